From an optimization exercise on the open Yosys and OpenROAD flow, aimed at a short achievable clock period and few clock cycles per item; shortcuts taken in it are not production practice.
Where RTL was checked, it was by simulation tests only, not by an equivalence proof against the original.
The runs stand in the order in which they began. Some may have run side by side, so a run need not build on the results above it, and the first need not be the original design.
Some runs may be left out. An edit can pass the tests and still lose a function that they never use.
For runs 3, 4 and 6, only the layout was checked, not whether the RTL still works.

`flow/run.sh`:
```
#!/bin/bash
# synth_recipe.tcl (not shown) runs the flow's synth.tcl, then flattens the netlist and writes it again
# the make line also repeats each setting of config.mk as NAME=value (left out here)
make -C /OpenROAD-flow-scripts/flow DESIGN_CONFIG=/design/flow/config.mk WORK_HOME=/design/flow/orfs CLKGATE_MAP_FILE= SYNTH_SCRIPT=/design/flow/synth_recipe.tcl finish
```
`flow/constraint.sdc`:
```
create_clock -name core_clock -period 8.0 [get_ports {clk}]
set_input_delay 1.6000 -clock core_clock [delete_from_list [all_inputs] [get_ports {clk}]]
set_output_delay 1.6000 -clock core_clock [all_outputs]
set_load 0.01 [all_outputs]
```
`flow/config.mk`:
```
export PLATFORM = sky130hd
export DESIGN_NAME = qse_framer
export DESIGN_NICKNAME = qse_framer
export VERILOG_FILES = /design/flow/design.v
export SDC_FILE = /design/flow/constraint.sdc
export NUM_CORES = 4
export LEC_CHECK = 0
export CAP_MARGIN = 20
export CORE_MARGIN = 2
export CORE_UTILIZATION = 40
export PLACE_DENSITY = 0.6
export SLEW_MARGIN = 20
```
`flow/design.v`:
```
module qse_framer (
    input  wire        clk,
    input  wire        rst,            
    input  wire        cmd_valid,
    output wire        cmd_ready,
    input  wire        cmd_load,       
    input  wire [31:0] cmd_seed,
    input  wire        cmd_scr,        
    input  wire [9:0]  cmd_ps_words,   
    input  wire [11:0] cmd_len,        
    input  wire        in_valid,
    output wire        in_ready,
    input  wire [31:0] in_data,
    output wire        out_valid,
    input  wire        out_ready,
    output wire [31:0] out_data,
    output wire        out_last
);
    localparam [31:0] LCG_A = 32'd1664525;
    localparam [31:0] LCG_C = 32'd1013904223;
    localparam [2:0] S_IDLE  = 3'd0,
                     S_PRE   = 3'd1,
                     S_FETCH = 3'd2,
                     S_BYTE  = 3'd3,
                     S_EMIT  = 3'd4,
                     S_CRC   = 3'd5;
    reg  [2:0]  state;
    reg  [31:0] scr_s;       
    reg  [31:0] crc;         
    reg         f_scr;       
    reg  [9:0]  f_words;
    reg  [11:0] f_len;
    reg  [1:0]  pre_cnt;     
    reg  [9:0]  word_idx;    
    reg  [1:0]  lane;        
    reg  [31:0] in_buf;
    reg  [31:0] out_buf;
    wire [11:0] byte_idx = {word_idx, lane};
    wire [11:0] word_base = {word_idx, 2'b00};
    wire [7:0] in_byte  = in_buf >> {lane, 3'b000};
    wire [7:0] raw_byte = (byte_idx < f_len) ? in_byte : 8'hFF;
    wire [7:0] enc_byte = f_scr ? (raw_byte ^ scr_s[31:24]) : raw_byte;
    function [31:0] crc32_byte;
        input [31:0] c;
        input [7:0]  b;
        integer k;
        reg [31:0] t;
        begin
            t = c ^ {24'd0, b};
            for (k = 0; k < 8; k = k + 1)
                t = t[0] ? ((t >> 1) ^ 32'hEDB88320) : (t >> 1);
            crc32_byte = t;
        end
    endfunction
    wire [31:0] crc_fin = ~crc;
    wire [31:0] pre_word = (pre_cnt == 2'd2) ? 32'h99999999 :
                           (pre_cnt == 2'd3) ? 32'hCCCCCCCC : 32'h00000000;
    assign cmd_ready = (state == S_IDLE);
    assign in_ready  = (state == S_FETCH);
    assign out_valid = (state == S_PRE) || (state == S_EMIT) || (state == S_CRC);
    assign out_data  = (state == S_PRE) ? pre_word :
                       (state == S_CRC) ? {crc_fin[7:0], crc_fin[15:8], crc_fin[23:16], crc_fin[31:24]} :
                       out_buf;
    assign out_last  = (state == S_CRC);
    always @(posedge clk) begin
        if (rst) begin
            state    <= S_IDLE;
            scr_s    <= 32'd0;
            crc      <= 32'hFFFFFFFF;
            f_scr    <= 1'b0;
            f_words  <= 10'd0;
            f_len    <= 12'd0;
            pre_cnt  <= 2'd0;
            word_idx <= 10'd0;
            lane     <= 2'd0;
            in_buf   <= 32'd0;
            out_buf  <= 32'd0;
        end else begin
            case (state)
                S_IDLE: begin
                    if (cmd_valid) begin
                        if (cmd_load) begin
                            scr_s <= cmd_seed;
                        end else begin
                            f_scr    <= cmd_scr;
                            f_words  <= cmd_ps_words;
                            f_len    <= cmd_len;
                            pre_cnt  <= 2'd0;
                            word_idx <= 10'd0;
                            lane     <= 2'd0;
                            crc      <= 32'hFFFFFFFF;
                            state    <= S_PRE;
                        end
                    end
                end
                S_PRE: begin
                    if (out_ready) begin
                        pre_cnt <= pre_cnt + 2'd1;
                        if (pre_cnt == 2'd3)
                            state <= (word_base < f_len) ? S_FETCH : S_BYTE;
                    end
                end
                S_FETCH: begin
                    if (in_valid) begin
                        in_buf <= in_data;
                        state  <= S_BYTE;
                    end
                end
                S_BYTE: begin
                    out_buf <= {enc_byte, out_buf[31:8]};
                    crc     <= crc32_byte(crc, enc_byte);
                    if (f_scr)
                        scr_s <= scr_s * LCG_A + LCG_C;
                    lane <= lane + 2'd1;
                    if (lane == 2'd3)
                        state <= S_EMIT;
                end
                S_EMIT: begin
                    if (out_ready) begin
                        if (word_idx == f_words - 10'd1) begin
                            state <= S_CRC;
                        end else begin
                            word_idx <= word_idx + 10'd1;
                            state    <= ({word_idx + 10'd1, 2'b00} < f_len) ? S_FETCH : S_BYTE;
                        end
                    end
                end
                S_CRC: begin
                    if (out_ready)
                        state <= S_IDLE;
                end
                default: state <= S_IDLE;
            endcase
        end
    end
endmodule
```
==> results.txt, run 1 <==
Synthesis:
- Of the synthesized area, sequential elements account for 0.2101.
- After synthesis, the netlist uses 68 different library cells.
- The share of synthesized area in the top cell type comes to 0.2101.
- The share of flip-flops with an asynchronous set or reset is 0.
- Ranked by instance count, the synthesized netlist is headed by 308 x inv_1, 245 x nand2_1, 194 x a21oi_1.
- The synthesized design contains 0 enable-type register cells.
- The synthesized net count is 2309.
- The post-synthesis area per instance is 8.456 um2.
- The number of instances in the synthesized netlist is 1893.
- Yosys attributes the largest share of cell area to dfxtp_1 21%, fa_1 17%, ha_1 15%.
- The synthesized area is 16010 um2.
- The count of synthesis-stage warnings from yosys is 1.
- The number of register bits inferred by synthesis is 168.
- Yosys instantiated no cell more often than inv_1.
- The largest area contributor in the netlist is dfxtp_1.
- For this run, the leading register cell type out of synthesis is dfxtp_1.

Clock tree:
- The number of buffers inserted by post-CTS setup repair is 0.
- The maximum number of buffers from clock root to sink is 2.
- The number of buffers inserted by hold repair at cts is 0.
- The clock net in this run drives a total of 168 sinks.
- After clock tree synthesis, the repair step resized 0 gates.
- CTS placed an instance of clkbuf_16 at the clock tree root.
- The register clock-pin slew on the reported worst setup and hold paths is 0.07 ns.
- The deepest level of the CTS H-tree is 4.
- At the later pin of the worst-skew pair, clock insertion delay measures 0.46 ns.
- TritonCTS built the clock tree.
- The number of buffers created by CTS is 17.

Timing:
- The minimum period implied by the final worst setup slack is 6.693 ns.
- The final count of pins violating max slew is 0.
- Setup repair after global routing left no endpoint under its margin.
- The final number of setup-violating endpoints is 0.
- Clock skew on the completed layout was measured at 0.007840 ns.
- The worst pin sits at a relative slew slack of 0.2695.
- The timing-limited maximum frequency is 149.4 MHz.
- The measured slew at the worst slew-check pin is 1.087 ns.
- In the finished design, the share of the clock period the worst path needs comes to 0.8366.
- The count of final hold-check violations is 0.
- The sum of negative setup slack is 0 ns.

Floorplan:
- The horizontal extent of the die is 204.0 um.
- 129 I/O pins were placed.
- The core region area is 39640 um2.
- Row generation in the floorplan step produced 73 rows.
- The starting utilization of the core area is 0.4038.
- The vertical extent of the die is 204.0 um.
- The die covers 41630 um2.

GRT:
- The number of global-route vias before repair is 13110.
- The maximum number of pins on one net before global-route repair is 87.
- For this run the aggregate overflow at the end of global routing stands at 0.
- The total routing usage reported by global routing is 0.2258.
- The wire length of the first global-routing pass is 72.16 mm.
- The number of antenna violations at the first check in global routing is 0.

Placement:
- The post-placement cell area is 17700 um2.
- At the end of routability-driven placement, the weighted congestion stood at 0.8924.
- The total instance count after detailed placement is 2473.
- The number of buffers added on ports is 128.
- The half-perimeter wire length of the detailed placement result is 35.32 mm.

Finish:
- For this run, the share of the core covered by cells in the final layout is 0.4632.
- The area used by multi-input combinational logic is 11190 um2.
- In the final layout, the share of cells above drive strength 1 is 0.04291.
- The count of inserted antenna diode cells is 0.
- The relative area change from synthesis to final layout is 14.71%.
- The cell area after layout is 18360 um2.
- The filler-free cell count of the finished design is 2506.
- The number of filler instances in the final layout is 3927.
- In the final design database the tool counted 2384 nets.
- The sequential cell area in the final layout is 3363 um2.

Route:
- The total routed wirelength is 44.83 mm.
- In this run the remaining antenna-violating nets after routing total 0.
- The routed length per placed instance is 17.89 um.
- The first routing iteration left 703 violations.
- Using the TritonRoute via totals, the vias-per-cell ratio works out to 5.121.
- The first detailed-routing pass ran for 5 iterations.
- After detailed routing, the number of remaining DRC violations is 0.
- Across all layers, the routed design uses 12830 vias.

Run:
- Max-cap violations in this run came to 0.

Critical path:
- Data on the critical path arrives at its endpoint at 7.01 ns.
- The worst setup path is of the flop to flop kind.
- At the worst endpoint, the required time is 8.32 ns.
- The type of origin of the critical path is a flop.
- The endpoint kind of the worst setup timing path is a flop.
- The maximum fanout encountered on the critical timing path is 11.

Run status:
- The flow ran to the end and the layout has no timing, DRC or antenna violations.

Worst hold path:
- The path class of the lowest-slack min-delay path is flop to flop.
placed cells by master (no fill, tap or decap), drive strengths merged, types with 9 or more instances in the layout:
cell type / Yosys / layout
nor2b: 9 / 9
inv: 308 / 312
o21ai: 64 / 64
nor2: 103 / 103
xnor2: 110 / 110
nor3: 26 / 26
dfxtp: 168 / 168
and3: 13 / 13
clkbuf: 72 / 20
clkdlybuf4s50: 0 / 127
fa: 137 / 137
o31ai: 10 / 10
nand2: 245 / 245
xor2: 41 / 41
buf: 10 / 11
nand2b: 11 / 11
o211ai: 15 / 15
nand3b: 15 / 15
a21o: 21 / 21
a21oi: 194 / 194
a211oi: 20 / 20
ha: 186 / 186
nand3: 17 / 17
logic make-up (layout without fill, tap and decap cells):
group / Yosys count / in the layout / share of synthesized area
buffers and inverters: 390 / 478 / 0.09318
adder cells (fa/ha/maj): 323 / 323 / 0.3167
flip-flops: 168 / 168 / 0.2101
XOR/XNOR: 151 / 151 / 0.09365
AO/OA/AOI/OAI: 388 / 388 / 0.1466
AND/OR/NAND/NOR: 462 / 462 / 0.1262
multiplexers: 11 / 11 / 0.01352
cell type report:
class / count / share of cell area
clock inverters: 12 / 0.008654
repair buffers: 138 / 0.07482
inverters: 308 / 0.06296
clock buffers: 20 / 0.02542
multi-input cells: 1335 / 0.6092
flip-flops and latches: 168 / 0.1832
well taps: 525 / 0.03578
stage by stage:
step,setup WS [ns],hold WS [ns]
finish,1.307,0.4527
global route,0.8614,0.4740
CTS,1.306,0.4540
detailed placement,1.338,0.4445
global placement,1.454,0.4399
floorplan,1.954,0.4315
worst paths after layout:
kind,start,to,slack (ns),depth (start not counted)
setup / recovery,scr_s[1]$_SDFFE_PP0P_,scr_s[30]$_SDFFE_PP0P_,1.31,23
hold / removal,in_buf[17]$_SDFFE_PP0P_,in_buf[17]$_SDFFE_PP0P_,0.45,2
setup reg to reg,scr_s[1]$_SDFFE_PP0P_,scr_s[30]$_SDFFE_PP0P_,1.31,23
hold reg to reg,in_buf[17]$_SDFFE_PP0P_,in_buf[17]$_SDFFE_PP0P_,0.45,2
registers in the layout (all words and copies together) (netlist names):
| signal | flops |
|---|---|
| out_buf | 32 |
| f_len | 12 |
| state | 3 |
| f_words | 10 |
| word_idx | 10 |
| f_scr | 1 |
| scr_s | 32 |
| crc | 32 |
| in_buf | 32 |
| lane | 2 |
| pre_cnt | 2 |
worst max-delay path, stage by stage, from the launching register on:
cell and delay (ns):
dfxtp_1 0.62, inv_1 0.22, ha_1 0.43, xor2_1 0.37, xor2_1 0.19, fa_1 0.57, inv_1 0.06, fa_1 0.50
fa_1 0.52, fa_1 0.55, inv_1 0.06, fa_1 0.53, inv_1 0.04, ha_1 0.33, inv_1 0.16, o21bai_1 0.09
a21o_1 0.19, a21o_1 0.17, a21oi_1 0.13, o21ai_0 0.12, a21oi_1 0.32, a21oi_1 0.14, xnor2_1 0.17, o22ai_1 0.08
per-layer routing:
layer / global-route usage / vias up / wire, um
met5: 0 / - / 0
met4: 0.06392 / 0 / 882
met3: 0.05214 / 52 / 2694
met2: 0.3597 / 319 / 20590
met1: 0.3065 / 6156 / 20660
li1: - / 6306 / -
Testbench counts, summed over its fixed seeds: cycles 120,510, bytes 84,816.
Power of run 1 is not shown: default switching activity piles up to over one toggle a cycle in this logic, so the estimate is an artifact.
--- run 2: outline of the changes from run 1 ---
flow/design.v: 136 -> 2188 lines; modules unchanged: 0
  qse_framer: edited, 136 -> 2188 lines, shown in part
==> module qse_framer as of run 2, first 20 of 2188 lines <==
module qse_framer (
    input  wire        clk,
    input  wire        rst,            
    input  wire        cmd_valid,
    output wire        cmd_ready,
    input  wire        cmd_load,       
    input  wire [31:0] cmd_seed,
    input  wire        cmd_scr,        
    input  wire [9:0]  cmd_ps_words,   
    input  wire [11:0] cmd_len,        
    input  wire        in_valid,
    output wire        in_ready,
    input  wire [31:0] in_data,
    output wire        out_valid,
    input  wire        out_ready,
    output wire [31:0] out_data,
    output wire        out_last
);
    function [127:0] mr_s0;
        input [31:0] x;
--- a/flow/config.mk
+++ b/flow/config.mk
@@ -7,2 +7,3 @@
 export LEC_CHECK = 0
+export ABC_CLOCK_PERIOD_IN_PS = 2500
 export CAP_MARGIN = 20
@@ -11,2 +12,3 @@
 export PLACE_DENSITY = 0.6
+export SETUP_SLACK_MARGIN = 5
 export SLEW_MARGIN = 20
==> run 2 against run 1 <==
  * Hold slack got worse by 0.14 ns
  * Worst setup slack better by 3.3 ns
  * Critical path depth fell by 5
  * Non-clock buffer count is 397 higher
  * First-iteration DRC count rose to 7.0 times the previous value
  * Clock-buffer cell count rose by 408
  * Global-route usage fell by 2.9 points
  * Register-to-register slack improved by 3.3 ns
  * Critical endpoint is now in_ready_q$_SDFF_PP0_
  * Highest routed layer is now met5
==> results.txt, run 2 <==
Route:
- The average vias per placed instance came to 5.030 (was 5.121).
- The routed length per placed instance came to 24.17 um (was 17.89 um).
- The total vias in the final route came to 61240 (was 12830).
- The number of design-rule violations left by the first detailed-router iteration is 4939 (was 703).
- The remaining antenna violation count after routing came to 0 (unchanged).
- The total routed wirelength is 294.3 mm (was 44.83 mm).
- The number of remaining DRC errors came to 0 (unchanged).
- The number of detailed-route iterations in the first pass is 5 (unchanged).

Finish:
- The filler-free cell count of the finished design is 12180 (was 2506).
- The fraction of layout cells with a size suffix above 1 is 0.2233 (was 0.04291).
- Most frequent cells in the layout: 1729 x edfxtp_1, 903 x inv_1, 898 x dfxtp_1 (was 308 x inv_1, 244 x nand2_1, 194 x a21oi_1).
- The register with the most flip-flops in the layout has 512 of them.
- The largest registers in the layout are kf_mem (512), of_mem (264), qk_mem (264).
- The number of nets in the finished design is 9050 (was 2384).
- The register with the most flip-flops is kf_mem.
- The number of filler instances in the final layout is 24860 (was 3927).
- The most frequent standard cell in the layout excluding fill and tap cells is edfxtp_1 (was inv_1).
- The relative area change from synthesis to final layout came to 17.71% (was 14.71%).

Run:
- The number of maximum-capacitance violations is 0 (unchanged).

GRT:
- The number of antenna violations at the first check in global routing is 19 (was 0).
- The total routing usage reported by global routing is 0.1968 (was 0.2258).
- The number of global-route vias before repair was 65040 (was 13110).
- The wire length of the first global-routing pass is 434.6 mm (was 72.16 mm).
- The residual overflow from global routing came to 0 (unchanged).
- The maximum number of pins on one net before global-route repair is 99 (was 87).

Synthesis:
- The dominant cell by count in the synthesized netlist is edfxtp_1 (was inv_1).
- The share of flip-flops with an asynchronous set or reset is 0 (unchanged).
- The count of synthesis-stage warnings from yosys is 1 (unchanged).
- The dominant synthesized flop cell was edfxtp_1 (was dfxtp_1).
- The synthesized net count is 8428 (was 2309).
- The sequential-to-total area share from yosys stat was 0.6090 (was 0.2101).
- Top post-synthesis cells by area: edfxtp_1 44%, dfxtp_1 17%, fa_1 12% (was dfxtp_1 21%, fa_1 17%, ha_1 15%).
- The number of instances in the synthesized netlist is 7398 (was 1893).
- The synthesized area is 117400 um2 (was 16010 um2).
- The post-synthesis area per instance is 15.87 um2 (was 8.456 um2).
- The largest area contributor in the netlist is edfxtp_1 (was dfxtp_1).
- The top-area cell type share of the netlist area is 0.4421 (was 0.2101).
- The count of cell types in the netlist is 85 (was 68).
- The number of enable flip-flop cells after synthesis is 1729 (was 0).
- The number of register bits inferred by synthesis is 2708 (was 168).
- Most common library cells after synthesis: 1729 x edfxtp_1, 992 x inv_1, 979 x dfxtp_1 (was 308 x inv_1, 245 x nand2_1, 194 x a21oi_1).

Critical path:
- The combined buffer and inverter count along the critical path was 3 (was 5).
- The standard cell with the maximum stage delay on the critical path is fa_2 (was dfxtp_1).
- The biggest cell delay along the critical path was 0.36 ns (was 0.62 ns).
- The setup slack of the worst register-to-register path is 4.61 ns (was 1.31 ns).
- List of cells traversed by the critical path: or2_4, ha_4, xor2_1, nand2_1, ha_1, inv_2, buf_6, fa_2, a211oi_2, nor2_2, o31ai_2, buf_4, a211oi_2, o21ai_2, a21oi_2, nor2_1, xor2_1, a41oi_1 (was inv_1, ha_1, xor2_1, xor2_1, fa_1, inv_1, fa_1, fa_1, fa_1, inv_1, fa_1, inv_1, ha_1, inv_1, o21bai_1, a21o_1, a21o_1, a21oi_1, o21ai_0, a21oi_1, a21oi_1, xnor2_1, o22ai_1).
- The arrival time at the worst endpoint was 4.17 ns (was 7.01 ns).
- The type of origin of the critical path is a flop (unchanged).
- The kind of cell adding the most delay to the critical path was adder cells (unchanged).
- The worst setup path category is flop to flop (unchanged).
- The beginning of the worst register-to-register path is c_len[1]$_DFF_P_ (was scr_s[1]$_SDFFE_PP0P_).
- The endpoint required time on the critical path came to 8.77 ns (was 8.32 ns).
- The reg-to-reg endpoint is in_ready_q$_SDFF_PP0_ (was scr_s[30]$_SDFFE_PP0P_).
- The path depth of the worst reg2reg path is 18 (was 23).
- The endpoint kind of the worst setup timing path is a flop (unchanged).
- The maximum fanout encountered on the critical timing path is 4 (was 11).

Clock tree:
- The number of clock sinks came to 2708 (was 168).
- The maximum number of buffers from clock root to sink is 4 (was 2).
- The number of buffers created by CTS is 295 (was 17).
- The clock latency of the later-clocked register in the worst-skew pair is 0.91 ns (was 0.46 ns).
- The clock root buffer master was clkbuf_16 (unchanged).
- The deepest level of the CTS H-tree came to 5 (was 4).
- The register clock-pin slew on the reported worst setup and hold paths is 0.06 ns (was 0.07 ns).
- The CTS tree is built (unchanged).

Timing:
- The max-slew headroom at the worst pin is 0.2598 (was 0.2695).
- The count of final hold-check violations is 0 (unchanged).
- The final number of setup-violating endpoints is 0 (unchanged).
- The final cycle utilization of the critical path was 0.4239 (was 0.8366).
- The measured slew at the worst slew-check pin was 1.102 ns (was 1.087 ns).
- The sum of negative setup slack is 0 ns (unchanged).
- The largest clock skew in the final design is 0.06814 ns (was 0.007840 ns).
- Unrepaired setup endpoints after global routing: true (was false).
- The final count of pins violating max slew is 0 (unchanged).
- The minimum period implied by the final worst setup slack came to 3.391 ns (was 6.693 ns).
- The timing-limited maximum frequency is 294.9 MHz (was 149.4 MHz).

Run status:
- Status: complete, no violations (unchanged).

Worst hold path:
- The hold-critical path endpoint is fb_t[3]$_DFF_P_ (was in_buf[17]$_SDFFE_PP0P_).
- The origin of the worst min-delay path is fa_t[3]$_DFF_P_ (was in_buf[17]$_SDFFE_PP0P_).
- The path class of the lowest-slack min-delay path is flop to flop (unchanged).
- The count of cells along the worst hold path is 0 (was 2).

Floorplan:
- The area of the die is 297900 um2 (was 41630 um2).
- The starting utilization of the core area came to 0.4027 (was 0.4038).
- The number of core rows is 198 (was 73).
- The horizontal extent of the die came to 545.8 um (was 204.0 um).
- The core region area is 291600 um2 (was 39640 um2).
- The vertical extent of the die is 545.8 um (was 204.0 um).
- The I/O pin count is 129 (unchanged).

Placement:
- The placer congestion estimate is 0.9041 (was 0.8924).
- The total instance count after detailed placement is 11330 (was 2473).
- The half-perimeter wire length of the detailed placement result is 187.4 mm (was 35.32 mm).
- The number of buffers added on ports is 128 (unchanged).
run 2: changes by cell type after synthesis, sizes merged, moves of 65 or more:
cell	previous run	this run
xnor2	110	606
inv	308	995
nor2	103	213
xor2	41	157
nor2b	9	93
edfxtp	0	1729
buf	10	79
clkbuf	72	137
fa	137	676
ha	186	261
mux4	8	412
mux2i	1	127
dfxtp	168	979
nand2	245	176
run 2: kinds of logic (layout without fill, tap and decap cells):
| kind of cell | after synthesis | after routing | share of synthesized area |
|---|---|---|---|
| other cells | 0 | 9 | 0 |
| flops | 2708 | 2708 | 0.6090 |
| xor+xnor | 763 | 763 | 0.05799 |
| compound gates | 464 | 466 | 0.02612 |
| fa+ha+maj | 937 | 937 | 0.1430 |
| simple gates | 725 | 728 | 0.02984 |
| mux | 588 | 588 | 0.09454 |
| buf+inv | 1213 | 2076 | 0.03945 |
run 2: per-stage QoR:
step                      instance area, um2  utilization  hold WS (ns)  setup slack (ns)
after floorplan                       118100            -        0.3096             4.342
after global placement                124600       0.4273        0.3102             3.408
after detailed placement              124600       0.4274        0.3121             3.352
after CTS                             136900       0.4696        0.3169             4.567
after global routing                  138200       0.4740        0.3191             4.447
final                                 138200       0.4741        0.3083             4.609
run 2: what timing repair did:
item	4_1_cts	5_1_grt
resized for setup	320	175
setup buffers	220	68
hold buffers	0	0
pin swaps	61	96
setup endpoints to repair	712	324
cloned	7	3
run 2: metal layers:
| metal | track usage | wire [um] |
|---|---|---|
| met2 | 0.3262 | 144100 |
| met1 | 0.2684 | 124800 |
| met5 | 0 | 36 |
| met3 | 0.02918 | 16650 |
| met4 | 0.05821 | 8638 |
run 2: how the worst max path moves through the flow:
| stage | start | endpoint | slack [ns] | cells after the start |
|---|---|---|---|---|
| 6_report | c_len[1]$_DFF_P_ | in_ready_q$_SDFF_PP0_ | 4.61 | 18 |
| 4_1_cts | c_len[1]$_DFF_P_ | in_ready_q$_SDFF_PP0_ | 4.57 | 16 |
| 3_5_place_dp | out_ready | of_ne$_SDFF_PP0_ | 3.35 | 11 |
| 3_3_place_gp | out_ready | of_ne$_SDFF_PP0_ | 3.41 | 11 |
| 5_1_grt | c_len[5]$_DFF_P_ | in_ready_q$_SDFF_PP0_ | 4.45 | 16 |
| 2_1_floorplan | out_ready | of_ne$_SDFF_PP0_ | 4.34 | 10 |
run 2: area by class of cell:
type | count | area [um2] | area share
sequential | 2708 | 71760 | 0.5191
multi-input combinational | 3482 | 43010 | 0.3111
clock buffer | 428 | 8567 | 0.06198
tap | 3900 | 4880 | 0.03530
timing repair buffer | 535 | 4766 | 0.03448
inverter | 997 | 3959 | 0.02864
clock inverter | 115 | 1259 | 0.009106
antenna | 9 | 22.52 | 0.0001629
timing repair inverter | 1 | 8.758 | 0.00006336
Testbench counts for the RTL of run 2, summed over its fixed seeds: cycles 21,262, bytes 84,816.
Power of run 2 is not shown: the default activity estimate is doubtful for this run.
--- run 3: outline of the changes from run 2 ---
flow/design.v: 2188 -> 1850 lines; modules unchanged: 0
  qse_framer: edited, 2188 -> 1850 lines, shown in part
==> module qse_framer as of run 3, first 29 of 1850 lines <==
module qse_framer (
    input  wire        clk,
    input  wire        rst,            
    input  wire        cmd_valid,
    output wire        cmd_ready,
    input  wire        cmd_load,       
    input  wire [31:0] cmd_seed,
    input  wire        cmd_scr,        
    input  wire [9:0]  cmd_ps_words,   
    input  wire [11:0] cmd_len,        
    input  wire        in_valid,
    output wire        in_ready,
    input  wire [31:0] in_data,
    output wire        out_valid,
    input  wire        out_ready,
    output wire [31:0] out_data,
    output wire        out_last
);
    function [63:0] mr_s0;
        input [31:0] x;
        reg t1, t2, t3, t4, t5, t6, t7, t8, t9, t10, t11, t12, t13, t14, t15, t16, t17, t18, t19, t20, t21, t22, t23, t24, t25, t26, t27, t28, t29, t30, t31, t32, t33, t34, t35, t36, t37, t38, t39, t40, t41, t42, t43, t44, t45, t46, t47, t48, t49, t50, t51, t52, t53, t54, t55, t56, t57, t58, t59, t60, t61, t62, t63, t64, t65, t66, t67, t68, t69, t70, t71, t72, t73, t74, t75, t76, t77, t78, t79, t80, t81, t82, t83, t84, t85, t86, t87, t88, t89, t90, t91, t92, t93, t94, t95, t96, t97, t98, t99, t100, t101, t102, t103, t104, t105, t106, t107, t108, t109, t110, t111, t112, t113, t114, t115, t116, t117, t118, t119, t120, t121, t122, t123, t124, t125, t126, t127, t128, t129, t130, t131, t132, t133, t134, t135, t136, t137, t138, t139, t140, t141, t142, t143, t144, t145, t146, t147, t148, t149, t150, t151, t152, t153, t154;
        begin
            t1 = x[25] ^ x[20];
            t2 = x[25] & x[20];
            t3 = x[26] ^ x[21];
            t4 = x[26] & x[21];
            t5 = x[27] ^ x[22] ^ x[11];
            t6 = (x[27] & x[22]) | (x[27] & x[11]) | (x[22] & x[11]);
            t7 = x[28] ^ x[23] ^ x[12];
--- a/flow/config.mk
+++ b/flow/config.mk
@@ -10,4 +10,4 @@
 export CORE_MARGIN = 2
-export CORE_UTILIZATION = 40
-export PLACE_DENSITY = 0.6
+export CORE_UTILIZATION = 55
+export PLACE_DENSITY = 0.65
 export SETUP_SLACK_MARGIN = 5
==> run 3 against run 2 <==
  * Via count down 32%
  * Register-to-register slack got worse by 0.25 ns
  * Clock skew decreased by 0.036 ns
  * Still clean on timing, DRC and antenna
  * Wire length shrank 39%
  * First-iteration DRC count is 34% lower
  * Non-clock buffer count is 150 lower
  * Final cell count shrank 37%
  * Largest cell class unchanged
  * Synthesized cell count fell by 28%
  * Worst setup slack got worse by 0.25 ns
  * Clock-buffer cell count decreased by 200
==> results.txt, run 3 <==
Route:
- The average vias per placed instance is 5.453 (was 5.030).
- The remaining antenna violation count after routing is 0 (unchanged).
- The total routed wirelength is 178.7 mm (was 294.3 mm).
- The number of remaining DRC errors is 0 (unchanged).
- The number of detailed-route iterations in the first pass was 5 (unchanged).
- The routed length per placed instance is 23.34 um (was 24.17 um).
- The total vias in the final route is 41760 (was 61240).
- The number of design-rule violations left by the first detailed-router iteration is 3275 (was 4939).

Worst hold path:
- The hold-critical path endpoint was I1[1]$_DFF_P_ (was fb_t[3]$_DFF_P_).
- The path class of the lowest-slack min-delay path is flop to flop (unchanged).
- The count of cells along the worst hold path is 0 (unchanged).
- The origin of the worst min-delay path was P1[37]$_DFF_P_ (was fa_t[3]$_DFF_P_).

Synthesis:
- Most common library cells after synthesis: 940 x edfxtp_1, 774 x inv_1, 631 x dfxtp_1 (was 1729 x edfxtp_1, 992 x inv_1, 979 x dfxtp_1).
- The share of flip-flops with an asynchronous set or reset came to 0 (unchanged).
- The dominant cell by count in the synthesized netlist is edfxtp_1 (unchanged).
- The largest area contributor in the netlist is edfxtp_1 (unchanged).
- The count of synthesis-stage warnings from yosys is 1 (unchanged).
- The count of cell types in the netlist is 70 (was 85).
- Top post-synthesis cells by area: edfxtp_1 38%, dfxtp_1 17%, fa_1 14% (was edfxtp_1 44%, dfxtp_1 17%, fa_1 12%).
- The post-synthesis area per instance was 14.17 um2 (was 15.87 um2).
- The complex-gate fraction of the synthesized area is 0.04090 (was 0.02612).
- The sequential-to-total area share from yosys stat is 0.5433 (was 0.6090).
- The number of instances in the synthesized netlist is 5308 (was 7398).
- The number of register bits inferred by synthesis is 1571 (was 2708).
- The synthesized area is 75200 um2 (was 117400 um2).
- The number of enable flip-flop cells after synthesis is 940 (was 1729).
- The post-synthesis mux area share is 0.06798 (was 0.09454).
- The largest family of logic cells by synthesized area is adder cells (unchanged).
- The top-area cell type share of the netlist area is 0.3753 (was 0.4421).
- The synthesized net count is 6309 (was 8428).
- The post-synthesis share of cell area spent on xor and xnor gates was 0.05800 (was 0.05799).
- The adder and majority cell fraction of the synthesized area was 0.2032 (was 0.1430).
- The post-synthesis simple-gate area fraction came to 0.04193 (was 0.02984).
- The dominant synthesized flop cell is edfxtp_1 (unchanged).

Clock tree:
- The CTS tree is built (unchanged).
- The number of clock sinks is 1571 (was 2708).
- The number of buffers created by CTS is 163 (was 295).
- The number of buffers inserted by hold repair at cts is 0 (unchanged).
- The clock latency of the later-clocked register in the worst-skew pair was 0.79 ns (was 0.91 ns).
- The clock root buffer master is clkbuf_16 (unchanged).
- The maximum number of buffers from clock root to sink is 3 (was 4).
- The register clock-pin slew on the reported worst setup and hold paths was 0.06 ns (about the same).
- The deepest level of the CTS H-tree is 4 (was 5).

Critical path:
- List of cells traversed by the critical path: fa_1, ha_4, a21o_1, a21o_1, a21o_1, a221o_1, and3_1, a221o_1, o41a_1, a21oi_2, o21bai_1, xnor2_2 (was or2_4, ha_4, xor2_1, nand2_1, ha_1, inv_2, buf_6, fa_2, a211oi_2, nor2_2, o31ai_2, buf_4, a211oi_2, o21ai_2, a21oi_2, nor2_1, xor2_1, a41oi_1).
- The arrival time at the worst endpoint came to 4.20 ns (was 4.17 ns).
- The standard cell with the maximum stage delay on the critical path was fa_1 (was fa_2).
- The type of origin of the critical path is a flop (unchanged).
- The setup slack of the worst register-to-register path is 4.36 ns (was 4.61 ns).
- The maximum fanout encountered on the critical timing path is 8 (was 4).
- The endpoint kind of the worst setup timing path is a flop (unchanged).
- The biggest cell delay along the critical path is 0.57 ns (was 0.36 ns).
- The reg-to-reg endpoint is kf_mem[4][15]$_DFFE_PP_ (was in_ready_q$_SDFF_PP0_).
- The kind of cell adding the most delay to the critical path is compound AO/OA/AOI/OAI gates (was adder cells).
- The endpoint required time on the critical path came to 8.56 ns (was 8.77 ns).
- The path depth of the worst reg2reg path came to 12 (was 18).
- The most numerous cell on the critical path is a21o_1.
- The worst setup path category is flop to flop (unchanged).
- The combined buffer and inverter count along the critical path is 0 (was 3).
- The beginning of the worst register-to-register path is fa_1[85]$_DFF_P_ (was c_len[1]$_DFF_P_).

Timing:
- The sum of negative setup slack is 0 ns (unchanged).
- Unrepaired setup endpoints after global routing: true (unchanged).
- The final cycle utilization of the critical path is 0.4555 (was 0.4239).
- The max-slew headroom at the worst pin came to 0.2595 (was 0.2598).
- The measured slew at the worst slew-check pin was 1.111 ns (was 1.102 ns).
- The count of final hold-check violations is 0 (unchanged).
- The final number of setup-violating endpoints came to 0 (unchanged).
- The minimum period implied by the final worst setup slack is 3.644 ns (was 3.391 ns).
- The final count of pins violating max slew is 0 (unchanged).
- The largest clock skew in the final design is 0.03209 ns (was 0.06814 ns).
- The timing-limited maximum frequency is 274.4 MHz (was 294.9 MHz).

GRT:
- The maximum number of pins on one net before global-route repair is 92 (was 99).
- The number of antenna violations at the first check in global routing is 4 (was 19).
- The wire length of the first global-routing pass came to 270.6 mm (was 434.6 mm).
- The number of global-route vias before repair came to 43710 (was 65040).
- The total routing usage reported by global routing came to 0.2596 (was 0.1968).
- The residual overflow from global routing came to 0 (unchanged).

Placement:
- The placer congestion estimate was 0.9388 (was 0.9041).
- The number of buffers added on ports is 128 (unchanged).
- The half-perimeter wire length of the detailed placement result was 122.9 mm (was 187.4 mm).

Finish:
- The fraction of layout cells with a size suffix above 1 is 0.1880 (was 0.2233).
- Most frequent cells in the layout: 940 x edfxtp_1, 718 x inv_1, 596 x dfxtp_1 (was 1729 x edfxtp_1, 903 x inv_1, 898 x dfxtp_1).
- Registers with the most flip-flops: kf_mem (256), of_mem (132), qk_mem (132) (was kf_mem (512), of_mem (264), qk_mem (264)).
- The number of nets in the finished design is 6742 (was 9050).
- The most frequent standard cell in the layout excluding fill and tap cells was edfxtp_1 (unchanged).
- The register with the most flip-flops is kf_mem (unchanged).
- The relative area change from synthesis to final layout was 16.26% (was 17.71%).
- The number of flip-flops in the largest register is 256 (was 512).

Floorplan:
- The vertical extent of the die was 373.8 um (was 545.8 um).
- The starting utilization of the core area is 0.5544 (was 0.4027).
- The core region area is 135600 um2 (was 291600 um2).
- The area of the die was 139700 um2 (was 297900 um2).
- The number of core rows is 135 (was 198).
- The horizontal extent of the die was 373.8 um (was 545.8 um).
- The I/O pin count was 129 (unchanged).

Run:
- The number of maximum-capacitance violations is 0 (unchanged).

Run status:
- Status: complete, no violations (unchanged).
-- run 3: layout make-up --
type	count	area [um2]
fill	9989	48210
clock inverter	73	839.6
timing repair buffer	385	3296
multi-input combinational	2843	32550
inverter	777	3034
tap	1781	2228
clock buffer	228	4544
antenna	1	2.502
sequential	1571	40930
-- run 3: worst max-delay path by stage --
stage	startpoint	end	depth (start not counted)
after global routing	fa_1[85]$_DFF_P_	kf_mem[7][15]$_DFFE_PP_	12
final	fa_1[85]$_DFF_P_	kf_mem[4][15]$_DFFE_PP_	12
after CTS	fa_2[13]$_DFF_P_	kf_mem[0][22]$_DFFE_PP_	11
after detailed placement	out_ready	of_cnt[2]$_SDFF_PP0_	10
after floorplan	fe[9]$_DFFE_PP_	fa_1[55]$_DFF_P_	8
after global placement	out_ready	of_cnt[2]$_SDFF_PP0_	10
-- run 3: worst reg2reg max path: cells and delay by family, from the launching register on --
family                     cells  cell delay (ns)
and+or+nand+nor                1             0.16
adders and majority gates      2             0.78
DFF                            1             0.32
xor gates and xnor gates       1             0.31
AOI/OAI and AO/OA              8             1.85
-- run 3: per-layer routing --
metal	up-vias	GRT usage	wire length (um)
li1	18860	-	-
met1	21310	0.3600	76800
met2	1265	0.4143	84350
met3	330	0.04580	10960
met4	0	0.09503	6622
met5	-	0	0
-- run 3: metrics by stage --
step | std cells | instance area, um2 | utilization | hold WS [ns] | worst slack [ns]
final | 7659 | 87430 | 0.6446 | 0.3577 | 4.356
after global routing | 7658 | 87430 | 0.6446 | 0.3620 | 4.234
after CTS | 7595 | 86210 | 0.6356 | 0.3566 | 4.413
after detailed placement | 7177 | 79240 | 0.5842 | 0.3408 | 4.037
after global placement | 7177 | 79240 | 0.5842 | 0.3351 | 4.058
after floorplan | 5308 | 75440 | - | 0.3290 | 4.447
-- run 3: cells by family after synthesis --
logic type,Yosys count
compound gates,491
xor+xnor,498
fa+ha+maj,908
buf+inv,895
flops,1571
mux,268
simple gates,677
-- run 3: what timing repair did --
item / CTS / global route
pin swaps: 82 / 124
setup buffers: 116 / 60
resized for setup: 335 / 179
gates cloned: 1 / 1
setup endpoints to repair: 379 / 260
Power of run 3 is not shown: the default activity estimate is doubtful for this run.
==> inputs of run 4 (changes only) <==
--- a/flow/design.v
+++ b/flow/design.v
@@ -1564,3 +1564,18 @@
     localparam integer DKF = 8;      
-    localparam integer NCR = 5;      
+    localparam integer NOF = 4;      
+    function [7:0] therm;
+        input [7:0] t;
+        input       inc, dec;
+        begin
+            if (inc && !dec)
+                therm = {t[6:0], 1'b1};
+            else if (dec && !inc)
+                therm = {1'b0, t[7:1]};
+            else
+                therm = t;
+        end
+    endfunction
+    reg        r_rst;
+    wire       gate_rst = rst || r_rst;
+    always @(posedge clk) r_rst <= rst;
     reg        cmd_ready_q;
@@ -1576,3 +1591,3 @@
         c_len  <= cmd_len;
-        c_v    <= !rst && cmd_valid && cmd_ready_q;
+        c_v    <= !gate_rst && cmd_valid && cmd_ready_q;
     end
@@ -1583,6 +1598,6 @@
     reg  [1:0]  qi_wp, qi_rp;
-    reg  [2:0]  qi_cnt;
-    reg         qi_ne;
+    reg  [DCQ-1:0] qi_th;
     wire        qi_pop;
     wire [27:0] qi_head = qi_mem[qi_rp];
+    wire        qi_ne = qi_th[0];
     wire        qk_push = c_v && (c_load || c_scr);
@@ -1591,6 +1606,10 @@
     reg  [1:0]  qk_wp, qk_rp;
-    reg  [2:0]  qk_cnt;
-    reg         qk_ne;
+    reg  [DCQ-1:0] qk_th;
     wire        qk_pop;
     wire [32:0] qk_head = qk_mem[qk_rp];
+    wire        qk_ne = qk_th[0];
+    wire [1:0] qi_n = {1'b0, qi_push} + {1'b0, cmd_ready_q};
+    wire [1:0] qk_n = {1'b0, qk_push} + {1'b0, cmd_ready_q};
+    wire qi_room = (qi_n == 2'd0) ? !qi_th[DCQ-1] : (qi_n == 2'd1) ? !qi_th[DCQ-2] : !qi_th[DCQ-3];
+    wire qk_room = (qk_n == 2'd0) ? !qk_th[DCQ-1] : (qk_n == 2'd1) ? !qk_th[DCQ-2] : !qk_th[DCQ-3];
     always @(posedge clk) begin
@@ -1598,17 +1617,13 @@
         if (qk_push) qk_mem[qk_wp] <= qk_wdat;
-        if (rst) begin
-            qi_wp <= 2'd0; qi_rp <= 2'd0; qi_cnt <= 3'd0; qi_ne <= 1'b0;
-            qk_wp <= 2'd0; qk_rp <= 2'd0; qk_cnt <= 3'd0; qk_ne <= 1'b0;
-            cmd_ready_q <= 1'b0;
+        cmd_ready_q <= !gate_rst && qi_room && qk_room;
+        if (r_rst) begin
+            qi_wp <= 2'd0; qi_rp <= 2'd0; qi_th <= {DCQ{1'b0}};
+            qk_wp <= 2'd0; qk_rp <= 2'd0; qk_th <= {DCQ{1'b0}};
         end else begin
-            qi_wp  <= qi_wp + {1'b0, qi_push};
-            qi_rp  <= qi_rp + {1'b0, qi_pop};
-            qi_cnt <= qi_cnt + {2'd0, qi_push} - {2'd0, qi_pop};
-            qi_ne  <= qi_push || (qi_cnt > 3'd1) || (qi_cnt == 3'd1 && !qi_pop);
-            qk_wp  <= qk_wp + {1'b0, qk_push};
-            qk_rp  <= qk_rp + {1'b0, qk_pop};
-            qk_cnt <= qk_cnt + {2'd0, qk_push} - {2'd0, qk_pop};
-            qk_ne  <= qk_push || (qk_cnt > 3'd1) || (qk_cnt == 3'd1 && !qk_pop);
-            cmd_ready_q <= ({1'b0, qi_cnt} + {3'd0, qi_push} + {3'd0, cmd_ready_q} + 4'd1 <= DCQ) &&
-                           ({1'b0, qk_cnt} + {3'd0, qk_push} + {3'd0, cmd_ready_q} + 4'd1 <= DCQ);
+            qi_wp <= qi_wp + {1'b0, qi_push};
+            qi_rp <= qi_rp + {1'b0, qi_pop};
+            qi_th <= therm({{(8-DCQ){1'b0}}, qi_th}, qi_push, qi_pop);
+            qk_wp <= qk_wp + {1'b0, qk_push};
+            qk_rp <= qk_rp + {1'b0, qk_pop};
+            qk_th <= therm({{(8-DCQ){1'b0}}, qk_th}, qk_push, qk_pop);
         end
@@ -1621,5 +1636,5 @@
     reg [1:0]  if_wp, if_rp;
-    reg [2:0]  if_cnt;
-    reg        if_ne;
-    reg [10:0] add_w;            
+    reg [DIF-1:0] if_th;
+    reg [13:0] add_a, add_b;     
+    reg [2:0]  add_ge;           
     reg [13:0] owed;             
@@ -1627,11 +1642,23 @@
     wire [31:0] if_head = if_mem[if_rp];
+    wire       if_ne = if_th[0];
     wire [10:0] c_words = c_len[11:2] + {10'd0, c_len[1:0] != 2'd0};
-    wire [13:0] owed_n  = owed + {3'd0, add_w} - {13'd0, i_v};
+    wire        ow_ge3 = (owed[13:2] != 12'd0) || (owed[1:0] == 2'd3);
+    wire        ow_eq2 = (owed == 14'd2);
+    wire        ow_eq1 = (owed == 14'd1);
+    wire [1:0]  ow_need = {1'b0, i_v} + {1'b0, in_ready_q};    
+    wire        ow_ok = ow_ge3 ||
+                        (ow_eq2 && (ow_need != 2'd2 || add_ge[0])) ||
+                        (ow_eq1 && (ow_need == 2'd0 || (ow_need == 2'd1 ? add_ge[0] : add_ge[1]))) ||
+                        (ow_need == 2'd0 ? add_ge[0] : ow_need == 2'd1 ? add_ge[1] : add_ge[2]) &&
+                        !ow_ge3 && !ow_eq2 && !ow_eq1;
+    wire [1:0]  if_n = {1'b0, i_v} + {1'b0, in_ready_q};
+    wire        if_room = (if_n == 2'd0) ? !if_th[DIF-1] : (if_n == 2'd1) ? !if_th[DIF-2] : !if_th[DIF-3];
     always @(posedge clk) begin
         i_d <= in_data;
-        i_v <= !rst && in_valid && in_ready_q;
+        i_v <= !gate_rst && in_valid && in_ready_q;
         if (i_v) if_mem[if_wp] <= i_d;
-        if (rst) begin
-            if_wp <= 2'd0; if_rp <= 2'd0; if_cnt <= 3'd0; if_ne <= 1'b0;
-            add_w <= 11'd0; owed <= 14'd0; in_ready_q <= 1'b0;
+        in_ready_q <= !gate_rst && ow_ok && if_room;
+        if (r_rst) begin
+            if_wp <= 2'd0; if_rp <= 2'd0; if_th <= {DIF{1'b0}};
+            add_a <= 14'd0; add_b <= 14'h3FFF; add_ge <= 3'd0; owed <= 14'd0;
         end else begin
@@ -1639,8 +1666,7 @@
             if_rp  <= if_rp + {1'b0, if_pop};
-            if_cnt <= if_cnt + {2'd0, i_v} - {2'd0, if_pop};
-            if_ne  <= i_v || (if_cnt > 3'd1) || (if_cnt == 3'd1 && !if_pop);
-            add_w  <= qi_push ? c_words : 11'd0;
-            owed   <= owed_n;
-            in_ready_q <= (owed_n > {13'd0, in_ready_q}) &&
-                          ({1'b0, if_cnt} + {3'd0, i_v} + {3'd0, in_ready_q} + 4'd1 <= DIF);
+            if_th  <= therm({{(8-DIF){1'b0}}, if_th}, i_v, if_pop);
+            add_a  <= qi_push ? {3'd0, c_words} : 14'd0;
+            add_b  <= qi_push ? {3'd0, c_words} - 14'd1 : 14'h3FFF;
+            add_ge <= qi_push ? {c_len > 12'd8, c_len > 12'd4, c_len != 12'd0} : 3'd0;
+            owed   <= owed + (i_v ? add_b : add_a);
         end
@@ -1652,4 +1678,5 @@
     reg [95:0] P1;               
+    reg [63:0] P2;               
     reg [31:0] I1;               
-    reg [1:0]  ld_sr;
+    reg [2:0]  ld_sr;
     reg        inj;              
@@ -1657,5 +1684,5 @@
     reg        wl_nz, wl_one;
-    reg [3:0]  kf_alloc;         
+    reg [DKF-1:0] ka_th;         
     reg        kf_room;
-    wire ld_ok   = ld_sr[1];
+    wire ld_ok   = ld_sr[2];
     wire adv     = wl_nz && kf_room && ld_ok;
@@ -1666,3 +1693,6 @@
     wire [31:0] ring_t = R1[31:0] + R1[63:32];
-    wire [63:0] p1r    = m4_s1(P1);
+    wire [31:0] r0_alt = k_load ? qk_head[31:0] : I1;
+    wire        r0_alt_en  = k_load || (adv && inj);
+    wire        r0_ring_en = !k_load && adv && !inj;
+    wire        r0_hold    = !k_load && !adv;
     wire        kf_pop;
@@ -1670,20 +1700,19 @@
         P1 <= m4_s0(SD);
-        I1 <= p1r[31:0] + p1r[63:32];
-        if (adv) R1 <= mr_s0(R0);
-        if (rst) begin
-            R0 <= 32'd0; SD <= 32'd0; inj <= 1'b1; ld_sr <= 2'd0;
+        P2 <= m4_s1(P1);
+        I1 <= P2[31:0] + P2[63:32];
+        R1 <= (mr_s0(R0) & {64{adv}}) | (R1 & {64{!adv}});
+        R0 <= r_rst ? 32'd0 :
+              (r0_alt & {32{r0_alt_en}}) | (ring_t & {32{r0_ring_en}}) | (R0 & {32{r0_hold}});
+        if (r_rst) begin
+            SD <= 32'd0; inj <= 1'b1; ld_sr <= 3'd0;
             wl <= 10'd0; wl_nz <= 1'b0; wl_one <= 1'b0;
-            kf_alloc <= 4'd0; kf_room <= 1'b1;
+            ka_th <= {DKF{1'b0}}; kf_room <= 1'b1;
         end else begin
             if (k_load) begin
-                R0 <= qk_head[31:0];
                 SD <= qk_head[31:0];
                 inj <= 1'b1;
-                ld_sr <= 2'd0;
+                ld_sr <= 3'd0;
             end else begin
-                ld_sr <= {ld_sr[0], 1'b1};
-                if (adv) begin
-                    R0  <= inj ? I1 : ring_t;
-                    inj <= 1'b0;
-                end
+                ld_sr <= {ld_sr[1:0], 1'b1};
+                if (adv) inj <= 1'b0;
             end
@@ -1698,14 +1727,22 @@
             end
-            kf_alloc <= kf_alloc + {3'd0, adv} - {3'd0, kf_pop};
-            kf_room  <= kf_alloc + {3'd0, adv} < DKF;
+            ka_th   <= therm(ka_th, adv, kf_pop);
+            kf_room <= !(ka_th[DKF-1] || (adv && ka_th[DKF-2]));
         end
     end
-    reg        fe_v, fa_v;
-    reg [31:0] fe;               
-    reg [7:0]  fa_t;
+    reg        fe_v, fa_v, fb_v;
+    reg [31:0] fe;
+    reg [7:0]  fa_t, fb_t;
     reg [95:0] fa_1, fa_2, fa_3;
+    reg [16:0] fb_1, fb_2, fb_3;
+    wire [63:0] kr1 = k1_s1(fa_1);
+    wire [63:0] kr2 = k2_s1(fa_2);
+    wire [63:0] kr3 = k3_s1(fa_3);
+    wire [24:0] kl1 = {1'b0, kr1[23:0]} + {1'b0, kr1[55:32]};
+    wire [24:0] kl2 = {1'b0, kr2[23:0]} + {1'b0, kr2[55:32]};
+    wire [24:0] kl3 = {1'b0, kr3[23:0]} + {1'b0, kr3[55:32]};
     always @(posedge clk) begin
-        fe_v <= !rst && adv;
-        fa_v <= !rst && fe_v;
-        if (adv) fe <= R0;
+        fe_v <= !r_rst && adv;
+        fa_v <= !r_rst && fe_v;
+        fb_v <= !r_rst && fa_v;
+        fe   <= R0;
         fa_t <= fe[31:24];
@@ -1714,24 +1751,24 @@
         fa_3 <= k3_s0(fe);
+        fb_t <= fa_t;
+        fb_1 <= {kl1[24], kr1[63:56], kr1[31:24]};
+        fb_2 <= {kl2[24], kr2[63:56], kr2[31:24]};
+        fb_3 <= {kl3[24], kr3[63:56], kr3[31:24]};
     end
-    wire [63:0] kr1 = k1_s1(fa_1);
-    wire [63:0] kr2 = k2_s1(fa_2);
-    wire [63:0] kr3 = k3_s1(fa_3);
-    wire [31:0] kb1 = kr1[31:0] + kr1[63:32];
-    wire [31:0] kb2 = kr2[31:0] + kr2[63:32];
-    wire [31:0] kb3 = kr3[31:0] + kr3[63:32];
-    wire [31:0] kf_wdat = {kb3[31:24], kb2[31:24], kb1[31:24], fa_t};
+    wire [7:0] kb1 = fb_1[7:0] + fb_1[15:8] + {7'd0, fb_1[16]};
+    wire [7:0] kb2 = fb_2[7:0] + fb_2[15:8] + {7'd0, fb_2[16]};
+    wire [7:0] kb3 = fb_3[7:0] + fb_3[15:8] + {7'd0, fb_3[16]};
+    wire [31:0] kf_wdat = {kb3, kb2, kb1, fb_t};
     reg [31:0] kf_mem [0:DKF-1];
     reg [2:0]  kf_wp, kf_rp;
-    reg [3:0]  kf_cnt;
-    reg        kf_ne;
+    reg [DKF-1:0] kf_th;
     wire [31:0] kf_head = kf_mem[kf_rp];
+    wire        kf_ne = kf_th[0];
     always @(posedge clk) begin
-        if (fa_v) kf_mem[kf_wp] <= kf_wdat;
-        if (rst) begin
-            kf_wp <= 3'd0; kf_rp <= 3'd0; kf_cnt <= 4'd0; kf_ne <= 1'b0;
+        if (fb_v) kf_mem[kf_wp] <= kf_wdat;
+        if (r_rst) begin
+            kf_wp <= 3'd0; kf_rp <= 3'd0; kf_th <= {DKF{1'b0}};
         end else begin
-            kf_wp  <= kf_wp + {2'd0, fa_v};
-            kf_rp  <= kf_rp + {2'd0, kf_pop};
-            kf_cnt <= kf_cnt + {3'd0, fa_v} - {3'd0, kf_pop};
-            kf_ne  <= fa_v || (kf_cnt > 4'd1) || (kf_cnt == 4'd1 && !kf_pop);
+            kf_wp <= kf_wp + {2'd0, fb_v};
+            kf_rp <= kf_rp + {2'd0, kf_pop};
+            kf_th <= therm(kf_th, fb_v, kf_pop);
         end
@@ -1745,4 +1782,3 @@
     reg [3:0]  lv;               
-    reg [2:0]  cr;               
-    reg        cr_nz;
+    reg [NOF-1:0] cr_th;         
     reg        o_v;
@@ -1750,3 +1786,3 @@
     wire need_key = st_pay && cur_scr;
-    wire go       = cur_v && cr_nz && (!need_in || if_ne) && (!need_key || kf_ne);
+    wire go       = cur_v && cr_th[0] && (!need_in || if_ne) && (!need_key || kf_ne);
     wire fin      = go && st_crc;
@@ -1757,42 +1793,26 @@
     wire [11:0] blft_n = (blft > 12'd4) ? blft - 12'd4 : 12'd0;
+    wire ld   = qi_pop;
+    wire sp   = go && st_pay;
+    wire spre = go && st_pre;
+    wire hold_p = !ld && !sp;            
+    wire hold_c = !ld && !go;            
+    wire pre_end = spre && (pidx == 2'd3);
+    wire pay_end = sp && pay_last;
+    wire [11:0] lv_n = {blft > 12'd7, blft > 12'd6, blft > 12'd5, blft > 12'd4};
     always @(posedge clk) begin
-        if (rst) begin
+        cur_scr  <= (qi_head[22] & ld) | (cur_scr & !ld);
+        pay_left <= (qi_head[9:0] & {10{ld}}) | ((pay_left - 10'd1) & {10{sp}}) | (pay_left & {10{hold_p}});
+        pay_last <= (qi_head[23] & ld) | ((pay_left == 10'd2) & sp) | (pay_last & hold_p);
+        blft     <= (qi_head[21:10] & {12{ld}}) | (blft_n & {12{sp}}) | (blft & {12{hold_p}});
+        lv       <= (qi_head[27:24] & {4{ld}}) | (lv_n[3:0] & {4{sp}}) | (lv & {4{hold_p}});
+        pidx     <= ((pidx + 2'd1) & {2{spre}}) | (pidx & {2{hold_c}});
+        if (r_rst) begin
             cur_v <= 1'b0; st_pre <= 1'b0; st_pay <= 1'b0; st_crc <= 1'b0;
-            cr <= NCR; cr_nz <= 1'b1;
+            cr_th <= {NOF{1'b1}};
         end else begin
-            if (qi_pop) begin
-                cur_v    <= 1'b1;
-                cur_scr  <= qi_head[22];
-                st_pre   <= 1'b1;
-                st_pay   <= 1'b0;
-                st_crc   <= 1'b0;
-                pidx     <= 2'd0;
-                pay_left <= qi_head[9:0];
-                pay_last <= qi_head[23];
-                blft     <= qi_head[21:10];
-                lv       <= qi_head[27:24];
-            end else if (fin) begin
-                cur_v  <= 1'b0;
-                st_crc <= 1'b0;
-            end else if (go) begin
-                if (st_pre) begin
-                    pidx <= pidx + 2'd1;
-                    if (pidx == 2'd3) begin
-                        st_pre <= 1'b0;
-                        st_pay <= 1'b1;
-                    end
-                end
-                if (st_pay) begin
-                    pay_left <= pay_left - 10'd1;
-                    pay_last <= pay_left == 10'd2;
-                    blft     <= blft_n;
-                    lv       <= {blft > 12'd7, blft > 12'd6, blft > 12'd5, blft > 12'd4};
-                    if (pay_last) begin
-                        st_pay <= 1'b0;
-                        st_crc <= 1'b1;
-                    end
-                end
-            end
-            cr    <= cr - {2'd0, go} + {2'd0, o_pop};
-            cr_nz <= o_pop || (cr != {2'd0, go});
+            cur_v  <= ld || (cur_v && !fin);
+            st_pre <= ld || (st_pre && !pre_end);
+            st_pay <= !ld && (pre_end || (st_pay && !pay_end));
+            st_crc <= !ld && (pay_end || (st_crc && !fin));
+            cr_th  <= therm({{(8-NOF){1'b0}}, cr_th}, o_pop, go);
         end
@@ -1805,3 +1825,3 @@
     always @(posedge clk) begin
-        s1_v   <= !rst && go;
+        s1_v   <= !r_rst && go;
         s1_pre <= st_pre;
@@ -1813,6 +1833,4 @@
     always @(posedge clk) begin
-        if (s1_v && s1_pay)
-            crc <= crc_m32(crc ^ s1_d);
-        else if (s1_v && s1_pre)
-            crc <= 32'hFFFFFFFF;
+        crc <= (crc_m32(crc ^ s1_d) & {32{s1_v && s1_pay}}) | {32{s1_v && s1_pre}} |
+               (crc & {32{!s1_v || s1_crc}});
     end
@@ -1820,26 +1838,26 @@
     wire [32:0] of_wdat  = s1_crc ? {1'b1, crc_word} : {1'b0, s1_d};
-    reg [32:0] of_mem [0:NCR-2];
-    reg [1:0]  of_wp, of_rp;
-    reg [2:0]  of_cnt;
-    reg        of_ne;
+    reg [32:0] of_mem [0:NOF-1];
+    reg [1:0]  of_wp, of_hp, of_sp;      
+    reg [NOF-1:0] of_th;                 
     reg [31:0] o_data;
     reg        o_last;
-    wire [32:0] of_head = of_mem[of_rp];
+    wire        of_ne   = of_th[0];
     wire        o_take  = !o_v || out_ready;
-    wire        of_pop  = o_take && of_ne;
+    wire        of_ld   = o_take && of_ne;
+    wire [32:0] of_next = of_mem[of_hp];
+    wire [32:0] of_show = of_mem[of_sp];
     always @(posedge clk) begin
         if (s1_v) of_mem[of_wp] <= of_wdat;
-        if (o_take) begin
-            o_data <= of_head[31:0];
-            o_last <= of_head[32];
-        end
-        if (rst) begin
-            of_wp <= 2'd0; of_rp <= 2'd0; of_cnt <= 3'd0; of_ne <= 1'b0;
-            o_v <= 1'b0;
+        o_data <= o_take ? of_next[31:0] : of_show[31:0];
+        o_last <= o_take ? of_next[32]   : of_show[32];
+        o_v <= !gate_rst && (of_ne || (o_v && !out_ready));
+        if (r_rst) begin
+            of_wp <= 2'd0; of_hp <= 2'd0; of_sp <= 2'd3; of_th <= {NOF{1'b0}};
         end else begin
-            of_wp  <= of_wp + {1'b0, s1_v};
-            of_rp  <= of_rp + {1'b0, of_pop};
-            of_cnt <= of_cnt + {2'd0, s1_v} - {2'd0, of_pop};
-            of_ne  <= s1_v || (of_cnt > 3'd1) || (of_cnt == 3'd1 && !of_pop);
-            if (o_take) o_v <= of_ne;
+            of_wp <= of_wp + {1'b0, s1_v};
+            if (of_ld) begin
+                of_hp <= of_hp + 2'd1;
+                of_sp <= of_hp;
+            end
+            of_th <= therm({{(8-NOF){1'b0}}, of_th}, s1_v, of_ld);
         end
==> run 4 against run 3 <==
  * Synthesized area increased by 5.5%
  * Clock-buffer cell count up 37
  * Sequential share of layout area up 0.76 points
  * Register-to-register slack improved by 0.67 ns
  * First-iteration DRC count fell by 4.8%
  * Clock skew increased by 0.014 ns
  * Flip-flop and latch count increased by 160
  * Largest cell class unchanged
  * Worst setup slack gained 0.67 ns
  * Final cell count is 6.0% higher
  * Non-clock buffer count is 78 lower
  * Global-route usage down 0.37 points
  * Still clean on timing, DRC and antenna
  * Utilization fell by 1.5 points
  * Critical path type unchanged
==> results.txt, run 4 <==
Finish:
- The number of filler instances in the final layout is 10810 (was 9989).
- The relative area change from synthesis to final layout was 13.80% (was 16.26%).
- Registers with the most flip-flops: kf_mem (256), of_mem (132), qk_mem (132) (unchanged).
- The number of flip-flops in the largest register was 256 (unchanged).
- The fraction of layout cells with a size suffix above 1 is 0.1565 (was 0.1880).
- The number of nets in the finished design is 7018 (was 6742).
- The most frequent standard cell in the layout excluding fill and tap cells was dfxtp_1 (was edfxtp_1).
- The register with the most flip-flops is kf_mem (unchanged).
- Most frequent cells in the layout: 864 x dfxtp_1, 819 x edfxtp_1, 690 x inv_1 (was 940 x edfxtp_1, 718 x inv_1, 596 x dfxtp_1).

Synthesis:
- The count of cell types in the netlist came to 85 (was 70).
- The complex-gate fraction of the synthesized area is 0.04939 (was 0.04090).
- The number of instances in the synthesized netlist is 5733 (was 5308).
- The synthesized net count is 6698 (was 6309).
- Top post-synthesis cells by area: edfxtp_1 31%, dfxtp_1 23%, fa_1 13% (was edfxtp_1 38%, dfxtp_1 17%, fa_1 14%).
- The share of flip-flops with an asynchronous set or reset is 0 (unchanged).
- The count of synthesis-stage warnings from yosys is 1 (unchanged).
- The post-synthesis share of cell area spent on xor and xnor gates is 0.05613 (was 0.05800).
- The post-synthesis simple-gate area fraction is 0.04544 (was 0.04193).
- The adder and majority cell fraction of the synthesized area is 0.1866 (was 0.2032).
- The synthesized area is 79360 um2 (was 75200 um2).
- The number of register bits inferred by synthesis is 1731 (was 1571).
- The largest family of logic cells by synthesized area was adder cells (unchanged).
- The top-area cell type share of the netlist area is 0.3099 (was 0.3753).
- The sequential-to-total area share from yosys stat came to 0.5400 (was 0.5433).
- The dominant cell by count in the synthesized netlist is dfxtp_1 (was edfxtp_1).
- The number of enable flip-flop cells after synthesis is 819 (was 940).
- The dominant synthesized flop cell is dfxtp_1 (was edfxtp_1).
- The largest area contributor in the netlist is edfxtp_1 (unchanged).
- The post-synthesis mux area share is 0.08042 (was 0.06798).
- The post-synthesis area per instance is 13.84 um2 (was 14.17 um2).
- Most common library cells after synthesis: 912 x dfxtp_1, 819 x edfxtp_1, 713 x inv_1 (was 940 x edfxtp_1, 774 x inv_1, 631 x dfxtp_1).

Worst hold path:
- The path class of the lowest-slack min-delay path is flop to flop (unchanged).
- The count of cells along the worst hold path is 0 (unchanged).
- The origin of the worst min-delay path was fa_t[4]$_DFF_P_ (was P1[37]$_DFF_P_).
- The hold-critical path endpoint is fb_t[4]$_DFF_P_ (was I1[1]$_DFF_P_).

Critical path:
- The endpoint kind of the worst setup timing path is a flop (unchanged).
- The type of origin of the critical path was a flop (unchanged).
- The arrival time at the worst endpoint is 3.70 ns (was 4.20 ns).
- The reg-to-reg endpoint is fa_2[63]$_DFF_P_ (was kf_mem[4][15]$_DFFE_PP_).
- The beginning of the worst register-to-register path is fe[17]$_DFF_P_ (was fa_1[85]$_DFF_P_).
- The setup slack of the worst register-to-register path is 5.02 ns (was 4.36 ns).
- The path depth of the worst reg2reg path is 9 (was 12).
- The endpoint required time on the critical path is 8.73 ns (was 8.56 ns).
- The maximum fanout encountered on the critical timing path is 7 (was 8).
- The worst setup path category was flop to flop (unchanged).

Route:
- The remaining antenna violation count after routing came to 0 (unchanged).
- The number of detailed-route iterations in the first pass is 7 (was 5).
- The total vias in the final route is 44240 (was 41760).
- The number of remaining DRC errors was 0 (unchanged).
- The total routed wirelength was 186.2 mm (was 178.7 mm).
- The average vias per placed instance is 5.449 (was 5.453).
- The routed length per placed instance is 22.94 um (was 23.34 um).
- The number of design-rule violations left by the first detailed-router iteration is 3119 (was 3275).

Timing:
- The count of final hold-check violations came to 0 (unchanged).
- The measured slew at the worst slew-check pin is 1.075 ns (was 1.111 ns).
- The timing-limited maximum frequency is 336.1 MHz (was 274.4 MHz).
- The minimum period implied by the final worst setup slack is 2.976 ns (was 3.644 ns).
- The final cycle utilization of the critical path is 0.3720 (was 0.4555).
- The sum of negative setup slack came to 0 ns (unchanged).
- The largest clock skew in the final design came to 0.04617 ns (was 0.03209 ns).
- The final count of pins violating max slew is 0 (unchanged).
- The max-slew headroom at the worst pin is 0.2814 (was 0.2595).
- Unrepaired setup endpoints after global routing: true (unchanged).
- The final number of setup-violating endpoints is 0 (unchanged).

Clock tree:
- The number of buffers inserted by hold repair at cts is 0 (unchanged).
- The register clock-pin slew on the reported worst setup and hold paths is 0.07 ns (was 0.06 ns).
- The clock latency of the later-clocked register in the worst-skew pair is 0.80 ns (was 0.79 ns).
- The deepest level of the CTS H-tree is 4 (unchanged).
- The number of buffers created by CTS came to 176 (was 163).
- The maximum number of buffers from clock root to sink is 3 (unchanged).
- The number of clock sinks is 1731 (was 1571).
- The clock root buffer master is clkbuf_16 (unchanged).
- The CTS tree is built (unchanged).

GRT:
- The number of global-route vias before repair is 45730 (was 43710).
- The number of antenna violations at the first check in global routing came to 8 (was 4).
- The maximum number of pins on one net before global-route repair was 82 (was 92).
- The total routing usage reported by global routing is 0.2560 (was 0.2596).
- The residual overflow from global routing was 0 (unchanged).
- The wire length of the first global-routing pass is 281.3 mm (was 270.6 mm).

Placement:
- The placer congestion estimate is 0.9429 (was 0.9388).
- The number of buffers added on ports is 128 (unchanged).
- The half-perimeter wire length of the detailed placement result is 129.5 mm (was 122.9 mm).

Floorplan:
- The core region area came to 143500 um2 (was 135600 um2).
- The starting utilization of the core area is 0.5531 (was 0.5544).
- The vertical extent of the die was 383.9 um (was 373.8 um).
- The horizontal extent of the die is 383.9 um (was 373.8 um).
- The I/O pin count was 129 (unchanged).
- The number of core rows came to 139 (was 135).
- The area of the die is 147300 um2 (was 139700 um2).

Run:
- The number of maximum-capacitance violations is 0 (unchanged).

Run status:
- Status: complete, no violations (unchanged).
-- run 4: changes by cell type after synthesis, moves of 61 or more --
cell	change
edfxtp_1	-121
dfxtp_1	+281
inv_1	-61
nor2_1	+97
a21oi_1	+89
-- run 4: layer usage --
| layer | up-vias | part of all wire | GRT usage |
|---|---|---|---|
| met2 | 1243 | 0.48 | 0.4199 |
| met3 | 318 | 0.053 | 0.03902 |
| met1 | 22480 | 0.43 | 0.3529 |
| li1 | 20190 | - | - |
| met5 | - | 0.00014 | 0 |
| met4 | 4 | 0.031 | 0.08148 |
-- run 4: repair_timing --
action | CTS | global route
gates cloned | 0 | 2
gates resized for setup | 176 | 55
setup buffers | 65 | 45
endpoints found under the setup margin | 180 | 96
pin swaps | 3 | 12
-- run 4: how the worst max path moves through the flow --
stage / depth (start not counted) / slack, ns / endpoint / startpoint
2_1_floorplan: 8 / 4.98 / fa_1[55]$_DFF_P_ / fe[11]$_DFF_P_
3_3_place_gp: 7 / 3.81 / of_th[1]$_SDFFE_PP0P_ / out_ready
3_5_place_dp: 6 / 3.82 / of_th[0]$_SDFFE_PP0P_ / out_ready
4_1_cts: 8 / 4.90 / fa_2[63]$_DFF_P_ / fe[8]$_DFF_P_
5_1_grt: 9 / 4.96 / fa_2[63]$_DFF_P_ / fe[17]$_DFF_P_
6_report: 9 / 5.02 / fa_2[63]$_DFF_P_ / fe[17]$_DFF_P_
-- run 4: cell type report --
cell class              instances  area (um2)  area share
flip-flops and latches       1731       42970      0.4758
multi-input cells            3122       33560      0.3716
clock buffers                 265        5151     0.05704
inverters                     715        2758     0.03053
repair buffers                307        2678     0.02965
well taps                    1903        2381     0.02636
clock inverters                66       790.8    0.008756
diodes                          9       22.52   0.0002494
-- run 4: through the flow --
step / instances / instance area, um2 / util / hold WS (ns) / worst slack [ns]
after floorplan: 5733 / 79470 / - / 0.3096 / 4.983
after global placement: 7662 / 83110 / 0.5792 / 0.3132 / 3.809
after detailed placement: 7664 / 83150 / 0.5795 / 0.3121 / 3.823
after CTS: 8060 / 89720 / 0.6253 / 0.3002 / 4.902
after global routing: 8117 / 90310 / 0.6294 / 0.3076 / 4.957
final: 8118 / 90310 / 0.6294 / 0.3019 / 5.024
-- run 4: cell families (layout without fill, tap and decap cells) --
logic type	Yosys count	in the layout
simple gates	786	788
xor+xnor	474	474
other cells	0	9
buf+inv	882	1353
fa+ha+maj	872	872
mux	348	348
compound gates	640	640
flops	1731	1731
-- run 4: critical path, cell delays in order (launching register included) --
cell and delay (ns):
dfxtp_4 0.46, clkinvlp_4 0.23, buf_4 0.24, fa_1 0.55, inv_1 0.06, fa_1 0.47
fa_1 0.39, xnor2_1 0.19, xnor2_1 0.17, xnor2_1 0.14
Power of run 4 is not shown: the default activity estimate is doubtful for this run.
==> inputs of run 5 (changes only) <==
--- a/flow/design.v
+++ b/flow/design.v
@@ -1577,5 +1577,2 @@
     endfunction
-    reg        r_rst;
-    wire       gate_rst = rst || r_rst;
-    always @(posedge clk) r_rst <= rst;
     reg        cmd_ready_q;
@@ -1591,3 +1588,3 @@
         c_len  <= cmd_len;
-        c_v    <= !gate_rst && cmd_valid && cmd_ready_q;
+        c_v    <= !rst && cmd_valid && cmd_ready_q;
     end
@@ -1617,6 +1614,6 @@
         if (qk_push) qk_mem[qk_wp] <= qk_wdat;
-        cmd_ready_q <= !gate_rst && qi_room && qk_room;
-        if (r_rst) begin
+        if (rst) begin
             qi_wp <= 2'd0; qi_rp <= 2'd0; qi_th <= {DCQ{1'b0}};
             qk_wp <= 2'd0; qk_rp <= 2'd0; qk_th <= {DCQ{1'b0}};
+            cmd_ready_q <= 1'b0;
         end else begin
@@ -1628,2 +1625,3 @@
             qk_th <= therm({{(8-DCQ){1'b0}}, qk_th}, qk_push, qk_pop);
+            cmd_ready_q <= qi_room && qk_room;
         end
@@ -1637,3 +1635,3 @@
     reg [DIF-1:0] if_th;
-    reg [13:0] add_a, add_b;     
+    reg [10:0] add_w;            
     reg [2:0]  add_ge;           
@@ -1657,8 +1655,7 @@
         i_d <= in_data;
-        i_v <= !gate_rst && in_valid && in_ready_q;
+        i_v <= !rst && in_valid && in_ready_q;
         if (i_v) if_mem[if_wp] <= i_d;
-        in_ready_q <= !gate_rst && ow_ok && if_room;
-        if (r_rst) begin
+        if (rst) begin
             if_wp <= 2'd0; if_rp <= 2'd0; if_th <= {DIF{1'b0}};
-            add_a <= 14'd0; add_b <= 14'h3FFF; add_ge <= 3'd0; owed <= 14'd0;
+            add_w <= 11'd0; add_ge <= 3'd0; owed <= 14'd0; in_ready_q <= 1'b0;
         end else begin
@@ -1667,6 +1664,6 @@
             if_th  <= therm({{(8-DIF){1'b0}}, if_th}, i_v, if_pop);
-            add_a  <= qi_push ? {3'd0, c_words} : 14'd0;
-            add_b  <= qi_push ? {3'd0, c_words} - 14'd1 : 14'h3FFF;
+            add_w  <= qi_push ? c_words : 11'd0;
             add_ge <= qi_push ? {c_len > 12'd8, c_len > 12'd4, c_len != 12'd0} : 3'd0;
-            owed   <= owed + (i_v ? add_b : add_a);
+            owed   <= owed + {3'd0, add_w} - {13'd0, i_v};
+            in_ready_q <= ow_ok && if_room;
         end
@@ -1694,5 +1691,2 @@
     wire [31:0] r0_alt = k_load ? qk_head[31:0] : I1;
-    wire        r0_alt_en  = k_load || (adv && inj);
-    wire        r0_ring_en = !k_load && adv && !inj;
-    wire        r0_hold    = !k_load && !adv;
     wire        kf_pop;
@@ -1702,7 +1696,5 @@
         I1 <= P2[31:0] + P2[63:32];
-        R1 <= (mr_s0(R0) & {64{adv}}) | (R1 & {64{!adv}});
-        R0 <= r_rst ? 32'd0 :
-              (r0_alt & {32{r0_alt_en}}) | (ring_t & {32{r0_ring_en}}) | (R0 & {32{r0_hold}});
-        if (r_rst) begin
-            SD <= 32'd0; inj <= 1'b1; ld_sr <= 3'd0;
+        if (adv) R1 <= mr_s0(R0);
+        if (rst) begin
+            R0 <= 32'd0; SD <= 32'd0; inj <= 1'b1; ld_sr <= 3'd0;
             wl <= 10'd0; wl_nz <= 1'b0; wl_one <= 1'b0;
@@ -1710,2 +1702,4 @@
         end else begin
+            if (k_load || adv)
+                R0 <= (k_load || inj) ? r0_alt : ring_t;
             if (k_load) begin
@@ -1743,5 +1737,5 @@
     always @(posedge clk) begin
-        fe_v <= !r_rst && adv;
-        fa_v <= !r_rst && fe_v;
-        fb_v <= !r_rst && fa_v;
+        fe_v <= !rst && adv;
+        fa_v <= !rst && fe_v;
+        fb_v <= !rst && fa_v;
         fe   <= R0;
@@ -1767,3 +1761,3 @@
         if (fb_v) kf_mem[kf_wp] <= kf_wdat;
-        if (r_rst) begin
+        if (rst) begin
             kf_wp <= 3'd0; kf_rp <= 3'd0; kf_th <= {DKF{1'b0}};
@@ -1793,18 +1787,4 @@
     wire [11:0] blft_n = (blft > 12'd4) ? blft - 12'd4 : 12'd0;
-    wire ld   = qi_pop;
-    wire sp   = go && st_pay;
-    wire spre = go && st_pre;
-    wire hold_p = !ld && !sp;            
-    wire hold_c = !ld && !go;            
-    wire pre_end = spre && (pidx == 2'd3);
-    wire pay_end = sp && pay_last;
-    wire [11:0] lv_n = {blft > 12'd7, blft > 12'd6, blft > 12'd5, blft > 12'd4};
     always @(posedge clk) begin
-        cur_scr  <= (qi_head[22] & ld) | (cur_scr & !ld);
-        pay_left <= (qi_head[9:0] & {10{ld}}) | ((pay_left - 10'd1) & {10{sp}}) | (pay_left & {10{hold_p}});
-        pay_last <= (qi_head[23] & ld) | ((pay_left == 10'd2) & sp) | (pay_last & hold_p);
-        blft     <= (qi_head[21:10] & {12{ld}}) | (blft_n & {12{sp}}) | (blft & {12{hold_p}});
-        lv       <= (qi_head[27:24] & {4{ld}}) | (lv_n[3:0] & {4{sp}}) | (lv & {4{hold_p}});
-        pidx     <= ((pidx + 2'd1) & {2{spre}}) | (pidx & {2{hold_c}});
-        if (r_rst) begin
+        if (rst) begin
             cur_v <= 1'b0; st_pre <= 1'b0; st_pay <= 1'b0; st_crc <= 1'b0;
@@ -1812,7 +1792,36 @@
         end else begin
-            cur_v  <= ld || (cur_v && !fin);
-            st_pre <= ld || (st_pre && !pre_end);
-            st_pay <= !ld && (pre_end || (st_pay && !pay_end));
-            st_crc <= !ld && (pay_end || (st_crc && !fin));
-            cr_th  <= therm({{(8-NOF){1'b0}}, cr_th}, o_pop, go);
+            if (qi_pop) begin
+                cur_v    <= 1'b1;
+                cur_scr  <= qi_head[22];
+                st_pre   <= 1'b1;
+                st_pay   <= 1'b0;
+                st_crc   <= 1'b0;
+                pidx     <= 2'd0;
+                pay_left <= qi_head[9:0];
+                pay_last <= qi_head[23];
+                blft     <= qi_head[21:10];
+                lv       <= qi_head[27:24];
+            end else if (fin) begin
+                cur_v  <= 1'b0;
+                st_crc <= 1'b0;
+            end else if (go) begin
+                if (st_pre) begin
+                    pidx <= pidx + 2'd1;
+                    if (pidx == 2'd3) begin
+                        st_pre <= 1'b0;
+                        st_pay <= 1'b1;
+                    end
+                end
+                if (st_pay) begin
+                    pay_left <= pay_left - 10'd1;
+                    pay_last <= pay_left == 10'd2;
+                    blft     <= blft_n;
+                    lv       <= {blft > 12'd7, blft > 12'd6, blft > 12'd5, blft > 12'd4};
+                    if (pay_last) begin
+                        st_pay <= 1'b0;
+                        st_crc <= 1'b1;
+                    end
+                end
+            end
+            cr_th <= therm({{(8-NOF){1'b0}}, cr_th}, o_pop, go);
         end
@@ -1825,3 +1834,3 @@
     always @(posedge clk) begin
-        s1_v   <= !r_rst && go;
+        s1_v   <= !rst && go;
         s1_pre <= st_pre;
@@ -1833,4 +1842,6 @@
     always @(posedge clk) begin
-        crc <= (crc_m32(crc ^ s1_d) & {32{s1_v && s1_pay}}) | {32{s1_v && s1_pre}} |
-               (crc & {32{!s1_v || s1_crc}});
+        if (s1_v && s1_pay)
+            crc <= crc_m32(crc ^ s1_d);
+        else if (s1_v && s1_pre)
+            crc <= 32'hFFFFFFFF;
     end
@@ -1852,5 +1863,5 @@
         o_last <= o_take ? of_next[32]   : of_show[32];
-        o_v <= !gate_rst && (of_ne || (o_v && !out_ready));
-        if (r_rst) begin
+        if (rst) begin
             of_wp <= 2'd0; of_hp <= 2'd0; of_sp <= 2'd3; of_th <= {NOF{1'b0}};
+            o_v <= 1'b0;
         end else begin
@@ -1862,2 +1873,3 @@
             of_th <= therm({{(8-NOF){1'b0}}, of_th}, s1_v, of_ld);
+            o_v   <= of_ne || (o_v && !out_ready);
         end
==> run 5 against run 4 <==
  * Still clean
  * Hold slack improved by 0.015 ns
  * Synthesized cell count fell by 2.6%
  * Global-route usage fell by 0.71 points
  * Synthesized area fell by 0.99%
  * Via count fell by 3.4%
  * Sequential share of layout area rose by 0.62 points
  * Clock-buffer cell count fell by 5
  * Final cell count fell by 1.9%
  * Wire length fell by 3.8%
  * Flip-flop and latch count fell by 19
  * Clock skew rose by 0.0049 ns
  * Maximum frequency fell by 0.36%
  * Critical endpoint is now R0[31]$_SDFFE_PP0P_
  * Largest cell class unchanged
  * Highest routed layer unchanged
==> results.txt, run 5 <==
Timing:
- The final cycle utilization of the critical path is 0.3733 (was 0.3720).
- The largest clock skew in the final design is 0.05105 ns (was 0.04617 ns).
- The timing-limited maximum frequency came to 334.9 MHz (was 336.1 MHz).
- The max-slew headroom at the worst pin was 0.1533 (was 0.2814).
- The final count of pins violating max slew is 0 (unchanged).
- The minimum period implied by the final worst setup slack is 2.986 ns (was 2.976 ns).
- The measured slew at the worst slew-check pin is 1.261 ns (was 1.075 ns).
- The count of final hold-check violations is 0 (unchanged).
- The sum of negative setup slack is 0 ns (unchanged).
- The final number of setup-violating endpoints is 0 (unchanged).
- Unrepaired setup endpoints after global routing: true (unchanged).

GRT:
- The met1 demand-to-capacity share in global routing is 0.3481 (was 0.3529).
- The met3 track demand over resource in global routing is 0.03889 (was 0.03902).
- The total routing usage reported by global routing is 0.2488 (was 0.2560).
- The maximum number of pins on one net before global-route repair is 65 (was 82).
- The busiest metal layer after global routing is met2 (unchanged).
- The number of global-route vias before repair is 44030 (was 45730).
- The residual overflow from global routing is 0 (unchanged).
- The number of antenna violations at the first check in global routing came to 4 (was 8).
- The wire length of the first global-routing pass came to 272.0 mm (was 281.3 mm).
- The global routing usage on met2 is 0.4090 (was 0.4199).

Critical path:
- The type of origin of the critical path was a flop (unchanged).
- The standard cell with the maximum stage delay on the critical path is edfxtp_1 (was fa_1).
- The worst setup path category was flop to flop (unchanged).
- The endpoint required time on the critical path is 8.67 ns (was 8.73 ns).
- The path depth of the worst reg2reg path is 10 (was 9).
- The maximum fanout encountered on the critical timing path is 3 (was 7).
- The combined buffer and inverter count along the critical path came to 0 (was 3).
- The endpoint kind of the worst setup timing path is a flop (unchanged).
- The setup slack of the worst register-to-register path is 5.01 ns (was 5.02 ns).
- The arrival time at the worst endpoint is 3.65 ns (was 3.70 ns).
- The beginning of the worst register-to-register path was R1[7]$_DFFE_PP_ (was fe[17]$_DFF_P_).
- The kind of cell adding the most delay to the critical path is compound AO/OA/AOI/OAI gates (was adder cells).
- List of cells traversed by the critical path: ha_4, or3_4, o22a_1, a221o_2, a21oi_2, o211ai_1, o31ai_2, o21ai_1, xnor2_1, a32o_1 (was clkinvlp_4, buf_4, fa_1, inv_1, fa_1, fa_1, xnor2_1, xnor2_1, xnor2_1).
- The reg-to-reg endpoint is R0[31]$_SDFFE_PP0P_ (was fa_2[63]$_DFF_P_).
- The biggest cell delay along the critical path is 0.42 ns (was 0.55 ns).

Floorplan:
- The starting utilization of the core area came to 0.5543 (was 0.5531).
- The number of core rows came to 138 (was 139).
- The area of the die is 145900 um2 (was 147300 um2).
- The horizontal extent of the die is 382.0 um (was 383.9 um).
- The core region area is 141800 um2 (was 143500 um2).
- The I/O pin count came to 129 (unchanged).
- The vertical extent of the die was 382.0 um (was 383.9 um).

Route:
- The routed length per placed instance is 22.49 um (was 22.94 um).
- The remaining antenna violation count after routing was 0 (unchanged).
- The total vias in the final route is 42710 (was 44240).
- The number of design-rule violations left by the first detailed-router iteration is 2675 (was 3119).
- The number of remaining DRC errors is 0 (unchanged).
- The total routed wirelength came to 179.2 mm (was 186.2 mm).
- The number of detailed-route iterations in the first pass is 7 (unchanged).
- The average vias per placed instance is 5.362 (was 5.449).

Synthesis:
- The dominant cell by count in the synthesized netlist is edfxtp_1 (was dfxtp_1).
- The number of instances in the synthesized netlist is 5582 (was 5733).
- The count of synthesis-stage warnings from yosys is 1 (unchanged).
- The number of register bits inferred by synthesis came to 1712 (was 1731).
- The share of flip-flops with an asynchronous set or reset is 0 (unchanged).
- Top post-synthesis cells by area: edfxtp_1 34%, dfxtp_1 21%, fa_1 13% (was edfxtp_1 31%, dfxtp_1 23%, fa_1 13%).
- The top-area cell type share of the netlist area is 0.3363 (was 0.3099).
- Most common library cells after synthesis: 880 x edfxtp_1, 832 x dfxtp_1, 770 x inv_1 (was 912 x dfxtp_1, 819 x edfxtp_1, 713 x inv_1).
- The post-synthesis area per instance is 14.08 um2 (was 13.84 um2).
- The synthesized net count was 6552 (was 6698).
- The largest area contributor in the netlist is edfxtp_1 (unchanged).
- The dominant synthesized flop cell was edfxtp_1 (was dfxtp_1).
- The sequential-to-total area share from yosys stat is 0.5483 (was 0.5400).
- The number of enable flip-flop cells after synthesis is 880 (was 819).
- The count of cell types in the netlist was 74 (was 85).
- The synthesized area is 78580 um2 (was 79360 um2).

Clock tree:
- The number of buffers created by CTS was 174 (was 176).
- The CTS tree is built (unchanged).
- The number of clock sinks is 1712 (was 1731).
- The clock root buffer master is clkbuf_16 (unchanged).
- The register clock-pin slew on the reported worst setup and hold paths is 0.06 ns (was 0.07 ns).
- The maximum number of buffers from clock root to sink is 3 (unchanged).
- The deepest level of the CTS H-tree is 4 (unchanged).
- The clock latency of the later-clocked register in the worst-skew pair is 0.79 ns (was 0.80 ns).

Worst hold path:
- The count of cells along the worst hold path is 0 (unchanged).
- The hold-critical path endpoint was fb_t[6]$_DFF_P_ (was fb_t[4]$_DFF_P_).
- The path class of the lowest-slack min-delay path is flop to flop (unchanged).
- The origin of the worst min-delay path is fa_t[6]$_DFF_P_ (was fa_t[4]$_DFF_P_).

Finish:
- Most frequent cells in the layout: 880 x edfxtp_1, 785 x dfxtp_1, 747 x inv_1 (was 864 x dfxtp_1, 819 x edfxtp_1, 690 x inv_1).
- The number of nets in the finished design came to 6893 (was 7018).
- The count of inserted antenna diode cells came to 0 (was 9).
- The number of flip-flops in the largest register is 256 (unchanged).
- The relative area change from synthesis to final layout is 14.08% (was 13.80%).
- The fraction of layout cells with a size suffix above 1 is 0.1542 (was 0.1565).
- The register with the most flip-flops is kf_mem (unchanged).
- The most frequent standard cell in the layout excluding fill and tap cells is edfxtp_1 (was dfxtp_1).
- The number of filler instances in the final layout was 10550 (was 10810).
- Registers with the most flip-flops: kf_mem (256), of_mem (132), qk_mem (132) (unchanged).

Run:
- The number of maximum-capacitance violations is 0 (unchanged).

Run status:
- Status: complete, no violations (unchanged).

Placement:
- The placer congestion estimate came to 0.9294 (was 0.9429).
- The number of buffers added on ports is 128 (unchanged).
- The half-perimeter wire length of the detailed placement result is 125.1 mm (was 129.5 mm).
run 5: worst max-delay path by stage:
stage	from	endpoint	slack, ns	cells past startpoint
2_1_floorplan	fe[11]$_DFF_P_	fa_1[55]$_DFF_P_	4.98	8
3_3_place_gp	rst	add_w[10]$_SDFF_PP0_	3.95	6
3_5_place_dp	rst	add_w[10]$_SDFF_PP0_	3.93	6
4_1_cts	o_data[26]$_DFF_P_	out_data[26]	5.00	1
5_1_grt	owed[0]$_SDFF_PP0_	owed[12]$_SDFF_PP0_	4.89	15
6_report	R1[7]$_DFFE_PP_	R0[31]$_SDFFE_PP0P_	5.01	10
run 5: through the flow:
step	hold slack [ns]	worst slack [ns]	cells	instance area [um2]	utilization
6_report	0.3172	5.014	7965	89640	0.6324
5_1_grt	0.3220	4.888	7965	89640	0.6324
2_1_floorplan	0.3096	4.983	5582	78700	-
3_5_place_dp	0.3121	3.930	7532	82530	0.5822
4_1_cts	0.3221	5.000	7917	89080	0.6284
3_3_place_gp	0.3102	3.946	7532	82530	0.5822
run 5: logic make-up (layout without fill, tap and decap cells):
logic type / count (synthesis) / after routing / synth area share
AND/OR/NAND/NOR: 732 / 732 / 0.04269
flip-flops: 1712 / 1712 / 0.5483
AO/OA/AOI/OAI: 491 / 492 / 0.03836
multiplexers: 365 / 365 / 0.08324
buffers and inverters: 919 / 1411 / 0.04396
XOR/XNOR: 486 / 486 / 0.05436
adder cells (fa/ha/maj): 877 / 877 / 0.1891
run 5: final cells by class:
class	count	area (um2)	share of cell area
Clock buffer	260	5066	0.05652
Tap cell	1890	2365	0.02638
Sequential cell	1712	43210	0.4820
Clock inverter	68	895.9	0.009994
Inverter	772	2980	0.03325
Timing Repair Buffer	311	2641	0.02947
Multi-Input combinational cell	2952	32490	0.3624
run 5: per-layer routing:
metal / vias to the layer above / wire, um / part of all wire
met2: 1065 / 87210 / 0.49
met1: 21780 / 78180 / 0.44
met3: 293 / 9195 / 0.051
met4: 2 / 4557 / 0.025
li1: 19570 / - / -
met5: - / 13 / 0.000073
run 5: timing repair:
item	in CTS	in global routing
cloned	1	0
endpoints found under the setup margin	188	83
hold buffers	0	0
setup buffers	56	47
pin swaps	14	18
resized for setup	187	49
Testbench counts for the RTL of run 5, summed over its fixed seeds: cycles 21,255, bytes 84,816.
Power of run 5 is not shown: the default activity estimate is doubtful for this run.
==> inputs of run 6 (changes only) <==
==> flow/design.v: back to that of run 4 <==
--- a/flow/config.mk
+++ b/flow/config.mk
@@ -10,4 +10,6 @@
 export CORE_MARGIN = 2
-export CORE_UTILIZATION = 55
-export PLACE_DENSITY = 0.65
+export CORE_UTILIZATION = 70
+export CTS_CLUSTER_DIAMETER = 120
+export CTS_CLUSTER_SIZE = 30
+export PLACE_DENSITY = 0.8
 export SETUP_SLACK_MARGIN = 5
==> run 6 against run 5 <==
  * Still clean
  * Via count rose by 4.8%
  * Flip-flop and latch count rose by 19
  * Final cell count fell by 6.0%
  * Worst setup slack got worse by 0.061 ns
  * Design area fell by 4.4%
  * Sequential share of layout area rose by 1.9 points
  * Maximum frequency fell by 2.0%
  * Highest routed layer is now met4
==> results.txt, run 6 <==
Finish:
- The number of flip-flops in the largest register is 256 (unchanged).
- The number of nets in the finished design came to 6895 (was 6893).
- Registers with the most flip-flops: kf_mem (256), of_mem (132), qk_mem (132) (unchanged).
- The fraction of layout cells with a size suffix above 1 came to 0.1219 (was 0.1542).
- The relative area change from synthesis to final layout is 8.036% (was 14.08%).
- The register with the most flip-flops is kf_mem (unchanged).
- Most frequent cells in the layout: 871 x dfxtp_1, 819 x edfxtp_1, 689 x inv_1 (was 880 x edfxtp_1, 785 x dfxtp_1, 747 x inv_1).
- The most frequent standard cell in the layout excluding fill and tap cells is dfxtp_1 (was edfxtp_1).

GRT:
- The total routing usage reported by global routing is 0.3187 (was 0.2488).
- The residual overflow from global routing is 0 (unchanged).
- The number of antenna violations at the first check in global routing is 7 (was 4).
- The number of global-route vias before repair is 46080 (was 44030).
- The maximum number of pins on one net before global-route repair is 80 (was 65).
- The wire length of the first global-routing pass is 276.5 mm (was 272.0 mm).

Floorplan:
- The number of core rows came to 123 (was 138).
- The core region area is 112500 um2 (was 141800 um2).
- The starting utilization of the core area was 0.7054 (was 0.5543).
- The vertical extent of the die is 340.7 um (was 382.0 um).
- The horizontal extent of the die is 340.7 um (was 382.0 um).
- The area of the die is 116100 um2 (was 145900 um2).
- The I/O pin count was 129 (unchanged).

Timing:
- The max-slew headroom at the worst pin is 0.2700 (was 0.1533).
- The measured slew at the worst slew-check pin is 1.092 ns (was 1.261 ns).
- The final number of setup-violating endpoints came to 0 (unchanged).
- The final cycle utilization of the critical path is 0.3809 (was 0.3733).
- The count of final hold-check violations is 0 (unchanged).
- The timing-limited maximum frequency is 328.2 MHz (was 334.9 MHz).
- The largest clock skew in the final design is 0.03184 ns (was 0.05105 ns).
- The final count of pins violating max slew was 0 (unchanged).
- Unrepaired setup endpoints after global routing: true (unchanged).
- The minimum period implied by the final worst setup slack was 3.047 ns (was 2.986 ns).
- The sum of negative setup slack is 0 ns (unchanged).

Critical path:
- The path depth of the worst reg2reg path came to 8 (was 10).
- The worst setup path category was flop to flop (unchanged).
- The endpoint required time on the critical path is 8.59 ns (was 8.67 ns).
- The maximum fanout encountered on the critical timing path is 7 (was 3).
- The reg-to-reg endpoint is fa_1[60]$_DFF_P_ (was R0[31]$_SDFFE_PP0P_).
- The endpoint kind of the worst setup timing path is a flop (unchanged).
- The beginning of the worst register-to-register path is fe[17]$_DFF_P_ (was R1[7]$_DFFE_PP_).
- The type of origin of the critical path is a flop (unchanged).
- The setup slack of the worst register-to-register path is 4.95 ns (was 5.01 ns).
- The arrival time at the worst endpoint is 3.63 ns (was 3.65 ns).

Synthesis:
- The count of cell types in the netlist is 85 (was 74).
- The sequential-to-total area share from yosys stat is 0.5400 (was 0.5483).
- The top-area cell type share of the netlist area is 0.3099 (was 0.3363).
- The dominant synthesized flop cell is dfxtp_1 (was edfxtp_1).
- The share of flip-flops with an asynchronous set or reset is 0 (unchanged).
- The number of instances in the synthesized netlist was 5733 (was 5582).
- The synthesized area is 79360 um2 (was 78580 um2).
- Most common library cells after synthesis: 912 x dfxtp_1, 819 x edfxtp_1, 713 x inv_1 (was 880 x edfxtp_1, 832 x dfxtp_1, 770 x inv_1).
- The number of register bits inferred by synthesis is 1731 (was 1712).
- The largest area contributor in the netlist is edfxtp_1 (unchanged).
- The dominant cell by count in the synthesized netlist is dfxtp_1 (was edfxtp_1).
- The synthesized net count is 6698 (was 6552).
- The post-synthesis area per instance was 13.84 um2 (was 14.08 um2).
- The count of synthesis-stage warnings from yosys came to 1 (unchanged).
- Top post-synthesis cells by area: edfxtp_1 31%, dfxtp_1 23%, fa_1 13% (was edfxtp_1 34%, dfxtp_1 21%, fa_1 13%).
- The number of enable flip-flop cells after synthesis is 819 (was 880).

Route:
- The wire length on met3 is 12.96 mm (was 9.195 mm).
- The routed length per placed instance came to 24.28 um (was 22.49 um).
- The total vias in the final route is 44770 (was 42710).
- The number of remaining DRC errors is 0 (unchanged).
- The sum of routed wire segments on met1 is 71.92 mm (was 78.18 mm).
- The uppermost signal routing layer after detailed routing was met4 (was met5).
- The total routed wirelength came to 181.8 mm (was 179.2 mm).
- The routed wire length on met2 is 88.55 mm (was 87.21 mm).
- The number of detailed-route iterations in the first pass was 6 (was 7).
- The average vias per placed instance is 5.979 (was 5.362).
- The remaining antenna violation count after routing came to 0 (unchanged).
- The number of design-rule violations left by the first detailed-router iteration came to 3999 (was 2675).

Clock tree:
- The clock latency of the later-clocked register in the worst-skew pair is 0.71 ns (was 0.79 ns).
- The number of clock sinks came to 1731 (was 1712).
- The number of buffers created by CTS came to 68 (was 174).
- The register clock-pin slew on the reported worst setup and hold paths is 0.12 ns (was 0.06 ns).
- The clock root buffer master is clkbuf_16 (unchanged).
- The number of buffers inserted by hold repair at cts is 0 (unchanged).
- The maximum number of buffers from clock root to sink is 3 (unchanged).
- The deepest level of the CTS H-tree is 3 (was 4).
- The CTS tree is built (unchanged).

Placement:
- The number of buffers added on ports was 128 (unchanged).
- The placer congestion estimate is 0.9806 (was 0.9294).
- The half-perimeter wire length of the detailed placement result is 127.4 mm (was 125.1 mm).

Worst hold path:
- The origin of the worst min-delay path is fa_t[2]$_DFF_P_ (was fa_t[6]$_DFF_P_).
- The path class of the lowest-slack min-delay path is flop to flop (unchanged).
- The count of cells along the worst hold path came to 0 (unchanged).
- The hold-critical path endpoint is fb_t[2]$_DFF_P_ (was fb_t[6]$_DFF_P_).

Run:
- The number of maximum-capacitance violations is 0 (unchanged).

Run status:
- Status: complete, no violations (unchanged).
run 6: changes by cell type after synthesis, sizes merged, moves of 40 or more:
cell	delta
edfxtp	-61
nor2	+50
o21ai	+40
inv	-56
dfxtp	+80
a21oi	+61
run 6: layer usage:
metal / global-route usage / vias up
li1: - / 19840
met2: 0.5205 / 1850
met4: 0.1298 / 0
met5: 0 / -
met1: 0.4386 / 22680
met3: 0.04417 / 398
run 6: worst max path at each step:
stage / from / to / slack [ns] / cells past startpoint
6_report: fe[17]$_DFF_P_ / fa_1[60]$_DFF_P_ / 4.95 / 8
5_1_grt: flop / R0[28]$_SDFF_PP0_ / 4.84 / 11
4_1_cts: o_data[3]$_DFF_P_ / out_data[3] / 5.00 / 1
3_5_place_dp: out_ready / of_th[2]$_SDFFE_PP0P_ / 4.21 / 8
3_3_place_gp: out_ready / of_th[2]$_SDFFE_PP0P_ / 4.25 / 8
2_1_floorplan: fe[11]$_DFF_P_ / fa_1[55]$_DFF_P_ / 4.98 / 8
run 6: layout make-up:
cell class	count	area, um2
antenna	7	17.52
clock buffer	111	1873
clock inverter	10	151.4
fill	6781	26760
inverter	715	2760
multi-input combinational	3121	33540
sequential	1731	42960
tap	1500	1877
timing repair buffer	293	2561
run 6: cells by family (layout without fill, tap and decap cells):
| family | Yosys count | in the layout | synth area share |
|---|---|---|---|
| DFF | 1731 | 1731 | 0.5400 |
| and+or+nand+nor | 786 | 787 | 0.04544 |
| buffers and inverters | 882 | 1129 | 0.04209 |
| other | 0 | 7 | 0 |
| xor gates and xnor gates | 474 | 474 | 0.05613 |
| muxes | 348 | 348 | 0.08042 |
| AOI/OAI and AO/OA | 640 | 640 | 0.04939 |
| adders and majority gates | 872 | 872 | 0.1866 |
run 6: metrics by stage:
step                instances  setup WS (ns)  cell area, um2    util  hold WS (ns)
floorplan                5733          4.983           79470       -        0.3096
global placement         7254          4.248           82570  0.7339        0.3128
detailed placement       7255          4.208           82590  0.7342        0.3121
CTS                      7457          5.000           85350  0.7587        0.3127
global route             7487          4.841           85740  0.7621        0.3303
finish                   7488          4.953           85740  0.7621        0.3213
run 6: repair_timing:
action                                  CTS  global route
setup buffers                            80            24
pin swaps                                 5             9
endpoints found under the setup margin  172            80
cloned                                    1             0
resized for setup                        97            53
run 6: critical path: stages, from the launching register on:
cell and delay (ns):
dfxtp_4 0.39, clkinvlp_4 0.21, buf_4 0.21, fa_1 0.54, fa_1 0.57, inv_1 0.05, fa_1 0.40, inv_1 0.11
fa_1 0.43
Power of run 6 is not shown: the default activity estimate is doubtful for this run.
==> run 7: too many edits to list; what changed since run 6 <==
flow/design.v: 1868 -> 1892 lines; modules unchanged: 0
  qse_framer: edited, 1868 -> 1892 lines, shown in part
==> module qse_framer, changes in run 7, first 6 of 886 lines <==
@@ -465,5 +465,5 @@
     endfunction
-    function [95:0] k1_s0;
+    function [127:0] k1_s0;
         input [31:0] x;
-        reg t1, t2, t3, t4, t5, t6, t7, t8, t9, t10, t11, t12, t13, t14, t15, t16, t17, t18, t19, t20, t21, t22, t23, t24, t25, t26, t27, t28, t29, t30, t31, t32, t33, t34, t35, t36, t37, t38, t39, t40, t41, t42, t43, t44, t45, t46, t47, t48, t49, t50, t51, t52, t53, t54, t55, t56, t57, t58, t59, t60, t61, t62, t63, t64, t65, t66, t67, t68, t69, t70, t71, t72, t73, t74, t75, t76, t77, t78, t79, t80, t81, t82, t83, t84, t85, t86, t87, t88, t89, t90, t91, t92, t93, t94, t95, t96, t97, t98, t99, t100, t101, t102, t103, t104, t105, t106, t107, t108, t109, t110, t111, t112, t113, t114, t115, t116, t117, t118, t119, t120, t121, t122, t123, t124, t125, t126, t127, t128, t129, t130, t131, t132, t133, t134, t135, t136, t137, t138, t139, t140, t141, t142, t143, t144, t145, t146, t147, t148, t149, t150, t151, t152, t153, t154, t155, t156, t157, t158, t159, t160, t161, t162, t163, t164, t165, t166, t167, t168, t169, t170, t171, t172, t173, t174, t175, t176, t177, t178, t179, t180, t181, t182, t183, t184, t185, t186, t187, t188, t189, t190, t191, t192, t193, t194, t195, t196, t197, t198, t199, t200, t201, t202, t203, t204, t205, t206, t207, t208, t209, t210, t211, t212, t213, t214, t215, t216, t217, t218, t219, t220, t221, t222, t223, t224, t225, t226, t227, t228, t229, t230, t231, t232, t233, t234, t235, t236, t237, t238, t239, t240, t241, t242, t243, t244, t245, t246, t247, t248, t249, t250, t251, t252, t253, t254, t255, t256, t257, t258, t259, t260, t261, t262, t263, t264, t265, t266, t267, t268, t269, t270, t271, t272, t273, t274, t275, t276, t277, t278, t279, t280;
removed: flow/run.sh
==> flow/flow/run.sh (new file) <==
#!/bin/bash
set -euo pipefail
bash standard.sh SETUP_SLACK_MARGIN=5.7 finish > standard_flow.log 2>&1
==> flow/standard.sh (new file) <==
#!/bin/bash
# synth_recipe.tcl (not shown) runs the flow's synth.tcl, then flattens the netlist and writes it again
# the make line also repeats each setting of config.mk as NAME=value (left out here)
make -C /OpenROAD-flow-scripts/flow DESIGN_CONFIG=/design/flow/config.mk WORK_HOME=/design/flow/orfs CLKGATE_MAP_FILE= SYNTH_SCRIPT=/design/flow/synth_recipe.tcl "${@:-finish}"
--- a/flow/config.mk
+++ b/flow/config.mk
@@ -10,7 +10,6 @@
 export CORE_MARGIN = 2
-export CORE_UTILIZATION = 70
+export CORE_UTILIZATION = 60
 export CTS_CLUSTER_DIAMETER = 120
 export CTS_CLUSTER_SIZE = 30
-export PLACE_DENSITY = 0.8
-export SETUP_SLACK_MARGIN = 5
+export PLACE_DENSITY = 0.7
 export SLEW_MARGIN = 20
==> run 7 against run 6 <==
  * Critical path type is now flop to output pin
  * Largest cell class unchanged
  * Utilization decreased by 7.5 points
  * Critical endpoint is now cmd_ready
  * Synthesized cell count increased by 3.2%
  * Design area increased by 12%
==> results.txt, run 7 <==
Run status:
- Status: complete, no violations (unchanged).

Run:
- The number of maximum-capacitance violations is 0 (unchanged).

Clock tree:
- The clock root buffer master was clkbuf_16 (unchanged).
- The register clock-pin slew on the reported worst setup and hold paths is 0.11 ns (was 0.12 ns).
- The maximum number of buffers from clock root to sink is 3 (unchanged).
- The number of clock sinks is 1965 (was 1731).
- The number of buffers created by CTS is 76 (was 68).
- The deepest level of the CTS H-tree came to 3 (unchanged).
- The clock latency of the later-clocked register in the worst-skew pair was 0.75 ns (was 0.71 ns).
- The CTS tree is built (unchanged).

Synthesis:
- The count of synthesis-stage warnings from yosys is 1 (unchanged).
- The dominant synthesized flop cell is dfxtp_1 (unchanged).
- The largest area contributor in the netlist is edfxtp_1 (unchanged).
- Top post-synthesis cells by area: edfxtp_1 29%, dfxtp_1 27%, fa_1 12% (was edfxtp_1 31%, dfxtp_1 23%, fa_1 13%).
- The dominant cell by count in the synthesized netlist is dfxtp_1 (unchanged).
- The number of register bits inferred by synthesis is 1965 (was 1731).
- The number of enable flip-flop cells after synthesis is 819 (unchanged).
- The share of flip-flops with an asynchronous set or reset came to 0 (unchanged).
- The number of instances in the synthesized netlist came to 5917 (was 5733).
- The synthesized area is 83950 um2 (was 79360 um2).
- Most common library cells after synthesis: 1146 x dfxtp_1, 819 x edfxtp_1, 674 x inv_1 (was 912 x dfxtp_1, 819 x edfxtp_1, 713 x inv_1).
- The top-area cell type share of the netlist area came to 0.2930 (was 0.3099).
- The count of cell types in the netlist is 80 (was 85).
- The sequential-to-total area share from yosys stat is 0.5662 (was 0.5400).
- The synthesized net count is 6885 (was 6698).
- The post-synthesis area per instance is 14.19 um2 (was 13.84 um2).

Finish:
- The register with the most flip-flops is kf_mem (unchanged).
- The cell area after layout is 95710 um2 (was 85740 um2).
- The fraction of layout cells with a size suffix above 1 came to 0.2242 (was 0.1219).
- The most frequent standard cell in the layout excluding fill and tap cells is dfxtp_1 (unchanged).
- The sequential cell area in the final layout is 47900 um2 (was 42960 um2).
- Registers with the most flip-flops: kf_mem (256), of_mem (132), qk_mem (132) (unchanged).
- The relative area change from synthesis to final layout is 14.01% (was 8.036%).
- The number of nets in the finished design was 7294 (was 6895).
- The number of flip-flops in the largest register came to 256 (unchanged).
- Most frequent cells in the layout: 998 x dfxtp_1, 819 x edfxtp_1, 586 x inv_1 (was 871 x dfxtp_1, 819 x edfxtp_1, 689 x inv_1).
- The number of filler instances in the final layout is 9639 (was 6781).
- The area used by multi-input combinational logic came to 35890 um2 (was 33540 um2).

Route:
- The total vias in the final route is 46200 (was 44770).
- The number of detailed-route iterations in the first pass is 5 (was 6).
- The remaining antenna violation count after routing is 0 (unchanged).
- The number of design-rule violations left by the first detailed-router iteration is 3865 (was 3999).
- The routed length per placed instance is 24.03 um (was 24.28 um).
- The number of remaining DRC errors is 0 (unchanged).
- The average vias per placed instance is 5.593 (was 5.979).
- The total routed wirelength is 198.5 mm (was 181.8 mm).

Floorplan:
- The number of core rows is 137 (was 123).
- The area of the die is 142900 um2 (was 116100 um2).
- The horizontal extent of the die is 378.1 um (was 340.7 um).
- The vertical extent of the die is 378.1 um (was 340.7 um).
- The starting utilization of the core area is 0.6031 (was 0.7054).
- The I/O pin count is 129 (unchanged).
- The core region area came to 139200 um2 (was 112500 um2).

Critical path:
- The arrival time at the worst endpoint was 1.28 ns (was 3.63 ns).
- The kind of cell adding the most delay to the critical path was flip-flops (was adder cells).
- The worst setup path category is flop to output pin (was flop to flop).
- The combined buffer and inverter count along the critical path is 1 (was 4).
- The biggest cell delay along the critical path came to 0.43 ns (was 0.57 ns).
- The type of origin of the critical path is a flop (unchanged).
- List of cells traversed by the critical path: buf_6 (was clkinvlp_4, buf_4, fa_1, fa_1, inv_1, fa_1, inv_1, fa_1).
- The endpoint kind of the worst setup timing path is an output pin (was flop).
- The critical path depth in cells was 1 (was 8).
- The endpoint required time on the critical path came to 6.40 ns (was 8.59 ns).
- The maximum fanout encountered on the critical timing path was 2 (was 7).
- The setup slack of the worst register-to-register path is 5.24 ns (was 4.95 ns).
- The path depth of the worst reg2reg path is 8 (unchanged).
- The standard cell with the maximum stage delay on the critical path was dfxtp_4 (was fa_1).

Timing:
- The final number of setup-violating endpoints is 0 (unchanged).
- The timing-limited maximum frequency was 347.4 MHz (was 328.2 MHz).
- The count of final hold-check violations was 0 (unchanged).
- The sum of negative setup slack is 0 ns (unchanged).
- The measured slew at the worst slew-check pin came to 0.9858 ns (was 1.092 ns).
- The minimum period implied by the final worst setup slack is 2.878 ns (was 3.047 ns).
- The largest clock skew in the final design was 0.04097 ns (was 0.03184 ns).
- The final cycle utilization of the critical path was 0.3598 (was 0.3809).
- Unrepaired setup endpoints after global routing: true (unchanged).
- The max-slew headroom at the worst pin came to 0.3412 (was 0.2700).
- The final count of pins violating max slew is 0 (unchanged).

GRT:
- The wire length of the first global-routing pass came to 296.9 mm (was 276.5 mm).
- The maximum number of pins on one net before global-route repair was 64 (was 80).
- The number of antenna violations at the first check in global routing is 2 (was 7).
- The residual overflow from global routing is 0 (unchanged).
- The total routing usage reported by global routing came to 0.2807 (was 0.3187).
- The number of global-route vias before repair was 47180 (was 46080).

Placement:
- The placer congestion estimate was 0.9470 (was 0.9806).
- The post-placement cell area is 88110 um2 (was 82590 um2).
- The number of buffers added on ports is 128 (unchanged).
- The half-perimeter wire length of the detailed placement result came to 133.5 mm (was 127.4 mm).

Worst hold path:
- The count of cells along the worst hold path is 0 (unchanged).
- The path class of the lowest-slack min-delay path was flop to flop (unchanged).
-- run 7: changes by cell type in the layout (fill, tap and decap cells not counted), moves of 49 or more --
cell	before	now
a21oi_1	257	181
buf_4	156	279
buf_6	4	74
dfxtp_1	871	998
dfxtp_2	17	75
dfxtp_4	24	73
fa_1	508	448
fa_2	11	73
inv_1	689	586
-- run 7: per-layer routing --
| metal | share of wire | up-vias | track usage |
|---|---|---|---|
| met4 | 0.040 | 2 | 0.09223 |
| met3 | 0.063 | 347 | 0.04832 |
| met1 | 0.42 | 23570 | 0.3880 |
| met5 | 0.000035 | - | 0 |
| met2 | 0.48 | 1423 | 0.4550 |
| li1 | - | 20850 | - |
-- run 7: logic make-up (layout without fill, tap and decap cells) --
group	count (synthesis)	after routing	synth area share
AO/OA/AOI/OAI	612	612	0.04462
XOR/XNOR	480	480	0.05216
adder cells (fa/ha/maj)	875	875	0.1770
buffers and inverters	835	1295	0.03771
flip-flops	1965	1965	0.5662
multiplexers	375	375	0.07929
other	0	2	0
AND/OR/NAND/NOR	775	780	0.04298
-- run 7: final timing paths --
kind                       start                to
max          cmd_ready_o$_DFF_P_         cmd_ready
min             fb_3[58]$_DFF_P_  fc_3[10]$_DFF_P_
max reg2reg    R0[30]$_SDFF_PP0_  R1[62]$_DFFE_PP_
min reg2reg     fb_3[58]$_DFF_P_  fc_3[10]$_DFF_P_
-- run 7: per-stage QoR --
step | hold slack (ns) | util | cells | worst slack, ns
6_report | 0.3280 | 0.6876 | 8260 | 5.122
5_1_grt | 0.3210 | 0.6876 | 8258 | 5.078
4_1_cts | 0.3148 | 0.6757 | 8191 | 5.083
3_5_place_dp | 0.3121 | 0.6330 | 7822 | 4.421
3_3_place_gp | 0.3114 | 0.6330 | 7822 | 4.440
2_1_floorplan | 0.3096 | - | 5917 | 5.137
-- run 7: layout make-up --
type                    instances  share of cell area
diodes                          2          0.00005229
repair inverters                1          0.00009151
repair buffers                484             0.04779
multi-input cells            3122              0.3750
clock buffers                 124             0.02196
flip-flops and latches       1965              0.5005
inverters                     676             0.02837
well taps                    1876             0.02452
clock inverters                10            0.001673
-- run 7: what timing repair did --
item / 4_1_cts / 5_1_grt
gates cloned: 6 / 2
hold buffers: 0 / 0
endpoints found under the setup margin: 747 / 435
resized for setup: 606 / 276
setup buffers: 229 / 65
pin swaps: 147 / 140
-- run 7: worst reg2reg max path: stages, from the launching register on --
cell and delay [ns]:
dfxtp_4 0.39, inv_2 0.04, fa_1 0.52, inv_1 0.05, fa_1 0.47, inv_1 0.05, fa_2 0.52, inv_2 0.05
fa_2 0.41
Testbench counts for the RTL of run 7, summed over its fixed seeds: cycles 21,261, bytes 84,816.
Power of run 7 is not shown: the default activity estimate is doubtful for this run.
==> inputs of run 8 (changes only) <==
--- a/flow/config.mk
+++ b/flow/config.mk
@@ -11,4 +11,4 @@
 export CORE_UTILIZATION = 60
-export CTS_CLUSTER_DIAMETER = 120
-export CTS_CLUSTER_SIZE = 30
+export CTS_CLUSTER_DIAMETER = 100
+export CTS_CLUSTER_SIZE = 20
 export PLACE_DENSITY = 0.7
==> run 8 against run 7 <==
  * Flip-flop and latch count stayed put
  * Still clean on timing, DRC and antenna
  * Highest routed layer unchanged
  * Utilization is 0.92 points higher
  * Via count is 0.92% higher
  * Largest cell class unchanged
==> results.txt, run 8 <==
GRT:
- The residual overflow from global routing was 0 (unchanged).
- The number of global-route vias before repair is 47600 (was 47180).
- The maximum number of pins on one net before global-route repair is 64 (unchanged).
- The wire length of the first global-routing pass came to 298.7 mm (was 296.9 mm).
- The total routing usage reported by global routing was 0.2825 (was 0.2807).
- The number of antenna violations at the first check in global routing is 5 (was 2).

Finish:
- The number of filler instances in the final layout is 9449 (was 9639).
- The cell area after layout came to 97000 um2 (was 95710 um2).
- The most frequent standard cell in the layout excluding fill and tap cells is dfxtp_1 (unchanged).
- The register with the most flip-flops is kf_mem (unchanged).
- The fraction of layout cells with a size suffix above 1 is 0.2328 (was 0.2242).
- Registers with the most flip-flops: kf_mem (256), of_mem (132), qk_mem (132) (unchanged).
- Most frequent cells in the layout: 998 x dfxtp_1, 819 x edfxtp_1, 581 x inv_1 (was 998 x dfxtp_1, 819 x edfxtp_1, 586 x inv_1).
- The relative area change from synthesis to final layout is 15.54% (was 14.01%).
- The sequential cell area in the final layout is 47900 um2 (about the same).
- The number of nets in the finished design is 7339 (was 7294).
- The area used by multi-input combinational logic came to 36100 um2 (was 35890 um2).
- The number of flip-flops in the largest register is 256 (unchanged).
- The count of inserted antenna diode cells is 0 (was 2).

Critical path:
- The combined buffer and inverter count along the critical path is 1 (unchanged).
- List of cells traversed by the critical path: buf_6 (unchanged).
- The endpoint kind of the worst setup timing path was an output pin (unchanged).
- The biggest cell delay along the critical path is 0.42 ns (was 0.43 ns).
- The endpoint required time on the critical path is 6.40 ns (about the same).
- The beginning of the worst register-to-register path is R0[30]$_SDFF_PP0_ (unchanged).
- The arrival time at the worst endpoint is 1.32 ns (was 1.28 ns).
- The reg-to-reg endpoint was R1[62]$_DFFE_PP_ (unchanged).
- The standard cell with the maximum stage delay on the critical path is dfxtp_4 (unchanged).
- The maximum fanout encountered on the critical timing path was 2 (unchanged).
- The path depth of the worst reg2reg path is 8 (unchanged).
- The setup slack of the worst register-to-register path is 5.27 ns (was 5.24 ns).
- The worst setup path category is flop to output pin (unchanged).
- The type of origin of the critical path is a flop (unchanged).
- The kind of cell adding the most delay to the critical path is flip-flops (unchanged).

Run status:
- Status: complete, no violations (unchanged).

Clock tree:
- The number of buffers inserted by hold repair at cts came to 0 (unchanged).
- The number of buffers created by CTS is 109 (was 76).
- The CTS tree is built (unchanged).
- The clock root buffer master is clkbuf_16 (unchanged).
- The register clock-pin slew on the reported worst setup and hold paths came to 0.09 ns (was 0.11 ns).
- The maximum number of buffers from clock root to sink came to 3 (unchanged).
- The clock latency of the later-clocked register in the worst-skew pair came to 0.78 ns (was 0.75 ns).
- The deepest level of the CTS H-tree is 3 (unchanged).
- The number of clock sinks was 1965 (unchanged).

Timing:
- The largest clock skew in the final design came to 0.05258 ns (was 0.04097 ns).
- The final count of pins violating max slew is 0 (unchanged).
- The final cycle utilization of the critical path came to 0.3644 (was 0.3598).
- The timing-limited maximum frequency is 343.0 MHz (was 347.4 MHz).
- Unrepaired setup endpoints after global routing: true (unchanged).
- The final number of setup-violating endpoints is 0 (unchanged).
- The measured slew at the worst slew-check pin is 0.9830 ns (was 0.9858 ns).
- The minimum period implied by the final worst setup slack was 2.915 ns (was 2.878 ns).
- The sum of negative setup slack is 0 ns (unchanged).
- The max-slew headroom at the worst pin was 0.3431 (was 0.3412).
- The count of final hold-check violations is 0 (unchanged).

Worst hold path:
- The origin of the worst min-delay path is fa_t[0]$_DFF_P_ (was fb_3[58]$_DFF_P_).
- The count of cells along the worst hold path was 0 (unchanged).
- The hold-critical path endpoint is fb_t[0]$_DFF_P_ (was fc_3[10]$_DFF_P_).
- The path class of the lowest-slack min-delay path is flop to flop (unchanged).

Synthesis:
- The number of instances in the synthesized netlist is 5917 (unchanged).
- The adder and majority cell fraction of the synthesized area was 0.1770 (unchanged).
- The post-synthesis share of cell area spent on xor and xnor gates is 0.05216 (unchanged).
- The top-area cell type share of the netlist area was 0.2930 (unchanged).
- The count of synthesis-stage warnings from yosys is 1 (unchanged).
- Most common library cells after synthesis: 1146 x dfxtp_1, 819 x edfxtp_1, 674 x inv_1 (unchanged).
- The dominant cell by count in the synthesized netlist was dfxtp_1 (unchanged).
- The dominant synthesized flop cell was dfxtp_1 (unchanged).
- Top post-synthesis cells by area: edfxtp_1 29%, dfxtp_1 27%, fa_1 12% (unchanged).
- The post-synthesis area per instance is 14.19 um2 (unchanged).
- The share of flip-flops with an asynchronous set or reset is 0 (unchanged).
- The post-synthesis mux area share is 0.07929 (unchanged).
- The synthesized area is 83950 um2 (unchanged).
- The number of register bits inferred by synthesis is 1965 (unchanged).
- The number of enable flip-flop cells after synthesis is 819 (unchanged).
- The complex-gate fraction of the synthesized area is 0.04462 (unchanged).
- The synthesized net count is 6885 (unchanged).
- The largest area contributor in the netlist is edfxtp_1 (unchanged).
- The largest family of logic cells by synthesized area is adder cells (unchanged).
- The post-synthesis simple-gate area fraction is 0.04298 (unchanged).
- The sequential-to-total area share from yosys stat is 0.5662 (unchanged).
- The count of cell types in the netlist is 80 (unchanged).

Placement:
- The number of buffers added on ports is 128 (unchanged).
- The placer congestion estimate was 0.9470 (unchanged).
- The half-perimeter wire length of the detailed placement result is 133.5 mm (unchanged).
- The post-placement cell area came to 88110 um2 (unchanged).

Floorplan:
- The area of the die is 142900 um2 (unchanged).
- The core region area is 139200 um2 (unchanged).
- The vertical extent of the die came to 378.1 um (unchanged).
- The I/O pin count is 129 (unchanged).
- The number of core rows is 137 (unchanged).
- The starting utilization of the core area is 0.6031 (unchanged).
- The horizontal extent of the die was 378.1 um (unchanged).

Route:
- The routed length per placed instance is 24.02 um (was 24.03 um).
- The average vias per placed instance is 5.599 (was 5.593).
- The number of detailed-route iterations in the first pass is 5 (unchanged).
- The remaining antenna violation count after routing came to 0 (unchanged).
- The total vias in the final route is 46630 (was 46200).
- The number of remaining DRC errors came to 0 (unchanged).
- The total routed wirelength is 200.0 mm (was 198.5 mm).
- The number of design-rule violations left by the first detailed-router iteration is 3807 (was 3865).

Run:
- The number of maximum-capacitance violations is 0 (unchanged).
[run 8: cell counts after synthesis]
No cell type changed its count.
[run 8: worst max path at each step]
stage	from	to	depth (start not counted)
3_3_place_gp	out_ready	of_th[2]$_SDFFE_PP0P_	9
4_1_cts	cmd_ready_o$_DFF_P_	cmd_ready	1
2_1_floorplan	c_load$_DFF_P_	qk_mem[2][0]$_DFFE_PP_	5
6_report	cmd_ready_o$_DFF_P_	cmd_ready	1
5_1_grt	cmd_ready_o$_DFF_P_	cmd_ready	1
3_5_place_dp	out_ready	of_th[1]$_SDFFE_PP0P_	9
[run 8: what timing repair did]
action	CTS	global route
gates resized for setup	613	319
pin swaps	145	153
setup endpoints to repair	745	487
setup buffers	225	83
cloned	6	0
[run 8: cell families (layout without fill, tap and decap cells)]
| kind of cell | count (synthesis) | count (layout) |
|---|---|---|
| and+or+nand+nor | 775 | 778 |
| AOI/OAI and AO/OA | 612 | 612 |
| adders and majority gates | 875 | 875 |
| xor gates and xnor gates | 480 | 480 |
| muxes | 375 | 375 |
| buffers and inverters | 835 | 1366 |
| DFF | 1965 | 1965 |
[run 8: per-stage QoR]
step / hold WS, ns / worst slack [ns] / util / cells
final: 0.3176 / 5.085 / 0.6969 / 8327
after global routing: 0.3122 / 5.054 / 0.6969 / 8327
after CTS: 0.3116 / 5.045 / 0.6823 / 8244
after detailed placement: 0.3121 / 4.421 / 0.6330 / 7822
after global placement: 0.3114 / 4.440 / 0.6330 / 7822
after floorplan: 0.3096 / 5.137 / - / 5917
[run 8: worst reg2reg max path, stage by stage (launching register included)]
cell     delay, ns
dfxtp_4       0.38
inv_2         0.04
fa_1          0.52
inv_1         0.05
fa_1          0.47
inv_1         0.05
fa_2          0.52
inv_2         0.04
fa_2          0.40
[run 8: cell type report]
| cell class | count | share of cell area |
|---|---|---|
| timing repair buffer | 498 | 0.04899 |
| inverter | 676 | 0.02794 |
| clock buffer | 180 | 0.03087 |
| timing repair inverter | 1 | 0.00009030 |
| sequential | 1965 | 0.4938 |
| clock inverter | 11 | 0.001870 |
| tap | 1876 | 0.02420 |
| multi-input combinational | 3120 | 0.3722 |
[run 8: routing by layer]
layer	GRT usage	share of wire
met1	0.3872	0.41
met2	0.4547	0.48
met3	0.05155	0.068
met4	0.1029	0.040
met5	0	0.000065
Power of run 8 is not shown: the default activity estimate is doubtful for this run.
==> inputs of run 9 (changes only) <==
--- a/flow/design.v
+++ b/flow/design.v
@@ -1618,6 +1618,6 @@
     wire qk_room = (qk_n == 2'd0) ? !qk_th[DCQ-1] : (qk_n == 2'd1) ? !qk_th[DCQ-2] : !qk_th[DCQ-3];
-    wire [1:0] qi_no = {1'b0, qi_push} + {1'b0, cmd_ready_o};
-    wire [1:0] qk_no = {1'b0, qk_push} + {1'b0, cmd_ready_o};
-    wire qi_room_o = (qi_no == 2'd0) ? !qi_th[DCQ-1] : (qi_no == 2'd1) ? !qi_th[DCQ-2] : !qi_th[DCQ-3];
-    wire qk_room_o = (qk_no == 2'd0) ? !qk_th[DCQ-1] : (qk_no == 2'd1) ? !qk_th[DCQ-2] : !qk_th[DCQ-3];
+    wire qi_room_o = !(qi_th[DCQ-1] || (qi_th[DCQ-2] && (qi_push || cmd_ready_q)) ||
+                       (qi_th[DCQ-3] && qi_push && cmd_ready_q));
+    wire qk_room_o = !(qk_th[DCQ-1] || (qk_th[DCQ-2] && (qk_push || cmd_ready_q)) ||
+                       (qk_th[DCQ-3] && qk_push && cmd_ready_q));
     always @(posedge clk) begin
@@ -1665,10 +1665,11 @@
     wire        if_room = (if_n == 2'd0) ? !if_th[DIF-1] : (if_n == 2'd1) ? !if_th[DIF-2] : !if_th[DIF-3];
-    wire [1:0]  ow_need_o = {1'b0, i_v} + {1'b0, in_ready_o};
+    wire        nd2 = i_v && in_ready_q;             
+    wire        nd0 = !i_v && !in_ready_q;           
     wire        ow_ok_o = ow_ge3 ||
-                          (ow_eq2 && (ow_need_o != 2'd2 || add_ge[0])) ||
-                          (ow_eq1 && (ow_need_o == 2'd0 || (ow_need_o == 2'd1 ? add_ge[0] : add_ge[1]))) ||
-                          (ow_need_o == 2'd0 ? add_ge[0] : ow_need_o == 2'd1 ? add_ge[1] : add_ge[2]) &&
-                          !ow_ge3 && !ow_eq2 && !ow_eq1;
-    wire [1:0]  if_no = {1'b0, i_v} + {1'b0, in_ready_o};
-    wire        if_room_o = (if_no == 2'd0) ? !if_th[DIF-1] : (if_no == 2'd1) ? !if_th[DIF-2] : !if_th[DIF-3];
+                          (ow_eq2 && !(nd2 && !add_ge[0])) ||
+                          (ow_eq1 && (add_ge[1] || (add_ge[0] && !nd2) || nd0)) ||
+                          (!ow_ge3 && !ow_eq2 && !ow_eq1 &&
+                           (add_ge[2] || (add_ge[1] && !nd2) || (add_ge[0] && nd0)));
+    wire        if_room_o = !(if_th[DIF-1] || (if_th[DIF-2] && (i_v || in_ready_q)) ||
+                              (if_th[DIF-3] && nd2));
     always @(posedge clk) begin
@@ -1876,3 +1877,3 @@
         o_v   <= !gate_rst && (of_ne || (o_v && !out_ready));
-        o_v_o <= !gate_rst && (of_ne || (o_v_o && !out_ready));
+        o_v_o <= !gate_rst && !(!of_ne && o_take);
         if (r_rst) begin
==> flow/flow/run.sh (replaced) <==
#!/bin/bash
set -euo pipefail
M="SETUP_SLACK_MARGIN=5.7"
R="orfs/results/${FLOW_PLATFORM:-sky130hd}/qse_framer/base"
bash standard.sh $M place > standard_place.log 2>&1
ODB_IN="$R/3_place.odb" openroad -no_init -exit flow/move_out_ffs.tcl > move_out_ffs.log 2>&1
bash standard.sh $M finish > standard_finish.log 2>&1
==> flow/flow/move_out_ffs.tcl (new file) <==
# Put each flip-flop whose only load is an output port's buffer right next to
# that buffer (which sits at the port), then legalize the placement.
read_db $::env(ODB_IN)
set block [ord::get_db_block]
set moved 0
foreach bt [$block getBTerms] {
  if {[$bt getIoType] ne "OUTPUT"} { continue }
  set buf ""
  foreach it [[$bt getNet] getITerms] { if {[$it isOutputSignal]} { set buf [$it getInst] } }
  if {$buf eq ""} { continue }
  set a [$buf findITerm A]
  if {$a eq "NULL" || $a eq ""} { continue }
  set n2 [$a getNet]
  if {[llength [$n2 getITerms]] != 2} { continue }
  set ff ""
  foreach it [$n2 getITerms] { if {[$it isOutputSignal]} { set ff [$it getInst] } }
  if {$ff eq "" || ![string match "*df*" [[$ff getMaster] getName]]} { continue }
  set loc [$buf getLocation]
  $ff setLocation [lindex $loc 0] [lindex $loc 1]
  $ff setPlacementStatus PLACED
  incr moved
}
puts "moved $moved flip-flops next to their output buffers"
detailed_placement
check_placement -verbose
write_db $::env(ODB_IN)
==> run 9 against run 8 <==
  * Still clean
  * Hold slack worse by 0.00096 ns
  * Synthesized area down 0.61%
  * Via count down 1.8%
  * Register-to-register slack barely moved
  * Global-route usage shrank 0.77 points
  * Clock-buffer cell count shrank 4
==> results.txt, run 9 <==
Synthesis:
- The count of cell types in the netlist is 73 (was 80).
- The post-synthesis area per instance is 14.22 um2 (was 14.19 um2).
- The post-synthesis simple-gate area fraction is 0.04229 (was 0.04298).
- The post-synthesis share of cell area spent on xor and xnor gates is 0.05164 (was 0.05216).
- The sequential-to-total area share from yosys stat is 0.5694 (was 0.5662).
- The largest family of logic cells by synthesized area is adder cells (unchanged).
- The synthesized net count is 6834 (was 6885).
- The number of enable flip-flop cells after synthesis is 819 (unchanged).
- The number of register bits inferred by synthesis is 1964 (was 1965).
- The dominant synthesized flop cell is dfxtp_1 (unchanged).
- The adder and majority cell fraction of the synthesized area is 0.1776 (was 0.1770).
- The share of flip-flops with an asynchronous set or reset is 0 (unchanged).
- The count of synthesis-stage warnings from yosys is 1 (unchanged).
- The largest area contributor in the netlist is edfxtp_1 (unchanged).
- The number of instances in the synthesized netlist is 5869 (was 5917).
- The dominant cell by count in the synthesized netlist was dfxtp_1 (unchanged).
- The post-synthesis mux area share is 0.07967 (was 0.07929).
- Most common library cells after synthesis: 1145 x dfxtp_1, 819 x edfxtp_1, 666 x inv_1 (was 1146 x dfxtp_1, 819 x edfxtp_1, 674 x inv_1).
- The synthesized area came to 83440 um2 (was 83950 um2).
- Top post-synthesis cells by area: edfxtp_1 29%, dfxtp_1 27%, fa_1 12% (unchanged).
- The top-area cell type share of the netlist area is 0.2947 (was 0.2930).
- The complex-gate fraction of the synthesized area was 0.04193 (was 0.04462).

Critical path:
- The maximum fanout encountered on the critical timing path is 2 (unchanged).
- The arrival time at the worst endpoint came to 1.23 ns (was 1.32 ns).
- The type of origin of the critical path is a flop (unchanged).
- The beginning of the critical path is o_v$_DFF_P_ (was cmd_ready_o$_DFF_P_).
- The combined buffer and inverter count along the critical path is 1 (unchanged).
- The endpoint required time on the critical path is 6.40 ns (about the same).
- The kind of cell adding the most delay to the critical path was flip-flops (unchanged).
- The biggest cell delay along the critical path is 0.35 ns (was 0.42 ns).
- The path depth of the worst reg2reg path is 8 (unchanged).
- The critical path depth in cells is 1 (unchanged).
- The endpoint kind of the worst setup timing path is an output pin (unchanged).
- The standard cell with the maximum stage delay on the critical path was dfxtp_4 (unchanged).
- List of cells traversed by the critical path: buf_6 (unchanged).
- The worst setup path category is flop to output pin (unchanged).
- The beginning of the worst register-to-register path is R0[30]$_SDFF_PP0_ (unchanged).

Timing:
- The sum of negative setup slack is 0 ns (unchanged).
- The largest clock skew in the final design was 0.02900 ns (was 0.05258 ns).
- The count of final hold-check violations is 0 (unchanged).
- The measured slew at the worst slew-check pin came to 1.012 ns (was 0.9830 ns).
- Unrepaired setup endpoints after global routing: true (unchanged).
- The final count of pins violating max slew is 0 (unchanged).
- The max-slew headroom at the worst pin was 0.3238 (was 0.3431).
- The final number of setup-violating endpoints is 0 (unchanged).
- The final cycle utilization of the critical path is 0.3535 (was 0.3644).
- The minimum period implied by the final worst setup slack was 2.828 ns (was 2.915 ns).
- The timing-limited maximum frequency is 353.6 MHz (was 343.0 MHz).
- The smallest hold slack is 0.3166 ns (was 0.3176 ns).

Worst hold path:
- The path class of the lowest-slack min-delay path was flop to flop (unchanged).
- The count of cells along the worst hold path came to 0 (unchanged).
- The origin of the worst min-delay path is fa_t[0]$_DFF_P_ (unchanged).

Floorplan:
- The number of core rows is 136 (was 137).
- The core region area was 137800 um2 (was 139200 um2).
- The I/O pin count is 129 (unchanged).
- The horizontal extent of the die is 376.9 um (was 378.1 um).
- The starting utilization of the core area is 0.6054 (was 0.6031).
- The area of the die is 142100 um2 (was 142900 um2).
- The vertical extent of the die is 376.9 um (was 378.1 um).

Route:
- The total routed wirelength was 192.9 mm (was 200.0 mm).
- The number of remaining DRC errors is 0 (unchanged).
- The average vias per placed instance was 5.630 (was 5.599).
- The number of detailed-route iterations in the first pass came to 6 (was 5).
- The total vias in the final route came to 45800 (was 46630).
- The number of design-rule violations left by the first detailed-router iteration was 4014 (was 3807).
- The remaining antenna violation count after routing came to 0 (unchanged).
- The routed length per placed instance is 23.71 um (was 24.02 um).

Clock tree:
- The number of clock sinks was 1964 (was 1965).
- The deepest level of the CTS H-tree is 3 (unchanged).
- The maximum number of buffers from clock root to sink is 3 (unchanged).
- The register clock-pin slew on the reported worst setup and hold paths is 0.08 ns (was 0.09 ns).
- The CTS tree is built (unchanged).
- The clock root buffer master was clkbuf_16 (unchanged).
- The clock latency of the later-clocked register in the worst-skew pair is 0.77 ns (was 0.78 ns).
- The number of buffers created by CTS came to 108 (was 109).

Finish:
- Registers with the most flip-flops: kf_mem (256), of_mem (132), qk_mem (132) (unchanged).
- The most frequent standard cell in the layout excluding fill and tap cells is dfxtp_1 (unchanged).
- The number of nets in the finished design is 7230 (was 7339).
- Most frequent cells in the layout: 1011 x dfxtp_1, 819 x edfxtp_1, 575 x inv_1 (was 998 x dfxtp_1, 819 x edfxtp_1, 581 x inv_1).
- The number of filler instances in the final layout came to 9420 (was 9449).
- The number of flip-flops in the largest register came to 256 (unchanged).
- The fraction of layout cells with a size suffix above 1 is 0.2162 (was 0.2328).
- The register with the most flip-flops is kf_mem (unchanged).
- The relative area change from synthesis to final layout was 14.09% (was 15.54%).
- The filler-free cell count of the finished design came to 8135 (was 8327).

Run:
- The number of maximum-capacitance violations came to 0 (unchanged).

Placement:
- The number of buffers added on ports came to 128 (unchanged).
- The placer congestion estimate came to 0.9232 (was 0.9470).
- The total instance count after detailed placement is 7695 (was 7822).
- The half-perimeter wire length of the detailed placement result is 128.5 mm (was 133.5 mm).

GRT:
- The maximum number of pins on one net before global-route repair came to 87 (was 64).
- The wire length of the first global-routing pass came to 291.3 mm (was 298.7 mm).
- The number of global-route vias before repair was 47400 (was 47600).
- The residual overflow from global routing is 0 (unchanged).
- The total routing usage reported by global routing is 0.2747 (was 0.2825).
- The number of antenna violations at the first check in global routing is 3 (was 5).

Run status:
- Status: complete, no violations (unchanged).
run 9: cells by family (layout without fill, tap and decap cells):
logic type | count (synthesis) | in the layout
AOI/OAI and AO/OA | 586 | 586
xor gates and xnor gates | 486 | 486
adders and majority gates | 872 | 872
buffers and inverters | 827 | 1294
DFF | 1964 | 1964
muxes | 374 | 374
other | 0 | 1
and+or+nand+nor | 760 | 764
run 9: final timing paths:
check | slack, ns | to
setup / recovery | 5.17 | out_valid
hold / removal | 0.32 | fb_t[0]$_DFF_P_
setup reg to reg | 5.27 | R1[62]$_DFFE_PP_
hold reg to reg | 0.32 | fb_t[0]$_DFF_P_
run 9: routing by layer:
layer | part of all wire | vias up | GRT usage
met2 | 0.48 | 1450 | 0.4425
met3 | 0.063 | 282 | 0.04093
li1 | - | 20660 | -
met4 | 0.030 | 0 | 0.08008
met1 | 0.43 | 23410 | 0.3919
met5 | 0 | - | 0
run 9: cell type report:
type | count | area (um2) | share of cell area
well taps | 1794 | 2245 | 0.02358
inverters | 668 | 2670 | 0.02805
diodes | 1 | 2.502 | 0.00002629
multi-input cells | 3082 | 35230 | 0.3700
clock inverters | 9 | 122.6 | 0.001288
flip-flops and latches | 1964 | 47830 | 0.5024
repair buffers | 441 | 4104 | 0.04311
clock buffers | 176 | 3000 | 0.03152
run 9: stage by stage:
step                area (um2)    util  setup slack (ns)
global placement         87540  0.6351             4.416
CTS                      93700  0.6798             5.124
floorplan                84170       -             5.357
finish                   95200  0.6907             5.172
detailed placement       87540  0.6351             4.419
global route             95200  0.6907             5.142
run 9: repair_timing:
item | 4_1_cts | 5_1_grt
hold endpoints to repair | 0 | 0
resized for setup | 541 | 241
hold buffers | 0 | 0
setup buffers | 190 | 58
pin swaps | 121 | 131
setup endpoints to repair | 720 | 381
gates cloned | 5 | 1
Testbench counts for the RTL of run 9, summed over its fixed seeds: cycles 21,261, bytes 84,816.
Power of run 9 is not shown: the default activity estimate is doubtful for this run.
==> inputs of run 10 (changes only) <==
--- a/flow/design.v
+++ b/flow/design.v
@@ -18,162 +18,302 @@
 );
-    function [63:0] mr_s0;
+    function [127:0] mr_s0;
         input [31:0] x;
-        reg t1, t2, t3, t4, t5, t6, t7, t8, t9, t10, t11, t12, t13, t14, t15, t16, t17, t18, t19, t20, t21, t22, t23, t24, t25, t26, t27, t28, t29, t30, t31, t32, t33, t34, t35, t36, t37, t38, t39, t40, t41, t42, t43, t44, t45, t46, t47, t48, t49, t50, t51, t52, t53, t54, t55, t56, t57, t58, t59, t60, t61, t62, t63, t64, t65, t66, t67, t68, t69, t70, t71, t72, t73, t74, t75, t76, t77, t78, t79, t80, t81, t82, t83, t84, t85, t86, t87, t88, t89, t90, t91, t92, t93, t94, t95, t96, t97, t98, t99, t100, t101, t102, t103, t104, t105, t106, t107, t108, t109, t110, t111, t112, t113, t114, t115, t116, t117, t118, t119, t120, t121, t122, t123, t124, t125, t126, t127, t128, t129, t130, t131, t132, t133, t134, t135, t136, t137, t138, t139, t140, t141, t142, t143, t144, t145, t146, t147, t148, t149, t150, t151, t152, t153, t154;
+        reg t1, t2, t3, t4, t5, t6, t7, t8, t9, t10, t11, t12, t13, t14, t15, t16, t17, t18, t19, t20, t21, t22, t23, t24, t25, t26, t27, t28, t29, t30, t31, t32, t33, t34, t35, t36, t37, t38, t39, t40, t41, t42, t43, t44, t45, t46, t47, t48, t49, t50, t51, t52, t53, t54, t55, t56, t57, t58, t59, t60, t61, t62, t63, t64, t65, t66, t67, t68, t69, t70, t71, t72, t73, t74, t75, t76, t77, t78, t79, t80, t81, t82, t83, t84, t85, t86, t87, t88, t89, t90, t91, t92, t93, t94, t95, t96, t97, t98, t99, t100, t101, t102, t103, t104, t105, t106, t107, t108, t109, t110, t111, t112, t113, t114, t115, t116, t117, t118, t119, t120, t121, t122, t123, t124, t125, t126, t127, t128, t129, t130, t131, t132, t133, t134, t135, t136, t137, t138, t139, t140, t141, t142, t143, t144, t145, t146, t147, t148, t149, t150, t151, t152, t153, t154, t155, t156, t157, t158, t159, t160, t161, t162, t163, t164, t165, t166, t167, t168, t169, t170, t171, t172, t173, t174, t175, t176, t177, t178, t179, t180;
         begin
-            t1 = x[25] ^ x[20];
-            t2 = x[25] & x[20];
-            t3 = x[26] ^ x[21];
-            t4 = x[26] & x[21];
-            t5 = x[27] ^ x[22] ^ x[11];
-            t6 = (x[27] & x[22]) | (x[27] & x[11]) | (x[22] & x[11]);
-            t7 = x[28] ^ x[23] ^ x[12];
-            t8 = (x[28] & x[23]) | (x[28] & x[12]) | (x[23] & x[12]);
-            t9 = x[29] ^ x[24] ^ x[13];
-            t10 = (x[29] & x[24]) | (x[29] & x[13]) | (x[24] & x[13]);
-            t11 = x[10] ^ x[6];
-            t12 = x[10] & x[6];
-            t13 = x[30] ^ x[25] ^ x[14];
-            t14 = (x[30] & x[25]) | (x[30] & x[14]) | (x[25] & x[14]);
-            t15 = x[11] ^ x[7] ^ x[5];
-            t16 = (x[11] & x[7]) | (x[11] & x[5]) | (x[7] & x[5]);
-            t17 = x[3] ^ ~x[1];
-            t18 = x[3] & ~x[1];
-            t19 = x[31] ^ x[26] ^ x[15];
-            t20 = (x[31] & x[26]) | (x[31] & x[15]) | (x[26] & x[15]);
-            t21 = x[12] ^ x[8] ^ x[6];
-            t22 = (x[12] & x[8]) | (x[12] & x[6]) | (x[8] & x[6]);
-            t23 = ~(x[4] ^ ~x[2]);
-            t24 = x[4] | ~x[2];
-            t25 = x[19] ^ x[14];
-            t26 = x[19] & x[14];
-            t27 = x[20] ^ x[15] ^ x[4];
-            t28 = (x[20] & x[15]) | (x[20] & x[4]) | (x[15] & x[4]);
-            t29 = x[21] ^ x[16];
-            t30 = x[21] & x[16];
-            t31 = x[22] ^ x[17] ^ x[6];
-            t32 = (x[22] & x[17]) | (x[22] & x[6]) | (x[17] & x[6]);
-            t33 = x[23] ^ x[18] ^ x[7];
-            t34 = (x[23] & x[18]) | (x[23] & x[7]) | (x[18] & x[7]);
-            t35 = x[4] ^ x[0];
-            t36 = x[4] & x[0];
-            t37 = x[24] ^ x[19] ^ x[8];
-            t38 = (x[24] & x[19]) | (x[24] & x[8]) | (x[19] & x[8]);
-            t39 = ~(x[5] ^ x[1]);
-            t40 = x[5] | x[1];
-            t41 = t1 ^ x[9] ^ x[6];
-            t42 = (t1 & x[9]) | (t1 & x[6]) | (x[9] & x[6]);
-            t43 = ~(x[2] ^ x[0]);
-            t44 = x[2] | x[0];
-            t45 = t2 ^ t3 ^ x[10];
-            t46 = (t2 & t3) | (t2 & x[10]) | (t3 & x[10]);
-            t47 = x[7] ^ x[3] ^ x[1];
-            t48 = (x[7] & x[3]) | (x[7] & x[1]) | (x[3] & x[1]);
-            t49 = t4 ^ t5 ^ x[8];
-            t50 = (t4 & t5) | (t4 & x[8]) | (t5 & x[8]);
-            t51 = x[4] ^ x[2] ^ x[0];
-            t52 = (x[4] & x[2]) | (x[4] & x[0]) | (x[2] & x[0]);
-            t53 = t6 ^ t7 ^ x[9];
-            t54 = (t6 & t7) | (t6 & x[9]) | (t7 & x[9]);
-            t55 = x[5] ^ x[3] ^ x[1];
-            t56 = (x[5] & x[3]) | (x[5] & x[1]) | (x[3] & x[1]);
-            t57 = t8 ^ t9 ^ t11;
-            t58 = (t8 & t9) | (t8 & t11) | (t9 & t11);
-            t59 = x[4] ^ x[2] ^ ~x[0];
-            t60 = (x[4] & x[2]) | (x[4] & ~x[0]) | (x[2] & ~x[0]);
-            t61 = t10 ^ t12 ^ t13;
-            t62 = (t10 & t12) | (t10 & t13) | (t12 & t13);
-            t63 = ~(t15 ^ t17);
-            t64 = t15 | t17;
-            t65 = t14 ^ t16 ^ t18;
-            t66 = (t14 & t16) | (t14 & t18) | (t16 & t18);
-            t67 = t19 ^ t21 ^ t23;
-            t68 = (t19 & t21) | (t19 & t23) | (t21 & t23);
-            t69 = x[16] ^ x[11];
-            t70 = x[16] & x[11];
-            t71 = x[17] ^ x[12];
-            t72 = x[17] & x[12];
-            t73 = x[18] ^ x[13];
-            t74 = x[18] & x[13];
-            t75 = t25 ^ x[3] ^ x[0];
-            t76 = (t25 & x[3]) | (t25 & x[0]) | (x[3] & x[0]);
-            t77 = t26 ^ t27 ^ x[1];
-            t78 = (t26 & t27) | (t26 & x[1]) | (t27 & x[1]);
-            t79 = t28 ^ t29 ^ x[5];
-            t80 = (t28 & t29) | (t28 & x[5]) | (t29 & x[5]);
-            t81 = t30 ^ t31 ^ x[3];
-            t82 = (t30 & t31) | (t30 & x[3]) | (t31 & x[3]);
-            t83 = t32 ^ t33 ^ t35;
-            t84 = (t32 & t33) | (t32 & t35) | (t33 & t35);
-            t85 = t34 ^ t36 ^ t37;
-            t86 = (t34 & t36) | (t34 & t37) | (t36 & t37);
-            t87 = t38 ^ t40 ^ t41;
-            t88 = (t38 & t40) | (t38 & t41) | (t40 & t41);
-            t89 = t42 ^ t44 ^ t45;
-            t90 = (t42 & t44) | (t42 & t45) | (t44 & t45);
-            t91 = t46 ^ t48 ^ t49;
-            t92 = (t46 & t48) | (t46 & t49) | (t48 & t49);
-            t93 = t50 ^ t52 ^ t53;
-            t94 = (t50 & t52) | (t50 & t53) | (t52 & t53);
-            t95 = t54 ^ t56 ^ t57;
-            t96 = (t54 & t56) | (t54 & t57) | (t56 & t57);
-            t97 = t58 ^ t60 ^ t61;
-            t98 = (t58 & t60) | (t58 & t61) | (t60 & t61);
-            t99 = t62 ^ t64 ^ t65;
-            t100 = (t62 & t64) | (t62 & t65) | (t64 & t65);
-            t101 = x[5] ^ x[0];
-            t102 = x[5] & x[0];
-            t103 = x[6] ^ x[1];
-            t104 = x[6] & x[1];
-            t105 = ~(x[7] ^ x[2]);
-            t106 = x[7] | x[2];
-            t107 = ~(x[8] ^ x[3]);
-            t108 = x[8] | x[3];
-            t109 = ~(x[9] ^ x[4]);
-            t110 = x[9] | x[4];
-            t111 = ~(x[10] ^ x[5]);
-            t112 = x[10] | x[5];
-            t113 = ~(x[11] ^ x[6]);
-            t114 = x[11] | x[6];
-            t115 = ~(x[12] ^ x[7]);
-            t116 = x[12] | x[7];
-            t117 = x[13] ^ x[8];
-            t118 = x[13] & x[8];
-            t119 = ~(x[14] ^ x[9]);
-            t120 = x[14] | x[9];
-            t121 = x[15] ^ x[10];
-            t122 = x[15] & x[10];
-            t123 = ~(t69 ^ x[0]);
-            t124 = t69 | x[0];
-            t125 = t70 ^ t71 ^ x[1];
-            t126 = (t70 & t71) | (t70 & x[1]) | (t71 & x[1]);
-            t127 = t72 ^ t73 ^ x[2];
-            t128 = (t72 & t73) | (t72 & x[2]) | (t73 & x[2]);
-            t129 = ~(t74 ^ t75);
-            t130 = t74 | t75;
-            t131 = ~(t76 ^ t77);
-            t132 = t76 | t77;
-            t133 = t78 ^ t79 ^ x[2];
-            t134 = (t78 & t79) | (t78 & x[2]) | (t79 & x[2]);
-            t135 = ~(t80 ^ t81);
-            t136 = t80 | t81;
-            t137 = ~(t82 ^ t83);
-            t138 = t82 | t83;
-            t139 = t84 ^ t85 ^ t39;
-            t140 = (t84 & t85) | (t84 & t39) | (t85 & t39);
-            t141 = t86 ^ t87 ^ t43;
-            t142 = (t86 & t87) | (t86 & t43) | (t87 & t43);
-            t143 = t88 ^ t89 ^ t47;
-            t144 = (t88 & t89) | (t88 & t47) | (t89 & t47);
-            t145 = t90 ^ t91 ^ t51;
-            t146 = (t90 & t91) | (t90 & t51) | (t91 & t51);
-            t147 = t92 ^ t93 ^ t55;
-            t148 = (t92 & t93) | (t92 & t55) | (t93 & t55);
-            t149 = t94 ^ t95 ^ t59;
-            t150 = (t94 & t95) | (t94 & t59) | (t95 & t59);
-            t151 = t96 ^ t97 ^ t63;
-            t152 = (t96 & t97) | (t96 & t63) | (t97 & t63);
-            t153 = t98 ^ t99 ^ t67;
-            t154 = (t98 & t99) | (t98 & t67) | (t99 & t67);
-            mr_s0[31:0] = {t152, t150, t148, t146, t144, t142, t140, t138, t136, t134, t132, t130, t128, t126, t124, t122, t120, t118, t116, t114, t112, t110, t108, t106, t104, t102, t101, x[4], x[3], x[2], x[1], x[0]};
-            mr_s0[63:32] = {t153, t151, t149, t147, t145, t143, t141, t139, t137, t135, t133, t131, t129, t127, t125, t123, t121, t119, t117, t115, t113, t111, t109, t107, t105, t103, 1'b1, 1'b0, 1'b1, 1'b0, 1'b0, 1'b0};
+            t1 = x[24] ^ ~x[20];
+            t2 = x[24] & ~x[20];
+            t3 = x[25] ^ ~x[21];
+            t4 = x[25] & ~x[21];
+            t5 = x[26] ^ ~x[22] ^ ~x[20];
+            t6 = (x[26] & ~x[22]) | (x[26] & ~x[20]) | (~x[22] & ~x[20]);
+            t7 = x[27] ^ ~x[23] ^ ~x[21];
+            t8 = (x[27] & ~x[23]) | (x[27] & ~x[21]) | (~x[23] & ~x[21]);
+            t9 = x[28] ^ ~x[24] ^ ~x[22];
+            t10 = (x[28] & ~x[24]) | (x[28] & ~x[22]) | (~x[24] & ~x[22]);
+            t11 = x[29] ^ ~x[25] ^ ~x[23];
+            t12 = (x[29] & ~x[25]) | (x[29] & ~x[23]) | (~x[25] & ~x[23]);
+            t13 = x[30] ^ ~x[26] ^ ~x[24];
+            t14 = (x[30] & ~x[26]) | (x[30] & ~x[24]) | (~x[26] & ~x[24]);
+            t15 = x[21] ^ ~x[19];
+            t16 = x[21] & ~x[19];
+            t17 = x[31] ^ ~x[27] ^ ~x[25];
+            t18 = (x[31] & ~x[27]) | (x[31] & ~x[25]) | (~x[27] & ~x[25]);
+            t19 = x[22] ^ ~x[20] ^ ~x[18];
+            t20 = (x[22] & ~x[20]) | (x[22] & ~x[18]) | (~x[20] & ~x[18]);
+            t21 = x[14] ^ ~x[10];
+            t22 = x[14] & ~x[10];
+            t23 = x[15] ^ ~x[11];
+            t24 = x[15] & ~x[11];
+            t25 = x[16] ^ ~x[12] ^ ~x[10];
+            t26 = (x[16] & ~x[12]) | (x[16] & ~x[10]) | (~x[12] & ~x[10]);
+            t27 = x[17] ^ ~x[13];
+            t28 = x[17] & ~x[13];
+            t29 = x[18] ^ ~x[14];
+            t30 = x[18] & ~x[14];
+            t31 = x[19] ^ ~x[15];
+            t32 = x[19] & ~x[15];
+            t33 = x[20] ^ ~x[16] ^ ~x[14];
+            t34 = (x[20] & ~x[16]) | (x[20] & ~x[14]) | (~x[16] & ~x[14]);
+            t35 = x[11] ^ ~x[9];
+            t36 = x[11] & ~x[9];
+            t37 = x[21] ^ ~x[17] ^ ~x[15];
+            t38 = (x[21] & ~x[17]) | (x[21] & ~x[15]) | (~x[17] & ~x[15]);
+            t39 = x[12] ^ ~x[10];
+            t40 = x[12] & ~x[10];
+            t41 = x[22] ^ ~x[18] ^ ~x[16];
+            t42 = (x[22] & ~x[18]) | (x[22] & ~x[16]) | (~x[18] & ~x[16]);
+            t43 = x[13] ^ ~x[11] ^ ~x[9];
+            t44 = (x[13] & ~x[11]) | (x[13] & ~x[9]) | (~x[11] & ~x[9]);
+            t45 = x[2] ^ x[0];
+            t46 = x[2] & x[0];
+            t47 = x[23] ^ ~x[19] ^ ~x[17];
+            t48 = (x[23] & ~x[19]) | (x[23] & ~x[17]) | (~x[19] & ~x[17]);
+            t49 = x[14] ^ ~x[12] ^ ~x[10];
+            t50 = (x[14] & ~x[12]) | (x[14] & ~x[10]) | (~x[12] & ~x[10]);
+            t51 = ~(x[3] ^ x[1]);
+            t52 = x[3] | x[1];
+            t53 = t1 ^ ~x[18] ^ x[15];
+            t54 = (t1 & ~x[18]) | (t1 & x[15]) | (~x[18] & x[15]);
+            t55 = ~x[13] ^ ~x[11] ^ x[4];
+            t56 = (~x[13] & ~x[11]) | (~x[13] & x[4]) | (~x[11] & x[4]);
+            t57 = ~(x[2] ^ ~x[0]);
+            t58 = x[2] | ~x[0];
+            t59 = t2 ^ t3 ^ ~x[19];
+            t60 = (t2 & t3) | (t2 & ~x[19]) | (t3 & ~x[19]);
+            t61 = x[16] ^ ~x[14] ^ ~x[12];
+            t62 = (x[16] & ~x[14]) | (x[16] & ~x[12]) | (~x[14] & ~x[12]);
+            t63 = x[5] ^ x[3] ^ ~x[1];
+            t64 = (x[5] & x[3]) | (x[5] & ~x[1]) | (x[3] & ~x[1]);
+            t65 = t4 ^ t5 ^ x[17];
+            t66 = (t4 & t5) | (t4 & x[17]) | (t5 & x[17]);
+            t67 = ~x[15] ^ ~x[13] ^ x[6];
+            t68 = (~x[15] & ~x[13]) | (~x[15] & x[6]) | (~x[13] & x[6]);
+            t69 = ~(x[4] ^ ~x[2]);
+            t70 = x[4] | ~x[2];
+            t71 = t6 ^ t7 ^ x[18];
+            t72 = (t6 & t7) | (t6 & x[18]) | (t7 & x[18]);
+            t73 = ~x[16] ^ ~x[14] ^ x[7];
+            t74 = (~x[16] & ~x[14]) | (~x[16] & x[7]) | (~x[14] & x[7]);
+            t75 = ~(x[5] ^ ~x[3]);
+            t76 = x[5] | ~x[3];
+            t77 = t8 ^ t9 ^ x[19];
+            t78 = (t8 & t9) | (t8 & x[19]) | (t9 & x[19]);
+            t79 = ~x[17] ^ ~x[15] ^ x[8];
+            t80 = (~x[17] & ~x[15]) | (~x[17] & x[8]) | (~x[15] & x[8]);
+            t81 = x[6] ^ ~x[4] ^ ~x[0];
+            t82 = (x[6] & ~x[4]) | (x[6] & ~x[0]) | (~x[4] & ~x[0]);
+            t83 = t10 ^ t11 ^ x[20];
+            t84 = (t10 & t11) | (t10 & x[20]) | (t11 & x[20]);
+            t85 = ~x[18] ^ ~x[16] ^ x[9];
+            t86 = (~x[18] & ~x[16]) | (~x[18] & x[9]) | (~x[16] & x[9]);
+            t87 = x[7] ^ ~x[5] ^ ~x[1];
+            t88 = (x[7] & ~x[5]) | (x[7] & ~x[1]) | (~x[5] & ~x[1]);
+            t89 = t12 ^ t13 ^ t15;
+            t90 = (t12 & t13) | (t12 & t15) | (t13 & t15);
+            t91 = ~x[17] ^ x[10] ^ x[8];
+            t92 = (~x[17] & x[10]) | (~x[17] & x[8]) | (x[10] & x[8]);
+            t93 = ~x[6] ^ ~x[2] ^ ~x[0];
+            t94 = (~x[6] & ~x[2]) | (~x[6] & ~x[0]) | (~x[2] & ~x[0]);
+            t95 = t14 ^ t16 ^ t17;
+            t96 = (t14 & t16) | (t14 & t17) | (t16 & t17);
+            t97 = t19 ^ x[11] ^ x[9];
+            t98 = (t19 & x[11]) | (t19 & x[9]) | (x[11] & x[9]);
+            t99 = ~x[7] ^ ~x[3] ^ ~x[1];
+            t100 = (~x[7] & ~x[3]) | (~x[7] & ~x[1]) | (~x[3] & ~x[1]);
+            t101 = x[11] ^ ~x[7];
+            t102 = x[11] & ~x[7];
+            t103 = x[12] ^ ~x[8] ^ ~x[6];
+            t104 = (x[12] & ~x[8]) | (x[12] & ~x[6]) | (~x[8] & ~x[6]);
+            t105 = x[13] ^ ~x[9] ^ ~x[7];
+            t106 = (x[13] & ~x[9]) | (x[13] & ~x[7]) | (~x[9] & ~x[7]);
+            t107 = x[4] ^ ~x[2];
+            t108 = x[4] & ~x[2];
+            t109 = t21 ^ ~x[8] ^ x[5];
+            t110 = (t21 & ~x[8]) | (t21 & x[5]) | (~x[8] & x[5]);
+            t111 = ~(~x[3] ^ ~x[1]);
+            t112 = ~x[3] | ~x[1];
+            t113 = t22 ^ t23 ^ ~x[9];
+            t114 = (t22 & t23) | (t22 & ~x[9]) | (t23 & ~x[9]);
+            t115 = x[6] ^ ~x[4] ^ ~x[2];
+            t116 = (x[6] & ~x[4]) | (x[6] & ~x[2]) | (~x[4] & ~x[2]);
+            t117 = t24 ^ t25 ^ x[7];
+            t118 = (t24 & t25) | (t24 & x[7]) | (t25 & x[7]);
+            t119 = ~(~x[5] ^ ~x[3]);
+            t120 = ~x[5] | ~x[3];
+            t121 = t26 ^ t27 ^ ~x[11];
+            t122 = (t26 & t27) | (t26 & ~x[11]) | (t27 & ~x[11]);
+            t123 = x[8] ^ ~x[6] ^ ~x[4];
+            t124 = (x[8] & ~x[6]) | (x[8] & ~x[4]) | (~x[6] & ~x[4]);
+            t125 = t28 ^ t29 ^ ~x[12];
+            t126 = (t28 & t29) | (t28 & ~x[12]) | (t29 & ~x[12]);
+            t127 = x[9] ^ ~x[7] ^ ~x[5];
+            t128 = (x[9] & ~x[7]) | (x[9] & ~x[5]) | (~x[7] & ~x[5]);
+            t129 = t30 ^ t31 ^ ~x[13];
+            t130 = (t30 & t31) | (t30 & ~x[13]) | (t31 & ~x[13]);
+            t131 = x[10] ^ ~x[8] ^ ~x[6];
+            t132 = (x[10] & ~x[8]) | (x[10] & ~x[6]) | (~x[8] & ~x[6]);
+            t133 = t32 ^ t33 ^ t35;
+            t134 = (t32 & t33) | (t32 & t35) | (t33 & t35);
+            t135 = ~(~x[7] ^ x[0]);
+            t136 = ~x[7] | x[0];
+            t137 = t34 ^ t36 ^ t37;
+            t138 = (t34 & t36) | (t34 & t37) | (t36 & t37);
+            t139 = t39 ^ ~x[8] ^ x[1];
+            t140 = (t39 & ~x[8]) | (t39 & x[1]) | (~x[8] & x[1]);
+            t141 = t38 ^ t40 ^ t41;
+            t142 = (t38 & t40) | (t38 & t41) | (t40 & t41);
+            t143 = ~(t43 ^ t45);
+            t144 = t43 | t45;
+            t145 = t42 ^ t44 ^ t46;
+            t146 = (t42 & t44) | (t42 & t46) | (t44 & t46);
+            t147 = t47 ^ t49 ^ t51;
+            t148 = (t47 & t49) | (t47 & t51) | (t49 & t51);
+            t149 = t48 ^ t50 ^ t52;
+            t150 = (t48 & t50) | (t48 & t52) | (t50 & t52);
+            t151 = t53 ^ t55 ^ t57;
+            t152 = (t53 & t55) | (t53 & t57) | (t55 & t57);
+            t153 = t54 ^ t56 ^ t58;
+            t154 = (t54 & t56) | (t54 & t58) | (t56 & t58);
+            t155 = t59 ^ t61 ^ t63;
+            t156 = (t59 & t61) | (t59 & t63) | (t61 & t63);
+            t157 = t60 ^ t62 ^ t64;
+            t158 = (t60 & t62) | (t60 & t64) | (t62 & t64);
+            t159 = t65 ^ t67 ^ t69;
+            t160 = (t65 & t67) | (t65 & t69) | (t67 & t69);
+            t161 = t66 ^ t68 ^ t70;
+            t162 = (t66 & t68) | (t66 & t70) | (t68 & t70);
+            t163 = t71 ^ t73 ^ t75;
+            t164 = (t71 & t73) | (t71 & t75) | (t73 & t75);
+            t165 = t72 ^ t74 ^ t76;
+            t166 = (t72 & t74) | (t72 & t76) | (t74 & t76);
+            t167 = t77 ^ t79 ^ t81;
+            t168 = (t77 & t79) | (t77 & t81) | (t79 & t81);
+            t169 = t78 ^ t80 ^ t82;
+            t170 = (t78 & t80) | (t78 & t82) | (t80 & t82);
+            t171 = t83 ^ t85 ^ t87;
+            t172 = (t83 & t85) | (t83 & t87) | (t85 & t87);
+            t173 = t84 ^ t86 ^ t88;
+            t174 = (t84 & t86) | (t84 & t88) | (t86 & t88);
+            t175 = t89 ^ t91 ^ t93;
+            t176 = (t89 & t91) | (t89 & t93) | (t91 & t93);
+            t177 = t90 ^ t92 ^ t94;
+            t178 = (t90 & t92) | (t90 & t94) | (t92 & t94);
+            t179 = t95 ^ t97 ^ t99;
+            t180 = (t95 & t97) | (t95 & t99) | (t97 & t99);
+            mr_s0[31:0] = {t174, t170, t166, t162, t158, t154, t150, t146, t142, t138, t134, t130, t126, t122, t118, t114, t110, t106, t104, t102, t101, x[10], x[9], x[8], x[7], x[6], x[5], x[4], x[3], x[2], x[1], x[0]};
+            mr_s0[63:32] = {t176, t172, t168, t164, t160, t156, t152, t148, t144, t140, t136, t132, t128, t124, t120, t116, t112, t108, t105, t103, ~x[5], ~x[6], ~x[5], ~x[4], ~x[3], ~x[2], ~x[1], ~x[0], 1'b1, 1'b1, 1'b0, 1'b0};
+            mr_s0[95:64] = {t177, t173, t169, t165, t161, t157, t153, t149, t145, t141, t137, t133, t129, t125, t121, t117, t113, t109, t107, x[3], x[2], ~x[4], ~x[3], ~x[2], ~x[1], ~x[0], 1'b1, 1'b0, 1'b0, 1'b0, 1'b0, 1'b0};
+            mr_s0[127:96] = {t179, t175, t171, t167, t163, t159, t155, t151, t147, t143, t139, t135, t131, t127, t123, t119, t115, t111, ~x[0], ~x[1], ~x[0], x[1], x[0], 1'b1, 1'b1, 1'b0, 1'b0, 1'b0, 1'b0, 1'b0, 1'b0, 1'b0};
+        end
+    endfunction
+    function [63:0] mr_s1;
+        input [127:0] x;
+        reg t1, t2, t3, t4, t5, t6, t7, t8, t9, t10, t11, t12, t13, t14, t15, t16, t17, t18, t19, t20, t21, t22, t23, t24, t25, t26, t27, t28, t29, t30, t31, t32, t33, t34, t35, t36, t37, t38, t39, t40, t41, t42, t43, t44, t45, t46, t47, t48, t49, t50, t51, t52, t53, t54, t55, t56, t57, t58, t59, t60, t61, t62, t63, t64, t65, t66, t67, t68, t69, t70, t71, t72, t73, t74, t75, t76, t77, t78, t79, t80, t81, t82, t83, t84, t85, t86, t87, t88, t89, t90, t91, t92, t93, t94, t95, t96, t97, t98, t99, t100, t101, t102, t103, t104;
+        begin
+            t1 = x[7] ^ x[39];
+            t2 = x[7] & x[39];
+            t3 = x[8] ^ x[40] ^ x[72];
+            t4 = (x[8] & x[40]) | (x[8] & x[72]) | (x[40] & x[72]);
+            t5 = x[9] ^ x[41] ^ x[73];
+            t6 = (x[9] & x[41]) | (x[9] & x[73]) | (x[41] & x[73]);
+            t7 = x[10] ^ x[42] ^ x[74];
+            t8 = (x[10] & x[42]) | (x[10] & x[74]) | (x[42] & x[74]);
+            t9 = x[11] ^ x[43] ^ x[75];
+            t10 = (x[11] & x[43]) | (x[11] & x[75]) | (x[43] & x[75]);
+            t11 = x[12] ^ x[44] ^ x[76];
+            t12 = (x[12] & x[44]) | (x[12] & x[76]) | (x[44] & x[76]);
+            t13 = x[13] ^ x[45] ^ x[77];
+            t14 = (x[13] & x[45]) | (x[13] & x[77]) | (x[45] & x[77]);
+            t15 = x[14] ^ x[46] ^ x[78];
+            t16 = (x[14] & x[46]) | (x[14] & x[78]) | (x[46] & x[78]);
+            t17 = x[15] ^ x[47] ^ x[79];
+            t18 = (x[15] & x[47]) | (x[15] & x[79]) | (x[47] & x[79]);
+            t19 = x[16] ^ x[48] ^ x[80];
+            t20 = (x[16] & x[48]) | (x[16] & x[80]) | (x[48] & x[80]);
+            t21 = x[17] ^ x[49] ^ x[81];
+            t22 = (x[17] & x[49]) | (x[17] & x[81]) | (x[49] & x[81]);
+            t23 = x[18] ^ x[50] ^ x[82];
+            t24 = (x[18] & x[50]) | (x[18] & x[82]) | (x[50] & x[82]);
+            t25 = x[19] ^ x[51] ^ x[83];
+            t26 = (x[19] & x[51]) | (x[19] & x[83]) | (x[51] & x[83]);
+            t27 = x[20] ^ x[52] ^ x[84];
+            t28 = (x[20] & x[52]) | (x[20] & x[84]) | (x[52] & x[84]);
+            t29 = x[21] ^ x[53] ^ x[85];
+            t30 = (x[21] & x[53]) | (x[21] & x[85]) | (x[53] & x[85]);
+            t31 = x[22] ^ x[54] ^ x[86];
+            t32 = (x[22] & x[54]) | (x[22] & x[86]) | (x[54] & x[86]);
+            t33 = x[23] ^ x[55] ^ x[87];
+            t34 = (x[23] & x[55]) | (x[23] & x[87]) | (x[55] & x[87]);
+            t35 = x[24] ^ x[56] ^ x[88];
+            t36 = (x[24] & x[56]) | (x[24] & x[88]) | (x[56] & x[88]);
+            t37 = x[25] ^ x[57] ^ x[89];
+            t38 = (x[25] & x[57]) | (x[25] & x[89]) | (x[57] & x[89]);
+            t39 = x[26] ^ x[58] ^ x[90];
+            t40 = (x[26] & x[58]) | (x[26] & x[90]) | (x[58] & x[90]);
+            t41 = x[27] ^ x[59] ^ x[91];
+            t42 = (x[27] & x[59]) | (x[27] & x[91]) | (x[59] & x[91]);
+            t43 = x[28] ^ x[60] ^ x[92];
+            t44 = (x[28] & x[60]) | (x[28] & x[92]) | (x[60] & x[92]);
+            t45 = x[29] ^ x[61] ^ x[93];
+            t46 = (x[29] & x[61]) | (x[29] & x[93]) | (x[61] & x[93]);
+            t47 = x[30] ^ x[62] ^ x[94];
+            t48 = (x[30] & x[62]) | (x[30] & x[94]) | (x[62] & x[94]);
+            t49 = x[31] ^ x[63] ^ x[95];
+            t50 = (x[31] & x[63]) | (x[31] & x[95]) | (x[63] & x[95]);
+            t51 = x[5] ^ x[37];
+            t52 = x[5] & x[37];
+            t53 = x[6] ^ x[38] ^ x[70];
+            t54 = (x[6] & x[38]) | (x[6] & x[70]) | (x[38] & x[70]);
+            t55 = ~(t1 ^ x[71]);
+            t56 = t1 | x[71];
+            t57 = ~(t2 ^ t3);
+            t58 = t2 | t3;
+            t59 = t4 ^ t5 ^ x[105];
+            t60 = (t4 & t5) | (t4 & x[105]) | (t5 & x[105]);
+            t61 = t6 ^ t7 ^ x[106];
+            t62 = (t6 & t7) | (t6 & x[106]) | (t7 & x[106]);
+            t63 = t8 ^ t9 ^ x[107];
+            t64 = (t8 & t9) | (t8 & x[107]) | (t9 & x[107]);
+            t65 = t10 ^ t11 ^ x[108];
+            t66 = (t10 & t11) | (t10 & x[108]) | (t11 & x[108]);
+            t67 = t12 ^ t13 ^ x[109];
+            t68 = (t12 & t13) | (t12 & x[109]) | (t13 & x[109]);
+            t69 = t14 ^ t15 ^ x[110];
+            t70 = (t14 & t15) | (t14 & x[110]) | (t15 & x[110]);
+            t71 = t16 ^ t17 ^ x[111];
+            t72 = (t16 & t17) | (t16 & x[111]) | (t17 & x[111]);
+            t73 = t18 ^ t19 ^ x[112];
+            t74 = (t18 & t19) | (t18 & x[112]) | (t19 & x[112]);
+            t75 = t20 ^ t21 ^ x[113];
+            t76 = (t20 & t21) | (t20 & x[113]) | (t21 & x[113]);
+            t77 = t22 ^ t23 ^ x[114];
+            t78 = (t22 & t23) | (t22 & x[114]) | (t23 & x[114]);
+            t79 = t24 ^ t25 ^ x[115];
+            t80 = (t24 & t25) | (t24 & x[115]) | (t25 & x[115]);
+            t81 = t26 ^ t27 ^ x[116];
+            t82 = (t26 & t27) | (t26 & x[116]) | (t27 & x[116]);
+            t83 = t28 ^ t29 ^ x[117];
+            t84 = (t28 & t29) | (t28 & x[117]) | (t29 & x[117]);
+            t85 = t30 ^ t31 ^ x[118];
+            t86 = (t30 & t31) | (t30 & x[118]) | (t31 & x[118]);
+            t87 = t32 ^ t33 ^ x[119];
+            t88 = (t32 & t33) | (t32 & x[119]) | (t33 & x[119]);
+            t89 = t34 ^ t35 ^ x[120];
+            t90 = (t34 & t35) | (t34 & x[120]) | (t35 & x[120]);
+            t91 = t36 ^ t37 ^ x[121];
+            t92 = (t36 & t37) | (t36 & x[121]) | (t37 & x[121]);
+            t93 = t38 ^ t39 ^ x[122];
+            t94 = (t38 & t39) | (t38 & x[122]) | (t39 & x[122]);
+            t95 = t40 ^ t41 ^ x[123];
+            t96 = (t40 & t41) | (t40 & x[123]) | (t41 & x[123]);
+            t97 = t42 ^ t43 ^ x[124];
+            t98 = (t42 & t43) | (t42 & x[124]) | (t43 & x[124]);
+            t99 = t44 ^ t45 ^ x[125];
+            t100 = (t44 & t45) | (t44 & x[125]) | (t45 & x[125]);
+            t101 = t46 ^ t47 ^ x[126];
+            t102 = (t46 & t47) | (t46 & x[126]) | (t47 & x[126]);
+            t103 = t48 ^ t49 ^ x[127];
+            t104 = (t48 & t49) | (t48 & x[127]) | (t49 & x[127]);
+            mr_s1[31:0] = {t102, t100, t98, t96, t94, t92, t90, t88, t86, t84, t82, t80, t78, t76, t74, t72, t70, t68, t66, t64, t62, t60, t58, t56, t54, t52, t51, x[4], x[3], x[2], x[1], x[0]};
+            mr_s1[63:32] = {t103, t101, t99, t97, t95, t93, t91, t89, t87, t85, t83, t81, t79, t77, t75, t73, t71, t69, t67, t65, t63, t61, t59, t57, t55, t53, 1'b1, x[36], 1'b1, 1'b1, 1'b0, 1'b0};
         end
@@ -465,2 +605,173 @@
     endfunction
+    function [95:0] m8_s0;
+        input [31:0] x;
+        reg t1, t2, t3, t4, t5, t6, t7, t8, t9, t10, t11, t12, t13, t14, t15, t16, t17, t18, t19, t20, t21, t22, t23, t24, t25, t26, t27, t28, t29, t30, t31, t32, t33, t34, t35, t36, t37, t38, t39, t40, t41, t42, t43, t44, t45, t46, t47, t48, t49, t50, t51, t52, t53, t54, t55, t56, t57, t58, t59, t60, t61, t62, t63, t64, t65, t66, t67, t68, t69, t70, t71, t72, t73, t74, t75, t76, t77, t78, t79, t80, t81, t82, t83, t84, t85, t86, t87, t88, t89, t90, t91, t92, t93, t94, t95, t96, t97, t98, t99, t100;
+        begin
+            t1 = x[25] ^ x[20];
+            t2 = x[25] & x[20];
+            t3 = x[26] ^ x[21];
+            t4 = x[26] & x[21];
+            t5 = x[27] ^ x[22] ^ x[11];
+            t6 = (x[27] & x[22]) | (x[27] & x[11]) | (x[22] & x[11]);
+            t7 = x[28] ^ x[23] ^ x[12];
+            t8 = (x[28] & x[23]) | (x[28] & x[12]) | (x[23] & x[12]);
+            t9 = x[29] ^ x[24] ^ x[13];
+            t10 = (x[29] & x[24]) | (x[29] & x[13]) | (x[24] & x[13]);
+            t11 = x[10] ^ x[6];
+            t12 = x[10] & x[6];
+            t13 = x[30] ^ x[25] ^ x[14];
+            t14 = (x[30] & x[25]) | (x[30] & x[14]) | (x[25] & x[14]);
+            t15 = x[11] ^ x[7] ^ x[5];
+            t16 = (x[11] & x[7]) | (x[11] & x[5]) | (x[7] & x[5]);
+            t17 = x[3] ^ ~x[1];
+            t18 = x[3] & ~x[1];
+            t19 = x[31] ^ x[26] ^ x[15];
+            t20 = (x[31] & x[26]) | (x[31] & x[15]) | (x[26] & x[15]);
+            t21 = x[12] ^ x[8] ^ x[6];
+            t22 = (x[12] & x[8]) | (x[12] & x[6]) | (x[8] & x[6]);
+            t23 = ~(x[4] ^ ~x[2]);
+            t24 = x[4] | ~x[2];
+            t25 = x[19] ^ x[14];
+            t26 = x[19] & x[14];
+            t27 = x[20] ^ x[15] ^ x[4];
+            t28 = (x[20] & x[15]) | (x[20] & x[4]) | (x[15] & x[4]);
+            t29 = x[21] ^ x[16];
+            t30 = x[21] & x[16];
+            t31 = x[22] ^ x[17] ^ x[6];
+            t32 = (x[22] & x[17]) | (x[22] & x[6]) | (x[17] & x[6]);
+            t33 = x[23] ^ x[18] ^ x[7];
+            t34 = (x[23] & x[18]) | (x[23] & x[7]) | (x[18] & x[7]);
+            t35 = x[4] ^ x[0];
+            t36 = x[4] & x[0];
+            t37 = x[24] ^ x[19] ^ x[8];
+            t38 = (x[24] & x[19]) | (x[24] & x[8]) | (x[19] & x[8]);
+            t39 = ~(x[5] ^ x[1]);
+            t40 = x[5] | x[1];
+            t41 = t1 ^ x[9] ^ x[6];
+            t42 = (t1 & x[9]) | (t1 & x[6]) | (x[9] & x[6]);
+            t43 = ~(x[2] ^ x[0]);
+            t44 = x[2] | x[0];
+            t45 = t2 ^ t3 ^ x[10];
+            t46 = (t2 & t3) | (t2 & x[10]) | (t3 & x[10]);
+            t47 = x[7] ^ x[3] ^ x[1];
+            t48 = (x[7] & x[3]) | (x[7] & x[1]) | (x[3] & x[1]);
+            t49 = t4 ^ t5 ^ x[8];
+            t50 = (t4 & t5) | (t4 & x[8]) | (t5 & x[8]);
+            t51 = x[4] ^ x[2] ^ x[0];
+            t52 = (x[4] & x[2]) | (x[4] & x[0]) | (x[2] & x[0]);
+            t53 = t6 ^ t7 ^ x[9];
+            t54 = (t6 & t7) | (t6 & x[9]) | (t7 & x[9]);
+            t55 = x[5] ^ x[3] ^ x[1];
+            t56 = (x[5] & x[3]) | (x[5] & x[1]) | (x[3] & x[1]);
+            t57 = t8 ^ t9 ^ t11;
+            t58 = (t8 & t9) | (t8 & t11) | (t9 & t11);
+            t59 = x[4] ^ x[2] ^ ~x[0];
+            t60 = (x[4] & x[2]) | (x[4] & ~x[0]) | (x[2] & ~x[0]);
+            t61 = t10 ^ t12 ^ t13;
+            t62 = (t10 & t12) | (t10 & t13) | (t12 & t13);
+            t63 = ~(t15 ^ t17);
+            t64 = t15 | t17;
+            t65 = t14 ^ t16 ^ t18;
+            t66 = (t14 & t16) | (t14 & t18) | (t16 & t18);
+            t67 = t19 ^ t21 ^ t23;
+            t68 = (t19 & t21) | (t19 & t23) | (t21 & t23);
+            t69 = x[16] ^ x[11];
+            t70 = x[16] & x[11];
+            t71 = x[17] ^ x[12];
+            t72 = x[17] & x[12];
+            t73 = x[18] ^ x[13];
+            t74 = x[18] & x[13];
+            t75 = t25 ^ x[3] ^ x[0];
+            t76 = (t25 & x[3]) | (t25 & x[0]) | (x[3] & x[0]);
+            t77 = t26 ^ t27 ^ x[1];
+            t78 = (t26 & t27) | (t26 & x[1]) | (t27 & x[1]);
+            t79 = t28 ^ t29 ^ x[5];
+            t80 = (t28 & t29) | (t28 & x[5]) | (t29 & x[5]);
+            t81 = t30 ^ t31 ^ x[3];
+            t82 = (t30 & t31) | (t30 & x[3]) | (t31 & x[3]);
+            t83 = t32 ^ t33 ^ t35;
+            t84 = (t32 & t33) | (t32 & t35) | (t33 & t35);
+            t85 = t34 ^ t36 ^ t37;
+            t86 = (t34 & t36) | (t34 & t37) | (t36 & t37);
+            t87 = t38 ^ t40 ^ t41;
+            t88 = (t38 & t40) | (t38 & t41) | (t40 & t41);
+            t89 = t42 ^ t44 ^ t45;
+            t90 = (t42 & t44) | (t42 & t45) | (t44 & t45);
+            t91 = t46 ^ t48 ^ t49;
+            t92 = (t46 & t48) | (t46 & t49) | (t48 & t49);
+            t93 = t50 ^ t52 ^ t53;
+            t94 = (t50 & t52) | (t50 & t53) | (t52 & t53);
+            t95 = t54 ^ t56 ^ t57;
+            t96 = (t54 & t56) | (t54 & t57) | (t56 & t57);
+            t97 = t58 ^ t60 ^ t61;
+            t98 = (t58 & t60) | (t58 & t61) | (t60 & t61);
+            t99 = t62 ^ t64 ^ t65;
+            t100 = (t62 & t64) | (t62 & t65) | (t64 & t65);
+            m8_s0[31:0] = {t98, t96, t94, t92, t90, t88, t86, t84, t82, t80, t78, t76, t74, t72, t70, t69, x[15], x[14], x[13], x[12], x[11], x[10], x[9], x[8], x[7], x[6], x[5], x[4], x[3], x[2], x[1], x[0]};
+            m8_s0[63:32] = {t99, t97, t95, t93, t91, t89, t87, t85, t83, t81, t79, t77, t75, t73, t71, x[0], x[10], x[9], x[8], x[7], x[6], x[5], x[4], x[3], x[2], x[1], x[0], 1'b0, 1'b1, 1'b0, 1'b0, 1'b0};
+            m8_s0[95:64] = {t67, t63, t59, t55, t51, t47, t43, t39, 1'b1, 1'b1, x[2], 1'b1, 1'b1, x[2], x[1], 1'b1, 1'b0, 1'b1, 1'b0, 1'b1, 1'b1, 1'b1, 1'b1, 1'b1, 1'b1, 1'b0, 1'b1, 1'b0, 1'b0, 1'b0, 1'b0, 1'b0};
+        end
+    endfunction
+    function [63:0] m8_s1;
+        input [95:0] x;
+        reg t1, t2, t3, t4, t5, t6, t7, t8, t9, t10, t11, t12, t13, t14, t15, t16, t17, t18, t19, t20, t21, t22, t23, t24, t25, t26, t27, t28, t29, t30, t31, t32, t33, t34, t35, t36, t37, t38, t39, t40, t41, t42, t43, t44, t45, t46, t47, t48, t49, t50, t51, t52, t53, t54;
+        begin
+            t1 = x[5] ^ x[37];
+            t2 = x[5] & x[37];
+            t3 = x[6] ^ x[38];
+            t4 = x[6] & x[38];
+            t5 = ~(x[7] ^ x[39]);
+            t6 = x[7] | x[39];
+            t7 = ~(x[8] ^ x[40]);
+            t8 = x[8] | x[40];
+            t9 = ~(x[9] ^ x[41]);
+            t10 = x[9] | x[41];
+            t11 = ~(x[10] ^ x[42]);
+            t12 = x[10] | x[42];
+            t13 = ~(x[11] ^ x[43]);
+            t14 = x[11] | x[43];
+            t15 = ~(x[12] ^ x[44]);
+            t16 = x[12] | x[44];
+            t17 = x[13] ^ x[45];
+            t18 = x[13] & x[45];
+            t19 = ~(x[14] ^ x[46]);
+            t20 = x[14] | x[46];
+            t21 = x[15] ^ x[47];
+            t22 = x[15] & x[47];
+            t23 = ~(x[16] ^ x[48]);
+            t24 = x[16] | x[48];
+            t25 = x[17] ^ x[49] ^ x[81];
+            t26 = (x[17] & x[49]) | (x[17] & x[81]) | (x[49] & x[81]);
+            t27 = x[18] ^ x[50] ^ x[82];
+            t28 = (x[18] & x[50]) | (x[18] & x[82]) | (x[50] & x[82]);
+            t29 = ~(x[19] ^ x[51]);
+            t30 = x[19] | x[51];
+            t31 = ~(x[20] ^ x[52]);
+            t32 = x[20] | x[52];
+            t33 = x[21] ^ x[53] ^ x[85];
+            t34 = (x[21] & x[53]) | (x[21] & x[85]) | (x[53] & x[85]);
+            t35 = ~(x[22] ^ x[54]);
+            t36 = x[22] | x[54];
+            t37 = ~(x[23] ^ x[55]);
+            t38 = x[23] | x[55];
+            t39 = x[24] ^ x[56] ^ x[88];
+            t40 = (x[24] & x[56]) | (x[24] & x[88]) | (x[56] & x[88]);
+            t41 = x[25] ^ x[57] ^ x[89];
+            t42 = (x[25] & x[57]) | (x[25] & x[89]) | (x[57] & x[89]);
+            t43 = x[26] ^ x[58] ^ x[90];
+            t44 = (x[26] & x[58]) | (x[26] & x[90]) | (x[58] & x[90]);
+            t45 = x[27] ^ x[59] ^ x[91];
+            t46 = (x[27] & x[59]) | (x[27] & x[91]) | (x[59] & x[91]);
+            t47 = x[28] ^ x[60] ^ x[92];
+            t48 = (x[28] & x[60]) | (x[28] & x[92]) | (x[60] & x[92]);
+            t49 = x[29] ^ x[61] ^ x[93];
+            t50 = (x[29] & x[61]) | (x[29] & x[93]) | (x[61] & x[93]);
+            t51 = x[30] ^ x[62] ^ x[94];
+            t52 = (x[30] & x[62]) | (x[30] & x[94]) | (x[62] & x[94]);
+            t53 = x[31] ^ x[63] ^ x[95];
+            t54 = (x[31] & x[63]) | (x[31] & x[95]) | (x[63] & x[95]);
+            m8_s1[31:0] = {t52, t50, t48, t46, t44, t42, t40, t38, t36, t34, t32, t30, t28, t26, t24, t22, t20, t18, t16, t14, t12, t10, t8, t6, t4, t2, t1, x[4], x[3], x[2], x[1], x[0]};
+            m8_s1[63:32] = {t53, t51, t49, t47, t45, t43, t41, t39, t37, t35, t33, t31, t29, t27, t25, t23, t21, t19, t17, t15, t13, t11, t9, t7, t5, t3, 1'b1, 1'b0, 1'b1, 1'b0, 1'b0, 1'b0};
+        end
+    endfunction
     function [127:0] k1_s0;
@@ -1694,10 +2005,11 @@
     assign in_ready = in_ready_o;
-    reg [31:0] R0;               
-    reg [63:0] R1;               
-    reg [31:0] SD;               
-    reg [95:0] P1;               
-    reg [63:0] P2;               
-    reg [31:0] I1;               
-    reg [2:0]  ld_sr;
-    reg        inj;              
+    reg [31:0]  R0;              
+    reg [127:0] R1;              
+    reg [63:0]  R2;              
+    reg [31:0]  SD;              
+    reg [95:0]  P1, Q1;          
+    reg [63:0]  P2, Q2;          
+    reg [31:0]  I1, I2;          
+    reg [2:0]   ld_sr;
+    reg [1:0]   inj;             
     reg [9:0]  wl;               
@@ -1712,6 +2024,6 @@
     wire k_frame = qk_pop && !qk_head[32];
-    wire [31:0] ring_t = R1[31:0] + R1[63:32];
-    wire [31:0] r0_alt = k_load ? qk_head[31:0] : I1;
-    wire        r0_alt_en  = k_load || (adv && inj);
-    wire        r0_ring_en = !k_load && adv && !inj;
+    wire [31:0] ring_t = R2[31:0] + R2[63:32];
+    wire [31:0] r0_alt = k_load ? qk_head[31:0] : inj[1] ? I1 : I2;
+    wire        r0_alt_en  = k_load || (adv && inj != 2'd0);
+    wire        r0_ring_en = !k_load && adv && inj == 2'd0;
     wire        r0_hold    = !k_load && !adv;
@@ -1722,3 +2034,9 @@
         I1 <= P2[31:0] + P2[63:32];
-        if (adv) R1 <= mr_s0(R0);
+        Q1 <= m8_s0(SD);
+        Q2 <= m8_s1(Q1);
+        I2 <= Q2[31:0] + Q2[63:32];
+        if (adv) begin
+            R1 <= mr_s0(R0);
+            R2 <= mr_s1(R1);
+        end
         R0 <= r_rst ? 32'd0 :
@@ -1726,3 +2044,3 @@
         if (r_rst) begin
-            SD <= 32'd0; inj <= 1'b1; ld_sr <= 3'd0;
+            SD <= 32'd0; inj <= 2'd2; ld_sr <= 3'd0;
             wl <= 10'd0; wl_nz <= 1'b0; wl_one <= 1'b0;
@@ -1732,3 +2050,3 @@
                 SD <= qk_head[31:0];
-                inj <= 1'b1;
+                inj <= 2'd2;
                 ld_sr <= 3'd0;
@@ -1736,3 +2054,3 @@
                 ld_sr <= {ld_sr[1:0], 1'b1};
-                if (adv) inj <= 1'b0;
+                if (adv) inj <= inj - {1'b0, inj != 2'd0};
             end
==> run 10 against run 9 <==
  * Still clean on timing, DRC and antenna
  * Via count up 11%
  * Synthesized area up 12%
  * First-iteration DRC count down 0.25%
  * Maximum frequency down 0.61%
  * Critical endpoint unchanged
  * Largest cell class unchanged
==> results.txt, run 10 <==
Clock tree:
- The number of clock sinks is 2193 (was 1964).
- The register clock-pin slew on the reported worst setup and hold paths is 0.08 ns (about the same).
- The maximum number of buffers from clock root to sink is 3 (unchanged).
- The clock root buffer master is clkbuf_16 (unchanged).
- The deepest level of the CTS H-tree is 3 (unchanged).
- The CTS tree is built (unchanged).
- The number of buffers created by CTS is 120 (was 108).
- The clock latency of the later-clocked register in the worst-skew pair is 0.78 ns (was 0.77 ns).

Worst hold path:
- The count of cells along the worst hold path is 0 (unchanged).
- The origin of the worst min-delay path is fb_2[29]$_DFF_P_ (was fa_t[0]$_DFF_P_).
- The hold-critical path endpoint was fc_2[5]$_DFF_P_ (was fb_t[0]$_DFF_P_).
- The path class of the lowest-slack min-delay path is flop to flop (unchanged).

Critical path:
- The maximum fanout encountered on the critical timing path came to 2 (unchanged).
- The endpoint required time on the critical path came to 6.40 ns (about the same).
- The arrival time at the worst endpoint is 1.25 ns (was 1.23 ns).
- List of cells traversed by the critical path: buf_6 (unchanged).
- The reg-to-reg endpoint is R0[17]$_SDFF_PP0_ (was R1[62]$_DFFE_PP_).
- The standard cell with the maximum stage delay on the critical path is dfxtp_4 (unchanged).
- The type of origin of the critical path is a flop (unchanged).
- The kind of cell adding the most delay to the critical path is flip-flops (unchanged).
- The setup slack of the worst register-to-register path is 5.26 ns (was 5.27 ns).
- The path depth of the worst reg2reg path is 10 (was 8).
- The endpoint kind of the worst setup timing path was an output pin (unchanged).
- The biggest cell delay along the critical path is 0.37 ns (was 0.35 ns).
- The combined buffer and inverter count along the critical path is 1 (unchanged).
- The beginning of the worst register-to-register path is R2[4]$_DFFE_PP_ (was R0[30]$_SDFF_PP0_).
- The worst setup path category is flop to output pin (unchanged).

Synthesis:
- The largest area contributor in the netlist is edfxtp_1 (unchanged).
- The share of flip-flops with an asynchronous set or reset is 0 (unchanged).
- The synthesized net count is 7580 (was 6834).
- The dominant cell by count in the synthesized netlist is dfxtp_1 (unchanged).
- The sequential-to-total area share from yosys stat is 0.5683 (was 0.5694).
- Top post-synthesis cells by area: edfxtp_1 29%, dfxtp_1 27%, fa_1 13% (was edfxtp_1 29%, dfxtp_1 27%, fa_1 12%).
- The top-area cell type share of the netlist area came to 0.2946 (was 0.2947).
- The post-synthesis area per instance is 14.46 um2 (was 14.22 um2).
- The number of register bits inferred by synthesis was 2193 (was 1964).
- Most common library cells after synthesis: 1277 x dfxtp_1, 916 x edfxtp_1, 748 x inv_1 (was 1145 x dfxtp_1, 819 x edfxtp_1, 666 x inv_1).
- The count of cell types in the netlist is 90 (was 73).
- The dominant synthesized flop cell is dfxtp_1 (unchanged).
- The number of enable flip-flop cells after synthesis is 916 (was 819).
- The number of instances in the synthesized netlist is 6457 (was 5869).
- The synthesized area is 93380 um2 (was 83440 um2).
- The count of synthesis-stage warnings from yosys came to 1 (unchanged).

Timing:
- The timing-limited maximum frequency came to 351.5 MHz (was 353.6 MHz).
- The minimum period implied by the final worst setup slack came to 2.845 ns (was 2.828 ns).
- The final count of pins violating max slew is 0 (unchanged).
- Unrepaired setup endpoints after global routing: true (unchanged).
- The sum of negative setup slack is 0 ns (unchanged).
- The max-slew headroom at the worst pin is 0.3014 (was 0.3238).
- The final number of setup-violating endpoints is 0 (unchanged).
- The measured slew at the worst slew-check pin is 1.045 ns (was 1.012 ns).
- The count of final hold-check violations is 0 (unchanged).
- The final cycle utilization of the critical path is 0.3557 (was 0.3535).
- The largest clock skew in the final design is 0.04706 ns (was 0.02900 ns).

Floorplan:
- The number of core rows is 144 (was 136).
- The I/O pin count is 129 (unchanged).
- The horizontal extent of the die was 398.5 um (was 376.9 um).
- The vertical extent of the die was 398.5 um (was 376.9 um).
- The core region area was 154200 um2 (was 137800 um2).
- The starting utilization of the core area is 0.6055 (was 0.6054).
- The area of the die came to 158800 um2 (was 142100 um2).

Finish:
- The count of inserted antenna diode cells is 0 (was 1).
- The most frequent standard cell in the layout excluding fill and tap cells is dfxtp_1 (unchanged).
- The relative area change from synthesis to final layout came to 15.08% (was 14.09%).
- The number of filler instances in the final layout is 10310 (was 9420).
- The register with the most flip-flops is kf_mem (unchanged).
- The number of flip-flops in the largest register was 256 (unchanged).
- Registers with the most flip-flops: kf_mem (256), of_mem (132), qk_mem (132) (unchanged).
- The cell area after layout came to 107500 um2 (was 95200 um2).
- Most frequent cells in the layout: 1137 x dfxtp_1, 916 x edfxtp_1, 649 x inv_1 (was 1011 x dfxtp_1, 819 x edfxtp_1, 575 x inv_1).
- The fraction of layout cells with a size suffix above 1 came to 0.2242 (was 0.2162).
- The number of nets in the finished design is 8100 (was 7230).

Route:
- The routed length per placed instance is 24.66 um (was 23.71 um).
- The total vias in the final route is 50990 (was 45800).
- The number of detailed-route iterations in the first pass is 5 (was 6).
- The remaining antenna violation count after routing is 0 (unchanged).
- The average vias per placed instance is 5.600 (was 5.630).
- The number of design-rule violations left by the first detailed-router iteration is 4004 (was 4014).
- The total routed wirelength is 224.5 mm (was 192.9 mm).
- The number of remaining DRC errors is 0 (unchanged).

Placement:
- The placer congestion estimate is 0.9278 (was 0.9232).
- The half-perimeter wire length of the detailed placement result is 150.6 mm (was 128.5 mm).
- The number of buffers added on ports was 128 (unchanged).
- The post-placement cell area is 97770 um2 (was 87540 um2).

GRT:
- The maximum number of pins on one net before global-route repair came to 115 (was 87).
- The residual overflow from global routing came to 0 (unchanged).
- The number of global-route vias before repair is 52400 (was 47400).
- The number of antenna violations at the first check in global routing is 8 (was 3).
- The total routing usage reported by global routing was 0.2833 (was 0.2747).
- The wire length of the first global-routing pass was 331.8 mm (was 291.3 mm).

Run status:
- Status: complete, no violations (unchanged).

Run:
- The number of maximum-capacitance violations came to 0 (unchanged).
[run 10: cell type report]
type                    count  area (um2)  share of cell area
clock inverters            10       171.4            0.001595
inverters                 751        2993             0.02785
repair inverters            2       23.77           0.0002212
flip-flops and latches   2193       53410              0.4970
clock buffers             196        3288             0.03060
repair buffers            546        5126             0.04770
well taps                2044        2557             0.02380
multi-input cells        3363       39900              0.3713
[run 10: kinds of logic after synthesis]
logic type / count (synthesis) / share of synthesized area
XOR/XNOR: 530 / 0.05199
buffers and inverters: 907 / 0.03673
flip-flops: 2193 / 0.5683
adder cells (fa/ha/maj): 1030 / 0.1886
AND/OR/NAND/NOR: 767 / 0.03791
AO/OA/AOI/OAI: 631 / 0.04265
multiplexers: 399 / 0.07384
[run 10: what timing repair did]
item                                    4_1_cts  5_1_grt
setup buffers                               239      112
pin swaps                                   192      189
resized for setup                           661      252
endpoints found under the setup margin      707      399
gates cloned                                  6        8
hold buffers                                  0        0
endpoints found under the hold margin         0        0
[run 10: how the worst max path moves through the flow]
| stage | start | endpoint | slack (ns) | cells past startpoint |
|---|---|---|---|---|
| floorplan | c_load$_DFF_P_ | qk_mem[2][0]$_DFFE_PP_ | 5.16 | 5 |
| global placement | out_ready | of_th[1]$_SDFFE_PP0P_ | 4.39 | 8 |
| detailed placement | out_ready | of_th[1]$_SDFFE_PP0P_ | 4.42 | 8 |
| CTS | o_v$_DFF_P_ | out_valid | 5.09 | 1 |
| global route | o_v$_DFF_P_ | out_valid | 5.10 | 1 |
| finish | o_v$_DFF_P_ | out_valid | 5.15 | 1 |
[run 10: per-stage QoR]
stage	hold slack [ns]	setup WS, ns	instances	utilization
floorplan	0.3096	5.162	6457	-
global placement	0.3099	4.395	8533	0.6339
global route	0.3282	5.095	9105	0.6968
finish	0.3209	5.155	9105	0.6968
CTS	0.3230	5.089	8984	0.6831
detailed placement	0.3121	4.416	8533	0.6339
[run 10: metal layers]
layer | routed length [um] | vias to the layer above | track usage
li1 | - | 22890 | -
met1 | 92660 | 26010 | 0.3918
met2 | 108100 | 1692 | 0.4621
met3 | 15580 | 390 | 0.04816
met4 | 8185 | 4 | 0.08982
met5 | 27 | - | 0
Testbench counts for the RTL of run 10, summed over its fixed seeds: cycles 21,261, bytes 84,816.
Power of run 10 is not shown: the default activity estimate is doubtful for this run.
==> inputs of run 11 (changes only) <==
--- a/flow/design.v
+++ b/flow/design.v
@@ -2195,3 +2195,3 @@
         o_v   <= !gate_rst && (of_ne || (o_v && !out_ready));
-        o_v_o <= !gate_rst && !(!of_ne && o_take);
+        o_v_o <= !gate_rst && (of_ne || (o_v_o && !out_ready));
         if (r_rst) begin
--- a/flow/config.mk
+++ b/flow/config.mk
@@ -12,3 +12,3 @@
 export CTS_CLUSTER_DIAMETER = 100
-export CTS_CLUSTER_SIZE = 20
+export CTS_CLUSTER_SIZE = 24
 export PLACE_DENSITY = 0.7
==> run 11 against run 10 <==
  * Still clean
  * Clock skew down 0.012 ns
  * Non-clock buffer count is 5 lower
  * Final cell count is essentially flat
  * Flip-flop and latch count is 1 higher
  * Synthesized area is essentially flat
  * Global-route usage increased by 0.82 points
  * Critical path type unchanged
  * Largest cell class unchanged
==> results.txt, run 11 <==
Clock tree:
- The CTS tree is built (unchanged).
- The register clock-pin slew on the reported worst setup and hold paths is 0.09 ns (was 0.08 ns).
- The maximum number of buffers from clock root to sink is 3 (unchanged).
- The clock root buffer master is clkbuf_16 (unchanged).
- The clock latency of the later-clocked register in the worst-skew pair is 0.78 ns (about the same).
- The number of clock sinks is 2194 (was 2193).
- The number of buffers created by CTS is 102 (was 120).
- The deepest level of the CTS H-tree is 3 (unchanged).

GRT:
- The wire length of the first global-routing pass came to 339.3 mm (was 331.8 mm).
- The total routing usage reported by global routing is 0.2915 (was 0.2833).
- The residual overflow from global routing came to 0 (unchanged).
- The number of global-route vias before repair came to 53060 (was 52400).
- The maximum number of pins on one net before global-route repair came to 97 (was 115).
- The number of antenna violations at the first check in global routing is 19 (was 8).

Placement:
- The post-placement cell area is 97980 um2 (was 97770 um2).
- The number of buffers added on ports is 128 (unchanged).
- The half-perimeter wire length of the detailed placement result came to 155.3 mm (was 150.6 mm).
- The total instance count after detailed placement is 8579 (was 8533).
- The placer congestion estimate is 0.9650 (was 0.9278).

Synthesis:
- The top-area cell type share of the netlist area is 0.2944 (was 0.2946).
- Top post-synthesis cells by area: edfxtp_1 29%, dfxtp_1 27%, fa_1 13% (unchanged).
- The sequential-to-total area share from yosys stat came to 0.5683 (about the same).
- The count of synthesis-stage warnings from yosys is 1 (unchanged).
- The largest area contributor in the netlist is edfxtp_1 (unchanged).
- The number of instances in the synthesized netlist is 6486 (was 6457).
- The synthesized area came to 93420 um2 (was 93380 um2).
- The post-synthesis area per instance is 14.40 um2 (was 14.46 um2).
- The dominant synthesized flop cell is dfxtp_1 (unchanged).
- The number of enable flip-flop cells after synthesis is 916 (unchanged).
- The dominant cell by count in the synthesized netlist is dfxtp_1 (unchanged).
- The count of cell types in the netlist is 87 (was 90).
- Most common library cells after synthesis: 1278 x dfxtp_1, 916 x edfxtp_1, 743 x inv_1 (was 1277 x dfxtp_1, 916 x edfxtp_1, 748 x inv_1).
- The number of register bits inferred by synthesis is 2194 (was 2193).
- The synthesized net count is 7609 (was 7580).
- The share of flip-flops with an asynchronous set or reset came to 0 (unchanged).

Route:
- The total vias in the final route is 51310 (was 50990).
- The routed length per placed instance is 25.09 um (was 24.66 um).
- The total routed wirelength was 228.6 mm (was 224.5 mm).
- The number of design-rule violations left by the first detailed-router iteration is 3980 (was 4004).
- The remaining antenna violation count after routing is 0 (unchanged).
- The average vias per placed instance was 5.630 (was 5.600).
- The number of remaining DRC errors is 0 (unchanged).
- The number of detailed-route iterations in the first pass was 6 (was 5).

Timing:
- The minimum period implied by the final worst setup slack is 2.808 ns (was 2.845 ns).
- The final count of pins violating max slew is 0 (unchanged).
- Unrepaired setup endpoints after global routing: true (unchanged).
- The timing-limited maximum frequency is 356.1 MHz (was 351.5 MHz).
- The smallest hold slack is 0.3264 ns (was 0.3209 ns).
- The largest clock skew in the final design is 0.03541 ns (was 0.04706 ns).
- The final number of setup-violating endpoints was 0 (unchanged).
- The final cycle utilization of the critical path came to 0.3510 (was 0.3557).
- The sum of negative setup slack is 0 ns (unchanged).
- The measured slew at the worst slew-check pin is 1.045 ns (about the same).
- The max-slew headroom at the worst pin is 0.3019 (was 0.3014).
- The count of final hold-check violations was 0 (unchanged).

Worst hold path:
- The count of cells along the worst hold path is 0 (unchanged).
- The path class of the lowest-slack min-delay path is flop to flop (unchanged).
- The origin of the worst min-delay path is fb_3[60]$_DFF_P_ (was fb_2[29]$_DFF_P_).
- The hold-critical path endpoint is fc_3[12]$_DFF_P_ (was fc_2[5]$_DFF_P_).

Finish:
- The fraction of layout cells with a size suffix above 1 is 0.2201 (was 0.2242).
- The number of flip-flops in the largest register is 256 (unchanged).
- The most frequent standard cell in the layout excluding fill and tap cells is dfxtp_1 (unchanged).
- Registers with the most flip-flops: kf_mem (256), of_mem (132), qk_mem (132) (unchanged).
- The relative area change from synthesis to final layout was 14.40% (was 15.08%).
- The filler-free cell count of the finished design is 9113 (was 9105).
- The number of nets in the finished design is 8107 (was 8100).
- Most frequent cells in the layout: 1140 x dfxtp_1, 916 x edfxtp_1, 647 x inv_1 (was 1137 x dfxtp_1, 916 x edfxtp_1, 649 x inv_1).
- The cell area after layout came to 106900 um2 (was 107500 um2).
- The register with the most flip-flops was kf_mem (unchanged).

Critical path:
- The path depth of the worst reg2reg path is 10 (unchanged).
- The reg-to-reg endpoint is R0[28]$_SDFF_PP0_ (was R0[17]$_SDFF_PP0_).
- The setup slack of the worst register-to-register path came to 5.25 ns (was 5.26 ns).
- The beginning of the worst register-to-register path is R2[39]$_DFFE_PP_ (was R2[4]$_DFFE_PP_).
- The standard cell with the maximum stage delay on the critical path was dfxtp_2 (was dfxtp_4).
- List of cells traversed by the critical path: buf_6 (unchanged).
- The biggest cell delay along the critical path was 0.36 ns (was 0.37 ns).
- The maximum fanout encountered on the critical timing path came to 1 (was 2).
- The combined buffer and inverter count along the critical path is 1 (unchanged).
- The kind of cell adding the most delay to the critical path is flip-flops (unchanged).
- The endpoint required time on the critical path is 6.40 ns (about the same).
- The endpoint kind of the worst setup timing path was an output pin (unchanged).
- The type of origin of the critical path is a flop (unchanged).
- The arrival time at the worst endpoint was 1.21 ns (was 1.25 ns).
- The worst setup path category is flop to output pin (unchanged).

Floorplan:
- The I/O pin count is 129 (unchanged).
- The horizontal extent of the die is 398.6 um (was 398.5 um).
- The number of core rows is 144 (unchanged).
- The core region area is 154400 um2 (was 154200 um2).
- The vertical extent of the die is 398.6 um (was 398.5 um).
- The area of the die is 158900 um2 (was 158800 um2).
- The starting utilization of the core area is 0.6050 (was 0.6055).

Run:
- The number of maximum-capacitance violations is 0 (unchanged).

Run status:
- Status: complete, no violations (unchanged).
==> run 11: cell count changes after synthesis, sizes merged, moves of 5 or more <==
cell | previous run | this run
nor2 | 264 | 276
a211oi | 24 | 32
xnor2 | 430 | 440
and3 | 18 | 25
clkbuf | 120 | 126
xor2 | 99 | 91
buf | 36 | 31
inv | 748 | 743
a211o | 10 | 5
a21oi | 231 | 226
==> run 11: layout make-up <==
cell class                      count  area, um2
Clock inverter                     10      177.7
Fill cell                       10580      47540
Clock buffer                      170       2839
Sequential cell                  2194      53410
Antenna cell                        9      22.52
Timing Repair Buffer              541       5046
Multi-Input combinational cell   3397      39770
Timing Repair inverter              2      27.53
Inverter                          746       3014
Tap cell                         2044       2557
==> run 11: how the worst max path moves through the flow <==
stage                           start                endpoint  slack (ns)  depth (start not counted)
detailed placement          out_ready   of_th[2]$_SDFFE_PP0P_        4.43                          9
global route        o_data[3]$_DFF_P_             out_data[3]        5.14                          1
floorplan              c_load$_DFF_P_  qk_mem[2][0]$_DFFE_PP_        5.16                          5
global placement            out_ready   of_th[2]$_SDFFE_PP0P_        4.39                          9
finish              o_data[3]$_DFF_P_             out_data[3]        5.19                          1
CTS                 o_data[7]$_DFF_P_             out_data[7]        5.13                          1
==> run 11: layer usage <==
metal | routed length, um | track usage | vias up
met5 | 23 | 0 | -
met4 | 9932 | 0.1145 | 4
met3 | 14890 | 0.04555 | 433
met2 | 109200 | 0.4686 | 1667
met1 | 94640 | 0.4027 | 26250
li1 | - | - | 22960
==> run 11: repair_timing <==
action | CTS | global route
resized for setup | 629 | 290
cloned | 10 | 2
setup buffers | 258 | 75
pin swaps | 176 | 185
hold buffers | 0 | 0
endpoints found under the setup margin | 780 | 376
==> run 11: cells by family after synthesis <==
logic type,count (synthesis),share of synthesized area
buf+inv,903,0.03660
mux,400,0.07392
fa+ha+maj,1030,0.1885
xor+xnor,531,0.05047
flops,2194,0.5683
simple gates,787,0.03896
compound gates,641,0.04322
==> run 11: metrics by stage <==
step / utilization / worst slack [ns]
CTS: 0.6806 / 5.133
global placement: 0.6344 / 4.392
finish: 0.6921 / 5.192
floorplan: - / 5.162
detailed placement: 0.6345 / 4.428
global route: 0.6921 / 5.138
Testbench counts for the RTL of run 11, summed over its fixed seeds: cycles 21,261, bytes 84,816.
Power of run 11 is not shown: the default activity estimate is doubtful for this run.
==> inputs of run 12 (changes only) <==
--- a/flow/config.mk
+++ b/flow/config.mk
@@ -10,6 +10,6 @@
 export CORE_MARGIN = 2
-export CORE_UTILIZATION = 60
+export CORE_UTILIZATION = 70
 export CTS_CLUSTER_DIAMETER = 100
 export CTS_CLUSTER_SIZE = 24
-export PLACE_DENSITY = 0.7
+export PLACE_DENSITY = 0.8
 export SLEW_MARGIN = 20
==> run 12 against run 11 <==
  * Still clean on timing, DRC and antenna
  * Global-route usage rose by 5.0 points
  * Wire length rose by 3.0%
  * Hold slack improved by 0.0033 ns
  * Synthesized area did not move
  * Critical path type unchanged
  * Highest routed layer unchanged
==> results.txt, run 12 <==
Finish:
- The cell area after layout is 106100 um2 (was 106900 um2).
- The sequential cell area in the final layout is 53410 um2 (about the same).
- The register with the most flip-flops is kf_mem (unchanged).
- The most frequent standard cell in the layout excluding fill and tap cells is dfxtp_1 (unchanged).
- The number of flip-flops in the largest register is 256 (unchanged).
- The relative area change from synthesis to final layout is 13.62% (was 14.40%).
- The area used by multi-input combinational logic is 39720 um2 (was 39770 um2).
- Registers with the most flip-flops: kf_mem (256), of_mem (132), qk_mem (132) (unchanged).
- Most frequent cells in the layout: 1149 x dfxtp_1, 916 x edfxtp_1, 647 x inv_1 (was 1140 x dfxtp_1, 916 x edfxtp_1, 647 x inv_1).
- The number of nets in the finished design is 8088 (was 8107).
- The fraction of layout cells with a size suffix above 1 is 0.2151 (was 0.2201).
- The number of filler instances in the final layout came to 7035 (was 10580).

Route:
- The uppermost signal routing layer after detailed routing is met5 (unchanged).
- The total routed wirelength is 235.5 mm (was 228.6 mm).
- The wire length on met3 came to 20.72 mm (was 14.89 mm).
- The number of design-rule violations left by the first detailed-router iteration is 5441 (was 3980).
- The sum of routed wire segments on met1 is 88.87 mm (was 94.64 mm).
- The routed length per placed instance is 26.69 um (was 25.09 um).
- The average vias per placed instance came to 6.019 (was 5.630).
- The remaining antenna violation count after routing was 0 (unchanged).
- The number of remaining DRC errors was 0 (unchanged).
- The number of detailed-route iterations in the first pass is 5 (was 6).
- The total vias in the final route is 53100 (was 51310).
- The routed wire length on met2 is 112.5 mm (was 109.2 mm).

GRT:
- The residual overflow from global routing is 0 (unchanged).
- The number of global-route vias before repair is 54820 (was 53060).
- The total routing usage reported by global routing is 0.3414 (was 0.2915).
- The number of antenna violations at the first check in global routing is 14 (was 19).
- The maximum number of pins on one net before global-route repair is 84 (was 97).
- The wire length of the first global-routing pass came to 341.2 mm (was 339.3 mm).

Clock tree:
- The clock latency of the later-clocked register in the worst-skew pair is 0.77 ns (was 0.78 ns).
- The number of buffers inserted by hold repair at cts is 0 (unchanged).
- The number of buffers created by CTS is 102 (unchanged).
- The CTS tree is built (unchanged).
- The deepest level of the CTS H-tree was 3 (unchanged).
- The maximum number of buffers from clock root to sink is 3 (unchanged).
- The clock root buffer master is clkbuf_16 (unchanged).
- The number of clock sinks is 2194 (unchanged).
- The register clock-pin slew on the reported worst setup and hold paths is 0.09 ns (about the same).

Timing:
- The sum of negative setup slack is 0 ns (unchanged).
- The final cycle utilization of the critical path was 0.3512 (was 0.3510).
- The largest clock skew in the final design was 0.05916 ns (was 0.03541 ns).
- The minimum period implied by the final worst setup slack is 2.810 ns (was 2.808 ns).
- Unrepaired setup endpoints after global routing: true (unchanged).
- The max-slew headroom at the worst pin is 0.2730 (was 0.3019).
- The timing-limited maximum frequency came to 355.9 MHz (was 356.1 MHz).
- The measured slew at the worst slew-check pin was 1.088 ns (was 1.045 ns).
- The final number of setup-violating endpoints is 0 (unchanged).
- The count of final hold-check violations is 0 (unchanged).
- The final count of pins violating max slew was 0 (unchanged).

Critical path:
- The endpoint required time on the critical path is 6.40 ns (about the same).
- The combined buffer and inverter count along the critical path is 1 (unchanged).
- The kind of cell adding the most delay to the critical path was flip-flops (unchanged).
- The path depth of the worst reg2reg path is 10 (unchanged).
- The standard cell with the maximum stage delay on the critical path is dfxtp_1 (was dfxtp_2).
- The arrival time at the worst endpoint is 1.21 ns (about the same).
- The worst setup path category is flop to output pin (unchanged).
- The beginning of the worst register-to-register path is R2[40]$_DFFE_PP_ (was R2[39]$_DFFE_PP_).
- The setup slack of the worst register-to-register path was 5.27 ns (was 5.25 ns).
- The biggest cell delay along the critical path is 0.35 ns (was 0.36 ns).
- List of cells traversed by the critical path: buf_6 (unchanged).
- The endpoint kind of the worst setup timing path is an output pin (unchanged).
- The reg-to-reg endpoint was R0[22]$_SDFF_PP0_ (was R0[28]$_SDFF_PP0_).
- The maximum fanout encountered on the critical timing path is 1 (unchanged).
- The type of origin of the critical path is a flop (unchanged).

Floorplan:
- The core region area is 133000 um2 (was 154400 um2).
- The horizontal extent of the die is 369.3 um (was 398.6 um).
- The number of core rows came to 134 (was 144).
- The vertical extent of the die came to 369.3 um (was 398.6 um).
- The area of the die came to 136400 um2 (was 158900 um2).
- The I/O pin count is 129 (unchanged).
- The starting utilization of the core area is 0.7026 (was 0.6050).

Synthesis:
- The number of instances in the synthesized netlist is 6486 (unchanged).
- The share of flip-flops with an asynchronous set or reset came to 0 (unchanged).
- The sequential-to-total area share from yosys stat is 0.5683 (unchanged).
- The number of enable flip-flop cells after synthesis is 916 (unchanged).
- Top post-synthesis cells by area: edfxtp_1 29%, dfxtp_1 27%, fa_1 13% (unchanged).
- The dominant synthesized flop cell was dfxtp_1 (unchanged).
- The synthesized area came to 93420 um2 (unchanged).
- The largest area contributor in the netlist is edfxtp_1 (unchanged).
- The top-area cell type share of the netlist area was 0.2944 (unchanged).
- The synthesized net count is 7609 (unchanged).
- Most common library cells after synthesis: 1278 x dfxtp_1, 916 x edfxtp_1, 743 x inv_1 (unchanged).
- The dominant cell by count in the synthesized netlist was dfxtp_1 (unchanged).
- The count of cell types in the netlist is 87 (unchanged).
- The post-synthesis area per instance is 14.40 um2 (unchanged).
- The count of synthesis-stage warnings from yosys is 1 (unchanged).
- The number of register bits inferred by synthesis is 2194 (unchanged).

Worst hold path:
- The path class of the lowest-slack min-delay path is flop to flop (unchanged).
- The hold-critical path endpoint was fc_3[10]$_DFF_P_ (was fc_3[12]$_DFF_P_).
- The count of cells along the worst hold path is 0 (unchanged).
- The origin of the worst min-delay path is fb_3[58]$_DFF_P_ (was fb_3[60]$_DFF_P_).

Placement:
- The number of buffers added on ports is 128 (unchanged).
- The half-perimeter wire length of the detailed placement result is 154.5 mm (was 155.3 mm).
- The placer congestion estimate was 0.9482 (was 0.9650).
- The post-placement cell area is 97600 um2 (was 97980 um2).

Run status:
- Status: complete, no violations (unchanged).

Run:
- The number of maximum-capacitance violations was 0 (unchanged).
==> run 12: cell counts after synthesis <==
No cell type changed its count.
==> run 12: timing repair <==
action,4_1_cts,5_1_grt
pin swaps,159,184
endpoints found under the setup margin,778,468
resized for setup,575,301
endpoints found under the hold margin,0,0
setup buffers,236,83
gates cloned,7,3
==> run 12: worst reg2reg max path: cells and delay by family (launching register included) <==
kind                       cells  cell delay [ns]
adders and majority gates      1             0.28
DFF                            1             0.44
AOI/OAI and AO/OA              5             1.46
xor gates and xnor gates       1             0.16
and+or+nand+nor                3             0.29
==> run 12: kinds of logic (layout without fill, tap and decap cells) <==
kind of cell | after synthesis | count (layout) | synth area share
AOI/OAI and AO/OA | 641 | 642 | 0.04322
xor gates and xnor gates | 531 | 531 | 0.05047
adders and majority gates | 1030 | 1030 | 0.1885
buffers and inverters | 903 | 1448 | 0.03660
DFF | 2194 | 2194 | 0.5683
muxes | 400 | 400 | 0.07392
other | 0 | 13 | 0
and+or+nand+nor | 787 | 795 | 0.03896
==> run 12: how the worst max path moves through the flow <==
stage	slack, ns	start	endpoint	cells after the start
2_1_floorplan	5.16	c_load$_DFF_P_	qk_mem[2][0]$_DFFE_PP_	5
3_3_place_gp	4.44	out_ready	of_th[2]$_SDFFE_PP0P_	9
3_5_place_dp	4.41	out_ready	of_th[2]$_SDFFE_PP0P_	9
4_1_cts	5.15	o_data[29]$_DFF_P_	out_data[29]	1
5_1_grt	5.12	o_data[8]$_DFF_P_	out_data[8]	1
6_report	5.19	o_data[8]$_DFF_P_	out_data[8]	1
==> run 12: final cells by class <==
type | count | area share
multi-input cells | 3398 | 0.3742
repair buffers | 522 | 0.04475
well taps | 1768 | 0.02084
clock buffers | 168 | 0.02658
flip-flops and latches | 2194 | 0.5032
inverters | 746 | 0.02832
diodes | 13 | 0.0003065
repair inverters | 1 | 0.0001533
clock inverters | 11 | 0.001650
==> run 12: per-stage QoR <==
stage                 util  hold WS, ns  std cells  setup WS, ns
floorplan                -       0.3096       6486         5.162
CTS                 0.7839       0.3087       8722         5.147
global route        0.7982       0.3233       8819         5.122
detailed placement  0.7341       0.3121       8300         4.406
global placement    0.7340       0.3106       8300         4.438
finish              0.7983       0.3296       8821         5.190
==> run 12: routing by layer <==
metal / vias to the layer above / GRT usage
met5: - / 0
met4: 2 / 0.1544
met3: 636 / 0.06658
met2: 2575 / 0.5481
met1: 26960 / 0.4572
li1: 22920 / -
Power of run 12 is not shown: the default activity estimate is doubtful for this run.
==> inputs of run 13 (changes only) <==
--- a/flow/flow/run.sh
+++ b/flow/flow/run.sh
@@ -6,2 +6,3 @@
 ODB_IN="$R/3_place.odb" openroad -no_init -exit flow/move_out_ffs.tcl > move_out_ffs.log 2>&1
-bash standard.sh $M finish > standard_finish.log 2>&1
+CTS="CTS_ARGS=-sink_clustering_enable -repair_clock_nets -sink_clustering_size 24 -sink_clustering_max_diameter 100 -apply_ndr half"
+bash standard.sh $M "$CTS" finish > standard_finish.log 2>&1
--- a/flow/config.mk
+++ b/flow/config.mk
@@ -10,6 +10,6 @@
 export CORE_MARGIN = 2
-export CORE_UTILIZATION = 70
+export CORE_UTILIZATION = 60
 export CTS_CLUSTER_DIAMETER = 100
 export CTS_CLUSTER_SIZE = 24
-export PLACE_DENSITY = 0.8
+export PLACE_DENSITY = 0.7
 export SLEW_MARGIN = 20
==> run 13 against run 12 <==
  * Utilization fell by 11 points
  * Flip-flop and latch count did not move
  * Sequential share of layout area fell by 0.34 points
  * Hold slack got worse by 0.0033 ns
  * Wire length fell by 2.9%
  * Worst setup slack improved by 0.0014 ns
  * Global-route usage fell by 5.0 points
  * Synthesized cell count did not move
  * Die area rose by 16%
  * Via count fell by 3.4%
  * Design area rose by 0.69%
  * Clock skew fell by 0.024 ns
  * Critical endpoint is now out_data[3]
==> results.txt, run 13 <==
Timing:
- Unrepaired setup endpoints after global routing: true (unchanged).
- The final cycle utilization of the critical path is 0.3510 (was 0.3512).
- The largest clock skew in the final design is 0.03541 ns (was 0.05916 ns).
- The sum of negative setup slack came to 0 ns (unchanged).
- The max-slew headroom at the worst pin is 0.3019 (was 0.2730).
- The minimum period implied by the final worst setup slack is 2.808 ns (was 2.810 ns).
- The count of final hold-check violations was 0 (unchanged).
- The measured slew at the worst slew-check pin is 1.045 ns (was 1.088 ns).
- The final number of setup-violating endpoints came to 0 (unchanged).
- The final count of pins violating max slew was 0 (unchanged).
- The timing-limited maximum frequency is 356.1 MHz (was 355.9 MHz).

Synthesis:
- The share of flip-flops with an asynchronous set or reset is 0 (unchanged).
- Top post-synthesis cells by area: edfxtp_1 29%, dfxtp_1 27%, fa_1 13% (unchanged).
- The count of cell types in the netlist was 87 (unchanged).
- The synthesized net count is 7609 (unchanged).
- The number of register bits inferred by synthesis came to 2194 (unchanged).
- The post-synthesis area per instance is 14.40 um2 (unchanged).
- The number of instances in the synthesized netlist is 6486 (unchanged).
- The largest area contributor in the netlist was edfxtp_1 (unchanged).
- The count of synthesis-stage warnings from yosys is 1 (unchanged).
- Most common library cells after synthesis: 1278 x dfxtp_1, 916 x edfxtp_1, 743 x inv_1 (unchanged).
- The dominant synthesized flop cell is dfxtp_1 (unchanged).
- The number of enable flip-flop cells after synthesis is 916 (unchanged).
- The top-area cell type share of the netlist area came to 0.2944 (unchanged).
- The sequential-to-total area share from yosys stat came to 0.5683 (unchanged).
- The dominant cell by count in the synthesized netlist is dfxtp_1 (unchanged).
- The synthesized area is 93420 um2 (unchanged).

Finish:
- The register with the most flip-flops is kf_mem (unchanged).
- The relative area change from synthesis to final layout came to 14.40% (was 13.62%).
- The fraction of layout cells with a size suffix above 1 is 0.2201 (was 0.2151).
- The number of nets in the finished design is 8107 (was 8088).
- The most frequent standard cell in the layout excluding fill and tap cells is dfxtp_1 (unchanged).
- The number of flip-flops in the largest register came to 256 (unchanged).
- Registers with the most flip-flops: kf_mem (256), of_mem (132), qk_mem (132) (unchanged).
- The number of filler instances in the final layout is 10580 (was 7035).
- Most frequent cells in the layout: 1140 x dfxtp_1, 916 x edfxtp_1, 647 x inv_1 (was 1149 x dfxtp_1, 916 x edfxtp_1, 647 x inv_1).

GRT:
- The global routing usage on met2 is 0.4686 (was 0.5481).
- The met3 track demand over resource in global routing is 0.04555 (was 0.06658).
- The number of antenna violations at the first check in global routing came to 19 (was 14).
- The total routing usage reported by global routing was 0.2915 (was 0.3414).
- The maximum number of pins on one net before global-route repair is 97 (was 84).
- The wire length of the first global-routing pass is 339.3 mm (was 341.2 mm).
- The number of global-route vias before repair came to 53060 (was 54820).
- The residual overflow from global routing is 0 (unchanged).
- The busiest metal layer after global routing is met2 (unchanged).
- The met1 demand-to-capacity share in global routing is 0.4027 (was 0.4572).

Route:
- The number of design-rule violations left by the first detailed-router iteration is 3980 (was 5441).
- The total routed wirelength is 228.6 mm (was 235.5 mm).
- The number of detailed-route iterations in the first pass came to 6 (was 5).
- The remaining antenna violation count after routing was 0 (unchanged).
- The average vias per placed instance is 5.630 (was 6.019).
- The number of remaining DRC errors is 0 (unchanged).
- The total vias in the final route is 51310 (was 53100).
- The routed length per placed instance is 25.09 um (was 26.69 um).

Critical path:
- The worst setup path category is flop to output pin (unchanged).
- The type of origin of the critical path is a flop (unchanged).
- The endpoint kind of the worst setup timing path is an output pin (unchanged).
- The arrival time at the worst endpoint came to 1.21 ns (about the same).
- The combined buffer and inverter count along the critical path was 1 (unchanged).
- The standard cell with the maximum stage delay on the critical path is dfxtp_2 (was dfxtp_1).
- The maximum fanout encountered on the critical timing path is 1 (unchanged).
- List of cells traversed by the critical path: buf_6 (unchanged).
- The biggest cell delay along the critical path is 0.36 ns (was 0.35 ns).
- The endpoint required time on the critical path was 6.40 ns (about the same).
- The kind of cell adding the most delay to the critical path was flip-flops (unchanged).

Run status:
- Status: complete, no violations (unchanged).

Placement:
- The number of buffers added on ports came to 128 (unchanged).
- The placer congestion estimate is 0.9650 (was 0.9482).
- The half-perimeter wire length of the detailed placement result is 155.3 mm (was 154.5 mm).

Clock tree:
- The number of buffers inserted by hold repair at cts is 0 (unchanged).
- The clock root buffer master is clkbuf_16 (unchanged).
- The maximum number of buffers from clock root to sink came to 3 (unchanged).
- The clock latency of the later-clocked register in the worst-skew pair was 0.78 ns (was 0.77 ns).
- The number of buffers created by CTS is 102 (unchanged).
- The deepest level of the CTS H-tree is 3 (unchanged).
- The number of clock sinks is 2194 (unchanged).
- The CTS tree is built (unchanged).
- The register clock-pin slew on the reported worst setup and hold paths came to 0.09 ns (about the same).

Run:
- The number of maximum-capacitance violations is 0 (unchanged).

Worst hold path:
- The path class of the lowest-slack min-delay path is flop to flop (unchanged).

Floorplan:
- The starting utilization of the core area is 0.6050 (was 0.7026).
- The core region area was 154400 um2 (was 133000 um2).
- The I/O pin count is 129 (unchanged).
- The area of the die is 158900 um2 (was 136400 um2).
- The horizontal extent of the die is 398.6 um (was 369.3 um).
- The number of core rows is 144 (was 134).
- The vertical extent of the die is 398.6 um (was 369.3 um).
## run 13: final cells by class
type	count	area, um2	area share
tap	2044	2557	0.02393
clock inverter	10	177.7	0.001662
timing repair inverter	2	27.53	0.0002576
multi-input combinational	3397	39770	0.3722
inverter	746	3014	0.02820
timing repair buffer	541	5046	0.04722
sequential	2194	53410	0.4998
clock buffer	170	2839	0.02656
antenna	9	22.52	0.0002107
## run 13: what timing repair did
item	in CTS	in global routing
pin swaps	176	185
setup endpoints to repair	780	376
resized for setup	629	290
setup buffers	258	75
gates cloned	10	2
## run 13: worst paths after layout
check                                    endpoint  cells after the start  slack [ns]         startpoint
worst min-delay path             fc_3[12]$_DFF_P_                      0        0.33   fb_3[60]$_DFF_P_
worst max register to register  R0[28]$_SDFF_PP0_                     10        5.25   R2[39]$_DFFE_PP_
worst min register to register   fc_3[12]$_DFF_P_                      0        0.33   fb_3[60]$_DFF_P_
worst max-delay path                  out_data[3]                      1        5.19  o_data[3]$_DFF_P_
## run 13: metrics by stage
step           area (um2)  instances  hold WS [ns]    util  worst slack (ns)
6_report           106900       9113        0.3264  0.6921             5.192
5_1_grt            106900       9111        0.3254  0.6921             5.138
4_1_cts            105100       9027        0.3280  0.6806             5.133
3_5_place_dp        97980       8579        0.3121  0.6345             4.428
3_3_place_gp        97950       8578        0.3105  0.6344             4.392
2_1_floorplan       94150       6486        0.3096       -             5.162
## run 13: layer usage
metal	vias up	share of wire	wire length, um
li1	22960	-	-
met1	26250	0.41	94640
met2	1667	0.48	109200
met3	433	0.065	14890
met4	4	0.043	9932
met5	-	0.00010	23
## run 13: logic make-up after synthesis
kind of cell	Yosys count	share of synthesized area
AOI/OAI and AO/OA	641	0.04322
buffers and inverters	903	0.03660
and+or+nand+nor	787	0.03896
DFF	2194	0.5683
xor gates and xnor gates	531	0.05047
adders and majority gates	1030	0.1885
muxes	400	0.07392
Power of run 13 is not shown: the default activity estimate is doubtful for this run.
==> inputs of run 14 (changes only) <==
--- a/flow/design.v
+++ b/flow/design.v
@@ -20,188 +20,102 @@
         input [31:0] x;
-        reg t1, t2, t3, t4, t5, t6, t7, t8, t9, t10, t11, t12, t13, t14, t15, t16, t17, t18, t19, t20, t21, t22, t23, t24, t25, t26, t27, t28, t29, t30, t31, t32, t33, t34, t35, t36, t37, t38, t39, t40, t41, t42, t43, t44, t45, t46, t47, t48, t49, t50, t51, t52, t53, t54, t55, t56, t57, t58, t59, t60, t61, t62, t63, t64, t65, t66, t67, t68, t69, t70, t71, t72, t73, t74, t75, t76, t77, t78, t79, t80, t81, t82, t83, t84, t85, t86, t87, t88, t89, t90, t91, t92, t93, t94, t95, t96, t97, t98, t99, t100, t101, t102, t103, t104, t105, t106, t107, t108, t109, t110, t111, t112, t113, t114, t115, t116, t117, t118, t119, t120, t121, t122, t123, t124, t125, t126, t127, t128, t129, t130, t131, t132, t133, t134, t135, t136, t137, t138, t139, t140, t141, t142, t143, t144, t145, t146, t147, t148, t149, t150, t151, t152, t153, t154, t155, t156, t157, t158, t159, t160, t161, t162, t163, t164, t165, t166, t167, t168, t169, t170, t171, t172, t173, t174, t175, t176, t177, t178, t179, t180;
+        reg t1, t2, t3, t4, t5, t6, t7, t8, t9, t10, t11, t12, t13, t14, t15, t16, t17, t18, t19, t20, t21, t22, t23, t24, t25, t26, t27, t28, t29, t30, t31, t32, t33, t34, t35, t36, t37, t38, t39, t40, t41, t42, t43, t44, t45, t46, t47, t48, t49, t50, t51, t52, t53, t54, t55, t56, t57, t58, t59, t60, t61, t62, t63, t64, t65, t66, t67, t68, t69, t70, t71, t72, t73, t74, t75, t76, t77, t78, t79, t80, t81, t82, t83, t84, t85, t86, t87, t88, t89, t90, t91, t92, t93, t94;
         begin
-            t1 = x[24] ^ ~x[20];
-            t2 = x[24] & ~x[20];
-            t3 = x[25] ^ ~x[21];
-            t4 = x[25] & ~x[21];
-            t5 = x[26] ^ ~x[22] ^ ~x[20];
-            t6 = (x[26] & ~x[22]) | (x[26] & ~x[20]) | (~x[22] & ~x[20]);
-            t7 = x[27] ^ ~x[23] ^ ~x[21];
-            t8 = (x[27] & ~x[23]) | (x[27] & ~x[21]) | (~x[23] & ~x[21]);
-            t9 = x[28] ^ ~x[24] ^ ~x[22];
-            t10 = (x[28] & ~x[24]) | (x[28] & ~x[22]) | (~x[24] & ~x[22]);
-            t11 = x[29] ^ ~x[25] ^ ~x[23];
-            t12 = (x[29] & ~x[25]) | (x[29] & ~x[23]) | (~x[25] & ~x[23]);
-            t13 = x[30] ^ ~x[26] ^ ~x[24];
-            t14 = (x[30] & ~x[26]) | (x[30] & ~x[24]) | (~x[26] & ~x[24]);
-            t15 = x[21] ^ ~x[19];
-            t16 = x[21] & ~x[19];
-            t17 = x[31] ^ ~x[27] ^ ~x[25];
-            t18 = (x[31] & ~x[27]) | (x[31] & ~x[25]) | (~x[27] & ~x[25]);
-            t19 = x[22] ^ ~x[20] ^ ~x[18];
-            t20 = (x[22] & ~x[20]) | (x[22] & ~x[18]) | (~x[20] & ~x[18]);
-            t21 = x[14] ^ ~x[10];
-            t22 = x[14] & ~x[10];
-            t23 = x[15] ^ ~x[11];
-            t24 = x[15] & ~x[11];
-            t25 = x[16] ^ ~x[12] ^ ~x[10];
-            t26 = (x[16] & ~x[12]) | (x[16] & ~x[10]) | (~x[12] & ~x[10]);
-            t27 = x[17] ^ ~x[13];
-            t28 = x[17] & ~x[13];
-            t29 = x[18] ^ ~x[14];
-            t30 = x[18] & ~x[14];
-            t31 = x[19] ^ ~x[15];
-            t32 = x[19] & ~x[15];
-            t33 = x[20] ^ ~x[16] ^ ~x[14];
-            t34 = (x[20] & ~x[16]) | (x[20] & ~x[14]) | (~x[16] & ~x[14]);
-            t35 = x[11] ^ ~x[9];
-            t36 = x[11] & ~x[9];
-            t37 = x[21] ^ ~x[17] ^ ~x[15];
-            t38 = (x[21] & ~x[17]) | (x[21] & ~x[15]) | (~x[17] & ~x[15]);
-            t39 = x[12] ^ ~x[10];
-            t40 = x[12] & ~x[10];
-            t41 = x[22] ^ ~x[18] ^ ~x[16];
-            t42 = (x[22] & ~x[18]) | (x[22] & ~x[16]) | (~x[18] & ~x[16]);
-            t43 = x[13] ^ ~x[11] ^ ~x[9];
-            t44 = (x[13] & ~x[11]) | (x[13] & ~x[9]) | (~x[11] & ~x[9]);
-            t45 = x[2] ^ x[0];
-            t46 = x[2] & x[0];
-            t47 = x[23] ^ ~x[19] ^ ~x[17];
-            t48 = (x[23] & ~x[19]) | (x[23] & ~x[17]) | (~x[19] & ~x[17]);
-            t49 = x[14] ^ ~x[12] ^ ~x[10];
-            t50 = (x[14] & ~x[12]) | (x[14] & ~x[10]) | (~x[12] & ~x[10]);
-            t51 = ~(x[3] ^ x[1]);
-            t52 = x[3] | x[1];
-            t53 = t1 ^ ~x[18] ^ x[15];
-            t54 = (t1 & ~x[18]) | (t1 & x[15]) | (~x[18] & x[15]);
-            t55 = ~x[13] ^ ~x[11] ^ x[4];
-            t56 = (~x[13] & ~x[11]) | (~x[13] & x[4]) | (~x[11] & x[4]);
-            t57 = ~(x[2] ^ ~x[0]);
-            t58 = x[2] | ~x[0];
-            t59 = t2 ^ t3 ^ ~x[19];
-            t60 = (t2 & t3) | (t2 & ~x[19]) | (t3 & ~x[19]);
-            t61 = x[16] ^ ~x[14] ^ ~x[12];
-            t62 = (x[16] & ~x[14]) | (x[16] & ~x[12]) | (~x[14] & ~x[12]);
-            t63 = x[5] ^ x[3] ^ ~x[1];
-            t64 = (x[5] & x[3]) | (x[5] & ~x[1]) | (x[3] & ~x[1]);
-            t65 = t4 ^ t5 ^ x[17];
-            t66 = (t4 & t5) | (t4 & x[17]) | (t5 & x[17]);
-            t67 = ~x[15] ^ ~x[13] ^ x[6];
-            t68 = (~x[15] & ~x[13]) | (~x[15] & x[6]) | (~x[13] & x[6]);
-            t69 = ~(x[4] ^ ~x[2]);
-            t70 = x[4] | ~x[2];
-            t71 = t6 ^ t7 ^ x[18];
-            t72 = (t6 & t7) | (t6 & x[18]) | (t7 & x[18]);
-            t73 = ~x[16] ^ ~x[14] ^ x[7];
-            t74 = (~x[16] & ~x[14]) | (~x[16] & x[7]) | (~x[14] & x[7]);
-            t75 = ~(x[5] ^ ~x[3]);
-            t76 = x[5] | ~x[3];
-            t77 = t8 ^ t9 ^ x[19];
-            t78 = (t8 & t9) | (t8 & x[19]) | (t9 & x[19]);
-            t79 = ~x[17] ^ ~x[15] ^ x[8];
-            t80 = (~x[17] & ~x[15]) | (~x[17] & x[8]) | (~x[15] & x[8]);
-            t81 = x[6] ^ ~x[4] ^ ~x[0];
-            t82 = (x[6] & ~x[4]) | (x[6] & ~x[0]) | (~x[4] & ~x[0]);
-            t83 = t10 ^ t11 ^ x[20];
-            t84 = (t10 & t11) | (t10 & x[20]) | (t11 & x[20]);
-            t85 = ~x[18] ^ ~x[16] ^ x[9];
-            t86 = (~x[18] & ~x[16]) | (~x[18] & x[9]) | (~x[16] & x[9]);
-            t87 = x[7] ^ ~x[5] ^ ~x[1];
-            t88 = (x[7] & ~x[5]) | (x[7] & ~x[1]) | (~x[5] & ~x[1]);
-            t89 = t12 ^ t13 ^ t15;
-            t90 = (t12 & t13) | (t12 & t15) | (t13 & t15);
-            t91 = ~x[17] ^ x[10] ^ x[8];
-            t92 = (~x[17] & x[10]) | (~x[17] & x[8]) | (x[10] & x[8]);
-            t93 = ~x[6] ^ ~x[2] ^ ~x[0];
-            t94 = (~x[6] & ~x[2]) | (~x[6] & ~x[0]) | (~x[2] & ~x[0]);
-            t95 = t14 ^ t16 ^ t17;
-            t96 = (t14 & t16) | (t14 & t17) | (t16 & t17);
-            t97 = t19 ^ x[11] ^ x[9];
-            t98 = (t19 & x[11]) | (t19 & x[9]) | (x[11] & x[9]);
-            t99 = ~x[7] ^ ~x[3] ^ ~x[1];
-            t100 = (~x[7] & ~x[3]) | (~x[7] & ~x[1]) | (~x[3] & ~x[1]);
-            t101 = x[11] ^ ~x[7];
-            t102 = x[11] & ~x[7];
-            t103 = x[12] ^ ~x[8] ^ ~x[6];
-            t104 = (x[12] & ~x[8]) | (x[12] & ~x[6]) | (~x[8] & ~x[6]);
-            t105 = x[13] ^ ~x[9] ^ ~x[7];
-            t106 = (x[13] & ~x[9]) | (x[13] & ~x[7]) | (~x[9] & ~x[7]);
-            t107 = x[4] ^ ~x[2];
-            t108 = x[4] & ~x[2];
-            t109 = t21 ^ ~x[8] ^ x[5];
-            t110 = (t21 & ~x[8]) | (t21 & x[5]) | (~x[8] & x[5]);
-            t111 = ~(~x[3] ^ ~x[1]);
-            t112 = ~x[3] | ~x[1];
-            t113 = t22 ^ t23 ^ ~x[9];
-            t114 = (t22 & t23) | (t22 & ~x[9]) | (t23 & ~x[9]);
-            t115 = x[6] ^ ~x[4] ^ ~x[2];
-            t116 = (x[6] & ~x[4]) | (x[6] & ~x[2]) | (~x[4] & ~x[2]);
-            t117 = t24 ^ t25 ^ x[7];
-            t118 = (t24 & t25) | (t24 & x[7]) | (t25 & x[7]);
-            t119 = ~(~x[5] ^ ~x[3]);
-            t120 = ~x[5] | ~x[3];
-            t121 = t26 ^ t27 ^ ~x[11];
-            t122 = (t26 & t27) | (t26 & ~x[11]) | (t27 & ~x[11]);
-            t123 = x[8] ^ ~x[6] ^ ~x[4];
-            t124 = (x[8] & ~x[6]) | (x[8] & ~x[4]) | (~x[6] & ~x[4]);
-            t125 = t28 ^ t29 ^ ~x[12];
-            t126 = (t28 & t29) | (t28 & ~x[12]) | (t29 & ~x[12]);
-            t127 = x[9] ^ ~x[7] ^ ~x[5];
-            t128 = (x[9] & ~x[7]) | (x[9] & ~x[5]) | (~x[7] & ~x[5]);
-            t129 = t30 ^ t31 ^ ~x[13];
-            t130 = (t30 & t31) | (t30 & ~x[13]) | (t31 & ~x[13]);
-            t131 = x[10] ^ ~x[8] ^ ~x[6];
-            t132 = (x[10] & ~x[8]) | (x[10] & ~x[6]) | (~x[8] & ~x[6]);
-            t133 = t32 ^ t33 ^ t35;
-            t134 = (t32 & t33) | (t32 & t35) | (t33 & t35);
-            t135 = ~(~x[7] ^ x[0]);
-            t136 = ~x[7] | x[0];
-            t137 = t34 ^ t36 ^ t37;
-            t138 = (t34 & t36) | (t34 & t37) | (t36 & t37);
-            t139 = t39 ^ ~x[8] ^ x[1];
-            t140 = (t39 & ~x[8]) | (t39 & x[1]) | (~x[8] & x[1]);
-            t141 = t38 ^ t40 ^ t41;
-            t142 = (t38 & t40) | (t38 & t41) | (t40 & t41);
-            t143 = ~(t43 ^ t45);
-            t144 = t43 | t45;
-            t145 = t42 ^ t44 ^ t46;
-            t146 = (t42 & t44) | (t42 & t46) | (t44 & t46);
-            t147 = t47 ^ t49 ^ t51;
-            t148 = (t47 & t49) | (t47 & t51) | (t49 & t51);
-            t149 = t48 ^ t50 ^ t52;
-            t150 = (t48 & t50) | (t48 & t52) | (t50 & t52);
-            t151 = t53 ^ t55 ^ t57;
-            t152 = (t53 & t55) | (t53 & t57) | (t55 & t57);
-            t153 = t54 ^ t56 ^ t58;
-            t154 = (t54 & t56) | (t54 & t58) | (t56 & t58);
-            t155 = t59 ^ t61 ^ t63;
-            t156 = (t59 & t61) | (t59 & t63) | (t61 & t63);
-            t157 = t60 ^ t62 ^ t64;
-            t158 = (t60 & t62) | (t60 & t64) | (t62 & t64);
-            t159 = t65 ^ t67 ^ t69;
-            t160 = (t65 & t67) | (t65 & t69) | (t67 & t69);
-            t161 = t66 ^ t68 ^ t70;
-            t162 = (t66 & t68) | (t66 & t70) | (t68 & t70);
-            t163 = t71 ^ t73 ^ t75;
-            t164 = (t71 & t73) | (t71 & t75) | (t73 & t75);
-            t165 = t72 ^ t74 ^ t76;
-            t166 = (t72 & t74) | (t72 & t76) | (t74 & t76);
-            t167 = t77 ^ t79 ^ t81;
-            t168 = (t77 & t79) | (t77 & t81) | (t79 & t81);
-            t169 = t78 ^ t80 ^ t82;
-            t170 = (t78 & t80) | (t78 & t82) | (t80 & t82);
-            t171 = t83 ^ t85 ^ t87;
-            t172 = (t83 & t85) | (t83 & t87) | (t85 & t87);
-            t173 = t84 ^ t86 ^ t88;
-            t174 = (t84 & t86) | (t84 & t88) | (t86 & t88);
-            t175 = t89 ^ t91 ^ t93;
-            t176 = (t89 & t91) | (t89 & t93) | (t91 & t93);
-            t177 = t90 ^ t92 ^ t94;
-            t178 = (t90 & t92) | (t90 & t94) | (t92 & t94);
-            t179 = t95 ^ t97 ^ t99;
-            t180 = (t95 & t97) | (t95 & t99) | (t97 & t99);
-            mr_s0[31:0] = {t174, t170, t166, t162, t158, t154, t150, t146, t142, t138, t134, t130, t126, t122, t118, t114, t110, t106, t104, t102, t101, x[10], x[9], x[8], x[7], x[6], x[5], x[4], x[3], x[2], x[1], x[0]};
-            mr_s0[63:32] = {t176, t172, t168, t164, t160, t156, t152, t148, t144, t140, t136, t132, t128, t124, t120, t116, t112, t108, t105, t103, ~x[5], ~x[6], ~x[5], ~x[4], ~x[3], ~x[2], ~x[1], ~x[0], 1'b1, 1'b1, 1'b0, 1'b0};
-            mr_s0[95:64] = {t177, t173, t169, t165, t161, t157, t153, t149, t145, t141, t137, t133, t129, t125, t121, t117, t113, t109, t107, x[3], x[2], ~x[4], ~x[3], ~x[2], ~x[1], ~x[0], 1'b1, 1'b0, 1'b0, 1'b0, 1'b0, 1'b0};
-            mr_s0[127:96] = {t179, t175, t171, t167, t163, t159, t155, t151, t147, t143, t139, t135, t131, t127, t123, t119, t115, t111, ~x[0], ~x[1], ~x[0], x[1], x[0], 1'b1, 1'b1, 1'b0, 1'b0, 1'b0, 1'b0, 1'b0, 1'b0, 1'b0};
+            t1 = x[31] ^ x[25];
+            t2 = x[31] & x[25];
+            t3 = x[22] ^ x[16];
+            t4 = x[22] & x[16];
+            t5 = x[23] ^ x[17] ^ x[13];
+            t6 = (x[23] & x[17]) | (x[23] & x[13]) | (x[17] & x[13]);
+            t7 = x[24] ^ x[18] ^ x[14];
+            t8 = (x[24] & x[18]) | (x[24] & x[14]) | (x[18] & x[14]);
+            t9 = x[25] ^ x[19] ^ x[15];
+            t10 = (x[25] & x[19]) | (x[25] & x[15]) | (x[19] & x[15]);
+            t11 = x[26] ^ x[20] ^ x[16];
+            t12 = (x[26] & x[20]) | (x[26] & x[16]) | (x[20] & x[16]);
+            t13 = x[9] ^ x[6];
+            t14 = x[9] & x[6];
+            t15 = x[27] ^ x[21] ^ x[17];
+            t16 = (x[27] & x[21]) | (x[27] & x[17]) | (x[21] & x[17]);
+            t17 = x[10] ^ x[7] ^ x[5];
+            t18 = (x[10] & x[7]) | (x[10] & x[5]) | (x[7] & x[5]);
+            t19 = ~x[3] ^ ~x[0];
+            t20 = ~x[3] & ~x[0];
+            t21 = x[28] ^ x[22] ^ x[18];
+            t22 = (x[28] & x[22]) | (x[28] & x[18]) | (x[22] & x[18]);
+            t23 = x[11] ^ x[8] ^ x[6];
+            t24 = (x[11] & x[8]) | (x[11] & x[6]) | (x[8] & x[6]);
+            t25 = ~x[4] ^ ~x[1];
+            t26 = ~x[4] & ~x[1];
+            t27 = x[29] ^ x[23] ^ x[19];
+            t28 = (x[29] & x[23]) | (x[29] & x[19]) | (x[23] & x[19]);
+            t29 = x[12] ^ x[9] ^ x[7];
+            t30 = (x[12] & x[9]) | (x[12] & x[7]) | (x[9] & x[7]);
+            t31 = ~x[5] ^ ~x[2];
+            t32 = ~x[5] & ~x[2];
+            t33 = x[30] ^ x[24] ^ x[20];
+            t34 = (x[30] & x[24]) | (x[30] & x[20]) | (x[24] & x[20]);
+            t35 = x[13] ^ x[10] ^ x[8];
+            t36 = (x[13] & x[10]) | (x[13] & x[8]) | (x[10] & x[8]);
+            t37 = ~x[6] ^ ~x[3];
+            t38 = ~x[6] & ~x[3];
+            t39 = t1 ^ x[21] ^ x[14];
+            t40 = (t1 & x[21]) | (t1 & x[14]) | (x[21] & x[14]);
+            t41 = x[11] ^ x[9] ^ ~x[7];
+            t42 = (x[11] & x[9]) | (x[11] & ~x[7]) | (x[9] & ~x[7]);
+            t43 = ~(~x[4] ^ x[0]);
+            t44 = ~x[4] | x[0];
+            t45 = x[17] ^ x[11];
+            t46 = x[17] & x[11];
+            t47 = x[18] ^ x[12] ^ x[8];
+            t48 = (x[18] & x[12]) | (x[18] & x[8]) | (x[12] & x[8]);
+            t49 = x[19] ^ x[13];
+            t50 = x[19] & x[13];
+            t51 = x[20] ^ x[14] ^ x[10];
+            t52 = (x[20] & x[14]) | (x[20] & x[10]) | (x[14] & x[10]);
+            t53 = x[21] ^ x[15] ^ x[11];
+            t54 = (x[21] & x[15]) | (x[21] & x[11]) | (x[15] & x[11]);
+            t55 = t3 ^ x[12] ^ x[5];
+            t56 = (t3 & x[12]) | (t3 & x[5]) | (x[12] & x[5]);
+            t57 = x[2] ^ x[0];
+            t58 = x[2] & x[0];
+            t59 = t4 ^ t5 ^ x[6];
+            t60 = (t4 & t5) | (t4 & x[6]) | (t5 & x[6]);
+            t61 = ~(x[3] ^ x[1]);
+            t62 = x[3] | x[1];
+            t63 = t6 ^ t7 ^ x[7];
+            t64 = (t6 & t7) | (t6 & x[7]) | (t7 & x[7]);
+            t65 = x[4] ^ x[2] ^ ~x[0];
+            t66 = (x[4] & x[2]) | (x[4] & ~x[0]) | (x[2] & ~x[0]);
+            t67 = t8 ^ t9 ^ x[8];
+            t68 = (t8 & t9) | (t8 & x[8]) | (t9 & x[8]);
+            t69 = x[5] ^ x[3] ^ ~x[1];
+            t70 = (x[5] & x[3]) | (x[5] & ~x[1]) | (x[3] & ~x[1]);
+            t71 = t10 ^ t11 ^ t13;
+            t72 = (t10 & t11) | (t10 & t13) | (t11 & t13);
+            t73 = ~(x[4] ^ ~x[2]);
+            t74 = x[4] | ~x[2];
+            t75 = t12 ^ t14 ^ t15;
+            t76 = (t12 & t14) | (t12 & t15) | (t14 & t15);
+            t77 = ~(t17 ^ t19);
+            t78 = t17 | t19;
+            t79 = t16 ^ t18 ^ t20;
+            t80 = (t16 & t18) | (t16 & t20) | (t18 & t20);
+            t81 = t21 ^ t23 ^ t25;
+            t82 = (t21 & t23) | (t21 & t25) | (t23 & t25);
+            t83 = t22 ^ t24 ^ t26;
+            t84 = (t22 & t24) | (t22 & t26) | (t24 & t26);
+            t85 = t27 ^ t29 ^ t31;
+            t86 = (t27 & t29) | (t27 & t31) | (t29 & t31);
+            t87 = t28 ^ t30 ^ t32;
+            t88 = (t28 & t30) | (t28 & t32) | (t30 & t32);
+            t89 = t33 ^ t35 ^ t37;
+            t90 = (t33 & t35) | (t33 & t37) | (t35 & t37);
+            t91 = t34 ^ t36 ^ t38;
+            t92 = (t34 & t36) | (t34 & t38) | (t36 & t38);
+            t93 = t39 ^ t41 ^ t43;
+            t94 = (t39 & t41) | (t39 & t43) | (t41 & t43);
+            mr_s0[31:0] = {t88, t84, t80, t76, t72, t68, t64, t60, t56, t54, t52, t50, t48, t46, t45, x[16], x[15], x[14], x[13], x[12], x[11], x[10], x[9], x[8], x[7], x[6], x[5], x[4], x[3], x[2], x[1], x[0]};
+            mr_s0[63:32] = {t90, t86, t82, t78, t74, t70, t66, t62, t58, t55, t53, t51, t49, t47, x[7], x[10], x[9], x[8], x[7], x[6], x[5], x[4], x[3], x[2], x[1], x[0], 1'b0, 1'b1, 1'b0, 1'b0, 1'b0, 1'b0};
+            mr_s0[95:64] = {t91, t87, t83, t79, t75, t71, t67, t63, t59, t57, x[4], x[3], x[9], x[1], x[0], x[6], x[5], x[4], x[3], x[2], x[1], x[0], 1'b0, 1'b0, 1'b0, 1'b1, 1'b0, 1'b0, 1'b0, 1'b0, 1'b0, 1'b0};
+            mr_s0[127:96] = {t93, t89, t85, t81, t77, t73, t69, t65, t61, 1'b1, x[1], x[0], x[2], 1'b1, 1'b1, 1'b0, 1'b1, 1'b0, 1'b1, 1'b1, 1'b0, 1'b1, 1'b0, 1'b0, 1'b0, 1'b0, 1'b0, 1'b0, 1'b0, 1'b0, 1'b0, 1'b0};
         end
@@ -210,110 +124,102 @@
         input [127:0] x;
-        reg t1, t2, t3, t4, t5, t6, t7, t8, t9, t10, t11, t12, t13, t14, t15, t16, t17, t18, t19, t20, t21, t22, t23, t24, t25, t26, t27, t28, t29, t30, t31, t32, t33, t34, t35, t36, t37, t38, t39, t40, t41, t42, t43, t44, t45, t46, t47, t48, t49, t50, t51, t52, t53, t54, t55, t56, t57, t58, t59, t60, t61, t62, t63, t64, t65, t66, t67, t68, t69, t70, t71, t72, t73, t74, t75, t76, t77, t78, t79, t80, t81, t82, t83, t84, t85, t86, t87, t88, t89, t90, t91, t92, t93, t94, t95, t96, t97, t98, t99, t100, t101, t102, t103, t104;
+        reg t1, t2, t3, t4, t5, t6, t7, t8, t9, t10, t11, t12, t13, t14, t15, t16, t17, t18, t19, t20, t21, t22, t23, t24, t25, t26, t27, t28, t29, t30, t31, t32, t33, t34, t35, t36, t37, t38, t39, t40, t41, t42, t43, t44, t45, t46, t47, t48, t49, t50, t51, t52, t53, t54, t55, t56, t57, t58, t59, t60, t61, t62, t63, t64, t65, t66, t67, t68, t69, t70, t71, t72, t73, t74, t75, t76, t77, t78, t79, t80, t81, t82, t83, t84, t85, t86, t87, t88, t89, t90, t91, t92, t93, t94, t95, t96;
         begin
-            t1 = x[7] ^ x[39];
-            t2 = x[7] & x[39];
-            t3 = x[8] ^ x[40] ^ x[72];
-            t4 = (x[8] & x[40]) | (x[8] & x[72]) | (x[40] & x[72]);
-            t5 = x[9] ^ x[41] ^ x[73];
-            t6 = (x[9] & x[41]) | (x[9] & x[73]) | (x[41] & x[73]);
-            t7 = x[10] ^ x[42] ^ x[74];
-            t8 = (x[10] & x[42]) | (x[10] & x[74]) | (x[42] & x[74]);
-            t9 = x[11] ^ x[43] ^ x[75];
-            t10 = (x[11] & x[43]) | (x[11] & x[75]) | (x[43] & x[75]);
-            t11 = x[12] ^ x[44] ^ x[76];
-            t12 = (x[12] & x[44]) | (x[12] & x[76]) | (x[44] & x[76]);
-            t13 = x[13] ^ x[45] ^ x[77];
-            t14 = (x[13] & x[45]) | (x[13] & x[77]) | (x[45] & x[77]);
-            t15 = x[14] ^ x[46] ^ x[78];
-            t16 = (x[14] & x[46]) | (x[14] & x[78]) | (x[46] & x[78]);
-            t17 = x[15] ^ x[47] ^ x[79];
-            t18 = (x[15] & x[47]) | (x[15] & x[79]) | (x[47] & x[79]);
-            t19 = x[16] ^ x[48] ^ x[80];
-            t20 = (x[16] & x[48]) | (x[16] & x[80]) | (x[48] & x[80]);
-            t21 = x[17] ^ x[49] ^ x[81];
-            t22 = (x[17] & x[49]) | (x[17] & x[81]) | (x[49] & x[81]);
-            t23 = x[18] ^ x[50] ^ x[82];
-            t24 = (x[18] & x[50]) | (x[18] & x[82]) | (x[50] & x[82]);
-            t25 = x[19] ^ x[51] ^ x[83];
-            t26 = (x[19] & x[51]) | (x[19] & x[83]) | (x[51] & x[83]);
-            t27 = x[20] ^ x[52] ^ x[84];
-            t28 = (x[20] & x[52]) | (x[20] & x[84]) | (x[52] & x[84]);
-            t29 = x[21] ^ x[53] ^ x[85];
-            t30 = (x[21] & x[53]) | (x[21] & x[85]) | (x[53] & x[85]);
-            t31 = x[22] ^ x[54] ^ x[86];
-            t32 = (x[22] & x[54]) | (x[22] & x[86]) | (x[54] & x[86]);
-            t33 = x[23] ^ x[55] ^ x[87];
-            t34 = (x[23] & x[55]) | (x[23] & x[87]) | (x[55] & x[87]);
-            t35 = x[24] ^ x[56] ^ x[88];
-            t36 = (x[24] & x[56]) | (x[24] & x[88]) | (x[56] & x[88]);
-            t37 = x[25] ^ x[57] ^ x[89];
-            t38 = (x[25] & x[57]) | (x[25] & x[89]) | (x[57] & x[89]);
-            t39 = x[26] ^ x[58] ^ x[90];
-            t40 = (x[26] & x[58]) | (x[26] & x[90]) | (x[58] & x[90]);
-            t41 = x[27] ^ x[59] ^ x[91];
-            t42 = (x[27] & x[59]) | (x[27] & x[91]) | (x[59] & x[91]);
-            t43 = x[28] ^ x[60] ^ x[92];
-            t44 = (x[28] & x[60]) | (x[28] & x[92]) | (x[60] & x[92]);
-            t45 = x[29] ^ x[61] ^ x[93];
-            t46 = (x[29] & x[61]) | (x[29] & x[93]) | (x[61] & x[93]);
-            t47 = x[30] ^ x[62] ^ x[94];
-            t48 = (x[30] & x[62]) | (x[30] & x[94]) | (x[62] & x[94]);
-            t49 = x[31] ^ x[63] ^ x[95];
-            t50 = (x[31] & x[63]) | (x[31] & x[95]) | (x[63] & x[95]);
-            t51 = x[5] ^ x[37];
-            t52 = x[5] & x[37];
-            t53 = x[6] ^ x[38] ^ x[70];
-            t54 = (x[6] & x[38]) | (x[6] & x[70]) | (x[38] & x[70]);
-            t55 = ~(t1 ^ x[71]);
-            t56 = t1 | x[71];
-            t57 = ~(t2 ^ t3);
-            t58 = t2 | t3;
-            t59 = t4 ^ t5 ^ x[105];
-            t60 = (t4 & t5) | (t4 & x[105]) | (t5 & x[105]);
-            t61 = t6 ^ t7 ^ x[106];
-            t62 = (t6 & t7) | (t6 & x[106]) | (t7 & x[106]);
-            t63 = t8 ^ t9 ^ x[107];
-            t64 = (t8 & t9) | (t8 & x[107]) | (t9 & x[107]);
-            t65 = t10 ^ t11 ^ x[108];
-            t66 = (t10 & t11) | (t10 & x[108]) | (t11 & x[108]);
-            t67 = t12 ^ t13 ^ x[109];
-            t68 = (t12 & t13) | (t12 & x[109]) | (t13 & x[109]);
-            t69 = t14 ^ t15 ^ x[110];
-            t70 = (t14 & t15) | (t14 & x[110]) | (t15 & x[110]);
-            t71 = t16 ^ t17 ^ x[111];
-            t72 = (t16 & t17) | (t16 & x[111]) | (t17 & x[111]);
-            t73 = t18 ^ t19 ^ x[112];
-            t74 = (t18 & t19) | (t18 & x[112]) | (t19 & x[112]);
-            t75 = t20 ^ t21 ^ x[113];
-            t76 = (t20 & t21) | (t20 & x[113]) | (t21 & x[113]);
-            t77 = t22 ^ t23 ^ x[114];
-            t78 = (t22 & t23) | (t22 & x[114]) | (t23 & x[114]);
-            t79 = t24 ^ t25 ^ x[115];
-            t80 = (t24 & t25) | (t24 & x[115]) | (t25 & x[115]);
-            t81 = t26 ^ t27 ^ x[116];
-            t82 = (t26 & t27) | (t26 & x[116]) | (t27 & x[116]);
-            t83 = t28 ^ t29 ^ x[117];
-            t84 = (t28 & t29) | (t28 & x[117]) | (t29 & x[117]);
-            t85 = t30 ^ t31 ^ x[118];
-            t86 = (t30 & t31) | (t30 & x[118]) | (t31 & x[118]);
-            t87 = t32 ^ t33 ^ x[119];
-            t88 = (t32 & t33) | (t32 & x[119]) | (t33 & x[119]);
-            t89 = t34 ^ t35 ^ x[120];
-            t90 = (t34 & t35) | (t34 & x[120]) | (t35 & x[120]);
-            t91 = t36 ^ t37 ^ x[121];
-            t92 = (t36 & t37) | (t36 & x[121]) | (t37 & x[121]);
-            t93 = t38 ^ t39 ^ x[122];
-            t94 = (t38 & t39) | (t38 & x[122]) | (t39 & x[122]);
-            t95 = t40 ^ t41 ^ x[123];
-            t96 = (t40 & t41) | (t40 & x[123]) | (t41 & x[123]);
-            t97 = t42 ^ t43 ^ x[124];
-            t98 = (t42 & t43) | (t42 & x[124]) | (t43 & x[124]);
-            t99 = t44 ^ t45 ^ x[125];
-            t100 = (t44 & t45) | (t44 & x[125]) | (t45 & x[125]);
-            t101 = t46 ^ t47 ^ x[126];
-            t102 = (t46 & t47) | (t46 & x[126]) | (t47 & x[126]);
-            t103 = t48 ^ t49 ^ x[127];
-            t104 = (t48 & t49) | (t48 & x[127]) | (t49 & x[127]);
-            mr_s1[31:0] = {t102, t100, t98, t96, t94, t92, t90, t88, t86, t84, t82, t80, t78, t76, t74, t72, t70, t68, t66, t64, t62, t60, t58, t56, t54, t52, t51, x[4], x[3], x[2], x[1], x[0]};
-            mr_s1[63:32] = {t103, t101, t99, t97, t95, t93, t91, t89, t87, t85, t83, t81, t79, t77, t75, t73, t71, t69, t67, t65, t63, t61, t59, t57, t55, t53, 1'b1, x[36], 1'b1, 1'b1, 1'b0, 1'b0};
+            t1 = x[10] ^ x[42];
+            t2 = x[10] & x[42];
+            t3 = x[11] ^ x[43];
+            t4 = x[11] & x[43];
+            t5 = x[12] ^ x[44] ^ x[76];
+            t6 = (x[12] & x[44]) | (x[12] & x[76]) | (x[44] & x[76]);
+            t7 = x[13] ^ x[45] ^ x[77];
+            t8 = (x[13] & x[45]) | (x[13] & x[77]) | (x[45] & x[77]);
+            t9 = x[14] ^ x[46];
+            t10 = x[14] & x[46];
+            t11 = x[15] ^ x[47] ^ x[79];
+            t12 = (x[15] & x[47]) | (x[15] & x[79]) | (x[47] & x[79]);
+            t13 = x[16] ^ x[48];
+            t14 = x[16] & x[48];
+            t15 = x[17] ^ x[49] ^ x[81];
+            t16 = (x[17] & x[49]) | (x[17] & x[81]) | (x[49] & x[81]);
+            t17 = x[18] ^ x[50] ^ x[82];
+            t18 = (x[18] & x[50]) | (x[18] & x[82]) | (x[50] & x[82]);
+            t19 = x[19] ^ x[51] ^ x[83];
+            t20 = (x[19] & x[51]) | (x[19] & x[83]) | (x[51] & x[83]);
+            t21 = x[20] ^ x[52] ^ x[84];
+            t22 = (x[20] & x[52]) | (x[20] & x[84]) | (x[52] & x[84]);
+            t23 = x[21] ^ x[53] ^ x[85];
+            t24 = (x[21] & x[53]) | (x[21] & x[85]) | (x[53] & x[85]);
+            t25 = x[22] ^ x[54] ^ x[86];
+            t26 = (x[22] & x[54]) | (x[22] & x[86]) | (x[54] & x[86]);
+            t27 = x[23] ^ x[55] ^ x[87];
+            t28 = (x[23] & x[55]) | (x[23] & x[87]) | (x[55] & x[87]);
+            t29 = x[24] ^ x[56] ^ x[88];
+            t30 = (x[24] & x[56]) | (x[24] & x[88]) | (x[56] & x[88]);
+            t31 = x[25] ^ x[57] ^ x[89];
+            t32 = (x[25] & x[57]) | (x[25] & x[89]) | (x[57] & x[89]);
+            t33 = x[26] ^ x[58] ^ x[90];
+            t34 = (x[26] & x[58]) | (x[26] & x[90]) | (x[58] & x[90]);
+            t35 = x[27] ^ x[59] ^ x[91];
+            t36 = (x[27] & x[59]) | (x[27] & x[91]) | (x[59] & x[91]);
+            t37 = x[28] ^ x[60] ^ x[92];
+            t38 = (x[28] & x[60]) | (x[28] & x[92]) | (x[60] & x[92]);
+            t39 = x[29] ^ x[61] ^ x[93];
+            t40 = (x[29] & x[61]) | (x[29] & x[93]) | (x[61] & x[93]);
+            t41 = x[30] ^ x[62] ^ x[94];
+            t42 = (x[30] & x[62]) | (x[30] & x[94]) | (x[62] & x[94]);
+            t43 = x[31] ^ x[63] ^ x[95];
+            t44 = (x[31] & x[63]) | (x[31] & x[95]) | (x[63] & x[95]);
+            t45 = x[6] ^ x[38];
+            t46 = x[6] & x[38];
+            t47 = x[7] ^ x[39];
+            t48 = x[7] & x[39];
+            t49 = x[8] ^ x[40];
+            t50 = x[8] & x[40];
+            t51 = x[9] ^ x[41];
+            t52 = x[9] & x[41];
+            t53 = ~(t1 ^ x[74]);
+            t54 = t1 | x[74];
+            t55 = t2 ^ t3 ^ x[75];
+            t56 = (t2 & t3) | (t2 & x[75]) | (t3 & x[75]);
+            t57 = ~(t4 ^ t5);
+            t58 = t4 | t5;
+            t59 = ~(t6 ^ t7);
+            t60 = t6 | t7;
+            t61 = t8 ^ t9 ^ x[78];
+            t62 = (t8 & t9) | (t8 & x[78]) | (t9 & x[78]);
+            t63 = ~(t10 ^ t11);
+            t64 = t10 | t11;
+            t65 = t12 ^ t13 ^ x[80];
+            t66 = (t12 & t13) | (t12 & x[80]) | (t13 & x[80]);
+            t67 = ~(t14 ^ t15);
+            t68 = t14 | t15;
+            t69 = ~(t16 ^ t17);
+            t70 = t16 | t17;
+            t71 = t18 ^ t19 ^ x[115];
+            t72 = (t18 & t19) | (t18 & x[115]) | (t19 & x[115]);
+            t73 = t20 ^ t21 ^ x[116];
+            t74 = (t20 & t21) | (t20 & x[116]) | (t21 & x[116]);
+            t75 = t22 ^ t23 ^ x[117];
+            t76 = (t22 & t23) | (t22 & x[117]) | (t23 & x[117]);
+            t77 = ~(t24 ^ t25);
+            t78 = t24 | t25;
+            t79 = t26 ^ t27 ^ x[119];
+            t80 = (t26 & t27) | (t26 & x[119]) | (t27 & x[119]);
+            t81 = t28 ^ t29 ^ x[120];
+            t82 = (t28 & t29) | (t28 & x[120]) | (t29 & x[120]);
+            t83 = t30 ^ t31 ^ x[121];
+            t84 = (t30 & t31) | (t30 & x[121]) | (t31 & x[121]);
+            t85 = t32 ^ t33 ^ x[122];
+            t86 = (t32 & t33) | (t32 & x[122]) | (t33 & x[122]);
+            t87 = t34 ^ t35 ^ x[123];
+            t88 = (t34 & t35) | (t34 & x[123]) | (t35 & x[123]);
+            t89 = t36 ^ t37 ^ x[124];
+            t90 = (t36 & t37) | (t36 & x[124]) | (t37 & x[124]);
+            t91 = t38 ^ t39 ^ x[125];
+            t92 = (t38 & t39) | (t38 & x[125]) | (t39 & x[125]);
+            t93 = t40 ^ t41 ^ x[126];
+            t94 = (t40 & t41) | (t40 & x[126]) | (t41 & x[126]);
+            t95 = t42 ^ t43 ^ x[127];
+            t96 = (t42 & t43) | (t42 & x[127]) | (t43 & x[127]);
+            mr_s1[31:0] = {t94, t92, t90, t88, t86, t84, t82, t80, t78, t76, t74, t72, t70, t68, t66, t64, t62, t60, t58, t56, t54, t52, t50, t48, t46, t45, x[5], x[4], x[3], x[2], x[1], x[0]};
+            mr_s1[63:32] = {t95, t93, t91, t89, t87, t85, t83, t81, t79, t77, t75, t73, t71, t69, t67, t65, t63, t61, t59, t57, t55, t53, t51, t49, t47, 1'b1, 1'b0, 1'b1, 1'b0, 1'b0, 1'b0, 1'b0};
         end
@@ -776,2 +682,303 @@
     endfunction
+    function [95:0] mc_s0;
+        input [31:0] x;
+        reg t1, t2, t3, t4, t5, t6, t7, t8, t9, t10, t11, t12, t13, t14, t15, t16, t17, t18, t19, t20, t21, t22, t23, t24, t25, t26, t27, t28, t29, t30, t31, t32, t33, t34, t35, t36, t37, t38, t39, t40, t41, t42, t43, t44, t45, t46, t47, t48, t49, t50, t51, t52, t53, t54, t55, t56, t57, t58, t59, t60, t61, t62, t63, t64, t65, t66, t67, t68, t69, t70, t71, t72, t73, t74, t75, t76, t77, t78, t79, t80, t81, t82, t83, t84, t85, t86, t87, t88, t89, t90, t91, t92, t93, t94, t95, t96, t97, t98, t99, t100, t101, t102, t103, t104, t105, t106, t107, t108, t109, t110, t111, t112, t113, t114, t115, t116, t117, t118, t119, t120, t121, t122, t123, t124, t125, t126, t127, t128, t129, t130, t131, t132, t133, t134, t135, t136, t137, t138, t139, t140, t141, t142, t143, t144, t145, t146, t147, t148, t149, t150, t151, t152, t153, t154, t155, t156, t157, t158, t159, t160, t161, t162, t163, t164, t165, t166, t167, t168, t169, t170, t171, t172, t173, t174, t175, t176, t177, t178, t179, t180, t181, t182, t183, t184, t185, t186, t187, t188, t189, t190, t191, t192, t193, t194, t195, t196, t197, t198, t199, t200, t201, t202, t203, t204, t205, t206, t207, t208, t209, t210, t211, t212, t213, t214, t215, t216, t217, t218, t219, t220, t221, t222, t223, t224, t225, t226, t227, t228, t229, t230;
+        begin
+            t1 = x[24] ^ ~x[20];
+            t2 = x[24] & ~x[20];
+            t3 = x[25] ^ ~x[21];
+            t4 = x[25] & ~x[21];
+            t5 = x[26] ^ ~x[22] ^ ~x[20];
+            t6 = (x[26] & ~x[22]) | (x[26] & ~x[20]) | (~x[22] & ~x[20]);
+            t7 = x[27] ^ ~x[23] ^ ~x[21];
+            t8 = (x[27] & ~x[23]) | (x[27] & ~x[21]) | (~x[23] & ~x[21]);
+            t9 = x[28] ^ ~x[24] ^ ~x[22];
+            t10 = (x[28] & ~x[24]) | (x[28] & ~x[22]) | (~x[24] & ~x[22]);
+            t11 = x[29] ^ ~x[25] ^ ~x[23];
+            t12 = (x[29] & ~x[25]) | (x[29] & ~x[23]) | (~x[25] & ~x[23]);
+            t13 = x[30] ^ ~x[26] ^ ~x[24];
+            t14 = (x[30] & ~x[26]) | (x[30] & ~x[24]) | (~x[26] & ~x[24]);
+            t15 = x[21] ^ ~x[19];
+            t16 = x[21] & ~x[19];
+            t17 = x[31] ^ ~x[27] ^ ~x[25];
+            t18 = (x[31] & ~x[27]) | (x[31] & ~x[25]) | (~x[27] & ~x[25]);
+            t19 = x[22] ^ ~x[20] ^ ~x[18];
+            t20 = (x[22] & ~x[20]) | (x[22] & ~x[18]) | (~x[20] & ~x[18]);
+            t21 = x[14] ^ ~x[10];
+            t22 = x[14] & ~x[10];
+            t23 = x[15] ^ ~x[11];
+            t24 = x[15] & ~x[11];
+            t25 = x[16] ^ ~x[12] ^ ~x[10];
+            t26 = (x[16] & ~x[12]) | (x[16] & ~x[10]) | (~x[12] & ~x[10]);
+            t27 = x[17] ^ ~x[13];
+            t28 = x[17] & ~x[13];
+            t29 = x[18] ^ ~x[14];
+            t30 = x[18] & ~x[14];
+            t31 = x[19] ^ ~x[15];
+            t32 = x[19] & ~x[15];
+            t33 = x[20] ^ ~x[16] ^ ~x[14];
+            t34 = (x[20] & ~x[16]) | (x[20] & ~x[14]) | (~x[16] & ~x[14]);
+            t35 = x[11] ^ ~x[9];
+            t36 = x[11] & ~x[9];
+            t37 = x[21] ^ ~x[17] ^ ~x[15];
+            t38 = (x[21] & ~x[17]) | (x[21] & ~x[15]) | (~x[17] & ~x[15]);
+            t39 = x[12] ^ ~x[10];
+            t40 = x[12] & ~x[10];
+            t41 = x[22] ^ ~x[18] ^ ~x[16];
+            t42 = (x[22] & ~x[18]) | (x[22] & ~x[16]) | (~x[18] & ~x[16]);
+            t43 = x[13] ^ ~x[11] ^ ~x[9];
+            t44 = (x[13] & ~x[11]) | (x[13] & ~x[9]) | (~x[11] & ~x[9]);
+            t45 = x[2] ^ x[0];
+            t46 = x[2] & x[0];
+            t47 = x[23] ^ ~x[19] ^ ~x[17];
+            t48 = (x[23] & ~x[19]) | (x[23] & ~x[17]) | (~x[19] & ~x[17]);
+            t49 = x[14] ^ ~x[12] ^ ~x[10];
+            t50 = (x[14] & ~x[12]) | (x[14] & ~x[10]) | (~x[12] & ~x[10]);
+            t51 = ~(x[3] ^ x[1]);
+            t52 = x[3] | x[1];
+            t53 = t1 ^ ~x[18] ^ x[15];
+            t54 = (t1 & ~x[18]) | (t1 & x[15]) | (~x[18] & x[15]);
+            t55 = ~x[13] ^ ~x[11] ^ x[4];
+            t56 = (~x[13] & ~x[11]) | (~x[13] & x[4]) | (~x[11] & x[4]);
+            t57 = ~(x[2] ^ ~x[0]);
+            t58 = x[2] | ~x[0];
+            t59 = t2 ^ t3 ^ ~x[19];
+            t60 = (t2 & t3) | (t2 & ~x[19]) | (t3 & ~x[19]);
+            t61 = x[16] ^ ~x[14] ^ ~x[12];
+            t62 = (x[16] & ~x[14]) | (x[16] & ~x[12]) | (~x[14] & ~x[12]);
+            t63 = x[5] ^ x[3] ^ ~x[1];
+            t64 = (x[5] & x[3]) | (x[5] & ~x[1]) | (x[3] & ~x[1]);
+            t65 = t4 ^ t5 ^ x[17];
+            t66 = (t4 & t5) | (t4 & x[17]) | (t5 & x[17]);
+            t67 = ~x[15] ^ ~x[13] ^ x[6];
+            t68 = (~x[15] & ~x[13]) | (~x[15] & x[6]) | (~x[13] & x[6]);
+            t69 = ~(x[4] ^ ~x[2]);
+            t70 = x[4] | ~x[2];
+            t71 = t6 ^ t7 ^ x[18];
+            t72 = (t6 & t7) | (t6 & x[18]) | (t7 & x[18]);
+            t73 = ~x[16] ^ ~x[14] ^ x[7];
+            t74 = (~x[16] & ~x[14]) | (~x[16] & x[7]) | (~x[14] & x[7]);
+            t75 = ~(x[5] ^ ~x[3]);
+            t76 = x[5] | ~x[3];
+            t77 = t8 ^ t9 ^ x[19];
+            t78 = (t8 & t9) | (t8 & x[19]) | (t9 & x[19]);
+            t79 = ~x[17] ^ ~x[15] ^ x[8];
+            t80 = (~x[17] & ~x[15]) | (~x[17] & x[8]) | (~x[15] & x[8]);
+            t81 = x[6] ^ ~x[4] ^ ~x[0];
+            t82 = (x[6] & ~x[4]) | (x[6] & ~x[0]) | (~x[4] & ~x[0]);
+            t83 = t10 ^ t11 ^ x[20];
+            t84 = (t10 & t11) | (t10 & x[20]) | (t11 & x[20]);
+            t85 = ~x[18] ^ ~x[16] ^ x[9];
+            t86 = (~x[18] & ~x[16]) | (~x[18] & x[9]) | (~x[16] & x[9]);
+            t87 = x[7] ^ ~x[5] ^ ~x[1];
+            t88 = (x[7] & ~x[5]) | (x[7] & ~x[1]) | (~x[5] & ~x[1]);
+            t89 = t12 ^ t13 ^ t15;
+            t90 = (t12 & t13) | (t12 & t15) | (t13 & t15);
+            t91 = ~x[17] ^ x[10] ^ x[8];
+            t92 = (~x[17] & x[10]) | (~x[17] & x[8]) | (x[10] & x[8]);
+            t93 = ~x[6] ^ ~x[2] ^ ~x[0];
+            t94 = (~x[6] & ~x[2]) | (~x[6] & ~x[0]) | (~x[2] & ~x[0]);
+            t95 = t14 ^ t16 ^ t17;
+            t96 = (t14 & t16) | (t14 & t17) | (t16 & t17);
+            t97 = t19 ^ x[11] ^ x[9];
+            t98 = (t19 & x[11]) | (t19 & x[9]) | (x[11] & x[9]);
+            t99 = ~x[7] ^ ~x[3] ^ ~x[1];
+            t100 = (~x[7] & ~x[3]) | (~x[7] & ~x[1]) | (~x[3] & ~x[1]);
+            t101 = x[11] ^ ~x[7];
+            t102 = x[11] & ~x[7];
+            t103 = x[12] ^ ~x[8] ^ ~x[6];
+            t104 = (x[12] & ~x[8]) | (x[12] & ~x[6]) | (~x[8] & ~x[6]);
+            t105 = x[13] ^ ~x[9] ^ ~x[7];
+            t106 = (x[13] & ~x[9]) | (x[13] & ~x[7]) | (~x[9] & ~x[7]);
+            t107 = x[4] ^ ~x[2];
+            t108 = x[4] & ~x[2];
+            t109 = t21 ^ ~x[8] ^ x[5];
+            t110 = (t21 & ~x[8]) | (t21 & x[5]) | (~x[8] & x[5]);
+            t111 = ~(~x[3] ^ ~x[1]);
+            t112 = ~x[3] | ~x[1];
+            t113 = t22 ^ t23 ^ ~x[9];
+            t114 = (t22 & t23) | (t22 & ~x[9]) | (t23 & ~x[9]);
+            t115 = x[6] ^ ~x[4] ^ ~x[2];
+            t116 = (x[6] & ~x[4]) | (x[6] & ~x[2]) | (~x[4] & ~x[2]);
+            t117 = t24 ^ t25 ^ x[7];
+            t118 = (t24 & t25) | (t24 & x[7]) | (t25 & x[7]);
+            t119 = ~(~x[5] ^ ~x[3]);
+            t120 = ~x[5] | ~x[3];
+            t121 = t26 ^ t27 ^ ~x[11];
+            t122 = (t26 & t27) | (t26 & ~x[11]) | (t27 & ~x[11]);
+            t123 = x[8] ^ ~x[6] ^ ~x[4];
+            t124 = (x[8] & ~x[6]) | (x[8] & ~x[4]) | (~x[6] & ~x[4]);
+            t125 = t28 ^ t29 ^ ~x[12];
+            t126 = (t28 & t29) | (t28 & ~x[12]) | (t29 & ~x[12]);
+            t127 = x[9] ^ ~x[7] ^ ~x[5];
+            t128 = (x[9] & ~x[7]) | (x[9] & ~x[5]) | (~x[7] & ~x[5]);
+            t129 = t30 ^ t31 ^ ~x[13];
+            t130 = (t30 & t31) | (t30 & ~x[13]) | (t31 & ~x[13]);
+            t131 = x[10] ^ ~x[8] ^ ~x[6];
+            t132 = (x[10] & ~x[8]) | (x[10] & ~x[6]) | (~x[8] & ~x[6]);
+            t133 = t32 ^ t33 ^ t35;
+            t134 = (t32 & t33) | (t32 & t35) | (t33 & t35);
+            t135 = ~(~x[7] ^ x[0]);
+            t136 = ~x[7] | x[0];
+            t137 = t34 ^ t36 ^ t37;
+            t138 = (t34 & t36) | (t34 & t37) | (t36 & t37);
+            t139 = t39 ^ ~x[8] ^ x[1];
+            t140 = (t39 & ~x[8]) | (t39 & x[1]) | (~x[8] & x[1]);
+            t141 = t38 ^ t40 ^ t41;
+            t142 = (t38 & t40) | (t38 & t41) | (t40 & t41);
+            t143 = ~(t43 ^ t45);
+            t144 = t43 | t45;
+            t145 = t42 ^ t44 ^ t46;
+            t146 = (t42 & t44) | (t42 & t46) | (t44 & t46);
+            t147 = t47 ^ t49 ^ t51;
+            t148 = (t47 & t49) | (t47 & t51) | (t49 & t51);
+            t149 = t48 ^ t50 ^ t52;
+            t150 = (t48 & t50) | (t48 & t52) | (t50 & t52);
+            t151 = t53 ^ t55 ^ t57;
+            t152 = (t53 & t55) | (t53 & t57) | (t55 & t57);
+            t153 = t54 ^ t56 ^ t58;
+            t154 = (t54 & t56) | (t54 & t58) | (t56 & t58);
+            t155 = t59 ^ t61 ^ t63;
+            t156 = (t59 & t61) | (t59 & t63) | (t61 & t63);
+            t157 = t60 ^ t62 ^ t64;
+            t158 = (t60 & t62) | (t60 & t64) | (t62 & t64);
+            t159 = t65 ^ t67 ^ t69;
+            t160 = (t65 & t67) | (t65 & t69) | (t67 & t69);
+            t161 = t66 ^ t68 ^ t70;
+            t162 = (t66 & t68) | (t66 & t70) | (t68 & t70);
+            t163 = t71 ^ t73 ^ t75;
+            t164 = (t71 & t73) | (t71 & t75) | (t73 & t75);
+            t165 = t72 ^ t74 ^ t76;
+            t166 = (t72 & t74) | (t72 & t76) | (t74 & t76);
+            t167 = t77 ^ t79 ^ t81;
+            t168 = (t77 & t79) | (t77 & t81) | (t79 & t81);
+            t169 = t78 ^ t80 ^ t82;
+            t170 = (t78 & t80) | (t78 & t82) | (t80 & t82);
+            t171 = t83 ^ t85 ^ t87;
+            t172 = (t83 & t85) | (t83 & t87) | (t85 & t87);
+            t173 = t84 ^ t86 ^ t88;
+            t174 = (t84 & t86) | (t84 & t88) | (t86 & t88);
+            t175 = t89 ^ t91 ^ t93;
+            t176 = (t89 & t91) | (t89 & t93) | (t91 & t93);
+            t177 = t90 ^ t92 ^ t94;
+            t178 = (t90 & t92) | (t90 & t94) | (t92 & t94);
+            t179 = t95 ^ t97 ^ t99;
+            t180 = (t95 & t97) | (t95 & t99) | (t97 & t99);
+            t181 = x[7] ^ ~x[3];
+            t182 = x[7] & ~x[3];
+            t183 = x[8] ^ ~x[4] ^ ~x[2];
+            t184 = (x[8] & ~x[4]) | (x[8] & ~x[2]) | (~x[4] & ~x[2]);
+            t185 = x[9] ^ ~x[5] ^ ~x[3];
+            t186 = (x[9] & ~x[5]) | (x[9] & ~x[3]) | (~x[5] & ~x[3]);
+            t187 = x[10] ^ ~x[6] ^ ~x[4];
+            t188 = (x[10] & ~x[6]) | (x[10] & ~x[4]) | (~x[6] & ~x[4]);
+            t189 = t101 ^ ~x[5] ^ x[2];
+            t190 = (t101 & ~x[5]) | (t101 & x[2]) | (~x[5] & x[2]);
+            t191 = t102 ^ t103 ^ x[3];
+            t192 = (t102 & t103) | (t102 & x[3]) | (t103 & x[3]);
+            t193 = t104 ^ t105 ^ t107;
+            t194 = (t104 & t105) | (t104 & t107) | (t105 & t107);
+            t195 = t106 ^ t108 ^ t109;
+            t196 = (t106 & t108) | (t106 & t109) | (t108 & t109);
+            t197 = t110 ^ t112 ^ t113;
+            t198 = (t110 & t112) | (t110 & t113) | (t112 & t113);
+            t199 = t114 ^ t116 ^ t117;
+            t200 = (t114 & t116) | (t114 & t117) | (t116 & t117);
+            t201 = t118 ^ t120 ^ t121;
+            t202 = (t118 & t120) | (t118 & t121) | (t120 & t121);
+            t203 = t122 ^ t124 ^ t125;
+            t204 = (t122 & t124) | (t122 & t125) | (t124 & t125);
+            t205 = t126 ^ t128 ^ t129;
+            t206 = (t126 & t128) | (t126 & t129) | (t128 & t129);
+            t207 = t130 ^ t132 ^ t133;
+            t208 = (t130 & t132) | (t130 & t133) | (t132 & t133);
+            t209 = t134 ^ t136 ^ t137;
+            t210 = (t134 & t136) | (t134 & t137) | (t136 & t137);
+            t211 = t138 ^ t140 ^ t141;
+            t212 = (t138 & t140) | (t138 & t141) | (t140 & t141);
+            t213 = t142 ^ t144 ^ t145;
+            t214 = (t142 & t144) | (t142 & t145) | (t144 & t145);
+            t215 = t146 ^ t148 ^ t149;
+            t216 = (t146 & t148) | (t146 & t149) | (t148 & t149);
+            t217 = t150 ^ t152 ^ t153;
+            t218 = (t150 & t152) | (t150 & t153) | (t152 & t153);
+            t219 = t154 ^ t156 ^ t157;
+            t220 = (t154 & t156) | (t154 & t157) | (t156 & t157);
+            t221 = t158 ^ t160 ^ t161;
+            t222 = (t158 & t160) | (t158 & t161) | (t160 & t161);
+            t223 = t162 ^ t164 ^ t165;
+            t224 = (t162 & t164) | (t162 & t165) | (t164 & t165);
+            t225 = t166 ^ t168 ^ t169;
+            t226 = (t166 & t168) | (t166 & t169) | (t168 & t169);
+            t227 = t170 ^ t172 ^ t173;
+            t228 = (t170 & t172) | (t170 & t173) | (t172 & t173);
+            t229 = t174 ^ t176 ^ t177;
+            t230 = (t174 & t176) | (t174 & t177) | (t176 & t177);
+            mc_s0[31:0] = {t228, t226, t224, t222, t220, t218, t216, t214, t212, t210, t208, t206, t204, t202, t200, t198, t196, t194, t192, t190, t188, t186, t184, t182, t181, x[6], x[5], x[4], x[3], x[2], x[1], x[0]};
+            mc_s0[63:32] = {t229, t227, t225, t223, t221, t219, t217, t215, t213, t211, t209, t207, t205, t203, t201, t199, t197, t195, t193, t191, t189, t187, t185, t183, ~x[1], ~x[2], ~x[1], ~x[0], 1'b1, 1'b1, 1'b0, 1'b0};
+            mc_s0[95:64] = {t179, t175, t171, t167, t163, t159, t155, t151, t147, t143, t139, t135, t131, t127, t123, t119, t115, t111, ~x[0], ~x[1], ~x[0], x[1], x[0], 1'b1, 1'b1, ~x[0], 1'b1, 1'b0, 1'b0, 1'b0, 1'b0, 1'b0};
+        end
+    endfunction
+    function [63:0] mc_s1;
+        input [95:0] x;
+        reg t1, t2, t3, t4, t5, t6, t7, t8, t9, t10, t11, t12, t13, t14, t15, t16, t17, t18, t19, t20, t21, t22, t23, t24, t25, t26, t27, t28, t29, t30, t31, t32, t33, t34, t35, t36, t37, t38, t39, t40, t41, t42, t43, t44, t45, t46, t47, t48, t49, t50, t51, t52, t53, t54;
+        begin
+            t1 = x[5] ^ x[37];
+            t2 = x[5] & x[37];
+            t3 = x[6] ^ x[38] ^ x[70];
+            t4 = (x[6] & x[38]) | (x[6] & x[70]) | (x[38] & x[70]);
+            t5 = ~(x[7] ^ x[39]);
+            t6 = x[7] | x[39];
+            t7 = ~(x[8] ^ x[40]);
+            t8 = x[8] | x[40];
+            t9 = x[9] ^ x[41] ^ x[73];
+            t10 = (x[9] & x[41]) | (x[9] & x[73]) | (x[41] & x[73]);
+            t11 = x[10] ^ x[42] ^ x[74];
+            t12 = (x[10] & x[42]) | (x[10] & x[74]) | (x[42] & x[74]);
+            t13 = x[11] ^ x[43] ^ x[75];
+            t14 = (x[11] & x[43]) | (x[11] & x[75]) | (x[43] & x[75]);
+            t15 = x[12] ^ x[44] ^ x[76];
+            t16 = (x[12] & x[44]) | (x[12] & x[76]) | (x[44] & x[76]);
+            t17 = x[13] ^ x[45] ^ x[77];
+            t18 = (x[13] & x[45]) | (x[13] & x[77]) | (x[45] & x[77]);
+            t19 = x[14] ^ x[46] ^ x[78];
+            t20 = (x[14] & x[46]) | (x[14] & x[78]) | (x[46] & x[78]);
+            t21 = x[15] ^ x[47] ^ x[79];
+            t22 = (x[15] & x[47]) | (x[15] & x[79]) | (x[47] & x[79]);
+            t23 = x[16] ^ x[48] ^ x[80];
+            t24 = (x[16] & x[48]) | (x[16] & x[80]) | (x[48] & x[80]);
+            t25 = x[17] ^ x[49] ^ x[81];
+            t26 = (x[17] & x[49]) | (x[17] & x[81]) | (x[49] & x[81]);
+            t27 = x[18] ^ x[50] ^ x[82];
+            t28 = (x[18] & x[50]) | (x[18] & x[82]) | (x[50] & x[82]);
+            t29 = x[19] ^ x[51] ^ x[83];
+            t30 = (x[19] & x[51]) | (x[19] & x[83]) | (x[51] & x[83]);
+            t31 = x[20] ^ x[52] ^ x[84];
+            t32 = (x[20] & x[52]) | (x[20] & x[84]) | (x[52] & x[84]);
+            t33 = x[21] ^ x[53] ^ x[85];
+            t34 = (x[21] & x[53]) | (x[21] & x[85]) | (x[53] & x[85]);
+            t35 = x[22] ^ x[54] ^ x[86];
+            t36 = (x[22] & x[54]) | (x[22] & x[86]) | (x[54] & x[86]);
+            t37 = x[23] ^ x[55] ^ x[87];
+            t38 = (x[23] & x[55]) | (x[23] & x[87]) | (x[55] & x[87]);
+            t39 = x[24] ^ x[56] ^ x[88];
+            t40 = (x[24] & x[56]) | (x[24] & x[88]) | (x[56] & x[88]);
+            t41 = x[25] ^ x[57] ^ x[89];
+            t42 = (x[25] & x[57]) | (x[25] & x[89]) | (x[57] & x[89]);
+            t43 = x[26] ^ x[58] ^ x[90];
+            t44 = (x[26] & x[58]) | (x[26] & x[90]) | (x[58] & x[90]);
+            t45 = x[27] ^ x[59] ^ x[91];
+            t46 = (x[27] & x[59]) | (x[27] & x[91]) | (x[59] & x[91]);
+            t47 = x[28] ^ x[60] ^ x[92];
+            t48 = (x[28] & x[60]) | (x[28] & x[92]) | (x[60] & x[92]);
+            t49 = x[29] ^ x[61] ^ x[93];
+            t50 = (x[29] & x[61]) | (x[29] & x[93]) | (x[61] & x[93]);
+            t51 = x[30] ^ x[62] ^ x[94];
+            t52 = (x[30] & x[62]) | (x[30] & x[94]) | (x[62] & x[94]);
+            t53 = x[31] ^ x[63] ^ x[95];
+            t54 = (x[31] & x[63]) | (x[31] & x[95]) | (x[63] & x[95]);
+            mc_s1[31:0] = {t52, t50, t48, t46, t44, t42, t40, t38, t36, t34, t32, t30, t28, t26, t24, t22, t20, t18, t16, t14, t12, t10, t8, t6, t4, t2, t1, x[4], x[3], x[2], x[1], x[0]};
+            mc_s1[63:32] = {t53, t51, t49, t47, t45, t43, t41, t39, t37, t35, t33, t31, t29, t27, t25, t23, t21, t19, t17, t15, t13, t11, t9, t7, t5, t3, 1'b1, x[36], 1'b1, 1'b1, 1'b0, 1'b0};
+        end
+    endfunction
     function [127:0] k1_s0;
@@ -2008,6 +2215,8 @@
     reg [63:0]  R2;              
+    reg [16:0]  R3l;             
+    reg [31:0]  R3h;             
     reg [31:0]  SD;              
-    reg [95:0]  P1, Q1;          
-    reg [63:0]  P2, Q2;          
-    reg [31:0]  I1, I2;          
+    reg [95:0]  P1, Q1, U1;      
+    reg [63:0]  P2, Q2, U2;      
+    reg [31:0]  I1, I2, I3;      
     reg [2:0]   ld_sr;
@@ -2024,4 +2233,5 @@
     wire k_frame = qk_pop && !qk_head[32];
-    wire [31:0] ring_t = R2[31:0] + R2[63:32];
-    wire [31:0] r0_alt = k_load ? qk_head[31:0] : inj[1] ? I1 : I2;
+    wire [15:0] ring_h = R3h[15:0] + R3h[31:16] + {15'd0, R3l[16]};
+    wire [31:0] ring_t = {ring_h, R3l[15:0]};
+    wire [31:0] r0_alt = k_load ? qk_head[31:0] : (inj == 2'd3) ? I1 : (inj == 2'd2) ? I2 : I3;
     wire        r0_alt_en  = k_load || (adv && inj != 2'd0);
@@ -2037,5 +2247,10 @@
         I2 <= Q2[31:0] + Q2[63:32];
+        U1 <= mc_s0(SD);
+        U2 <= mc_s1(U1);
+        I3 <= U2[31:0] + U2[63:32];
         if (adv) begin
-            R1 <= mr_s0(R0);
-            R2 <= mr_s1(R1);
+            R1  <= mr_s0(R0);
+            R2  <= mr_s1(R1);
+            R3l <= {1'b0, R2[15:0]} + {1'b0, R2[47:32]};
+            R3h <= {R2[63:48], R2[31:16]};
         end
@@ -2044,3 +2259,3 @@
         if (r_rst) begin
-            SD <= 32'd0; inj <= 2'd2; ld_sr <= 3'd0;
+            SD <= 32'd0; inj <= 2'd3; ld_sr <= 3'd0;
             wl <= 10'd0; wl_nz <= 1'b0; wl_one <= 1'b0;
@@ -2050,3 +2265,3 @@
                 SD <= qk_head[31:0];
-                inj <= 2'd2;
+                inj <= 2'd3;
                 ld_sr <= 3'd0;
==> flow/flow/run.sh (replaced) <==
#!/bin/bash
set -euo pipefail
M="SETUP_SLACK_MARGIN=5.7"
R="orfs/results/${FLOW_PLATFORM:-sky130hd}/qse_framer/base"
bash standard.sh $M place > standard_place.log 2>&1
ODB_IN="$R/3_place.odb" openroad -no_init -exit flow/move_out_ffs.tcl > move_out_ffs.log 2>&1
bash standard.sh $M finish > standard_finish.log 2>&1
==> run 14 against run 13 <==
  * Now fails the layout checks on antenna rules
  * Maximum frequency decreased by 5.6%
  * Wire length increased by 10%
  * Design area increased by 8.2%
  * Synthesized cell count increased by 9.3%
  * Synthesized area increased by 7.5%
  * Clock skew increased by 0.0012 ns
  * Global-route usage increased by 0.44 points
  * First-iteration DRC count increased by 39%
  * Clock-buffer cell count increased by 2
  * Utilization increased by 0.19 points
  * Final cell count increased by 9.3%
==> results.txt, run 14 <==
Run status:
- Status: failed layout checks (was complete, no violations).
- The layout checks failed on antenna rules.

GRT:
- The total routing usage reported by global routing came to 0.2960 (was 0.2915).
- The number of antenna violations at the first check in global routing is 6 (was 19).
- The number of global-route vias before repair came to 57320 (was 53060).
- The wire length of the first global-routing pass is 368.3 mm (was 339.3 mm).
- The residual overflow from global routing was 0 (unchanged).
- The maximum number of pins on one net before global-route repair is 96 (was 97).

Clock tree:
- The maximum number of buffers from clock root to sink is 3 (unchanged).
- The deepest level of the CTS H-tree is 3 (unchanged).
- The number of buffers inserted by hold repair at cts is 0 (unchanged).
- The clock latency of the later-clocked register in the worst-skew pair is 0.79 ns (was 0.78 ns).
- The register clock-pin slew on the reported worst setup and hold paths is 0.10 ns (was 0.09 ns).
- The number of buffers created by CTS was 109 (was 102).
- The number of clock sinks is 2360 (was 2194).
- The clock root buffer master is clkbuf_16 (unchanged).
- The CTS tree is built (unchanged).

Timing:
- The final count of pins violating max slew is 0 (unchanged).
- The final cycle utilization of the critical path is 0.3719 (was 0.3510).
- The sum of negative setup slack is 0 ns (unchanged).
- The largest clock skew in the final design is 0.03664 ns (was 0.03541 ns).
- Unrepaired setup endpoints after global routing: true (unchanged).
- The measured slew at the worst slew-check pin came to 1.287 ns (was 1.045 ns).
- The minimum period implied by the final worst setup slack is 2.975 ns (was 2.808 ns).
- The final number of setup-violating endpoints is 0 (unchanged).
- The count of final hold-check violations is 0 (unchanged).
- The timing-limited maximum frequency came to 336.1 MHz (was 356.1 MHz).
- The max-slew headroom at the worst pin is 0.1368 (was 0.3019).

Critical path:
- The beginning of the worst register-to-register path is U2[20]$_DFF_P_ (was R2[39]$_DFFE_PP_).
- The biggest cell delay along the critical path is 1.05 ns (was 0.36 ns).
- The maximum fanout encountered on the critical timing path is 6 (was 1).
- The arrival time at the worst endpoint is 3.64 ns (was 1.21 ns).
- The critical path depth in cells came to 7 (was 1).
- The standard cell with the maximum stage delay on the critical path is a211oi_1 (was dfxtp_2).
- The capturing element of the worst setup path is I3[31]$_DFF_P_ (was out_data[3]).
- The setup slack of the worst register-to-register path came to 5.02 ns (was 5.25 ns).
- The worst setup path category is flop to flop (was flop to output pin).
- The path depth of the worst reg2reg path is 7 (was 10).
- List of cells traversed by the critical path: ha_1, a211oi_1, nand3b_1, o2111ai_2, o2111a_2, a311oi_2, xnor2_1 (was buf_6).
- The beginning of the critical path was U2[20]$_DFF_P_ (was o_data[3]$_DFF_P_).
- The kind of cell adding the most delay to the critical path is compound AO/OA/AOI/OAI gates (was flip-flops).
- The endpoint kind of the worst setup timing path was a flop (was output pin).
- The reg-to-reg endpoint is I3[31]$_DFF_P_ (was R0[28]$_SDFF_PP0_).
- The type of origin of the critical path is a flop (unchanged).
- The combined buffer and inverter count along the critical path is 0 (was 1).
- The endpoint required time on the critical path is 8.67 ns (was 6.40 ns).

Synthesis:
- The largest area contributor in the netlist is dfxtp_1 (was edfxtp_1).
- The count of cell types in the netlist is 81 (was 87).
- The share of flip-flops with an asynchronous set or reset was 0 (unchanged).
- The dominant synthesized flop cell is dfxtp_1 (unchanged).
- The synthesized net count is 8328 (was 7609).
- The top-area cell type share of the netlist area is 0.2847 (was 0.2944).
- The synthesized area is 100400 um2 (was 93420 um2).
- The count of synthesis-stage warnings from yosys is 1 (unchanged).
- Top post-synthesis cells by area: dfxtp_1 28%, edfxtp_1 28%, fa_1 14% (was edfxtp_1 29%, dfxtp_1 27%, fa_1 13%).
- The sequential-to-total area share from yosys stat is 0.5635 (was 0.5683).
- The number of enable flip-flop cells after synthesis was 932 (was 916).
- Most common library cells after synthesis: 1428 x dfxtp_1, 932 x edfxtp_1, 900 x inv_1 (was 1278 x dfxtp_1, 916 x edfxtp_1, 743 x inv_1).
- The post-synthesis area per instance is 14.16 um2 (was 14.40 um2).
- The dominant cell by count in the synthesized netlist was dfxtp_1 (unchanged).
- The number of instances in the synthesized netlist is 7090 (was 6486).
- The number of register bits inferred by synthesis is 2360 (was 2194).

Route:
- The total routed wirelength came to 251.8 mm (was 228.6 mm).
- The remaining antenna violation count after routing is 1 (was 0).
- The number of remaining DRC errors is 0 (unchanged).
- The number of detailed-route iterations in the first pass is 8 (was 6).
- The average vias per placed instance came to 5.636 (was 5.630).
- The total vias in the final route is 56150 (was 51310).
- The routed length per placed instance came to 25.27 um (was 25.09 um).
- The number of design-rule violations left by the first detailed-router iteration was 5538 (was 3980).

Run:
- The number of maximum-capacitance violations came to 0 (unchanged).

Floorplan:
- The vertical extent of the die came to 413.1 um (was 398.6 um).
- The starting utilization of the core area is 0.6025 (was 0.6050).
- The number of core rows is 150 (was 144).
- The core region area is 166700 um2 (was 154400 um2).
- The I/O pin count came to 129 (unchanged).
- The area of the die is 170600 um2 (was 158900 um2).
- The horizontal extent of the die was 413.1 um (was 398.6 um).

Placement:
- The number of buffers added on ports is 128 (unchanged).
- The half-perimeter wire length of the detailed placement result was 166.0 mm (was 155.3 mm).
- The placer congestion estimate is 0.9128 (was 0.9650).

Finish:
- The register with the most flip-flops is kf_mem (unchanged).
- The relative area change from synthesis to final layout is 15.21% (was 14.40%).
- The number of flip-flops in the largest register is 256 (unchanged).
- Most frequent cells in the layout: 1290 x dfxtp_1, 932 x edfxtp_1, 747 x inv_1 (was 1140 x dfxtp_1, 916 x edfxtp_1, 647 x inv_1).
- The number of filler instances in the final layout was 11190 (was 10580).
- The most frequent standard cell in the layout excluding fill and tap cells is dfxtp_1 (unchanged).
- The area used by multi-input combinational logic was 43230 um2 (was 39770 um2).
- The number of nets in the finished design is 8909 (was 8107).
- The fraction of layout cells with a size suffix above 1 was 0.2307 (was 0.2201).
- The sequential cell area in the final layout is 56890 um2 (was 53410 um2).
- Registers with the most flip-flops: kf_mem (256), of_mem (132), qk_mem (132) (unchanged).

Worst hold path:
- The path class of the lowest-slack min-delay path is flop to flop (unchanged).
==> run 14: worst register-to-register path, cell delays in order, from the launching register on <==
cell,delay [ns]
dfxtp_1,0.34
ha_1,0.42
a211oi_1,1.05
nand3b_1,0.25
o2111ai_2,0.14
o2111a_2,0.21
a311oi_2,0.26
xnor2_1,0.20
==> run 14: layout make-up <==
class / count / area share
well taps: 2204 / 0.02384
diodes: 17 / 0.0003678
clock inverters: 9 / 0.001266
clock buffers: 172 / 0.02581
multi-input cells: 3663 / 0.3737
flip-flops and latches: 2360 / 0.4918
repair inverters: 2 / 0.0001514
inverters: 904 / 0.03157
repair buffers: 631 / 0.05150
==> run 14: worst min-delay path by stage <==
stage	start	cells past startpoint	slack, ns	to
2_1_floorplan	P2[0]$_DFF_P_	0	0.31	I3[0]$_DFF_P_
3_3_place_gp	fb_3[56]$_DFF_P_	0	0.31	fc_3[8]$_DFF_P_
3_5_place_dp	fb_3[26]$_DFF_P_	0	0.31	fc_3[2]$_DFF_P_
4_1_cts	fb_1[29]$_DFF_P_	0	0.33	fc_1[5]$_DFF_P_
5_1_grt	fb_1[25]$_DFF_P_	0	0.33	fc_1[1]$_DFF_P_
6_report	fb_t[1]$_DFF_P_	0	0.33	fc_t[1]$_DFF_P_
==> run 14: what timing repair did <==
action	in CTS	in global routing
setup buffers	306	125
pin swaps	219	234
setup endpoints to repair	953	460
resized for setup	680	376
cloned	8	3
==> run 14: metrics by stage <==
step | area [um2] | std cells | hold WS [ns] | utilization | worst slack (ns)
floorplan | 101400 | 7090 | 0.3096 | - | 5.199
finish | 115700 | 9962 | 0.3289 | 0.6941 | 5.025
global route | 115600 | 9949 | 0.3350 | 0.6939 | 5.073
global placement | 105300 | 9322 | 0.3112 | 0.6318 | 4.427
CTS | 113100 | 9817 | 0.3332 | 0.6786 | 5.102
detailed placement | 105300 | 9322 | 0.3121 | 0.6318 | 4.406
==> run 14: metal layers <==
layer	global-route usage	part of all wire
met2	0.4709	0.47
met3	0.04327	0.068
met1	0.4127	0.42
met5	0	0.00011
met4	0.1203	0.048
==> run 14: cell families after synthesis <==
family,count (synthesis),share of synthesized area
AND/OR/NAND/NOR,827,0.03765
AO/OA/AOI/OAI,732,0.04562
buffers and inverters,1073,0.04030
flip-flops,2360,0.5635
XOR/XNOR,555,0.05004
adder cells (fa/ha/maj),1145,0.1943
multiplexers,398,0.06859
Testbench counts for the RTL of run 14, summed over its fixed seeds: cycles 21,261, bytes 84,816.
Power of run 14 is not shown: the default activity estimate is doubtful for this run.
==> inputs of run 15 (changes only) <==
--- a/flow/design.v
+++ b/flow/design.v
@@ -20,102 +20,188 @@
         input [31:0] x;
-        reg t1, t2, t3, t4, t5, t6, t7, t8, t9, t10, t11, t12, t13, t14, t15, t16, t17, t18, t19, t20, t21, t22, t23, t24, t25, t26, t27, t28, t29, t30, t31, t32, t33, t34, t35, t36, t37, t38, t39, t40, t41, t42, t43, t44, t45, t46, t47, t48, t49, t50, t51, t52, t53, t54, t55, t56, t57, t58, t59, t60, t61, t62, t63, t64, t65, t66, t67, t68, t69, t70, t71, t72, t73, t74, t75, t76, t77, t78, t79, t80, t81, t82, t83, t84, t85, t86, t87, t88, t89, t90, t91, t92, t93, t94;
+        reg t1, t2, t3, t4, t5, t6, t7, t8, t9, t10, t11, t12, t13, t14, t15, t16, t17, t18, t19, t20, t21, t22, t23, t24, t25, t26, t27, t28, t29, t30, t31, t32, t33, t34, t35, t36, t37, t38, t39, t40, t41, t42, t43, t44, t45, t46, t47, t48, t49, t50, t51, t52, t53, t54, t55, t56, t57, t58, t59, t60, t61, t62, t63, t64, t65, t66, t67, t68, t69, t70, t71, t72, t73, t74, t75, t76, t77, t78, t79, t80, t81, t82, t83, t84, t85, t86, t87, t88, t89, t90, t91, t92, t93, t94, t95, t96, t97, t98, t99, t100, t101, t102, t103, t104, t105, t106, t107, t108, t109, t110, t111, t112, t113, t114, t115, t116, t117, t118, t119, t120, t121, t122, t123, t124, t125, t126, t127, t128, t129, t130, t131, t132, t133, t134, t135, t136, t137, t138, t139, t140, t141, t142, t143, t144, t145, t146, t147, t148, t149, t150, t151, t152, t153, t154, t155, t156, t157, t158, t159, t160, t161, t162, t163, t164, t165, t166, t167, t168, t169, t170, t171, t172, t173, t174, t175, t176, t177, t178, t179, t180;
         begin
-            t1 = x[31] ^ x[25];
-            t2 = x[31] & x[25];
-            t3 = x[22] ^ x[16];
-            t4 = x[22] & x[16];
-            t5 = x[23] ^ x[17] ^ x[13];
-            t6 = (x[23] & x[17]) | (x[23] & x[13]) | (x[17] & x[13]);
-            t7 = x[24] ^ x[18] ^ x[14];
-            t8 = (x[24] & x[18]) | (x[24] & x[14]) | (x[18] & x[14]);
-            t9 = x[25] ^ x[19] ^ x[15];
-            t10 = (x[25] & x[19]) | (x[25] & x[15]) | (x[19] & x[15]);
-            t11 = x[26] ^ x[20] ^ x[16];
-            t12 = (x[26] & x[20]) | (x[26] & x[16]) | (x[20] & x[16]);
-            t13 = x[9] ^ x[6];
-            t14 = x[9] & x[6];
-            t15 = x[27] ^ x[21] ^ x[17];
-            t16 = (x[27] & x[21]) | (x[27] & x[17]) | (x[21] & x[17]);
-            t17 = x[10] ^ x[7] ^ x[5];
-            t18 = (x[10] & x[7]) | (x[10] & x[5]) | (x[7] & x[5]);
-            t19 = ~x[3] ^ ~x[0];
-            t20 = ~x[3] & ~x[0];
-            t21 = x[28] ^ x[22] ^ x[18];
-            t22 = (x[28] & x[22]) | (x[28] & x[18]) | (x[22] & x[18]);
-            t23 = x[11] ^ x[8] ^ x[6];
-            t24 = (x[11] & x[8]) | (x[11] & x[6]) | (x[8] & x[6]);
-            t25 = ~x[4] ^ ~x[1];
-            t26 = ~x[4] & ~x[1];
-            t27 = x[29] ^ x[23] ^ x[19];
-            t28 = (x[29] & x[23]) | (x[29] & x[19]) | (x[23] & x[19]);
-            t29 = x[12] ^ x[9] ^ x[7];
-            t30 = (x[12] & x[9]) | (x[12] & x[7]) | (x[9] & x[7]);
-            t31 = ~x[5] ^ ~x[2];
-            t32 = ~x[5] & ~x[2];
-            t33 = x[30] ^ x[24] ^ x[20];
-            t34 = (x[30] & x[24]) | (x[30] & x[20]) | (x[24] & x[20]);
-            t35 = x[13] ^ x[10] ^ x[8];
-            t36 = (x[13] & x[10]) | (x[13] & x[8]) | (x[10] & x[8]);
-            t37 = ~x[6] ^ ~x[3];
-            t38 = ~x[6] & ~x[3];
-            t39 = t1 ^ x[21] ^ x[14];
-            t40 = (t1 & x[21]) | (t1 & x[14]) | (x[21] & x[14]);
-            t41 = x[11] ^ x[9] ^ ~x[7];
-            t42 = (x[11] & x[9]) | (x[11] & ~x[7]) | (x[9] & ~x[7]);
-            t43 = ~(~x[4] ^ x[0]);
-            t44 = ~x[4] | x[0];
-            t45 = x[17] ^ x[11];
-            t46 = x[17] & x[11];
-            t47 = x[18] ^ x[12] ^ x[8];
-            t48 = (x[18] & x[12]) | (x[18] & x[8]) | (x[12] & x[8]);
-            t49 = x[19] ^ x[13];
-            t50 = x[19] & x[13];
-            t51 = x[20] ^ x[14] ^ x[10];
-            t52 = (x[20] & x[14]) | (x[20] & x[10]) | (x[14] & x[10]);
-            t53 = x[21] ^ x[15] ^ x[11];
-            t54 = (x[21] & x[15]) | (x[21] & x[11]) | (x[15] & x[11]);
-            t55 = t3 ^ x[12] ^ x[5];
-            t56 = (t3 & x[12]) | (t3 & x[5]) | (x[12] & x[5]);
-            t57 = x[2] ^ x[0];
-            t58 = x[2] & x[0];
-            t59 = t4 ^ t5 ^ x[6];
-            t60 = (t4 & t5) | (t4 & x[6]) | (t5 & x[6]);
-            t61 = ~(x[3] ^ x[1]);
-            t62 = x[3] | x[1];
-            t63 = t6 ^ t7 ^ x[7];
-            t64 = (t6 & t7) | (t6 & x[7]) | (t7 & x[7]);
-            t65 = x[4] ^ x[2] ^ ~x[0];
-            t66 = (x[4] & x[2]) | (x[4] & ~x[0]) | (x[2] & ~x[0]);
-            t67 = t8 ^ t9 ^ x[8];
-            t68 = (t8 & t9) | (t8 & x[8]) | (t9 & x[8]);
-            t69 = x[5] ^ x[3] ^ ~x[1];
-            t70 = (x[5] & x[3]) | (x[5] & ~x[1]) | (x[3] & ~x[1]);
-            t71 = t10 ^ t11 ^ t13;
-            t72 = (t10 & t11) | (t10 & t13) | (t11 & t13);
-            t73 = ~(x[4] ^ ~x[2]);
-            t74 = x[4] | ~x[2];
-            t75 = t12 ^ t14 ^ t15;
-            t76 = (t12 & t14) | (t12 & t15) | (t14 & t15);
-            t77 = ~(t17 ^ t19);
-            t78 = t17 | t19;
-            t79 = t16 ^ t18 ^ t20;
-            t80 = (t16 & t18) | (t16 & t20) | (t18 & t20);
-            t81 = t21 ^ t23 ^ t25;
-            t82 = (t21 & t23) | (t21 & t25) | (t23 & t25);
-            t83 = t22 ^ t24 ^ t26;
-            t84 = (t22 & t24) | (t22 & t26) | (t24 & t26);
-            t85 = t27 ^ t29 ^ t31;
-            t86 = (t27 & t29) | (t27 & t31) | (t29 & t31);
-            t87 = t28 ^ t30 ^ t32;
-            t88 = (t28 & t30) | (t28 & t32) | (t30 & t32);
-            t89 = t33 ^ t35 ^ t37;
-            t90 = (t33 & t35) | (t33 & t37) | (t35 & t37);
-            t91 = t34 ^ t36 ^ t38;
-            t92 = (t34 & t36) | (t34 & t38) | (t36 & t38);
-            t93 = t39 ^ t41 ^ t43;
-            t94 = (t39 & t41) | (t39 & t43) | (t41 & t43);
-            mr_s0[31:0] = {t88, t84, t80, t76, t72, t68, t64, t60, t56, t54, t52, t50, t48, t46, t45, x[16], x[15], x[14], x[13], x[12], x[11], x[10], x[9], x[8], x[7], x[6], x[5], x[4], x[3], x[2], x[1], x[0]};
-            mr_s0[63:32] = {t90, t86, t82, t78, t74, t70, t66, t62, t58, t55, t53, t51, t49, t47, x[7], x[10], x[9], x[8], x[7], x[6], x[5], x[4], x[3], x[2], x[1], x[0], 1'b0, 1'b1, 1'b0, 1'b0, 1'b0, 1'b0};
-            mr_s0[95:64] = {t91, t87, t83, t79, t75, t71, t67, t63, t59, t57, x[4], x[3], x[9], x[1], x[0], x[6], x[5], x[4], x[3], x[2], x[1], x[0], 1'b0, 1'b0, 1'b0, 1'b1, 1'b0, 1'b0, 1'b0, 1'b0, 1'b0, 1'b0};
-            mr_s0[127:96] = {t93, t89, t85, t81, t77, t73, t69, t65, t61, 1'b1, x[1], x[0], x[2], 1'b1, 1'b1, 1'b0, 1'b1, 1'b0, 1'b1, 1'b1, 1'b0, 1'b1, 1'b0, 1'b0, 1'b0, 1'b0, 1'b0, 1'b0, 1'b0, 1'b0, 1'b0, 1'b0};
+            t1 = x[24] ^ ~x[20];
+            t2 = x[24] & ~x[20];
+            t3 = x[25] ^ ~x[21];
+            t4 = x[25] & ~x[21];
+            t5 = x[26] ^ ~x[22] ^ ~x[20];
+            t6 = (x[26] & ~x[22]) | (x[26] & ~x[20]) | (~x[22] & ~x[20]);
+            t7 = x[27] ^ ~x[23] ^ ~x[21];
+            t8 = (x[27] & ~x[23]) | (x[27] & ~x[21]) | (~x[23] & ~x[21]);
+            t9 = x[28] ^ ~x[24] ^ ~x[22];
+            t10 = (x[28] & ~x[24]) | (x[28] & ~x[22]) | (~x[24] & ~x[22]);
+            t11 = x[29] ^ ~x[25] ^ ~x[23];
+            t12 = (x[29] & ~x[25]) | (x[29] & ~x[23]) | (~x[25] & ~x[23]);
+            t13 = x[30] ^ ~x[26] ^ ~x[24];
+            t14 = (x[30] & ~x[26]) | (x[30] & ~x[24]) | (~x[26] & ~x[24]);
+            t15 = x[21] ^ ~x[19];
+            t16 = x[21] & ~x[19];
+            t17 = x[31] ^ ~x[27] ^ ~x[25];
+            t18 = (x[31] & ~x[27]) | (x[31] & ~x[25]) | (~x[27] & ~x[25]);
+            t19 = x[22] ^ ~x[20] ^ ~x[18];
+            t20 = (x[22] & ~x[20]) | (x[22] & ~x[18]) | (~x[20] & ~x[18]);
+            t21 = x[14] ^ ~x[10];
+            t22 = x[14] & ~x[10];
+            t23 = x[15] ^ ~x[11];
+            t24 = x[15] & ~x[11];
+            t25 = x[16] ^ ~x[12] ^ ~x[10];
+            t26 = (x[16] & ~x[12]) | (x[16] & ~x[10]) | (~x[12] & ~x[10]);
+            t27 = x[17] ^ ~x[13];
+            t28 = x[17] & ~x[13];
+            t29 = x[18] ^ ~x[14];
+            t30 = x[18] & ~x[14];
+            t31 = x[19] ^ ~x[15];
+            t32 = x[19] & ~x[15];
+            t33 = x[20] ^ ~x[16] ^ ~x[14];
+            t34 = (x[20] & ~x[16]) | (x[20] & ~x[14]) | (~x[16] & ~x[14]);
+            t35 = x[11] ^ ~x[9];
+            t36 = x[11] & ~x[9];
+            t37 = x[21] ^ ~x[17] ^ ~x[15];
+            t38 = (x[21] & ~x[17]) | (x[21] & ~x[15]) | (~x[17] & ~x[15]);
+            t39 = x[12] ^ ~x[10];
+            t40 = x[12] & ~x[10];
+            t41 = x[22] ^ ~x[18] ^ ~x[16];
+            t42 = (x[22] & ~x[18]) | (x[22] & ~x[16]) | (~x[18] & ~x[16]);
+            t43 = x[13] ^ ~x[11] ^ ~x[9];
+            t44 = (x[13] & ~x[11]) | (x[13] & ~x[9]) | (~x[11] & ~x[9]);
+            t45 = x[2] ^ x[0];
+            t46 = x[2] & x[0];
+            t47 = x[23] ^ ~x[19] ^ ~x[17];
+            t48 = (x[23] & ~x[19]) | (x[23] & ~x[17]) | (~x[19] & ~x[17]);
+            t49 = x[14] ^ ~x[12] ^ ~x[10];
+            t50 = (x[14] & ~x[12]) | (x[14] & ~x[10]) | (~x[12] & ~x[10]);
+            t51 = ~(x[3] ^ x[1]);
+            t52 = x[3] | x[1];
+            t53 = t1 ^ ~x[18] ^ x[15];
+            t54 = (t1 & ~x[18]) | (t1 & x[15]) | (~x[18] & x[15]);
+            t55 = ~x[13] ^ ~x[11] ^ x[4];
+            t56 = (~x[13] & ~x[11]) | (~x[13] & x[4]) | (~x[11] & x[4]);
+            t57 = ~(x[2] ^ ~x[0]);
+            t58 = x[2] | ~x[0];
+            t59 = t2 ^ t3 ^ ~x[19];
+            t60 = (t2 & t3) | (t2 & ~x[19]) | (t3 & ~x[19]);
+            t61 = x[16] ^ ~x[14] ^ ~x[12];
+            t62 = (x[16] & ~x[14]) | (x[16] & ~x[12]) | (~x[14] & ~x[12]);
+            t63 = x[5] ^ x[3] ^ ~x[1];
+            t64 = (x[5] & x[3]) | (x[5] & ~x[1]) | (x[3] & ~x[1]);
+            t65 = t4 ^ t5 ^ x[17];
+            t66 = (t4 & t5) | (t4 & x[17]) | (t5 & x[17]);
+            t67 = ~x[15] ^ ~x[13] ^ x[6];
+            t68 = (~x[15] & ~x[13]) | (~x[15] & x[6]) | (~x[13] & x[6]);
+            t69 = ~(x[4] ^ ~x[2]);
+            t70 = x[4] | ~x[2];
+            t71 = t6 ^ t7 ^ x[18];
+            t72 = (t6 & t7) | (t6 & x[18]) | (t7 & x[18]);
+            t73 = ~x[16] ^ ~x[14] ^ x[7];
+            t74 = (~x[16] & ~x[14]) | (~x[16] & x[7]) | (~x[14] & x[7]);
+            t75 = ~(x[5] ^ ~x[3]);
+            t76 = x[5] | ~x[3];
+            t77 = t8 ^ t9 ^ x[19];
+            t78 = (t8 & t9) | (t8 & x[19]) | (t9 & x[19]);
+            t79 = ~x[17] ^ ~x[15] ^ x[8];
+            t80 = (~x[17] & ~x[15]) | (~x[17] & x[8]) | (~x[15] & x[8]);
+            t81 = x[6] ^ ~x[4] ^ ~x[0];
+            t82 = (x[6] & ~x[4]) | (x[6] & ~x[0]) | (~x[4] & ~x[0]);
+            t83 = t10 ^ t11 ^ x[20];
+            t84 = (t10 & t11) | (t10 & x[20]) | (t11 & x[20]);
+            t85 = ~x[18] ^ ~x[16] ^ x[9];
+            t86 = (~x[18] & ~x[16]) | (~x[18] & x[9]) | (~x[16] & x[9]);
+            t87 = x[7] ^ ~x[5] ^ ~x[1];
+            t88 = (x[7] & ~x[5]) | (x[7] & ~x[1]) | (~x[5] & ~x[1]);
+            t89 = t12 ^ t13 ^ t15;
+            t90 = (t12 & t13) | (t12 & t15) | (t13 & t15);
+            t91 = ~x[17] ^ x[10] ^ x[8];
+            t92 = (~x[17] & x[10]) | (~x[17] & x[8]) | (x[10] & x[8]);
+            t93 = ~x[6] ^ ~x[2] ^ ~x[0];
+            t94 = (~x[6] & ~x[2]) | (~x[6] & ~x[0]) | (~x[2] & ~x[0]);
+            t95 = t14 ^ t16 ^ t17;
+            t96 = (t14 & t16) | (t14 & t17) | (t16 & t17);
+            t97 = t19 ^ x[11] ^ x[9];
+            t98 = (t19 & x[11]) | (t19 & x[9]) | (x[11] & x[9]);
+            t99 = ~x[7] ^ ~x[3] ^ ~x[1];
+            t100 = (~x[7] & ~x[3]) | (~x[7] & ~x[1]) | (~x[3] & ~x[1]);
+            t101 = x[11] ^ ~x[7];
+            t102 = x[11] & ~x[7];
+            t103 = x[12] ^ ~x[8] ^ ~x[6];
+            t104 = (x[12] & ~x[8]) | (x[12] & ~x[6]) | (~x[8] & ~x[6]);
+            t105 = x[13] ^ ~x[9] ^ ~x[7];
+            t106 = (x[13] & ~x[9]) | (x[13] & ~x[7]) | (~x[9] & ~x[7]);
+            t107 = x[4] ^ ~x[2];
+            t108 = x[4] & ~x[2];
+            t109 = t21 ^ ~x[8] ^ x[5];
+            t110 = (t21 & ~x[8]) | (t21 & x[5]) | (~x[8] & x[5]);
+            t111 = ~(~x[3] ^ ~x[1]);
+            t112 = ~x[3] | ~x[1];
+            t113 = t22 ^ t23 ^ ~x[9];
+            t114 = (t22 & t23) | (t22 & ~x[9]) | (t23 & ~x[9]);
+            t115 = x[6] ^ ~x[4] ^ ~x[2];
+            t116 = (x[6] & ~x[4]) | (x[6] & ~x[2]) | (~x[4] & ~x[2]);
+            t117 = t24 ^ t25 ^ x[7];
+            t118 = (t24 & t25) | (t24 & x[7]) | (t25 & x[7]);
+            t119 = ~(~x[5] ^ ~x[3]);
+            t120 = ~x[5] | ~x[3];
+            t121 = t26 ^ t27 ^ ~x[11];
+            t122 = (t26 & t27) | (t26 & ~x[11]) | (t27 & ~x[11]);
+            t123 = x[8] ^ ~x[6] ^ ~x[4];
+            t124 = (x[8] & ~x[6]) | (x[8] & ~x[4]) | (~x[6] & ~x[4]);
+            t125 = t28 ^ t29 ^ ~x[12];
+            t126 = (t28 & t29) | (t28 & ~x[12]) | (t29 & ~x[12]);
+            t127 = x[9] ^ ~x[7] ^ ~x[5];
+            t128 = (x[9] & ~x[7]) | (x[9] & ~x[5]) | (~x[7] & ~x[5]);
+            t129 = t30 ^ t31 ^ ~x[13];
+            t130 = (t30 & t31) | (t30 & ~x[13]) | (t31 & ~x[13]);
+            t131 = x[10] ^ ~x[8] ^ ~x[6];
+            t132 = (x[10] & ~x[8]) | (x[10] & ~x[6]) | (~x[8] & ~x[6]);
+            t133 = t32 ^ t33 ^ t35;
+            t134 = (t32 & t33) | (t32 & t35) | (t33 & t35);
+            t135 = ~(~x[7] ^ x[0]);
+            t136 = ~x[7] | x[0];
+            t137 = t34 ^ t36 ^ t37;
+            t138 = (t34 & t36) | (t34 & t37) | (t36 & t37);
+            t139 = t39 ^ ~x[8] ^ x[1];
+            t140 = (t39 & ~x[8]) | (t39 & x[1]) | (~x[8] & x[1]);
+            t141 = t38 ^ t40 ^ t41;
+            t142 = (t38 & t40) | (t38 & t41) | (t40 & t41);
+            t143 = ~(t43 ^ t45);
+            t144 = t43 | t45;
+            t145 = t42 ^ t44 ^ t46;
+            t146 = (t42 & t44) | (t42 & t46) | (t44 & t46);
+            t147 = t47 ^ t49 ^ t51;
+            t148 = (t47 & t49) | (t47 & t51) | (t49 & t51);
+            t149 = t48 ^ t50 ^ t52;
+            t150 = (t48 & t50) | (t48 & t52) | (t50 & t52);
+            t151 = t53 ^ t55 ^ t57;
+            t152 = (t53 & t55) | (t53 & t57) | (t55 & t57);
+            t153 = t54 ^ t56 ^ t58;
+            t154 = (t54 & t56) | (t54 & t58) | (t56 & t58);
+            t155 = t59 ^ t61 ^ t63;
+            t156 = (t59 & t61) | (t59 & t63) | (t61 & t63);
+            t157 = t60 ^ t62 ^ t64;
+            t158 = (t60 & t62) | (t60 & t64) | (t62 & t64);
+            t159 = t65 ^ t67 ^ t69;
+            t160 = (t65 & t67) | (t65 & t69) | (t67 & t69);
+            t161 = t66 ^ t68 ^ t70;
+            t162 = (t66 & t68) | (t66 & t70) | (t68 & t70);
+            t163 = t71 ^ t73 ^ t75;
+            t164 = (t71 & t73) | (t71 & t75) | (t73 & t75);
+            t165 = t72 ^ t74 ^ t76;
+            t166 = (t72 & t74) | (t72 & t76) | (t74 & t76);
+            t167 = t77 ^ t79 ^ t81;
+            t168 = (t77 & t79) | (t77 & t81) | (t79 & t81);
+            t169 = t78 ^ t80 ^ t82;
+            t170 = (t78 & t80) | (t78 & t82) | (t80 & t82);
+            t171 = t83 ^ t85 ^ t87;
+            t172 = (t83 & t85) | (t83 & t87) | (t85 & t87);
+            t173 = t84 ^ t86 ^ t88;
+            t174 = (t84 & t86) | (t84 & t88) | (t86 & t88);
+            t175 = t89 ^ t91 ^ t93;
+            t176 = (t89 & t91) | (t89 & t93) | (t91 & t93);
+            t177 = t90 ^ t92 ^ t94;
+            t178 = (t90 & t92) | (t90 & t94) | (t92 & t94);
+            t179 = t95 ^ t97 ^ t99;
+            t180 = (t95 & t97) | (t95 & t99) | (t97 & t99);
+            mr_s0[31:0] = {t174, t170, t166, t162, t158, t154, t150, t146, t142, t138, t134, t130, t126, t122, t118, t114, t110, t106, t104, t102, t101, x[10], x[9], x[8], x[7], x[6], x[5], x[4], x[3], x[2], x[1], x[0]};
+            mr_s0[63:32] = {t176, t172, t168, t164, t160, t156, t152, t148, t144, t140, t136, t132, t128, t124, t120, t116, t112, t108, t105, t103, ~x[5], ~x[6], ~x[5], ~x[4], ~x[3], ~x[2], ~x[1], ~x[0], 1'b1, 1'b1, 1'b0, 1'b0};
+            mr_s0[95:64] = {t177, t173, t169, t165, t161, t157, t153, t149, t145, t141, t137, t133, t129, t125, t121, t117, t113, t109, t107, x[3], x[2], ~x[4], ~x[3], ~x[2], ~x[1], ~x[0], 1'b1, 1'b0, 1'b0, 1'b0, 1'b0, 1'b0};
+            mr_s0[127:96] = {t179, t175, t171, t167, t163, t159, t155, t151, t147, t143, t139, t135, t131, t127, t123, t119, t115, t111, ~x[0], ~x[1], ~x[0], x[1], x[0], 1'b1, 1'b1, 1'b0, 1'b0, 1'b0, 1'b0, 1'b0, 1'b0, 1'b0};
         end
@@ -124,102 +210,110 @@
         input [127:0] x;
-        reg t1, t2, t3, t4, t5, t6, t7, t8, t9, t10, t11, t12, t13, t14, t15, t16, t17, t18, t19, t20, t21, t22, t23, t24, t25, t26, t27, t28, t29, t30, t31, t32, t33, t34, t35, t36, t37, t38, t39, t40, t41, t42, t43, t44, t45, t46, t47, t48, t49, t50, t51, t52, t53, t54, t55, t56, t57, t58, t59, t60, t61, t62, t63, t64, t65, t66, t67, t68, t69, t70, t71, t72, t73, t74, t75, t76, t77, t78, t79, t80, t81, t82, t83, t84, t85, t86, t87, t88, t89, t90, t91, t92, t93, t94, t95, t96;
+        reg t1, t2, t3, t4, t5, t6, t7, t8, t9, t10, t11, t12, t13, t14, t15, t16, t17, t18, t19, t20, t21, t22, t23, t24, t25, t26, t27, t28, t29, t30, t31, t32, t33, t34, t35, t36, t37, t38, t39, t40, t41, t42, t43, t44, t45, t46, t47, t48, t49, t50, t51, t52, t53, t54, t55, t56, t57, t58, t59, t60, t61, t62, t63, t64, t65, t66, t67, t68, t69, t70, t71, t72, t73, t74, t75, t76, t77, t78, t79, t80, t81, t82, t83, t84, t85, t86, t87, t88, t89, t90, t91, t92, t93, t94, t95, t96, t97, t98, t99, t100, t101, t102, t103, t104;
         begin
-            t1 = x[10] ^ x[42];
-            t2 = x[10] & x[42];
-            t3 = x[11] ^ x[43];
-            t4 = x[11] & x[43];
-            t5 = x[12] ^ x[44] ^ x[76];
-            t6 = (x[12] & x[44]) | (x[12] & x[76]) | (x[44] & x[76]);
-            t7 = x[13] ^ x[45] ^ x[77];
-            t8 = (x[13] & x[45]) | (x[13] & x[77]) | (x[45] & x[77]);
-            t9 = x[14] ^ x[46];
-            t10 = x[14] & x[46];
-            t11 = x[15] ^ x[47] ^ x[79];
-            t12 = (x[15] & x[47]) | (x[15] & x[79]) | (x[47] & x[79]);
-            t13 = x[16] ^ x[48];
-            t14 = x[16] & x[48];
-            t15 = x[17] ^ x[49] ^ x[81];
-            t16 = (x[17] & x[49]) | (x[17] & x[81]) | (x[49] & x[81]);
-            t17 = x[18] ^ x[50] ^ x[82];
-            t18 = (x[18] & x[50]) | (x[18] & x[82]) | (x[50] & x[82]);
-            t19 = x[19] ^ x[51] ^ x[83];
-            t20 = (x[19] & x[51]) | (x[19] & x[83]) | (x[51] & x[83]);
-            t21 = x[20] ^ x[52] ^ x[84];
-            t22 = (x[20] & x[52]) | (x[20] & x[84]) | (x[52] & x[84]);
-            t23 = x[21] ^ x[53] ^ x[85];
-            t24 = (x[21] & x[53]) | (x[21] & x[85]) | (x[53] & x[85]);
-            t25 = x[22] ^ x[54] ^ x[86];
-            t26 = (x[22] & x[54]) | (x[22] & x[86]) | (x[54] & x[86]);
-            t27 = x[23] ^ x[55] ^ x[87];
-            t28 = (x[23] & x[55]) | (x[23] & x[87]) | (x[55] & x[87]);
-            t29 = x[24] ^ x[56] ^ x[88];
-            t30 = (x[24] & x[56]) | (x[24] & x[88]) | (x[56] & x[88]);
-            t31 = x[25] ^ x[57] ^ x[89];
-            t32 = (x[25] & x[57]) | (x[25] & x[89]) | (x[57] & x[89]);
-            t33 = x[26] ^ x[58] ^ x[90];
-            t34 = (x[26] & x[58]) | (x[26] & x[90]) | (x[58] & x[90]);
-            t35 = x[27] ^ x[59] ^ x[91];
-            t36 = (x[27] & x[59]) | (x[27] & x[91]) | (x[59] & x[91]);
-            t37 = x[28] ^ x[60] ^ x[92];
-            t38 = (x[28] & x[60]) | (x[28] & x[92]) | (x[60] & x[92]);
-            t39 = x[29] ^ x[61] ^ x[93];
-            t40 = (x[29] & x[61]) | (x[29] & x[93]) | (x[61] & x[93]);
-            t41 = x[30] ^ x[62] ^ x[94];
-            t42 = (x[30] & x[62]) | (x[30] & x[94]) | (x[62] & x[94]);
-            t43 = x[31] ^ x[63] ^ x[95];
-            t44 = (x[31] & x[63]) | (x[31] & x[95]) | (x[63] & x[95]);
-            t45 = x[6] ^ x[38];
-            t46 = x[6] & x[38];
-            t47 = x[7] ^ x[39];
-            t48 = x[7] & x[39];
-            t49 = x[8] ^ x[40];
-            t50 = x[8] & x[40];
-            t51 = x[9] ^ x[41];
-            t52 = x[9] & x[41];
-            t53 = ~(t1 ^ x[74]);
-            t54 = t1 | x[74];
-            t55 = t2 ^ t3 ^ x[75];
-            t56 = (t2 & t3) | (t2 & x[75]) | (t3 & x[75]);
-            t57 = ~(t4 ^ t5);
-            t58 = t4 | t5;
-            t59 = ~(t6 ^ t7);
-            t60 = t6 | t7;
-            t61 = t8 ^ t9 ^ x[78];
-            t62 = (t8 & t9) | (t8 & x[78]) | (t9 & x[78]);
-            t63 = ~(t10 ^ t11);
-            t64 = t10 | t11;
-            t65 = t12 ^ t13 ^ x[80];
-            t66 = (t12 & t13) | (t12 & x[80]) | (t13 & x[80]);
-            t67 = ~(t14 ^ t15);
-            t68 = t14 | t15;
-            t69 = ~(t16 ^ t17);
-            t70 = t16 | t17;
-            t71 = t18 ^ t19 ^ x[115];
-            t72 = (t18 & t19) | (t18 & x[115]) | (t19 & x[115]);
-            t73 = t20 ^ t21 ^ x[116];
-            t74 = (t20 & t21) | (t20 & x[116]) | (t21 & x[116]);
-            t75 = t22 ^ t23 ^ x[117];
-            t76 = (t22 & t23) | (t22 & x[117]) | (t23 & x[117]);
-            t77 = ~(t24 ^ t25);
-            t78 = t24 | t25;
-            t79 = t26 ^ t27 ^ x[119];
-            t80 = (t26 & t27) | (t26 & x[119]) | (t27 & x[119]);
-            t81 = t28 ^ t29 ^ x[120];
-            t82 = (t28 & t29) | (t28 & x[120]) | (t29 & x[120]);
-            t83 = t30 ^ t31 ^ x[121];
-            t84 = (t30 & t31) | (t30 & x[121]) | (t31 & x[121]);
-            t85 = t32 ^ t33 ^ x[122];
-            t86 = (t32 & t33) | (t32 & x[122]) | (t33 & x[122]);
-            t87 = t34 ^ t35 ^ x[123];
-            t88 = (t34 & t35) | (t34 & x[123]) | (t35 & x[123]);
-            t89 = t36 ^ t37 ^ x[124];
-            t90 = (t36 & t37) | (t36 & x[124]) | (t37 & x[124]);
-            t91 = t38 ^ t39 ^ x[125];
-            t92 = (t38 & t39) | (t38 & x[125]) | (t39 & x[125]);
-            t93 = t40 ^ t41 ^ x[126];
-            t94 = (t40 & t41) | (t40 & x[126]) | (t41 & x[126]);
-            t95 = t42 ^ t43 ^ x[127];
-            t96 = (t42 & t43) | (t42 & x[127]) | (t43 & x[127]);
-            mr_s1[31:0] = {t94, t92, t90, t88, t86, t84, t82, t80, t78, t76, t74, t72, t70, t68, t66, t64, t62, t60, t58, t56, t54, t52, t50, t48, t46, t45, x[5], x[4], x[3], x[2], x[1], x[0]};
-            mr_s1[63:32] = {t95, t93, t91, t89, t87, t85, t83, t81, t79, t77, t75, t73, t71, t69, t67, t65, t63, t61, t59, t57, t55, t53, t51, t49, t47, 1'b1, 1'b0, 1'b1, 1'b0, 1'b0, 1'b0, 1'b0};
+            t1 = x[7] ^ x[39];
+            t2 = x[7] & x[39];
+            t3 = x[8] ^ x[40] ^ x[72];
+            t4 = (x[8] & x[40]) | (x[8] & x[72]) | (x[40] & x[72]);
+            t5 = x[9] ^ x[41] ^ x[73];
+            t6 = (x[9] & x[41]) | (x[9] & x[73]) | (x[41] & x[73]);
+            t7 = x[10] ^ x[42] ^ x[74];
+            t8 = (x[10] & x[42]) | (x[10] & x[74]) | (x[42] & x[74]);
+            t9 = x[11] ^ x[43] ^ x[75];
+            t10 = (x[11] & x[43]) | (x[11] & x[75]) | (x[43] & x[75]);
+            t11 = x[12] ^ x[44] ^ x[76];
+            t12 = (x[12] & x[44]) | (x[12] & x[76]) | (x[44] & x[76]);
+            t13 = x[13] ^ x[45] ^ x[77];
+            t14 = (x[13] & x[45]) | (x[13] & x[77]) | (x[45] & x[77]);
+            t15 = x[14] ^ x[46] ^ x[78];
+            t16 = (x[14] & x[46]) | (x[14] & x[78]) | (x[46] & x[78]);
+            t17 = x[15] ^ x[47] ^ x[79];
+            t18 = (x[15] & x[47]) | (x[15] & x[79]) | (x[47] & x[79]);
+            t19 = x[16] ^ x[48] ^ x[80];
+            t20 = (x[16] & x[48]) | (x[16] & x[80]) | (x[48] & x[80]);
+            t21 = x[17] ^ x[49] ^ x[81];
+            t22 = (x[17] & x[49]) | (x[17] & x[81]) | (x[49] & x[81]);
+            t23 = x[18] ^ x[50] ^ x[82];
+            t24 = (x[18] & x[50]) | (x[18] & x[82]) | (x[50] & x[82]);
+            t25 = x[19] ^ x[51] ^ x[83];
+            t26 = (x[19] & x[51]) | (x[19] & x[83]) | (x[51] & x[83]);
+            t27 = x[20] ^ x[52] ^ x[84];
+            t28 = (x[20] & x[52]) | (x[20] & x[84]) | (x[52] & x[84]);
+            t29 = x[21] ^ x[53] ^ x[85];
+            t30 = (x[21] & x[53]) | (x[21] & x[85]) | (x[53] & x[85]);
+            t31 = x[22] ^ x[54] ^ x[86];
+            t32 = (x[22] & x[54]) | (x[22] & x[86]) | (x[54] & x[86]);
+            t33 = x[23] ^ x[55] ^ x[87];
+            t34 = (x[23] & x[55]) | (x[23] & x[87]) | (x[55] & x[87]);
+            t35 = x[24] ^ x[56] ^ x[88];
+            t36 = (x[24] & x[56]) | (x[24] & x[88]) | (x[56] & x[88]);
+            t37 = x[25] ^ x[57] ^ x[89];
+            t38 = (x[25] & x[57]) | (x[25] & x[89]) | (x[57] & x[89]);
+            t39 = x[26] ^ x[58] ^ x[90];
+            t40 = (x[26] & x[58]) | (x[26] & x[90]) | (x[58] & x[90]);
+            t41 = x[27] ^ x[59] ^ x[91];
+            t42 = (x[27] & x[59]) | (x[27] & x[91]) | (x[59] & x[91]);
+            t43 = x[28] ^ x[60] ^ x[92];
+            t44 = (x[28] & x[60]) | (x[28] & x[92]) | (x[60] & x[92]);
+            t45 = x[29] ^ x[61] ^ x[93];
+            t46 = (x[29] & x[61]) | (x[29] & x[93]) | (x[61] & x[93]);
+            t47 = x[30] ^ x[62] ^ x[94];
+            t48 = (x[30] & x[62]) | (x[30] & x[94]) | (x[62] & x[94]);
+            t49 = x[31] ^ x[63] ^ x[95];
+            t50 = (x[31] & x[63]) | (x[31] & x[95]) | (x[63] & x[95]);
+            t51 = x[5] ^ x[37];
+            t52 = x[5] & x[37];
+            t53 = x[6] ^ x[38] ^ x[70];
+            t54 = (x[6] & x[38]) | (x[6] & x[70]) | (x[38] & x[70]);
+            t55 = ~(t1 ^ x[71]);
+            t56 = t1 | x[71];
+            t57 = ~(t2 ^ t3);
+            t58 = t2 | t3;
+            t59 = t4 ^ t5 ^ x[105];
+            t60 = (t4 & t5) | (t4 & x[105]) | (t5 & x[105]);
+            t61 = t6 ^ t7 ^ x[106];
+            t62 = (t6 & t7) | (t6 & x[106]) | (t7 & x[106]);
+            t63 = t8 ^ t9 ^ x[107];
+            t64 = (t8 & t9) | (t8 & x[107]) | (t9 & x[107]);
+            t65 = t10 ^ t11 ^ x[108];
+            t66 = (t10 & t11) | (t10 & x[108]) | (t11 & x[108]);
+            t67 = t12 ^ t13 ^ x[109];
+            t68 = (t12 & t13) | (t12 & x[109]) | (t13 & x[109]);
+            t69 = t14 ^ t15 ^ x[110];
+            t70 = (t14 & t15) | (t14 & x[110]) | (t15 & x[110]);
+            t71 = t16 ^ t17 ^ x[111];
+            t72 = (t16 & t17) | (t16 & x[111]) | (t17 & x[111]);
+            t73 = t18 ^ t19 ^ x[112];
+            t74 = (t18 & t19) | (t18 & x[112]) | (t19 & x[112]);
+            t75 = t20 ^ t21 ^ x[113];
+            t76 = (t20 & t21) | (t20 & x[113]) | (t21 & x[113]);
+            t77 = t22 ^ t23 ^ x[114];
+            t78 = (t22 & t23) | (t22 & x[114]) | (t23 & x[114]);
+            t79 = t24 ^ t25 ^ x[115];
+            t80 = (t24 & t25) | (t24 & x[115]) | (t25 & x[115]);
+            t81 = t26 ^ t27 ^ x[116];
+            t82 = (t26 & t27) | (t26 & x[116]) | (t27 & x[116]);
+            t83 = t28 ^ t29 ^ x[117];
+            t84 = (t28 & t29) | (t28 & x[117]) | (t29 & x[117]);
+            t85 = t30 ^ t31 ^ x[118];
+            t86 = (t30 & t31) | (t30 & x[118]) | (t31 & x[118]);
+            t87 = t32 ^ t33 ^ x[119];
+            t88 = (t32 & t33) | (t32 & x[119]) | (t33 & x[119]);
+            t89 = t34 ^ t35 ^ x[120];
+            t90 = (t34 & t35) | (t34 & x[120]) | (t35 & x[120]);
+            t91 = t36 ^ t37 ^ x[121];
+            t92 = (t36 & t37) | (t36 & x[121]) | (t37 & x[121]);
+            t93 = t38 ^ t39 ^ x[122];
+            t94 = (t38 & t39) | (t38 & x[122]) | (t39 & x[122]);
+            t95 = t40 ^ t41 ^ x[123];
+            t96 = (t40 & t41) | (t40 & x[123]) | (t41 & x[123]);
+            t97 = t42 ^ t43 ^ x[124];
+            t98 = (t42 & t43) | (t42 & x[124]) | (t43 & x[124]);
+            t99 = t44 ^ t45 ^ x[125];
+            t100 = (t44 & t45) | (t44 & x[125]) | (t45 & x[125]);
+            t101 = t46 ^ t47 ^ x[126];
+            t102 = (t46 & t47) | (t46 & x[126]) | (t47 & x[126]);
+            t103 = t48 ^ t49 ^ x[127];
+            t104 = (t48 & t49) | (t48 & x[127]) | (t49 & x[127]);
+            mr_s1[31:0] = {t102, t100, t98, t96, t94, t92, t90, t88, t86, t84, t82, t80, t78, t76, t74, t72, t70, t68, t66, t64, t62, t60, t58, t56, t54, t52, t51, x[4], x[3], x[2], x[1], x[0]};
+            mr_s1[63:32] = {t103, t101, t99, t97, t95, t93, t91, t89, t87, t85, t83, t81, t79, t77, t75, t73, t71, t69, t67, t65, t63, t61, t59, t57, t55, t53, 1'b1, x[36], 1'b1, 1'b1, 1'b0, 1'b0};
         end
@@ -682,303 +776,2 @@
     endfunction
-    function [95:0] mc_s0;
-        input [31:0] x;
-        reg t1, t2, t3, t4, t5, t6, t7, t8, t9, t10, t11, t12, t13, t14, t15, t16, t17, t18, t19, t20, t21, t22, t23, t24, t25, t26, t27, t28, t29, t30, t31, t32, t33, t34, t35, t36, t37, t38, t39, t40, t41, t42, t43, t44, t45, t46, t47, t48, t49, t50, t51, t52, t53, t54, t55, t56, t57, t58, t59, t60, t61, t62, t63, t64, t65, t66, t67, t68, t69, t70, t71, t72, t73, t74, t75, t76, t77, t78, t79, t80, t81, t82, t83, t84, t85, t86, t87, t88, t89, t90, t91, t92, t93, t94, t95, t96, t97, t98, t99, t100, t101, t102, t103, t104, t105, t106, t107, t108, t109, t110, t111, t112, t113, t114, t115, t116, t117, t118, t119, t120, t121, t122, t123, t124, t125, t126, t127, t128, t129, t130, t131, t132, t133, t134, t135, t136, t137, t138, t139, t140, t141, t142, t143, t144, t145, t146, t147, t148, t149, t150, t151, t152, t153, t154, t155, t156, t157, t158, t159, t160, t161, t162, t163, t164, t165, t166, t167, t168, t169, t170, t171, t172, t173, t174, t175, t176, t177, t178, t179, t180, t181, t182, t183, t184, t185, t186, t187, t188, t189, t190, t191, t192, t193, t194, t195, t196, t197, t198, t199, t200, t201, t202, t203, t204, t205, t206, t207, t208, t209, t210, t211, t212, t213, t214, t215, t216, t217, t218, t219, t220, t221, t222, t223, t224, t225, t226, t227, t228, t229, t230;
-        begin
-            t1 = x[24] ^ ~x[20];
-            t2 = x[24] & ~x[20];
-            t3 = x[25] ^ ~x[21];
-            t4 = x[25] & ~x[21];
-            t5 = x[26] ^ ~x[22] ^ ~x[20];
-            t6 = (x[26] & ~x[22]) | (x[26] & ~x[20]) | (~x[22] & ~x[20]);
-            t7 = x[27] ^ ~x[23] ^ ~x[21];
-            t8 = (x[27] & ~x[23]) | (x[27] & ~x[21]) | (~x[23] & ~x[21]);
-            t9 = x[28] ^ ~x[24] ^ ~x[22];
-            t10 = (x[28] & ~x[24]) | (x[28] & ~x[22]) | (~x[24] & ~x[22]);
-            t11 = x[29] ^ ~x[25] ^ ~x[23];
-            t12 = (x[29] & ~x[25]) | (x[29] & ~x[23]) | (~x[25] & ~x[23]);
-            t13 = x[30] ^ ~x[26] ^ ~x[24];
-            t14 = (x[30] & ~x[26]) | (x[30] & ~x[24]) | (~x[26] & ~x[24]);
-            t15 = x[21] ^ ~x[19];
-            t16 = x[21] & ~x[19];
-            t17 = x[31] ^ ~x[27] ^ ~x[25];
-            t18 = (x[31] & ~x[27]) | (x[31] & ~x[25]) | (~x[27] & ~x[25]);
-            t19 = x[22] ^ ~x[20] ^ ~x[18];
-            t20 = (x[22] & ~x[20]) | (x[22] & ~x[18]) | (~x[20] & ~x[18]);
-            t21 = x[14] ^ ~x[10];
-            t22 = x[14] & ~x[10];
-            t23 = x[15] ^ ~x[11];
-            t24 = x[15] & ~x[11];
-            t25 = x[16] ^ ~x[12] ^ ~x[10];
-            t26 = (x[16] & ~x[12]) | (x[16] & ~x[10]) | (~x[12] & ~x[10]);
-            t27 = x[17] ^ ~x[13];
-            t28 = x[17] & ~x[13];
-            t29 = x[18] ^ ~x[14];
-            t30 = x[18] & ~x[14];
-            t31 = x[19] ^ ~x[15];
-            t32 = x[19] & ~x[15];
-            t33 = x[20] ^ ~x[16] ^ ~x[14];
-            t34 = (x[20] & ~x[16]) | (x[20] & ~x[14]) | (~x[16] & ~x[14]);
-            t35 = x[11] ^ ~x[9];
-            t36 = x[11] & ~x[9];
-            t37 = x[21] ^ ~x[17] ^ ~x[15];
-            t38 = (x[21] & ~x[17]) | (x[21] & ~x[15]) | (~x[17] & ~x[15]);
-            t39 = x[12] ^ ~x[10];
-            t40 = x[12] & ~x[10];
-            t41 = x[22] ^ ~x[18] ^ ~x[16];
-            t42 = (x[22] & ~x[18]) | (x[22] & ~x[16]) | (~x[18] & ~x[16]);
-            t43 = x[13] ^ ~x[11] ^ ~x[9];
-            t44 = (x[13] & ~x[11]) | (x[13] & ~x[9]) | (~x[11] & ~x[9]);
-            t45 = x[2] ^ x[0];
-            t46 = x[2] & x[0];
-            t47 = x[23] ^ ~x[19] ^ ~x[17];
-            t48 = (x[23] & ~x[19]) | (x[23] & ~x[17]) | (~x[19] & ~x[17]);
-            t49 = x[14] ^ ~x[12] ^ ~x[10];
-            t50 = (x[14] & ~x[12]) | (x[14] & ~x[10]) | (~x[12] & ~x[10]);
-            t51 = ~(x[3] ^ x[1]);
-            t52 = x[3] | x[1];
-            t53 = t1 ^ ~x[18] ^ x[15];
-            t54 = (t1 & ~x[18]) | (t1 & x[15]) | (~x[18] & x[15]);
-            t55 = ~x[13] ^ ~x[11] ^ x[4];
-            t56 = (~x[13] & ~x[11]) | (~x[13] & x[4]) | (~x[11] & x[4]);
-            t57 = ~(x[2] ^ ~x[0]);
-            t58 = x[2] | ~x[0];
-            t59 = t2 ^ t3 ^ ~x[19];
-            t60 = (t2 & t3) | (t2 & ~x[19]) | (t3 & ~x[19]);
-            t61 = x[16] ^ ~x[14] ^ ~x[12];
-            t62 = (x[16] & ~x[14]) | (x[16] & ~x[12]) | (~x[14] & ~x[12]);
-            t63 = x[5] ^ x[3] ^ ~x[1];
-            t64 = (x[5] & x[3]) | (x[5] & ~x[1]) | (x[3] & ~x[1]);
-            t65 = t4 ^ t5 ^ x[17];
-            t66 = (t4 & t5) | (t4 & x[17]) | (t5 & x[17]);
-            t67 = ~x[15] ^ ~x[13] ^ x[6];
-            t68 = (~x[15] & ~x[13]) | (~x[15] & x[6]) | (~x[13] & x[6]);
-            t69 = ~(x[4] ^ ~x[2]);
-            t70 = x[4] | ~x[2];
-            t71 = t6 ^ t7 ^ x[18];
-            t72 = (t6 & t7) | (t6 & x[18]) | (t7 & x[18]);
-            t73 = ~x[16] ^ ~x[14] ^ x[7];
-            t74 = (~x[16] & ~x[14]) | (~x[16] & x[7]) | (~x[14] & x[7]);
-            t75 = ~(x[5] ^ ~x[3]);
-            t76 = x[5] | ~x[3];
-            t77 = t8 ^ t9 ^ x[19];
-            t78 = (t8 & t9) | (t8 & x[19]) | (t9 & x[19]);
-            t79 = ~x[17] ^ ~x[15] ^ x[8];
-            t80 = (~x[17] & ~x[15]) | (~x[17] & x[8]) | (~x[15] & x[8]);
-            t81 = x[6] ^ ~x[4] ^ ~x[0];
-            t82 = (x[6] & ~x[4]) | (x[6] & ~x[0]) | (~x[4] & ~x[0]);
-            t83 = t10 ^ t11 ^ x[20];
-            t84 = (t10 & t11) | (t10 & x[20]) | (t11 & x[20]);
-            t85 = ~x[18] ^ ~x[16] ^ x[9];
-            t86 = (~x[18] & ~x[16]) | (~x[18] & x[9]) | (~x[16] & x[9]);
-            t87 = x[7] ^ ~x[5] ^ ~x[1];
-            t88 = (x[7] & ~x[5]) | (x[7] & ~x[1]) | (~x[5] & ~x[1]);
-            t89 = t12 ^ t13 ^ t15;
-            t90 = (t12 & t13) | (t12 & t15) | (t13 & t15);
-            t91 = ~x[17] ^ x[10] ^ x[8];
-            t92 = (~x[17] & x[10]) | (~x[17] & x[8]) | (x[10] & x[8]);
-            t93 = ~x[6] ^ ~x[2] ^ ~x[0];
-            t94 = (~x[6] & ~x[2]) | (~x[6] & ~x[0]) | (~x[2] & ~x[0]);
-            t95 = t14 ^ t16 ^ t17;
-            t96 = (t14 & t16) | (t14 & t17) | (t16 & t17);
-            t97 = t19 ^ x[11] ^ x[9];
-            t98 = (t19 & x[11]) | (t19 & x[9]) | (x[11] & x[9]);
-            t99 = ~x[7] ^ ~x[3] ^ ~x[1];
-            t100 = (~x[7] & ~x[3]) | (~x[7] & ~x[1]) | (~x[3] & ~x[1]);
-            t101 = x[11] ^ ~x[7];
-            t102 = x[11] & ~x[7];
-            t103 = x[12] ^ ~x[8] ^ ~x[6];
-            t104 = (x[12] & ~x[8]) | (x[12] & ~x[6]) | (~x[8] & ~x[6]);
-            t105 = x[13] ^ ~x[9] ^ ~x[7];
-            t106 = (x[13] & ~x[9]) | (x[13] & ~x[7]) | (~x[9] & ~x[7]);
-            t107 = x[4] ^ ~x[2];
-            t108 = x[4] & ~x[2];
-            t109 = t21 ^ ~x[8] ^ x[5];
-            t110 = (t21 & ~x[8]) | (t21 & x[5]) | (~x[8] & x[5]);
-            t111 = ~(~x[3] ^ ~x[1]);
-            t112 = ~x[3] | ~x[1];
-            t113 = t22 ^ t23 ^ ~x[9];
-            t114 = (t22 & t23) | (t22 & ~x[9]) | (t23 & ~x[9]);
-            t115 = x[6] ^ ~x[4] ^ ~x[2];
-            t116 = (x[6] & ~x[4]) | (x[6] & ~x[2]) | (~x[4] & ~x[2]);
-            t117 = t24 ^ t25 ^ x[7];
-            t118 = (t24 & t25) | (t24 & x[7]) | (t25 & x[7]);
-            t119 = ~(~x[5] ^ ~x[3]);
-            t120 = ~x[5] | ~x[3];
-            t121 = t26 ^ t27 ^ ~x[11];
-            t122 = (t26 & t27) | (t26 & ~x[11]) | (t27 & ~x[11]);
-            t123 = x[8] ^ ~x[6] ^ ~x[4];
-            t124 = (x[8] & ~x[6]) | (x[8] & ~x[4]) | (~x[6] & ~x[4]);
-            t125 = t28 ^ t29 ^ ~x[12];
-            t126 = (t28 & t29) | (t28 & ~x[12]) | (t29 & ~x[12]);
-            t127 = x[9] ^ ~x[7] ^ ~x[5];
-            t128 = (x[9] & ~x[7]) | (x[9] & ~x[5]) | (~x[7] & ~x[5]);
-            t129 = t30 ^ t31 ^ ~x[13];
-            t130 = (t30 & t31) | (t30 & ~x[13]) | (t31 & ~x[13]);
-            t131 = x[10] ^ ~x[8] ^ ~x[6];
-            t132 = (x[10] & ~x[8]) | (x[10] & ~x[6]) | (~x[8] & ~x[6]);
-            t133 = t32 ^ t33 ^ t35;
-            t134 = (t32 & t33) | (t32 & t35) | (t33 & t35);
-            t135 = ~(~x[7] ^ x[0]);
-            t136 = ~x[7] | x[0];
-            t137 = t34 ^ t36 ^ t37;
-            t138 = (t34 & t36) | (t34 & t37) | (t36 & t37);
-            t139 = t39 ^ ~x[8] ^ x[1];
-            t140 = (t39 & ~x[8]) | (t39 & x[1]) | (~x[8] & x[1]);
-            t141 = t38 ^ t40 ^ t41;
-            t142 = (t38 & t40) | (t38 & t41) | (t40 & t41);
-            t143 = ~(t43 ^ t45);
-            t144 = t43 | t45;
-            t145 = t42 ^ t44 ^ t46;
-            t146 = (t42 & t44) | (t42 & t46) | (t44 & t46);
-            t147 = t47 ^ t49 ^ t51;
-            t148 = (t47 & t49) | (t47 & t51) | (t49 & t51);
-            t149 = t48 ^ t50 ^ t52;
-            t150 = (t48 & t50) | (t48 & t52) | (t50 & t52);
-            t151 = t53 ^ t55 ^ t57;
-            t152 = (t53 & t55) | (t53 & t57) | (t55 & t57);
-            t153 = t54 ^ t56 ^ t58;
-            t154 = (t54 & t56) | (t54 & t58) | (t56 & t58);
-            t155 = t59 ^ t61 ^ t63;
-            t156 = (t59 & t61) | (t59 & t63) | (t61 & t63);
-            t157 = t60 ^ t62 ^ t64;
-            t158 = (t60 & t62) | (t60 & t64) | (t62 & t64);
-            t159 = t65 ^ t67 ^ t69;
-            t160 = (t65 & t67) | (t65 & t69) | (t67 & t69);
-            t161 = t66 ^ t68 ^ t70;
-            t162 = (t66 & t68) | (t66 & t70) | (t68 & t70);
-            t163 = t71 ^ t73 ^ t75;
-            t164 = (t71 & t73) | (t71 & t75) | (t73 & t75);
-            t165 = t72 ^ t74 ^ t76;
-            t166 = (t72 & t74) | (t72 & t76) | (t74 & t76);
-            t167 = t77 ^ t79 ^ t81;
-            t168 = (t77 & t79) | (t77 & t81) | (t79 & t81);
-            t169 = t78 ^ t80 ^ t82;
-            t170 = (t78 & t80) | (t78 & t82) | (t80 & t82);
-            t171 = t83 ^ t85 ^ t87;
-            t172 = (t83 & t85) | (t83 & t87) | (t85 & t87);
-            t173 = t84 ^ t86 ^ t88;
-            t174 = (t84 & t86) | (t84 & t88) | (t86 & t88);
-            t175 = t89 ^ t91 ^ t93;
-            t176 = (t89 & t91) | (t89 & t93) | (t91 & t93);
-            t177 = t90 ^ t92 ^ t94;
-            t178 = (t90 & t92) | (t90 & t94) | (t92 & t94);
-            t179 = t95 ^ t97 ^ t99;
-            t180 = (t95 & t97) | (t95 & t99) | (t97 & t99);
-            t181 = x[7] ^ ~x[3];
-            t182 = x[7] & ~x[3];
-            t183 = x[8] ^ ~x[4] ^ ~x[2];
-            t184 = (x[8] & ~x[4]) | (x[8] & ~x[2]) | (~x[4] & ~x[2]);
-            t185 = x[9] ^ ~x[5] ^ ~x[3];
-            t186 = (x[9] & ~x[5]) | (x[9] & ~x[3]) | (~x[5] & ~x[3]);
-            t187 = x[10] ^ ~x[6] ^ ~x[4];
-            t188 = (x[10] & ~x[6]) | (x[10] & ~x[4]) | (~x[6] & ~x[4]);
-            t189 = t101 ^ ~x[5] ^ x[2];
-            t190 = (t101 & ~x[5]) | (t101 & x[2]) | (~x[5] & x[2]);
-            t191 = t102 ^ t103 ^ x[3];
-            t192 = (t102 & t103) | (t102 & x[3]) | (t103 & x[3]);
-            t193 = t104 ^ t105 ^ t107;
-            t194 = (t104 & t105) | (t104 & t107) | (t105 & t107);
-            t195 = t106 ^ t108 ^ t109;
-            t196 = (t106 & t108) | (t106 & t109) | (t108 & t109);
-            t197 = t110 ^ t112 ^ t113;
-            t198 = (t110 & t112) | (t110 & t113) | (t112 & t113);
-            t199 = t114 ^ t116 ^ t117;
-            t200 = (t114 & t116) | (t114 & t117) | (t116 & t117);
-            t201 = t118 ^ t120 ^ t121;
-            t202 = (t118 & t120) | (t118 & t121) | (t120 & t121);
-            t203 = t122 ^ t124 ^ t125;
-            t204 = (t122 & t124) | (t122 & t125) | (t124 & t125);
-            t205 = t126 ^ t128 ^ t129;
-            t206 = (t126 & t128) | (t126 & t129) | (t128 & t129);
-            t207 = t130 ^ t132 ^ t133;
-            t208 = (t130 & t132) | (t130 & t133) | (t132 & t133);
-            t209 = t134 ^ t136 ^ t137;
-            t210 = (t134 & t136) | (t134 & t137) | (t136 & t137);
-            t211 = t138 ^ t140 ^ t141;
-            t212 = (t138 & t140) | (t138 & t141) | (t140 & t141);
-            t213 = t142 ^ t144 ^ t145;
-            t214 = (t142 & t144) | (t142 & t145) | (t144 & t145);
-            t215 = t146 ^ t148 ^ t149;
-            t216 = (t146 & t148) | (t146 & t149) | (t148 & t149);
-            t217 = t150 ^ t152 ^ t153;
-            t218 = (t150 & t152) | (t150 & t153) | (t152 & t153);
-            t219 = t154 ^ t156 ^ t157;
-            t220 = (t154 & t156) | (t154 & t157) | (t156 & t157);
-            t221 = t158 ^ t160 ^ t161;
-            t222 = (t158 & t160) | (t158 & t161) | (t160 & t161);
-            t223 = t162 ^ t164 ^ t165;
-            t224 = (t162 & t164) | (t162 & t165) | (t164 & t165);
-            t225 = t166 ^ t168 ^ t169;
-            t226 = (t166 & t168) | (t166 & t169) | (t168 & t169);
-            t227 = t170 ^ t172 ^ t173;
-            t228 = (t170 & t172) | (t170 & t173) | (t172 & t173);
-            t229 = t174 ^ t176 ^ t177;
-            t230 = (t174 & t176) | (t174 & t177) | (t176 & t177);
-            mc_s0[31:0] = {t228, t226, t224, t222, t220, t218, t216, t214, t212, t210, t208, t206, t204, t202, t200, t198, t196, t194, t192, t190, t188, t186, t184, t182, t181, x[6], x[5], x[4], x[3], x[2], x[1], x[0]};
-            mc_s0[63:32] = {t229, t227, t225, t223, t221, t219, t217, t215, t213, t211, t209, t207, t205, t203, t201, t199, t197, t195, t193, t191, t189, t187, t185, t183, ~x[1], ~x[2], ~x[1], ~x[0], 1'b1, 1'b1, 1'b0, 1'b0};
-            mc_s0[95:64] = {t179, t175, t171, t167, t163, t159, t155, t151, t147, t143, t139, t135, t131, t127, t123, t119, t115, t111, ~x[0], ~x[1], ~x[0], x[1], x[0], 1'b1, 1'b1, ~x[0], 1'b1, 1'b0, 1'b0, 1'b0, 1'b0, 1'b0};
-        end
-    endfunction
-    function [63:0] mc_s1;
-        input [95:0] x;
-        reg t1, t2, t3, t4, t5, t6, t7, t8, t9, t10, t11, t12, t13, t14, t15, t16, t17, t18, t19, t20, t21, t22, t23, t24, t25, t26, t27, t28, t29, t30, t31, t32, t33, t34, t35, t36, t37, t38, t39, t40, t41, t42, t43, t44, t45, t46, t47, t48, t49, t50, t51, t52, t53, t54;
-        begin
-            t1 = x[5] ^ x[37];
-            t2 = x[5] & x[37];
-            t3 = x[6] ^ x[38] ^ x[70];
-            t4 = (x[6] & x[38]) | (x[6] & x[70]) | (x[38] & x[70]);
-            t5 = ~(x[7] ^ x[39]);
-            t6 = x[7] | x[39];
-            t7 = ~(x[8] ^ x[40]);
-            t8 = x[8] | x[40];
-            t9 = x[9] ^ x[41] ^ x[73];
-            t10 = (x[9] & x[41]) | (x[9] & x[73]) | (x[41] & x[73]);
-            t11 = x[10] ^ x[42] ^ x[74];
-            t12 = (x[10] & x[42]) | (x[10] & x[74]) | (x[42] & x[74]);
-            t13 = x[11] ^ x[43] ^ x[75];
-            t14 = (x[11] & x[43]) | (x[11] & x[75]) | (x[43] & x[75]);
-            t15 = x[12] ^ x[44] ^ x[76];
-            t16 = (x[12] & x[44]) | (x[12] & x[76]) | (x[44] & x[76]);
-            t17 = x[13] ^ x[45] ^ x[77];
-            t18 = (x[13] & x[45]) | (x[13] & x[77]) | (x[45] & x[77]);
-            t19 = x[14] ^ x[46] ^ x[78];
-            t20 = (x[14] & x[46]) | (x[14] & x[78]) | (x[46] & x[78]);
-            t21 = x[15] ^ x[47] ^ x[79];
-            t22 = (x[15] & x[47]) | (x[15] & x[79]) | (x[47] & x[79]);
-            t23 = x[16] ^ x[48] ^ x[80];
-            t24 = (x[16] & x[48]) | (x[16] & x[80]) | (x[48] & x[80]);
-            t25 = x[17] ^ x[49] ^ x[81];
-            t26 = (x[17] & x[49]) | (x[17] & x[81]) | (x[49] & x[81]);
-            t27 = x[18] ^ x[50] ^ x[82];
-            t28 = (x[18] & x[50]) | (x[18] & x[82]) | (x[50] & x[82]);
-            t29 = x[19] ^ x[51] ^ x[83];
-            t30 = (x[19] & x[51]) | (x[19] & x[83]) | (x[51] & x[83]);
-            t31 = x[20] ^ x[52] ^ x[84];
-            t32 = (x[20] & x[52]) | (x[20] & x[84]) | (x[52] & x[84]);
-            t33 = x[21] ^ x[53] ^ x[85];
-            t34 = (x[21] & x[53]) | (x[21] & x[85]) | (x[53] & x[85]);
-            t35 = x[22] ^ x[54] ^ x[86];
-            t36 = (x[22] & x[54]) | (x[22] & x[86]) | (x[54] & x[86]);
-            t37 = x[23] ^ x[55] ^ x[87];
-            t38 = (x[23] & x[55]) | (x[23] & x[87]) | (x[55] & x[87]);
-            t39 = x[24] ^ x[56] ^ x[88];
-            t40 = (x[24] & x[56]) | (x[24] & x[88]) | (x[56] & x[88]);
-            t41 = x[25] ^ x[57] ^ x[89];
-            t42 = (x[25] & x[57]) | (x[25] & x[89]) | (x[57] & x[89]);
-            t43 = x[26] ^ x[58] ^ x[90];
-            t44 = (x[26] & x[58]) | (x[26] & x[90]) | (x[58] & x[90]);
-            t45 = x[27] ^ x[59] ^ x[91];
-            t46 = (x[27] & x[59]) | (x[27] & x[91]) | (x[59] & x[91]);
-            t47 = x[28] ^ x[60] ^ x[92];
-            t48 = (x[28] & x[60]) | (x[28] & x[92]) | (x[60] & x[92]);
-            t49 = x[29] ^ x[61] ^ x[93];
-            t50 = (x[29] & x[61]) | (x[29] & x[93]) | (x[61] & x[93]);
-            t51 = x[30] ^ x[62] ^ x[94];
-            t52 = (x[30] & x[62]) | (x[30] & x[94]) | (x[62] & x[94]);
-            t53 = x[31] ^ x[63] ^ x[95];
-            t54 = (x[31] & x[63]) | (x[31] & x[95]) | (x[63] & x[95]);
-            mc_s1[31:0] = {t52, t50, t48, t46, t44, t42, t40, t38, t36, t34, t32, t30, t28, t26, t24, t22, t20, t18, t16, t14, t12, t10, t8, t6, t4, t2, t1, x[4], x[3], x[2], x[1], x[0]};
-            mc_s1[63:32] = {t53, t51, t49, t47, t45, t43, t41, t39, t37, t35, t33, t31, t29, t27, t25, t23, t21, t19, t17, t15, t13, t11, t9, t7, t5, t3, 1'b1, x[36], 1'b1, 1'b1, 1'b0, 1'b0};
-        end
-    endfunction
     function [127:0] k1_s0;
@@ -2115,3 +1908,4 @@
     end
-    wire        qi_push = c_v && !c_load;
+    wire        qi_new  = c_v && !c_load;           
+    wire        qi_push;                             
     wire [27:0] qi_wdat = {c_len > 12'd3, c_len > 12'd2, c_len > 12'd1, c_len != 12'd0,
@@ -2123,4 +1917,7 @@
     wire [27:0] qi_head = qi_mem[qi_rp];
+    wire        qi_byp;                              
+    wire [27:0] qi_src  = qi_byp ? qi_wdat : qi_head;
     wire        qi_ne = qi_th[0];
-    wire        qk_push = c_v && (c_load || c_scr);
+    wire        qk_new  = c_v && (c_load || c_scr);
+    wire        qk_push;
     wire [32:0] qk_wdat = {c_load, c_load ? c_seed : {22'd0, c_pw}};
@@ -2131,11 +1928,13 @@
     wire [32:0] qk_head = qk_mem[qk_rp];
+    wire        qk_byp;
+    wire [32:0] qk_src  = qk_byp ? qk_wdat : qk_head;
     wire        qk_ne = qk_th[0];
-    wire [1:0] qi_n = {1'b0, qi_push} + {1'b0, cmd_ready_q};
-    wire [1:0] qk_n = {1'b0, qk_push} + {1'b0, cmd_ready_q};
+    wire [1:0] qi_n = {1'b0, qi_new} + {1'b0, cmd_ready_q};
+    wire [1:0] qk_n = {1'b0, qk_new} + {1'b0, cmd_ready_q};
     wire qi_room = (qi_n == 2'd0) ? !qi_th[DCQ-1] : (qi_n == 2'd1) ? !qi_th[DCQ-2] : !qi_th[DCQ-3];
     wire qk_room = (qk_n == 2'd0) ? !qk_th[DCQ-1] : (qk_n == 2'd1) ? !qk_th[DCQ-2] : !qk_th[DCQ-3];
-    wire qi_room_o = !(qi_th[DCQ-1] || (qi_th[DCQ-2] && (qi_push || cmd_ready_q)) ||
-                       (qi_th[DCQ-3] && qi_push && cmd_ready_q));
-    wire qk_room_o = !(qk_th[DCQ-1] || (qk_th[DCQ-2] && (qk_push || cmd_ready_q)) ||
-                       (qk_th[DCQ-3] && qk_push && cmd_ready_q));
+    wire qi_room_o = !(qi_th[DCQ-1] || (qi_th[DCQ-2] && (qi_new || cmd_ready_q)) ||
+                       (qi_th[DCQ-3] && qi_new && cmd_ready_q));
+    wire qk_room_o = !(qk_th[DCQ-1] || (qk_th[DCQ-2] && (qk_new || cmd_ready_q)) ||
+                       (qk_th[DCQ-3] && qk_new && cmd_ready_q));
     always @(posedge clk) begin
@@ -2205,5 +2004,5 @@
             if_th  <= therm({{(8-DIF){1'b0}}, if_th}, i_v, if_pop);
-            add_a  <= qi_push ? {3'd0, c_words} : 14'd0;
-            add_b  <= qi_push ? {3'd0, c_words} - 14'd1 : 14'h3FFF;
-            add_ge <= qi_push ? {c_len > 12'd8, c_len > 12'd4, c_len != 12'd0} : 3'd0;
+            add_a  <= qi_new ? {3'd0, c_words} : 14'd0;
+            add_b  <= qi_new ? {3'd0, c_words} - 14'd1 : 14'h3FFF;
+            add_ge <= qi_new ? {c_len > 12'd8, c_len > 12'd4, c_len != 12'd0} : 3'd0;
             owed   <= owed + (i_v ? add_b : add_a);
@@ -2215,8 +2014,6 @@
     reg [63:0]  R2;              
-    reg [16:0]  R3l;             
-    reg [31:0]  R3h;             
     reg [31:0]  SD;              
-    reg [95:0]  P1, Q1, U1;      
-    reg [63:0]  P2, Q2, U2;      
-    reg [31:0]  I1, I2, I3;      
+    reg [95:0]  P1, Q1;          
+    reg [63:0]  P2, Q2;          
+    reg [31:0]  I1, I2;          
     reg [2:0]   ld_sr;
@@ -2230,8 +2027,10 @@
     wire k_need  = !wl_nz || (adv && wl_one);
-    assign qk_pop = k_need && qk_ne;
-    wire k_load  = qk_pop && qk_head[32];
-    wire k_frame = qk_pop && !qk_head[32];
-    wire [15:0] ring_h = R3h[15:0] + R3h[31:16] + {15'd0, R3l[16]};
-    wire [31:0] ring_t = {ring_h, R3l[15:0]};
-    wire [31:0] r0_alt = k_load ? qk_head[31:0] : (inj == 2'd3) ? I1 : (inj == 2'd2) ? I2 : I3;
+    assign qk_pop  = k_need && qk_ne;
+    assign qk_byp  = k_need && !qk_ne && qk_new;     
+    assign qk_push = qk_new && !qk_byp;
+    wire k_take  = qk_pop || qk_byp;
+    wire k_load  = k_take && qk_src[32];
+    wire k_frame = k_take && !qk_src[32];
+    wire [31:0] ring_t = R2[31:0] + R2[63:32];
+    wire [31:0] r0_alt = k_load ? qk_src[31:0] : inj[1] ? I1 : I2;
     wire        r0_alt_en  = k_load || (adv && inj != 2'd0);
@@ -2247,10 +2046,5 @@
         I2 <= Q2[31:0] + Q2[63:32];
-        U1 <= mc_s0(SD);
-        U2 <= mc_s1(U1);
-        I3 <= U2[31:0] + U2[63:32];
         if (adv) begin
-            R1  <= mr_s0(R0);
-            R2  <= mr_s1(R1);
-            R3l <= {1'b0, R2[15:0]} + {1'b0, R2[47:32]};
-            R3h <= {R2[63:48], R2[31:16]};
+            R1 <= mr_s0(R0);
+            R2 <= mr_s1(R1);
         end
@@ -2259,3 +2053,3 @@
         if (r_rst) begin
-            SD <= 32'd0; inj <= 2'd3; ld_sr <= 3'd0;
+            SD <= 32'd0; inj <= 2'd2; ld_sr <= 3'd0;
             wl <= 10'd0; wl_nz <= 1'b0; wl_one <= 1'b0;
@@ -2264,4 +2058,4 @@
             if (k_load) begin
-                SD <= qk_head[31:0];
-                inj <= 2'd3;
+                SD <= qk_src[31:0];
+                inj <= 2'd2;
                 ld_sr <= 3'd0;
@@ -2272,5 +2066,5 @@
             if (k_frame) begin
-                wl     <= qk_head[9:0];
+                wl     <= qk_src[9:0];
                 wl_nz  <= 1'b1;
-                wl_one <= qk_head[9:0] == 10'd1;
+                wl_one <= qk_src[9:0] == 10'd1;
             end else if (adv) begin
@@ -2345,3 +2139,5 @@
     wire fin      = go && st_crc;
-    assign qi_pop = (!cur_v || fin) && qi_ne;
+    assign qi_pop  = (!cur_v || fin) && qi_ne;
+    assign qi_byp  = (!cur_v || fin) && !qi_ne && qi_new;    
+    assign qi_push = qi_new && !qi_byp;
     assign if_pop = go && need_in;
@@ -2350,3 +2146,3 @@
     wire [11:0] blft_n = (blft > 12'd4) ? blft - 12'd4 : 12'd0;
-    wire ld   = qi_pop;
+    wire ld   = qi_pop || qi_byp;
     wire sp   = go && st_pay;
@@ -2359,7 +2155,7 @@
     always @(posedge clk) begin
-        if (ld) cur_scr <= qi_head[22];
-        pay_left <= (qi_head[9:0] & {10{ld}}) | ((pay_left - 10'd1) & {10{sp}}) | (pay_left & {10{hold_p}});
-        pay_last <= (qi_head[23] & ld) | ((pay_left == 10'd2) & sp) | (pay_last & hold_p);
-        blft     <= (qi_head[21:10] & {12{ld}}) | (blft_n & {12{sp}}) | (blft & {12{hold_p}});
-        lv       <= (qi_head[27:24] & {4{ld}}) | (lv_n[3:0] & {4{sp}}) | (lv & {4{hold_p}});
+        if (ld) cur_scr <= qi_src[22];
+        pay_left <= (qi_src[9:0] & {10{ld}}) | ((pay_left - 10'd1) & {10{sp}}) | (pay_left & {10{hold_p}});
+        pay_last <= (qi_src[23] & ld) | ((pay_left == 10'd2) & sp) | (pay_last & hold_p);
+        blft     <= (qi_src[21:10] & {12{ld}}) | (blft_n & {12{sp}}) | (blft & {12{hold_p}});
+        lv       <= (qi_src[27:24] & {4{ld}}) | (lv_n[3:0] & {4{sp}}) | (lv & {4{hold_p}});
         pidx     <= ((pidx + 2'd1) & {2{spre}}) | (pidx & {2{hold_c}});
@@ -2403,2 +2199,3 @@
     wire        of_ld   = o_take && of_ne;
+    wire        of_dir  = o_take && !of_ne && s1_v;      
     wire [32:0] of_next = of_mem[of_hp];
@@ -2407,6 +2204,6 @@
         if (s1_v) of_mem[of_wp] <= of_wdat;
-        o_data <= o_take ? of_next[31:0] : of_show[31:0];
-        o_last <= o_take ? of_next[32]   : of_show[32];
-        o_v   <= !gate_rst && (of_ne || (o_v && !out_ready));
-        o_v_o <= !gate_rst && (of_ne || (o_v_o && !out_ready));
+        o_data <= !o_take ? of_show[31:0] : of_ne ? of_next[31:0] : of_wdat[31:0];
+        o_last <= !o_take ? of_show[32]   : of_ne ? of_next[32]   : of_wdat[32];
+        o_v   <= !gate_rst && (of_ne || s1_v || (o_v && !out_ready));
+        o_v_o <= !gate_rst && (of_ne || s1_v || (o_v_o && !out_ready));
         if (r_rst) begin
@@ -2415,3 +2212,3 @@
             of_wp <= of_wp + {1'b0, s1_v};
-            if (of_ld) begin
+            if (of_ld || of_dir) begin
                 of_hp <= of_hp + 2'd1;
@@ -2419,3 +2216,3 @@
             end
-            of_th <= therm({{(8-NOF){1'b0}}, of_th}, s1_v, of_ld);
+            of_th <= therm({{(8-NOF){1'b0}}, of_th}, s1_v && !of_dir, of_ld);
         end
==> run 15 against run 14 <==
  * Now clean on timing, DRC and antenna
  * Register-to-register slack better by 0.30 ns
  * Largest cell class unchanged
  * Clock skew is 0.0024 ns higher
  * Via count decreased by 5.0%
  * Final cell count fell by 6.5%
  * Critical endpoint is now in_ready
==> results.txt, run 15 <==
Route:
- The total routed wirelength came to 229.7 mm (was 251.8 mm).
- The number of detailed-route iterations in the first pass is 5 (was 8).
- The total vias in the final route is 53350 (was 56150).
- The number of design-rule violations left by the first detailed-router iteration was 4111 (was 5538).
- The average vias per placed instance is 5.728 (was 5.636).
- The number of remaining DRC errors was 0 (unchanged).
- The routed length per placed instance is 24.66 um (was 25.27 um).
- The remaining antenna violation count after routing is 0 (was 1).

Clock tree:
- The number of buffers inserted by hold repair at cts came to 0 (unchanged).
- The number of clock sinks is 2194 (was 2360).
- The CTS tree is built (unchanged).
- The register clock-pin slew on the reported worst setup and hold paths was 0.09 ns (was 0.10 ns).
- The maximum number of buffers from clock root to sink was 3 (unchanged).
- The number of buffers created by CTS is 102 (was 109).
- The clock root buffer master is clkbuf_16 (unchanged).
- The deepest level of the CTS H-tree is 3 (unchanged).
- The clock latency of the later-clocked register in the worst-skew pair is 0.76 ns (was 0.79 ns).

Synthesis:
- The synthesized area is 94660 um2 (was 100400 um2).
- The number of register bits inferred by synthesis came to 2194 (was 2360).
- The post-synthesis area per instance is 14.17 um2 (was 14.16 um2).
- Most common library cells after synthesis: 1278 x dfxtp_1, 916 x edfxtp_1, 745 x inv_1 (was 1428 x dfxtp_1, 932 x edfxtp_1, 900 x inv_1).
- The synthesized net count is 7802 (was 8328).
- The count of cell types in the netlist is 87 (was 81).
- The share of flip-flops with an asynchronous set or reset was 0 (unchanged).
- The number of enable flip-flop cells after synthesis is 916 (was 932).
- The dominant synthesized flop cell was dfxtp_1 (unchanged).
- The number of instances in the synthesized netlist came to 6679 (was 7090).
- The count of synthesis-stage warnings from yosys is 1 (unchanged).
- Top post-synthesis cells by area: edfxtp_1 29%, dfxtp_1 27%, fa_1 13% (was dfxtp_1 28%, edfxtp_1 28%, fa_1 14%).
- The dominant cell by count in the synthesized netlist is dfxtp_1 (unchanged).
- The sequential-to-total area share from yosys stat was 0.5609 (was 0.5635).
- The largest area contributor in the netlist is edfxtp_1 (was dfxtp_1).
- The top-area cell type share of the netlist area is 0.2906 (was 0.2847).

Finish:
- Most frequent cells in the layout: 1136 x dfxtp_1, 916 x edfxtp_1, 643 x inv_1 (was 1290 x dfxtp_1, 932 x edfxtp_1, 747 x inv_1).
- The most frequent standard cell in the layout excluding fill and tap cells was dfxtp_1 (unchanged).
- The fraction of layout cells with a size suffix above 1 is 0.2232 (was 0.2307).
- The number of nets in the finished design came to 8304 (was 8909).
- Registers with the most flip-flops: kf_mem (256), of_mem (132), qk_mem (132) (unchanged).
- The cell area after layout is 108900 um2 (was 115700 um2).
- The relative area change from synthesis to final layout is 15.02% (was 15.21%).
- The number of flip-flops in the largest register is 256 (unchanged).
- The register with the most flip-flops is kf_mem (unchanged).

Critical path:
- The endpoint kind of the worst setup timing path is an output pin (was flop).
- The kind of cell adding the most delay to the critical path is flip-flops (was compound AO/OA/AOI/OAI gates).
- List of cells traversed by the critical path: buf_6 (was ha_1, a211oi_1, nand3b_1, o2111ai_2, o2111a_2, a311oi_2, xnor2_1).
- The worst setup path category is flop to output pin (was flop to flop).
- The reg-to-reg endpoint is R0[30]$_SDFF_PP0_ (was I3[31]$_DFF_P_).
- The biggest cell delay along the critical path is 0.34 ns (was 1.05 ns).
- The setup slack of the worst register-to-register path came to 5.32 ns (was 5.02 ns).
- The standard cell with the maximum stage delay on the critical path is dfxtp_2 (was a211oi_1).
- The arrival time at the worst endpoint came to 1.21 ns (was 3.64 ns).
- The beginning of the worst register-to-register path is R2[40]$_DFFE_PP_ (was U2[20]$_DFF_P_).
- The type of origin of the critical path is a flop (unchanged).
- The maximum fanout encountered on the critical timing path is 1 (was 6).
- The path depth of the worst reg2reg path is 10 (was 7).
- The combined buffer and inverter count along the critical path is 1 (was 0).
- The endpoint required time on the critical path was 6.40 ns (was 8.67 ns).

Timing:
- The largest clock skew in the final design was 0.03903 ns (was 0.03664 ns).
- The worst-case setup margin in the final layout is 5.191 ns (was 5.025 ns).
- The final count of pins violating max slew was 0 (unchanged).
- The minimum period implied by the final worst setup slack is 2.809 ns (was 2.975 ns).
- The sum of negative setup slack is 0 ns (unchanged).
- Unrepaired setup endpoints after global routing: true (unchanged).
- The max-slew headroom at the worst pin is 0.3112 (was 0.1368).
- The final cycle utilization of the critical path is 0.3511 (was 0.3719).
- The measured slew at the worst slew-check pin was 1.031 ns (was 1.287 ns).
- The timing-limited maximum frequency came to 356.0 MHz (was 336.1 MHz).
- The final number of setup-violating endpoints is 0 (unchanged).
- The count of final hold-check violations came to 0 (unchanged).

Placement:
- The number of buffers added on ports came to 128 (unchanged).
- The half-perimeter wire length of the detailed placement result came to 151.9 mm (was 166.0 mm).
- The post-placement cell area is 99150 um2 (was 105300 um2).
- The worst-case setup slack after placement is 4.284 ns (was 4.406 ns).
- The placer congestion estimate is 0.9360 (was 0.9128).

Floorplan:
- The vertical extent of the die is 401.2 um (was 413.1 um).
- The area of the die is 161000 um2 (was 170600 um2).
- The core region area came to 156400 um2 (was 166700 um2).
- The number of core rows is 145 (was 150).
- The horizontal extent of the die came to 401.2 um (was 413.1 um).
- The starting utilization of the core area is 0.6053 (was 0.6025).
- The I/O pin count is 129 (unchanged).

Worst hold path:
- The count of cells along the worst hold path was 0 (unchanged).
- The hold-critical path endpoint is fc_3[13]$_DFF_P_ (was fc_t[1]$_DFF_P_).
- The path class of the lowest-slack min-delay path was flop to flop (unchanged).
- The origin of the worst min-delay path is fb_3[61]$_DFF_P_ (was fb_t[1]$_DFF_P_).

GRT:
- The maximum number of pins on one net before global-route repair is 89 (was 96).
- The number of antenna violations at the first check in global routing is 8 (was 6).
- The number of global-route vias before repair was 54880 (was 57320).
- The wire length of the first global-routing pass is 342.8 mm (was 368.3 mm).
- The total routing usage reported by global routing came to 0.2851 (was 0.2960).
- The residual overflow from global routing was 0 (unchanged).

Run:
- The number of maximum-capacitance violations is 0 (unchanged).

Run status:
- Status: complete, no violations (was failed layout checks).
-- run 15: timing repair --
action | 4_1_cts | 5_1_grt
cloned | 21 | 3
gates resized for setup | 698 | 330
endpoints found under the hold margin | 0 | 0
pin swaps | 150 | 174
setup endpoints to repair | 854 | 510
setup buffers | 245 | 112
-- run 15: metrics by stage --
stage	instances	hold slack (ns)	utilization
2_1_floorplan	6679	0.3096	-
3_3_place_gp	8753	0.3107	0.6339
3_5_place_dp	8754	0.3121	0.6340
4_1_cts	9197	0.3173	0.6812
5_1_grt	9312	0.3254	0.6962
6_report	9314	0.3240	0.6962
-- run 15: cell families (layout without fill, tap and decap cells) --
logic type	count (synthesis)	count (layout)	synth area share
flip-flops	2194	2194	0.5609
adder cells (fa/ha/maj)	1030	1030	0.1860
buffers and inverters	929	1497	0.03729
AND/OR/NAND/NOR	888	894	0.04456
AO/OA/AOI/OAI	705	706	0.04786
XOR/XNOR	512	512	0.04847
multiplexers	421	421	0.07492
other	0	2	0
-- run 15: final cells by class --
| type | count | area (um2) |
|---|---|---|
| diodes | 2 | 5.005 |
| flip-flops and latches | 2194 | 53420 |
| fillers | 10580 | 47510 |
| inverters | 746 | 3005 |
| clock buffers | 169 | 2856 |
| clock inverters | 8 | 85.08 |
| well taps | 2058 | 2575 |
| repair buffers | 574 | 5723 |
| multi-input cells | 3563 | 41200 |
-- run 15: metal layers --
metal	vias to the layer above	track usage	routed length (um)	part of all wire
li1	23750	-	-	-
met1	27270	0.3964	95630	0.42
met2	1864	0.4599	109000	0.47
met3	469	0.04043	14490	0.063
met4	2	0.1090	10530	0.046
met5	-	0	9	0.000039
-- run 15: worst max path at each step --
stage | startpoint | endpoint | slack, ns | cells after the start
2_1_floorplan | i_v$_DFF_P_ | owed[13]$_SDFF_PP0_ | 5.21 | 13
3_3_place_gp | out_ready | of_th[2]$_SDFFE_PP0P_ | 4.26 | 8
3_5_place_dp | out_ready | of_th[1]$_SDFFE_PP0P_ | 4.28 | 8
4_1_cts | in_ready_o$_DFF_P_ | in_ready | 5.13 | 1
5_1_grt | in_ready_o$_DFF_P_ | in_ready | 5.13 | 1
6_report | in_ready_o$_DFF_P_ | in_ready | 5.19 | 1
Testbench counts for the RTL of run 15, summed over its fixed seeds: cycles 21,245, bytes 84,816.
Power of run 15 is not shown: the default activity estimate is doubtful for this run.
==> inputs of run 16 (changes only) <==
--- a/flow/flow/move_out_ffs.tcl
+++ b/flow/flow/move_out_ffs.tcl
@@ -1,5 +1,6 @@
-# Put each flip-flop whose only load is an output port's buffer right next to
-# that buffer (which sits at the port), then legalize the placement.
+# Put each output port's buffer at the port, and each flip-flop whose only
+# load is that buffer right next to it, then legalize the placement.
 read_db $::env(ODB_IN)
 set block [ord::get_db_block]
+set core [$block getCoreArea]
 set moved 0
@@ -10,2 +11,12 @@
   if {$buf eq ""} { continue }
+  # the port's position, pulled inside the core area
+  set pb [$bt getBBox]
+  set px [expr {([$pb xMin] + [$pb xMax]) / 2}]
+  set py [expr {([$pb yMin] + [$pb yMax]) / 2}]
+  set w [[$buf getMaster] getWidth]
+  set h [[$buf getMaster] getHeight]
+  set px [expr {max([$core xMin], min($px, [$core xMax] - 2 * $w))}]
+  set py [expr {max([$core yMin], min($py, [$core yMax] - 2 * $h))}]
+  $buf setLocation $px $py
+  $buf setPlacementStatus PLACED
   set a [$buf findITerm A]
@@ -17,4 +28,3 @@
   if {$ff eq "" || ![string match "*df*" [[$ff getMaster] getName]]} { continue }
-  set loc [$buf getLocation]
-  $ff setLocation [lindex $loc 0] [lindex $loc 1]
+  $ff setLocation $px $py
   $ff setPlacementStatus PLACED
@@ -22,3 +32,3 @@
 }
-puts "moved $moved flip-flops next to their output buffers"
+puts "moved $moved flip-flops and the output buffers next to the output ports"
 detailed_placement
==> run 16 against run 15 <==
  * Utilization about the same
  * Synthesized area did not move
  * Sequential share of layout area hardly changed
  * Largest cell class unchanged
  * Flip-flop and latch count is the same
  * First-iteration DRC count grew 0.29%
  * Critical path type unchanged
  * Clock-buffer cell count is the same
  * Final cell count is essentially flat
  * Non-clock buffer count fell by 8
  * Register-to-register slack lost 0.02 ns
==> results.txt, run 16 <==
Critical path:
- The maximum fanout encountered on the critical timing path is 1 (unchanged).
- The arrival time at the worst endpoint is 1.22 ns (was 1.21 ns).
- The standard cell with the maximum stage delay on the critical path is dfxtp_2 (unchanged).
- The type of origin of the critical path is a flop (unchanged).
- The endpoint required time on the critical path came to 6.40 ns (about the same).
- List of cells traversed by the critical path: buf_6 (unchanged).
- The kind of cell adding the most delay to the critical path is flip-flops (unchanged).
- The endpoint kind of the worst setup timing path is an output pin (unchanged).
- The biggest cell delay along the critical path is 0.36 ns (was 0.34 ns).
- The worst setup path category is flop to output pin (unchanged).
- The combined buffer and inverter count along the critical path is 1 (unchanged).

Floorplan:
- The vertical extent of the die is 401.2 um (unchanged).
- The number of core rows came to 145 (unchanged).
- The starting utilization of the core area was 0.6053 (unchanged).
- The horizontal extent of the die is 401.2 um (unchanged).
- The core region area is 156400 um2 (unchanged).
- The area of the die was 161000 um2 (unchanged).
- The I/O pin count was 129 (unchanged).

Worst hold path:
- The path class of the lowest-slack min-delay path is flop to flop (unchanged).

Timing:
- The max-slew headroom at the worst pin is 0.3146 (was 0.3112).
- The minimum period implied by the final worst setup slack is 2.821 ns (was 2.809 ns).
- The largest clock skew in the final design is 0.03562 ns (was 0.03903 ns).
- The measured slew at the worst slew-check pin is 1.026 ns (was 1.031 ns).
- The final count of pins violating max slew is 0 (unchanged).
- The final number of setup-violating endpoints came to 0 (unchanged).
- The count of final hold-check violations is 0 (unchanged).
- The timing-limited maximum frequency is 354.5 MHz (was 356.0 MHz).
- The sum of negative setup slack is 0 ns (unchanged).
- Unrepaired setup endpoints after global routing: true (unchanged).
- The final cycle utilization of the critical path came to 0.3526 (was 0.3511).

GRT:
- The maximum number of pins on one net before global-route repair was 89 (unchanged).
- The total routing usage reported by global routing is 0.2860 (was 0.2851).
- The wire length of the first global-routing pass came to 344.0 mm (was 342.8 mm).
- The number of global-route vias before repair is 54870 (was 54880).
- The number of antenna violations at the first check in global routing is 6 (was 8).
- The residual overflow from global routing is 0 (unchanged).

Finish:
- Most frequent cells in the layout: 1133 x dfxtp_1, 916 x edfxtp_1, 645 x inv_1 (was 1136 x dfxtp_1, 916 x edfxtp_1, 643 x inv_1).
- The fraction of layout cells with a size suffix above 1 is 0.2227 (was 0.2232).
- The most frequent standard cell in the layout excluding fill and tap cells is dfxtp_1 (unchanged).
- Registers with the most flip-flops: kf_mem (256), of_mem (132), qk_mem (132) (unchanged).
- The number of flip-flops in the largest register was 256 (unchanged).
- The number of filler instances in the final layout was 10580 (about the same).
- The number of nets in the finished design is 8296 (was 8304).
- The register with the most flip-flops is kf_mem (unchanged).
- The relative area change from synthesis to final layout is 15.07% (was 15.02%).

Synthesis:
- The number of instances in the synthesized netlist is 6679 (unchanged).
- Most common library cells after synthesis: 1278 x dfxtp_1, 916 x edfxtp_1, 745 x inv_1 (unchanged).
- The synthesized area was 94660 um2 (unchanged).
- Top post-synthesis cells by area: edfxtp_1 29%, dfxtp_1 27%, fa_1 13% (unchanged).
- The number of enable flip-flop cells after synthesis is 916 (unchanged).
- The dominant cell by count in the synthesized netlist is dfxtp_1 (unchanged).
- The count of synthesis-stage warnings from yosys came to 1 (unchanged).
- The count of cell types in the netlist was 87 (unchanged).
- The share of flip-flops with an asynchronous set or reset is 0 (unchanged).
- The synthesized net count is 7802 (unchanged).
- The dominant synthesized flop cell is dfxtp_1 (unchanged).
- The sequential-to-total area share from yosys stat is 0.5609 (unchanged).
- The top-area cell type share of the netlist area is 0.2906 (unchanged).
- The number of register bits inferred by synthesis is 2194 (unchanged).
- The largest area contributor in the netlist was edfxtp_1 (unchanged).
- The post-synthesis area per instance is 14.17 um2 (unchanged).

Route:
- The total routed wirelength is 230.7 mm (was 229.7 mm).
- The remaining antenna violation count after routing was 0 (unchanged).
- The number of remaining DRC errors is 0 (unchanged).
- The average vias per placed instance is 5.732 (was 5.728).
- The total vias in the final route is 53350 (unchanged).
- The routed length per placed instance came to 24.78 um (was 24.66 um).
- The number of design-rule violations left by the first detailed-router iteration came to 4123 (was 4111).
- The number of detailed-route iterations in the first pass is 5 (unchanged).

Clock tree:
- The number of clock sinks is 2194 (unchanged).
- The register clock-pin slew on the reported worst setup and hold paths came to 0.09 ns (about the same).
- The CTS tree is built (unchanged).
- The clock root buffer master is clkbuf_16 (unchanged).
- The number of buffers inserted by hold repair at cts is 0 (unchanged).
- The deepest level of the CTS H-tree is 3 (unchanged).
- The maximum number of buffers from clock root to sink is 3 (unchanged).
- The number of buffers created by CTS was 102 (unchanged).
- The clock latency of the later-clocked register in the worst-skew pair is 0.75 ns (was 0.76 ns).

Run status:
- Status: complete, no violations (unchanged).

Run:
- The number of maximum-capacitance violations is 0 (unchanged).

Placement:
- The placer congestion estimate is 0.9360 (unchanged).
- The half-perimeter wire length of the detailed placement result is 151.9 mm (unchanged).
- The number of buffers added on ports came to 128 (unchanged).
==> run 16: final timing paths <==
kind | startpoint | end | slack (ns) | cells past startpoint
min reg2reg | fb_3[61]$_DFF_P_ | fc_3[13]$_DFF_P_ | 0.32 | 0
min | fb_3[61]$_DFF_P_ | fc_3[13]$_DFF_P_ | 0.32 | 0
max | o_data[17]$_DFF_P_ | out_data[17] | 5.18 | 1
max reg2reg | R2[9]$_DFFE_PP_ | R0[30]$_SDFF_PP0_ | 5.30 | 10
==> run 16: cells by family after synthesis <==
logic type | synth area share
DFF | 0.5609
AOI/OAI and AO/OA | 0.04786
buffers and inverters | 0.03729
adders and majority gates | 0.1860
muxes | 0.07492
and+or+nand+nor | 0.04456
xor gates and xnor gates | 0.04847
==> run 16: what timing repair did <==
action | 4_1_cts | 5_1_grt
pin swaps | 149 | 191
gates cloned | 21 | 4
resized for setup | 695 | 341
setup buffers | 246 | 102
setup endpoints to repair | 855 | 489
==> run 16: metal layers <==
| layer | part of all wire | track usage | up-vias |
|---|---|---|---|
| met4 | 0.043 | 0.1041 | 0 |
| met5 | 0 | 0 | - |
| met1 | 0.42 | 0.3976 | 27380 |
| li1 | - | - | 23740 |
| met2 | 0.48 | 0.4645 | 1804 |
| met3 | 0.063 | 0.03975 | 421 |
==> run 16: layout make-up <==
cell class              count  area (um2)  share of cell area
clock buffers             169        2856             0.02623
inverters                 746        2989             0.02744
well taps                2058        2575             0.02364
multi-input cells        3563       41260              0.3788
repair buffers            566        5724             0.05256
flip-flops and latches   2194       53430              0.4905
clock inverters             8       85.08           0.0007811
diodes                      3       7.507          0.00006892
==> run 16: per-stage QoR <==
stage               hold WS [ns]  instances    util  cell area (um2)  setup WS, ns
floorplan                 0.3096       6679       -            95470         5.211
global placement          0.3107       8753  0.6339            99130         4.256
detailed placement        0.3121       8754  0.6340            99150         4.284
CTS                       0.3173       9198  0.6815           106600         5.133
global route              0.3254       9304  0.6964           108900         5.130
finish                    0.3234       9307  0.6965           108900         5.179
Power of run 16 is not shown: the default activity estimate is doubtful for this run.

port drivers added, routing unchanged:
Ports are ideal in the flow. The routed layouts listed here were re-timed in OpenROAD. Step 1 sets driving cells, clkbuf_16 on the clock port and buf_2 on the other inputs (assumed; they add their load-dependent delay and slew). Step 2 times the ports against the registers' clock, not the clock port: input delays grow and output delays shrink by t, the midpoint of the rising clock arrivals with the driver on. a / b / c = ideal ports / drivers / drivers and shift; a / b = the first two.
run	t (ns)	slack for setup (ns)	clock arrival spread, ns	worst slew at a driven data input, ns
run 1	0.511	1.307 / 1.307 / 1.307	0.008 / 0.008	0.07
run 2	0.977	4.609 / 4.609 / 3.958	0.073 / 0.072	0.28
run 3	0.853	4.356 / 4.356 / 4.247	0.034 / 0.033	0.04
run 4	0.866	5.024 / 4.968 / 4.419	0.062 / 0.062	0.11
run 5	0.854	5.014 / 4.988 / 4.288	0.063 / 0.062	0.08
run 6	0.774	4.953 / 4.953 / 4.430	0.037 / 0.037	0.12
run 7	0.797	5.122 / 5.045 / 5.067	0.058 / 0.058	0.10
run 8	0.832	5.085 / 5.007 / 5.034	0.057 / 0.057	0.09
run 9	0.831	5.172 / 5.091 / 4.989	0.033 / 0.033	0.11
run 10	0.836	5.155 / 5.076 / 4.914	0.050 / 0.051	0.11
run 11	0.838	5.192 / 5.105 / 4.993	0.048 / 0.048	0.14
run 12	0.821	5.190 / 5.103 / 5.043	0.064 / 0.064	0.13
run 13	0.838	5.192 / 5.105 / 4.993	0.048 / 0.048	0.14
run 14	0.861	5.025 / 5.025 / 4.894	0.038 / 0.038	0.08
run 15	0.822	5.191 / 5.105 / 4.962	0.040 / 0.040	0.10
run 16	0.821	5.179 / 5.094 / 4.930	0.038 / 0.038	0.10
For run 5, which loses most, drivers alone change the setup slack by -0.026 ns; drivers and shift together by -0.726 ns.
